Source: an optimization exercise on an open RTL-to-GDS flow (aim: small area, a short achievable clock period and few clock cycles per item). Production flows keep margins and buffers that such runs may drop.
RTL that was checked went through simulation tests only; none was proved equivalent to the original.
Runs are listed by start time; runs that overlapped did not see each other's results, and the first one shown may already differ from the original design.
The series may have gaps, and a smaller design here may also do less where the tests do not look.
For runs 5 to 20, 22, 24, 25, 28 to 30, 33, 34, 36, 39, 40, 51 and 52, only the layout was checked, not whether the RTL still works.
Power figures rest on the tool's default switching activity, not on a simulated workload.

[flow/config.mk]
export PLATFORM = sky130hd
export DESIGN_NAME = tcp_rx
export DESIGN_NICKNAME = tcp_rx
export VERILOG_FILES = /design/flow/design.v
export SDC_FILE = /design/flow/constraint.sdc
export NUM_CORES = 4
export LEC_CHECK = 0
export CAP_MARGIN = 20
export CORE_MARGIN = 2
export CORE_UTILIZATION = 40
export PLACE_DENSITY = 0.6
export SLEW_MARGIN = 20
[flow/constraint.sdc]
create_clock -name core_clock -period 11.0 [get_ports {clk}]
set_input_delay 2.2000 -clock core_clock [delete_from_list [all_inputs] [get_ports {clk}]]
set_output_delay 2.2000 -clock core_clock [all_outputs]
set_load 0.01 [all_outputs]
[flow/design.v]
module tcp_rx (
    input  wire        clk,
    input  wire        rst,
    input  wire        start,
    output wire        ready,
    input  wire        raw,
    input  wire [31:0] src_addr,
    input  wire [31:0] dst_addr,
    input  wire [15:0] len,
    input  wire        in_valid,
    output wire        in_ready,
    input  wire [31:0] in_data,
    output reg         done,
    output reg  [1:0]  result,
    output reg  [15:0] csum,
    output reg  [2:0]  seg_class,
    output reg  [15:0] payload_len,
    output reg  [15:0] sport,
    output reg  [15:0] dport,
    output reg  [31:0] seq_num,
    output reg  [31:0] ack_num,
    output reg  [3:0]  doff,
    output reg  [5:0]  flags,
    output reg  [15:0] window,
    output reg  [15:0] cksum_field,
    output reg  [15:0] urg_ptr
);
    localparam [1:0] RES_OK        = 2'd0;
    localparam [1:0] RES_MALFORMED = 2'd1;
    localparam [1:0] RES_CHECKSUM  = 2'd2;
    localparam [2:0] C_NONE   = 3'd0;
    localparam [2:0] C_DATA   = 3'd1;
    localparam [2:0] C_SYN    = 3'd2;
    localparam [2:0] C_SYNACK = 3'd3;
    localparam [2:0] C_ACK    = 3'd4;
    localparam [2:0] C_FIN    = 3'd5;
    localparam [2:0] C_FINACK = 3'd6;
    localparam [1:0] S_IDLE   = 2'd0;
    localparam [1:0] S_PSEUDO = 2'd1;
    localparam [1:0] S_DATA   = 2'd2;
    localparam [1:0] S_FINISH = 2'd3;
    function [15:0] oc_add;
        input [15:0] a;
        input [15:0] b;
        reg   [16:0] s;
        begin
            s      = {1'b0, a} + {1'b0, b};
            oc_add = s[15:0] + {15'd0, s[16]};
        end
    endfunction
    reg  [1:0]  state;
    reg  [1:0]  ph_cnt;
    reg         raw_q;
    reg  [31:0] src_q;
    reg  [31:0] dst_q;
    reg  [15:0] len_q;
    reg  [14:0] beat;         
    reg  [15:0] acc;          
    wire [14:0] n_beats   = {1'b0, len_q[15:2]} + {14'd0, |len_q[1:0]};
    wire [14:0] start_beats = {1'b0, len[15:2]} + {14'd0, |len[1:0]};
    wire        last_beat = (beat == n_beats - 15'd1);
    assign ready    = (state == S_IDLE);
    assign in_ready = (state == S_DATA);
    reg  [31:0] beat_mask;
    always @(*) begin
        beat_mask = 32'hFFFF_FFFF;
        if (last_beat) begin
            case (len_q[1:0])
                2'd1:    beat_mask = 32'hFF00_0000;
                2'd2:    beat_mask = 32'hFFFF_0000;
                2'd3:    beat_mask = 32'hFFFF_FF00;
                default: beat_mask = 32'hFFFF_FFFF;
            endcase
        end
    end
    wire [31:0] data_m = in_data & beat_mask;
    reg  [31:0] ph_word;
    always @(*) begin
        case (ph_cnt)
            2'd0:    ph_word = src_q;
            2'd1:    ph_word = dst_q;
            default: ph_word = {16'h0006, len_q};
        endcase
    end
    wire [31:0] add_word = (state == S_PSEUDO) ? ph_word : data_m;
    wire [15:0] acc_next = oc_add(oc_add(acc, add_word[31:16]), add_word[15:0]);
    wire [15:0] hdr_bytes  = {10'd0, doff, 2'b00};
    wire        malformed  = (len_q < 16'd20) || (doff < 4'd5) || (hdr_bytes > len_q);
    wire [15:0] pl_len     = len_q - hdr_bytes;
    wire [5:0]  k          = flags & 6'h17;
    reg  [2:0]  cls;
    always @(*) begin
        if (pl_len != 16'd0)
            cls = ((flags & 6'h07) == 6'h00) ? C_DATA : C_NONE;
        else begin
            case (k)
                6'h02:   cls = C_SYN;
                6'h12:   cls = C_SYNACK;
                6'h10:   cls = C_ACK;
                6'h01:   cls = C_FIN;
                6'h11:   cls = C_FINACK;
                default: cls = C_NONE;
            endcase
        end
    end
    always @(posedge clk) begin
        if (rst) begin
            state <= S_IDLE;
            done  <= 1'b0;
        end else begin
            done <= 1'b0;
            case (state)
                S_IDLE: begin
                    if (start) begin
                        raw_q  <= raw;
                        src_q  <= src_addr;
                        dst_q  <= dst_addr;
                        len_q  <= len;
                        acc    <= 16'd0;
                        beat   <= 15'd0;
                        ph_cnt <= 2'd0;
                        if (!raw)
                            state <= S_PSEUDO;
                        else if (start_beats == 15'd0)
                            state <= S_FINISH;
                        else
                            state <= S_DATA;
                    end
                end
                S_PSEUDO: begin
                    acc    <= acc_next;
                    ph_cnt <= ph_cnt + 2'd1;
                    if (ph_cnt == 2'd2)
                        state <= (n_beats == 15'd0) ? S_FINISH : S_DATA;
                end
                S_DATA: begin
                    if (in_valid) begin
                        acc  <= acc_next;
                        beat <= beat + 15'd1;
                        if (!raw_q) begin
                            case (beat)
                                15'd0: begin
                                    sport <= data_m[31:16];
                                    dport <= data_m[15:0];
                                end
                                15'd1: seq_num <= data_m;
                                15'd2: ack_num <= data_m;
                                15'd3: begin
                                    doff   <= data_m[31:28];
                                    flags  <= data_m[21:16];
                                    window <= data_m[15:0];
                                end
                                15'd4: begin
                                    cksum_field <= data_m[31:16];
                                    urg_ptr     <= data_m[15:0];
                                end
                                default: ;
                            endcase
                        end
                        if (last_beat)
                            state <= S_FINISH;
                    end
                end
                S_FINISH: begin
                    csum        <= ~acc;
                    payload_len <= pl_len;
                    seg_class   <= cls;
                    if (raw_q)
                        result <= RES_OK;
                    else if (malformed)
                        result <= RES_MALFORMED;
                    else if (acc != 16'hFFFF)
                        result <= RES_CHECKSUM;
                    else
                        result <= RES_OK;
                    done  <= 1'b1;
                    state <= S_IDLE;
                end
            endcase
        end
    end
endmodule
[flow/run.sh]
#!/bin/bash
# synth_recipe.tcl (not shown) runs the flow's synth.tcl, then flattens the netlist and writes it again
# the make line also repeats each setting of config.mk as NAME=value (left out here)
make -C /OpenROAD-flow-scripts/flow DESIGN_CONFIG=/design/flow/config.mk WORK_HOME=/design/flow/orfs CLKGATE_MAP_FILE= SYNTH_SCRIPT=/design/flow/synth_recipe.tcl finish
==> metrics.cfg, run 1 <==
[setup_path]
r2r_start=len_q[0]
required_ns=11.28
end_kind=flip-flop
cp_common_cell=ha_1
reg2reg_to=acc[10]
slowest_stage=edfxtp_1
reg2reg_depth=46
path_max_fanout=7
slowest_delay_ns=0.44
rrSetupSlack_ns=0.75
crit_end=acc[10]
crit_start=len_q[0]
cp-start-kind=flip-flop
critPathKind=flip-flop to flip-flop
critical_path_arrival_ns=10.53

[global_routing]
grt_pass1_vias=10000
grt_max_degree=60
grt_use_total=0.231
grt_pass1_wl_mm=65.7
antenna_found_initial=3
overflow=0

[synthesis]
syn_area_um2=14700
ys_seq_elements=308
synth_fp_nets=1296
synthTopCellsByArea=edfxtp_1 (62%), ha_1 (5.0%), xnor2_1 (4.3%)
async_flop_share=0
synth_edf_count=305
ys_types=82
synth_cells=1117
yosys_warnings=1
ys_seq_area_frac=0.625
synth_area_per_cell_um2=13.2
synth_top_cell_by_area=edfxtp_1
synth_top_area_frac=0.621
synth_top_flop_cell=edfxtp_1

[timing]
slew_headroom=0.326
fmax_mhz=97.5
rsz0062_at_grt=no
worst_pin_slew_ns=1.01
period_minus_slack_ns=10.25
finalSetupTns_ns=0
setup_viol=0
hold-worst-slack_ns=0.498
drv_slew=0
hold_viol=0
fin_skew_ns=0.0249
fin_crit_sh=0.932

[detailed_routing]
routed_wl_mm=44.9
drt-wirelength-per-cell_um=23.3
drtAntennaViolNets=0
drt_iter0_markers=831
drc_errors=0
viasPerCell=5.38
firstDrtPassIters=5
vias=10400

[die]
core-area_um2=36400
initial_core_util=0.405
dieArea_um2=38400
rows=70
die_h_um=196
die_w_um=196
ioPinCount=311

[clocking]
cts-root-buf=clkbuf_16
cts_tree=done
clk_latency_ns=0.53
clockBufferDepth=3
ctsHoldBuffers=0
cts_buffers=35
clock_sinks=308
clkTransAtPathRegs_ns=0.07
htreeDepth=2

[finish]
areaGrowthSynthToFinish_pct=32.3
fin_nets=1615
drive_gt1_frac=0.0781
antenna_cells=0
fin_cells=1928
post-route-util=0.535

[worst_hold_path]
holdCritPathClass=flip-flop to flip-flop

[place]
routabilityCongestion=0.926
dp.final_hpwl_mm=33.8
portBuffers=310
dp.cells=1866

[pwr]
p_per_area_nw_per_um2=267
power_uw=5200
power.leakage_uw=0.00681
ir_drop_v=0.000247

[outcome]
outcome=timing/DRC/antenna clean

[run]
drv_cap=0

## worst max-delay path: cells and delay by family, from the launching register on
kind	cells	cell delay (ns)
fa+ha+maj	11	2.74
compound gates	17	3.66
mux	1	0.27
buf+inv	3	0.22
flops	1	0.44
xor+xnor	3	0.53
simple gates	11	2.14
## timing repair
item / in CTS / in global routing
gates resized for setup: 0 / 8
setup buffers: 0 / 1
endpoints found under the setup margin: 0 / 15
## per-stage QoR
stage / instance area (um2) / worst slack [ns]
after floorplan: 14700 / 1.36
after global placement: 18300 / 0.563
after detailed placement: 18300 / 0.289
after CTS: 19500 / 0.243
after global routing: 19500 / 0.0328
final: 19500 / 0.747
## cell type report
cell class              count  area, um2
fillers                  3115      16900
well taps                 468        586
flip-flops and latches    308       9220
repair buffers            322       3190
multi-input cells         713       5170
clock buffers              41        908
clock inverters            20        219
inverters                  56        210
## sequential cells by signal, summed over array words and instances (netlist names), 32 cells and up
signal and flops:
ack_num 32, dst_q 32, seq_num 32, src_q 32
## worst min-delay path by stage
stage / start / slack, ns / end / depth (start not counted)
after floorplan: len_q[1] / 0.45 / payload_len[1] / 0
after global placement: len_q[1] / 0.46 / payload_len[1] / 0
after detailed placement: len_q[1] / 0.48 / payload_len[1] / 0
after CTS: len_q[1] / 0.49 / payload_len[1] / 0
after global routing: len_q[1] / 0.53 / payload_len[1] / 0
final: len_q[1] / 0.50 / payload_len[1] / 0
## routing by layer
metal,part of all wire,vias up,global-route usage
met4,0.016,6,0.0513
met5,0.0010,-,0
met2,0.46,414,0.372
met3,0.069,57,0.0428
li1,-,4823,-
met1,0.46,5064,0.328
## cells in the mapped netlist, drive strengths merged, types with 6 or more instances
cell	number
o21ai	35
nor3	21
nor2	52
o21a	11
nor4	19
xor2	33
and2	42
o21bai	6
a21oi	53
inv	56
a21boi	8
o211ai	7
a22o	7
buf	14
nor2b	22
a21o	9
mux2	11
clkbuf	26
edfxtp	305
xnor2	73
nand2	59
nand3	39
and3	15
a22oi	25
nand4	15
or3	16
a31oi	11
ha	59
## cell families after synthesis
family,count (synthesis),share of synthesized area
mux,16,0.0118
xor+xnor,107,0.0645
fa+ha+maj,62,0.0541
compound gates,198,0.0890
buf+inv,96,0.0278
flops,308,0.625
simple gates,330,0.127
## report_power, final
part	total, uW	switching, uW	leakage, uW	internal, uW
Combinational	2470	1470	0.00345	996
Sequential	1570	117	0.00282	1450
Clock	1160	474	0.000539	688
Total	5200	2060	0.00681	3140
## cell usage in the layout (no fill, tap or decap), types with 8 or more instances in the layout
cell and count:
clkdlybuf4s50_1 310, o21ai_0 34, clkbuf_16 35, a21oi_1 53
nor3_1 20, a21boi_0 8, nand4_1 13, or3_1 14
and2_1 34, nor2_1 51, mux2_2 10, a21o_1 8
a22oi_1 25, nand3_1 38, xnor2_1 73, xor2_1 32
buf_4 12, nand2_1 57, o21a_1 11, ha_1 58
nor4_1 18, nor2b_1 15, inv_1 56, a31oi_1 11
edfxtp_1 305, and3_1 13
Testbench counts, summed over its fixed seeds: cycles 98,594, items 1,280.
==> run 2, diff against run 1 <==
==> flow/design.v (replaced) <==
module tcp_rx (
    input  wire        clk,
    input  wire        rst,
    input  wire        start,
    output wire        ready,
    input  wire        raw,
    input  wire [31:0] src_addr,
    input  wire [31:0] dst_addr,
    input  wire [15:0] len,
    input  wire        in_valid,
    output wire        in_ready,
    input  wire [31:0] in_data,
    output reg         done,
    output reg  [1:0]  result,
    output reg  [15:0] csum,
    output reg  [2:0]  seg_class,
    output reg  [15:0] payload_len,
    output reg  [15:0] sport,
    output reg  [15:0] dport,
    output reg  [31:0] seq_num,
    output reg  [31:0] ack_num,
    output reg  [3:0]  doff,
    output reg  [5:0]  flags,
    output reg  [15:0] window,
    output reg  [15:0] cksum_field,
    output reg  [15:0] urg_ptr
);
    localparam [1:0] RES_OK        = 2'd0;
    localparam [1:0] RES_MALFORMED = 2'd1;
    localparam [1:0] RES_CHECKSUM  = 2'd2;
    localparam [2:0] C_NONE   = 3'd0;
    localparam [2:0] C_DATA   = 3'd1;
    localparam [2:0] C_SYN    = 3'd2;
    localparam [2:0] C_SYNACK = 3'd3;
    localparam [2:0] C_ACK    = 3'd4;
    localparam [2:0] C_FIN    = 3'd5;
    localparam [2:0] C_FINACK = 3'd6;
    function [31:0] csa;
        input [15:0] a;
        input [15:0] b;
        input [15:0] c;
        reg   [15:0] s, k;
        begin
            s   = a ^ b ^ c;
            k   = (a & b) | (a & c) | (b & c);
            csa = {k[14:0], k[15], s};
        end
    endfunction
    reg         ready_q;      
    reg         in_ready_q;   
    reg         pend_q;       
    reg         raw_q;
    reg  [15:0] len_q;
    reg  [13:0] rem_q;        
    reg  [2:0]  hc_q;         
    reg  [15:0] sx_q, sy_q;   
    assign ready    = ready_q;
    assign in_ready = in_ready_q;
    wire beat   = in_valid & in_ready_q;
    wire last   = (rem_q == 14'd0) | ((rem_q == 14'd1) & (len_q[1:0] == 2'd0));
    wire busy0  = ~ready_q & ~in_ready_q;          
    wire clr    = raw_q & (hc_q == 3'd0);          
    wire [3:0] lane_ok;
    assign lane_ok[3] = 1'b1;
    assign lane_ok[2] = (rem_q != 14'd0) | (len_q[1:0] != 2'd1);
    assign lane_ok[1] = (rem_q != 14'd0) | (len_q[1:0] == 2'd3);
    assign lane_ok[0] = (rem_q != 14'd0);
    wire [3:0]  lane = lane_ok & {4{beat}};
    wire [31:0] dm   = in_data & {{8{lane[3]}}, {8{lane[2]}}, {8{lane[1]}}, {8{lane[0]}}};
    wire [15:0] op_a = ready_q ? src_addr[31:16] : (clr ? 16'd0 : sx_q);
    wire [15:0] op_b = ready_q ? src_addr[15:0]  : (clr ? 16'd0 : sy_q);
    wire [15:0] op_c = ready_q ? dst_addr[31:16] : dm[31:16];
    wire [15:0] op_d = ready_q ? dst_addr[15:0]  : dm[15:0];
    wire [31:0] l1 = csa(op_a, op_b, op_c);
    wire [31:0] l2 = csa(l1[15:0], l1[31:16], op_d);
    wire [15:0] t_len = raw_q ? 16'd0 : len_q;
    wire [15:0] t_pro = raw_q ? 16'd0 : 16'd6;
    wire [31:0] f1 = csa(sx_q, sy_q, t_len);
    wire [31:0] f2 = csa(f1[15:0], f1[31:16], t_pro);
    wire [15:0] fs = f2[15:0];
    wire [15:0] fc = f2[31:16];
    wire [16:0] fsum = {1'b0, fs} + {1'b0, fc};
    wire [15:0] fold = fsum[15:0] + {15'd0, fsum[16]};
    wire        sum_ok = ((fs ^ fc) == 16'hFFFF) | ((fs & fc) == 16'hFFFF);
    wire [15:0] hdr_bytes = {10'd0, doff, 2'b00};
    wire        malformed = (len_q < 16'd20) || (doff < 4'd5) || (hdr_bytes > len_q);
    wire [15:0] pl_len    = len_q - hdr_bytes;
    wire [5:0]  k         = flags & 6'h17;
    reg  [2:0]  cls;
    always @(*) begin
        if (pl_len != 16'd0)
            cls = ((flags & 6'h07) == 6'h00) ? C_DATA : C_NONE;
        else begin
            case (k)
                6'h02:   cls = C_SYN;
                6'h12:   cls = C_SYNACK;
                6'h10:   cls = C_ACK;
                6'h01:   cls = C_FIN;
                6'h11:   cls = C_FINACK;
                default: cls = C_NONE;
            endcase
        end
    end
    always @(posedge clk) begin
        csum        <= ~fold;
        payload_len <= pl_len;
        seg_class   <= cls;
        if (raw_q)
            result <= RES_OK;
        else if (malformed)
            result <= RES_MALFORMED;
        else if (!sum_ok)
            result <= RES_CHECKSUM;
        else
            result <= RES_OK;
    end
    always @(posedge clk) begin
        {sy_q, sx_q} <= l2;
    end
    always @(posedge clk) begin
        if (beat) begin
            case (hc_q)
                3'd0: begin
                    sport <= in_data[31:16];
                    dport <= in_data[15:0];
                end
                3'd1: seq_num <= in_data;
                3'd2: ack_num <= in_data;
                3'd3: begin
                    doff   <= in_data[31:28];
                    flags  <= in_data[21:16];
                    window <= in_data[15:0];
                end
                3'd4: begin
                    cksum_field <= in_data[31:16];
                    urg_ptr     <= in_data[15:0];
                end
                default: ;
            endcase
        end
    end
    always @(posedge clk) begin
        if (ready_q && start) begin
            raw_q <= raw;
            len_q <= len;
        end
        if (ready_q)
            hc_q <= 3'd0;
        else if (beat && hc_q != 3'd5)
            hc_q <= hc_q + 3'd1;
        if (ready_q)
            rem_q <= len[15:2];
        else if (beat)
            rem_q <= rem_q - 14'd1;
    end
    always @(posedge clk) begin
        if (rst) begin
            ready_q    <= 1'b1;
            in_ready_q <= 1'b0;
            pend_q     <= 1'b0;
            done       <= 1'b0;
        end else begin
            done <= ready_q & pend_q;
            if (ready_q) begin
                if (start) begin
                    ready_q    <= (len == 16'd0) ? 1'b0 : 1'b0;
                    in_ready_q <= (len != 16'd0);
                    pend_q     <= 1'b0;
                end else begin
                    pend_q     <= 1'b0;
                end
            end else if (busy0) begin
                ready_q <= 1'b1;
                pend_q  <= 1'b1;
            end else if (beat && last) begin
                in_ready_q <= 1'b0;
                ready_q    <= 1'b1;
                pend_q     <= 1'b1;
            end
        end
    end
endmodule
==> run 2 against run 1 <==
Non-clock buffer count decreased by 8. Die area decreased by 21%. Clock power decreased by 25%. Global-route usage decreased by 1.4 points. Hold slack got worse by 0.062 ns. Register-to-register slack improved by 5.0 ns. Combinational power decreased by 33%. Design area decreased by 18%. Synthesized cell count decreased by 24%. Via count decreased by 23%. Clock skew increased by 0.014 ns. Sequential cell count decreased by 47.
==> metrics.cfg, run 2 <==
[clocking]
ctsHoldBuffers=0  ; unchanged
clockBufferDepth=3  ; unchanged
clock_sinks=261  ; -15%
clk_latency_ns=0.57  ; +0.04 ns
post_cts_buffers=0  ; unchanged
cts_tree=done
clkTransAtPathRegs_ns=0.06  ; about the same
cts_resized=0  ; unchanged
cts-root-buf=clkbuf_16
htreeDepth=1  ; -1
cts_buffers=28  ; -20%

[detailed_routing]
drt_iter0_markers=438  ; -47%
routed_wl_mm=33.4  ; -26%
drtAntennaViolNets=0  ; unchanged
vias=7986  ; -23%
firstDrtPassIters=5  ; unchanged
viasPerCell=5.06  ; -5.9%
drt-wirelength-per-cell_um=21.2  ; -9.2%
drc_errors=0  ; unchanged

[setup_path]
cp_common_cell=ha_1
critPathKind=flip-flop to flip-flop
path_max_fanout=14  ; +7
slowest_delay_ns=0.50  ; +0.06 ns
slowest_stage=edfxtp_1
critical_path_arrival_ns=5.71  ; -4.82 ns
r2r_start=raw_q
cp-start-kind=flip-flop
end_kind=flip-flop
crit_end=csum[10]
cp_cell_sequence=inv_1 -> nand2_1 -> fa_1 -> inv_1 -> fa_1 -> ha_1 -> a211o_1 -> nand3_1 -> a31o_2 -> a31oi_1 -> a21o_1 -> a21o_1 -> ha_1 -> ha_1 -> nand2_1 -> a31oi_1 -> nand4_1 -> or3_1 -> a211oi_2 -> xor2_1
rrSetupSlack_ns=5.76  ; +5.01 ns
reg2reg_depth=20  ; -57%
crit_start=raw_q
reg2reg_to=csum[10]
required_ns=11.47  ; +0.19 ns

[pwr]
p_per_area_nw_per_um2=235  ; -12%
power.leakage_uw=0.00601  ; -12%
ir_drop_v=0.000158  ; -36%

[die]
dieArea_um2=30400  ; -21%
initial_core_util=0.405  ; +0.000828
die_w_um=174  ; -11%
ioPinCount=311  ; unchanged
die_h_um=174  ; -11%
rows=62  ; -11%
core-area_um2=28600  ; -21%

[run]
drv_cap=0  ; unchanged

[global_routing]
grt_pass1_vias=8084  ; -19%
grt_pass1_wl_mm=49.8  ; -24%
antenna_found_initial=3  ; unchanged
overflow=0  ; unchanged
grt_use_total=0.218  ; -0.0136
grt_max_degree=112  ; +87%

[synthesis]
synth_mux_area_frac=0.00259  ; -0.00921
yosys_warnings=1  ; unchanged
synth_fp_nets=1059  ; -18%
synth_compound_area_frac=0.0972  ; +0.00821
ys_types=65  ; -21%
async_flop_share=0  ; unchanged
synth_edf_count=185  ; -39%
synth_fa_ha_area_frac=0.136  ; +0.0819
synthTopCellsByArea=edfxtp_1 (48%), dfxtp_1 (13%), fa_1 (9.0%)
synth_top_area_frac=0.479  ; -0.143
yosysMostFrequentCell=edfxtp_1
synthSimpleGateAreaFrac=0.0933  ; -0.0341
ys_seq_elements=261  ; -15%
synth.cells.most_frequent=edfxtp_1 (185), dfxtp_1 (76), inv_1 (70)
synth_top_cell_by_area=edfxtp_1
synth_xor_xnor_area_share=0.0309  ; -0.0336
synth_top_flop_cell=edfxtp_1
synth_comb_area_leader=adder cells
syn_area_um2=11600  ; -21%
synth_cells=847  ; -24%
synth_area_per_cell_um2=13.7  ; +3.8%
ys_seq_area_frac=0.610  ; -0.0156

[timing]
fin_skew_ns=0.0392  ; +0.0142 ns
fmax_mhz=191  ; +96%
rsz0062_at_grt=no
slew_headroom=0.288  ; -0.0379
worst_pin_slew_ns=1.06  ; +0.0487 ns
hold_viol=0  ; unchanged
setup_viol=0  ; unchanged
finalSetupTns_ns=0  ; unchanged
drv_slew=0  ; unchanged
period_minus_slack_ns=5.24  ; -5.01 ns
fin_crit_sh=0.476  ; -0.456

[finish]
layout_common_cells=clkdlybuf4s50_1 (310), edfxtp_1 (185), dfxtp_1 (75)
fillers=2363  ; -24%
top_regs=ack_num x32, seq_num x32
fin_nets=1383  ; -14%
drive_gt1_frac=0.0503  ; -0.0277
areaGrowthSynthToFinish_pct=38.1
final_cell_area_um2=16000  ; -18%
layout_commonest_cell=clkdlybuf4s50_1

[place]
portBuffers=310  ; unchanged
dp.final_hpwl_mm=25.5  ; -25%
place_area_um2=15100  ; -17%
routabilityCongestion=0.871  ; -6.0%

[worst_hold_path]
min_from=pend_q
holdCritPathClass=flip-flop to flip-flop

[outcome]
outcome=timing/DRC/antenna clean

-- run 2: final cells by class --
class	instances	area (um2)	area share
Antenna cell	2	5.00	0.000312
Clock buffer	39	742	0.0463
Clock inverter	12	104	0.00648
Inverter	70	263	0.0164
Multi-Input combinational cell	496	4200	0.262
Sequential cell	261	7080	0.442
Tap cell	384	480	0.0300
Timing Repair Buffer	314	3150	0.197
-- run 2: worst min-delay path by stage --
stage,to,slack [ns],depth (start not counted)
after floorplan,done,0.41,2
after CTS,done,0.43,2
after detailed placement,done,0.43,2
after global placement,done,0.43,2
after global routing,done,0.45,2
final,done,0.44,2
-- run 2: critical path, delay by kind of cell, from the launching register on --
family | cells | cell delay [ns]
adders and majority gates | 5 | 1.72
AOI/OAI and AO/OA | 7 | 1.41
and+or+nand+nor | 5 | 0.88
DFF | 1 | 0.50
buffers and inverters | 2 | 0.49
xor gates and xnor gates | 1 | 0.15
-- run 2: through the flow --
stage,setup slack (ns),total power [uW],utilization,hold WS (ns),cells
after floorplan,6.25,2410,-,0.410,847
after global placement,5.99,2880,0.529,0.433,1524
after detailed placement,5.83,2890,0.529,0.426,1524
after CTS,5.81,3780,0.558,0.434,1575
after global routing,5.36,4000,0.560,0.453,1578
final,5.76,3760,0.560,0.436,1578
-- run 2: per-layer routing --
metal | share of wire | vias up | global-route usage | wire [um]
li1 | - | 3745 | - | -
met1 | 0.42 | 3875 | 0.285 | 14100
met2 | 0.49 | 323 | 0.373 | 16200
met3 | 0.072 | 43 | 0.0416 | 2410
met4 | 0.019 | 0 | 0.0539 | 619
met5 | 0 | - | 0 | 0
-- run 2: logic make-up after synthesis --
family / after synthesis
xor+xnor: 41
buf+inv: 90
simple gates: 206
fa+ha+maj: 95
mux: 3
compound gates: 151
flops: 261
-- run 2: where the power goes --
group | switching, uW | total (uW) | leakage (uW) | internal (uW)
logic | 957 | 1650 | 0.00327 | 693
clock network | 381 | 875 | 0.000411 | 494
registers | 61.3 | 1230 | 0.00234 | 1170
total | 1400 | 3760 | 0.00601 | 2360
Testbench counts for the RTL of run 2, summed over its fixed seeds: cycles 93,989, items 1,280.
==> run 3, diff against run 2 <==
==> flow/flow/run.sh (new file) <==
#!/bin/bash
# Layout flow: the standard ORFS flow (standard.sh), with the ports
# buffered by the smallest plain buffer (buf_1) instead of the delay-cell
# buffer buffer_ports picks by default, and with timing repair aimed at a
# setup margin below the clock period so the resizer works on the paths
# that set the achieved period. The make output goes to standard.log; each
# ORFS step writes its own log under orfs/logs/.
set -euo pipefail
bash standard.sh \
  "BUFFER_PORTS_ARGS=-buffer_cell sky130_fd_sc_hd__buf_1" \
  "SETUP_SLACK_MARGIN=${MARGIN:-0}" \
  finish > standard.log 2>&1
==> flow/standard.sh (new file) <==
#!/bin/bash
# synth_recipe.tcl (not shown) runs the flow's synth.tcl, then flattens the netlist and writes it again
# the make line also repeats each setting of config.mk as NAME=value (left out here)
make -C /OpenROAD-flow-scripts/flow DESIGN_CONFIG=/design/flow/config.mk WORK_HOME=/design/flow/orfs CLKGATE_MAP_FILE= SYNTH_SCRIPT=/design/flow/synth_recipe.tcl "${@:-finish}"
removed: flow/run.sh
==> run 3 against run 2 <==
Critical path depth unchanged. Still clean on timing, DRC and antenna. Largest power group unchanged. First-iteration DRC count down 11%. Die area unchanged. Sequential share of layout area up 5.9 points.
==> metrics.cfg, run 3 <==
[clocking]
clock_sinks=261  ; unchanged
cts-root-buf=clkbuf_16
cts_buffers=27  ; -3.6%
clockBufferDepth=3  ; unchanged
ctsHoldBuffers=0  ; unchanged
htreeDepth=1  ; unchanged
cts_resized=0  ; unchanged
clkTransAtPathRegs_ns=0.06  ; about the same
clk_latency_ns=0.54  ; -0.03 ns
post_cts_buffers=0  ; unchanged
cts_tree=done

[die]
die_h_um=174  ; unchanged
rows=62  ; unchanged
core-area_um2=28600  ; unchanged
dieArea_um2=30400  ; unchanged
initial_core_util=0.405  ; unchanged
ioPinCount=311  ; unchanged
die_w_um=174  ; unchanged

[detailed_routing]
drt-wirelength-per-cell_um=20.1  ; -5.0%
drt_iter0_markers=392  ; -11%
vias=8022  ; +0.45%
routed_wl_mm=31.7  ; -5.0%
viasPerCell=5.09  ; +0.51%
firstDrtPassIters=5  ; unchanged
drtAntennaViolNets=0  ; unchanged
drc_errors=0  ; unchanged

[pwr]
pwr-share-clk=0.248  ; +0.015
ir_drop_v=0.000137  ; -13%
power.leakage_uw=0.00522  ; -13%
internal-power_uw=2340  ; -0.91%
switching_share=0.372  ; about the same
comb_power_share=0.421  ; -0.018
pwr-share-seq=0.332  ; +0.004
p_switching_uw=1380  ; -1.1%
p_per_area_nw_per_um2=263  ; +12%

[setup_path]
rrSetupSlack_ns=5.70  ; -0.06 ns
end_kind=flip-flop
crit_family=adder cells
path_max_fanout=14  ; unchanged
critPathKind=flip-flop to flip-flop
cp_common_cell=ha_1
cp_cell_sequence=inv_1 -> nand2_1 -> fa_1 -> inv_1 -> fa_1 -> ha_1 -> a211o_1 -> nand3_1 -> a31o_2 -> a31oi_1 -> a21o_1 -> a21o_1 -> ha_1 -> ha_1 -> nand2_1 -> a31oi_1 -> nand4_1 -> or3_1 -> a211oi_2 -> xor2_1
slowest_stage=fa_1
cp-start-kind=flip-flop
cp.depth=20  ; unchanged
critical_path_arrival_ns=5.76  ; +0.05 ns
slowest_delay_ns=0.52  ; +0.02 ns
r2r_start=raw_q
required_ns=11.46  ; about the same
cp_num_buf_inv=2  ; unchanged
reg2reg_depth=20  ; unchanged
reg2reg_to=csum[10]

[synthesis]
synth.cells.most_frequent=edfxtp_1 (185), dfxtp_1 (76), inv_1 (70)
yosys_warnings=1  ; unchanged
ys_seq_elements=261  ; unchanged
synth_cells=847  ; unchanged
synth_top_flop_cell=edfxtp_1
ys_seq_area_frac=0.610  ; unchanged
ys_types=65  ; unchanged
yosysMostFrequentCell=edfxtp_1
synthTopCellsByArea=edfxtp_1 (48%), dfxtp_1 (13%), fa_1 (9.0%)
synth_area_per_cell_um2=13.7  ; unchanged
async_flop_share=0  ; unchanged
synth_fp_nets=1059  ; unchanged
synth_edf_count=185  ; unchanged
syn_area_um2=11600  ; unchanged
synth_top_area_frac=0.479  ; unchanged
synth_top_cell_by_area=edfxtp_1

[finish]
layout_common_cells=buf_1 (310), edfxtp_1 (185), dfxtp_1 (75)
antenna_cells=0  ; -2
areaGrowthSynthToFinish_pct=21.9
fillers=2623  ; +11%
top_regs=ack_num x32, seq_num x32
fin_nets=1385  ; +0.14%
layout_commonest_cell=buf_1
final_cell_area_um2=14100  ; -12%
drive_gt1_frac=0.0562  ; +0.00583
fin_cells=1577  ; -0.063%

[worst_hold_path]
min_from=pend_q
hold_end=done
holdCritPathClass=flip-flop to flip-flop
holdPathStages=2  ; unchanged

[global_routing]
overflow=0  ; unchanged
grt_pass1_vias=7993  ; -1.1%
grt_max_degree=111  ; -0.89%
grt_use_total=0.208  ; -0.00986
grt_pass1_wl_mm=47.9  ; -3.8%
antenna_found_initial=0  ; -3

[outcome]
outcome=timing/DRC/antenna clean

[timing]
worst_pin_slew_ns=0.947  ; -0.113 ns
period_minus_slack_ns=5.30  ; +0.0613 ns
hold_viol=0  ; unchanged
fin_skew_ns=0.00991  ; -0.0293 ns
rsz0062_at_grt=no
slew_headroom=0.369  ; +0.0810
fmax_mhz=189  ; -1.2%
fin_crit_sh=0.482  ; +0.00557
finalSetupTns_ns=0  ; unchanged
setup_viol=0  ; unchanged
hold-worst-slack_ns=0.437  ; +0.000871 ns
drv_slew=0  ; unchanged

[place]
dp.cells=1527  ; +0.20%
dp.final_hpwl_mm=24.3  ; -4.9%
place_area_um2=13200  ; -13%
routabilityCongestion=0.873  ; +0.22%
portBuffers=310  ; unchanged

[run]
drv_cap=0  ; unchanged

## run 3: cell counts after synthesis
No cell type changed its count.
## run 3: area by class of cell
type                       count  area, um2  share of cell area
clock inverter                17        199              0.0141
timing repair buffer         317       1240              0.0874
tap                          384        480              0.0340
multi-input combinational    496       4190               0.296
clock buffer                  32        694              0.0491
sequential                   261       7080               0.501
inverter                      70        263              0.0186
## run 3: stage by stage
step           utilization  power [uW]  setup WS [ns]
6_report             0.494        3720           5.70
3_3_place_gp         0.462        2790           5.99
5_1_grt              0.494        3970           5.23
2_1_floorplan            -        2410           6.25
4_1_cts              0.493        3740           5.72
3_5_place_dp         0.462        2800           5.79
## run 3: worst max path at each step
stage                     start       end
final                     raw_q  csum[10]
after global routing      raw_q  csum[10]
after CTS                 raw_q  csum[10]
after detailed placement  raw_q  csum[10]
after global placement    raw_q  csum[10]
after floorplan           raw_q  csum[10]
## run 3: cells by family after synthesis
| group | share of synthesized area |
|---|---|
| compound gates | 0.0972 |
| xor+xnor | 0.0309 |
| fa+ha+maj | 0.136 |
| buf+inv | 0.0302 |
| flops | 0.610 |
| mux | 0.00259 |
| simple gates | 0.0933 |
## run 3: routing by layer
layer  GRT usage  part of all wire
met1       0.275              0.42
met3      0.0503             0.081
met2       0.342              0.48
met5           0                 0
met4      0.0571             0.025
## run 3: worst reg2reg max path: cells and delay by family (launching register included)
| family | cells | cell delay [ns] |
|---|---|---|
| AO/OA/AOI/OAI | 7 | 1.42 |
| AND/OR/NAND/NOR | 5 | 0.90 |
| adder cells (fa/ha/maj) | 5 | 1.73 |
| buffers and inverters | 2 | 0.49 |
| flip-flops | 1 | 0.50 |
| XOR/XNOR | 1 | 0.17 |
## run 3: power by group through the flow
stage	clock network (uW)	registers, uW	logic (uW)
CTS	942	1230	1560
floorplan	0	1250	1150
global placement	0	1260	1530
global route	978	1250	1740
detailed placement	0	1250	1550
finish	923	1230	1560
==> run 4, diff against run 3 <==
--- a/flow/flow/run.sh
+++ b/flow/flow/run.sh
@@ -8,5 +8,5 @@
 set -euo pipefail
 bash standard.sh \
   "BUFFER_PORTS_ARGS=-buffer_cell sky130_fd_sc_hd__buf_1" \
-  "SETUP_SLACK_MARGIN=${MARGIN:-0}" \
+  "SETUP_SLACK_MARGIN=${MARGIN:-7.8}" \
   finish > standard.log 2>&1
==> run 4 against run 3 <==
Register-to-register slack improved by 0.86 ns. Combinational power rose by 22%. First-iteration DRC count rose by 13%. Critical path depth fell by 1. Non-clock buffer count rose by 38. Hold slack improved by 0.0019 ns. Die area did not move. Maximum frequency rose by 19%. Via count rose by 4.1%. Critical path type unchanged. Critical endpoint unchanged. Largest cell class unchanged.
==> metrics.cfg, run 4 <==
[outcome]
outcome=timing/DRC/antenna clean

[pwr]
power.leakage_uw=0.00609  ; +17%
p_per_area_nw_per_um2=263  ; about the same
ir_drop_v=0.000150  ; +9.0%
power_uw=4080  ; +9.6%

[die]
rows=62  ; unchanged
ioPinCount=311  ; unchanged
initial_core_util=0.405  ; unchanged
dieArea_um2=30400  ; unchanged
core-area_um2=28600  ; unchanged
die_w_um=174  ; unchanged
die_h_um=174  ; unchanged

[finish]
fin_cells=1625  ; +3.0%
top_regs=ack_num x32, seq_num x32
layout_common_cells=edfxtp_1 (185), buf_1 (132), clkbuf_2 (94)
multi_input_area_um2=4770  ; +14%
fin_nets=1430  ; +3.2%
fillers=2497  ; -4.8%
layout_commonest_cell=edfxtp_1
drive_gt1_frac=0.321  ; +0.265
seq_area_um2=7110  ; +0.42%
areaGrowthSynthToFinish_pct=33.6

[synthesis]
synth_comb_area_leader=adder cells
ys_seq_area_frac=0.610  ; unchanged
syn_area_um2=11600  ; unchanged
synth_fp_nets=1059  ; unchanged
synth_top_flop_cell=edfxtp_1
synth_cells=847  ; unchanged
synth_top_cell_by_area=edfxtp_1
yosys_warnings=1  ; unchanged
synth_fa_ha_area_frac=0.136  ; unchanged
ys_seq_elements=261  ; unchanged
synthTopCellsByArea=edfxtp_1 (48%), dfxtp_1 (13%), fa_1 (9.0%)
synth.cells.most_frequent=edfxtp_1 (185), dfxtp_1 (76), inv_1 (70)
synth_edf_count=185  ; unchanged
synth_mux_area_frac=0.00259  ; unchanged
synth_area_per_cell_um2=13.7  ; unchanged
synthSimpleGateAreaFrac=0.0933  ; unchanged
yosysMostFrequentCell=edfxtp_1
synth_top_area_frac=0.479  ; unchanged
synth_compound_area_frac=0.0972  ; unchanged
async_flop_share=0  ; unchanged
synth_xor_xnor_area_share=0.0309  ; unchanged
ys_types=65  ; unchanged

[detailed_routing]
firstDrtPassIters=5  ; unchanged
viasPerCell=5.14  ; +1.0%
drt_iter0_markers=441  ; +13%
drc_errors=0  ; unchanged
routed_wl_mm=34.4  ; +8.4%
drt-wirelength-per-cell_um=21.1  ; +5.2%
drtAntennaViolNets=0  ; unchanged
vias=8350  ; +4.1%

[clocking]
cts-root-buf=clkbuf_16
clk_latency_ns=0.57  ; +0.03 ns
cts_buffers=28  ; +3.7%
htreeDepth=1  ; unchanged
clockBufferDepth=3  ; unchanged
clkTransAtPathRegs_ns=0.06  ; about the same
ctsHoldBuffers=0  ; unchanged
cts_tree=done
clock_sinks=261  ; unchanged

[setup_path]
rrSetupSlack_ns=6.56  ; +0.86 ns
required_ns=11.47  ; about the same
r2r_start=raw_q
critPathKind=flip-flop to flip-flop
reg2reg_depth=19  ; -5.0%
reg2reg_to=csum[10]
critical_path_arrival_ns=4.91  ; -0.85 ns
crit_start=raw_q
end_kind=flip-flop
crit_end=csum[10]
cp-start-kind=flip-flop
path_max_fanout=7  ; -7

[place]
dp.cells=1524  ; -0.20%
portBuffers=310  ; unchanged
routabilityCongestion=0.855  ; -2.0%
dp.final_hpwl_mm=24.6  ; +1.5%
dp_worst_setup_slack_ns=6.21  ; +0.422 ns

[timing]
fin_skew_ns=0.0354  ; +0.0255 ns
setup_viol=0  ; unchanged
slew_headroom=0.473  ; +0.104
drv_slew=0  ; unchanged
rsz0062_at_grt=yes
fmax_mhz=225  ; +19%
fin_ws_ns=6.56  ; +0.859 ns
fin_crit_sh=0.404  ; -0.0781
period_minus_slack_ns=4.44  ; -0.859 ns
hold_viol=0  ; unchanged
hold-worst-slack_ns=0.438  ; +0.00188 ns
finalSetupTns_ns=0  ; unchanged
worst_pin_slew_ns=0.791  ; -0.156 ns

[global_routing]
grt_max_degree=62  ; -44%
grt_pass1_wl_mm=51.1  ; +6.8%
grt_use_total=0.223  ; +0.0156
grt_pass1_vias=8492  ; +6.2%
antenna_found_initial=3  ; +3
overflow=0  ; unchanged

[run]
drv_cap=0  ; unchanged

[worst_hold_path]
holdCritPathClass=flip-flop to flip-flop

## run 4: cell types whose count changed in the layout (fill, tap and decap cells not counted), sizes merged
cell      delta
and2         +1
and3         +4
buf         -55
bufinv       -2
clkbuf      +97
clkinv       -3
clkinvlp     +4
diode        +3
inv          -1
## run 4: layer usage
metal,vias to the layer above,track usage,part of all wire
li1,3850,-,-
met1,4129,0.290,0.41
met2,324,0.381,0.49
met3,47,0.0427,0.067
met4,0,0.0641,0.024
met5,-,0,0
## run 4: area by class of cell
cell class | instances | area share
clock inverters | 14 | 0.00960
repair inverters | 1 | 0.000484
flip-flops and latches | 261 | 0.458
clock buffers | 36 | 0.0499
repair buffers | 355 | 0.125
diodes | 3 | 0.000484
inverters | 70 | 0.0174
multi-input cells | 501 | 0.308
well taps | 384 | 0.0310
## run 4: stage by stage
step	cell area (um2)	util
finish	15500	0.542
global route	15500	0.542
CTS	15100	0.528
detailed placement	13500	0.470
global placement	13500	0.470
floorplan	11900	-
## run 4: kinds of logic (layout without fill, tap and decap cells)
group           Yosys count  count (layout)
fa+ha+maj                95              95
mux                       3               3
xor+xnor                 41              41
other cells               0               3
buf+inv                  90             476
simple gates            206             211
compound gates          151             151
flops                   261             261
## run 4: what timing repair did
item,4_1_cts,5_1_grt
pin swaps,45,15
cloned,6,0
gates resized for setup,147,150
setup endpoints to repair,369,257
setup buffers,35,7
## run 4: how the worst min path moves through the flow
stage,depth (start not counted),start,end,slack [ns]
after floorplan,2,pend_q,done,0.41
after global placement,2,pend_q,done,0.43
after detailed placement,2,pend_q,done,0.43
final,2,pend_q,done,0.44
after global routing,2,pend_q,done,0.47
after CTS,2,pend_q,done,0.44
## run 4: worst max-delay path: stages, from the launching register on
cell,delay (ns)
edfxtp_1,0.38
buf_6,0.17
nor2b_2,0.21
fa_1,0.45
ha_1,0.30
ha_1,0.40
and3_4,0.25
nand3_2,0.10
a31o_4,0.26
a31oi_4,0.14
a21o_1,0.14
a21o_1,0.14
ha_4,0.15
ha_4,0.13
nand2_2,0.05
a31oi_1,0.18
nand4_1,0.15
or3_1,0.37
a211oi_2,0.25
xor2_1,0.15
## run 4: where the power goes
group | switching (uW) | internal [uW] | leakage, uW | total, uW
combinational | 1080 | 829 | 0.00331 | 1910
clock | 387 | 544 | 0.000445 | 931
sequential | 64.8 | 1180 | 0.00234 | 1240
total | 1530 | 2550 | 0.00609 | 4080
==> run 5, diff against run 4 <==
--- a/flow/design.v
+++ b/flow/design.v
@@ -46,6 +46,27 @@
             csa = {k[14:0], k[15], s};
         end
     endfunction
+    function [15:0] eac_add;
+        input [15:0] a;
+        input [15:0] b;
+        reg   [15:0] g, p, gg, pp, c;
+        integer i, l;
+        begin
+            g  = a & b;
+            p  = a ^ b;
+            gg = g;
+            pp = a | b;
+            for (l = 1; l < 16; l = l * 2)
+                for (i = 15; i >= l; i = i - 1) begin
+                    gg[i] = gg[i] | (pp[i] & gg[i-l]);
+                    pp[i] = pp[i] & pp[i-l];
+                end
+            c[0] = gg[15];
+            for (i = 1; i < 16; i = i + 1)
+                c[i] = gg[i-1] | (pp[i-1] & gg[15]);
+            eac_add = p ^ c;
+        end
+    endfunction
     reg         ready_q;      
     reg         in_ready_q;   
     reg         pend_q;       
@@ -65,7 +86,7 @@
     assign lane_ok[2] = (rem_q != 14'd0) | (len_q[1:0] != 2'd1);
     assign lane_ok[1] = (rem_q != 14'd0) | (len_q[1:0] == 2'd3);
     assign lane_ok[0] = (rem_q != 14'd0);
-    wire [3:0]  lane = lane_ok & {4{beat}};
+    wire [3:0]  lane = lane_ok & {4{in_ready_q}};
     wire [31:0] dm   = in_data & {{8{lane[3]}}, {8{lane[2]}}, {8{lane[1]}}, {8{lane[0]}}};
     wire [15:0] op_a = ready_q ? src_addr[31:16] : (clr ? 16'd0 : sx_q);
     wire [15:0] op_b = ready_q ? src_addr[15:0]  : (clr ? 16'd0 : sy_q);
@@ -79,8 +100,7 @@
     wire [31:0] f2 = csa(f1[15:0], f1[31:16], t_pro);
     wire [15:0] fs = f2[15:0];
     wire [15:0] fc = f2[31:16];
-    wire [16:0] fsum = {1'b0, fs} + {1'b0, fc};
-    wire [15:0] fold = fsum[15:0] + {15'd0, fsum[16]};
+    wire [15:0] fold = eac_add(fs, fc);
     wire        sum_ok = ((fs ^ fc) == 16'hFFFF) | ((fs & fc) == 16'hFFFF);
     wire [15:0] hdr_bytes = {10'd0, doff, 2'b00};
     wire        malformed = (len_q < 16'd20) || (doff < 4'd5) || (hdr_bytes > len_q);
@@ -115,7 +135,8 @@
             result <= RES_OK;
     end
     always @(posedge clk) begin
-        {sy_q, sx_q} <= l2;
+        if (in_valid || !in_ready_q)
+            {sy_q, sx_q} <= l2;
     end
     always @(posedge clk) begin
         if (beat) begin
@@ -163,7 +184,7 @@
             done <= ready_q & pend_q;
             if (ready_q) begin
                 if (start) begin
-                    ready_q    <= (len == 16'd0) ? 1'b0 : 1'b0;
+                    ready_q    <= 1'b0;
                     in_ready_q <= (len != 16'd0);
                     pend_q     <= 1'b0;
                 end else begin
==> run 5 against run 4 <==
Still clean on timing, DRC and antenna. Sequential share of layout area decreased by 0.46 points. Clock-buffer cell count decreased by 1. Power increased by 5.5%. Critical path depth decreased by 5. Via count increased by 5.6%. Critical endpoint is now csum[1].
==> metrics.cfg, run 5 <==
[outcome]
outcome=timing/DRC/antenna clean

[finish]
drive_gt1_frac=0.328  ; +0.00728
seq_area_um2=7430  ; +4.5%
post-route-util=0.538  ; -0.00379
fillers=2700  ; +8.1%
layout_common_cells=edfxtp_1 (217), buf_1 (114), clkbuf_2 (113)
top_regs=ack_num x32, seq_num x32
areaGrowthSynthToFinish_pct=33.1
multi_input_area_um2=5010  ; +5.0%
layout_commonest_cell=edfxtp_1
fin_nets=1506  ; +5.3%

[setup_path]
cp-start-kind=flip-flop
cp_cell_sequence=buf_6 -> nand2b_4 -> fa_1 -> inv_2 -> ha_4 -> inv_2 -> ha_4 -> or4_4 -> or2_4 -> a21oi_4 -> o31a_1 -> nor3_2 -> fa_2 -> xor2_1
end_kind=flip-flop
path_max_fanout=6  ; -1
slowest_stage=or4_4
slowest_delay_ns=0.54  ; +0.09 ns
critPathKind=flip-flop to flip-flop
required_ns=11.44  ; -0.03 ns
critical_path_arrival_ns=4.01  ; -0.90 ns

[clocking]
clkTransAtPathRegs_ns=0.06  ; about the same
cts-root-buf=clkbuf_16
cts_buffers=29  ; +3.6%
clk_latency_ns=0.55  ; -0.02 ns
cts_resized=155  ; +5.4%
clockBufferDepth=3  ; unchanged
htreeDepth=1  ; unchanged
clock_sinks=261  ; unchanged
post_cts_buffers=30  ; -14%
ctsHoldBuffers=0  ; unchanged
cts_tree=done

[synthesis]
ys_seq_area_frac=0.602  ; -0.00813
synth_top_flop_cell=edfxtp_1
async_flop_share=0  ; unchanged
synth_edf_count=217  ; +17%
synthTopCellsByArea=edfxtp_1 (53%), fa_1 (8.5%), dfxtp_1 (7.2%)
synth_fp_nets=1130  ; +6.7%
yosys_warnings=1  ; unchanged
syn_area_um2=12300  ; +5.9%
synth_top_area_frac=0.530  ; +0.0513
synth_area_per_cell_um2=13.6  ; -0.63%
ys_seq_elements=261  ; unchanged
ys_types=62  ; -4.6%
synth.cells.most_frequent=edfxtp_1 (217), inv_1 (112), a22o_1 (64)
synth_cells=903  ; +6.6%
yosysMostFrequentCell=edfxtp_1
synth_top_cell_by_area=edfxtp_1

[run]
drv_cap=0  ; unchanged

[detailed_routing]
drt_iter0_markers=513  ; +16%
drt-wirelength-per-cell_um=21.6  ; +1.9%
drc_errors=0  ; unchanged
viasPerCell=5.18  ; +0.90%
vias=8814  ; +5.6%
firstDrtPassIters=5  ; unchanged
routed_wl_mm=36.6  ; +6.6%
drtAntennaViolNets=0  ; unchanged

[place]
dp.final_hpwl_mm=26.7  ; +8.3%
portBuffers=310  ; unchanged
routabilityCongestion=0.920  ; +7.6%

[timing]
setup_viol=0  ; unchanged
rsz0062_at_grt=yes
fin_skew_ns=0.0100  ; -0.0254 ns
slew_headroom=0.334  ; -0.139
finalSetupTns_ns=0  ; unchanged
hold-worst-slack_ns=0.439  ; +0.000753 ns
period_minus_slack_ns=3.56  ; -0.880 ns
hold_viol=0  ; unchanged
drv_slew=0  ; unchanged
fmax_mhz=281  ; +25%
fin_crit_sh=0.324  ; -0.0800
worst_pin_slew_ns=0.999  ; +0.208 ns

[die]
core-area_um2=30400  ; +6.3%
die_h_um=179  ; +2.9%
rows=64  ; +3.2%
dieArea_um2=32200  ; +5.8%
initial_core_util=0.404  ; -0.00139
die_w_um=179  ; +2.9%
ioPinCount=311  ; unchanged

[pwr]
ir_drop_v=0.000142  ; -5.4%
p_per_area_nw_per_um2=263  ; about the same
power.leakage_uw=0.00647  ; +6.3%

[global_routing]
grt_use_total=0.225  ; +0.00126
grt_pass1_wl_mm=53.4  ; +4.5%
grt_max_degree=52  ; -16%
overflow=0  ; unchanged
grt_pass1_vias=8817  ; +3.8%
antenna_found_initial=7  ; +4

[worst_hold_path]
holdCritPathClass=flip-flop to flip-flop

==> run 5: final timing paths <==
check | from | endpoint | slack [ns] | cells past startpoint
worst min-delay path | pend_q | done | 0.44 | 2
worst min register to register | pend_q | done | 0.44 | 2
worst max register to register | raw_q | csum[1] | 7.44 | 14
worst max-delay path | raw_q | csum[1] | 7.44 | 14
==> run 5: per-layer routing <==
metal | share of wire | vias to the layer above | GRT usage
li1 | - | 4054 | -
met1 | 0.41 | 4358 | 0.291
met2 | 0.49 | 333 | 0.378
met3 | 0.078 | 59 | 0.0576
met4 | 0.024 | 10 | 0.0578
met5 | 0.0017 | - | 0
==> run 5: kinds of logic (layout without fill, tap and decap cells) <==
logic type                 Yosys count  after routing  share of synthesized area
and+or+nand+nor                    206            206                     0.0918
AOI/OAI and AO/OA                  160            160                     0.0968
muxes                                7              7                    0.00590
buffers and inverters              130            529                     0.0397
adders and majority gates          110            110                      0.144
xor gates and xnor gates            29             29                     0.0207
other                                0              2                          0
DFF                                261            261                      0.602
==> run 5: report_power, final <==
part | switching, uW | total (uW) | internal (uW)
logic | 1140 | 2060 | 920
clock network | 390 | 973 | 583
registers | 63.9 | 1270 | 1210
total | 1590 | 4300 | 2710
==> run 5: critical path, delay by kind of cell (launching register included) <==
kind	cells	cell delay (ns)
flops	1	0.45
xor+xnor	1	0.14
fa+ha+maj	4	1.26
compound gates	2	0.35
simple gates	4	1.01
buf+inv	3	0.26
==> run 5: stage by stage <==
| stage | power (uW) | cell area, um2 | std cells | setup WS (ns) |
|---|---|---|---|---|
| final | 4300 | 16400 | 1700 | 7.44 |
| after global placement | 2840 | 14100 | 1596 | 7.08 |
| after CTS | 4080 | 15800 | 1682 | 7.47 |
| after floorplan | 2380 | 12500 | 903 | 7.29 |
| after detailed placement | 2850 | 14200 | 1597 | 6.98 |
| after global routing | 4560 | 16400 | 1698 | 7.35 |
==> run 5: layout make-up <==
| class | instances | area share |
|---|---|---|
| sequential | 261 | 0.454 |
| multi-input combinational | 512 | 0.306 |
| timing repair buffer | 363 | 0.125 |
| clock buffer | 35 | 0.0463 |
| tap | 396 | 0.0303 |
| inverter | 112 | 0.0257 |
| clock inverter | 19 | 0.0122 |
| antenna | 2 | 0.000306 |
==> run 6, diff against run 5 <==
--- a/flow/flow/run.sh
+++ b/flow/flow/run.sh
@@ -8,5 +8,5 @@
 set -euo pipefail
 bash standard.sh \
   "BUFFER_PORTS_ARGS=-buffer_cell sky130_fd_sc_hd__buf_1" \
-  "SETUP_SLACK_MARGIN=${MARGIN:-7.8}" \
+  "SETUP_SLACK_MARGIN=${MARGIN:-7.4}" \
   finish > standard.log 2>&1
==> run 6 against run 5 <==
Still clean. Synthesized cell count unchanged. Critical path depth unchanged. First-iteration DRC count unchanged. Critical path type unchanged. Maximum frequency decreased by 0.31%. Clock power decreased by 5.0%. Clock skew increased by 0.0039 ns.
==> metrics.cfg, run 6 <==
[outcome]
outcome=timing/DRC/antenna clean

[global_routing]
grt_pass1_wl_mm=50.3  ; -5.9%
antenna_found_initial=3  ; -4
grt_pass1_vias=8451  ; -4.2%
overflow=0  ; unchanged
grt_use_total=0.210  ; -0.0143
grt_max_degree=85  ; +63%

[pwr]
internal-power_uw=2450  ; -9.5%
pwr-share-clk=0.238  ; +0.012
ir_drop_v=0.000132  ; -6.5%
p_per_area_nw_per_um2=255  ; -3.0%
switching_share=0.369  ; -0.000751
p_switching_uw=1430  ; -9.8%
comb_power_share=0.437  ; -0.041
pwr-share-seq=0.325  ; +0.029
power.leakage_uw=0.00558  ; -14%

[die]
initial_core_util=0.404  ; unchanged
dieArea_um2=32200  ; unchanged
core-area_um2=30400  ; unchanged
ioPinCount=311  ; unchanged
die_h_um=179  ; unchanged
rows=64  ; unchanged
die_w_um=179  ; unchanged

[synthesis]
ys_seq_elements=261  ; unchanged
syn_area_um2=12300  ; unchanged
synth_fp_nets=1130  ; unchanged
synth.cells.most_frequent=edfxtp_1 (217), inv_1 (112), a22o_1 (64)
synth_top_flop_cell=edfxtp_1
synth_top_area_frac=0.530  ; unchanged
synth_edf_count=217  ; unchanged
ys_seq_area_frac=0.602  ; unchanged
yosys_warnings=1  ; unchanged
synth_area_per_cell_um2=13.6  ; unchanged
yosysMostFrequentCell=edfxtp_1
ys_types=62  ; unchanged
synthTopCellsByArea=edfxtp_1 (53%), fa_1 (8.5%), dfxtp_1 (7.2%)
synth_top_cell_by_area=edfxtp_1
synth_cells=903  ; unchanged
async_flop_share=0  ; unchanged

[detailed_routing]
drc_errors=0  ; unchanged
drt-wirelength-per-cell_um=20.5  ; -4.8%
drt_iter0_markers=513  ; unchanged
viasPerCell=5.17  ; -0.31%
firstDrtPassIters=5  ; unchanged
drtAntennaViolNets=0  ; unchanged
vias=8585  ; -2.6%
routed_wl_mm=34.1  ; -6.9%

[timing]
hold-worst-slack_ns=0.450  ; +0.0113 ns
period_minus_slack_ns=3.57  ; +0.0111 ns
hold_viol=0  ; unchanged
worst_pin_slew_ns=0.962  ; -0.0369 ns
rsz0062_at_grt=yes
finalSetupTns_ns=0  ; unchanged
fin_crit_sh=0.325  ; +0.00101
drv_slew=0  ; unchanged
fin_skew_ns=0.0139  ; +0.00387 ns
fmax_mhz=280  ; -0.31%
slew_headroom=0.357  ; +0.0233
setup_viol=0  ; unchanged

[finish]
areaGrowthSynthToFinish_pct=24.0
drive_gt1_frac=0.0919  ; -0.236
top_regs=ack_num x32, seq_num x32
fillers=2764  ; +2.4%
fin_nets=1467  ; -2.6%
layout_commonest_cell=buf_1
layout_common_cells=buf_1 (310), edfxtp_1 (217), inv_1 (109)

[clocking]
cts_tree=done
clk_latency_ns=0.55  ; about the same
cts-root-buf=clkbuf_16
clockBufferDepth=3  ; unchanged
clkTransAtPathRegs_ns=0.06  ; about the same
cts_buffers=28  ; -3.4%
htreeDepth=1  ; unchanged
clock_sinks=261  ; unchanged

[worst_hold_path]
hold_end=done
min_from=pend_q
holdPathStages=2  ; unchanged
holdCritPathClass=flip-flop to flip-flop

[setup_path]
reg2reg_to=csum[1]
crit_end=csum[1]
cp-start-kind=flip-flop
crit_start=raw_q
critPathKind=flip-flop to flip-flop
critical_path_arrival_ns=4.01  ; about the same
rrSetupSlack_ns=7.43  ; about the same
end_kind=flip-flop
slowest_delay_ns=0.53  ; about the same
path_max_fanout=11  ; +5
r2r_start=raw_q
slowest_stage=or4_4
required_ns=11.44  ; about the same
cp_cell_sequence=buf_6 -> nand2b_4 -> fa_1 -> inv_2 -> ha_4 -> inv_2 -> ha_4 -> or4_4 -> or2_1 -> a21oi_2 -> o31a_1 -> nor3_2 -> fa_2 -> xor2_1
reg2reg_depth=14  ; unchanged

[place]
portBuffers=310  ; unchanged
dp.final_hpwl_mm=25.8  ; -3.2%
routabilityCongestion=0.911  ; -0.95%

[run]
drv_cap=0  ; unchanged

[run 6: cell count changes in the layout (fill, tap and decap cells not counted), sizes merged]
cell | previous run | this run
clkinvlp | 1 | 2
buf | 250 | 325
bufinv | 4 | 3
diode | 2 | 3
clkinv | 13 | 12
clkbuf | 148 | 34
[run 6: cell families after synthesis]
family | Yosys count | share of synthesized area
mux | 7 | 0.00590
compound gates | 160 | 0.0968
xor+xnor | 29 | 0.0207
fa+ha+maj | 110 | 0.144
simple gates | 206 | 0.0918
buf+inv | 130 | 0.0397
flops | 261 | 0.602
[run 6: critical path, delay by kind of cell (launching register included)]
family | cells | cell delay, ns
compound gates | 2 | 0.35
xor+xnor | 1 | 0.14
fa+ha+maj | 4 | 1.32
buf+inv | 3 | 0.25
flops | 1 | 0.40
simple gates | 4 | 1.00
[run 6: repair_timing]
item | 4_1_cts | 5_1_grt
hold buffers | 0 | 0
resized for setup | 4 | 29
pin swaps | 1 | 8
setup buffers | 4 | 3
endpoints found under the setup margin | 16 | 18
[run 6: through the flow]
stage / worst slack [ns] / utilization / std cells / power (uW) / cell area (um2)
2_1_floorplan: 7.29 / - / 903 / 2370 / 12500
3_3_place_gp: 7.01 / 0.463 / 1598 / 2810 / 14100
3_5_place_dp: 6.98 / 0.463 / 1598 / 2820 / 14100
4_1_cts: 7.31 / 0.494 / 1654 / 3780 / 15000
5_1_grt: 7.27 / 0.501 / 1660 / 4150 / 15200
6_report: 7.43 / 0.501 / 1661 / 3890 / 15200
[run 6: routing by layer]
metal | vias up | wire length, um | global-route usage | share of wire
met5 | - | 13 | 0 | 0.00038
met4 | 2 | 974 | 0.0628 | 0.029
met3 | 54 | 2570 | 0.0382 | 0.075
met2 | 334 | 16100 | 0.348 | 0.47
met1 | 4218 | 14400 | 0.284 | 0.42
li1 | 3977 | - | - | -
[run 6: power groups by stage]
stage          Clock, uW  Sequential, uW  Combinational (uW)
6_report             924            1260                1700
5_1_grt              982            1280                1890
2_1_floorplan          0            1280                1090
3_5_place_dp           0            1290                1530
4_1_cts              945            1270                1560
3_3_place_gp           0            1290                1530
[run 6: final cells by class]
class	instances	area (um2)	area share
clock buffers	34	723	0.0474
multi-input cells	512	4720	0.309
diodes	3	7.51	0.000492
clock inverters	18	180	0.0118
inverters	112	420	0.0276
repair buffers	325	1300	0.0853
well taps	396	495	0.0325
flip-flops and latches	261	7400	0.485
==> run 7, diff against run 6 <==
--- a/flow/design.v
+++ b/flow/design.v
@@ -88,23 +88,22 @@
     assign lane_ok[0] = (rem_q != 14'd0);
     wire [3:0]  lane = lane_ok & {4{in_ready_q}};
     wire [31:0] dm   = in_data & {{8{lane[3]}}, {8{lane[2]}}, {8{lane[1]}}, {8{lane[0]}}};
-    wire [15:0] op_a = ready_q ? src_addr[31:16] : (clr ? 16'd0 : sx_q);
-    wire [15:0] op_b = ready_q ? src_addr[15:0]  : (clr ? 16'd0 : sy_q);
+    wire [16:0] len6 = {1'b0, len_q} + 17'd6;
+    wire [15:0] op_z = raw_q            ? 16'd0 :
+                       (hc_q == 3'd0)   ? len6[15:0] :
+                       (hc_q == 3'd1)   ? {15'd0, len6[16]} : 16'd0;
+    wire [31:0] l1 = csa(clr ? 16'd0 : sx_q, clr ? 16'd0 : sy_q, op_z);
+    wire [15:0] op_a = ready_q ? src_addr[31:16] : l1[15:0];
+    wire [15:0] op_b = ready_q ? src_addr[15:0]  : l1[31:16];
     wire [15:0] op_c = ready_q ? dst_addr[31:16] : dm[31:16];
     wire [15:0] op_d = ready_q ? dst_addr[15:0]  : dm[15:0];
-    wire [31:0] l1 = csa(op_a, op_b, op_c);
-    wire [31:0] l2 = csa(l1[15:0], l1[31:16], op_d);
-    wire [15:0] t_len = raw_q ? 16'd0 : len_q;
-    wire [15:0] t_pro = raw_q ? 16'd0 : 16'd6;
-    wire [31:0] f1 = csa(sx_q, sy_q, t_len);
-    wire [31:0] f2 = csa(f1[15:0], f1[31:16], t_pro);
-    wire [15:0] fs = f2[15:0];
-    wire [15:0] fc = f2[31:16];
-    wire [15:0] fold = eac_add(fs, fc);
-    wire        sum_ok = ((fs ^ fc) == 16'hFFFF) | ((fs & fc) == 16'hFFFF);
-    wire [15:0] hdr_bytes = {10'd0, doff, 2'b00};
-    wire        malformed = (len_q < 16'd20) || (doff < 4'd5) || (hdr_bytes > len_q);
-    wire [15:0] pl_len    = len_q - hdr_bytes;
+    wire [31:0] l2 = csa(op_a, op_b, op_c);
+    wire [31:0] l3 = csa(l2[15:0], l2[31:16], op_d);
+    wire [15:0] fold   = eac_add(sx_q, sy_q);
+    wire        sum_ok = ((sx_q ^ sy_q) == 16'hFFFF) | ((sx_q & sy_q) == 16'hFFFF);
+    wire [16:0] pl_diff   = {1'b0, len_q} - {11'd0, doff, 2'b00};
+    wire [15:0] pl_len    = pl_diff[15:0];
+    wire        malformed = (len_q < 16'd20) || (doff < 4'd5) || pl_diff[16];
     wire [5:0]  k         = flags & 6'h17;
     reg  [2:0]  cls;
     always @(*) begin
@@ -136,7 +135,7 @@
     end
     always @(posedge clk) begin
         if (in_valid || !in_ready_q)
-            {sy_q, sx_q} <= l2;
+            {sy_q, sx_q} <= l3;
     end
     always @(posedge clk) begin
         if (beat) begin
--- a/flow/flow/run.sh
+++ b/flow/flow/run.sh
@@ -8,5 +8,5 @@
 set -euo pipefail
 bash standard.sh \
   "BUFFER_PORTS_ARGS=-buffer_cell sky130_fd_sc_hd__buf_1" \
-  "SETUP_SLACK_MARGIN=${MARGIN:-7.4}" \
+  "SETUP_SLACK_MARGIN=${MARGIN:-7.8}" \
   finish > standard.log 2>&1
==> run 7 against run 6 <==
Still clean. Hold slack got worse by 0.034 ns. Routed wire length rose by 13%. Sequential cell count did not move.
==> metrics.cfg, run 7 <==
[outcome]
outcome=timing/DRC/antenna clean

[setup_path]
required_ns=8.80  ; -2.64 ns
rrSetupSlack_ns=7.72  ; +0.29 ns
critical_path_arrival_ns=1.14  ; -2.87 ns
end_kind=output port
cp_cell_sequence=clkbuf_2
critPathKind=flip-flop to output port
slowest_stage=edfxtp_1
crit_family=flip-flops
slowest_delay_ns=0.43  ; -0.10 ns
path_max_fanout=1  ; -10
cp-start-kind=flip-flop
cp_num_buf_inv=1  ; -2

[clocking]
cts_buffers=28  ; unchanged
cts-root-buf=clkbuf_16
cts_tree=done
clock_sinks=261  ; unchanged
clk_latency_ns=0.56  ; about the same
clockBufferDepth=3  ; unchanged
htreeDepth=1  ; unchanged
clkTransAtPathRegs_ns=0.06  ; about the same
ctsHoldBuffers=0  ; unchanged

[timing]
worst_pin_slew_ns=0.879  ; -0.0834 ns
period_minus_slack_ns=3.34  ; -0.231 ns
rsz0062_at_grt=yes
finalSetupTns_ns=0  ; unchanged
drv_slew=0  ; unchanged
hold_viol=0  ; unchanged
fmax_mhz=299  ; +6.9%
slew_headroom=0.414  ; +0.0569
fin_skew_ns=0.0243  ; +0.0104 ns
setup_viol=0  ; unchanged
fin_crit_sh=0.304  ; -0.0210

[detailed_routing]
drt_iter0_markers=641  ; +25%
routed_wl_mm=38.5  ; +13%
drc_errors=0  ; unchanged
firstDrtPassIters=6  ; +1
drt-wirelength-per-cell_um=22.6  ; +10%
vias=8950  ; +4.3%
viasPerCell=5.26  ; +1.8%
drtAntennaViolNets=0  ; unchanged

[synthesis]
synth.cells.most_frequent=edfxtp_1 (217), inv_1 (104), fa_1 (50), nor2_1 (50), ha_1 (45)
synth_top_cell_by_area=edfxtp_1
ys_types=56  ; -9.7%
ys_seq_area_frac=0.604  ; +0.00203
synth_fp_nets=1132  ; +0.18%
synthTopCellsByArea=edfxtp_1 (53%), fa_1 (8.2%), dfxtp_1 (7.2%)
synth_area_per_cell_um2=13.3  ; -2.2%
yosysMostFrequentCell=edfxtp_1
synth_cells=920  ; +1.9%
async_flop_share=0  ; unchanged
synth_edf_count=217  ; unchanged
synth_top_area_frac=0.532  ; +0.00179
yosys_warnings=1  ; unchanged
syn_area_um2=12300  ; -0.34%
synth_top_flop_cell=edfxtp_1
ys_seq_elements=261  ; unchanged

[finish]
top_regs=ack_num x32, seq_num x32
drive_gt1_frac=0.321  ; +0.229
fin_cells=1701  ; +2.4%
fin_nets=1494  ; +1.8%
layout_common_cells=edfxtp_1 (217), buf_1 (109), inv_1 (95)
layout_commonest_cell=edfxtp_1
areaGrowthSynthToFinish_pct=32.9

[global_routing]
overflow=0  ; unchanged
grt_pass1_wl_mm=55.6  ; +11%
grt_max_degree=37  ; -56%
grt_pass1_vias=8931  ; +5.7%
antenna_found_initial=3  ; unchanged
grt_use_total=0.237  ; +0.0272

[place]
dp.cells=1607  ; +0.56%
portBuffers=310  ; unchanged
dp.final_hpwl_mm=28.2  ; +9.2%
routabilityCongestion=0.868  ; -4.7%

[pwr]
power_uw=3230  ; -17%
power.leakage_uw=0.00641  ; +15%
ir_drop_v=0.000149  ; +13%
p_per_area_nw_per_um2=198  ; -22%

[die]
die_h_um=179  ; -0.16%
die_w_um=179  ; -0.16%
core-area_um2=30300  ; -0.26%
initial_core_util=0.404  ; about the same
ioPinCount=311  ; unchanged
rows=64  ; unchanged
dieArea_um2=32100  ; -0.33%

[worst_hold_path]
holdCritPathClass=flip-flop to flip-flop

[run]
drv_cap=0  ; unchanged

-- run 7: cell types whose count changed in the layout (fill, tap and decap cells not counted), moves of 15 or more --
| cell | previous run | this run |
|---|---|---|
| a22o_1 | 64 | 16 |
| a22oi_2 | 1 | 16 |
| a31oi_1 | 1 | 36 |
| buf_1 | 310 | 109 |
| buf_2 | 0 | 85 |
| buf_4 | 13 | 43 |
| buf_6 | 1 | 30 |
| clkbuf_2 | 0 | 86 |
-- run 7: cells by family after synthesis --
kind of cell / count (synthesis) / share of synthesized area
AND/OR/NAND/NOR: 190 / 0.0792
AO/OA/AOI/OAI: 160 / 0.0861
XOR/XNOR: 46 / 0.0329
buffers and inverters: 132 / 0.0412
multiplexers: 36 / 0.0294
adder cells (fa/ha/maj): 95 / 0.128
flip-flops: 261 / 0.604
-- run 7: final timing paths --
kind	start	end	cells past startpoint
setup / recovery	ack_num[17]	ack_num[17]	1
hold / removal	pend_q	done	2
setup reg to reg	len_q[5]	sx_q[8]	12
hold reg to reg	pend_q	done	2
-- run 7: where the power goes --
| group | leakage [uW] | internal, uW | switching [uW] | total, uW |
|---|---|---|---|---|
| combinational | 0.00353 | 396 | 584 | 981 |
| clock | 0.000468 | 582 | 394 | 977 |
| sequential | 0.00241 | 1210 | 60.2 | 1270 |
| total | 0.00641 | 2190 | 1040 | 3230 |
-- run 7: metrics by stage --
step	setup WS, ns	util	instance area, um2	hold WS [ns]
finish	7.66	0.537	16300	0.417
global route	7.60	0.537	16300	0.437
CTS	7.64	0.519	15800	0.429
detailed placement	6.70	0.468	14200	0.420
global placement	6.84	0.468	14200	0.423
floorplan	7.42	-	12600	0.410
-- run 7: final cells by class --
cell class                      count  area [um2]
Antenna cell                        3        7.51
Clock buffer                       31         712
Clock inverter                     19         234
Fill cell                        2576       14100
Inverter                          104         394
Multi-Input combinational cell    528        4990
Sequential cell                   261        7420
Tap cell                          396         495
Timing Repair Buffer              358        2030
Timing Repair inverter              1        7.51
-- run 7: timing repair --
item	in CTS	in global routing
cloned	2	0
gates resized for setup	159	170
setup buffers	26	13
endpoints found under the setup margin	229	209
pin swaps	15	30
-- run 7: routing by layer --
layer	part of all wire	wire, um	track usage
met5	0	0	0
met4	0.034	1300	0.0857
met3	0.075	2900	0.0500
met1	0.42	16200	0.322
met2	0.47	18200	0.379
==> run 8, diff against run 7 <==
--- a/flow/flow/run.sh
+++ b/flow/flow/run.sh
@@ -8,5 +8,5 @@
 set -euo pipefail
 bash standard.sh \
   "BUFFER_PORTS_ARGS=-buffer_cell sky130_fd_sc_hd__buf_1" \
-  "SETUP_SLACK_MARGIN=${MARGIN:-7.8}" \
+  "SETUP_SLACK_MARGIN=${MARGIN:-7.5}" \
   finish > standard.log 2>&1
==> run 8 against run 7 <==
Synthesized area unchanged. First-iteration DRC count decreased by 2.5%. Register-to-register slack got worse by 0.17 ns. Critical path depth grew 4. Non-clock buffer count decreased by 23. Sequential power is essentially flat. Synthesized cell count unchanged. Cell count decreased by 1.4%. Routed wire length down 2.0%. Die area unchanged. Highest routed layer unchanged.
==> metrics.cfg, run 8 <==
[detailed_routing]
firstDrtPassIters=6  ; unchanged
viasPerCell=5.25  ; -0.27%
drtAntennaViolNets=0  ; unchanged
routed_wl_mm=37.7  ; -2.0%
vias=8805  ; -1.6%
drt-wirelength-per-cell_um=22.5  ; -0.64%
drt_iter0_markers=625  ; -2.5%
drc_errors=0  ; unchanged

[global_routing]
grt_pass1_vias=8635  ; -3.3%
grt_pass1_wl_mm=54.5  ; -2.0%
antenna_found_initial=0  ; -3
grt_max_degree=53  ; +43%
overflow=0  ; unchanged
grt_use_total=0.235  ; -0.00256

[synthesis]
async_flop_share=0  ; unchanged
ys_seq_elements=261  ; unchanged
yosysMostFrequentCell=edfxtp_1
ys_types=56  ; unchanged
synthTopCellsByArea=edfxtp_1 (53%), fa_1 (8.2%), dfxtp_1 (7.2%)
synth_top_flop_cell=edfxtp_1
synth.cells.most_frequent=edfxtp_1 (217), inv_1 (104), fa_1 (50), nor2_1 (50), ha_1 (45)
synth_cells=920  ; unchanged
synth_top_cell_by_area=edfxtp_1
synth_area_per_cell_um2=13.3  ; unchanged
ys_seq_area_frac=0.604  ; unchanged
synth_edf_count=217  ; unchanged
yosys_warnings=1  ; unchanged
syn_area_um2=12300  ; unchanged
synth_top_area_frac=0.532  ; unchanged
synth_fp_nets=1132  ; unchanged

[clocking]
ctsHoldBuffers=0  ; unchanged
cts_buffers=29  ; +3.6%
htreeDepth=1  ; unchanged
clk_latency_ns=0.55  ; about the same
cts_tree=done
clkTransAtPathRegs_ns=0.06  ; about the same
clockBufferDepth=3  ; unchanged
clock_sinks=261  ; unchanged
cts-root-buf=clkbuf_16

[setup_path]
end_kind=flip-flop
cp_cell_sequence=buf_1 -> a22oi_1 -> fa_1 -> inv_1 -> fa_1
crit_family=adder cells
cp_common_cell=fa_1
slowest_delay_ns=0.56  ; +0.13 ns
cp_num_buf_inv=2  ; +1
slowest_stage=fa_1
critPathKind=primary input to flip-flop
path_max_fanout=6  ; +5
critical_path_arrival_ns=3.77  ; +2.63 ns
required_ns=11.28  ; +2.48 ns
cp-start-kind=primary input

[timing]
worst_pin_slew_ns=1.11  ; +0.229 ns
fin_crit_sh=0.317  ; +0.0126
hold_viol=0  ; unchanged
rsz0062_at_grt=yes
fin_skew_ns=0.0142  ; -0.0101 ns
finalSetupTns_ns=0  ; unchanged
period_minus_slack_ns=3.48  ; +0.139 ns
fmax_mhz=287  ; -4.0%
setup_viol=0  ; unchanged
slew_headroom=0.260  ; -0.154
drv_slew=0  ; unchanged

[finish]
fin_cells=1678  ; -1.4%
antenna_cells=0  ; -3
layout_commonest_cell=buf_1
fin_nets=1471  ; -1.5%
top_regs=ack_num x32, seq_num x32
drive_gt1_frac=0.102  ; -0.219
areaGrowthSynthToFinish_pct=24.5
layout_common_cells=buf_1 (309), edfxtp_1 (217), inv_1 (103)

[pwr]
power.leakage_uw=0.00558  ; -13%
pwr-share-seq=0.408  ; +0.015
p_switching_uw=1030  ; -0.82%
pwr-share-clk=0.290  ; -0.013
switching_share=0.333  ; +0.0110
comb_power_share=0.302  ; -0.002
internal-power_uw=2060  ; -5.7%
p_per_area_nw_per_um2=203  ; +2.4%
ir_drop_v=0.000133  ; -11%

[die]
core-area_um2=30300  ; unchanged
initial_core_util=0.404  ; unchanged
die_h_um=179  ; unchanged
die_w_um=179  ; unchanged
rows=64  ; unchanged
ioPinCount=311  ; unchanged
dieArea_um2=32100  ; unchanged

[place]
portBuffers=310  ; unchanged
dp.cells=1608  ; +0.062%
routabilityCongestion=0.862  ; -0.67%
dp.final_hpwl_mm=28.6  ; +1.6%

[worst_hold_path]
holdCritPathClass=flip-flop to flip-flop

[run]
drv_cap=0  ; unchanged

[outcome]
outcome=timing/DRC/antenna clean

==> run 8: per-stage QoR <==
step | total power [uW] | cell area (um2) | setup slack (ns) | hold slack (ns) | util
CTS | 3110 | 15200 | 7.51 | 0.428 | 0.501
global route | 3280 | 15300 | 7.41 | 0.444 | 0.503
finish | 3090 | 15300 | 7.52 | 0.427 | 0.503
detailed placement | 2200 | 14200 | 6.77 | 0.420 | 0.468
floorplan | 1900 | 12600 | 7.42 | 0.410 | -
global placement | 2180 | 14200 | 6.89 | 0.415 | 0.468
==> run 8: per-layer routing <==
layer | GRT usage | vias to the layer above | share of wire
li1 | - | 4022 | -
met1 | 0.315 | 4343 | 0.42
met2 | 0.374 | 382 | 0.47
met3 | 0.0611 | 58 | 0.085
met4 | 0.0749 | 0 | 0.029
met5 | 0 | - | 0
==> run 8: repair_timing <==
action | in CTS | in global routing
gates resized for setup | 7 | 6
gates cloned | 1 | 0
setup buffers | 9 | 6
pin swaps | 0 | 0
setup endpoints to repair | 34 | 18
==> run 8: logic make-up after synthesis <==
| logic type | Yosys count | synth area share |
|---|---|---|
| muxes | 36 | 0.0294 |
| adders and majority gates | 95 | 0.128 |
| buffers and inverters | 132 | 0.0412 |
| and+or+nand+nor | 190 | 0.0792 |
| xor gates and xnor gates | 46 | 0.0329 |
| AOI/OAI and AO/OA | 160 | 0.0861 |
| DFF | 261 | 0.604 |
==> run 8: final cells by class <==
type / instances / area, um2
fill: 2677 / 15100
sequential: 261 / 7400
multi-input combinational: 527 / 4700
timing repair buffer: 335 / 1370
clock buffer: 35 / 768
tap: 396 / 495
inverter: 104 / 394
clock inverter: 19 / 119
timing repair inverter: 1 / 7.51
==> run 8: worst paths after layout <==
path                            slack (ns)   startpoint       end  depth (start not counted)
worst min-delay path                  0.43       pend_q      done                          2
worst max-delay path                  7.52  in_data[30]  sx_q[14]                          5
worst min register to register        0.43       pend_q      done                          2
worst max register to register        7.55     len_q[5]  sx_q[14]                         11
==> run 8: tightest hold or removal path: cells and delay by family, from the launching register on <==
kind,cells,cell delay (ns)
flip-flops,1,0.31
AND/OR/NAND/NOR,2,0.08
==> run 8: power groups by stage <==
stage / combinational, uW / clock (uW) / sequential (uW)
3_5_place_dp: 913 / 0 / 1290
2_1_floorplan: 611 / 0 / 1290
6_report: 935 / 896 / 1260
5_1_grt: 1040 / 956 / 1280
4_1_cts: 928 / 914 / 1260
3_3_place_gp: 896 / 0 / 1290
==> run 9, diff against run 8 <==
==> flow/flow/run.sh (replaced) <==
#!/bin/bash
# Layout flow: the standard ORFS flow (standard.sh) with these changes:
# - ports buffered by the smallest plain buffer (buf_1) instead of the
#   delay-cell buffer buffer_ports picks by default;
# - timing repair aimed at a setup margin below the clock period, so the
#   resizer works on the paths that set the achieved period;
# - clock tree synthesis without dummy loads.
# The make output goes to standard.log; each ORFS step writes its own log
# under orfs/logs/.
set -euo pipefail
bash standard.sh \
  "BUFFER_PORTS_ARGS=-buffer_cell sky130_fd_sc_hd__buf_1" \
  "SETUP_SLACK_MARGIN=7.8" \
  "CTS_ARGS=-sink_clustering_enable -repair_clock_nets -dont_use_dummy_load" \
  finish > standard.log 2>&1
==> run 9 against run 8 <==
Design area up 5.0%. Cell count unchanged. Largest power group unchanged. Sequential power about the same.
==> metrics.cfg, run 9 <==
[setup_path]
cp_num_buf_inv=1  ; -1
required_ns=8.80  ; -2.48 ns
cp_cell_sequence=clkbuf_2
end_kind=output port
critical_path_arrival_ns=1.14  ; -2.63 ns
slowest_delay_ns=0.43  ; -0.13 ns
reg2reg_depth=10  ; -1
critPathKind=flip-flop to output port
crit_family=flip-flops
r2r_start=len_q[3]
path_max_fanout=1  ; -5
rrSetupSlack_ns=7.80  ; +0.25 ns
reg2reg_to=seg_class[0]
cp-start-kind=flip-flop
slowest_stage=edfxtp_1

[detailed_routing]
firstDrtPassIters=6  ; unchanged
vias=8919  ; +1.3%
drt-wirelength-per-cell_um=22.8  ; +1.3%
viasPerCell=5.32  ; +1.3%
drt_iter0_markers=704  ; +13%
routed_wl_mm=38.2  ; +1.3%
drtAntennaViolNets=0  ; unchanged
drc_errors=0  ; unchanged

[synthesis]
ys_seq_area_frac=0.604  ; unchanged
async_flop_share=0  ; unchanged
synth_cells=920  ; unchanged
yosys_warnings=1  ; unchanged
yosysMostFrequentCell=edfxtp_1
synth_edf_count=217  ; unchanged
synth_top_flop_cell=edfxtp_1
synth_area_per_cell_um2=13.3  ; unchanged
syn_area_um2=12300  ; unchanged
synth.cells.most_frequent=edfxtp_1 (217), inv_1 (104), fa_1 (50), nor2_1 (50), ha_1 (45)
synth_top_cell_by_area=edfxtp_1
ys_types=56  ; unchanged
synth_top_area_frac=0.532  ; unchanged
synthTopCellsByArea=edfxtp_1 (53%), fa_1 (8.2%), dfxtp_1 (7.2%)
ys_seq_elements=261  ; unchanged
synth_fp_nets=1132  ; unchanged

[finish]
fin_nets=1493  ; +1.5%
areaGrowthSynthToFinish_pct=30.8
top_regs=ack_num x32, seq_num x32
layout_common_cells=edfxtp_1 (217), buf_1 (106), clkbuf_2 (105)
drive_gt1_frac=0.314  ; +0.211
fillers=2632  ; -1.7%
layout_commonest_cell=edfxtp_1
fin_cells=1678  ; unchanged
final_cell_area_um2=16000  ; +5.0%

[pwr]
ir_drop_v=0.000145  ; +9.1%
p_per_area_nw_per_um2=190  ; -6.4%
pwr-share-clk=0.261  ; -0.029
p_switching_uw=996  ; -3.4%
pwr-share-seq=0.416  ; +0.008
comb_power_share=0.323  ; +0.021
switching_share=0.327  ; -0.00557
internal-power_uw=2040  ; -0.89%
power.leakage_uw=0.00628  ; +13%

[die]
die_w_um=179  ; unchanged
rows=64  ; unchanged
dieArea_um2=32100  ; unchanged
ioPinCount=311  ; unchanged
die_h_um=179  ; unchanged
core-area_um2=30300  ; unchanged
initial_core_util=0.404  ; unchanged

[timing]
drv_slew=0  ; unchanged
worst_pin_slew_ns=0.887  ; -0.221 ns
rsz0062_at_grt=yes
fin_crit_sh=0.304  ; -0.0130
hold_viol=0  ; unchanged
fmax_mhz=299  ; +4.3%
setup_viol=0  ; unchanged
slew_headroom=0.409  ; +0.149
fin_skew_ns=0.0499  ; +0.0357 ns
hold-worst-slack_ns=0.430  ; +0.00353 ns
finalSetupTns_ns=0  ; unchanged
period_minus_slack_ns=3.34  ; -0.143 ns

[clocking]
cts_buffers=28  ; -3.4%
cts-root-buf=clkbuf_16
clockBufferDepth=3  ; unchanged
clk_latency_ns=0.56  ; about the same
htreeDepth=1  ; unchanged
clock_sinks=261  ; unchanged
cts_tree=done
clkTransAtPathRegs_ns=0.05  ; about the same

[worst_hold_path]
hold_end=done
holdPathStages=2  ; unchanged
min_from=pend_q
holdCritPathClass=flip-flop to flip-flop

[global_routing]
grt.met3_usage=0.0496  ; -0.0115
overflow=0  ; unchanged
grtUsageMet2=0.382  ; +0.00833
antenna_found_initial=3  ; +3
busiest_layer=met2
grt_pass1_wl_mm=55.3  ; +1.5%
grt_pass1_vias=8820  ; +2.1%
met1_usage=0.322  ; +0.00691
grt_max_degree=36  ; -32%
grt_use_total=0.236  ; +0.00148

[place]
dp.final_hpwl_mm=28.2  ; -1.6%
routabilityCongestion=0.868  ; +0.67%
dp.cells=1607  ; -0.062%
place_area_um2=14200  ; +0.17%
portBuffers=310  ; unchanged

[run]
drv_cap=0  ; unchanged

[outcome]
outcome=timing/DRC/antenna clean

==> run 9: cell counts after synthesis <==
Identical to the previous run, type by type.
==> run 9: metal layers <==
| layer | part of all wire | vias up |
|---|---|---|
| li1 | - | 4028 |
| met1 | 0.42 | 4457 |
| met2 | 0.47 | 380 |
| met3 | 0.077 | 54 |
| met4 | 0.028 | 0 |
| met5 | 0 | - |
==> run 9: repair_timing <==
action                                  in CTS  in global routing
hold buffers                                 0                  0
gates resized for setup                    154                182
endpoints found under the setup margin     206                211
setup buffers                               26                 12
pin swaps                                   21                 26
gates cloned                                 1                  1
==> run 9: cell families after synthesis <==
logic type / Yosys count / share of synthesized area
flops: 261 / 0.604
simple gates: 190 / 0.0792
compound gates: 160 / 0.0861
buf+inv: 132 / 0.0412
fa+ha+maj: 95 / 0.128
xor+xnor: 46 / 0.0329
mux: 36 / 0.0294
==> run 9: through the flow <==
step	power [uW]	worst slack (ns)	utilization
3_3_place_gp	2190	6.84	0.468
6_report	3040	7.66	0.528
4_1_cts	3020	7.65	0.512
2_1_floorplan	1900	7.42	-
3_5_place_dp	2200	6.70	0.468
5_1_grt	3210	7.60	0.528
==> run 9: layout make-up <==
type / count / area (um2) / area share
Antenna cell: 3 / 7.51 / 0.000468
Multi-Input combinational cell: 527 / 4940 / 0.308
Clock buffer: 28 / 701 / 0.0437
Tap cell: 396 / 495 / 0.0309
Inverter: 104 / 397 / 0.0248
Timing Repair inverter: 1 / 7.51 / 0.000468
Sequential cell: 261 / 7420 / 0.463
Timing Repair Buffer: 358 / 2060 / 0.129
==> run 9: worst max-delay path by stage <==
stage / depth (start not counted) / from / endpoint
6_report: 1 / ack_num[17] / ack_num[17]
5_1_grt: 11 / doff[0] / seg_class[0]
4_1_cts: 1 / ack_num[17] / ack_num[17]
3_5_place_dp: 8 / hc_q[2] / sx_q[0]
3_3_place_gp: 8 / hc_q[2] / sx_q[0]
2_1_floorplan: 2 / in_valid / dport[0]
==> run 9: power groups by stage <==
stage	clock network (uW)	logic, uW	registers [uW]
after CTS	810	945	1260
after global placement	0	895	1290
after global routing	843	1090	1280
after detailed placement	0	905	1290
after floorplan	0	614	1290
final	794	981	1270
==> run 10, diff against run 9 <==
--- a/flow/flow/run.sh
+++ b/flow/flow/run.sh
@@ -11,5 +11,5 @@
 bash standard.sh \
   "BUFFER_PORTS_ARGS=-buffer_cell sky130_fd_sc_hd__buf_1" \
   "SETUP_SLACK_MARGIN=7.8" \
-  "CTS_ARGS=-sink_clustering_enable -repair_clock_nets -dont_use_dummy_load" \
+  "CTS_ARGS=-sink_clustering_enable -repair_clock_nets -dont_use_dummy_load -sink_clustering_size 30 -sink_clustering_max_diameter 100" \
   finish > standard.log 2>&1
==> run 10 against run 9 <==
Synthesized area unchanged. Routed wire length down 0.27%. Synthesized cell count unchanged. Global-route usage down 0.28 points. Sequential cell count unchanged. Combinational power down 1%. Largest cell class unchanged. Largest power group unchanged. Highest routed layer unchanged.
==> metrics.cfg, run 10 <==
[synthesis]
synth_top_flop_cell=edfxtp_1
syn_area_um2=12300  ; unchanged
yosysMostFrequentCell=edfxtp_1
ys_seq_area_frac=0.604  ; unchanged
synth_cells=920  ; unchanged
synth.cells.most_frequent=edfxtp_1 (217), inv_1 (104), fa_1 (50), nor2_1 (50), ha_1 (45)
synth_area_per_cell_um2=13.3  ; unchanged
synth_fp_nets=1132  ; unchanged
synth_edf_count=217  ; unchanged
async_flop_share=0  ; unchanged
ys_types=56  ; unchanged
synth_top_cell_by_area=edfxtp_1
yosys_warnings=1  ; unchanged
synthTopCellsByArea=edfxtp_1 (53%), fa_1 (8.2%), dfxtp_1 (7.2%)
ys_seq_elements=261  ; unchanged
synth_top_area_frac=0.532  ; unchanged

[global_routing]
grt_pass1_wl_mm=54.8  ; -0.99%
overflow=0  ; unchanged
grt_use_total=0.234  ; -0.00278
grt_pass1_vias=8703  ; -1.3%
antenna_found_initial=3  ; unchanged
grt_max_degree=36  ; unchanged

[setup_path]
required_ns=8.80  ; about the same
cp_cell_sequence=clkbuf_2
rrSetupSlack_ns=7.71  ; -0.09 ns
slowest_stage=edfxtp_1
path_max_fanout=1  ; unchanged
critical_path_arrival_ns=1.12  ; -0.02 ns
critPathKind=flip-flop to output port
cp-start-kind=flip-flop
end_kind=output port
cp_num_buf_inv=1  ; unchanged
crit_family=flip-flops
slowest_delay_ns=0.45  ; +0.02 ns

[clocking]
clkTransAtPathRegs_ns=0.12  ; +0.07 ns
cts_buffers=14  ; -50%
cts_tree=done
clock_sinks=261  ; unchanged
ctsHoldBuffers=0  ; unchanged
clockBufferDepth=3  ; unchanged
htreeDepth=1  ; unchanged
clk_latency_ns=0.51  ; -0.05 ns
cts-root-buf=clkbuf_16

[timing]
fin_skew_ns=0.0578  ; +0.00793 ns
rsz0062_at_grt=yes
fin_ws_ns=7.68  ; +0.0231 ns
period_minus_slack_ns=3.32  ; -0.0231 ns
hold-worst-slack_ns=0.376  ; -0.0544 ns
worst_pin_slew_ns=0.911  ; +0.0235 ns
fin_crit_sh=0.301  ; -0.00210
hold_viol=0  ; unchanged
setup_viol=0  ; unchanged
slew_headroom=0.393  ; -0.0157
drv_slew=0  ; unchanged
finalSetupTns_ns=0  ; unchanged
fmax_mhz=302  ; +0.70%

[outcome]
outcome=timing/DRC/antenna clean

[finish]
fin_nets=1487  ; -0.40%
top_regs=ack_num x32, seq_num x32
areaGrowthSynthToFinish_pct=28.4
final_cell_area_um2=15700  ; -1.8%
fin_cells=1672  ; -0.36%
layout_commonest_cell=edfxtp_1
layout_common_cells=edfxtp_1 (217), buf_1 (137), inv_1 (92)
drive_gt1_frac=0.284  ; -0.0292

[detailed_routing]
viasPerCell=5.29  ; -0.45%
drtAntennaViolNets=0  ; unchanged
firstDrtPassIters=5  ; -1
drt-wirelength-per-cell_um=22.8  ; about the same
routed_wl_mm=38.1  ; -0.27%
drt_iter0_markers=718  ; +2.0%
drc_errors=0  ; unchanged
vias=8847  ; -0.81%

[die]
core-area_um2=30300  ; unchanged
die_h_um=179  ; unchanged
initial_core_util=0.404  ; unchanged
ioPinCount=311  ; unchanged
rows=64  ; unchanged
dieArea_um2=32100  ; unchanged
die_w_um=179  ; unchanged

[run]
drv_cap=0  ; unchanged

[place]
portBuffers=310  ; unchanged
dp.final_hpwl_mm=28.2  ; unchanged
place_area_um2=14200  ; unchanged
routabilityCongestion=0.868  ; unchanged
dp_worst_setup_slack_ns=6.70  ; unchanged
dp.cells=1607  ; unchanged

[pwr]
power.leakage_uw=0.00609  ; -3.1%
ir_drop_v=0.000146  ; +0.64%
p_per_area_nw_per_um2=176  ; -7.4%

[worst_hold_path]
holdCritPathClass=flip-flop to flip-flop

[run 10: cell types whose count changed in the layout (fill, tap and decap cells not counted), sizes merged]
cell	delta
clkbuf	-35
buf	+29
[run 10: cells by family after synthesis]
group	share of synthesized area
compound gates	0.0861
xor+xnor	0.0329
fa+ha+maj	0.128
buf+inv	0.0412
flops	0.604
mux	0.0294
simple gates	0.0792
[run 10: cell type report]
cell class	instances	area [um2]
repair inverters	1	7.51
flip-flops and latches	261	7410
clock buffers	14	350
inverters	104	397
repair buffers	366	2100
diodes	3	7.51
multi-input cells	527	4960
fillers	2666	14600
well taps	396	495
[run 10: final timing paths]
check	from	endpoint	depth (start not counted)
worst max register to register	len_q[5]	sx_q[14]	11
worst min register to register	pend_q	done	2
worst min-delay path	pend_q	done	2
worst max-delay path	ack_num[17]	ack_num[17]	1
[run 10: worst min-delay path, delay by kind of cell (launching register included)]
| family | cells | cell delay, ns |
|---|---|---|
| flops | 1 | 0.31 |
| simple gates | 2 | 0.08 |
[run 10: timing repair]
action / 4_1_cts / 5_1_grt
cloned: 1 / 1
setup endpoints to repair: 188 / 186
setup buffers: 28 / 18
pin swaps: 26 / 41
gates resized for setup: 153 / 154
[run 10: through the flow]
stage	power, uW	utilization
6_report	2770	0.518
5_1_grt	2930	0.518
4_1_cts	2750	0.501
3_5_place_dp	2200	0.468
3_3_place_gp	2190	0.468
2_1_floorplan	1900	-
[run 10: power by group]
| group | switching [uW] | total, uW | internal, uW |
|---|---|---|---|
| clock | 306 | 536 | 230 |
| combinational | 586 | 967 | 382 |
| sequential | 58.2 | 1260 | 1200 |
[run 10: layer usage]
metal  GRT usage  vias to the layer above  wire length (um)
met3      0.0458                       58              2910
li1            -                     4009                 -
met4      0.0691                        0              1220
met1       0.318                     4391             16000
met5           0                        -                 0
met2       0.380                      389             18000
==> run 11, diff against run 10 <==
--- a/flow/design.v
+++ b/flow/design.v
@@ -74,7 +74,7 @@
     reg  [15:0] len_q;
     reg  [13:0] rem_q;        
     reg  [2:0]  hc_q;         
-    reg  [15:0] sx_q, sy_q;   
+    reg  [15:0] sx_q, sy_q, sz_q;   
     assign ready    = ready_q;
     assign in_ready = in_ready_q;
     wire beat   = in_valid & in_ready_q;
@@ -92,15 +92,17 @@
     wire [15:0] op_z = raw_q            ? 16'd0 :
                        (hc_q == 3'd0)   ? len6[15:0] :
                        (hc_q == 3'd1)   ? {15'd0, len6[16]} : 16'd0;
-    wire [31:0] l1 = csa(clr ? 16'd0 : sx_q, clr ? 16'd0 : sy_q, op_z);
-    wire [15:0] op_a = ready_q ? src_addr[31:16] : l1[15:0];
-    wire [15:0] op_b = ready_q ? src_addr[15:0]  : l1[31:16];
-    wire [15:0] op_c = ready_q ? dst_addr[31:16] : dm[31:16];
-    wire [15:0] op_d = ready_q ? dst_addr[15:0]  : dm[15:0];
-    wire [31:0] l2 = csa(op_a, op_b, op_c);
-    wire [31:0] l3 = csa(l2[15:0], l2[31:16], op_d);
-    wire [15:0] fold   = eac_add(sx_q, sy_q);
-    wire        sum_ok = ((sx_q ^ sy_q) == 16'hFFFF) | ((sx_q & sy_q) == 16'hFFFF);
+    wire [31:0] l1 = csa(clr ? 16'd0 : sx_q, clr ? 16'd0 : sy_q, clr ? 16'd0 : sz_q);
+    wire [31:0] l2 = csa(l1[15:0], l1[31:16], op_z);
+    wire [15:0] op_a = ready_q ? src_addr[31:16] : l2[15:0];
+    wire [15:0] op_b = ready_q ? src_addr[15:0]  : dm[31:16];
+    wire [15:0] op_c = ready_q ? dst_addr[31:16] : dm[15:0];
+    wire [31:0] l3 = csa(op_a, op_b, op_c);
+    wire [15:0] nz = ready_q ? dst_addr[15:0] : l2[31:16];
+    wire [15:0] fs     = l1[15:0];
+    wire [15:0] fc     = l1[31:16];
+    wire [15:0] fold   = eac_add(fs, fc);
+    wire        sum_ok = ((fs ^ fc) == 16'hFFFF) | ((fs & fc) == 16'hFFFF);
     wire [16:0] pl_diff   = {1'b0, len_q} - {11'd0, doff, 2'b00};
     wire [15:0] pl_len    = pl_diff[15:0];
     wire        malformed = (len_q < 16'd20) || (doff < 4'd5) || pl_diff[16];
@@ -134,8 +136,10 @@
             result <= RES_OK;
     end
     always @(posedge clk) begin
-        if (in_valid || !in_ready_q)
+        if (in_valid || !in_ready_q) begin
             {sy_q, sx_q} <= l3;
+            sz_q         <= nz;
+        end
     end
     always @(posedge clk) begin
         if (beat) begin
--- a/flow/flow/run.sh
+++ b/flow/flow/run.sh
@@ -11,5 +11,5 @@
 bash standard.sh \
   "BUFFER_PORTS_ARGS=-buffer_cell sky130_fd_sc_hd__buf_1" \
   "SETUP_SLACK_MARGIN=7.8" \
-  "CTS_ARGS=-sink_clustering_enable -repair_clock_nets -dont_use_dummy_load -sink_clustering_size 30 -sink_clustering_max_diameter 100" \
+  "CTS_ARGS=-sink_clustering_enable -repair_clock_nets -dont_use_dummy_load" \
   finish > standard.log 2>&1
==> run 11 against run 10 <==
Clock power up about 60%. First-iteration DRC count down 22%. Design area up 7.2%. Clock-buffer cell count up 17. Sequential share of layout area down 0.20 points. Synthesized cell count up 2.9%. Hold slack better by 0.058 ns. Highest routed layer unchanged. Register-to-register slack worse by 0.26 ns. Worst setup slack worse by 0.23 ns. Die area up 2.8%. Clock skew down 0.029 ns. Sequential cell count up 16.
==> metrics.cfg, run 11 <==
[finish]
top_regs=ack_num x32, seq_num x32
layout_commonest_cell=edfxtp_1
layout_common_cells=edfxtp_1 (233), buf_1 (129), inv_1 (100)
drive_gt1_frac=0.343  ; +0.0591
post-route-util=0.547  ; +0.0289
areaGrowthSynthToFinish_pct=33.9
fillers=2628  ; -1.4%
fin_nets=1564  ; +5.2%

[clocking]
cts_tree=done
htreeDepth=1  ; unchanged
clockBufferDepth=3  ; unchanged
clk_latency_ns=0.55  ; +0.04 ns
cts-root-buf=clkbuf_16
post_cts_buffers=47  ; +68%
cts_resized=183  ; +20%
clock_sinks=277  ; +6.1%
ctsHoldBuffers=0  ; unchanged
clkTransAtPathRegs_ns=0.06  ; -0.06 ns
cts_buffers=31  ; +17

[setup_path]
end_kind=flip-flop
reg2reg_depth=16  ; +5
slowest_delay_ns=0.64  ; +0.19 ns
critPathKind=flip-flop to flip-flop
cp.depth=16  ; +15
cp_cell_sequence=inv_2 -> ha_4 -> nand3_4 -> nand2_4 -> fa_2 -> inv_2 -> ha_4 -> nor2b_4 -> o31ai_4 -> a21oi_2 -> o31a_1 -> o2111ai_4 -> buf_6 -> nand2_2 -> a311o_1 -> xnor2_1
path_max_fanout=8  ; +7
cp_num_buf_inv=3  ; +2
slowest_stage=fa_2
required_ns=11.41  ; +2.61 ns
crit_family=compound AO/OA/AOI/OAI gates
cp-start-kind=flip-flop
critical_path_arrival_ns=3.96  ; +2.84 ns

[pwr]
p_switching_uw=912  ; -4.0%
internal-power_uw=2140  ; +18%
ir_drop_v=0.000139  ; -5.1%
p_per_area_nw_per_um2=181  ; +3.0%
pwr-share-seq=0.429  ; -0.027
comb_power_share=0.291  ; -0.059
pwr-share-clk=0.281  ; +0.087
switching_share=0.299  ; -0.0449
power.leakage_uw=0.00666  ; +9.4%

[global_routing]
grt_max_degree=85  ; +140%
grt_pass1_wl_mm=56.7  ; +3.5%
grt_use_total=0.231  ; -0.00293
grt_pass1_vias=9144  ; +5.1%
overflow=0  ; unchanged
antenna_found_initial=2  ; -1

[place]
dp.final_hpwl_mm=27.6  ; -2.1%
portBuffers=310  ; unchanged
routabilityCongestion=0.893  ; +2.8%

[synthesis]
ys_types=59  ; +5.4%
synth_top_cell_by_area=edfxtp_1
synth.cells.most_frequent=edfxtp_1 (233), inv_1 (113), nand2_1 (108)
async_flop_share=0  ; unchanged
synth_top_flop_cell=edfxtp_1
synth_mux_area_frac=0.0161  ; -0.0133
synth_top_area_frac=0.555  ; +0.0234
ys_seq_elements=277  ; +6.1%
synth_edf_count=233  ; +7.4%
synth_area_per_cell_um2=13.3  ; about the same
synth_xor_xnor_area_share=0.0339  ; +0.00107
yosys_warnings=1  ; unchanged
synthSimpleGateAreaFrac=0.0934  ; +0.0142
synth_comb_area_leader=adder cells
synth_compound_area_frac=0.0676  ; -0.0185
synth_fp_nets=1158  ; +2.3%
yosysMostFrequentCell=edfxtp_1
syn_area_um2=12600  ; +2.8%
synthTopCellsByArea=edfxtp_1 (56%), fa_1 (7.9%), dfxtp_1 (7.0%)
ys_seq_area_frac=0.625  ; +0.0214
synth_fa_ha_area_frac=0.123  ; -0.00453
synth_cells=947  ; +2.9%

[outcome]
outcome=timing/DRC/antenna clean

[detailed_routing]
routed_wl_mm=38.9  ; +2.1%
viasPerCell=5.28  ; -0.26%
drtAntennaViolNets=0  ; unchanged
drc_errors=0  ; unchanged
drt-wirelength-per-cell_um=22.3  ; -2.4%
vias=9230  ; +4.3%
drt_iter0_markers=557  ; -22%
firstDrtPassIters=5  ; unchanged

[timing]
worst_pin_slew_ns=1.09  ; +0.176 ns
fmax_mhz=282  ; -6.5%
period_minus_slack_ns=3.55  ; +0.229 ns
hold_viol=0  ; unchanged
fin_skew_ns=0.0287  ; -0.0291 ns
slew_headroom=0.276  ; -0.117
fin_crit_sh=0.322  ; +0.0208
setup_viol=0  ; unchanged
rsz0062_at_grt=yes
drv_slew=0  ; unchanged
finalSetupTns_ns=0  ; unchanged

[die]
core-area_um2=30800  ; +1.6%
initial_core_util=0.409  ; +0.00503
ioPinCount=311  ; unchanged
dieArea_um2=32900  ; +2.8%
rows=64  ; unchanged
die_h_um=182  ; +1.4%
die_w_um=182  ; +1.4%

[run]
drv_cap=0  ; unchanged

[worst_hold_path]
holdPathStages=2  ; unchanged
holdCritPathClass=flip-flop to flip-flop

[run 11: cell types whose count changed after synthesis, sizes merged, moves of 8 or more]
cell    delta
xor2       -8
xnor2     +10
mux2i     -18
nand2     +67
a22o      -16
inv        +9
a31oi     -34
a22oi     +16
edfxtp    +16
nor2      -16
[run 11: per-layer routing]
metal / share of wire / vias to the layer above / GRT usage
met5: 0 / - / 0
met4: 0.028 / 0 / 0.0706
met3: 0.069 / 65 / 0.0546
met2: 0.51 / 360 / 0.406
met1: 0.39 / 4647 / 0.281
li1: - / 4158 / -
[run 11: final timing paths]
| kind | start | end | slack (ns) |
|---|---|---|---|
| worst max register to register | hc_q[0] | csum[9] | 7.45 |
| worst min-delay path | pend_q | done | 0.43 |
| worst max-delay path | hc_q[0] | csum[9] | 7.45 |
| worst min register to register | pend_q | done | 0.43 |
[run 11: power by group through the flow]
| stage | combinational, uW | clock [uW] | sequential (uW) |
|---|---|---|---|
| after floorplan | 425 | 0 | 1320 |
| after global placement | 654 | 0 | 1320 |
| after detailed placement | 660 | 0 | 1320 |
| after CTS | 779 | 874 | 1300 |
| after global routing | 966 | 913 | 1320 |
| final | 888 | 857 | 1310 |
[run 11: worst reg2reg max path: cells and delay by family (launching register included)]
family | cells | cell delay [ns]
AOI/OAI and AO/OA | 5 | 1.19
DFF | 1 | 0.33
adders and majority gates | 3 | 1.03
buffers and inverters | 3 | 0.27
and+or+nand+nor | 4 | 0.45
xor gates and xnor gates | 1 | 0.13
[run 11: logic make-up after synthesis]
group           after synthesis
mux                          20
fa+ha+maj                    94
xor+xnor                     48
compound gates              128
flops                       277
simple gates                243
buf+inv                     137
[run 11: cell type report]
class                           count  area (um2)  area share
Tap cell                          396         495      0.0294
Antenna cell                        2        5.00    0.000297
Timing Repair Buffer              388        2240       0.133
Inverter                          113         428      0.0254
Sequential cell                   277        7920       0.469
Clock buffer                       31         776      0.0460
Multi-Input combinational cell    542        5010       0.297
[run 11: stage by stage]
stage               total power (uW)  setup slack [ns]  cells  hold slack, ns  cell area (um2)
floorplan                       1750              7.42    947           0.408            12800
global placement                1980              7.17   1635           0.422            14400
detailed placement              1980              7.06   1635           0.420            14400
CTS                             2950              7.51   1721           0.435            16100
global route                    3200              7.34   1748           0.476            16900
finish                          3050              7.45   1749           0.434            16900
==> run 12, diff against run 11 <==
--- a/flow/flow/run.sh
+++ b/flow/flow/run.sh
@@ -11,5 +11,5 @@
 bash standard.sh \
   "BUFFER_PORTS_ARGS=-buffer_cell sky130_fd_sc_hd__buf_1" \
   "SETUP_SLACK_MARGIN=7.8" \
-  "CTS_ARGS=-sink_clustering_enable -repair_clock_nets -dont_use_dummy_load" \
+  "CTS_ARGS=-sink_clustering_enable -repair_clock_nets -dont_use_dummy_load -sink_clustering_size 20 -sink_clustering_max_diameter 80" \
   finish > standard.log 2>&1
==> run 12 against run 11 <==
Sequential share of layout area is 1.3 points higher. Worst setup slack gained 0.078 ns. Combinational power down 3.7%. Hold slack gained 0.0055 ns. Synthesized cell count stayed put. Clock power is 23% lower. Clock-buffer cell count shrank 11. Critical path depth unchanged. Critical endpoint is now csum[13].
==> metrics.cfg, run 12 <==
[outcome]
outcome=timing/DRC/antenna clean

[clocking]
clk_latency_ns=0.52  ; -0.03 ns
cts-root-buf=clkbuf_16
htreeDepth=1  ; unchanged
clockBufferDepth=3  ; unchanged
clkTransAtPathRegs_ns=0.08  ; +0.02 ns
cts_buffers=20  ; -35%
cts_tree=done
clock_sinks=277  ; unchanged

[timing]
worst_pin_slew_ns=1.07  ; -0.0212 ns
rsz0062_at_grt=yes
hold-worst-slack_ns=0.439  ; +0.00553 ns
hold_viol=0  ; unchanged
drv_slew=0  ; unchanged
setup_viol=0  ; unchanged
finalSetupTns_ns=0  ; unchanged
fmax_mhz=288  ; +2.2%
fin_skew_ns=0.0388  ; +0.0101 ns
fin_ws_ns=7.53  ; +0.0780 ns
fin_crit_sh=0.315  ; -0.00709
period_minus_slack_ns=3.47  ; -0.0780 ns
slew_headroom=0.290  ; +0.0141

[setup_path]
critical_path_arrival_ns=3.87  ; -0.09 ns
critPathKind=flip-flop to flip-flop
required_ns=11.40  ; about the same
path_max_fanout=8  ; unchanged
end_kind=flip-flop
cp-start-kind=flip-flop

[synthesis]
synth_edf_count=233  ; unchanged
ys_types=59  ; unchanged
synth_area_per_cell_um2=13.3  ; unchanged
async_flop_share=0  ; unchanged
synth_cells=947  ; unchanged
synth_top_flop_cell=edfxtp_1
synth_top_area_frac=0.555  ; unchanged
yosys_warnings=1  ; unchanged
synth.cells.most_frequent=edfxtp_1 (233), inv_1 (113), nand2_1 (108)
yosysMostFrequentCell=edfxtp_1
ys_seq_elements=277  ; unchanged
synth_top_cell_by_area=edfxtp_1
ys_seq_area_frac=0.625  ; unchanged
synth_fp_nets=1158  ; unchanged
synthTopCellsByArea=edfxtp_1 (56%), fa_1 (7.9%), dfxtp_1 (7.0%)
syn_area_um2=12600  ; unchanged

[run]
drv_cap=0  ; unchanged

[detailed_routing]
wl_met1_mm=15.2  ; +0.51%
drt-wirelength-per-cell_um=22.6  ; +1.4%
routed-wl-met3_mm=3.04  ; +14%
vias=9262  ; +0.35%
firstDrtPassIters=5  ; unchanged
viasPerCell=5.34  ; +1.2%
topRoutingLayerUsed=met4
drtAntennaViolNets=0  ; unchanged
route.met2.wl_mm=19.7  ; -1.5%
drc_errors=0  ; unchanged
routed_wl_mm=39.1  ; +0.49%
drt_iter0_markers=648  ; +16%

[place]
portBuffers=310  ; unchanged
dp.final_hpwl_mm=27.6  ; unchanged
dp_worst_setup_slack_ns=7.06  ; unchanged
routabilityCongestion=0.893  ; unchanged
dp.cells=1635  ; unchanged

[global_routing]
antenna_found_initial=1  ; -1
grt_max_degree=85  ; unchanged
grt_pass1_wl_mm=56.3  ; -0.65%
grt_pass1_vias=9102  ; -0.46%
grt_use_total=0.230  ; -0.000819
overflow=0  ; unchanged

[die]
dieArea_um2=32900  ; unchanged
die_h_um=182  ; unchanged
core-area_um2=30800  ; unchanged
initial_core_util=0.409  ; unchanged
die_w_um=182  ; unchanged
ioPinCount=311  ; unchanged
rows=64  ; unchanged

[pwr]
power.leakage_uw=0.00645  ; -3.2%
ir_drop_v=0.0000919  ; -34%
p_per_area_nw_per_um2=172  ; -5.1%

[finish]
areaGrowthSynthToFinish_pct=30.0
fin_nets=1549  ; -0.96%
top_regs=ack_num x32, seq_num x32
layout_commonest_cell=edfxtp_1
fin_cells=1734  ; -0.86%
layout_common_cells=edfxtp_1 (233), buf_1 (136), clkbuf_2 (105)
drive_gt1_frac=0.312  ; -0.0313

[worst_hold_path]
holdCritPathClass=flip-flop to flip-flop

-- run 12: area by class of cell --
cell class / count / area (um2)
flip-flops and latches: 277 / 7900
inverters: 113 / 430
fillers: 2668 / 14400
clock buffers: 20 / 500
well taps: 396 / 495
repair buffers: 384 / 2050
diodes: 2 / 5.00
multi-input cells: 542 / 5010
-- run 12: what timing repair did --
action,in CTS,in global routing
pin swaps,38,51
hold buffers,0,0
gates cloned,7,2
setup endpoints to repair,267,231
setup buffers,41,27
resized for setup,140,192
-- run 12: cell families (layout without fill, tap and decap cells) --
family                   after synthesis  count (layout)  synth area share
flip-flops                           277             277             0.625
AND/OR/NAND/NOR                      243             252            0.0934
buffers and inverters                137             517            0.0409
AO/OA/AOI/OAI                        128             128            0.0676
adder cells (fa/ha/maj)               94              94             0.123
XOR/XNOR                              48              48            0.0339
multiplexers                          20              20            0.0161
other                                  0               2                 0
-- run 12: per-layer routing --
metal	up-vias	track usage
met5	-	0
met4	0	0.0741
met3	67	0.0580
met2	380	0.399
met1	4687	0.281
li1	4128	-
-- run 12: final timing paths --
check	from	end	slack, ns	cells past startpoint
setup / recovery	hc_q[0]	csum[13]	7.53	16
hold / removal	pend_q	done	0.44	2
setup reg to reg	hc_q[0]	csum[13]	7.53	16
hold reg to reg	pend_q	done	0.44	2
-- run 12: critical path, cell delays in order (launching register included) --
cell and delay [ns]:
dfxtp_4 0.37, inv_4 0.04, ha_4 0.23, nand3_4 0.17, buf_6 0.16, nand2_1 0.08, fa_2 0.59, ha_4 0.17
inv_2 0.07, a21oi_4 0.18, o31ai_2 0.09, o31a_1 0.34, o2111ai_4 0.24, buf_6 0.16, a21oi_2 0.06, or3_1 0.33
o311ai_1 0.09
-- run 12: stage by stage --
stage,power [uW],area (um2),utilization
finish,2810,16400,0.532
global route,2960,16400,0.532
CTS,2720,15700,0.508
detailed placement,1980,14400,0.467
global placement,1980,14400,0.467
floorplan,1750,12800,-
-- run 12: where the power goes --
part	switching [uW]	internal, uW
Sequential	48.8	1250
Combinational	486	368
Clock	338	322
Total	873	1940
==> run 13, diff against run 12 <==
--- a/flow/config.mk
+++ b/flow/config.mk
@@ -5,6 +5,7 @@
 export SDC_FILE = /design/flow/constraint.sdc
 export NUM_CORES = 4
 export LEC_CHECK = 0
+export ABC_CLOCK_PERIOD_IN_PS = 3000
 export CAP_MARGIN = 20
 export CORE_MARGIN = 2
 export CORE_UTILIZATION = 40
==> run 13 against run 12 <==
Still clean on timing, DRC and antenna. Via count unchanged. Critical endpoint unchanged. Clock-buffer cell count unchanged. Synthesized cell count unchanged. Cell count unchanged. Critical path type unchanged.
==> metrics.cfg, run 13 <==
[detailed_routing]
drtAntennaViolNets=0  ; unchanged
routed-wl-met3_mm=3.04  ; unchanged
vias=9262  ; unchanged
routed_wl_mm=39.1  ; unchanged
drc_errors=0  ; unchanged
wl_met1_mm=15.2  ; unchanged
topRoutingLayerUsed=met4
viasPerCell=5.34  ; unchanged
drt-wirelength-per-cell_um=22.6  ; unchanged
drt_iter0_markers=648  ; unchanged
firstDrtPassIters=5  ; unchanged
route.met2.wl_mm=19.7  ; unchanged

[synthesis]
synth_cells=947  ; unchanged
synth_area_per_cell_um2=13.3  ; unchanged
synth.cells.most_frequent=edfxtp_1 (233), inv_1 (113), nand2_1 (108)
ys_seq_area_frac=0.625  ; unchanged
syn_area_um2=12600  ; unchanged
synthTopCellsByArea=edfxtp_1 (56%), fa_1 (7.9%), dfxtp_1 (7.0%)
ys_seq_elements=277  ; unchanged
async_flop_share=0  ; unchanged
synth_top_area_frac=0.555  ; unchanged
yosys_warnings=1  ; unchanged
synth_top_flop_cell=edfxtp_1
yosysMostFrequentCell=edfxtp_1
synth_fp_nets=1158  ; unchanged
synth_top_cell_by_area=edfxtp_1
synth_edf_count=233  ; unchanged
ys_types=59  ; unchanged

[run]
drv_cap=0  ; unchanged

[timing]
rsz0062_at_grt=yes
hold_viol=0  ; unchanged
hold-worst-slack_ns=0.439  ; unchanged
slew_headroom=0.290  ; unchanged
fmax_mhz=288  ; unchanged
drv_slew=0  ; unchanged
fin_crit_sh=0.315  ; unchanged
finalSetupTns_ns=0  ; unchanged
setup_viol=0  ; unchanged
fin_skew_ns=0.0388  ; unchanged
worst_pin_slew_ns=1.07  ; unchanged
period_minus_slack_ns=3.47  ; unchanged

[die]
ioPinCount=311  ; unchanged
rows=64  ; unchanged
dieArea_um2=32900  ; unchanged
die_h_um=182  ; unchanged
initial_core_util=0.409  ; unchanged
core-area_um2=30800  ; unchanged
die_w_um=182  ; unchanged

[setup_path]
reg2reg_to=csum[13]
reg2reg_depth=16  ; unchanged
critical_path_arrival_ns=3.87  ; about the same
r2r_start=hc_q[0]
end_kind=flip-flop
rrSetupSlack_ns=7.53  ; about the same
cp-start-kind=flip-flop
critPathKind=flip-flop to flip-flop
required_ns=11.40  ; about the same
path_max_fanout=8  ; unchanged

[pwr]
switching_share=0.310  ; unchanged
p_switching_uw=873  ; unchanged
p_per_area_nw_per_um2=172  ; unchanged
power_uw=2810  ; unchanged
ir_drop_v=0.0000919  ; unchanged
internal-power_uw=1940  ; unchanged
pwr-share-seq=0.462  ; about the same
power.leakage_uw=0.00645  ; unchanged
pwr-share-clk=0.235  ; about the same
comb_power_share=0.304  ; about the same

[finish]
post-route-util=0.532  ; unchanged
final_cell_area_um2=16400  ; unchanged
areaGrowthSynthToFinish_pct=30.0  ; unchanged
layout_commonest_cell=edfxtp_1
layout_common_cells=edfxtp_1 (233), buf_1 (136), clkbuf_2 (105)
top_regs=ack_num x32, seq_num x32
drive_gt1_frac=0.312  ; unchanged
fin_nets=1549  ; unchanged

[place]
dp.final_hpwl_mm=27.6  ; unchanged
portBuffers=310  ; unchanged
routabilityCongestion=0.893  ; unchanged
place_area_um2=14400  ; unchanged

[worst_hold_path]
holdCritPathClass=flip-flop to flip-flop
holdPathStages=2  ; unchanged
min_from=pend_q
hold_end=done

[clocking]
htreeDepth=1  ; unchanged
clockBufferDepth=3  ; unchanged
cts_tree=done
cts_buffers=20  ; unchanged
clock_sinks=277  ; unchanged
cts-root-buf=clkbuf_16
clkTransAtPathRegs_ns=0.08  ; about the same
clk_latency_ns=0.52  ; about the same

[global_routing]
grt_use_total=0.230  ; unchanged
grt_pass1_vias=9102  ; unchanged
busiest_layer=met2
antenna_found_initial=1  ; unchanged
overflow=0  ; unchanged
met1_usage=0.281  ; unchanged
grt.met3_usage=0.0580  ; unchanged
grt_max_degree=85  ; unchanged
grtUsageMet2=0.399  ; unchanged
grt_pass1_wl_mm=56.3  ; unchanged

[outcome]
outcome=timing/DRC/antenna clean

run 13: cell counts in the layout (fill, tap and decap cells not counted):
Identical to the previous run, type by type.
run 13: power groups by stage:
stage | Combinational, uW | Sequential [uW] | Clock (uW)
2_1_floorplan | 425 | 1320 | 0
3_3_place_gp | 654 | 1320 | 0
3_5_place_dp | 660 | 1320 | 0
4_1_cts | 744 | 1300 | 678
5_1_grt | 931 | 1310 | 714
6_report | 855 | 1300 | 660
run 13: area by class of cell:
type                            instances  area (um2)
Antenna cell                            2        5.00
Clock buffer                           20         500
Fill cell                            2668       14400
Inverter                              113         430
Multi-Input combinational cell        542        5010
Sequential cell                       277        7900
Tap cell                              396         495
Timing Repair Buffer                  384        2050
run 13: how the worst max path moves through the flow:
stage	start	endpoint	cells past startpoint
floorplan	in_valid	seq_num[0]	2
global placement	hc_q[0]	csum[14]	15
CTS	hc_q[2]	csum[12]	14
finish	hc_q[0]	csum[13]	16
detailed placement	hc_q[1]	csum[12]	15
global route	hc_q[2]	csum[9]	16
run 13: critical path, cell delays in order, from the launching register on:
cell and delay (ns):
dfxtp_4 0.37, inv_4 0.04, ha_4 0.23, nand3_4 0.17, buf_6 0.16, nand2_1 0.08
fa_2 0.59, ha_4 0.17, inv_2 0.07, a21oi_4 0.18, o31ai_2 0.09, o31a_1 0.34
o2111ai_4 0.24, buf_6 0.16, a21oi_2 0.06, or3_1 0.33, o311ai_1 0.09
run 13: through the flow:
| step | cells | setup WS (ns) |
|---|---|---|
| 2_1_floorplan | 947 | 7.42 |
| 3_3_place_gp | 1635 | 7.17 |
| 3_5_place_dp | 1635 | 7.06 |
| 4_1_cts | 1703 | 7.52 |
| 5_1_grt | 1732 | 7.43 |
| 6_report | 1734 | 7.53 |
run 13: cell families after synthesis:
kind of cell,Yosys count,synth area share
adders and majority gates,94,0.123
buffers and inverters,137,0.0409
muxes,20,0.0161
DFF,277,0.625
and+or+nand+nor,243,0.0934
AOI/OAI and AO/OA,128,0.0676
xor gates and xnor gates,48,0.0339
run 13: what timing repair did:
action / 4_1_cts / 5_1_grt
setup buffers: 41 / 27
gates cloned: 7 / 2
endpoints found under the setup margin: 267 / 231
endpoints found under the hold margin: 0 / 0
hold buffers: 0 / 0
gates resized for setup: 140 / 192
pin swaps: 38 / 51
==> run 14, diff against run 13 <==
--- a/flow/design.v
+++ b/flow/design.v
@@ -74,7 +74,7 @@
     reg  [15:0] len_q;
     reg  [13:0] rem_q;        
     reg  [2:0]  hc_q;         
-    reg  [15:0] sx_q, sy_q, sz_q;   
+    reg  [15:0] sx_q, sy_q;   
     assign ready    = ready_q;
     assign in_ready = in_ready_q;
     wire beat   = in_valid & in_ready_q;
@@ -92,17 +92,15 @@
     wire [15:0] op_z = raw_q            ? 16'd0 :
                        (hc_q == 3'd0)   ? len6[15:0] :
                        (hc_q == 3'd1)   ? {15'd0, len6[16]} : 16'd0;
-    wire [31:0] l1 = csa(clr ? 16'd0 : sx_q, clr ? 16'd0 : sy_q, clr ? 16'd0 : sz_q);
-    wire [31:0] l2 = csa(l1[15:0], l1[31:16], op_z);
-    wire [15:0] op_a = ready_q ? src_addr[31:16] : l2[15:0];
-    wire [15:0] op_b = ready_q ? src_addr[15:0]  : dm[31:16];
-    wire [15:0] op_c = ready_q ? dst_addr[31:16] : dm[15:0];
-    wire [31:0] l3 = csa(op_a, op_b, op_c);
-    wire [15:0] nz = ready_q ? dst_addr[15:0] : l2[31:16];
-    wire [15:0] fs     = l1[15:0];
-    wire [15:0] fc     = l1[31:16];
-    wire [15:0] fold   = eac_add(fs, fc);
-    wire        sum_ok = ((fs ^ fc) == 16'hFFFF) | ((fs & fc) == 16'hFFFF);
+    wire [31:0] l1 = csa(clr ? 16'd0 : sx_q, clr ? 16'd0 : sy_q, op_z);
+    wire [15:0] op_a = ready_q ? src_addr[31:16] : l1[15:0];
+    wire [15:0] op_b = ready_q ? src_addr[15:0]  : l1[31:16];
+    wire [15:0] op_c = ready_q ? dst_addr[31:16] : dm[31:16];
+    wire [15:0] op_d = ready_q ? dst_addr[15:0]  : dm[15:0];
+    wire [31:0] l2 = csa(op_a, op_b, op_c);
+    wire [31:0] l3 = csa(l2[15:0], l2[31:16], op_d);
+    wire [15:0] fold   = eac_add(sx_q, sy_q);
+    wire        sum_ok = ((sx_q ^ sy_q) == 16'hFFFF) | ((sx_q & sy_q) == 16'hFFFF);
     wire [16:0] pl_diff   = {1'b0, len_q} - {11'd0, doff, 2'b00};
     wire [15:0] pl_len    = pl_diff[15:0];
     wire        malformed = (len_q < 16'd20) || (doff < 4'd5) || pl_diff[16];
@@ -136,10 +134,8 @@
             result <= RES_OK;
     end
     always @(posedge clk) begin
-        if (in_valid || !in_ready_q) begin
+        if (in_valid || !in_ready_q)
             {sy_q, sx_q} <= l3;
-            sz_q         <= nz;
-        end
     end
     always @(posedge clk) begin
         if (beat) begin
==> run 14 against run 13 <==
Still clean. Clock power decreased by 6.8%. Cell count decreased by 3.2%. Combinational power increased by 14%. Sequential cell count decreased by 16. Critical endpoint is now ack_num[17].
==> metrics.cfg, run 14 <==
[place]
routabilityCongestion=0.868  ; -2.8%
dp.cells=1607  ; -1.7%
dp.final_hpwl_mm=28.2  ; +2.2%
place_area_um2=14200  ; -1.3%
portBuffers=310  ; unchanged

[detailed_routing]
drc_errors=0  ; unchanged
drt-wirelength-per-cell_um=22.9  ; +1.6%
viasPerCell=5.32  ; -0.39%
drtAntennaViolNets=0  ; unchanged
routed_wl_mm=38.5  ; -1.6%
drt_iter0_markers=715  ; +10%
firstDrtPassIters=5  ; unchanged
vias=8933  ; -3.6%

[synthesis]
synth_top_flop_cell=edfxtp_1
async_flop_share=0  ; unchanged
syn_area_um2=12300  ; -2.8%
synth_edf_count=217  ; -6.9%
synth_cells=920  ; -2.9%
ys_types=56  ; -5.1%
ys_seq_elements=261  ; -5.8%
synth_fp_nets=1132  ; -2.2%
yosysMostFrequentCell=edfxtp_1
ys_seq_area_frac=0.604  ; -0.0214
synth_area_per_cell_um2=13.3  ; about the same
yosys_warnings=1  ; unchanged
synth_top_area_frac=0.532  ; -0.0234
synthTopCellsByArea=edfxtp_1 (53%), fa_1 (8.2%), dfxtp_1 (7.2%)
synth_top_cell_by_area=edfxtp_1
synth.cells.most_frequent=edfxtp_1 (217), inv_1 (104), fa_1 (50), nor2_1 (50), ha_1 (45)

[timing]
setup_viol=0  ; unchanged
fin_skew_ns=0.0599  ; +0.0211 ns
worst_pin_slew_ns=0.885  ; -0.180 ns
fmax_mhz=301  ; +4.4%
hold_viol=0  ; unchanged
slew_headroom=0.410  ; +0.120
drv_slew=0  ; unchanged
hold-worst-slack_ns=0.431  ; -0.00841 ns
finalSetupTns_ns=0  ; unchanged
fin_crit_sh=0.302  ; -0.0131
rsz0062_at_grt=yes
period_minus_slack_ns=3.32  ; -0.145 ns

[global_routing]
grt_pass1_vias=8742  ; -4.0%
grt_use_total=0.235  ; +0.00549
grt_max_degree=37  ; -56%
overflow=0  ; unchanged
grt_pass1_wl_mm=54.8  ; -2.8%
antenna_found_initial=3  ; +2

[setup_path]
slowest_delay_ns=0.44  ; -0.15 ns
critPathKind=flip-flop to output port
critical_path_arrival_ns=1.12  ; -2.75 ns
slowest_stage=edfxtp_1
end_kind=output port
r2r_start=len_q[8]
crit_family=flip-flops
cp-start-kind=flip-flop
reg2reg_depth=11  ; -5
reg2reg_to=sx_q[14]
required_ns=8.80  ; -2.60 ns
cp_cell_sequence=clkbuf_2
cp_num_buf_inv=1  ; -3
rrSetupSlack_ns=7.79  ; +0.26 ns
path_max_fanout=1  ; -7

[pwr]
power.leakage_uw=0.00620  ; -3.8%
p_per_area_nw_per_um2=180  ; +4.8%
ir_drop_v=0.000137  ; +49%

[clocking]
clk_latency_ns=0.53  ; about the same
cts_buffers=18  ; -10%
clockBufferDepth=3  ; unchanged
clock_sinks=261  ; -5.8%
ctsHoldBuffers=0  ; unchanged
cts-root-buf=clkbuf_16
clkTransAtPathRegs_ns=0.08  ; about the same
htreeDepth=1  ; unchanged
cts_tree=done

[worst_hold_path]
min_from=pend_q
holdCritPathClass=flip-flop to flip-flop
holdPathStages=2  ; unchanged
hold_end=done

[die]
initial_core_util=0.404  ; -0.00503
rows=64  ; unchanged
dieArea_um2=32100  ; -2.7%
die_w_um=179  ; -1.4%
ioPinCount=311  ; unchanged
die_h_um=179  ; -1.4%
core-area_um2=30300  ; -1.6%

[outcome]
outcome=timing/DRC/antenna clean

[finish]
multi_input_area_um2=4960  ; -0.85%
final_cell_area_um2=15900  ; -3.2%
layout_commonest_cell=edfxtp_1
top_regs=ack_num x32, seq_num x32
layout_common_cells=edfxtp_1 (217), buf_1 (119), clkbuf_2 (101)
fin_cells=1679  ; -3.2%
drive_gt1_frac=0.302  ; -0.0106
fin_nets=1494  ; -3.6%
seq_area_um2=7410  ; -6.2%
areaGrowthSynthToFinish_pct=29.5
fillers=2652  ; -0.60%

[run]
drv_cap=0  ; unchanged

==> run 14: worst register-to-register path, cell delays in order (launching register included) <==
cell,delay (ns)
edfxtp_1,0.38
and3_4,0.19
and3_4,0.21
nand3_4,0.08
or3_1,0.33
a21o_1,0.17
fa_1,0.47
inv_1,0.03
mux2i_1,0.14
fa_1,0.44
inv_2,0.07
fa_2,0.42
==> run 14: stage by stage <==
stage | worst slack, ns | total power [uW] | util
6_report | 7.68 | 2860 | 0.523
5_1_grt | 7.66 | 3020 | 0.523
4_1_cts | 7.65 | 2830 | 0.504
3_5_place_dp | 6.70 | 2200 | 0.468
3_3_place_gp | 6.84 | 2190 | 0.468
2_1_floorplan | 7.42 | 1900 | -
==> run 14: cells by family (layout without fill, tap and decap cells) <==
group	count (synthesis)	count (layout)	synth area share
other	0	3	0
adder cells (fa/ha/maj)	95	95	0.128
buffers and inverters	132	491	0.0412
multiplexers	36	36	0.0294
flip-flops	261	261	0.604
XOR/XNOR	46	46	0.0329
AO/OA/AOI/OAI	160	160	0.0861
AND/OR/NAND/NOR	190	191	0.0792
==> run 14: how the worst max path moves through the flow <==
| stage | from | end | cells past startpoint |
|---|---|---|---|
| after floorplan | in_valid | dport[0] | 2 |
| after global placement | hc_q[2] | sx_q[0] | 8 |
| after detailed placement | hc_q[2] | sx_q[0] | 8 |
| after CTS | hc_q[0] | sx_q[0] | 11 |
| after global routing | ack_num[17] | ack_num[17] | 1 |
| final | ack_num[17] | ack_num[17] | 1 |
==> run 14: metal layers <==
metal	wire (um)	global-route usage	part of all wire	vias up
li1	-	-	-	4043
met4	1540	0.0901	0.040	0
met2	17800	0.373	0.46	388
met3	3030	0.0564	0.079	75
met1	16100	0.314	0.42	4427
met5	0	0	0	-
==> run 14: final cells by class <==
cell class                 instances  area share
multi-input combinational        528       0.313
tap                              396      0.0312
timing repair inverter             1    0.000473
sequential                       261       0.467
timing repair buffer             368       0.135
antenna                            3    0.000473
clock buffer                      18      0.0284
inverter                         104      0.0250
==> run 14: where the power goes <==
group          internal [uW]  switching, uW  total, uW  leakage, uW
Sequential              1200           58.7       1260      0.00241
Clock                    291            324        615     0.000222
Combinational            389            588        977      0.00357
==> run 14: what timing repair did <==
| item | in CTS | in global routing |
|---|---|---|
| resized for setup | 165 | 165 |
| endpoints found under the setup margin | 193 | 197 |
| setup buffers | 25 | 23 |
| cloned | 2 | 1 |
| pin swaps | 31 | 31 |
==> run 15, diff against run 14 <==
--- a/flow/design.v
+++ b/flow/design.v
@@ -74,13 +74,14 @@
     reg  [15:0] len_q;
     reg  [13:0] rem_q;        
     reg  [2:0]  hc_q;         
-    reg  [15:0] sx_q, sy_q;   
+    reg         clr_q;        
+    reg  [15:0] sx_q, sy_q, sz_q;   
     assign ready    = ready_q;
     assign in_ready = in_ready_q;
     wire beat   = in_valid & in_ready_q;
     wire last   = (rem_q == 14'd0) | ((rem_q == 14'd1) & (len_q[1:0] == 2'd0));
     wire busy0  = ~ready_q & ~in_ready_q;          
-    wire clr    = raw_q & (hc_q == 3'd0);          
+    wire clr    = clr_q;                           
     wire [3:0] lane_ok;
     assign lane_ok[3] = 1'b1;
     assign lane_ok[2] = (rem_q != 14'd0) | (len_q[1:0] != 2'd1);
@@ -92,15 +93,17 @@
     wire [15:0] op_z = raw_q            ? 16'd0 :
                        (hc_q == 3'd0)   ? len6[15:0] :
                        (hc_q == 3'd1)   ? {15'd0, len6[16]} : 16'd0;
-    wire [31:0] l1 = csa(clr ? 16'd0 : sx_q, clr ? 16'd0 : sy_q, op_z);
-    wire [15:0] op_a = ready_q ? src_addr[31:16] : l1[15:0];
-    wire [15:0] op_b = ready_q ? src_addr[15:0]  : l1[31:16];
-    wire [15:0] op_c = ready_q ? dst_addr[31:16] : dm[31:16];
-    wire [15:0] op_d = ready_q ? dst_addr[15:0]  : dm[15:0];
-    wire [31:0] l2 = csa(op_a, op_b, op_c);
-    wire [31:0] l3 = csa(l2[15:0], l2[31:16], op_d);
-    wire [15:0] fold   = eac_add(sx_q, sy_q);
-    wire        sum_ok = ((sx_q ^ sy_q) == 16'hFFFF) | ((sx_q & sy_q) == 16'hFFFF);
+    wire [31:0] l1 = csa(clr ? 16'd0 : sx_q, clr ? 16'd0 : sy_q, clr ? 16'd0 : sz_q);
+    wire [31:0] l2 = csa(l1[15:0], l1[31:16], op_z);
+    wire [15:0] op_a = ready_q ? src_addr[31:16] : l2[15:0];
+    wire [15:0] op_b = ready_q ? src_addr[15:0]  : dm[31:16];
+    wire [15:0] op_c = ready_q ? dst_addr[31:16] : dm[15:0];
+    wire [31:0] l3 = csa(op_a, op_b, op_c);
+    wire [15:0] nz = ready_q ? dst_addr[15:0] : l2[31:16];
+    wire [15:0] fs     = l1[15:0];
+    wire [15:0] fc     = l1[31:16];
+    wire [15:0] fold   = eac_add(fs, fc);
+    wire        sum_ok = ((fs ^ fc) == 16'hFFFF) | ((fs & fc) == 16'hFFFF);
     wire [16:0] pl_diff   = {1'b0, len_q} - {11'd0, doff, 2'b00};
     wire [15:0] pl_len    = pl_diff[15:0];
     wire        malformed = (len_q < 16'd20) || (doff < 4'd5) || pl_diff[16];
@@ -134,8 +137,10 @@
             result <= RES_OK;
     end
     always @(posedge clk) begin
-        if (in_valid || !in_ready_q)
+        if (in_valid || !in_ready_q) begin
             {sy_q, sx_q} <= l3;
+            sz_q         <= nz;
+        end
     end
     always @(posedge clk) begin
         if (beat) begin
@@ -164,6 +169,10 @@
             raw_q <= raw;
             len_q <= len;
         end
+        if (ready_q)
+            clr_q <= raw;
+        else if (beat)
+            clr_q <= 1'b0;
         if (ready_q)
             hc_q <= 3'd0;
         else if (beat && hc_q != 3'd5)
--- a/flow/config.mk
+++ b/flow/config.mk
@@ -5,7 +5,6 @@
 export SDC_FILE = /design/flow/constraint.sdc
 export NUM_CORES = 4
 export LEC_CHECK = 0
-export ABC_CLOCK_PERIOD_IN_PS = 3000
 export CAP_MARGIN = 20
 export CORE_MARGIN = 2
 export CORE_UTILIZATION = 40
==> run 15 against run 14 <==
Still clean on timing, DRC and antenna. Clock power increased by 5.2%. Via count down 0.29%. Combinational power rose by 12%. Hold slack improved by 0.0075 ns. Routed wire length decreased by 3.1%. Synthesized area increased by 5.0%. Worst setup slack lost 0.10 ns. Critical path type is now flip-flop to flip-flop. Largest power group unchanged.
==> metrics.cfg, run 15 <==
[setup_path]
reg2reg_to=csum[10]
path_max_fanout=9  ; +8
rrSetupSlack_ns=7.57  ; -0.22 ns
critical_path_arrival_ns=3.84  ; +2.72 ns
required_ns=11.41  ; +2.61 ns
end_kind=flip-flop
reg2reg_depth=11  ; unchanged
cp-start-kind=flip-flop
critPathKind=flip-flop to flip-flop
r2r_start=clr_q

[place]
portBuffers=310  ; unchanged
dp.final_hpwl_mm=27.3  ; -3.2%
routabilityCongestion=1.01  ; +16%

[timing]
fin_skew_ns=0.0490  ; -0.0109 ns
finalSetupTns_ns=0  ; unchanged
hold-worst-slack_ns=0.438  ; +0.00748 ns
fmax_mhz=292  ; -3.1%
fin_crit_sh=0.312  ; +0.00951
hold_viol=0  ; unchanged
rsz0062_at_grt=yes
slew_headroom=0.330  ; -0.0801
worst_pin_slew_ns=1.01  ; +0.120 ns
setup_viol=0  ; unchanged
period_minus_slack_ns=3.43  ; +0.105 ns
drv_slew=0  ; unchanged

[synthesis]
synthTopCellsByArea=edfxtp_1 (55%), fa_1 (7.8%), dfxtp_1 (6.8%)
synth.cells.most_frequent=edfxtp_1 (234), inv_1 (108), nand2b_1 (60)
synth_edf_count=234  ; +7.8%
synth_cells=960  ; +4.3%
yosysMostFrequentCell=edfxtp_1
syn_area_um2=12900  ; +5.0%
ys_seq_elements=278  ; +6.5%
synth_top_area_frac=0.546  ; +0.0142
synth_fp_nets=1171  ; +3.4%
synth_top_cell_by_area=edfxtp_1
ys_seq_area_frac=0.614  ; +0.0108
synth_area_per_cell_um2=13.4  ; +0.65%
synth_top_flop_cell=edfxtp_1
async_flop_share=0  ; unchanged
yosys_warnings=1  ; unchanged
ys_types=63  ; +13%

[clocking]
clock_sinks=278  ; +6.5%
clockBufferDepth=3  ; unchanged
clk_latency_ns=0.52  ; about the same
clkTransAtPathRegs_ns=0.09  ; about the same
cts-root-buf=clkbuf_16
cts_tree=done
cts_buffers=19  ; +1
ctsHoldBuffers=0  ; unchanged
htreeDepth=1  ; unchanged

[finish]
fin_nets=1532  ; +2.5%
top_regs=ack_num x32, seq_num x32
post-route-util=0.511  ; -0.0118
seq_area_um2=7920  ; +6.8%
layout_commonest_cell=edfxtp_1
multi_input_area_um2=4960  ; -0.10%
layout_common_cells=edfxtp_1 (234), buf_1 (141), clkbuf_2 (107)
fillers=2853  ; +7.6%
areaGrowthSynthToFinish_pct=25.7
drive_gt1_frac=0.262  ; -0.0392

[detailed_routing]
drt_iter0_markers=599  ; -16%
vias=8907  ; -0.29%
drc_errors=0  ; unchanged
firstDrtPassIters=5  ; unchanged
viasPerCell=5.17  ; -2.9%
drt-wirelength-per-cell_um=21.6  ; -5.7%
drtAntennaViolNets=0  ; unchanged
routed_wl_mm=37.3  ; -3.1%

[worst_hold_path]
hold_end=done
holdPathStages=2  ; unchanged
holdCritPathClass=flip-flop to flip-flop
min_from=pend_q

[die]
die_w_um=183  ; +2.4%
ioPinCount=311  ; unchanged
initial_core_util=0.407  ; +0.00302
rows=65  ; +1.6%
dieArea_um2=33600  ; +4.9%
core-area_um2=31600  ; +4.2%
die_h_um=183  ; +2.4%

[pwr]
switching_share=0.328  ; -0.0120
powerComb_uw=1090  ; +12%
power.leakage_uw=0.00634  ; +2.3%
ir_drop_v=0.0000927  ; -32%
power_uw=3060  ; +7.1%
internal-power_uw=2060  ; +9.0%
p_switching_uw=1000  ; +3.3%
pwr-share-seq=0.431  ; -0.012
p_clk_uw=647  ; +5.2%
comb_power_share=0.358  ; +0.016
pwr-share-clk=0.211  ; -0.004
p_per_area_nw_per_um2=189  ; +5.1%
power.group.top=sequential cells
seq-power_uw=1320  ; +5%

[global_routing]
grt_pass1_vias=9001  ; +3.0%
grt_pass1_wl_mm=54.5  ; -0.50%
overflow=0  ; unchanged
grt_use_total=0.218  ; -0.0173
antenna_found_initial=3  ; unchanged
grt_max_degree=81  ; +120%

[run]
drv_cap=0  ; unchanged

[outcome]
outcome=timing/DRC/antenna clean

run 15: cell count changes after synthesis, sizes merged, moves of 16 or more:
cell    previous run  this run
a22o              16         0
a22oi             16        32
a31oi             36         5
edfxtp           217       234
mux2i             36        18
nand2b             5        60
run 15: area by class of cell:
class,instances,share of cell area
flip-flops and latches,278,0.490
inverters,111,0.0258
clock buffers,19,0.0294
repair buffers,365,0.117
well taps,402,0.0311
multi-input cells,546,0.307
diodes,3,0.000464
run 15: what timing repair did:
action | CTS | global route
gates cloned | 3 | 1
pin swaps | 28 | 22
resized for setup | 139 | 142
setup buffers | 35 | 12
setup endpoints to repair | 231 | 222
run 15: how the worst max path moves through the flow:
stage               cells past startpoint  slack, ns      from       end
finish                                 11       7.57     clr_q  csum[10]
global placement                       10       7.15     clr_q  csum[13]
global route                           11       7.45     clr_q  csum[10]
CTS                                     1       7.56   doff[0]   doff[0]
floorplan                               2       7.42  in_valid  dport[0]
detailed placement                     10       7.14     clr_q  csum[13]
run 15: kinds of logic (layout without fill, tap and decap cells):
logic type / count (synthesis) / after routing / share of synthesized area
other: 0 / 3 / 0
xor gates and xnor gates: 49 / 49 / 0.0333
AOI/OAI and AO/OA: 133 / 133 / 0.0681
adders and majority gates: 94 / 94 / 0.121
and+or+nand+nor: 247 / 248 / 0.105
DFF: 278 / 278 / 0.614
buffers and inverters: 137 / 495 / 0.0409
muxes: 22 / 22 / 0.0175
run 15: stage by stage:
step | area, um2 | setup WS [ns] | cells
final | 16200 | 7.57 | 1724
after global routing | 16200 | 7.45 | 1723
after CTS | 15800 | 7.56 | 1708
after detailed placement | 14600 | 7.14 | 1651
after global placement | 14600 | 7.15 | 1651
after floorplan | 13000 | 7.42 | 960
run 15: layer usage:
layer  track usage  part of all wire  up-vias  routed length (um)
li1              -                 -     4099                   -
met2         0.386              0.51      335               19100
met3        0.0506             0.071       56                2630
met1         0.264              0.39     4415               14700
met4        0.0643             0.025        2                 915
met5             0           0.00035        -                  13
run 15: worst max-delay path, cell delays in order (launching register included):
cell,delay [ns]
edfxtp_1,0.44
buf_6,0.19
buf_12,0.14
nand2b_4,0.14
fa_1,0.52
ha_2,0.24
or4_4,0.52
a211oi_4,0.27
a211oi_4,0.11
o31a_1,0.35
o41ai_2,0.26
xnor2_1,0.16
==> run 16, diff against run 15 <==
--- a/flow/design.v
+++ b/flow/design.v
@@ -142,27 +142,19 @@
             sz_q         <= nz;
         end
     end
-    always @(posedge clk) begin
-        if (beat) begin
-            case (hc_q)
-                3'd0: begin
-                    sport <= in_data[31:16];
-                    dport <= in_data[15:0];
-                end
-                3'd1: seq_num <= in_data;
-                3'd2: ack_num <= in_data;
-                3'd3: begin
-                    doff   <= in_data[31:28];
-                    flags  <= in_data[21:16];
-                    window <= in_data[15:0];
-                end
-                3'd4: begin
-                    cksum_field <= in_data[31:16];
-                    urg_ptr     <= in_data[15:0];
-                end
-                default: ;
-            endcase
-        end
+    wire       hb  = in_valid & in_ready_q;
+    wire [4:0] cap = {5{hb}} & {hc_q == 3'd4, hc_q == 3'd3, hc_q == 3'd2,
+                                hc_q == 3'd1, hc_q == 3'd0};
+    always @(posedge clk) begin
+        sport       <= (in_data[31:16] & {16{cap[0]}}) | (sport       & {16{~cap[0]}});
+        dport       <= (in_data[15:0]  & {16{cap[0]}}) | (dport       & {16{~cap[0]}});
+        seq_num     <= (in_data        & {32{cap[1]}}) | (seq_num     & {32{~cap[1]}});
+        ack_num     <= (in_data        & {32{cap[2]}}) | (ack_num     & {32{~cap[2]}});
+        doff        <= (in_data[31:28] & {4{cap[3]}})  | (doff        & {4{~cap[3]}});
+        flags       <= (in_data[21:16] & {6{cap[3]}})  | (flags       & {6{~cap[3]}});
+        window      <= (in_data[15:0]  & {16{cap[3]}}) | (window      & {16{~cap[3]}});
+        cksum_field <= (in_data[31:16] & {16{cap[4]}}) | (cksum_field & {16{~cap[4]}});
+        urg_ptr     <= (in_data[15:0]  & {16{cap[4]}}) | (urg_ptr     & {16{~cap[4]}});
     end
     always @(posedge clk) begin
         if (ready_q && start) begin
==> run 16 against run 15 <==
First-iteration DRC count down 8.2%. Synthesized area down 0.15%. Worst setup slack better by 0.036 ns. Highest routed layer unchanged. Maximum frequency up 1.1%. Synthesized cell count up 1.0%. Combinational power up 6%. Cell count up 0.75%. Clock-buffer cell count unchanged.
==> metrics.cfg, run 16 <==
[detailed_routing]
drtAntennaViolNets=0  ; unchanged
drt-wirelength-per-cell_um=21.5  ; -0.71%
vias=8945  ; +0.43%
viasPerCell=5.15  ; -0.32%
firstDrtPassIters=5  ; unchanged
routed_wl_mm=37.3  ; about the same
drc_errors=0  ; unchanged
drt_iter0_markers=550  ; -8.2%

[clocking]
htreeDepth=1  ; unchanged
clk_latency_ns=0.51  ; about the same
clkTransAtPathRegs_ns=0.08  ; about the same
ctsHoldBuffers=0  ; unchanged
cts_buffers=19  ; unchanged
cts-root-buf=clkbuf_16
clockBufferDepth=3  ; unchanged
cts_tree=done
clock_sinks=278  ; unchanged

[finish]
drive_gt1_frac=0.264  ; +0.00210
areaGrowthSynthToFinish_pct=26.8
multi_input_area_um2=5080  ; +2.4%
final_cell_area_um2=16300  ; +0.72%
layout_commonest_cell=edfxtp_1
seq_area_um2=7920  ; unchanged
fillers=2809  ; -1.5%
antenna_cells=0  ; -3
fin_nets=1548  ; +1.0%
layout_common_cells=edfxtp_1 (234), buf_1 (152), clkbuf_2 (104)

[place]
portBuffers=310  ; unchanged
dp.final_hpwl_mm=27.3  ; +0.17%
place_area_um2=14500  ; -0.21%
routabilityCongestion=0.912  ; -9.7%

[setup_path]
cp_num_buf_inv=1  ; -1
path_max_fanout=2  ; -7
cp_cell_sequence=clkbuf_2
reg2reg_depth=14  ; +3
crit_family=flip-flops
slowest_stage=edfxtp_1
end_kind=output port
rrSetupSlack_ns=7.67  ; +0.10 ns
cp-start-kind=flip-flop
required_ns=8.80  ; -2.61 ns
slowest_delay_ns=0.49  ; -0.03 ns
cp.depth=1  ; -10
critPathKind=flip-flop to output port
critical_path_arrival_ns=1.19  ; -2.65 ns

[timing]
worst_pin_slew_ns=1.01  ; +0.00474 ns
setup_viol=0  ; unchanged
slew_headroom=0.326  ; -0.00316
drv_slew=0  ; unchanged
hold_viol=0  ; unchanged
fin_skew_ns=0.0432  ; -0.00585 ns
period_minus_slack_ns=3.39  ; -0.0358 ns
fmax_mhz=295  ; +1.1%
rsz0062_at_grt=yes
fin_crit_sh=0.308  ; -0.00326
finalSetupTns_ns=0  ; unchanged

[pwr]
internal-power_uw=2090  ; +1.4%
switching_share=0.329  ; +0.000972
pwr-share-clk=0.207  ; -0.004
p_per_area_nw_per_um2=191  ; +0.86%
ir_drop_v=0.0000900  ; -2.9%
power.leakage_uw=0.00636  ; +0.32%
pwr-share-seq=0.424  ; -0.007
comb_power_share=0.369  ; +0.011
p_switching_uw=1020  ; +1.9%

[global_routing]
grt_pass1_wl_mm=54.2  ; -0.46%
grt_max_degree=81  ; unchanged
grt_use_total=0.216  ; -0.00219
overflow=0  ; unchanged
antenna_found_initial=1  ; -2
grt_pass1_vias=8944  ; -0.63%

[synthesis]
synth_edf_count=234  ; unchanged
async_flop_share=0  ; unchanged
synth_area_per_cell_um2=13.2  ; -1.2%
ys_seq_area_frac=0.615  ; +0.000897
synthTopCellsByArea=edfxtp_1 (55%), fa_1 (7.8%), dfxtp_1 (6.9%)
synth_top_cell_by_area=edfxtp_1
syn_area_um2=12900  ; -0.15%
synth_top_flop_cell=edfxtp_1
yosys_warnings=1  ; unchanged
ys_types=55  ; -13%
synth_cells=970  ; +1.0%
ys_seq_elements=278  ; unchanged
yosysMostFrequentCell=edfxtp_1
synth_fp_nets=1181  ; +0.85%
synth_top_area_frac=0.547  ; +0.000797
synth.cells.most_frequent=edfxtp_1 (234), inv_1 (106), nand2_1 (66)

[worst_hold_path]
holdCritPathClass=flip-flop to flip-flop
holdPathStages=2  ; unchanged

[die]
die_h_um=183  ; about the same
dieArea_um2=33600  ; -0.14%
die_w_um=183  ; about the same
initial_core_util=0.406  ; -0.000593
ioPinCount=311  ; unchanged
rows=65  ; unchanged
core-area_um2=31600  ; unchanged

[outcome]
outcome=timing/DRC/antenna clean

[run]
drv_cap=0  ; unchanged

-- run 16: path summary, 6_finish.rpt --
kind             start       to
max reg2reg      clr_q  csum[0]
min reg2reg     pend_q     done
max          flip-flop  doff[2]
min             pend_q     done
-- run 16: through the flow --
| step | hold WS [ns] | setup WS, ns | cells | util | power (uW) |
|---|---|---|---|---|---|
| floorplan | 0.408 | 7.42 | 970 | - | 1880 |
| global placement | 0.422 | 7.24 | 1662 | 0.459 | 2190 |
| detailed placement | 0.428 | 7.17 | 1662 | 0.459 | 2190 |
| CTS | 0.445 | 7.58 | 1714 | 0.496 | 2980 |
| global route | 0.484 | 7.57 | 1737 | 0.515 | 3280 |
| finish | 0.446 | 7.61 | 1737 | 0.515 | 3110 |
-- run 16: cell type report --
class,count,share of cell area
clock buffer,19,0.0292
multi-input combinational,560,0.312
tap,402,0.0309
sequential,278,0.486
inverter,107,0.0247
timing repair buffer,371,0.118
-- run 16: power groups by stage --
stage | Clock (uW) | Sequential, uW | Combinational (uW)
4_1_cts | 664 | 1320 | 1000
5_1_grt | 698 | 1330 | 1250
6_report | 644 | 1320 | 1150
2_1_floorplan | 0 | 1340 | 548
3_3_place_gp | 0 | 1350 | 842
3_5_place_dp | 0 | 1340 | 844
-- run 16: logic make-up (layout without fill, tap and decap cells) --
family,after synthesis,in the layout,share of synthesized area
adders and majority gates,94,94,0.121
buffers and inverters,133,497,0.0389
muxes,23,23,0.0184
DFF,278,278,0.615
xor gates and xnor gates,49,49,0.0334
AOI/OAI and AO/OA,136,136,0.0691
and+or+nand+nor,257,258,0.104
-- run 16: per-layer routing --
| layer | up-vias | part of all wire | GRT usage |
|---|---|---|---|
| li1 | 4139 | - | - |
| met1 | 4420 | 0.41 | 0.271 |
| met2 | 319 | 0.50 | 0.379 |
| met3 | 65 | 0.062 | 0.0401 |
| met4 | 2 | 0.028 | 0.0669 |
| met5 | - | 0.00024 | 0 |
-- run 16: repair_timing --
item	CTS	global route
pin swaps	18	27
setup buffers	31	23
gates resized for setup	135	162
cloned	2	0
setup endpoints to repair	232	229
hold endpoints to repair	0	0
==> run 17, diff against run 16 <==
==> flow/design.v: back to that of run 7 <==
--- a/flow/flow/run.sh
+++ b/flow/flow/run.sh
@@ -10,6 +10,6 @@
 set -euo pipefail
 bash standard.sh \
   "BUFFER_PORTS_ARGS=-buffer_cell sky130_fd_sc_hd__buf_1" \
-  "SETUP_SLACK_MARGIN=7.8" \
+  "SETUP_SLACK_MARGIN=7.0" \
   "CTS_ARGS=-sink_clustering_enable -repair_clock_nets -dont_use_dummy_load -sink_clustering_size 20 -sink_clustering_max_diameter 80" \
   finish > standard.log 2>&1
==> run 17 against run 16 <==
Still clean on timing, DRC and antenna. Register-to-register slack got worse by 0.48 ns. Clock power decreased by 4.7%. Hold slack got worse by 0.0065 ns. Power decreased by 11%. Sequential share of layout area increased by 2.7 points. Combinational power fell by 22%. Die area shrank 4.5%. Non-clock buffer count down 48.
==> metrics.cfg, run 17 <==
[finish]
fin_nets=1448  ; -6.5%
top_regs=ack_num x32, seq_num x32
fillers=2785  ; -0.85%
drive_gt1_frac=0.0389  ; -0.226
final_cell_area_um2=14400  ; -11%
post-route-util=0.476  ; -0.0393
fin_cells=1633  ; -6.0%
layout_commonest_cell=buf_1
areaGrowthSynthToFinish_pct=17.8
layout_common_cells=buf_1 (310), edfxtp_1 (217), inv_1 (103)

[setup_path]
rrSetupSlack_ns=7.19  ; -0.48 ns
crit_end=sx_q[13]
r2r_start=hc_q[2]
crit_start=hc_q[2]
critPathKind=flip-flop to flip-flop
path_max_fanout=17  ; +15
critical_path_arrival_ns=4.02  ; +2.83 ns
cp-start-kind=flip-flop
end_kind=flip-flop
reg2reg_depth=8  ; -6
reg2reg_to=sx_q[13]
required_ns=11.22  ; +2.42 ns

[global_routing]
grt_pass1_wl_mm=53.5  ; -1.4%
grt_use_total=0.229  ; +0.0128
antenna_found_initial=3  ; +2
overflow=0  ; unchanged
grt_pass1_vias=8653  ; -3.3%
grt_max_degree=75  ; -7.4%

[die]
dieArea_um2=32100  ; -4.5%
ioPinCount=311  ; unchanged
initial_core_util=0.404  ; -0.00243
die_w_um=179  ; -2.3%
rows=64  ; -1.5%
core-area_um2=30300  ; -4.1%
die_h_um=179  ; -2.3%

[detailed_routing]
vias=8587  ; -4.0%
drtAntennaViolNets=0  ; unchanged
routed_wl_mm=36.7  ; -1.7%
drt_iter0_markers=665  ; +21%
viasPerCell=5.26  ; +2.1%
drc_errors=0  ; unchanged
drt-wirelength-per-cell_um=22.4  ; +4.6%
firstDrtPassIters=5  ; unchanged

[synthesis]
synth.cells.most_frequent=edfxtp_1 (217), inv_1 (104), fa_1 (50), nor2_1 (50), ha_1 (45)
synth_edf_count=217  ; -7.3%
synth_cells=920  ; -5.2%
synth_top_flop_cell=edfxtp_1
synth_area_per_cell_um2=13.3  ; +0.54%
async_flop_share=0  ; unchanged
ys_types=56  ; +1.8%
syn_area_um2=12300  ; -4.6%
yosysMostFrequentCell=edfxtp_1
synth_top_area_frac=0.532  ; -0.0150
yosys_warnings=1  ; unchanged
ys_seq_area_frac=0.604  ; -0.0117
synth_top_cell_by_area=edfxtp_1
synthTopCellsByArea=edfxtp_1 (53%), fa_1 (8.2%), dfxtp_1 (7.2%)
synth_fp_nets=1132  ; -4.1%
ys_seq_elements=261  ; -6.1%

[timing]
drv_slew=0  ; unchanged
fin_skew_ns=0.0574  ; +0.0142 ns
finalSetupTns_ns=0  ; unchanged
worst_pin_slew_ns=0.973  ; -0.0371 ns
hold_viol=0  ; unchanged
fmax_mhz=263  ; -11%
fin_crit_sh=0.346  ; +0.0379
setup_viol=0  ; unchanged
rsz0062_at_grt=no
slew_headroom=0.350  ; +0.0241
period_minus_slack_ns=3.81  ; +0.417 ns

[clocking]
clockBufferDepth=3  ; unchanged
clk_latency_ns=0.53  ; +0.02 ns
cts_tree=done
cts_buffers=18  ; -1
htreeDepth=1  ; unchanged
cts-root-buf=clkbuf_16
clock_sinks=261  ; -6.1%
clkTransAtPathRegs_ns=0.09  ; about the same
ctsHoldBuffers=0  ; unchanged

[pwr]
ir_drop_v=0.000150  ; +66%
power.leakage_uw=0.00538  ; -15%
p_per_area_nw_per_um2=192  ; +0.81%
power_uw=2770  ; -11%

[place]
portBuffers=310  ; unchanged
place_area_um2=13900  ; -4.3%
dp.final_hpwl_mm=27.8  ; +1.8%
dp.cells=1606  ; -3.4%
routabilityCongestion=0.896  ; -1.8%

[run]
drv_cap=0  ; unchanged

[worst_hold_path]
holdCritPathClass=flip-flop to flip-flop

[outcome]
outcome=timing/DRC/antenna clean

## run 17: repair_timing
action	4_1_cts	5_1_grt
resized for setup	2	0
gates cloned	0	1
setup buffers	0	4
endpoints found under the setup margin	26	32
## run 17: logic make-up after synthesis
group	Yosys count	synth area share
compound gates	160	0.0861
xor+xnor	46	0.0329
fa+ha+maj	95	0.128
buf+inv	132	0.0412
flops	261	0.604
mux	36	0.0294
simple gates	190	0.0792
## run 17: cell type report
class	count	area [um2]	share of cell area
Timing Repair inverter	1	5.00	0.000347
Timing Repair Buffer	323	1280	0.0888
Antenna cell	3	7.51	0.000520
Tap cell	396	495	0.0343
Inverter	104	394	0.0273
Multi-Input combinational cell	527	4400	0.305
Sequential cell	261	7400	0.513
Clock buffer	18	450	0.0312
## run 17: report_power, final
group / switching [uW] / internal, uW
sequential: 60.9 / 1210
combinational: 557 / 337
clock: 323 / 291
total: 941 / 1830
## run 17: per-layer routing
layer,GRT usage,share of wire,up-vias
met3,0.0543,0.085,52
met2,0.365,0.47,365
li1,-,-,3944
met1,0.311,0.42,4226
met4,0.0684,0.027,0
met5,0,0,-
## run 17: how the worst min path moves through the flow
stage	from	end	slack, ns	cells past startpoint
after global routing	pend_q	done	0.46	2
after global placement	pend_q	done	0.42	2
final	pend_q	done	0.44	2
after detailed placement	pend_q	done	0.43	2
after CTS	pend_q	done	0.44	2
after floorplan	pend_q	done	0.41	2
## run 17: critical path, stage by stage, from the launching register on
cell,delay [ns]
dfxtp_1,0.73
clkinvlp_4,0.55
nand3_2,0.44
nor2_1,0.12
fa_1,0.50
mux2i_1,0.11
fa_1,0.56
inv_1,0.05
fa_1,0.46
## run 17: stage by stage
| step | setup WS [ns] | hold WS, ns |
|---|---|---|
| 4_1_cts | 7.09 | 0.436 |
| 6_report | 7.19 | 0.439 |
| 2_1_floorplan | 6.84 | 0.410 |
| 3_3_place_gp | 6.70 | 0.421 |
| 3_5_place_dp | 6.66 | 0.430 |
| 5_1_grt | 7.05 | 0.459 |
==> run 18, diff against run 17 <==
--- a/flow/flow/run.sh
+++ b/flow/flow/run.sh
@@ -10,6 +10,6 @@
 set -euo pipefail
 bash standard.sh \
   "BUFFER_PORTS_ARGS=-buffer_cell sky130_fd_sc_hd__buf_1" \
-  "SETUP_SLACK_MARGIN=7.0" \
+  "SETUP_SLACK_MARGIN=0.0" \
   "CTS_ARGS=-sink_clustering_enable -repair_clock_nets -dont_use_dummy_load -sink_clustering_size 20 -sink_clustering_max_diameter 80" \
   finish > standard.log 2>&1
==> run 18 against run 17 <==
Power shrank 0.25%. Clock-buffer cell count unchanged. Clock skew is 0.015 ns higher. Combinational power shrank 0.4%. First-iteration DRC count shrank 9.0%. Via count down 0.63%. Core utilization shrank 0.21 points. Maximum frequency shrank 11%.
==> metrics.cfg, run 18 <==
[worst_hold_path]
holdCritPathClass=flip-flop to flip-flop
min_from=pend_q

[timing]
setup_viol=0  ; unchanged
finalSetupTns_ns=0  ; unchanged
rsz0062_at_grt=no
fmax_mhz=233  ; -11%
drv_slew=0  ; unchanged
worst_pin_slew_ns=0.995  ; +0.0213 ns
fin_crit_sh=0.391  ; +0.0446
slew_headroom=0.337  ; -0.0135
period_minus_slack_ns=4.30  ; +0.490 ns
fin_skew_ns=0.0728  ; +0.0154 ns
hold_viol=0  ; unchanged
hold-worst-slack_ns=0.431  ; -0.00869 ns

[clocking]
cts_resized=0  ; -2
clk_latency_ns=0.53  ; about the same
post_cts_buffers=0  ; unchanged
cts-root-buf=clkbuf_16
ctsHoldBuffers=0  ; unchanged
cts_buffers=18  ; unchanged
cts_tree=done
clockBufferDepth=3  ; unchanged
clkTransAtPathRegs_ns=0.08  ; about the same
htreeDepth=1  ; unchanged
clock_sinks=261  ; unchanged

[die]
ioPinCount=311  ; unchanged
rows=64  ; unchanged
initial_core_util=0.404  ; unchanged
die_h_um=179  ; unchanged
dieArea_um2=32100  ; unchanged
die_w_um=179  ; unchanged
core-area_um2=30300  ; unchanged

[synthesis]
syn_area_um2=12300  ; unchanged
synth.cells.most_frequent=edfxtp_1 (217), inv_1 (104), fa_1 (50), nor2_1 (50), ha_1 (45)
ys_types=56  ; unchanged
synth_edf_count=217  ; unchanged
synth_top_area_frac=0.532  ; unchanged
ys_seq_area_frac=0.604  ; unchanged
synth_xor_xnor_area_share=0.0329  ; unchanged
synth_comb_area_leader=adder cells
synth_top_flop_cell=edfxtp_1
synth_fp_nets=1132  ; unchanged
yosysMostFrequentCell=edfxtp_1
synth_mux_area_frac=0.0294  ; unchanged
async_flop_share=0  ; unchanged
ys_seq_elements=261  ; unchanged
yosys_warnings=1  ; unchanged
synth_area_per_cell_um2=13.3  ; unchanged
synth_compound_area_frac=0.0861  ; unchanged
synth_top_cell_by_area=edfxtp_1
synthTopCellsByArea=edfxtp_1 (53%), fa_1 (8.2%), dfxtp_1 (7.2%)
synthSimpleGateAreaFrac=0.0792  ; unchanged
synth_fa_ha_area_frac=0.128  ; unchanged
synth_cells=920  ; unchanged

[place]
dp.final_hpwl_mm=28.1  ; +1.2%
dp.cells=1607  ; +0.062%
routabilityCongestion=0.887  ; -1.0%
place_area_um2=13900  ; about the same
portBuffers=310  ; unchanged

[finish]
top_regs=ack_num x32, seq_num x32
layout_common_cells=buf_1 (310), edfxtp_1 (217), inv_1 (104)
final_cell_area_um2=14400  ; -0.45%
layout_commonest_cell=buf_1
fin_cells=1630  ; -0.18%
drive_gt1_frac=0.0341  ; -0.00475
post-route-util=0.473  ; -0.00214
fin_nets=1444  ; -0.28%
areaGrowthSynthToFinish_pct=17.2

[pwr]
ir_drop_v=0.000147  ; -2.1%
p_per_area_nw_per_um2=193  ; +0.21%
power.leakage_uw=0.00536  ; -0.40%

[global_routing]
grt_max_degree=61  ; -19%
grt_pass1_vias=8427  ; -2.6%
overflow=0  ; unchanged
grt_pass1_wl_mm=53.4  ; -0.18%
grt_use_total=0.229  ; +0.000392
antenna_found_initial=3  ; unchanged

[setup_path]
r2r_start=hc_q[2]
path_max_fanout=33  ; +16
end_kind=flip-flop
critPathKind=flip-flop to flip-flop
cp-start-kind=flip-flop
critical_path_arrival_ns=4.54  ; +0.52 ns
required_ns=11.24  ; +0.02 ns
crit_start=hc_q[2]

[detailed_routing]
drt-wirelength-per-cell_um=22.6  ; +0.63%
drtAntennaViolNets=0  ; unchanged
routed_wl_mm=36.8  ; +0.44%
drc_errors=0  ; unchanged
viasPerCell=5.23  ; -0.45%
firstDrtPassIters=5  ; unchanged
drt_iter0_markers=605  ; -9.0%
vias=8533  ; -0.63%

[outcome]
outcome=timing/DRC/antenna clean

[run]
drv_cap=0  ; unchanged

run 18: cell types whose count changed in the layout (fill, tap and decap cells not counted), sizes merged:
| cell | delta |
|---|---|
| buf | -3 |
| clkinvlp | -2 |
| diode | +1 |
| inv | +1 |
run 18: cell type report:
cell class | instances | area [um2]
repair buffers | 320 | 1250
well taps | 396 | 495
diodes | 4 | 10.0
clock buffers | 18 | 450
flip-flops and latches | 261 | 7400
multi-input cells | 527 | 4380
fillers | 2790 | 16000
inverters | 104 | 390
run 18: final timing paths:
| kind | end | cells past startpoint | slack [ns] |
|---|---|---|---|
| worst max-delay path | sx_q[0] | 8 | 6.70 |
| worst min-delay path | done | 2 | 0.43 |
| worst max register to register | sx_q[0] | 8 | 6.70 |
| worst min register to register | done | 2 | 0.43 |
run 18: power by group:
part | total (uW) | switching [uW] | internal [uW]
Sequential | 1270 | 68.6 | 1210
Clock | 604 | 313 | 291
Combinational | 890 | 558 | 332
run 18: critical path, stage by stage, from the launching register on:
cell and delay, ns:
dfxtp_1 0.40, inv_1 0.74, nand3_1 0.80, o22ai_1 0.53, fa_1 0.48, mux2i_1 0.20, fa_1 0.44, inv_1 0.09
fa_1 0.38
run 18: per-stage QoR:
step / setup WS, ns / total power (uW)
2_1_floorplan: 5.75 / 1870
3_3_place_gp: 6.74 / 2160
3_5_place_dp: 6.75 / 2170
4_1_cts: 6.74 / 2770
5_1_grt: 6.38 / 2940
6_report: 6.70 / 2770
run 18: cells by family after synthesis:
family | Yosys count
AOI/OAI and AO/OA | 160
xor gates and xnor gates | 46
adders and majority gates | 95
buffers and inverters | 132
DFF | 261
muxes | 36
and+or+nand+nor | 190
run 18: routing by layer:
metal	up-vias	GRT usage	wire, um
met5	-	0	0
met4	0	0.0667	943
met3	50	0.0560	2920
met2	342	0.361	17200
met1	4207	0.315	15800
li1	3934	-	-
==> run 19, diff against run 18 <==
--- a/flow/design.v
+++ b/flow/design.v
@@ -71,24 +71,27 @@
     reg         in_ready_q;   
     reg         pend_q;       
     reg         raw_q;
-    reg  [15:0] len_q;
+    reg  [1:0]  low_q;        
+    reg         short_q;      
+    reg         bad_q;        
+    reg         clr_q;        
     reg  [13:0] rem_q;        
     reg  [2:0]  hc_q;         
     reg  [15:0] sx_q, sy_q;   
     assign ready    = ready_q;
     assign in_ready = in_ready_q;
     wire beat   = in_valid & in_ready_q;
-    wire last   = (rem_q == 14'd0) | ((rem_q == 14'd1) & (len_q[1:0] == 2'd0));
+    wire last   = (rem_q == 14'd0) | ((rem_q == 14'd1) & (low_q == 2'd0));
     wire busy0  = ~ready_q & ~in_ready_q;          
-    wire clr    = raw_q & (hc_q == 3'd0);          
+    wire clr    = clr_q;                           
     wire [3:0] lane_ok;
     assign lane_ok[3] = 1'b1;
-    assign lane_ok[2] = (rem_q != 14'd0) | (len_q[1:0] != 2'd1);
-    assign lane_ok[1] = (rem_q != 14'd0) | (len_q[1:0] == 2'd3);
+    assign lane_ok[2] = (rem_q != 14'd0) | (low_q != 2'd1);
+    assign lane_ok[1] = (rem_q != 14'd0) | (low_q == 2'd3);
     assign lane_ok[0] = (rem_q != 14'd0);
     wire [3:0]  lane = lane_ok & {4{in_ready_q}};
     wire [31:0] dm   = in_data & {{8{lane[3]}}, {8{lane[2]}}, {8{lane[1]}}, {8{lane[0]}}};
-    wire [16:0] len6 = {1'b0, len_q} + 17'd6;
+    wire [16:0] len6 = {1'b0, rem_q, low_q} + 17'd6;
     wire [15:0] op_z = raw_q            ? 16'd0 :
                        (hc_q == 3'd0)   ? len6[15:0] :
                        (hc_q == 3'd1)   ? {15'd0, len6[16]} : 16'd0;
@@ -101,13 +104,13 @@
     wire [31:0] l3 = csa(l2[15:0], l2[31:16], op_d);
     wire [15:0] fold   = eac_add(sx_q, sy_q);
     wire        sum_ok = ((sx_q ^ sy_q) == 16'hFFFF) | ((sx_q & sy_q) == 16'hFFFF);
-    wire [16:0] pl_diff   = {1'b0, len_q} - {11'd0, doff, 2'b00};
-    wire [15:0] pl_len    = pl_diff[15:0];
-    wire        malformed = (len_q < 16'd20) || (doff < 4'd5) || pl_diff[16];
+    wire [14:0] pl_diff   = {1'b0, rem_q} + 15'd4 - {11'd0, doff};
+    wire        pl_take   = in_valid & in_ready_q & (hc_q == 3'd4);
+    wire        malformed = short_q | (doff < 4'd5) | bad_q;
     wire [5:0]  k         = flags & 6'h17;
     reg  [2:0]  cls;
     always @(*) begin
-        if (pl_len != 16'd0)
+        if (payload_len != 16'd0)
             cls = ((flags & 6'h07) == 6'h00) ? C_DATA : C_NONE;
         else begin
             case (k)
@@ -122,7 +125,6 @@
     end
     always @(posedge clk) begin
         csum        <= ~fold;
-        payload_len <= pl_len;
         seg_class   <= cls;
         if (raw_q)
             result <= RES_OK;
@@ -162,8 +164,17 @@
     always @(posedge clk) begin
         if (ready_q && start) begin
             raw_q <= raw;
-            len_q <= len;
-        end
+            low_q   <= len[1:0];
+            short_q <= (len[15:2] < 14'd5);
+        end
+        if (pl_take) begin
+            payload_len <= {pl_diff[13:0], low_q};
+            bad_q       <= pl_diff[14];
+        end
+        if (ready_q)
+            clr_q <= raw;
+        else if (beat)
+            clr_q <= 1'b0;
         if (ready_q)
             hc_q <= 3'd0;
         else if (beat && hc_q != 3'd5)
--- a/flow/flow/run.sh
+++ b/flow/flow/run.sh
@@ -10,6 +10,6 @@
 set -euo pipefail
 bash standard.sh \
   "BUFFER_PORTS_ARGS=-buffer_cell sky130_fd_sc_hd__buf_1" \
-  "SETUP_SLACK_MARGIN=0.0" \
+  "SETUP_SLACK_MARGIN=7.6" \
   "CTS_ARGS=-sink_clustering_enable -repair_clock_nets -dont_use_dummy_load -sink_clustering_size 20 -sink_clustering_max_diameter 80" \
   finish > standard.log 2>&1
==> run 19 against run 18 <==
Via count up 3.9%. Sequential share of layout area down 4.8 points. Register-to-register slack better by 0.85 ns. Clock-buffer cell count unchanged. Clock skew up 0.032 ns. Global-route usage down 0.74 points. Non-clock buffer count up 17. First-iteration DRC count down 3.3%. Die area up 2.9%.
==> metrics.cfg, run 19 <==
[timing]
setup_viol=0  ; unchanged
rsz0062_at_grt=yes
fin_skew_ns=0.105  ; +0.0320 ns
hold-worst-slack_ns=0.438  ; +0.00699 ns
finalSetupTns_ns=0  ; unchanged
slew_headroom=0.331  ; -0.00614
drv_slew=0  ; unchanged
hold_viol=0  ; unchanged
period_minus_slack_ns=3.45  ; -0.846 ns
fin_crit_sh=0.314  ; -0.0769
worst_pin_slew_ns=1.00  ; +0.00715 ns
fmax_mhz=290  ; +25%

[synthesis]
ys_types=62  ; +11%
syn_area_um2=12600  ; +3.0%
async_flop_share=0  ; unchanged
synth_top_flop_cell=edfxtp_1
yosysMostFrequentCell=edfxtp_1
synth_cells=962  ; +4.6%
synth_edf_count=222  ; +2.3%
yosys_warnings=1  ; unchanged
synth_area_per_cell_um2=13.1  ; -1.5%
synth_top_cell_by_area=edfxtp_1
synth_fp_nets=1211  ; +7.0%
synth.cells.most_frequent=edfxtp_1 (222), inv_1 (112), nor2_1 (84)
synthTopCellsByArea=edfxtp_1 (53%), ha_1 (8.1%), fa_1 (7.9%)
ys_seq_elements=250  ; -4.2%
synth_top_area_frac=0.528  ; -0.00355
ys_seq_area_frac=0.573  ; -0.0310

[die]
die_w_um=182  ; +1.5%
ioPinCount=311  ; unchanged
dieArea_um2=33000  ; +2.9%
core-area_um2=31300  ; +3.2%
die_h_um=182  ; +1.5%
initial_core_util=0.403  ; -0.000701
rows=65  ; +1.6%

[detailed_routing]
firstDrtPassIters=5  ; unchanged
routed_wl_mm=37.2  ; +1.2%
drt-wirelength-per-cell_um=21.9  ; -3.1%
drt_iter0_markers=585  ; -3.3%
drc_errors=0  ; unchanged
viasPerCell=5.21  ; -0.46%
vias=8864  ; +3.9%
drtAntennaViolNets=0  ; unchanged

[finish]
top_regs=ack_num x32, seq_num x32
fillers=2819  ; +1.0%
areaGrowthSynthToFinish_pct=22.7
fin_nets=1548  ; +7.2%
layout_commonest_cell=buf_1
post-route-util=0.494  ; +0.0210
drive_gt1_frac=0.132  ; +0.0977
layout_common_cells=buf_1 (305), edfxtp_1 (222), inv_1 (106)

[clocking]
cts-root-buf=clkbuf_16
htreeDepth=1  ; unchanged
clk_latency_ns=0.54  ; about the same
cts_tree=done
clock_sinks=250  ; -4.2%
clockBufferDepth=3  ; unchanged
cts_buffers=18  ; unchanged
ctsHoldBuffers=0  ; unchanged
clkTransAtPathRegs_ns=0.09  ; about the same

[global_routing]
grt_pass1_vias=8790  ; +4.3%
grtUsageMet2=0.389  ; +0.0279
busiest_layer=met2
grt.met3_usage=0.0307  ; -0.0253
antenna_found_initial=2  ; -1
met1_usage=0.290  ; -0.0249
grt_max_degree=56  ; -8.2%
grt_use_total=0.222  ; -0.00737
overflow=0  ; unchanged
grt_pass1_wl_mm=54.4  ; +2.0%

[worst_hold_path]
holdCritPathClass=flip-flop to flip-flop
min_from=pend_q

[setup_path]
crit_start=rem_q[0]
path_max_fanout=5  ; -85%
end_kind=flip-flop
rrSetupSlack_ns=7.55  ; +0.85 ns
r2r_start=rem_q[0]
critical_path_arrival_ns=3.63  ; -0.91 ns
cp-start-kind=flip-flop
critPathKind=flip-flop to flip-flop
required_ns=11.18  ; -0.06 ns

[pwr]
ir_drop_v=0.000107  ; -27%
power.leakage_uw=0.00565  ; +5.4%
power_uw=2990  ; +7.9%
p_per_area_nw_per_um2=193  ; +0.15%

[outcome]
outcome=timing/DRC/antenna clean

[run]
drv_cap=0  ; unchanged

[place]
portBuffers=310  ; unchanged
routabilityCongestion=0.837  ; -5.5%
dp.final_hpwl_mm=28.4  ; +0.84%

run 19: changes by cell type after synthesis, sizes merged, moves of 12 or more:
| cell | before | now |
|---|---|---|
| ha | 45 | 82 |
| nor2 | 50 | 84 |
| a31oi | 36 | 6 |
| dfxtp | 44 | 28 |
| xor2 | 24 | 12 |
run 19: worst paths after layout:
| path | cells after the start | end |
|---|---|---|
| worst min-delay path | 2 | done |
| worst min register to register | 2 | done |
| worst max-delay path | 12 | sx_q[12] |
| worst max register to register | 12 | sx_q[12] |
run 19: power by group:
group          internal (uW)  switching, uW
sequential              1170           66.7
clock                    291            313
combinational            461            684
run 19: layout make-up:
class,count,area [um2],share of cell area
Sequential cell,250,7230,0.467
Timing Repair Buffer,337,1420,0.0917
Clock buffer,18,450,0.0291
Antenna cell,2,5.00,0.000323
Inverter,112,420,0.0272
Multi-Input combinational cell,580,5450,0.352
Tap cell,402,503,0.0325
run 19: routing by layer:
metal / vias to the layer above / part of all wire / wire length [um]
met5: - / 0 / 0
met4: 0 / 0.022 / 824
met3: 45 / 0.058 / 2160
met2: 323 / 0.50 / 18500
met1: 4390 / 0.42 / 15700
li1: 4106 / - / -
run 19: cell families after synthesis:
family,count (synthesis),share of synthesized area
muxes,37,0.0293
AOI/OAI and AO/OA,136,0.0786
buffers and inverters,133,0.0396
xor gates and xnor gates,43,0.0298
DFF,250,0.573
and+or+nand+nor,231,0.0895
adders and majority gates,132,0.161
run 19: what timing repair did:
item / 4_1_cts / 5_1_grt
setup endpoints to repair: 64 / 24
gates cloned: 1 / 0
pin swaps: 14 / 9
gates resized for setup: 27 / 16
setup buffers: 16 / 2
run 19: through the flow:
step	instance area (um2)	instances	setup slack, ns
floorplan	13100	962	7.42
global placement	14700	1661	7.03
detailed placement	14700	1661	6.94
CTS	15400	1696	7.42
global route	15500	1701	7.39
finish	15500	1701	7.55
run 19: worst max-delay path: stages, from the launching register on:
cell and delay [ns]:
edfxtp_1 0.42, buf_4 0.17, ha_2 0.18, a21oi_2 0.16, nor2_2 0.08, and4_4 0.19
xnor2_1 0.11, nor2_1 0.14, fa_1 0.45, mux2i_2 0.25, fa_1 0.44, inv_1 0.08
fa_2 0.42
==> run 20, diff against run 19 <==
--- a/flow/flow/run.sh
+++ b/flow/flow/run.sh
@@ -10,6 +10,6 @@
 set -euo pipefail
 bash standard.sh \
   "BUFFER_PORTS_ARGS=-buffer_cell sky130_fd_sc_hd__buf_1" \
-  "SETUP_SLACK_MARGIN=7.6" \
+  "SETUP_SLACK_MARGIN=7.0" \
   "CTS_ARGS=-sink_clustering_enable -repair_clock_nets -dont_use_dummy_load -sink_clustering_size 20 -sink_clustering_max_diameter 80" \
   finish > standard.log 2>&1
==> run 20 against run 19 <==
Synthesized cell count is the same. Power shrank 3.5%. Synthesized area is the same. Sequential cell count is the same. Maximum frequency shrank 10%. Sequential power is essentially flat. Die area is the same. Hold slack gained 0.010 ns. Clock power shrank 4.6%. Cell count shrank 1.3%. Global-route usage shrank 0.67 points. Register-to-register slack lost 0.26 ns.
==> metrics.cfg, run 20 <==
[outcome]
outcome=timing/DRC/antenna clean

[timing]
fin_skew_ns=0.0322  ; -0.0726 ns
fmax_mhz=261  ; -10%
rsz0062_at_grt=no
hold_viol=0  ; unchanged
period_minus_slack_ns=3.84  ; +0.385 ns
drv_slew=0  ; unchanged
fin_crit_sh=0.349  ; +0.0350
setup_viol=0  ; unchanged
finalSetupTns_ns=0  ; unchanged
worst_pin_slew_ns=1.04  ; +0.0365 ns
slew_headroom=0.301  ; -0.0293

[die]
dieArea_um2=33000  ; unchanged
die_h_um=182  ; unchanged
rows=65  ; unchanged
die_w_um=182  ; unchanged
initial_core_util=0.403  ; unchanged
core-area_um2=31300  ; unchanged
ioPinCount=311  ; unchanged

[setup_path]
critPathKind=flip-flop to output port
crit_family=buffers and inverters
crit_start=ready_q
critical_path_arrival_ns=1.64  ; -1.99 ns
required_ns=8.80  ; -2.38 ns
rrSetupSlack_ns=7.29  ; -0.26 ns
end_kind=output port
reg2reg_to=sx_q[0]
cp-start-kind=flip-flop
crit_end=ready
cp_num_buf_inv=2  ; unchanged
cp_cell_sequence=buf_12 -> buf_1
slowest_delay_ns=0.50  ; +0.05 ns
slowest_stage=dfxtp_4
path_max_fanout=84  ; +79
reg2reg_depth=14  ; +2
r2r_start=rem_q[0]
cp.depth=2  ; -10

[synthesis]
ys_types=62  ; unchanged
synthTopCellsByArea=edfxtp_1 (53%), ha_1 (8.1%), fa_1 (7.9%)
async_flop_share=0  ; unchanged
ys_seq_elements=250  ; unchanged
synth_area_per_cell_um2=13.1  ; unchanged
yosys_warnings=1  ; unchanged
ys_seq_area_frac=0.573  ; unchanged
synth_edf_count=222  ; unchanged
synth_top_flop_cell=edfxtp_1
synth_top_area_frac=0.528  ; unchanged
yosysMostFrequentCell=edfxtp_1
syn_area_um2=12600  ; unchanged
synth_top_cell_by_area=edfxtp_1
synth_fp_nets=1211  ; unchanged
synth_cells=962  ; unchanged
synth.cells.most_frequent=edfxtp_1 (222), inv_1 (112), nor2_1 (84)

[detailed_routing]
drtAntennaViolNets=0  ; unchanged
firstDrtPassIters=5  ; unchanged
vias=8644  ; -2.5%
routed_wl_mm=35.5  ; -4.6%
drt-wirelength-per-cell_um=21.2  ; -3.4%
viasPerCell=5.15  ; -1.2%
drt_iter0_markers=670  ; +15%
drc_errors=0  ; unchanged

[clocking]
ctsHoldBuffers=0  ; unchanged
cts_buffers=17  ; -1
htreeDepth=1  ; unchanged
clock_sinks=250  ; unchanged
cts-root-buf=clkbuf_16
cts_tree=done
clkTransAtPathRegs_ns=0.09  ; about the same
clk_latency_ns=0.50  ; -0.04 ns
clockBufferDepth=3  ; unchanged

[worst_hold_path]
holdCritPathClass=flip-flop to flip-flop

[place]
routabilityCongestion=0.855  ; +2.1%
portBuffers=310  ; unchanged
dp.cells=1660  ; -0.060%
dp.final_hpwl_mm=27.7  ; -2.3%

[finish]
layout_common_cells=buf_1 (310), edfxtp_1 (222), inv_1 (112)
areaGrowthSynthToFinish_pct=17.1
layout_commonest_cell=buf_1
fin_cells=1679  ; -1.3%
drive_gt1_frac=0.0431  ; -0.0888
fin_nets=1528  ; -1.3%
antenna_cells=0  ; -2
top_regs=ack_num x32, seq_num x32

[global_routing]
grt_max_degree=85  ; +52%
antenna_found_initial=2  ; unchanged
grt_pass1_vias=8591  ; -2.3%
grt_pass1_wl_mm=53.0  ; -2.6%
overflow=0  ; unchanged
grt_use_total=0.215  ; -0.00672

[pwr]
power.leakage_uw=0.00563  ; -0.35%
ir_drop_v=0.000116  ; +8.8%
p_per_area_nw_per_um2=195  ; +1.1%

[run]
drv_cap=0  ; unchanged

run 20: how the worst min path moves through the flow:
stage                     slack (ns)  depth (start not counted)   start    to
after CTS                       0.44                          2  pend_q  done
after floorplan                 0.41                          2  pend_q  done
after global routing            0.48                          2  pend_q  done
after global placement          0.43                          2  pend_q  done
after detailed placement        0.43                          2  pend_q  done
final                           0.45                          2  pend_q  done
run 20: cells by family after synthesis:
group / Yosys count / share of synthesized area
muxes: 37 / 0.0293
DFF: 250 / 0.573
adders and majority gates: 132 / 0.161
xor gates and xnor gates: 43 / 0.0298
AOI/OAI and AO/OA: 136 / 0.0786
buffers and inverters: 133 / 0.0396
and+or+nand+nor: 231 / 0.0895
run 20: what timing repair did:
item,in CTS,in global routing
setup buffers,0,1
setup endpoints to repair,1,5
gates resized for setup,2,3
run 20: cell type report:
type / instances / area, um2
Tap cell: 402 / 503
Sequential cell: 250 / 7230
Multi-Input combinational cell: 579 / 4950
Timing Repair Buffer: 319 / 1250
Inverter: 112 / 420
Clock buffer: 17 / 425
Fill cell: 2877 / 16500
run 20: metal layers:
layer | wire, um | global-route usage
met5 | 29 | 0
met4 | 684 | 0.0436
met3 | 2140 | 0.0345
met2 | 17500 | 0.370
met1 | 15200 | 0.288
run 20: tightest hold or removal path: cells and delay by family, from the launching register on:
family / cells / cell delay [ns]
DFF: 1 / 0.32
and+or+nand+nor: 2 / 0.09
run 20: through the flow:
| stage | hold WS [ns] | worst slack, ns | power [uW] | instance area, um2 | utilization |
|---|---|---|---|---|---|
| 2_1_floorplan | 0.410 | 6.85 | 1990 | 12600 | - |
| 3_3_place_gp | 0.432 | 6.90 | 2300 | 14300 | 0.457 |
| 3_5_place_dp | 0.428 | 6.84 | 2320 | 14300 | 0.457 |
| 4_1_cts | 0.444 | 7.02 | 2890 | 14700 | 0.471 |
| 5_1_grt | 0.481 | 7.05 | 3080 | 14800 | 0.472 |
| 6_report | 0.448 | 7.16 | 2880 | 14800 | 0.472 |
run 20: power breakdown:
group          leakage, uW  internal [uW]  switching [uW]
clock network     0.000209            275             301
registers          0.00231           1170            67.6
logic              0.00311            417             650
==> run 21, diff against run 20 <==
--- a/flow/design.v
+++ b/flow/design.v
@@ -91,10 +91,10 @@
     assign lane_ok[0] = (rem_q != 14'd0);
     wire [3:0]  lane = lane_ok & {4{in_ready_q}};
     wire [31:0] dm   = in_data & {{8{lane[3]}}, {8{lane[2]}}, {8{lane[1]}}, {8{lane[0]}}};
-    wire [16:0] len6 = {1'b0, rem_q, low_q} + 17'd6;
-    wire [15:0] op_z = raw_q            ? 16'd0 :
-                       (hc_q == 3'd0)   ? len6[15:0] :
-                       (hc_q == 3'd1)   ? {15'd0, len6[16]} : 16'd0;
+    wire [15:0] op_z = raw_q          ? 16'd0 :
+                       busy0          ? 16'd6 :
+                       (hc_q == 3'd0) ? {rem_q, low_q} :
+                       (hc_q == 3'd1) ? 16'd6 : 16'd0;
     wire [31:0] l1 = csa(clr ? 16'd0 : sx_q, clr ? 16'd0 : sy_q, op_z);
     wire [15:0] op_a = ready_q ? src_addr[31:16] : l1[15:0];
     wire [15:0] op_b = ready_q ? src_addr[15:0]  : l1[31:16];
@@ -104,7 +104,8 @@
     wire [31:0] l3 = csa(l2[15:0], l2[31:16], op_d);
     wire [15:0] fold   = eac_add(sx_q, sy_q);
     wire        sum_ok = ((sx_q ^ sy_q) == 16'hFFFF) | ((sx_q & sy_q) == 16'hFFFF);
-    wire [14:0] pl_diff   = {1'b0, rem_q} + 15'd4 - {11'd0, doff};
+    wire [4:0]  doff_m4   = 5'd4 - {1'b0, doff};
+    wire [14:0] pl_diff   = {1'b0, rem_q} + {{10{doff_m4[4]}}, doff_m4};
     wire        pl_take   = in_valid & in_ready_q & (hc_q == 3'd4);
     wire        malformed = short_q | (doff < 4'd5) | bad_q;
     wire [5:0]  k         = flags & 6'h17;
--- a/flow/flow/run.sh
+++ b/flow/flow/run.sh
@@ -10,6 +10,6 @@
 set -euo pipefail
 bash standard.sh \
   "BUFFER_PORTS_ARGS=-buffer_cell sky130_fd_sc_hd__buf_1" \
-  "SETUP_SLACK_MARGIN=7.0" \
+  "SETUP_SLACK_MARGIN=7.8" \
   "CTS_ARGS=-sink_clustering_enable -repair_clock_nets -dont_use_dummy_load -sink_clustering_size 20 -sink_clustering_max_diameter 80" \
   finish > standard.log 2>&1
==> run 21 against run 20 <==
Still clean. Routed wire length down 4.2%. Non-clock buffer count up 43. Design area increased by 4.6%. Maximum frequency up 17%. Register-to-register slack better by 0.55 ns. Combinational power about the same.
==> metrics.cfg, run 21 <==
[synthesis]
synth.cells.most_frequent=edfxtp_1 (222), inv_1 (92), nor2_1 (75)
synth_edf_count=222  ; unchanged
synth_fp_nets=1089  ; -10%
synth_area_per_cell_um2=13.8  ; +5.1%
synth_top_cell_by_area=edfxtp_1
syn_area_um2=12000  ; -5.3%
synthTopCellsByArea=edfxtp_1 (56%), fa_1 (8.4%), ha_1 (5.8%)
yosysMostFrequentCell=edfxtp_1
ys_seq_area_frac=0.604  ; +0.0318
synth_cells=867  ; -9.9%
synth_top_area_frac=0.557  ; +0.0293
async_flop_share=0  ; unchanged
synth_top_flop_cell=edfxtp_1
ys_seq_elements=250  ; unchanged
yosys_warnings=1  ; unchanged
ys_types=58  ; -6.5%

[timing]
fin_skew_ns=0.0446  ; +0.0125 ns
fin_ws_ns=7.72  ; +0.559 ns
finalSetupTns_ns=0  ; unchanged
worst_pin_slew_ns=0.796  ; -0.242 ns
rsz0062_at_grt=yes
fmax_mhz=305  ; +17%
hold_viol=0  ; unchanged
slew_headroom=0.469  ; +0.168
hold-worst-slack_ns=0.442  ; -0.00646 ns
setup_viol=0  ; unchanged
drv_slew=0  ; unchanged
period_minus_slack_ns=3.28  ; -0.559 ns
fin_crit_sh=0.298  ; -0.0508

[finish]
fillers=2585  ; -10%
top_regs=ack_num x32, seq_num x32
layout_common_cells=edfxtp_1 (222), clkbuf_2 (118), buf_1 (115)
areaGrowthSynthToFinish_pct=29.3
fin_cells=1619  ; -3.6%
layout_commonest_cell=edfxtp_1
drive_gt1_frac=0.320  ; +0.277
fin_nets=1452  ; -5.0%
final_cell_area_um2=15500  ; +4.6%
post-route-util=0.523  ; +0.0509

[global_routing]
grt_max_degree=53  ; -38%
grt_pass1_wl_mm=50.0  ; -5.8%
grt_pass1_vias=8173  ; -4.9%
grt_use_total=0.216  ; +0.000916
antenna_found_initial=1  ; -1
overflow=0  ; unchanged

[setup_path]
rrSetupSlack_ns=7.84  ; +0.55 ns
critical_path_arrival_ns=3.54  ; +1.90 ns
end_kind=flip-flop
critPathKind=primary input to flip-flop
required_ns=11.27  ; +2.47 ns
cp-start-kind=primary input
path_max_fanout=1  ; -99%
reg2reg_depth=11  ; -3

[place]
portBuffers=310  ; unchanged
routabilityCongestion=0.844  ; -1.2%
dp.cells=1556  ; -6.3%
place_area_um2=13900  ; -3.0%
dp.final_hpwl_mm=25.4  ; -8.3%
dp_worst_setup_slack_ns=7.04  ; +0.204 ns

[die]
ioPinCount=311  ; unchanged
initial_core_util=0.405  ; +0.00141
die_w_um=177  ; -2.6%
core-area_um2=29600  ; -5.6%
rows=63  ; -3.1%
die_h_um=177  ; -2.6%
dieArea_um2=31300  ; -5.2%

[detailed_routing]
drt-wirelength-per-cell_um=21.0  ; -0.60%
drt_iter0_markers=634  ; -5.4%
drc_errors=0  ; unchanged
drtAntennaViolNets=0  ; unchanged
viasPerCell=5.07  ; -1.6%
routed_wl_mm=34.1  ; -4.2%
firstDrtPassIters=7  ; +2
vias=8205  ; -5.1%

[outcome]
outcome=timing/DRC/antenna clean

[worst_hold_path]
holdPathStages=2  ; unchanged
holdCritPathClass=flip-flop to flip-flop

[run]
drv_cap=0  ; unchanged

[clocking]
cts-root-buf=clkbuf_16
clock_sinks=250  ; unchanged
clkTransAtPathRegs_ns=0.08  ; about the same
cts_tree=done
clockBufferDepth=3  ; unchanged
clk_latency_ns=0.51  ; about the same
cts_buffers=18  ; +1
htreeDepth=1  ; unchanged
ctsHoldBuffers=0  ; unchanged

[pwr]
power.leakage_uw=0.00609  ; +8.3%
ir_drop_v=0.0000948  ; -18%
p_per_area_nw_per_um2=190  ; -2.4%
power_uw=2940  ; +2.1%

[run 21: cell types whose count changed after synthesis, moves of 7 or more]
cell / previous run / this run
ha_1: 82 / 55
nand2_1: 45 / 24
inv_1: 112 / 92
and2_1: 2 / 17
nor2_1: 84 / 75
nand2b_1: 4 / 11
nand3_1: 13 / 6
[run 21: repair_timing]
action | 4_1_cts | 5_1_grt
pin swaps | 29 | 52
setup buffers | 28 | 15
hold endpoints to repair | 0 | 0
cloned | 0 | 1
endpoints found under the setup margin | 239 | 207
resized for setup | 126 | 216
[run 21: where the power goes]
part	switching (uW)	internal, uW	leakage, uW	total, uW
logic	627	467	0.00356	1090
registers	73.7	1180	0.00231	1250
clock network	304	291	0.000222	594
total	1000	1940	0.00609	2940
[run 21: cell type report]
| type | count | area [um2] | share of cell area |
|---|---|---|---|
| flip-flops and latches | 250 | 7250 | 0.469 |
| repair buffers | 362 | 2040 | 0.132 |
| diodes | 1 | 2.50 | 0.000162 |
| well taps | 390 | 488 | 0.0316 |
| multi-input cells | 506 | 4880 | 0.316 |
| inverters | 92 | 348 | 0.0225 |
| clock buffers | 18 | 450 | 0.0291 |
[run 21: cells by family (layout without fill, tap and decap cells)]
| family | Yosys count | after routing | share of synthesized area |
|---|---|---|---|
| muxes | 35 | 35 | 0.0293 |
| adders and majority gates | 105 | 105 | 0.141 |
| xor gates and xnor gates | 40 | 40 | 0.0293 |
| other | 0 | 1 | 0 |
| and+or+nand+nor | 195 | 195 | 0.0835 |
| AOI/OAI and AO/OA | 131 | 131 | 0.0773 |
| DFF | 250 | 250 | 0.604 |
| buffers and inverters | 111 | 472 | 0.0349 |
[run 21: worst max-delay path, cell delays in order]
cell and delay (ns):
buf_6 0.09, a22oi_2 0.28, fa_1 0.48, inv_2 0.07, fa_2 0.42
[run 21: worst paths after layout]
| kind | start | to |
|---|---|---|
| worst min register to register | pend_q | done |
| worst min-delay path | pend_q | done |
| worst max-delay path | dst_addr[29] | sx_q[13] |
| worst max register to register | hc_q[1] | sx_q[14] |
[run 21: routing by layer]
metal / global-route usage / up-vias / routed length, um
li1: - / 3819 / -
met1: 0.287 / 4042 / 14200
met2: 0.368 / 303 / 16800
met3: 0.0449 / 41 / 2440
met4: 0.0427 / 0 / 619
met5: 0 / - / 0
Testbench counts for the RTL of run 21, summed over its fixed seeds: cycles 93,989, items 1,280.
==> run 22, diff against run 21 <==
--- a/flow/design.v
+++ b/flow/design.v
@@ -46,27 +46,6 @@
             csa = {k[14:0], k[15], s};
         end
     endfunction
-    function [15:0] eac_add;
-        input [15:0] a;
-        input [15:0] b;
-        reg   [15:0] g, p, gg, pp, c;
-        integer i, l;
-        begin
-            g  = a & b;
-            p  = a ^ b;
-            gg = g;
-            pp = a | b;
-            for (l = 1; l < 16; l = l * 2)
-                for (i = 15; i >= l; i = i - 1) begin
-                    gg[i] = gg[i] | (pp[i] & gg[i-l]);
-                    pp[i] = pp[i] & pp[i-l];
-                end
-            c[0] = gg[15];
-            for (i = 1; i < 16; i = i + 1)
-                c[i] = gg[i-1] | (pp[i-1] & gg[15]);
-            eac_add = p ^ c;
-        end
-    endfunction
     reg         ready_q;      
     reg         in_ready_q;   
     reg         pend_q;       
@@ -102,7 +81,9 @@
     wire [15:0] op_d = ready_q ? dst_addr[15:0]  : dm[15:0];
     wire [31:0] l2 = csa(op_a, op_b, op_c);
     wire [31:0] l3 = csa(l2[15:0], l2[31:16], op_d);
-    wire [15:0] fold   = eac_add(sx_q, sy_q);
+    wire [16:0] fs0    = {1'b0, sx_q} + {1'b0, sy_q};
+    wire [15:0] fs1    = sx_q + sy_q + 16'd1;
+    wire [15:0] fold   = fs0[16] ? fs1 : fs0[15:0];
     wire        sum_ok = ((sx_q ^ sy_q) == 16'hFFFF) | ((sx_q & sy_q) == 16'hFFFF);
     wire [4:0]  doff_m4   = 5'd4 - {1'b0, doff};
     wire [14:0] pl_diff   = {1'b0, rem_q} + {{10{doff_m4[4]}}, doff_m4};
--- a/flow/flow/run.sh
+++ b/flow/flow/run.sh
@@ -10,6 +10,6 @@
 set -euo pipefail
 bash standard.sh \
   "BUFFER_PORTS_ARGS=-buffer_cell sky130_fd_sc_hd__buf_1" \
-  "SETUP_SLACK_MARGIN=7.8" \
+  "SETUP_SLACK_MARGIN=7.6" \
   "CTS_ARGS=-sink_clustering_enable -repair_clock_nets -dont_use_dummy_load -sink_clustering_size 20 -sink_clustering_max_diameter 80" \
   finish > standard.log 2>&1
==> run 22 against run 21 <==
Still clean on timing, DRC and antenna. Non-clock buffer count fell by 18. Cell count fell by 4.2%. Design area is 7.3% lower. Worst setup slack got worse by 0.22 ns. Clock-buffer cell count shrank 1. First-iteration DRC count down 35%. Clock skew down 0.029 ns. Global-route usage shrank 1.2 points.
==> metrics.cfg, run 22 <==
[outcome]
outcome=timing/DRC/antenna clean

[finish]
fillers=2584  ; -0.039%
top_regs=ack_num x32, seq_num x32
seq_area_um2=7230  ; -0.16%
layout_commonest_cell=buf_1
layout_common_cells=buf_1 (301), edfxtp_1 (222), inv_1 (54)
antenna_cells=0  ; -1
drive_gt1_frac=0.0951  ; -0.225
areaGrowthSynthToFinish_pct=22.2
fin_cells=1551  ; -4.2%
post-route-util=0.498  ; -0.0252
multi_input_area_um2=4400  ; -9.8%
fin_nets=1377  ; -5.2%

[detailed_routing]
routed_wl_mm=31.9  ; -6.4%
vias=7807  ; -4.9%
firstDrtPassIters=5  ; -2
viasPerCell=5.03  ; -0.68%
drt-wirelength-per-cell_um=20.6  ; -2.2%
drt_iter0_markers=414  ; -35%
drc_errors=0  ; unchanged
drtAntennaViolNets=0  ; unchanged

[pwr]
pwr-share-clk=0.216  ; +0.014
power.leakage_uw=0.00529  ; -13%
switching_share=0.327  ; -0.0144
internal-power_uw=1810  ; -6.5%
p_per_area_nw_per_um2=188  ; -1.3%
p_switching_uw=880  ; -12%
pwr-share-seq=0.456  ; +0.030
power_uw=2690  ; -8.5%
ir_drop_v=0.0000989  ; +4.3%
comb_power_share=0.327  ; -0.045

[die]
dieArea_um2=30700  ; -1.9%
die_h_um=175  ; -0.95%
core-area_um2=28800  ; -2.6%
die_w_um=175  ; -0.95%
initial_core_util=0.407  ; +0.00291
rows=62  ; -1.6%
ioPinCount=311  ; unchanged

[timing]
worst_pin_slew_ns=0.986  ; +0.190 ns
hold_viol=0  ; unchanged
drv_slew=0  ; unchanged
finalSetupTns_ns=0  ; unchanged
slew_headroom=0.341  ; -0.128
hold-worst-slack_ns=0.457  ; +0.0152 ns
period_minus_slack_ns=3.50  ; +0.219 ns
setup_viol=0  ; unchanged
fmax_mhz=286  ; -6.3%
rsz0062_at_grt=yes
fin_skew_ns=0.0159  ; -0.0287 ns
fin_crit_sh=0.318  ; +0.0199

[global_routing]
overflow=0  ; unchanged
grt_pass1_vias=7788  ; -4.7%
antenna_found_initial=0  ; -1
grt_max_degree=33  ; -38%
grt_pass1_wl_mm=47.1  ; -5.8%
grt_use_total=0.204  ; -0.0117

[synthesis]
synth_compound_area_frac=0.0859  ; +0.00857
synth.cells.most_frequent=edfxtp_1 (222), inv_1 (60), fa_1 (51)
synth_cells=823  ; -5.1%
synthTopCellsByArea=edfxtp_1 (57%), fa_1 (8.7%), dfxtp_1 (4.8%)
synth_mux_area_frac=0.0307  ; +0.00143
synthSimpleGateAreaFrac=0.0824  ; -0.00113
synth_fp_nets=1031  ; -5.3%
yosys_warnings=1  ; unchanged
ys_seq_elements=250  ; unchanged
synth_top_area_frac=0.569  ; +0.0110
synth_edf_count=222  ; unchanged
ys_types=55  ; -5.2%
syn_area_um2=11700  ; -1.9%
synth_top_cell_by_area=edfxtp_1
synth_fa_ha_area_frac=0.130  ; -0.0115
synth_area_per_cell_um2=14.2  ; +3.3%
yosysMostFrequentCell=edfxtp_1
synth_top_flop_cell=edfxtp_1
ys_seq_area_frac=0.616  ; +0.0119
async_flop_share=0  ; unchanged
synth_xor_xnor_area_share=0.0299  ; +0.000578
synth_comb_area_leader=adder cells

[setup_path]
cp-start-kind=flip-flop
end_kind=flip-flop
cp_cell_sequence=or3_4 -> or4_4 -> or4b_4 -> inv_4 -> a41oi_4 -> buf_12 -> a22oi_2 -> fa_1 -> inv_2 -> fa_1
slowest_stage=or4b_4
critPathKind=flip-flop to flip-flop
cp_common_cell=fa_1
crit_family=simple AND/OR/NAND/NOR gates
cp_num_buf_inv=3  ; +1
critical_path_arrival_ns=3.73  ; +0.19 ns
path_max_fanout=8  ; +7
slowest_delay_ns=0.53  ; +0.05 ns
required_ns=11.23  ; -0.04 ns

[place]
routabilityCongestion=0.821  ; -2.7%
dp.cells=1506  ; -3.2%
portBuffers=310  ; unchanged
dp.final_hpwl_mm=22.8  ; -10%

[run]
drv_cap=0  ; unchanged

[clocking]
clockBufferDepth=3  ; unchanged
cts_tree=done
htreeDepth=1  ; unchanged
clkTransAtPathRegs_ns=0.08  ; about the same
ctsHoldBuffers=0  ; unchanged
clk_latency_ns=0.50  ; about the same
clock_sinks=250  ; unchanged
cts-root-buf=clkbuf_16
cts_buffers=17  ; -1

[worst_hold_path]
holdCritPathClass=flip-flop to flip-flop

-- run 22: cell types whose count changed in the layout (fill, tap and decap cells not counted), sizes merged, moves of 5 or more --
| cell | change |
|---|---|
| clkbuf | -110 |
| inv | -32 |
| a21oi | +11 |
| ha | -15 |
| nor2b | +24 |
| nand2 | +18 |
| nor2 | -45 |
| buf | +90 |
| nand2b | -5 |
-- run 22: cell type report --
class | instances | area share
multi-input combinational | 496 | 0.307
clock buffer | 17 | 0.0297
sequential | 250 | 0.505
inverter | 60 | 0.0159
tap | 384 | 0.0335
timing repair buffer | 344 | 0.109
-- run 22: path summary, 6_finish.rpt --
kind	from	to	slack [ns]	cells past startpoint
worst max register to register	rem_q[8]	sx_q[2]	7.50	10
worst min-delay path	pend_q	done	0.46	2
worst max-delay path	rem_q[8]	sx_q[2]	7.50	10
worst min register to register	pend_q	done	0.46	2
-- run 22: metal layers --
layer | vias up | wire length (um) | part of all wire | GRT usage
li1 | 3686 | - | - | -
met1 | 3810 | 13800 | 0.43 | 0.275
met2 | 281 | 15100 | 0.47 | 0.336
met3 | 30 | 2300 | 0.072 | 0.0481
met4 | 0 | 652 | 0.020 | 0.0455
met5 | - | 0 | 0 | 0
-- run 22: cell families after synthesis --
family / after synthesis
and+or+nand+nor: 180
DFF: 250
buffers and inverters: 78
muxes: 36
xor gates and xnor gates: 40
adders and majority gates: 91
AOI/OAI and AO/OA: 148
-- run 22: stage by stage --
step           setup WS (ns)  cell area (um2)
2_1_floorplan           7.41            11800
3_3_place_gp            6.66            13500
3_5_place_dp            6.81            13500
4_1_cts                 7.50            14200
5_1_grt                 7.37            14300
6_report                7.50            14300
-- run 22: power groups by stage --
stage / clock [uW] / combinational [uW] / sequential [uW]
after floorplan: 0 / 610 / 1240
final: 582 / 881 / 1230
after global placement: 0 / 829 / 1260
after detailed placement: 0 / 849 / 1260
after global routing: 625 / 998 / 1240
after CTS: 598 / 876 / 1230
-- run 22: repair_timing --
| item | in CTS | in global routing |
|---|---|---|
| setup buffers | 15 | 8 |
| gates cloned | 2 | 1 |
| pin swaps | 21 | 12 |
| endpoints found under the setup margin | 115 | 51 |
| resized for setup | 22 | 14 |
==> run 23, diff against run 22 <==
--- a/flow/design.v
+++ b/flow/design.v
@@ -46,6 +46,27 @@
             csa = {k[14:0], k[15], s};
         end
     endfunction
+    function [15:0] eac_add;
+        input [15:0] a;
+        input [15:0] b;
+        reg   [15:0] g, p, gg, pp, c;
+        integer i, l;
+        begin
+            g  = a & b;
+            p  = a ^ b;
+            gg = g;
+            pp = a | b;
+            for (l = 1; l < 16; l = l * 2)
+                for (i = 15; i >= l; i = i - 1) begin
+                    gg[i] = gg[i] | (pp[i] & gg[i-l]);
+                    pp[i] = pp[i] & pp[i-l];
+                end
+            c[0] = gg[15];
+            for (i = 1; i < 16; i = i + 1)
+                c[i] = gg[i-1] | (pp[i-1] & gg[15]);
+            eac_add = p ^ c;
+        end
+    endfunction
     reg         ready_q;      
     reg         in_ready_q;   
     reg         pend_q;       
@@ -81,9 +102,7 @@
     wire [15:0] op_d = ready_q ? dst_addr[15:0]  : dm[15:0];
     wire [31:0] l2 = csa(op_a, op_b, op_c);
     wire [31:0] l3 = csa(l2[15:0], l2[31:16], op_d);
-    wire [16:0] fs0    = {1'b0, sx_q} + {1'b0, sy_q};
-    wire [15:0] fs1    = sx_q + sy_q + 16'd1;
-    wire [15:0] fold   = fs0[16] ? fs1 : fs0[15:0];
+    wire [15:0] fold   = eac_add(sx_q, sy_q);
     wire        sum_ok = ((sx_q ^ sy_q) == 16'hFFFF) | ((sx_q & sy_q) == 16'hFFFF);
     wire [4:0]  doff_m4   = 5'd4 - {1'b0, doff};
     wire [14:0] pl_diff   = {1'b0, rem_q} + {{10{doff_m4[4]}}, doff_m4};
==> run 23 against run 22 <==
Power is 6.8% higher. Synthesized cell count up 5.3%. Largest cell class unchanged. Critical endpoint is now doff[3]. Via count up 3.4%. Global-route usage grew 0.59 points. Routed wire length rose by 5.3%. Sequential power barely moved. Clock power increased by 2%.
==> metrics.cfg, run 23 <==
[synthesis]
synth_compound_area_frac=0.0773  ; -0.00857
ys_seq_elements=250  ; unchanged
synth_mux_area_frac=0.0293  ; -0.00143
yosys_warnings=1  ; unchanged
async_flop_share=0  ; unchanged
synth_top_cell_by_area=edfxtp_1
synth_xor_xnor_area_share=0.0293  ; -0.000578
yosysMostFrequentCell=edfxtp_1
synth_area_per_cell_um2=13.8  ; -3.2%
synth.cells.most_frequent=edfxtp_1 (222), inv_1 (92), nor2_1 (75)
synth_fp_nets=1089  ; +5.6%
synth_comb_area_leader=adder cells
synth_edf_count=222  ; unchanged
synth_cells=867  ; +5.3%
synth_top_flop_cell=edfxtp_1
synth_top_area_frac=0.557  ; -0.0110
ys_types=58  ; +5.5%
ys_seq_area_frac=0.604  ; -0.0119
synth_fa_ha_area_frac=0.141  ; +0.0115
synthTopCellsByArea=edfxtp_1 (56%), fa_1 (8.4%), ha_1 (5.8%)
synthSimpleGateAreaFrac=0.0835  ; +0.00113
syn_area_um2=12000  ; +2.0%

[setup_path]
rrSetupSlack_ns=7.70  ; +0.20 ns
crit_family=flip-flops
critPathKind=flip-flop to output port
slowest_stage=edfxtp_1
crit_start=doff[3]
path_max_fanout=3  ; -5
cp_cell_sequence=buf_1
cp_num_buf_inv=1  ; -2
reg2reg_depth=10  ; unchanged
slowest_delay_ns=0.48  ; -0.05 ns
crit_end=doff[3]
reg2reg_to=sx_q[7]
cp.depth=1  ; -9
r2r_start=rem_q[10]
required_ns=8.80  ; -2.43 ns
cp-start-kind=flip-flop
end_kind=output port
critical_path_arrival_ns=1.17  ; -2.56 ns

[global_routing]
grt_max_degree=47  ; +42%
grt_pass1_wl_mm=48.4  ; +2.8%
grt_use_total=0.210  ; +0.00594
overflow=0  ; unchanged
antenna_found_initial=5  ; +5
grt_pass1_vias=7925  ; +1.8%

[detailed_routing]
drt-wirelength-per-cell_um=21.1  ; +2.8%
drt_iter0_markers=569  ; +37%
firstDrtPassIters=5  ; unchanged
drtAntennaViolNets=0  ; unchanged
routed_wl_mm=33.6  ; +5.3%
drc_errors=0  ; unchanged
vias=8072  ; +3.4%
viasPerCell=5.08  ; +0.99%

[finish]
layout_common_cells=buf_1 (302), edfxtp_1 (222), inv_1 (91)
fin_cells=1588  ; +2.4%
fin_nets=1420  ; +3.1%
drive_gt1_frac=0.0987  ; +0.00355
areaGrowthSynthToFinish_pct=21.7
layout_commonest_cell=buf_1
top_regs=ack_num x32, seq_num x32

[place]
portBuffers=310  ; unchanged
routabilityCongestion=0.842  ; +2.6%
dp_worst_setup_slack_ns=7.03  ; +0.220 ns
dp.final_hpwl_mm=25.8  ; +13%
dp.cells=1557  ; +3.4%

[timing]
fin_skew_ns=0.0470  ; +0.0311 ns
period_minus_slack_ns=3.37  ; -0.126 ns
slew_headroom=0.441  ; +0.0994
setup_viol=0  ; unchanged
hold_viol=0  ; unchanged
fin_crit_sh=0.307  ; -0.0115
rsz0062_at_grt=yes
worst_pin_slew_ns=0.818  ; -0.168 ns
fin_ws_ns=7.63  ; +0.126 ns
fmax_mhz=297  ; +3.7%
finalSetupTns_ns=0  ; unchanged
drv_slew=0  ; unchanged

[run]
drv_cap=0  ; unchanged

[clocking]
clk_latency_ns=0.51  ; about the same
cts-root-buf=clkbuf_16
cts_buffers=18  ; +1
clockBufferDepth=3  ; unchanged
htreeDepth=1  ; unchanged
ctsHoldBuffers=0  ; unchanged
cts_tree=done
clkTransAtPathRegs_ns=0.09  ; about the same
clock_sinks=250  ; unchanged

[die]
initial_core_util=0.405  ; -0.00291
core-area_um2=29600  ; +2.7%
rows=63  ; +1.6%
ioPinCount=311  ; unchanged
die_w_um=177  ; +0.96%
die_h_um=177  ; +0.96%
dieArea_um2=31300  ; +1.9%

[outcome]
outcome=timing/DRC/antenna clean

[pwr]
ir_drop_v=0.000100  ; +1.5%
p_per_area_nw_per_um2=197  ; +5.1%
power.leakage_uw=0.00535  ; +1.2%

[worst_hold_path]
holdPathStages=2  ; unchanged
holdCritPathClass=flip-flop to flip-flop

[run 23: cell types whose count changed after synthesis, moves of 10 or more]
cell / previous run / this run
inv_1: 60 / 92
a21oi_1: 39 / 29
nor2b_1: 30 / 6
nand2_1: 42 / 24
ha_1: 40 / 55
nor2_1: 30 / 75
[run 23: worst min path at each step]
stage                  start            to  slack [ns]
floorplan             pend_q          done        0.41
global placement      pend_q          done        0.42
detailed placement    pend_q          done        0.43
CTS                   pend_q          done        0.45
global route        flags[2]  seg_class[0]        0.47
finish                pend_q          done        0.45
[run 23: layer usage]
layer	vias up	GRT usage	wire, um
met1	3937	0.274	14200
met5	-	0	31
met2	318	0.360	16200
met4	6	0.0461	657
met3	46	0.0466	2480
li1	3765	-	-
[run 23: cell type report]
class / instances / area [um2]
Timing Repair Buffer: 330 / 1370
Inverter: 92 / 348
Tap cell: 390 / 488
Antenna cell: 2 / 5.00
Clock buffer: 18 / 450
Sequential cell: 250 / 7230
Multi-Input combinational cell: 506 / 4660
Fill cell: 2694 / 15000
[run 23: cell families after synthesis]
group | count (synthesis)
AO/OA/AOI/OAI | 131
XOR/XNOR | 40
adder cells (fa/ha/maj) | 105
buffers and inverters | 111
flip-flops | 250
multiplexers | 35
AND/OR/NAND/NOR | 195
[run 23: through the flow]
step / area (um2) / power [uW] / hold WS (ns) / utilization
finish: 14600 / 2870 / 0.446 / 0.492
detailed placement: 13900 / 2290 / 0.431 / 0.470
floorplan: 12200 / 1970 / 0.410 / -
global placement: 13900 / 2270 / 0.423 / 0.470
CTS: 14400 / 2890 / 0.449 / 0.488
global route: 14600 / 3060 / 0.467 / 0.492
[run 23: timing repair]
item                       in CTS  in global routing
setup endpoints to repair      61                 25
gates cloned                    0                  1
pin swaps                       0                  3
setup buffers                   5                  4
gates resized for setup         7                 25
[run 23: tightest hold or removal path: cells and delay by family (launching register included)]
family           cells  cell delay (ns)
flip-flops           1             0.32
AND/OR/NAND/NOR      2             0.08
[run 23: power breakdown]
group,switching [uW],internal (uW)
registers,69.3,1180
logic,612,419
clock network,305,291
total,987,1890
Testbench counts for the RTL of run 23, summed over its fixed seeds: cycles 93,989, items 1,280.
==> run 24, diff against run 23 <==
--- a/flow/design.v
+++ b/flow/design.v
@@ -46,27 +46,6 @@
             csa = {k[14:0], k[15], s};
         end
     endfunction
-    function [15:0] eac_add;
-        input [15:0] a;
-        input [15:0] b;
-        reg   [15:0] g, p, gg, pp, c;
-        integer i, l;
-        begin
-            g  = a & b;
-            p  = a ^ b;
-            gg = g;
-            pp = a | b;
-            for (l = 1; l < 16; l = l * 2)
-                for (i = 15; i >= l; i = i - 1) begin
-                    gg[i] = gg[i] | (pp[i] & gg[i-l]);
-                    pp[i] = pp[i] & pp[i-l];
-                end
-            c[0] = gg[15];
-            for (i = 1; i < 16; i = i + 1)
-                c[i] = gg[i-1] | (pp[i-1] & gg[15]);
-            eac_add = p ^ c;
-        end
-    endfunction
     reg         ready_q;      
     reg         in_ready_q;   
     reg         pend_q;       
@@ -76,19 +55,21 @@
     reg         bad_q;        
     reg         clr_q;        
     reg  [13:0] rem_q;        
+    reg         rz_q;         
+    reg         r1_q;         
     reg  [2:0]  hc_q;         
     reg  [15:0] sx_q, sy_q;   
     assign ready    = ready_q;
     assign in_ready = in_ready_q;
     wire beat   = in_valid & in_ready_q;
-    wire last   = (rem_q == 14'd0) | ((rem_q == 14'd1) & (low_q == 2'd0));
+    wire last   = rz_q | (r1_q & (low_q == 2'd0));
     wire busy0  = ~ready_q & ~in_ready_q;          
     wire clr    = clr_q;                           
     wire [3:0] lane_ok;
     assign lane_ok[3] = 1'b1;
-    assign lane_ok[2] = (rem_q != 14'd0) | (low_q != 2'd1);
-    assign lane_ok[1] = (rem_q != 14'd0) | (low_q == 2'd3);
-    assign lane_ok[0] = (rem_q != 14'd0);
+    assign lane_ok[2] = ~rz_q | (low_q != 2'd1);
+    assign lane_ok[1] = ~rz_q | (low_q == 2'd3);
+    assign lane_ok[0] = ~rz_q;
     wire [3:0]  lane = lane_ok & {4{in_ready_q}};
     wire [31:0] dm   = in_data & {{8{lane[3]}}, {8{lane[2]}}, {8{lane[1]}}, {8{lane[0]}}};
     wire [15:0] op_z = raw_q          ? 16'd0 :
@@ -102,7 +83,9 @@
     wire [15:0] op_d = ready_q ? dst_addr[15:0]  : dm[15:0];
     wire [31:0] l2 = csa(op_a, op_b, op_c);
     wire [31:0] l3 = csa(l2[15:0], l2[31:16], op_d);
-    wire [15:0] fold   = eac_add(sx_q, sy_q);
+    wire [16:0] fs0    = {1'b0, sx_q} + {1'b0, sy_q};
+    wire [15:0] fs1    = sx_q + sy_q + 16'd1;
+    wire [15:0] fold   = fs0[16] ? fs1 : fs0[15:0];
     wire        sum_ok = ((sx_q ^ sy_q) == 16'hFFFF) | ((sx_q & sy_q) == 16'hFFFF);
     wire [4:0]  doff_m4   = 5'd4 - {1'b0, doff};
     wire [14:0] pl_diff   = {1'b0, rem_q} + {{10{doff_m4[4]}}, doff_m4};
@@ -180,10 +163,15 @@
             hc_q <= 3'd0;
         else if (beat && hc_q != 3'd5)
             hc_q <= hc_q + 3'd1;
-        if (ready_q)
+        if (ready_q) begin
             rem_q <= len[15:2];
-        else if (beat)
+            rz_q  <= (len[15:2] == 14'd0);
+            r1_q  <= (len[15:2] == 14'd1);
+        end else if (beat) begin
             rem_q <= rem_q - 14'd1;
+            rz_q  <= (rem_q == 14'd1);
+            r1_q  <= (rem_q == 14'd2);
+        end
     end
     always @(posedge clk) begin
         if (rst) begin
==> run 24 against run 23 <==
Still clean. Hold slack lost 0.00099 ns. Global-route usage up 0.47 points. Synthesized cell count rose by 1.0%. First-iteration DRC count fell by 11%. Register-to-register slack hardly changed. Clock skew increased by 0.038 ns. Largest cell class unchanged.
==> metrics.cfg, run 24 <==
[global_routing]
grt_use_total=0.215  ; +0.00470
grt_max_degree=62  ; +32%
overflow=0  ; unchanged
grt_pass1_wl_mm=50.2  ; +3.8%
grt_pass1_vias=8120  ; +2.5%
antenna_found_initial=4  ; -1

[clocking]
htreeDepth=1  ; unchanged
cts-root-buf=clkbuf_16
cts_tree=done
clkTransAtPathRegs_ns=0.08  ; about the same
clock_sinks=252  ; +0.80%
cts_buffers=18  ; unchanged
clockBufferDepth=3  ; unchanged
clk_latency_ns=0.53  ; +0.02 ns
ctsHoldBuffers=0  ; unchanged

[setup_path]
end_kind=flip-flop
cp-start-kind=primary input
cp_cell_sequence=clkbuf_2 -> a22oi_2 -> fa_1 -> inv_1 -> fa_1
path_max_fanout=5  ; +2
rrSetupSlack_ns=7.69  ; about the same
required_ns=11.19  ; +2.39 ns
critPathKind=primary input to flip-flop
crit_family=adder cells
cp_num_buf_inv=2  ; +1
slowest_delay_ns=0.48  ; about the same
critical_path_arrival_ns=3.57  ; +2.40 ns
slowest_stage=fa_1
cp_common_cell=fa_1

[detailed_routing]
drt-wirelength-per-cell_um=21.7  ; +2.4%
firstDrtPassIters=5  ; unchanged
drtAntennaViolNets=0  ; unchanged
drt_iter0_markers=508  ; -11%
drc_errors=0  ; unchanged
routed_wl_mm=34.3  ; +2.1%
viasPerCell=5.21  ; +2.5%
vias=8253  ; +2.2%

[place]
routabilityCongestion=0.844  ; +0.17%
dp_worst_setup_slack_ns=6.97  ; -0.0612 ns
dp.final_hpwl_mm=25.8  ; about the same
portBuffers=310  ; unchanged

[synthesis]
synth_edf_count=224  ; +0.90%
ys_seq_elements=252  ; +0.80%
synth.cells.most_frequent=edfxtp_1 (224), inv_1 (63), fa_1 (51), nand2_1 (51), ha_1 (40)
async_flop_share=0  ; unchanged
synthTopCellsByArea=edfxtp_1 (55%), fa_1 (8.4%), dfxtp_1 (4.6%)
synth_top_flop_cell=edfxtp_1
synth_top_cell_by_area=edfxtp_1
yosysMostFrequentCell=edfxtp_1
synth_top_area_frac=0.555  ; -0.00287
yosys_warnings=1  ; unchanged
synth_area_per_cell_um2=13.8  ; +0.38%
ys_types=65  ; +12%
syn_area_um2=12100  ; +1.4%
synth_cells=876  ; +1.0%
ys_seq_area_frac=0.601  ; -0.00353
synth_fp_nets=1084  ; -0.46%

[pwr]
p_per_area_nw_per_um2=197  ; -0.41%
ir_drop_v=0.0000948  ; -5.5%
power_uw=2880  ; about the same
power.leakage_uw=0.00524  ; -2.2%

[finish]
fillers=2638  ; -2.1%
layout_commonest_cell=buf_1
multi_input_area_um2=4810  ; +3.2%
seq_area_um2=7300  ; +0.85%
top_regs=ack_num x32, seq_num x32
drive_gt1_frac=0.103  ; +0.00453
layout_common_cells=buf_1 (301), edfxtp_1 (224), inv_1 (61)
areaGrowthSynthToFinish_pct=20.6
fin_nets=1402  ; -1.3%

[timing]
setup_viol=0  ; unchanged
fmax_mhz=296  ; -0.24%
fin_ws_ns=7.62  ; -0.00826 ns
period_minus_slack_ns=3.38  ; +0.00826 ns
finalSetupTns_ns=0  ; unchanged
fin_skew_ns=0.0852  ; +0.0382 ns
slew_headroom=0.313  ; -0.127
worst_pin_slew_ns=1.03  ; +0.210 ns
rsz0062_at_grt=yes
drv_slew=0  ; unchanged
hold_viol=0  ; unchanged
fin_crit_sh=0.307  ; +0.000751

[die]
dieArea_um2=31700  ; +1.4%
core-area_um2=29700  ; +0.53%
initial_core_util=0.408  ; +0.00358
die_h_um=178  ; +0.69%
rows=63  ; unchanged
die_w_um=178  ; +0.69%
ioPinCount=311  ; unchanged

[outcome]
outcome=timing/DRC/antenna clean

[run]
drv_cap=0  ; unchanged

[worst_hold_path]
holdCritPathClass=flip-flop to flip-flop

[run 24: cell count changes after synthesis, sizes merged, moves of 10 or more]
cell / previous run / this run
nand2: 24 / 52
nor2b: 6 / 33
inv: 92 / 63
ha: 55 / 40
buf: 3 / 13
nor2: 76 / 27
[run 24: routing by layer]
metal	wire, um	global-route usage	part of all wire	vias to the layer above
met3	2510	0.0364	0.073	40
met1	14400	0.290	0.42	4051
met2	16700	0.362	0.49	333
met5	27	0	0.00079	-
met4	682	0.0536	0.020	4
li1	-	-	-	3825
[run 24: tightest hold or removal path, stage by stage (launching register included)]
cell     delay [ns]
dfxtp_1        0.31
nand2_1        0.05
nor2_1         0.04
[run 24: power by group]
| part | switching, uW | total [uW] | leakage, uW | internal, uW |
|---|---|---|---|---|
| Sequential | 69.4 | 1250 | 0.00233 | 1180 |
| Clock | 303 | 593 | 0.000222 | 290 |
| Combinational | 620 | 1040 | 0.00268 | 416 |
| Total | 992 | 2880 | 0.00524 | 1880 |
[run 24: worst paths after layout]
path | startpoint | endpoint | cells past startpoint
setup / recovery | in_data[27] | sx_q[11] | 5
hold / removal | pend_q | done | 2
setup reg to reg | raw_q | sx_q[5] | 8
hold reg to reg | pend_q | done | 2
[run 24: layout make-up]
type	count	area share
well taps	390	0.0334
repair buffers	327	0.0916
diodes	2	0.000342
multi-input cells	532	0.329
clock buffers	18	0.0308
flip-flops and latches	252	0.499
inverters	63	0.0162
[run 24: cell families after synthesis]
| family | share of synthesized area |
|---|---|
| xor+xnor | 0.0282 |
| compound gates | 0.0955 |
| buf+inv | 0.0306 |
| simple gates | 0.0896 |
| flops | 0.601 |
| mux | 0.0298 |
| fa+ha+maj | 0.125 |
[run 24: repair_timing]
item | CTS | global route
endpoints found under the setup margin | 29 | 18
pin swaps | 0 | 0
resized for setup | 13 | 17
setup buffers | 5 | 1
cloned | 0 | 1
[run 24: metrics by stage]
stage               cells  utilization  area (um2)  hold slack, ns
detailed placement   1556        0.471       14000           0.443
floorplan             876            -       12400           0.410
global route         1583        0.492       14600           0.477
CTS                  1579        0.489       14500           0.454
global placement     1556        0.471       14000           0.441
finish               1584        0.492       14600           0.445
==> run 25, diff against run 24 <==
--- a/flow/design.v
+++ b/flow/design.v
@@ -46,6 +46,27 @@
             csa = {k[14:0], k[15], s};
         end
     endfunction
+    function [15:0] eac_add;
+        input [15:0] a;
+        input [15:0] b;
+        reg   [15:0] g, p, gg, pp, c;
+        integer i, l;
+        begin
+            g  = a & b;
+            p  = a ^ b;
+            gg = g;
+            pp = a | b;
+            for (l = 1; l < 16; l = l * 2)
+                for (i = 15; i >= l; i = i - 1) begin
+                    gg[i] = gg[i] | (pp[i] & gg[i-l]);
+                    pp[i] = pp[i] & pp[i-l];
+                end
+            c[0] = gg[15];
+            for (i = 1; i < 16; i = i + 1)
+                c[i] = gg[i-1] | (pp[i-1] & gg[15]);
+            eac_add = p ^ c;
+        end
+    endfunction
     reg         ready_q;      
     reg         in_ready_q;   
     reg         pend_q;       
@@ -83,9 +104,7 @@
     wire [15:0] op_d = ready_q ? dst_addr[15:0]  : dm[15:0];
     wire [31:0] l2 = csa(op_a, op_b, op_c);
     wire [31:0] l3 = csa(l2[15:0], l2[31:16], op_d);
-    wire [16:0] fs0    = {1'b0, sx_q} + {1'b0, sy_q};
-    wire [15:0] fs1    = sx_q + sy_q + 16'd1;
-    wire [15:0] fold   = fs0[16] ? fs1 : fs0[15:0];
+    wire [15:0] fold   = eac_add(sx_q, sy_q);
     wire        sum_ok = ((sx_q ^ sy_q) == 16'hFFFF) | ((sx_q & sy_q) == 16'hFFFF);
     wire [4:0]  doff_m4   = 5'd4 - {1'b0, doff};
     wire [14:0] pl_diff   = {1'b0, rem_q} + {{10{doff_m4[4]}}, doff_m4};
==> run 25 against run 24 <==
Sequential cell count stayed put. Routed wire length is essentially flat. Largest cell class unchanged. Worst setup slack better by 0.018 ns. Still clean on timing, DRC and antenna. Register-to-register slack about the same.
==> metrics.cfg, run 25 <==
[synthesis]
synth_cells=907  ; +3.5%
synth_top_flop_cell=edfxtp_1
ys_seq_elements=252  ; unchanged
ys_seq_area_frac=0.600  ; -0.000743
synth.cells.most_frequent=edfxtp_1 (224), inv_1 (97), nor2_1 (72)
synth_fp_nets=1129  ; +4.2%
synth_area_per_cell_um2=13.4  ; -3.3%
synth_edf_count=224  ; unchanged
ys_types=54  ; -17%
synth_top_area_frac=0.554  ; -0.000686
yosys_warnings=1  ; unchanged
async_flop_share=0  ; unchanged
yosysMostFrequentCell=edfxtp_1
syn_area_um2=12100  ; +0.12%
synth_top_cell_by_area=edfxtp_1
synthTopCellsByArea=edfxtp_1 (55%), fa_1 (8.2%), ha_1 (5.7%)

[detailed_routing]
drc_errors=0  ; unchanged
firstDrtPassIters=5  ; unchanged
routed_wl_mm=34.3  ; about the same
drt-wirelength-per-cell_um=21.1  ; -2.6%
drt_iter0_markers=579  ; +14%
viasPerCell=5.12  ; -1.7%
drtAntennaViolNets=0  ; unchanged
vias=8325  ; +0.87%

[timing]
finalSetupTns_ns=0  ; unchanged
fin_skew_ns=0.0483  ; -0.0369 ns
drv_slew=0  ; unchanged
hold_viol=0  ; unchanged
setup_viol=0  ; unchanged
slew_headroom=0.278  ; -0.0355
worst_pin_slew_ns=1.08  ; +0.0531 ns
fin_crit_sh=0.306  ; -0.00165
period_minus_slack_ns=3.36  ; -0.0182 ns
rsz0062_at_grt=yes
fmax_mhz=297  ; +0.54%

[die]
ioPinCount=311  ; unchanged
rows=63  ; unchanged
core-area_um2=29800  ; +0.27%
initial_core_util=0.408  ; -0.000576
dieArea_um2=31800  ; +0.12%
die_h_um=178  ; about the same
die_w_um=178  ; about the same

[setup_path]
end_kind=output port
critPathKind=flip-flop to output port
crit_family=flip-flops
required_ns=8.80  ; -2.39 ns
cp_num_buf_inv=1  ; -1
critical_path_arrival_ns=1.16  ; -2.41 ns
slowest_stage=edfxtp_1
r2r_start=hc_q[0]
crit_start=flags[1]
path_max_fanout=6  ; +1
slowest_delay_ns=0.49  ; about the same
cp-start-kind=flip-flop
cp_cell_sequence=buf_6

[global_routing]
grt_max_degree=54  ; -13%
grt_pass1_vias=8338  ; +2.7%
antenna_found_initial=3  ; -1
grt_pass1_wl_mm=50.4  ; +0.27%
grt_use_total=0.214  ; -0.000911
overflow=0  ; unchanged

[place]
portBuffers=310  ; unchanged
dp.final_hpwl_mm=26.2  ; +1.7%
place_area_um2=14200  ; +1.5%
routabilityCongestion=0.852  ; +1.1%

[finish]
layout_common_cells=buf_1 (304), edfxtp_1 (224), inv_1 (95)
fin_nets=1457  ; +3.9%
layout_commonest_cell=buf_1
final_cell_area_um2=14800  ; +1.2%
top_regs=ack_num x32, seq_num x32
drive_gt1_frac=0.106  ; +0.00306
areaGrowthSynthToFinish_pct=21.9

[pwr]
power.leakage_uw=0.00535  ; +2.2%
p_per_area_nw_per_um2=189  ; -3.7%
power_uw=2800  ; -2.5%
ir_drop_v=0.0000828  ; -13%

[run]
drv_cap=0  ; unchanged

[clocking]
cts_tree=done
clockBufferDepth=3  ; unchanged
clk_latency_ns=0.50  ; -0.03 ns
cts-root-buf=clkbuf_16
cts_buffers=17  ; -1
htreeDepth=1  ; unchanged
ctsHoldBuffers=0  ; unchanged
clkTransAtPathRegs_ns=0.09  ; about the same
clock_sinks=252  ; unchanged

[worst_hold_path]
holdCritPathClass=flip-flop to flip-flop
min_from=pend_q

[outcome]
outcome=timing/DRC/antenna clean

## run 25: per-stage QoR
stage / hold WS [ns] / util / instances / worst slack (ns)
after floorplan: 0.410 / - / 907 / 7.41
after global routing: 0.463 / 0.496 / 1624 / 7.58
final: 0.430 / 0.497 / 1626 / 7.64
after global placement: 0.424 / 0.477 / 1597 / 7.12
after CTS: 0.435 / 0.493 / 1619 / 7.60
after detailed placement: 0.426 / 0.477 / 1597 / 7.07
## run 25: routing by layer
metal  GRT usage  vias to the layer above  wire length [um]  part of all wire
li1            -                     3880                 -                 -
met1       0.280                     4109             14500              0.42
met2       0.372                      298             17000              0.49
met3      0.0388                       38              2260             0.066
met4      0.0471                        0               625             0.018
met5           0                        -                 0                 0
## run 25: final cells by class
class | count | area [um2]
flip-flops and latches | 252 | 7290
diodes | 3 | 7.51
well taps | 390 | 488
clock buffers | 17 | 425
fillers | 2655 | 15000
repair buffers | 328 | 1360
multi-input cells | 539 | 4860
inverters | 97 | 364
## run 25: timing repair
action / in CTS / in global routing
setup buffers: 5 / 2
setup endpoints to repair: 27 / 20
pin swaps: 0 / 3
cloned: 0 / 1
resized for setup: 4 / 22
## run 25: logic make-up after synthesis
kind of cell               after synthesis  synth area share
DFF                                    252             0.600
and+or+nand+nor                        222            0.0935
AOI/OAI and AO/OA                      137            0.0735
buffers and inverters                  116            0.0359
adders and majority gates              105             0.139
xor gates and xnor gates                38            0.0274
muxes                                   37            0.0306
## run 25: worst paths after layout
check                                end  slack (ns)  cells past startpoint
worst max-delay path            flags[1]        7.64                      1
worst min register to register      done        0.43                      2
worst max register to register   sx_q[3]        7.70                     10
worst min-delay path                done        0.43                      2
## run 25: power by group
part | total, uW | internal (uW) | switching [uW]
registers | 1250 | 1180 | 70.6
logic | 983 | 397 | 587
clock network | 573 | 275 | 298
==> run 26, diff against run 25 <==
--- a/flow/design.v
+++ b/flow/design.v
@@ -76,21 +76,19 @@
     reg         bad_q;        
     reg         clr_q;        
     reg  [13:0] rem_q;        
-    reg         rz_q;         
-    reg         r1_q;         
     reg  [2:0]  hc_q;         
     reg  [15:0] sx_q, sy_q;   
     assign ready    = ready_q;
     assign in_ready = in_ready_q;
     wire beat   = in_valid & in_ready_q;
-    wire last   = rz_q | (r1_q & (low_q == 2'd0));
+    wire last   = (rem_q == 14'd0) | ((rem_q == 14'd1) & (low_q == 2'd0));
     wire busy0  = ~ready_q & ~in_ready_q;          
     wire clr    = clr_q;                           
     wire [3:0] lane_ok;
     assign lane_ok[3] = 1'b1;
-    assign lane_ok[2] = ~rz_q | (low_q != 2'd1);
-    assign lane_ok[1] = ~rz_q | (low_q == 2'd3);
-    assign lane_ok[0] = ~rz_q;
+    assign lane_ok[2] = (rem_q != 14'd0) | (low_q != 2'd1);
+    assign lane_ok[1] = (rem_q != 14'd0) | (low_q == 2'd3);
+    assign lane_ok[0] = (rem_q != 14'd0);
     wire [3:0]  lane = lane_ok & {4{in_ready_q}};
     wire [31:0] dm   = in_data & {{8{lane[3]}}, {8{lane[2]}}, {8{lane[1]}}, {8{lane[0]}}};
     wire [15:0] op_z = raw_q          ? 16'd0 :
@@ -182,15 +180,10 @@
             hc_q <= 3'd0;
         else if (beat && hc_q != 3'd5)
             hc_q <= hc_q + 3'd1;
-        if (ready_q) begin
+        if (ready_q)
             rem_q <= len[15:2];
-            rz_q  <= (len[15:2] == 14'd0);
-            r1_q  <= (len[15:2] == 14'd1);
-        end else if (beat) begin
+        else if (beat)
             rem_q <= rem_q - 14'd1;
-            rz_q  <= (rem_q == 14'd1);
-            r1_q  <= (rem_q == 14'd2);
-        end
     end
     always @(posedge clk) begin
         if (rst) begin
--- a/flow/config.mk
+++ b/flow/config.mk
@@ -7,6 +7,6 @@
 export LEC_CHECK = 0
 export CAP_MARGIN = 20
 export CORE_MARGIN = 2
-export CORE_UTILIZATION = 40
-export PLACE_DENSITY = 0.6
+export CORE_UTILIZATION = 60
+export PLACE_DENSITY = 0.75
 export SLEW_MARGIN = 20
==> run 26 against run 25 <==
Still clean. Sequential cell count down 2. Hold slack about the same. Via count down 1.3%.
==> metrics.cfg, run 26 <==
[outcome]
outcome=timing/DRC/antenna clean

[synthesis]
synthTopCellsByArea=edfxtp_1 (56%), fa_1 (8.4%), ha_1 (5.8%)
synth_top_flop_cell=edfxtp_1
synth_top_cell_by_area=edfxtp_1
synth_cells=867  ; -4.4%
yosys_warnings=1  ; unchanged
syn_area_um2=12000  ; -1.5%
yosysMostFrequentCell=edfxtp_1
synth.cells.most_frequent=edfxtp_1 (222), inv_1 (92), nor2_1 (75)
ys_seq_area_frac=0.604  ; +0.00427
async_flop_share=0  ; unchanged
ys_seq_elements=250  ; -0.79%
synth_area_per_cell_um2=13.8  ; +3.0%
synth_edf_count=222  ; -0.89%
synth_fp_nets=1089  ; -3.5%
synth_top_area_frac=0.557  ; +0.00356
ys_types=58  ; +7.4%

[global_routing]
grt_max_degree=54  ; unchanged
antenna_found_initial=0  ; -3
grt_pass1_vias=8080  ; -3.1%
grt_use_total=0.293  ; +0.0787
overflow=0  ; unchanged
grt_pass1_wl_mm=47.0  ; -6.7%

[finish]
top_regs=ack_num x32, seq_num x32
areaGrowthSynthToFinish_pct=20.0
post-route-util=0.735  ; +0.238
fillers=1332  ; -50%
antenna_cells=0  ; -3
final_cell_area_um2=14400  ; -3.0%
layout_common_cells=buf_1 (303), edfxtp_1 (222), inv_1 (91)
layout_commonest_cell=buf_1
fin_cells=1463  ; -10%
fin_nets=1422  ; -2.4%
drive_gt1_frac=0.0968  ; -0.00942

[clocking]
ctsHoldBuffers=0  ; unchanged
clockBufferDepth=3  ; unchanged
cts_buffers=17  ; unchanged
clk_latency_ns=0.50  ; about the same
clock_sinks=250  ; -0.79%
cts-root-buf=clkbuf_16
clkTransAtPathRegs_ns=0.08  ; about the same
cts_tree=done
htreeDepth=1  ; unchanged

[setup_path]
required_ns=11.23  ; +2.43 ns
cp_cell_sequence=buf_1 -> a22oi_2 -> fa_1 -> inv_1 -> fa_2
slowest_delay_ns=0.47  ; -0.02 ns
critPathKind=primary input to flip-flop
end_kind=flip-flop
cp-start-kind=primary input
rrSetupSlack_ns=7.72  ; +0.02 ns
slowest_stage=fa_1
cp_num_buf_inv=2  ; +1
crit_family=adder cells
path_max_fanout=5  ; -1
critical_path_arrival_ns=3.60  ; +2.44 ns

[timing]
fin_crit_sh=0.306  ; +0.000798
slew_headroom=0.366  ; +0.0882
period_minus_slack_ns=3.37  ; +0.00878 ns
finalSetupTns_ns=0  ; unchanged
worst_pin_slew_ns=0.947  ; -0.134 ns
fmax_mhz=297  ; -0.26%
rsz0062_at_grt=yes
hold_viol=0  ; unchanged
setup_viol=0  ; unchanged
drv_slew=0  ; unchanged
fin_skew_ns=0.0382  ; -0.0101 ns

[die]
rows=51  ; -19%
die_w_um=145  ; -19%
initial_core_util=0.612  ; +0.205
dieArea_um2=21100  ; -34%
die_h_um=145  ; -19%
core-area_um2=19500  ; -34%
ioPinCount=311  ; unchanged

[pwr]
power.leakage_uw=0.00532  ; -0.56%
switching_share=0.341  ; about the same
ir_drop_v=0.000126  ; +52%
pwr-share-seq=0.439  ; -0.006
p_switching_uw=971  ; +1.7%
pwr-share-clk=0.198  ; -0.006
internal-power_uw=1880  ; +1.5%
p_per_area_nw_per_um2=198  ; +4.7%
comb_power_share=0.362  ; +0.011
power_uw=2850  ; +1.6%

[place]
dp.final_hpwl_mm=23.4  ; -11%
routabilityCongestion=0.882  ; +3.4%
portBuffers=310  ; unchanged
dp.cells=1432  ; -10%
place_area_um2=13700  ; -3.4%

[detailed_routing]
drt_iter0_markers=618  ; +6.7%
viasPerCell=5.61  ; +9.7%
drc_errors=0  ; unchanged
firstDrtPassIters=6  ; +1
routed_wl_mm=31.1  ; -9.3%
drt-wirelength-per-cell_um=21.3  ; +0.86%
vias=8214  ; -1.3%
drtAntennaViolNets=0  ; unchanged

[worst_hold_path]
holdCritPathClass=flip-flop to flip-flop

[run]
drv_cap=0  ; unchanged

-- run 26: changes by cell type in the layout (fill, tap and decap cells not counted), sizes merged, moves of 6 or more --
cell / change
nand2: -24
o21ai: -9
a21oi: -8
nor4: -8
a22o: +7
xnor2: +6
-- run 26: worst reg2reg max path, cell delays in order, from the launching register on --
cell     delay [ns]
dfxtp_1        0.41
inv_1          0.09
ha_2           0.22
nor4b_2        0.16
buf_4          0.19
and2_1         0.21
fa_1           0.49
mux2i_2        0.24
fa_1           0.45
inv_1          0.09
fa_2           0.43
-- run 26: final timing paths --
kind               startpoint  cells after the start  endpoint
setup / recovery  in_data[27]                      5  sx_q[11]
hold / removal         pend_q                      2      done
setup reg to reg      hc_q[0]                     10   sx_q[9]
hold reg to reg        pend_q                      2      done
-- run 26: layout make-up --
type	count	area [um2]	area share
Sequential cell	250	7230	0.504
Multi-Input combinational cell	506	4630	0.323
Tap cell	265	332	0.0231
Inverter	92	345	0.0241
Clock buffer	17	425	0.0296
Timing Repair Buffer	333	1390	0.0965
-- run 26: logic make-up after synthesis --
logic type,Yosys count,synth area share
muxes,35,0.0293
buffers and inverters,111,0.0349
DFF,250,0.604
AOI/OAI and AO/OA,131,0.0773
xor gates and xnor gates,40,0.0293
adders and majority gates,105,0.141
and+or+nand+nor,195,0.0835
-- run 26: routing by layer --
layer | vias to the layer above | wire [um] | track usage
li1 | 3759 | - | -
met3 | 63 | 2340 | 0.0550
met1 | 3997 | 12400 | 0.393
met2 | 395 | 15500 | 0.494
met4 | 0 | 927 | 0.0848
met5 | - | 0 | 0
-- run 26: through the flow --
stage	setup slack, ns	hold slack, ns
2_1_floorplan	7.41	0.410
3_5_place_dp	7.01	0.429
5_1_grt	7.55	0.452
4_1_cts	7.53	0.431
3_3_place_gp	7.09	0.424
6_report	7.63	0.430
-- run 26: power by group through the flow --
stage / clock network [uW] / registers, uW / logic, uW
after floorplan: 0 / 1260 / 713
after global placement: 0 / 1280 / 962
after detailed placement: 0 / 1280 / 992
after CTS: 569 / 1250 / 1010
after global routing: 600 / 1260 / 1150
final: 565 / 1250 / 1030
-- run 26: what timing repair did --
item                                    in CTS  in global routing
endpoints found under the setup margin      57                 50
hold endpoints to repair                     0                  0
pin swaps                                    0                  5
resized for setup                            5                 17
setup buffers                                2                 12
Testbench counts for the RTL of run 26, summed over its fixed seeds: cycles 93,989, items 1,280.
==> run 27, diff against run 26 <==
--- a/flow/config.mk
+++ b/flow/config.mk
@@ -5,8 +5,9 @@
 export SDC_FILE = /design/flow/constraint.sdc
 export NUM_CORES = 4
 export LEC_CHECK = 0
+export ABC_AREA = 1
 export CAP_MARGIN = 20
 export CORE_MARGIN = 2
-export CORE_UTILIZATION = 60
-export PLACE_DENSITY = 0.75
+export CORE_UTILIZATION = 40
+export PLACE_DENSITY = 0.6
 export SLEW_MARGIN = 20
==> run 27 against run 26 <==
Still clean on timing, DRC and antenna. Via count increased by 16%. Global-route usage decreased by 6.4 points. Cell count increased by 30%. Hold slack improved by 0.013 ns.
==> metrics.cfg, run 27 <==
[outcome]
outcome=timing/DRC/antenna clean

[finish]
drive_gt1_frac=0.122  ; +0.0250
fin_nets=1726  ; +21%
layout_common_cells=buf_1 (298), edfxtp_1 (222), nand2_1 (204)
top_regs=ack_num x32, seq_num x32
areaGrowthSynthToFinish_pct=23.1
post-route-util=0.498  ; -0.237
layout_commonest_cell=buf_1
fillers=2906  ; +120%

[die]
core-area_um2=31500  ; +61%
die_h_um=182  ; +26%
dieArea_um2=33300  ; +58%
rows=65  ; +27%
initial_core_util=0.405  ; -0.208
die_w_um=182  ; +26%
ioPinCount=311  ; unchanged

[timing]
slew_headroom=0.372  ; +0.00626
fin_ws_ns=7.62  ; -0.0135 ns
fin_crit_sh=0.308  ; +0.00123
worst_pin_slew_ns=0.939  ; -0.00812 ns
fmax_mhz=296  ; -0.40%
rsz0062_at_grt=yes
finalSetupTns_ns=0  ; unchanged
fin_skew_ns=0.0550  ; +0.0168 ns
drv_slew=0  ; unchanged
setup_viol=0  ; unchanged
period_minus_slack_ns=3.38  ; +0.0135 ns
hold_viol=0  ; unchanged

[global_routing]
grt_pass1_vias=9490  ; +17%
antenna_found_initial=1  ; +1
grt_pass1_wl_mm=57.1  ; +22%
grt_max_degree=50  ; -7.4%
grt_use_total=0.229  ; -0.0638
overflow=0  ; unchanged

[setup_path]
end_kind=flip-flop
required_ns=11.24  ; about the same
critical_path_arrival_ns=3.62  ; +0.02 ns
cp-start-kind=primary input
critPathKind=primary input to flip-flop
path_max_fanout=6  ; +1

[clocking]
cts-root-buf=clkbuf_16
cts_tree=done
clkTransAtPathRegs_ns=0.07  ; about the same
cts_buffers=19  ; +2
clock_sinks=250  ; unchanged
clk_latency_ns=0.52  ; +0.02 ns
ctsHoldBuffers=0  ; unchanged
clockBufferDepth=3  ; unchanged
htreeDepth=1  ; unchanged

[synthesis]
synth_comb_area_leader=simple AND/OR/NAND/NOR gates
synth_top_cell_by_area=edfxtp_1
syn_area_um2=12700  ; +6.5%
ys_seq_elements=250  ; unchanged
synth_top_flop_cell=edfxtp_1
synth_compound_area_frac=0.0451  ; -0.0322
synth.cells.most_frequent=edfxtp_1 (222), nand2_1 (211), inv_1 (177)
synth_mux_area_frac=0.0236  ; -0.00571
synthTopCellsByArea=edfxtp_1 (52%), fa_1 (7.9%), nand2_1 (6.2%)
synth_fp_nets=1395  ; +28%
synth_cells=1173  ; +35%
yosys_warnings=1  ; unchanged
ys_types=38  ; -34%
synth_top_area_frac=0.524  ; -0.0339
synth_area_per_cell_um2=10.9  ; -21%
synthSimpleGateAreaFrac=0.156  ; +0.0727
ys_seq_area_frac=0.568  ; -0.0368
yosysMostFrequentCell=edfxtp_1
synth_xor_xnor_area_share=0.0117  ; -0.0176
async_flop_share=0  ; unchanged
synth_edf_count=222  ; unchanged
synth_fa_ha_area_frac=0.133  ; -0.00859

[pwr]
pwr-share-seq=0.401  ; -0.038
p_per_area_nw_per_um2=198  ; -0.27%
pwr-share-clk=0.201  ; +0.003
internal-power_uw=1910  ; +2.0%
ir_drop_v=0.000141  ; +12%
p_switching_uw=1190  ; +22%
power.leakage_uw=0.00619  ; +16%
switching_share=0.383  ; +0.0420
comb_power_share=0.399  ; +0.037

[detailed_routing]
drt-wirelength-per-cell_um=20.2  ; -5.2%
viasPerCell=5.00  ; -11%
drc_errors=0  ; unchanged
vias=9517  ; +16%
drtAntennaViolNets=0  ; unchanged
drt_iter0_markers=647  ; +4.7%
firstDrtPassIters=6  ; unchanged
routed_wl_mm=38.4  ; +23%

[run]
drv_cap=0  ; unchanged

[place]
routabilityCongestion=0.914  ; +3.7%
dp.final_hpwl_mm=30.0  ; +28%
portBuffers=310  ; unchanged
dp_worst_setup_slack_ns=6.76  ; -0.246 ns

[worst_hold_path]
holdCritPathClass=flip-flop to flip-flop

-- run 27: cell types whose count changed in the layout (fill, tap and decap cells not counted), sizes merged, moves of 12 or more --
cell,before,now
nand2b,12,0
nor2,76,139
nand2,24,214
nor3,13,28
xnor2,26,4
a22o,16,0
inv,92,179
o21ai,24,47
nand3,6,54
and2,17,1
-- run 27: worst paths after layout --
kind	from	to	slack [ns]	depth (start not counted)
min reg2reg	pend_q	done	0.44	2
max reg2reg	hc_q[1]	sx_q[12]	7.66	15
max	in_data[18]	sx_q[2]	7.62	9
min	pend_q	done	0.44	2
-- run 27: critical path: stages --
cell and delay, ns:
buf_8 0.10, inv_8 0.03, nor2_4 0.08, nand3_2 0.07, nand2_2 0.09, inv_1 0.05, fa_1 0.49, inv_1 0.06
fa_2 0.43
-- run 27: repair_timing --
item | in CTS | in global routing
endpoints found under the setup margin | 47 | 29
pin swaps | 3 | 17
setup buffers | 2 | 12
gates resized for setup | 48 | 58
-- run 27: cell type report --
| type | instances | area (um2) | share of cell area |
|---|---|---|---|
| Sequential cell | 250 | 7240 | 0.462 |
| Tap cell | 402 | 503 | 0.0321 |
| Timing Repair Buffer | 333 | 1480 | 0.0942 |
| Inverter | 180 | 751 | 0.0479 |
| Clock buffer | 19 | 475 | 0.0303 |
| Multi-Input combinational cell | 720 | 5230 | 0.334 |
| Antenna cell | 1 | 2.50 | 0.000160 |
-- run 27: power by group through the flow --
stage | clock, uW | sequential (uW) | combinational (uW)
floorplan | 0 | 1260 | 806
global placement | 0 | 1270 | 1150
detailed placement | 0 | 1270 | 1170
CTS | 638 | 1250 | 1200
global route | 665 | 1260 | 1400
finish | 623 | 1240 | 1240
-- run 27: through the flow --
stage | area [um2] | cells | hold slack, ns | power, uW
6_report | 15700 | 1905 | 0.443 | 3100
5_1_grt | 15700 | 1904 | 0.469 | 3320
4_1_cts | 15300 | 1890 | 0.443 | 3080
3_5_place_dp | 14700 | 1869 | 0.428 | 2440
3_3_place_gp | 14700 | 1869 | 0.430 | 2420
2_1_floorplan | 13100 | 1173 | 0.410 | 2070
-- run 27: metal layers --
layer,share of wire,vias up,GRT usage,routed length [um]
li1,-,4549,-,-
met5,0,-,0,0
met3,0.068,44,0.0513,2610
met2,0.47,330,0.372,17900
met4,0.026,0,0.0584,999
met1,0.44,4594,0.312,16900
==> run 28, diff against run 27 <==
--- a/flow/design.v
+++ b/flow/design.v
@@ -74,7 +74,8 @@
     reg  [1:0]  low_q;        
     reg         short_q;      
     reg         bad_q;        
-    reg         clr_q;        
+    reg         f1_q;         
+    reg         f2_q;         
     reg  [13:0] rem_q;        
     reg  [2:0]  hc_q;         
     reg  [15:0] sx_q, sy_q;   
@@ -83,18 +84,17 @@
     wire beat   = in_valid & in_ready_q;
     wire last   = (rem_q == 14'd0) | ((rem_q == 14'd1) & (low_q == 2'd0));
     wire busy0  = ~ready_q & ~in_ready_q;          
-    wire clr    = clr_q;                           
+    wire clr    = f1_q & raw_q;                    
     wire [3:0] lane_ok;
     assign lane_ok[3] = 1'b1;
     assign lane_ok[2] = (rem_q != 14'd0) | (low_q != 2'd1);
     assign lane_ok[1] = (rem_q != 14'd0) | (low_q == 2'd3);
     assign lane_ok[0] = (rem_q != 14'd0);
-    wire [3:0]  lane = lane_ok & {4{in_ready_q}};
+    wire [3:0]  lane = lane_ok & {4{beat}};
     wire [31:0] dm   = in_data & {{8{lane[3]}}, {8{lane[2]}}, {8{lane[1]}}, {8{lane[0]}}};
-    wire [15:0] op_z = raw_q          ? 16'd0 :
-                       busy0          ? 16'd6 :
-                       (hc_q == 3'd0) ? {rem_q, low_q} :
-                       (hc_q == 3'd1) ? 16'd6 : 16'd0;
+    wire [15:0] op_z = raw_q ? 16'd0 :
+                       f1_q  ? (busy0 ? 16'd6 : {rem_q, low_q}) :
+                       f2_q  ? 16'd6 : 16'd0;
     wire [31:0] l1 = csa(clr ? 16'd0 : sx_q, clr ? 16'd0 : sy_q, op_z);
     wire [15:0] op_a = ready_q ? src_addr[31:16] : l1[15:0];
     wire [15:0] op_b = ready_q ? src_addr[15:0]  : l1[31:16];
@@ -137,8 +137,7 @@
             result <= RES_OK;
     end
     always @(posedge clk) begin
-        if (in_valid || !in_ready_q)
-            {sy_q, sx_q} <= l3;
+        {sy_q, sx_q} <= l3;
     end
     always @(posedge clk) begin
         if (beat) begin
@@ -172,10 +171,8 @@
             payload_len <= {pl_diff[13:0], low_q};
             bad_q       <= pl_diff[14];
         end
-        if (ready_q)
-            clr_q <= raw;
-        else if (beat)
-            clr_q <= 1'b0;
+        f1_q <= ready_q;
+        f2_q <= f1_q & ~ready_q;
         if (ready_q)
             hc_q <= 3'd0;
         else if (beat && hc_q != 3'd5)
--- a/flow/config.mk
+++ b/flow/config.mk
@@ -5,7 +5,6 @@
 export SDC_FILE = /design/flow/constraint.sdc
 export NUM_CORES = 4
 export LEC_CHECK = 0
-export ABC_AREA = 1
 export CAP_MARGIN = 20
 export CORE_MARGIN = 2
 export CORE_UTILIZATION = 40
==> run 28 against run 27 <==
Still clean. Maximum frequency decreased by 5.5%. Core utilization is 0.35 points lower. Sequential power about the same. Non-clock buffer count is 4 lower. Sequential cell count grew 1. Sequential share of layout area is 2.4 points higher. Clock-buffer cell count shrank 1. Power down 11%. Die area decreased by 7.1%. Cell count down 14%. Combinational power down 24%. Worst setup slack got worse by 0.20 ns. Largest cell class unchanged. Highest routed layer is now met5.
==> metrics.cfg, run 28 <==
[die]
die_w_um=176  ; -3.6%
ioPinCount=311  ; unchanged
core-area_um2=28900  ; -8.3%
rows=62  ; -4.6%
initial_core_util=0.409  ; +0.00485
dieArea_um2=30900  ; -7.1%
die_h_um=176  ; -3.6%

[timing]
setup_viol=0  ; unchanged
worst_pin_slew_ns=0.795  ; -0.144 ns
fin_skew_ns=0.119  ; +0.0642 ns
hold_viol=0  ; unchanged
slew_headroom=0.470  ; +0.0976
rsz0062_at_grt=yes
fin_crit_sh=0.325  ; +0.0179
finalSetupTns_ns=0  ; unchanged
drv_slew=0  ; unchanged
fmax_mhz=279  ; -5.5%
period_minus_slack_ns=3.58  ; +0.196 ns
fin_ws_ns=7.42  ; -0.196 ns

[finish]
drive_gt1_frac=0.0843  ; -0.0375
multi_input_area_um2=4600  ; -12%
fin_nets=1481  ; -14%
layout_commonest_cell=buf_1
areaGrowthSynthToFinish_pct=20.8
fin_cells=1643  ; -14%
fillers=2666  ; -8.3%
layout_common_cells=buf_1 (304), edfxtp_1 (189), inv_1 (116)
top_regs=ack_num x32, seq_num x32
final_cell_area_um2=14300  ; -9.0%
seq_area_um2=6920  ; -4.3%

[clocking]
clk_latency_ns=0.55  ; +0.03 ns
htreeDepth=1  ; unchanged
clkTransAtPathRegs_ns=0.09  ; +0.02 ns
clockBufferDepth=3  ; unchanged
cts_buffers=18  ; -1
cts_tree=done
ctsHoldBuffers=0  ; unchanged
cts-root-buf=clkbuf_16
clock_sinks=251  ; +0.40%

[synthesis]
ys_types=57  ; +50%
yosysMostFrequentCell=edfxtp_1
syn_area_um2=11800  ; -7.2%
synth_comb_area_leader=adder cells
ys_seq_elements=251  ; +0.40%
synth_fp_nets=1150  ; -18%
async_flop_share=0  ; unchanged
synth_compound_area_frac=0.0804  ; +0.0353
ys_seq_area_frac=0.585  ; +0.0179
synth_top_flop_cell=edfxtp_1
synth_top_cell_by_area=edfxtp_1
synth_xor_xnor_area_share=0.0282  ; +0.0165
yosys_warnings=1  ; unchanged
synth_fa_ha_area_frac=0.143  ; +0.0103
synthSimpleGateAreaFrac=0.0925  ; -0.0637
synthTopCellsByArea=edfxtp_1 (48%), dfxtp_1 (11%), fa_1 (8.5%)
synth_top_area_frac=0.480  ; -0.0432
synth.cells.most_frequent=edfxtp_1 (189), inv_1 (120), nand2_1 (77)
synth_edf_count=189  ; -15%
synth_mux_area_frac=0.0254  ; +0.00183
synth_area_per_cell_um2=12.7  ; +17%
synth_cells=928  ; -21%

[setup_path]
cp_common_cell=fa_1
critical_path_arrival_ns=3.89  ; +0.27 ns
required_ns=11.31  ; +0.07 ns
slowest_delay_ns=0.53  ; +0.04 ns
crit_family=adder cells
rrSetupSlack_ns=7.53  ; -0.13 ns
critPathKind=primary input to flip-flop
cp_cell_sequence=buf_8 -> nand2_8 -> buf_4 -> nor3b_2 -> a21oi_1 -> fa_1 -> inv_1 -> fa_1
path_max_fanout=8  ; +2
end_kind=flip-flop
reg2reg_to=sx_q[7]
cp-start-kind=primary input
cp_num_buf_inv=3  ; -1
reg2reg_depth=11  ; -4
slowest_stage=fa_1
r2r_start=rem_q[4]

[place]
dp.cells=1608  ; -14%
portBuffers=310  ; unchanged
dp.final_hpwl_mm=26.9  ; -10%
dp_worst_setup_slack_ns=6.53  ; -0.226 ns
routabilityCongestion=0.882  ; -3.5%
place_area_um2=13600  ; -7.7%

[detailed_routing]
routed_wl_mm=34.9  ; -9.1%
drc_errors=0  ; unchanged
vias=8443  ; -11%
viasPerCell=5.14  ; +2.9%
drt_iter0_markers=585  ; -9.6%
drt-wirelength-per-cell_um=21.3  ; +5.4%
drtAntennaViolNets=0  ; unchanged
firstDrtPassIters=6  ; unchanged

[global_routing]
grt_pass1_vias=8067  ; -15%
overflow=0  ; unchanged
grt_max_degree=62  ; +24%
antenna_found_initial=3  ; +2
grt_use_total=0.220  ; -0.00863
grt_pass1_wl_mm=50.4  ; -12%

[outcome]
outcome=timing/DRC/antenna clean

[worst_hold_path]
min_from=pend_q
holdCritPathClass=flip-flop to flip-flop
hold_end=done
holdPathStages=2  ; unchanged

[run]
drv_cap=0  ; unchanged

[pwr]
power.leakage_uw=0.00541  ; -13%
ir_drop_v=0.0000907  ; -35%
p_per_area_nw_per_um2=193  ; -2.7%

## run 28: cell count changes after synthesis, sizes merged, moves of 23 or more
| cell | before | now |
|---|---|---|
| nand2 | 214 | 77 |
| nor2 | 139 | 47 |
| inv | 180 | 120 |
| nand3 | 54 | 5 |
| dfxtp | 28 | 62 |
| edfxtp | 222 | 189 |
| xnor2 | 4 | 27 |
## run 28: final cells by class
cell class                 instances  share of cell area
clock buffer                      18              0.0316
tap                              384              0.0337
antenna                            2            0.000351
timing repair buffer             329              0.0958
sequential                       251               0.485
inverter                         120              0.0316
multi-input combinational        539               0.322
## run 28: worst max-delay path by stage
stage	to	cells past startpoint	startpoint
2_1_floorplan	sx_q[0]	7	in_valid
3_3_place_gp	sx_q[5]	7	in_valid
3_5_place_dp	sx_q[3]	7	in_valid
4_1_cts	sx_q[1]	9	in_valid
5_1_grt	sx_q[7]	11	rem_q[4]
6_report	sx_q[15]	8	in_valid
## run 28: cell families after synthesis
logic type | Yosys count
compound gates | 141
xor+xnor | 38
fa+ha+maj | 105
buf+inv | 140
flops | 251
mux | 30
simple gates | 223
## run 28: through the flow
step	hold WS (ns)	utilization	total power (uW)
after global placement	0.442	0.470	2140
after global routing	0.465	0.495	2930
after floorplan	0.410	-	1870
after detailed placement	0.444	0.470	2160
after CTS	0.447	0.492	2760
final	0.451	0.495	2750
## run 28: worst reg2reg max path: stages, from the launching register on
cell	delay [ns]
edfxtp_1	0.52
or3_1	0.44
nor3_2	0.19
and4b_1	0.27
and2_1	0.31
a311oi_4	0.14
buf_12	0.18
buf_6	0.11
a22oi_1	0.19
fa_1	0.44
inv_1	0.09
fa_2	0.44
## run 28: power breakdown
group          switching (uW)  leakage, uW  internal (uW)
combinational             556      0.00294            381
sequential               85.4      0.00225           1130
clock                     306     0.000222            290
total                     948      0.00541           1800
## run 28: what timing repair did
| action | CTS | global route |
|---|---|---|
| setup buffers | 11 | 2 |
| endpoints found under the setup margin | 65 | 61 |
| resized for setup | 19 | 16 |
| cloned | 1 | 1 |
| pin swaps | 7 | 11 |
## run 28: layer usage
layer  track usage  up-vias  wire length [um]
met5             0        -                16
met4        0.0582        2               817
met3        0.0513       52              2750
met2         0.384      342             17500
met1         0.275     4131             13900
li1              -     3916                 -
==> run 29, diff against run 28 <==
--- a/flow/design.v
+++ b/flow/design.v
@@ -46,27 +46,6 @@
             csa = {k[14:0], k[15], s};
         end
     endfunction
-    function [15:0] eac_add;
-        input [15:0] a;
-        input [15:0] b;
-        reg   [15:0] g, p, gg, pp, c;
-        integer i, l;
-        begin
-            g  = a & b;
-            p  = a ^ b;
-            gg = g;
-            pp = a | b;
-            for (l = 1; l < 16; l = l * 2)
-                for (i = 15; i >= l; i = i - 1) begin
-                    gg[i] = gg[i] | (pp[i] & gg[i-l]);
-                    pp[i] = pp[i] & pp[i-l];
-                end
-            c[0] = gg[15];
-            for (i = 1; i < 16; i = i + 1)
-                c[i] = gg[i-1] | (pp[i-1] & gg[15]);
-            eac_add = p ^ c;
-        end
-    endfunction
     reg         ready_q;      
     reg         in_ready_q;   
     reg         pend_q;       
@@ -102,7 +81,9 @@
     wire [15:0] op_d = ready_q ? dst_addr[15:0]  : dm[15:0];
     wire [31:0] l2 = csa(op_a, op_b, op_c);
     wire [31:0] l3 = csa(l2[15:0], l2[31:16], op_d);
-    wire [15:0] fold   = eac_add(sx_q, sy_q);
+    wire [16:0] fs0    = {1'b0, sx_q} + {1'b0, sy_q};
+    wire [15:0] fs1    = sx_q + sy_q + 16'd1;
+    wire [15:0] fold   = fs0[16] ? fs1 : fs0[15:0];
     wire        sum_ok = ((sx_q ^ sy_q) == 16'hFFFF) | ((sx_q & sy_q) == 16'hFFFF);
     wire [4:0]  doff_m4   = 5'd4 - {1'b0, doff};
     wire [14:0] pl_diff   = {1'b0, rem_q} + {{10{doff_m4[4]}}, doff_m4};
==> run 29 against run 28 <==
Maximum frequency grew 0.70%. Sequential share of layout area increased by 0.94 points. Core utilization is 0.57 points lower. Critical path type unchanged. Critical endpoint is now sx_q[1]. Largest cell class unchanged. Largest power group unchanged. Highest routed layer unchanged.
==> metrics.cfg, run 29 <==
[outcome]
outcome=timing/DRC/antenna clean

[timing]
fin_skew_ns=0.0423  ; -0.0769 ns
fin_ws_ns=7.44  ; +0.0250 ns
hold_viol=0  ; unchanged
finalSetupTns_ns=0  ; unchanged
fmax_mhz=281  ; +0.70%
fin_crit_sh=0.323  ; -0.00227
setup_viol=0  ; unchanged
slew_headroom=0.334  ; -0.136
worst_pin_slew_ns=0.999  ; +0.204 ns
rsz0062_at_grt=yes
drv_slew=0  ; unchanged
hold-worst-slack_ns=0.440  ; -0.0113 ns
period_minus_slack_ns=3.56  ; -0.0250 ns

[run]
drv_cap=0  ; unchanged

[synthesis]
ys_seq_area_frac=0.595  ; +0.00977
yosys_warnings=1  ; unchanged
yosysMostFrequentCell=edfxtp_1
syn_area_um2=11600  ; -1.6%
synth_fp_nets=1090  ; -5.2%
synth_top_cell_by_area=edfxtp_1
synth_top_flop_cell=edfxtp_1
synth_top_area_frac=0.488  ; +0.00802
synth_edf_count=189  ; unchanged
synth_area_per_cell_um2=13.2  ; +3.5%
ys_types=58  ; +1.8%
async_flop_share=0  ; unchanged
synthTopCellsByArea=edfxtp_1 (49%), dfxtp_1 (11%), fa_1 (8.8%)
ys_seq_elements=251  ; unchanged
synth.cells.most_frequent=edfxtp_1 (189), inv_1 (91), nand2_1 (87)
synth_cells=882  ; -5.0%

[finish]
areaGrowthSynthToFinish_pct=20.4
post-route-util=0.489  ; -0.00568
fin_nets=1414  ; -4.5%
final_cell_area_um2=14000  ; -1.9%
layout_commonest_cell=buf_1
top_regs=ack_num x32, seq_num x32
layout_common_cells=buf_1 (306), edfxtp_1 (189), inv_1 (86)
fillers=2671  ; +0.19%
drive_gt1_frac=0.0814  ; -0.00293
fin_cells=1598  ; -2.7%

[die]
ioPinCount=311  ; unchanged
die_w_um=174  ; -0.80%
die_h_um=174  ; -0.80%
dieArea_um2=30400  ; -1.6%
rows=62  ; unchanged
initial_core_util=0.406  ; -0.00345
core-area_um2=28600  ; -0.81%

[detailed_routing]
viasPerCell=5.03  ; -2.2%
vias=8033  ; -4.9%
firstDrtPassIters=5  ; -1
drtAntennaViolNets=0  ; unchanged
routed_wl_mm=33.2  ; -5.0%
drt_iter0_markers=582  ; -0.51%
drt-wirelength-per-cell_um=20.8  ; -2.3%
drc_errors=0  ; unchanged

[pwr]
power_uw=2730  ; -0.55%
ir_drop_v=0.000111  ; +23%
power.leakage_uw=0.00523  ; -3.3%
p_per_area_nw_per_um2=195  ; +1.4%

[place]
portBuffers=310  ; unchanged
dp.cells=1555  ; -3.3%
place_area_um2=13300  ; -2.0%
dp.final_hpwl_mm=25.3  ; -5.8%
dp_worst_setup_slack_ns=6.52  ; -0.0128 ns
routabilityCongestion=0.888  ; +0.67%

[clocking]
cts_tree=done
clk_latency_ns=0.51  ; -0.04 ns
cts-root-buf=clkbuf_16
htreeDepth=1  ; unchanged
clkTransAtPathRegs_ns=0.08  ; about the same
clock_sinks=251  ; unchanged
ctsHoldBuffers=0  ; unchanged
cts_buffers=17  ; -1
clockBufferDepth=3  ; unchanged

[global_routing]
grt_pass1_wl_mm=48.8  ; -3.1%
grt_max_degree=73  ; +18%
grt_use_total=0.214  ; -0.00617
overflow=0  ; unchanged
antenna_found_initial=11  ; +8
grt_pass1_vias=7929  ; -1.7%

[setup_path]
path_max_fanout=8  ; unchanged
critPathKind=primary input to flip-flop
required_ns=11.35  ; +0.04 ns
critical_path_arrival_ns=3.90  ; about the same
end_kind=flip-flop
cp-start-kind=primary input

[worst_hold_path]
holdCritPathClass=flip-flop to flip-flop

-- run 29: cell count changes in the layout (fill, tap and decap cells not counted), moves of 5 or more --
cell / before / now
ha_1: 55 / 40
nor3_1: 20 / 9
o21ai_1: 1 / 8
nor2_1: 45 / 26
nor2b_1: 7 / 2
inv_1: 116 / 86
diode_2: 2 / 10
a21o_1: 8 / 16
nor4_1: 14 / 9
fa_1: 38 / 44
fa_2: 12 / 7
nand2_1: 75 / 85
-- run 29: final timing paths --
| path | cells after the start | slack, ns | end | start |
|---|---|---|---|---|
| setup / recovery | 8 | 7.44 | sx_q[1] | in_valid |
| hold / removal | 2 | 0.44 | done | pend_q |
| setup reg to reg | 10 | 7.53 | sx_q[5] | rem_q[8] |
| hold reg to reg | 2 | 0.44 | done | pend_q |
-- run 29: worst max-delay path: stages --
cell      delay (ns)
buf_8           0.09
nand2_8         0.06
a311oi_4        0.25
buf_12          0.17
a22oi_2         0.06
fa_1            0.59
inv_2           0.04
fa_1            0.43
-- run 29: area by class of cell --
type | instances | area (um2) | share of cell area
timing repair buffer | 330 | 1350 | 0.0966
multi-input combinational | 515 | 4450 | 0.318
sequential | 251 | 6920 | 0.495
inverter | 91 | 342 | 0.0244
tap | 384 | 480 | 0.0343
clock buffer | 17 | 425 | 0.0304
antenna | 10 | 25.0 | 0.00179
-- run 29: where the power goes --
| part | switching, uW | leakage [uW] | internal (uW) |
|---|---|---|---|
| clock network | 297 | 0.000210 | 275 |
| logic | 585 | 0.00277 | 374 |
| registers | 70.5 | 0.00225 | 1130 |
-- run 29: cell families after synthesis --
| logic type | share of synthesized area |
|---|---|
| xor gates and xnor gates | 0.0317 |
| buffers and inverters | 0.0406 |
| DFF | 0.595 |
| adders and majority gates | 0.131 |
| and+or+nand+nor | 0.0801 |
| AOI/OAI and AO/OA | 0.0938 |
| muxes | 0.0277 |
-- run 29: routing by layer --
metal	GRT usage	share of wire	vias up	wire, um
met5	0	0.00039	-	13
met4	0.0641	0.023	2	752
met3	0.0488	0.076	37	2520
met2	0.361	0.48	306	16100
met1	0.275	0.42	3896	13800
li1	-	-	3792	-
-- run 29: what timing repair did --
action                                  CTS  global route
endpoints found under the setup margin   63            38
pin swaps                                 6            12
gates cloned                              2             0
setup buffers                             4            10
resized for setup                        16            19
==> run 30, diff against run 29 <==
--- a/flow/design.v
+++ b/flow/design.v
@@ -46,6 +46,27 @@
             csa = {k[14:0], k[15], s};
         end
     endfunction
+    function [15:0] eac_add;
+        input [15:0] a;
+        input [15:0] b;
+        reg   [15:0] g, p, gg, pp, c;
+        integer i, l;
+        begin
+            g  = a & b;
+            p  = a ^ b;
+            gg = g;
+            pp = a | b;
+            for (l = 1; l < 16; l = l * 2)
+                for (i = 15; i >= l; i = i - 1) begin
+                    gg[i] = gg[i] | (pp[i] & gg[i-l]);
+                    pp[i] = pp[i] & pp[i-l];
+                end
+            c[0] = gg[15];
+            for (i = 1; i < 16; i = i + 1)
+                c[i] = gg[i-1] | (pp[i-1] & gg[15]);
+            eac_add = p ^ c;
+        end
+    endfunction
     reg         ready_q;      
     reg         in_ready_q;   
     reg         pend_q;       
@@ -53,38 +74,38 @@
     reg  [1:0]  low_q;        
     reg         short_q;      
     reg         bad_q;        
-    reg         f1_q;         
-    reg         f2_q;         
+    reg         clr_q;        
     reg  [13:0] rem_q;        
     reg  [2:0]  hc_q;         
-    reg  [15:0] sx_q, sy_q;   
+    reg  [15:0] sx_q, sy_q, sz_q;   
     assign ready    = ready_q;
     assign in_ready = in_ready_q;
     wire beat   = in_valid & in_ready_q;
     wire last   = (rem_q == 14'd0) | ((rem_q == 14'd1) & (low_q == 2'd0));
     wire busy0  = ~ready_q & ~in_ready_q;          
-    wire clr    = f1_q & raw_q;                    
+    wire clr    = clr_q;                           
     wire [3:0] lane_ok;
     assign lane_ok[3] = 1'b1;
     assign lane_ok[2] = (rem_q != 14'd0) | (low_q != 2'd1);
     assign lane_ok[1] = (rem_q != 14'd0) | (low_q == 2'd3);
     assign lane_ok[0] = (rem_q != 14'd0);
-    wire [3:0]  lane = lane_ok & {4{beat}};
+    wire [3:0]  lane = lane_ok & {4{in_ready_q}};
     wire [31:0] dm   = in_data & {{8{lane[3]}}, {8{lane[2]}}, {8{lane[1]}}, {8{lane[0]}}};
-    wire [15:0] op_z = raw_q ? 16'd0 :
-                       f1_q  ? (busy0 ? 16'd6 : {rem_q, low_q}) :
-                       f2_q  ? 16'd6 : 16'd0;
-    wire [31:0] l1 = csa(clr ? 16'd0 : sx_q, clr ? 16'd0 : sy_q, op_z);
-    wire [15:0] op_a = ready_q ? src_addr[31:16] : l1[15:0];
-    wire [15:0] op_b = ready_q ? src_addr[15:0]  : l1[31:16];
-    wire [15:0] op_c = ready_q ? dst_addr[31:16] : dm[31:16];
-    wire [15:0] op_d = ready_q ? dst_addr[15:0]  : dm[15:0];
-    wire [31:0] l2 = csa(op_a, op_b, op_c);
-    wire [31:0] l3 = csa(l2[15:0], l2[31:16], op_d);
-    wire [16:0] fs0    = {1'b0, sx_q} + {1'b0, sy_q};
-    wire [15:0] fs1    = sx_q + sy_q + 16'd1;
-    wire [15:0] fold   = fs0[16] ? fs1 : fs0[15:0];
-    wire        sum_ok = ((sx_q ^ sy_q) == 16'hFFFF) | ((sx_q & sy_q) == 16'hFFFF);
+    wire [15:0] op_z = raw_q          ? 16'd0 :
+                       busy0          ? 16'd6 :
+                       (hc_q == 3'd0) ? {rem_q, low_q} :
+                       (hc_q == 3'd1) ? 16'd6 : 16'd0;
+    wire [31:0] l1 = csa(clr ? 16'd0 : sx_q, clr ? 16'd0 : sy_q, clr ? 16'd0 : sz_q);
+    wire [31:0] l2 = csa(l1[15:0], l1[31:16], op_z);
+    wire [15:0] op_a = ready_q ? src_addr[31:16] : l2[15:0];
+    wire [15:0] op_b = ready_q ? src_addr[15:0]  : dm[31:16];
+    wire [15:0] op_c = ready_q ? dst_addr[31:16] : dm[15:0];
+    wire [31:0] l3 = csa(op_a, op_b, op_c);
+    wire [15:0] nz = ready_q ? dst_addr[15:0] : l2[31:16];
+    wire [15:0] fs     = l1[15:0];
+    wire [15:0] fc     = l1[31:16];
+    wire [15:0] fold   = eac_add(fs, fc);
+    wire        sum_ok = ((fs ^ fc) == 16'hFFFF) | ((fs & fc) == 16'hFFFF);
     wire [4:0]  doff_m4   = 5'd4 - {1'b0, doff};
     wire [14:0] pl_diff   = {1'b0, rem_q} + {{10{doff_m4[4]}}, doff_m4};
     wire        pl_take   = in_valid & in_ready_q & (hc_q == 3'd4);
@@ -118,7 +139,10 @@
             result <= RES_OK;
     end
     always @(posedge clk) begin
-        {sy_q, sx_q} <= l3;
+        if (in_valid || !in_ready_q) begin
+            {sy_q, sx_q} <= l3;
+            sz_q         <= nz;
+        end
     end
     always @(posedge clk) begin
         if (beat) begin
@@ -152,8 +176,10 @@
             payload_len <= {pl_diff[13:0], low_q};
             bad_q       <= pl_diff[14];
         end
-        f1_q <= ready_q;
-        f2_q <= f1_q & ~ready_q;
+        if (ready_q)
+            clr_q <= raw;
+        else if (beat)
+            clr_q <= 1'b0;
         if (ready_q)
             hc_q <= 3'd0;
         else if (beat && hc_q != 3'd5)
==> run 30 against run 29 <==
Still clean on timing, DRC and antenna. Sequential share of layout area grew 0.86 points. First-iteration DRC count grew 1.7%. Via count grew 9.6%. Critical endpoint is now csum[1]. Highest routed layer is now met4.
==> metrics.cfg, run 30 <==
[outcome]
outcome=timing/DRC/antenna clean

[place]
dp.final_hpwl_mm=26.4  ; +4.5%
routabilityCongestion=0.914  ; +2.9%
dp_worst_setup_slack_ns=7.04  ; +0.515 ns
portBuffers=310  ; unchanged

[global_routing]
grt_pass1_vias=8757  ; +10%
grt_max_degree=79  ; +8.2%
grt_pass1_wl_mm=53.5  ; +9.5%
antenna_found_initial=4  ; -7
overflow=0  ; unchanged
grt_use_total=0.215  ; +0.000854

[finish]
layout_commonest_cell=buf_1
areaGrowthSynthToFinish_pct=21.3
drive_gt1_frac=0.0879  ; +0.00650
top_regs=ack_num x32, seq_num x32
layout_common_cells=buf_1 (310), edfxtp_1 (238), inv_1 (101)
fillers=2879  ; +7.8%
post-route-util=0.490  ; +0.000729
fin_nets=1521  ; +7.6%

[die]
ioPinCount=311  ; unchanged
rows=65  ; +4.8%
initial_core_util=0.404  ; -0.00226
core-area_um2=31300  ; +9.4%
die_h_um=182  ; +4.2%
die_w_um=182  ; +4.2%
dieArea_um2=33000  ; +8.6%

[setup_path]
reg2reg_depth=11  ; +1
end_kind=flip-flop
crit_end=csum[1]
critical_path_arrival_ns=3.80  ; -0.10 ns
reg2reg_to=csum[1]
cp-start-kind=flip-flop
crit_start=clr_q
required_ns=11.38  ; +0.03 ns
path_max_fanout=10  ; +2
critPathKind=flip-flop to flip-flop
rrSetupSlack_ns=7.58  ; +0.05 ns
r2r_start=clr_q

[clocking]
clk_latency_ns=0.52  ; about the same
htreeDepth=1  ; unchanged
clock_sinks=266  ; +6.0%
clockBufferDepth=3  ; unchanged
cts_buffers=18  ; +1
cts-root-buf=clkbuf_16
cts_tree=done
clkTransAtPathRegs_ns=0.09  ; about the same

[synthesis]
yosysMostFrequentCell=edfxtp_1
synthTopCellsByArea=edfxtp_1 (57%), fa_1 (7.9%), ha_1 (5.4%)
synth_area_per_cell_um2=13.3  ; +0.67%
synth_cells=953  ; +8.0%
synth_fp_nets=1175  ; +7.8%
async_flop_share=0  ; unchanged
ys_seq_area_frac=0.610  ; +0.0145
ys_types=48  ; -17%
yosys_warnings=1  ; unchanged
syn_area_um2=12600  ; +8.8%
synth_top_cell_by_area=edfxtp_1
synth_edf_count=238  ; +26%
synth_top_flop_cell=edfxtp_1
synth.cells.most_frequent=edfxtp_1 (238), inv_1 (101), nand2_1 (60)
synth_top_area_frac=0.565  ; +0.0770
ys_seq_elements=266  ; +6.0%

[detailed_routing]
routed_wl_mm=36.1  ; +8.8%
topRoutingLayerUsed=met4
wl_met1_mm=15.3  ; +11%
drc_errors=0  ; unchanged
route.met2.wl_mm=17.6  ; +9.6%
drt_iter0_markers=592  ; +1.7%
firstDrtPassIters=4  ; -1
routed-wl-met3_mm=2.25  ; -11%
viasPerCell=5.17  ; +2.9%
vias=8805  ; +9.6%
drtAntennaViolNets=0  ; unchanged
drt-wirelength-per-cell_um=21.2  ; +2.1%

[worst_hold_path]
min_from=pend_q
holdCritPathClass=flip-flop to flip-flop

[timing]
fin_ws_ns=7.58  ; +0.139 ns
rsz0062_at_grt=yes
fin_crit_sh=0.311  ; -0.0127
drv_slew=0  ; unchanged
setup_viol=0  ; unchanged
hold_viol=0  ; unchanged
finalSetupTns_ns=0  ; unchanged
slew_headroom=0.400  ; +0.0660
worst_pin_slew_ns=0.900  ; -0.0990 ns
period_minus_slack_ns=3.42  ; -0.139 ns
fin_skew_ns=0.0569  ; +0.0146 ns
fmax_mhz=293  ; +4.1%

[pwr]
power_uw=2790  ; +2.0%
p_per_area_nw_per_um2=182  ; -6.9%
power.leakage_uw=0.00561  ; +7.3%
ir_drop_v=0.000127  ; +14%

[run]
drv_cap=0  ; unchanged

==> run 30: report_power, final <==
group | total [uW] | switching [uW] | internal, uW
combinational | 916 | 538 | 379
sequential | 1260 | 46.4 | 1210
clock | 616 | 324 | 291
==> run 30: kinds of logic after synthesis <==
family          Yosys count  share of synthesized area
simple gates            247                      0.102
xor+xnor                 36                     0.0249
mux                      14                     0.0113
compound gates          161                     0.0816
flops                   266                      0.610
buf+inv                 124                     0.0368
fa+ha+maj               105                      0.134
==> run 30: how the worst min path moves through the flow <==
stage	depth (start not counted)	to	slack, ns
6_report	2	done	0.44
5_1_grt	2	done	0.47
4_1_cts	2	done	0.44
3_5_place_dp	2	done	0.42
3_3_place_gp	2	done	0.42
2_1_floorplan	2	done	0.41
==> run 30: repair_timing <==
item	4_1_cts	5_1_grt
hold buffers	0	0
gates resized for setup	27	32
cloned	0	0
setup endpoints to repair	46	55
pin swaps	9	10
setup buffers	15	17
==> run 30: routing by layer <==
layer  track usage  vias up
met3        0.0345       41
met1         0.290     4380
met5             0        -
li1              -     4073
met4        0.0621        0
met2         0.360      311
==> run 30: area by class of cell <==
cell class | count | area, um2 | share of cell area
antenna | 4 | 10.0 | 0.000653
clock buffer | 18 | 450 | 0.0294
inverter | 101 | 379 | 0.0247
multi-input combinational | 563 | 4780 | 0.312
sequential | 266 | 7710 | 0.503
tap | 402 | 503 | 0.0328
timing repair buffer | 349 | 1490 | 0.0973
==> run 30: metrics by stage <==
stage,cells,area [um2],hold slack [ns]
after CTS,1682,15100,0.444
after global routing,1701,15300,0.467
final,1703,15300,0.444
after detailed placement,1649,14300,0.424
after global placement,1649,14300,0.423
after floorplan,953,12700,0.410
==> run 30: worst max-delay path, stage by stage (launching register included) <==
cell and delay, ns:
edfxtp_1 0.43, buf_6 0.17, nand2b_1 0.17, fa_2 0.61
ha_1 0.20, inv_1 0.06, a21o_1 0.21, a221o_1 0.42
o311ai_4 0.32, nand2_1 0.14, fa_1 0.39, xnor2_1 0.14
==> run 31, diff against run 30 <==
--- a/flow/design.v
+++ b/flow/design.v
@@ -77,7 +77,7 @@
     reg         clr_q;        
     reg  [13:0] rem_q;        
     reg  [2:0]  hc_q;         
-    reg  [15:0] sx_q, sy_q, sz_q;   
+    reg  [15:0] sx_q, sy_q;   
     assign ready    = ready_q;
     assign in_ready = in_ready_q;
     wire beat   = in_valid & in_ready_q;
@@ -95,17 +95,15 @@
                        busy0          ? 16'd6 :
                        (hc_q == 3'd0) ? {rem_q, low_q} :
                        (hc_q == 3'd1) ? 16'd6 : 16'd0;
-    wire [31:0] l1 = csa(clr ? 16'd0 : sx_q, clr ? 16'd0 : sy_q, clr ? 16'd0 : sz_q);
-    wire [31:0] l2 = csa(l1[15:0], l1[31:16], op_z);
-    wire [15:0] op_a = ready_q ? src_addr[31:16] : l2[15:0];
-    wire [15:0] op_b = ready_q ? src_addr[15:0]  : dm[31:16];
-    wire [15:0] op_c = ready_q ? dst_addr[31:16] : dm[15:0];
-    wire [31:0] l3 = csa(op_a, op_b, op_c);
-    wire [15:0] nz = ready_q ? dst_addr[15:0] : l2[31:16];
-    wire [15:0] fs     = l1[15:0];
-    wire [15:0] fc     = l1[31:16];
-    wire [15:0] fold   = eac_add(fs, fc);
-    wire        sum_ok = ((fs ^ fc) == 16'hFFFF) | ((fs & fc) == 16'hFFFF);
+    wire [31:0] l1 = csa(clr ? 16'd0 : sx_q, clr ? 16'd0 : sy_q, op_z);
+    wire [15:0] op_a = ready_q ? src_addr[31:16] : l1[15:0];
+    wire [15:0] op_b = ready_q ? src_addr[15:0]  : l1[31:16];
+    wire [15:0] op_c = ready_q ? dst_addr[31:16] : dm[31:16];
+    wire [15:0] op_d = ready_q ? dst_addr[15:0]  : dm[15:0];
+    wire [31:0] l2 = csa(op_a, op_b, op_c);
+    wire [31:0] l3 = csa(l2[15:0], l2[31:16], op_d);
+    wire [15:0] fold   = eac_add(sx_q, sy_q);
+    wire        sum_ok = ((sx_q ^ sy_q) == 16'hFFFF) | ((sx_q & sy_q) == 16'hFFFF);
     wire [4:0]  doff_m4   = 5'd4 - {1'b0, doff};
     wire [14:0] pl_diff   = {1'b0, rem_q} + {{10{doff_m4[4]}}, doff_m4};
     wire        pl_take   = in_valid & in_ready_q & (hc_q == 3'd4);
@@ -139,10 +137,8 @@
             result <= RES_OK;
     end
     always @(posedge clk) begin
-        if (in_valid || !in_ready_q) begin
+        if (in_valid || !in_ready_q)
             {sy_q, sx_q} <= l3;
-            sz_q         <= nz;
-        end
     end
     always @(posedge clk) begin
         if (beat) begin
--- a/flow/flow/run.sh
+++ b/flow/flow/run.sh
@@ -10,6 +10,6 @@
 set -euo pipefail
 bash standard.sh \
   "BUFFER_PORTS_ARGS=-buffer_cell sky130_fd_sc_hd__buf_1" \
-  "SETUP_SLACK_MARGIN=7.6" \
-  "CTS_ARGS=-sink_clustering_enable -repair_clock_nets -dont_use_dummy_load -sink_clustering_size 20 -sink_clustering_max_diameter 80" \
+  "SETUP_SLACK_MARGIN=7.5" \
+  "CTS_ARGS=-sink_clustering_enable -repair_clock_nets -dont_use_dummy_load -sink_clustering_size 25 -sink_clustering_max_diameter 150" \
   finish > standard.log 2>&1
==> run 31 against run 30 <==
Largest cell class unchanged. Largest power group unchanged. First-iteration DRC count decreased by 12%. Power is 0.92% lower. Sequential share of layout area grew 0.37 points. Design area is 7.0% lower. Routed wire length decreased by 8.2%.
==> metrics.cfg, run 31 <==
[detailed_routing]
drt-wirelength-per-cell_um=21.0  ; -1.0%
drtAntennaViolNets=0  ; unchanged
topRoutingLayerUsed=met5
firstDrtPassIters=5  ; +1
route.met2.wl_mm=16.3  ; -7.7%
wl_met1_mm=14.1  ; -7.6%
routed-wl-met3_mm=2.14  ; -5.0%
vias=7990  ; -9.3%
drc_errors=0  ; unchanged
drt_iter0_markers=522  ; -12%
viasPerCell=5.06  ; -2.1%
routed_wl_mm=33.2  ; -8.2%

[synthesis]
synthTopCellsByArea=edfxtp_1 (56%), fa_1 (8.4%), ha_1 (5.8%)
synth_area_per_cell_um2=13.8  ; +4.0%
ys_seq_elements=250  ; -6.0%
synth_fp_nets=1089  ; -7.3%
ys_seq_area_frac=0.604  ; -0.00541
synth_top_cell_by_area=edfxtp_1
synth_edf_count=222  ; -6.7%
yosys_warnings=1  ; unchanged
async_flop_share=0  ; unchanged
synth_cells=867  ; -9.0%
synth_top_area_frac=0.557  ; -0.00794
syn_area_um2=12000  ; -5.4%
synth.cells.most_frequent=edfxtp_1 (222), inv_1 (92), nor2_1 (75)
ys_types=58  ; +21%
yosysMostFrequentCell=edfxtp_1
synth_top_flop_cell=edfxtp_1

[worst_hold_path]
hold_end=done
holdPathStages=2  ; unchanged
holdCritPathClass=flip-flop to flip-flop
min_from=pend_q

[clocking]
clk_latency_ns=0.49  ; -0.03 ns
ctsHoldBuffers=0  ; unchanged
cts_buffers=13  ; -5
clkTransAtPathRegs_ns=0.10  ; about the same
cts_tree=done
htreeDepth=1  ; unchanged
cts-root-buf=clkbuf_16
clockBufferDepth=3  ; unchanged
clock_sinks=250  ; -6.0%

[global_routing]
busiest_layer=met2
grt_use_total=0.212  ; -0.00323
overflow=0  ; unchanged
grtUsageMet2=0.366  ; +0.00635
antenna_found_initial=5  ; +1
grt_pass1_wl_mm=48.9  ; -8.6%
met1_usage=0.281  ; -0.00966
grt_pass1_vias=7977  ; -8.9%
grt.met3_usage=0.0374  ; +0.00287
grt_max_degree=58  ; -27%

[setup_path]
cp-start-kind=primary input
cp_cell_sequence=buf_1 -> a22oi_1 -> fa_1 -> inv_1 -> fa_1
rrSetupSlack_ns=7.66  ; +0.08 ns
cp_num_buf_inv=2  ; unchanged
cp_common_cell=fa_1
crit_family=adder cells
critPathKind=primary input to flip-flop
end_kind=flip-flop
reg2reg_to=sx_q[4]
slowest_delay_ns=0.54  ; -0.07 ns
required_ns=11.22  ; -0.16 ns
critical_path_arrival_ns=3.65  ; -0.15 ns
slowest_stage=fa_1
path_max_fanout=6  ; -4
r2r_start=rem_q[10]
reg2reg_depth=10  ; -1

[die]
dieArea_um2=31300  ; -5.3%
die_w_um=177  ; -2.7%
core-area_um2=29600  ; -5.6%
ioPinCount=311  ; unchanged
die_h_um=177  ; -2.7%
initial_core_util=0.405  ; +0.000853
rows=63  ; -3.1%

[place]
dp.final_hpwl_mm=25.6  ; -3.0%
portBuffers=310  ; unchanged
routabilityCongestion=0.831  ; -9.1%

[pwr]
p_per_area_nw_per_um2=194  ; +6.5%
ir_drop_v=0.0000849  ; -33%
power.leakage_uw=0.00521  ; -7.2%

[timing]
worst_pin_slew_ns=0.873  ; -0.0271 ns
fin_skew_ns=0.0281  ; -0.0288 ns
drv_slew=0  ; unchanged
fmax_mhz=291  ; -0.66%
setup_viol=0  ; unchanged
rsz0062_at_grt=no
finalSetupTns_ns=0  ; unchanged
period_minus_slack_ns=3.44  ; +0.0228 ns
hold-worst-slack_ns=0.435  ; -0.00917 ns
slew_headroom=0.418  ; +0.0181
fin_crit_sh=0.313  ; +0.00208
hold_viol=0  ; unchanged

[finish]
layout_commonest_cell=buf_1
areaGrowthSynthToFinish_pct=19.3
layout_common_cells=buf_1 (309), edfxtp_1 (222), inv_1 (91)
fin_nets=1409  ; -7.4%
drive_gt1_frac=0.0726  ; -0.0153
top_regs=ack_num x32, seq_num x32

[outcome]
outcome=timing/DRC/antenna clean

[run]
drv_cap=0  ; unchanged

==> run 31: cell count changes in the layout (fill, tap and decap cells not counted), moves of 14 or more <==
cell,before,now
mux2i_2,0,14
edfxtp_1,238,222
nand2_1,59,23
buf_4,33,10
a22o_1,0,16
nor2_1,39,74
a22oi_1,32,5
a21oi_1,43,28
nand2b_1,55,11
==> run 31: metrics by stage <==
step / setup slack, ns / power (uW) / std cells / area, um2 / utilization
2_1_floorplan: 7.41 / 1960 / 867 / 12200 / -
3_3_place_gp: 7.05 / 2260 / 1557 / 13800 / 0.468
3_5_place_dp: 7.02 / 2280 / 1557 / 13800 / 0.468
4_1_cts: 7.52 / 2790 / 1572 / 14200 / 0.480
5_1_grt: 7.50 / 2950 / 1575 / 14300 / 0.482
6_report: 7.56 / 2760 / 1579 / 14300 / 0.483
==> run 31: kinds of logic (layout without fill, tap and decap cells) <==
logic type / count (synthesis) / count (layout) / synth area share
buffers and inverters: 111 / 429 / 0.0349
DFF: 250 / 250 / 0.604
adders and majority gates: 105 / 105 / 0.141
xor gates and xnor gates: 40 / 40 / 0.0293
AOI/OAI and AO/OA: 131 / 131 / 0.0773
other: 0 / 4 / 0
muxes: 35 / 35 / 0.0293
and+or+nand+nor: 195 / 195 / 0.0835
==> run 31: area by class of cell <==
type | count | area (um2)
clock buffer | 13 | 325
timing repair buffer | 324 | 1310
fill | 2713 | 15300
inverter | 92 | 345
tap | 390 | 488
multi-input combinational | 506 | 4560
sequential | 250 | 7230
antenna | 4 | 10.0
==> run 31: worst max-delay path by stage <==
stage,start,endpoint,slack [ns],depth (start not counted)
after floorplan,in_valid,dport[0],7.41,2
after global placement,in_valid,cksum_field[6],7.05,4
after detailed placement,in_valid,cksum_field[6],7.02,4
after CTS,in_valid,cksum_field[3],7.52,4
after global routing,rem_q[7],sx_q[1],7.50,9
final,in_data[20],sx_q[4],7.56,5
==> run 31: where the power goes <==
part | internal [uW] | total, uW | switching [uW]
Clock | 214 | 500 | 286
Sequential | 1180 | 1250 | 76.3
Combinational | 414 | 1010 | 595
==> run 31: timing repair <==
| action | CTS | global route |
|---|---|---|
| gates resized for setup | 1 | 10 |
| pin swaps | 0 | 0 |
| endpoints found under the setup margin | 17 | 42 |
| cloned | 0 | 0 |
| setup buffers | 2 | 2 |
Testbench counts for the RTL of run 31, summed over its fixed seeds: cycles 93,989, items 1,280.
==> run 32, diff against run 31 <==
--- a/flow/flow/run.sh
+++ b/flow/flow/run.sh
@@ -10,6 +10,6 @@
 set -euo pipefail
 bash standard.sh \
   "BUFFER_PORTS_ARGS=-buffer_cell sky130_fd_sc_hd__buf_1" \
-  "SETUP_SLACK_MARGIN=7.5" \
+  "SETUP_SLACK_MARGIN=7.7" \
   "CTS_ARGS=-sink_clustering_enable -repair_clock_nets -dont_use_dummy_load -sink_clustering_size 25 -sink_clustering_max_diameter 150" \
   finish > standard.log 2>&1
==> run 32 against run 31 <==
Critical path type is now flip-flop to output port. Highest routed layer unchanged. Non-clock buffer count is 22 higher. Power is 1.3% higher. Largest power group unchanged. Register-to-register slack better by 0.14 ns. Via count is 1.6% higher. Core utilization is 1.5 points higher. Synthesized cell count stayed put. Clock skew is 0.010 ns higher. First-iteration DRC count is 1.9% higher. Sequential power hardly changed. Combinational power is 4% higher. Sequential cell count stayed put.
==> metrics.cfg, run 32 <==
[outcome]
outcome=timing/DRC/antenna clean

[timing]
hold_viol=0  ; unchanged
fin_skew_ns=0.0385  ; +0.0104 ns
fin_crit_sh=0.301  ; -0.0115
slew_headroom=0.443  ; +0.0253
finalSetupTns_ns=0  ; unchanged
fmax_mhz=302  ; +3.8%
worst_pin_slew_ns=0.814  ; -0.0591 ns
period_minus_slack_ns=3.31  ; -0.126 ns
setup_viol=0  ; unchanged
drv_slew=0  ; unchanged
rsz0062_at_grt=yes

[finish]
final_cell_area_um2=14700  ; +3.1%
multi_input_area_um2=4700  ; +3.2%
areaGrowthSynthToFinish_pct=23.0
fin_cells=1599  ; +1.3%
fillers=2685  ; -1.0%
layout_commonest_cell=buf_1
drive_gt1_frac=0.140  ; +0.0674
fin_nets=1431  ; +1.6%
layout_common_cells=buf_1 (279), edfxtp_1 (222), inv_1 (83)
seq_area_um2=7240  ; about the same
post-route-util=0.498  ; +0.0150
top_regs=ack_num x32, seq_num x32

[synthesis]
yosysMostFrequentCell=edfxtp_1
synth_fp_nets=1089  ; unchanged
synth_cells=867  ; unchanged
synth_top_cell_by_area=edfxtp_1
synth_area_per_cell_um2=13.8  ; unchanged
synth_top_flop_cell=edfxtp_1
syn_area_um2=12000  ; unchanged
yosys_warnings=1  ; unchanged
synth_edf_count=222  ; unchanged
synthTopCellsByArea=edfxtp_1 (56%), fa_1 (8.4%), ha_1 (5.8%)
ys_seq_area_frac=0.604  ; unchanged
ys_types=58  ; unchanged
synth.cells.most_frequent=edfxtp_1 (222), inv_1 (92), nor2_1 (75)
ys_seq_elements=250  ; unchanged
synth_top_area_frac=0.557  ; unchanged
async_flop_share=0  ; unchanged

[place]
routabilityCongestion=0.842  ; +1.4%
dp.final_hpwl_mm=25.8  ; +0.62%
dp.cells=1557  ; unchanged
portBuffers=310  ; unchanged
place_area_um2=13900  ; +0.37%

[detailed_routing]
firstDrtPassIters=5  ; unchanged
viasPerCell=5.08  ; +0.33%
vias=8118  ; +1.6%
drt_iter0_markers=532  ; +1.9%
drc_errors=0  ; unchanged
drt-wirelength-per-cell_um=21.1  ; +0.36%
routed_wl_mm=33.7  ; +1.6%
drtAntennaViolNets=0  ; unchanged

[clocking]
clkTransAtPathRegs_ns=0.11  ; about the same
clock_sinks=250  ; unchanged
ctsHoldBuffers=0  ; unchanged
cts_tree=done
cts-root-buf=clkbuf_16
clockBufferDepth=3  ; unchanged
clk_latency_ns=0.49  ; about the same
htreeDepth=1  ; unchanged
cts_buffers=13  ; unchanged

[setup_path]
crit_family=flip-flops
cp_num_buf_inv=1  ; -1
slowest_delay_ns=0.48  ; -0.06 ns
slowest_stage=edfxtp_1
r2r_start=hc_q[2]
critPathKind=flip-flop to output port
required_ns=8.80  ; -2.42 ns
crit_start=doff[0]
cp_cell_sequence=buf_2
path_max_fanout=4  ; -2
critical_path_arrival_ns=1.11  ; -2.54 ns
cp-start-kind=flip-flop
end_kind=output port

[global_routing]
grt_pass1_wl_mm=48.5  ; -0.78%
grt_pass1_vias=7939  ; -0.48%
grt_use_total=0.211  ; -0.000755
antenna_found_initial=5  ; unchanged
overflow=0  ; unchanged
grt_max_degree=47  ; -19%

[pwr]
p_per_area_nw_per_um2=190  ; -1.7%
power_uw=2800  ; +1.3%
ir_drop_v=0.000110  ; +30%
power.leakage_uw=0.00545  ; +4.6%

[die]
die_h_um=177  ; unchanged
initial_core_util=0.405  ; unchanged
rows=63  ; unchanged
dieArea_um2=31300  ; unchanged
core-area_um2=29600  ; unchanged
die_w_um=177  ; unchanged
ioPinCount=311  ; unchanged

[worst_hold_path]
min_from=pend_q
holdCritPathClass=flip-flop to flip-flop

[run]
drv_cap=0  ; unchanged

run 32: final cells by class:
type,count,share of cell area
clock buffer,13,0.0221
antenna,2,0.000340
inverter,92,0.0236
sequential,250,0.492
tap,390,0.0332
timing repair buffer,346,0.109
multi-input combinational,506,0.320
run 32: worst paths after layout:
check	end	slack, ns	depth (start not counted)
worst max-delay path	doff[0]	7.69	1
worst min-delay path	done	0.46	2
worst max register to register	sx_q[13]	7.80	9
worst min register to register	done	0.46	2
run 32: cells by family (layout without fill, tap and decap cells):
logic type | Yosys count | after routing | synth area share
AND/OR/NAND/NOR | 195 | 195 | 0.0835
adder cells (fa/ha/maj) | 105 | 105 | 0.141
XOR/XNOR | 40 | 40 | 0.0293
buffers and inverters | 111 | 451 | 0.0349
AO/OA/AOI/OAI | 131 | 131 | 0.0773
flip-flops | 250 | 250 | 0.604
multiplexers | 35 | 35 | 0.0293
other | 0 | 2 | 0
run 32: what timing repair did:
item	in CTS	in global routing
resized for setup	23	81
cloned	0	1
pin swaps	4	27
setup buffers	14	12
setup endpoints to repair	73	34
run 32: report_power, final:
part / total, uW / switching (uW) / leakage [uW] / internal (uW)
registers: 1250 / 69.5 / 0.00231 / 1180
logic: 1050 / 621 / 0.00298 / 433
clock network: 500 / 286 / 0.000160 / 214
total: 2800 / 976 / 0.00545 / 1820
run 32: metrics by stage:
stage	setup WS, ns	hold WS [ns]
after CTS	7.65	0.457
after floorplan	7.41	0.410
after global routing	7.59	0.485
final	7.69	0.458
after detailed placement	7.03	0.431
after global placement	7.08	0.423
run 32: worst register-to-register path, cell delays in order, from the launching register on:
cell,delay [ns]
dfxtp_1,0.72
nor4b_4,0.13
buf_4,0.19
buf_4,0.13
and2_1,0.16
fa_1,0.51
mux2i_4,0.20
fa_1,0.46
inv_2,0.07
fa_2,0.42
run 32: routing by layer:
metal | track usage | vias up | wire [um]
met5 | 0 | - | 43
met4 | 0.0403 | 6 | 650
met3 | 0.0447 | 38 | 2240
met2 | 0.363 | 308 | 16400
met1 | 0.277 | 3983 | 14400
li1 | - | 3783 | -
==> run 33, diff against run 32 <==
--- a/flow/design.v
+++ b/flow/design.v
@@ -46,27 +46,6 @@
             csa = {k[14:0], k[15], s};
         end
     endfunction
-    function [15:0] eac_add;
-        input [15:0] a;
-        input [15:0] b;
-        reg   [15:0] g, p, gg, pp, c;
-        integer i, l;
-        begin
-            g  = a & b;
-            p  = a ^ b;
-            gg = g;
-            pp = a | b;
-            for (l = 1; l < 16; l = l * 2)
-                for (i = 15; i >= l; i = i - 1) begin
-                    gg[i] = gg[i] | (pp[i] & gg[i-l]);
-                    pp[i] = pp[i] & pp[i-l];
-                end
-            c[0] = gg[15];
-            for (i = 1; i < 16; i = i + 1)
-                c[i] = gg[i-1] | (pp[i-1] & gg[15]);
-            eac_add = p ^ c;
-        end
-    endfunction
     reg         ready_q;      
     reg         in_ready_q;   
     reg         pend_q;       
@@ -76,19 +55,20 @@
     reg         bad_q;        
     reg         clr_q;        
     reg  [13:0] rem_q;        
+    reg         rz_q;         
     reg  [2:0]  hc_q;         
     reg  [15:0] sx_q, sy_q;   
     assign ready    = ready_q;
     assign in_ready = in_ready_q;
     wire beat   = in_valid & in_ready_q;
-    wire last   = (rem_q == 14'd0) | ((rem_q == 14'd1) & (low_q == 2'd0));
+    wire last   = rz_q | ((rem_q == 14'd1) & (low_q == 2'd0));
     wire busy0  = ~ready_q & ~in_ready_q;          
     wire clr    = clr_q;                           
     wire [3:0] lane_ok;
     assign lane_ok[3] = 1'b1;
-    assign lane_ok[2] = (rem_q != 14'd0) | (low_q != 2'd1);
-    assign lane_ok[1] = (rem_q != 14'd0) | (low_q == 2'd3);
-    assign lane_ok[0] = (rem_q != 14'd0);
+    assign lane_ok[2] = ~rz_q | (low_q != 2'd1);
+    assign lane_ok[1] = ~rz_q | (low_q == 2'd3);
+    assign lane_ok[0] = ~rz_q;
     wire [3:0]  lane = lane_ok & {4{in_ready_q}};
     wire [31:0] dm   = in_data & {{8{lane[3]}}, {8{lane[2]}}, {8{lane[1]}}, {8{lane[0]}}};
     wire [15:0] op_z = raw_q          ? 16'd0 :
@@ -102,7 +82,9 @@
     wire [15:0] op_d = ready_q ? dst_addr[15:0]  : dm[15:0];
     wire [31:0] l2 = csa(op_a, op_b, op_c);
     wire [31:0] l3 = csa(l2[15:0], l2[31:16], op_d);
-    wire [15:0] fold   = eac_add(sx_q, sy_q);
+    wire [16:0] fs0    = {1'b0, sx_q} + {1'b0, sy_q};
+    wire [15:0] fs1    = sx_q + sy_q + 16'd1;
+    wire [15:0] fold   = fs0[16] ? fs1 : fs0[15:0];
     wire        sum_ok = ((sx_q ^ sy_q) == 16'hFFFF) | ((sx_q & sy_q) == 16'hFFFF);
     wire [4:0]  doff_m4   = 5'd4 - {1'b0, doff};
     wire [14:0] pl_diff   = {1'b0, rem_q} + {{10{doff_m4[4]}}, doff_m4};
@@ -180,10 +162,13 @@
             hc_q <= 3'd0;
         else if (beat && hc_q != 3'd5)
             hc_q <= hc_q + 3'd1;
-        if (ready_q)
+        if (ready_q) begin
             rem_q <= len[15:2];
-        else if (beat)
+            rz_q  <= (len[15:2] == 14'd0);
+        end else if (beat) begin
             rem_q <= rem_q - 14'd1;
+            rz_q  <= (rem_q == 14'd1);
+        end
     end
     always @(posedge clk) begin
         if (rst) begin
==> run 33 against run 32 <==
Worst setup slack got worse by 0.0036 ns. Power fell by 3.4%. Clock power grew 3%. Non-clock buffer count is 7 lower. Design area fell by 0.66%. Synthesized area shrank 0.25%. Still clean on timing, DRC and antenna.
==> metrics.cfg, run 33 <==
[clocking]
cts-root-buf=clkbuf_16
htreeDepth=1  ; unchanged
ctsHoldBuffers=0  ; unchanged
clock_sinks=251  ; +0.40%
clk_latency_ns=0.50  ; about the same
cts_buffers=14  ; +1
cts_tree=done
clockBufferDepth=3  ; unchanged
clkTransAtPathRegs_ns=0.10  ; about the same

[global_routing]
grt_use_total=0.216  ; +0.00530
overflow=0  ; unchanged
grt_pass1_wl_mm=50.2  ; +3.6%
antenna_found_initial=6  ; +1
grt_max_degree=51  ; +8.5%
grt_pass1_vias=8080  ; +1.8%

[setup_path]
cp.depth=1  ; unchanged
cp-start-kind=flip-flop
required_ns=8.80  ; about the same
end_kind=output port
critPathKind=flip-flop to output port
slowest_stage=edfxtp_1
critical_path_arrival_ns=1.12  ; about the same
cp_num_buf_inv=1  ; unchanged
crit_family=flip-flops
cp_cell_sequence=clkbuf_2
slowest_delay_ns=0.46  ; -0.02 ns
reg2reg_depth=7  ; -2
path_max_fanout=2  ; -2

[synthesis]
ys_types=58  ; unchanged
synth_area_per_cell_um2=13.7  ; -0.37%
synth_top_cell_by_area=edfxtp_1
ys_seq_elements=251  ; +0.40%
synth_top_area_frac=0.561  ; +0.00392
ys_seq_area_frac=0.608  ; +0.00404
synth.cells.most_frequent=edfxtp_1 (223), inv_1 (66), fa_1 (51), nand2_1 (51), ha_1 (39)
synth_cells=868  ; +0.12%
synth_top_flop_cell=edfxtp_1
async_flop_share=0  ; unchanged
yosys_warnings=1  ; unchanged
synth_edf_count=223  ; +0.45%
syn_area_um2=11900  ; -0.25%
yosysMostFrequentCell=edfxtp_1
synth_fp_nets=1075  ; -1.3%
synthTopCellsByArea=edfxtp_1 (56%), fa_1 (8.6%), dfxtp_1 (4.7%)

[die]
ioPinCount=311  ; unchanged
die_h_um=177  ; -0.12%
initial_core_util=0.405  ; about the same
rows=63  ; unchanged
die_w_um=177  ; -0.12%
core-area_um2=29500  ; -0.27%
dieArea_um2=31200  ; -0.25%

[finish]
layout_commonest_cell=buf_1
final_cell_area_um2=14600  ; -0.66%
layout_common_cells=buf_1 (274), edfxtp_1 (223), inv_1 (60)
fin_nets=1405  ; -1.8%
areaGrowthSynthToFinish_pct=22.5
top_regs=ack_num x32, seq_num x32
drive_gt1_frac=0.140  ; -0.000384
post-route-util=0.496  ; -0.00198

[pwr]
p_per_area_nw_per_um2=185  ; -2.7%
switching_share=0.337  ; -0.0115
pwr-share-clk=0.191  ; +0.013
power.leakage_uw=0.00531  ; -2.5%
comb_power_share=0.352  ; -0.024
internal-power_uw=1790  ; -1.7%
p_switching_uw=912  ; -6.5%
ir_drop_v=0.000123  ; +12%
pwr-share-seq=0.457  ; +0.012
power_uw=2710  ; -3.4%

[timing]
rsz0062_at_grt=yes
hold_viol=0  ; unchanged
slew_headroom=0.431  ; -0.0117
setup_viol=0  ; unchanged
period_minus_slack_ns=3.32  ; +0.00361 ns
fmax_mhz=302  ; -0.11%
fin_crit_sh=0.301  ; +0.000328
finalSetupTns_ns=0  ; unchanged
worst_pin_slew_ns=0.853  ; +0.0387 ns
fin_skew_ns=0.0598  ; +0.0213 ns
drv_slew=0  ; unchanged

[outcome]
outcome=timing/DRC/antenna clean

[run]
drv_cap=0  ; unchanged

[detailed_routing]
vias=8234  ; +1.4%
firstDrtPassIters=5  ; unchanged
drt_iter0_markers=669  ; +26%
viasPerCell=5.18  ; +1.9%
drc_errors=0  ; unchanged
routed_wl_mm=33.9  ; +0.70%
drt-wirelength-per-cell_um=21.3  ; +1.2%
drtAntennaViolNets=0  ; unchanged

[place]
routabilityCongestion=0.850  ; +0.89%
dp.final_hpwl_mm=25.2  ; -2.5%
place_area_um2=13800  ; -0.79%
portBuffers=310  ; unchanged

[worst_hold_path]
holdPathStages=2  ; unchanged
holdCritPathClass=flip-flop to flip-flop

==> run 33: cell count changes in the layout (fill, tap and decap cells not counted), moves of 17 or more <==
| cell | before | now |
|---|---|---|
| nand2_1 | 23 | 50 |
| o21ai_1 | 1 | 21 |
| nor2_1 | 72 | 26 |
| inv_1 | 83 | 60 |
| ha_1 | 54 | 37 |
| nor2b_1 | 5 | 30 |
==> run 33: metal layers <==
| layer | vias up | global-route usage | share of wire |
|---|---|---|---|
| met5 | - | 0 | 0.00021 |
| met4 | 2 | 0.0465 | 0.018 |
| met3 | 33 | 0.0434 | 0.074 |
| met2 | 318 | 0.369 | 0.49 |
| met1 | 4061 | 0.286 | 0.42 |
| li1 | 3820 | - | - |
==> run 33: cell families after synthesis <==
family | after synthesis | share of synthesized area
compound gates | 143 | 0.0798
buf+inv | 93 | 0.0301
simple gates | 218 | 0.0977
xor+xnor | 36 | 0.0264
mux | 37 | 0.0311
flops | 251 | 0.608
fa+ha+maj | 90 | 0.127
==> run 33: cell type report <==
cell class,instances,area [um2]
Fill cell,2628,14900
Sequential cell,251,7270
Multi-Input combinational cell,525,4720
Timing Repair Buffer,339,1520
Tap cell,390,488
Clock buffer,14,350
Inverter,67,251
Antenna cell,5,12.5
==> run 33: power by group through the flow <==
stage	Clock, uW	Sequential [uW]	Combinational (uW)
floorplan	0	1250	671
global placement	0	1260	897
detailed placement	0	1260	909
CTS	532	1240	935
global route	561	1250	1080
finish	516	1240	953
==> run 33: worst paths after layout <==
path                  start              to  slack (ns)
max          payload_len[1]  payload_len[1]        7.68
min                  pend_q            done        0.47
min reg2reg          pend_q            done        0.47
max reg2reg           clr_q         sx_q[0]        7.82
==> run 33: timing repair <==
action | CTS | global route
resized for setup | 44 | 69
setup buffers | 16 | 3
setup endpoints to repair | 92 | 43
pin swaps | 18 | 24
cloned | 1 | 1
==> run 33: through the flow <==
step           cells  hold WS [ns]  setup WS (ns)
2_1_floorplan    868         0.410           7.41
3_3_place_gp    1551         0.426           6.99
3_5_place_dp    1551         0.428           6.95
4_1_cts         1582         0.476           7.65
5_1_grt         1588         0.515           7.64
6_report        1591         0.473           7.68
==> run 34, diff against run 33 <==
--- a/flow/design.v
+++ b/flow/design.v
@@ -46,35 +46,55 @@
             csa = {k[14:0], k[15], s};
         end
     endfunction
+    function [15:0] eac_add;
+        input [15:0] a;
+        input [15:0] b;
+        reg   [15:0] g, p, gg, pp, c;
+        integer i, l;
+        begin
+            g  = a & b;
+            p  = a ^ b;
+            gg = g;
+            pp = a | b;
+            for (l = 1; l < 16; l = l * 2)
+                for (i = 15; i >= l; i = i - 1) begin
+                    gg[i] = gg[i] | (pp[i] & gg[i-l]);
+                    pp[i] = pp[i] & pp[i-l];
+                end
+            c[0] = gg[15];
+            for (i = 1; i < 16; i = i + 1)
+                c[i] = gg[i-1] | (pp[i-1] & gg[15]);
+            eac_add = p ^ c;
+        end
+    endfunction
     reg         ready_q;      
     reg         in_ready_q;   
     reg         pend_q;       
     reg         raw_q;
     reg  [1:0]  low_q;        
     reg         short_q;      
-    reg         bad_q;        
+    reg         hok_q;        
     reg         clr_q;        
     reg  [13:0] rem_q;        
-    reg         rz_q;         
-    reg  [2:0]  hc_q;         
+    reg  [4:0]  hc_q;         
     reg  [15:0] sx_q, sy_q;   
     assign ready    = ready_q;
     assign in_ready = in_ready_q;
     wire beat   = in_valid & in_ready_q;
-    wire last   = rz_q | ((rem_q == 14'd1) & (low_q == 2'd0));
+    wire last   = (rem_q == 14'd0) | ((rem_q == 14'd1) & (low_q == 2'd0));
     wire busy0  = ~ready_q & ~in_ready_q;          
     wire clr    = clr_q;                           
     wire [3:0] lane_ok;
     assign lane_ok[3] = 1'b1;
-    assign lane_ok[2] = ~rz_q | (low_q != 2'd1);
-    assign lane_ok[1] = ~rz_q | (low_q == 2'd3);
-    assign lane_ok[0] = ~rz_q;
+    assign lane_ok[2] = (rem_q != 14'd0) | (low_q != 2'd1);
+    assign lane_ok[1] = (rem_q != 14'd0) | (low_q == 2'd3);
+    assign lane_ok[0] = (rem_q != 14'd0);
     wire [3:0]  lane = lane_ok & {4{in_ready_q}};
     wire [31:0] dm   = in_data & {{8{lane[3]}}, {8{lane[2]}}, {8{lane[1]}}, {8{lane[0]}}};
     wire [15:0] op_z = raw_q          ? 16'd0 :
                        busy0          ? 16'd6 :
-                       (hc_q == 3'd0) ? {rem_q, low_q} :
-                       (hc_q == 3'd1) ? 16'd6 : 16'd0;
+                       (hc_q == 5'd0) ? {rem_q, low_q} :
+                       (hc_q == 5'd1) ? 16'd6 : 16'd0;
     wire [31:0] l1 = csa(clr ? 16'd0 : sx_q, clr ? 16'd0 : sy_q, op_z);
     wire [15:0] op_a = ready_q ? src_addr[31:16] : l1[15:0];
     wire [15:0] op_b = ready_q ? src_addr[15:0]  : l1[31:16];
@@ -82,14 +102,14 @@
     wire [15:0] op_d = ready_q ? dst_addr[15:0]  : dm[15:0];
     wire [31:0] l2 = csa(op_a, op_b, op_c);
     wire [31:0] l3 = csa(l2[15:0], l2[31:16], op_d);
-    wire [16:0] fs0    = {1'b0, sx_q} + {1'b0, sy_q};
-    wire [15:0] fs1    = sx_q + sy_q + 16'd1;
-    wire [15:0] fold   = fs0[16] ? fs1 : fs0[15:0];
+    wire [15:0] fold   = eac_add(sx_q, sy_q);
     wire        sum_ok = ((sx_q ^ sy_q) == 16'hFFFF) | ((sx_q & sy_q) == 16'hFFFF);
-    wire [4:0]  doff_m4   = 5'd4 - {1'b0, doff};
-    wire [14:0] pl_diff   = {1'b0, rem_q} + {{10{doff_m4[4]}}, doff_m4};
-    wire        pl_take   = in_valid & in_ready_q & (hc_q == 3'd4);
-    wire        malformed = short_q | (doff < 4'd5) | bad_q;
+    wire [4:0]  hc_inc    = hc_q + 5'd1;
+    wire        hc_ge4    = (hc_q[4:2] != 3'd0);    
+    wire        pl_take   = beat & hc_ge4 & (hc_q == {1'b0, doff});
+    wire        pl_clear  = beat & (hc_q == 5'd0);
+    wire        hdr_fit   = beat & hc_ge4 & (hc_inc == {1'b0, doff}) & (rem_q != 14'd0);
+    wire        malformed = short_q | (doff < 4'd5) | ~hok_q;
     wire [5:0]  k         = flags & 6'h17;
     reg  [2:0]  cls;
     always @(*) begin
@@ -125,18 +145,18 @@
     always @(posedge clk) begin
         if (beat) begin
             case (hc_q)
-                3'd0: begin
+                5'd0: begin
                     sport <= in_data[31:16];
                     dport <= in_data[15:0];
                 end
-                3'd1: seq_num <= in_data;
-                3'd2: ack_num <= in_data;
-                3'd3: begin
+                5'd1: seq_num <= in_data;
+                5'd2: ack_num <= in_data;
+                5'd3: begin
                     doff   <= in_data[31:28];
                     flags  <= in_data[21:16];
                     window <= in_data[15:0];
                 end
-                3'd4: begin
+                5'd4: begin
                     cksum_field <= in_data[31:16];
                     urg_ptr     <= in_data[15:0];
                 end
@@ -150,25 +170,26 @@
             low_q   <= len[1:0];
             short_q <= (len[15:2] < 14'd5);
         end
-        if (pl_take) begin
-            payload_len <= {pl_diff[13:0], low_q};
-            bad_q       <= pl_diff[14];
-        end
+        if (pl_clear)
+            payload_len <= 16'd0;
+        else if (pl_take)
+            payload_len <= {rem_q, low_q};
+        if (pl_clear)
+            hok_q <= 1'b0;
+        else if (hdr_fit)
+            hok_q <= 1'b1;
         if (ready_q)
             clr_q <= raw;
         else if (beat)
             clr_q <= 1'b0;
         if (ready_q)
-            hc_q <= 3'd0;
-        else if (beat && hc_q != 3'd5)
-            hc_q <= hc_q + 3'd1;
-        if (ready_q) begin
+            hc_q <= 5'd0;
+        else if (beat && hc_q != 5'd16)
+            hc_q <= hc_inc;
+        if (ready_q)
             rem_q <= len[15:2];
-            rz_q  <= (len[15:2] == 14'd0);
-        end else if (beat) begin
+        else if (beat)
             rem_q <= rem_q - 14'd1;
-            rz_q  <= (rem_q == 14'd1);
-        end
     end
     always @(posedge clk) begin
         if (rst) begin
==> run 34 against run 33 <==
Still clean. Sequential share of layout area down 1.1 points. Combinational power up 7%. Non-clock buffer count up 15. Core utilization up 1.4 points. Hold slack worse by 0.0069 ns. Synthesized cell count down 1.3%. Sequential cell count up 1. Register-to-register slack worse by 0.19 ns. Critical path type is now primary input to flip-flop. Highest routed layer is now met4.
==> metrics.cfg, run 34 <==
[clocking]
ctsHoldBuffers=0  ; unchanged
clockBufferDepth=3  ; unchanged
clk_latency_ns=0.51  ; about the same
cts-root-buf=clkbuf_16
cts_buffers=14  ; unchanged
cts_tree=done
htreeDepth=1  ; unchanged
clkTransAtPathRegs_ns=0.11  ; about the same
clock_sinks=252  ; +0.40%

[detailed_routing]
drt-wirelength-per-cell_um=21.9  ; +2.6%
routed_wl_mm=34.8  ; +2.4%
firstDrtPassIters=5  ; unchanged
drc_errors=0  ; unchanged
drtAntennaViolNets=0  ; unchanged
viasPerCell=5.15  ; -0.46%
vias=8186  ; -0.58%
drt_iter0_markers=562  ; -16%

[synthesis]
async_flop_share=0  ; unchanged
synthTopCellsByArea=edfxtp_1 (53%), fa_1 (8.4%), dfxtp_1 (8.1%)
synth_fa_ha_area_frac=0.126  ; -0.000596
synth_top_flop_cell=edfxtp_1
synth_xor_xnor_area_share=0.0270  ; +0.000593
yosys_warnings=1  ; unchanged
synth_edf_count=205  ; -8.1%
synth_compound_area_frac=0.0724  ; -0.00743
synth_mux_area_frac=0.0396  ; +0.00853
synth_cells=857  ; -1.3%
synth_top_area_frac=0.528  ; -0.0337
synth.cells.most_frequent=edfxtp_1 (205), inv_1 (88), nor2_1 (80)
synth_fp_nets=1062  ; -1.2%
syn_area_um2=11700  ; -2.2%
ys_types=59  ; +1.7%
ys_seq_elements=252  ; +0.40%
synth_comb_area_leader=adder cells
synth_top_cell_by_area=edfxtp_1
synth_area_per_cell_um2=13.6  ; -0.94%
yosysMostFrequentCell=edfxtp_1
synthSimpleGateAreaFrac=0.0909  ; -0.00671
ys_seq_area_frac=0.608  ; about the same

[finish]
top_regs=ack_num x32, seq_num x32
fillers=2623  ; -0.19%
post-route-util=0.510  ; +0.0143
layout_common_cells=buf_1 (297), edfxtp_1 (205), inv_1 (83)
final_cell_area_um2=14600  ; +0.16%
fin_nets=1411  ; +0.43%
fin_cells=1589  ; -0.13%
drive_gt1_frac=0.165  ; +0.0257
areaGrowthSynthToFinish_pct=25.5
layout_commonest_cell=buf_1

[pwr]
power.leakage_uw=0.00538  ; +1.2%
power_uw=2760  ; +2.1%
p_per_area_nw_per_um2=189  ; +1.9%
p_switching_uw=956  ; +4.8%
comb_power_share=0.370  ; +0.018
pwr-share-seq=0.442  ; -0.015
pwr-share-clk=0.189  ; -0.002
switching_share=0.346  ; +0.00894
ir_drop_v=0.0000992  ; -20%
internal-power_uw=1810  ; +0.73%

[global_routing]
grt_pass1_vias=8039  ; -0.51%
overflow=0  ; unchanged
antenna_found_initial=2  ; -4
grt_max_degree=43  ; -16%
grt_pass1_wl_mm=50.5  ; +0.59%
grt_use_total=0.222  ; +0.00538

[setup_path]
slowest_delay_ns=0.49  ; +0.03 ns
path_max_fanout=1  ; -1
reg2reg_depth=13  ; +6
critical_path_arrival_ns=3.65  ; +2.53 ns
cp-start-kind=primary input
slowest_stage=fa_1
reg2reg_to=sx_q[4]
rrSetupSlack_ns=7.63  ; -0.19 ns
end_kind=flip-flop
critPathKind=primary input to flip-flop
r2r_start=hc_q[0]
cp_cell_sequence=buf_1 -> a22oi_2 -> fa_1 -> inv_2 -> fa_2
required_ns=11.27  ; +2.47 ns

[timing]
worst_pin_slew_ns=0.924  ; +0.0713 ns
hold-worst-slack_ns=0.466  ; -0.00688 ns
fmax_mhz=295  ; -2.1%
slew_headroom=0.382  ; -0.0498
hold_viol=0  ; unchanged
fin_ws_ns=7.61  ; -0.0713 ns
setup_viol=0  ; unchanged
fin_crit_sh=0.308  ; +0.00648
period_minus_slack_ns=3.39  ; +0.0713 ns
finalSetupTns_ns=0  ; unchanged
rsz0062_at_grt=yes
drv_slew=0  ; unchanged
fin_skew_ns=0.0929  ; +0.0331 ns

[die]
initial_core_util=0.406  ; +0.00186
ioPinCount=311  ; unchanged
rows=62  ; -1.6%
die_w_um=175  ; -1.1%
dieArea_um2=30500  ; -2.1%
die_h_um=175  ; -1.1%
core-area_um2=28700  ; -2.6%

[run]
drv_cap=0  ; unchanged

[place]
dp_worst_setup_slack_ns=6.89  ; -0.0648 ns
dp.final_hpwl_mm=25.4  ; +0.99%
place_area_um2=13700  ; -0.43%
routabilityCongestion=0.910  ; +7.1%
portBuffers=310  ; unchanged
dp.cells=1534  ; -1.1%

[worst_hold_path]
min_from=pend_q
holdPathStages=2  ; unchanged
holdCritPathClass=flip-flop to flip-flop
hold_end=done

[outcome]
outcome=timing/DRC/antenna clean

==> run 34: cell count changes in the layout (fill, tap and decap cells not counted), moves of 12 or more <==
cell / delta
a21o_1: -13
buf_1: +23
dfxtp_1: +15
edfxtp_1: -18
inv_1: +23
nand2_1: -25
nor2_1: +52
nor2b_1: -25
nor3_1: -12
o21ai_1: -21
==> run 34: worst max path at each step <==
| stage | start | to | slack, ns | cells after the start |
|---|---|---|---|---|
| after floorplan | in_valid | cksum_field[0] | 7.21 | 2 |
| after global placement | in_valid | payload_len[3] | 6.91 | 6 |
| after detailed placement | in_valid | payload_len[11] | 6.89 | 6 |
| after CTS | in_valid | seq_num[28] | 7.60 | 3 |
| after global routing | hc_q[0] | sx_q[6] | 7.54 | 13 |
| final | dst_addr[26] | sx_q[10] | 7.61 | 5 |
==> run 34: critical path: cells and delay by family <==
kind | cells | cell delay (ns)
adders and majority gates | 2 | 0.92
AOI/OAI and AO/OA | 1 | 0.38
buffers and inverters | 2 | 0.16
==> run 34: metal layers <==
layer  track usage  part of all wire
met5             0                 0
met4        0.0632             0.026
met3        0.0352             0.066
met2         0.372              0.48
met1         0.298              0.43
==> run 34: repair_timing <==
action                                  CTS  global route
setup buffers                            29             7
endpoints found under the setup margin  125           151
resized for setup                        37            33
endpoints found under the hold margin     0             0
pin swaps                                16            31
cloned                                    1             2
==> run 34: power by group through the flow <==
stage / combinational [uW] / clock (uW) / sequential (uW)
floorplan: 683 / 0 / 1240
global placement: 964 / 0 / 1250
global route: 1130 / 563 / 1230
finish: 1020 / 521 / 1220
CTS: 1020 / 537 / 1220
detailed placement: 980 / 0 / 1250
==> run 34: cell type report <==
class | instances | area, um2 | share of cell area
timing repair buffer | 354 | 1600 | 0.110
sequential | 252 | 7120 | 0.486
tap | 384 | 480 | 0.0328
clock buffer | 14 | 350 | 0.0239
antenna | 1 | 2.50 | 0.000171
multi-input combinational | 496 | 4750 | 0.324
inverter | 88 | 335 | 0.0229
==> run 34: kinds of logic (layout without fill, tap and decap cells) <==
family,Yosys count,count (layout)
other,0,1
adder cells (fa/ha/maj),88,88
XOR/XNOR,36,36
flip-flops,252,252
multiplexers,46,46
AO/OA/AOI/OAI,116,116
buffers and inverters,111,456
AND/OR/NAND/NOR,208,210
==> run 35, diff against run 34 <==
==> flow/design.v: back to that of run 21 <==
--- a/flow/flow/run.sh
+++ b/flow/flow/run.sh
@@ -11,5 +11,6 @@
 bash standard.sh \
   "BUFFER_PORTS_ARGS=-buffer_cell sky130_fd_sc_hd__buf_1" \
   "SETUP_SLACK_MARGIN=7.7" \
+  "TNS_END_PERCENT=0" \
   "CTS_ARGS=-sink_clustering_enable -repair_clock_nets -dont_use_dummy_load -sink_clustering_size 25 -sink_clustering_max_diameter 150" \
   finish > standard.log 2>&1
==> run 35 against run 34 <==
Clock-buffer cell count fell by 1. Sequential cell count fell by 2. Synthesized cell count rose by 1.2%. Clock skew fell by 0.059 ns. Largest power group unchanged. Register-to-register slack got worse by 0.09 ns. Worst setup slack got worse by 0.070 ns. Via count barely moved. Highest routed layer is now met5.
==> metrics.cfg, run 35 <==
[synthesis]
syn_area_um2=12000  ; +2.5%
yosys_warnings=1  ; unchanged
synth_fp_nets=1089  ; +2.5%
async_flop_share=0  ; unchanged
ys_seq_elements=250  ; -0.79%
synth_top_area_frac=0.557  ; +0.0298
synth_top_flop_cell=edfxtp_1
synthTopCellsByArea=edfxtp_1 (56%), fa_1 (8.4%), ha_1 (5.8%)
synth.cells.most_frequent=edfxtp_1 (222), inv_1 (92), nor2_1 (75)
ys_seq_area_frac=0.604  ; -0.00395
synth_area_per_cell_um2=13.8  ; +1.3%
synth_edf_count=222  ; +8.3%
synth_cells=867  ; +1.2%
synth_top_cell_by_area=edfxtp_1
yosysMostFrequentCell=edfxtp_1
ys_types=58  ; -1.7%

[setup_path]
critPathKind=flip-flop to flip-flop
crit_family=adder cells
slowest_stage=fa_1
cp-start-kind=flip-flop
critical_path_arrival_ns=3.70  ; +0.05 ns
slowest_delay_ns=0.49  ; about the same
cp_cell_sequence=buf_12 -> nor2_1 -> nor4b_4 -> buf_6 -> and2_1 -> fa_1 -> mux2i_1 -> fa_1 -> inv_1 -> fa_1
required_ns=11.24  ; -0.03 ns
end_kind=flip-flop
cp_common_cell=fa_1
path_max_fanout=12  ; +11
cp_num_buf_inv=3  ; +1

[timing]
finalSetupTns_ns=0  ; unchanged
worst_pin_slew_ns=0.936  ; +0.0116 ns
period_minus_slack_ns=3.46  ; +0.0697 ns
hold_viol=0  ; unchanged
setup_viol=0  ; unchanged
rsz0062_at_grt=yes
fin_ws_ns=7.54  ; -0.0697 ns
slew_headroom=0.375  ; -0.00675
hold-worst-slack_ns=0.439  ; -0.0266 ns
drv_slew=0  ; unchanged
fmax_mhz=289  ; -2.0%
fin_crit_sh=0.314  ; +0.00634
fin_skew_ns=0.0339  ; -0.0590 ns

[clocking]
htreeDepth=1  ; unchanged
clkTransAtPathRegs_ns=0.10  ; about the same
clock_sinks=250  ; -0.79%
clockBufferDepth=3  ; unchanged
clk_latency_ns=0.50  ; about the same
cts_tree=done
ctsHoldBuffers=0  ; unchanged
cts_buffers=13  ; -1
cts-root-buf=clkbuf_16

[place]
dp.final_hpwl_mm=26.0  ; +2.4%
routabilityCongestion=0.867  ; -4.7%
portBuffers=310  ; unchanged
dp_worst_setup_slack_ns=6.81  ; -0.0781 ns
place_area_um2=13700  ; -0.25%
dp.cells=1556  ; +1.4%

[die]
rows=63  ; +1.6%
dieArea_um2=31300  ; +2.4%
die_h_um=177  ; +1.2%
initial_core_util=0.405  ; -0.00192
ioPinCount=311  ; unchanged
core-area_um2=29600  ; +3.0%
die_w_um=177  ; +1.2%

[finish]
final_cell_area_um2=14300  ; -2.1%
top_regs=ack_num x32, seq_num x32
fin_nets=1418  ; +0.50%
post-route-util=0.485  ; -0.0252
drive_gt1_frac=0.0704  ; -0.0949
fin_cells=1587  ; -0.13%
areaGrowthSynthToFinish_pct=19.8
layout_common_cells=buf_1 (305), edfxtp_1 (222), inv_1 (91)
fillers=2737  ; +4.3%
layout_commonest_cell=buf_1

[global_routing]
overflow=0  ; unchanged
grt_max_degree=45  ; +4.7%
grt_pass1_wl_mm=49.7  ; -1.5%
antenna_found_initial=5  ; +3
grt_pass1_vias=8000  ; -0.49%
grt_use_total=0.216  ; -0.00575

[detailed_routing]
drt-wirelength-per-cell_um=21.6  ; -1.1%
viasPerCell=5.16  ; about the same
drt_iter0_markers=677  ; +20%
routed_wl_mm=34.3  ; -1.2%
vias=8182  ; -0.049%
drtAntennaViolNets=0  ; unchanged
drc_errors=0  ; unchanged
firstDrtPassIters=5  ; unchanged

[pwr]
p_per_area_nw_per_um2=193  ; +2.3%
power.leakage_uw=0.00535  ; -0.50%
ir_drop_v=0.0000872  ; -12%
power_uw=2770  ; +0.17%

[worst_hold_path]
holdCritPathClass=flip-flop to flip-flop

[outcome]
outcome=timing/DRC/antenna clean

[run]
drv_cap=0  ; unchanged

run 35: changes by cell type in the layout (fill, tap and decap cells not counted), moves of 11 or more:
cell | before | now
mux2i_1 | 13 | 27
buf_4 | 36 | 15
and2_4 | 11 | 0
edfxtp_1 | 205 | 222
fa_2 | 16 | 0
and2_1 | 3 | 17
dfxtp_1 | 39 | 26
mux2i_4 | 16 | 0
fa_1 | 33 | 50
ha_1 | 38 | 55
run 35: cells by family (layout without fill, tap and decap cells):
kind of cell               count (synthesis)  after routing  share of synthesized area
other                                      0              3                          0
xor gates and xnor gates                  40             40                     0.0293
DFF                                      250            250                      0.604
adders and majority gates                105            105                      0.141
buffers and inverters                    111            438                     0.0349
AOI/OAI and AO/OA                        131            131                     0.0773
muxes                                     35             35                     0.0293
and+or+nand+nor                          195            195                     0.0835
run 35: where the power goes:
group / leakage, uW / internal (uW) / switching, uW / total [uW]
clock network: 0.000160 / 214 / 286 / 500
logic: 0.00288 / 416 / 601 / 1020
registers: 0.00231 / 1180 / 73.6 / 1250
run 35: per-layer routing:
layer  wire, um  share of wire  up-vias  track usage
li1           -              -     3757            -
met1      14200           0.41     4029        0.284
met2      16900           0.49      346        0.370
met3       2400          0.070       46       0.0374
met4        843          0.025        4       0.0565
met5         23        0.00067        -            0
run 35: worst paths after layout:
check | startpoint | to | slack [ns] | cells past startpoint
worst max-delay path | ready_q | sx_q[10] | 7.54 | 10
worst min-delay path | pend_q | done | 0.44 | 2
worst max register to register | ready_q | sx_q[10] | 7.54 | 10
worst min register to register | pend_q | done | 0.44 | 2
run 35: cell type report:
| type | count | area (um2) | share of cell area |
|---|---|---|---|
| sequential | 250 | 7230 | 0.505 |
| multi-input combinational | 506 | 4470 | 0.312 |
| timing repair buffer | 333 | 1460 | 0.102 |
| tap | 390 | 488 | 0.0341 |
| inverter | 92 | 345 | 0.0241 |
| clock buffer | 13 | 325 | 0.0227 |
| antenna | 3 | 7.51 | 0.000524 |
run 35: what timing repair did:
item / 4_1_cts / 5_1_grt
setup buffers: 6 / 6
pin swaps: 0 / 2
resized for setup: 19 / 17
cloned: 2 / 1
setup endpoints to repair: 107 / 113
endpoints found under the hold margin: 0 / 0
Testbench counts for the RTL of run 35, summed over its fixed seeds: cycles 93,989, items 1,280.
==> run 36, diff against run 35 <==
==> flow/design.v: back to that of run 33 <==
==> run 36 against run 35 <==
Still clean on timing, DRC and antenna. Worst setup slack worse by 0.084 ns. Via count is 1.5% lower. Clock skew is 0.037 ns higher. Critical path depth is 8 lower. Hold slack better by 0.0018 ns. Synthesized area is 0.25% lower. Largest cell class unchanged.
==> metrics.cfg, run 36 <==
[outcome]
outcome=timing/DRC/antenna clean

[die]
die_h_um=177  ; -0.12%
initial_core_util=0.405  ; about the same
core-area_um2=29500  ; -0.27%
rows=63  ; unchanged
dieArea_um2=31200  ; -0.25%
ioPinCount=311  ; unchanged
die_w_um=177  ; -0.12%

[global_routing]
overflow=0  ; unchanged
grt_pass1_vias=8023  ; +0.29%
antenna_found_initial=0  ; -5
grt_pass1_wl_mm=47.8  ; -3.9%
grt_max_degree=65  ; +44%
grt_use_total=0.205  ; -0.0110

[setup_path]
reg2reg_depth=12  ; +2
required_ns=8.80  ; -2.44 ns
path_max_fanout=32  ; +20
end_kind=output port
r2r_start=hc_q[0]
critPathKind=flip-flop to output port
cp-start-kind=flip-flop
critical_path_arrival_ns=1.34  ; -2.36 ns
reg2reg_to=sx_q[1]
rrSetupSlack_ns=7.65  ; +0.11 ns

[synthesis]
synth_fp_nets=1075  ; -1.3%
synth_top_cell_by_area=edfxtp_1
synth_area_per_cell_um2=13.7  ; -0.37%
ys_seq_elements=251  ; +0.40%
synthTopCellsByArea=edfxtp_1 (56%), fa_1 (8.6%), dfxtp_1 (4.7%)
synth.cells.most_frequent=edfxtp_1 (223), inv_1 (66), fa_1 (51), nand2_1 (51), ha_1 (39)
synth_edf_count=223  ; +0.45%
yosys_warnings=1  ; unchanged
synth_top_area_frac=0.561  ; +0.00392
synth_top_flop_cell=edfxtp_1
ys_seq_area_frac=0.608  ; +0.00404
ys_types=58  ; unchanged
syn_area_um2=11900  ; -0.25%
synth_cells=868  ; +0.12%
async_flop_share=0  ; unchanged
yosysMostFrequentCell=edfxtp_1

[clocking]
clk_latency_ns=0.50  ; about the same
ctsHoldBuffers=0  ; unchanged
clockBufferDepth=3  ; unchanged
htreeDepth=1  ; unchanged
cts-root-buf=clkbuf_16
cts_buffers=14  ; +1
cts_tree=done
clkTransAtPathRegs_ns=0.10  ; about the same
clock_sinks=251  ; +0.40%

[finish]
fillers=2738  ; +0.037%
antenna_cells=0  ; -3
areaGrowthSynthToFinish_pct=18.3
layout_common_cells=buf_1 (310), edfxtp_1 (223), inv_1 (65)
post-route-util=0.479  ; -0.00605
drive_gt1_frac=0.0440  ; -0.0263
fin_nets=1390  ; -2.0%
top_regs=ack_num x32, seq_num x32
layout_commonest_cell=buf_1

[timing]
slew_headroom=0.286  ; -0.0894
hold_viol=0  ; unchanged
fin_skew_ns=0.0711  ; +0.0372 ns
drv_slew=0  ; unchanged
fmax_mhz=282  ; -2.4%
rsz0062_at_grt=yes
finalSetupTns_ns=0  ; unchanged
period_minus_slack_ns=3.54  ; +0.0838 ns
worst_pin_slew_ns=1.07  ; +0.136 ns
setup_viol=0  ; unchanged
fin_crit_sh=0.322  ; +0.00762

[pwr]
pwr-share-clk=0.196  ; +0.015
switching_share=0.338  ; -0.00853
internal-power_uw=1770  ; -2.0%
p_per_area_nw_per_um2=190  ; -1.8%
comb_power_share=0.340  ; -0.027
pwr-share-seq=0.465  ; +0.013
ir_drop_v=0.000134  ; +54%
power.leakage_uw=0.00522  ; -2.5%
p_switching_uw=906  ; -5.7%

[detailed_routing]
drt_iter0_markers=636  ; -6.1%
vias=8057  ; -1.5%
drc_errors=0  ; unchanged
routed_wl_mm=32.5  ; -5.5%
drt-wirelength-per-cell_um=20.7  ; -4.5%
drtAntennaViolNets=0  ; unchanged
viasPerCell=5.13  ; -0.52%
firstDrtPassIters=7  ; +2

[place]
dp.final_hpwl_mm=24.1  ; -7.5%
portBuffers=310  ; unchanged
routabilityCongestion=0.866  ; -0.20%

[worst_hold_path]
hold_end=done
min_from=pend_q
holdCritPathClass=flip-flop to flip-flop
holdPathStages=2  ; unchanged

[run]
drv_cap=0  ; unchanged

run 36: worst max path at each step:
stage | slack (ns) | depth (start not counted) | start | endpoint
final | 7.46 | 2 | ready_q | ready
after global routing | 7.40 | 2 | ready_q | ready
after CTS | 7.37 | 2 | ready_q | ready
after detailed placement | 6.87 | 4 | in_valid | dport[14]
after global placement | 6.92 | 4 | in_valid | sport[8]
after floorplan | 7.41 | 2 | in_valid | dport[0]
run 36: routing by layer:
| metal | GRT usage | vias up | part of all wire |
|---|---|---|---|
| li1 | - | 3777 | - |
| met1 | 0.281 | 3956 | 0.43 |
| met2 | 0.333 | 294 | 0.48 |
| met3 | 0.0442 | 30 | 0.073 |
| met5 | 0 | - | 0 |
| met4 | 0.0496 | 0 | 0.020 |
run 36: final cells by class:
cell class,count,area (um2),area share
flip-flops and latches,251,7260,0.515
multi-input cells,524,4400,0.312
repair buffers,325,1360,0.0965
well taps,390,488,0.0346
clock buffers,14,350,0.0248
inverters,67,251,0.0178
run 36: kinds of logic (layout without fill, tap and decap cells):
group	count (synthesis)	count (layout)	share of synthesized area
fa+ha+maj	90	90	0.127
buf+inv	93	406	0.0301
mux	37	37	0.0311
flops	251	251	0.608
xor+xnor	36	36	0.0264
simple gates	218	218	0.0977
compound gates	143	143	0.0798
run 36: critical path, stage by stage, from the launching register on:
cell,delay [ns]
dfxtp_4,0.42
buf_16,0.21
buf_1,0.20
run 36: repair_timing:
item | 4_1_cts | 5_1_grt
setup endpoints to repair | 142 | 130
setup buffers | 5 | 2
resized for setup | 4 | 5
cloned | 0 | 1
pin swaps | 1 | 2
run 36: through the flow:
step	setup WS (ns)	instances	hold slack [ns]	power, uW	area [um2]
global route	7.40	1571	0.488	2850	14100
finish	7.46	1571	0.441	2680	14100
detailed placement	6.87	1549	0.428	2160	13600
CTS	7.37	1568	0.442	2690	14000
floorplan	7.41	868	0.410	1900	12000
global placement	6.92	1548	0.426	2150	13600
run 36: power groups by stage:
stage                     Clock [uW]  Combinational [uW]  Sequential [uW]
after floorplan                    0                 650             1250
after global placement             0                 876             1270
after detailed placement           0                 893             1270
after CTS                        538                 909             1240
after global routing             566                1030             1260
final                            524                 910             1240
==> run 37, diff against run 36 <==
--- a/flow/design.v
+++ b/flow/design.v
@@ -52,11 +52,11 @@
     reg         raw_q;
     reg  [1:0]  low_q;        
     reg         short_q;      
-    reg         bad_q;        
+    reg         hok_q;        
     reg         clr_q;        
     reg  [13:0] rem_q;        
     reg         rz_q;         
-    reg  [2:0]  hc_q;         
+    reg  [4:0]  hc_q;         
     reg  [15:0] sx_q, sy_q;   
     assign ready    = ready_q;
     assign in_ready = in_ready_q;
@@ -73,8 +73,8 @@
     wire [31:0] dm   = in_data & {{8{lane[3]}}, {8{lane[2]}}, {8{lane[1]}}, {8{lane[0]}}};
     wire [15:0] op_z = raw_q          ? 16'd0 :
                        busy0          ? 16'd6 :
-                       (hc_q == 3'd0) ? {rem_q, low_q} :
-                       (hc_q == 3'd1) ? 16'd6 : 16'd0;
+                       (hc_q == 5'd0) ? {rem_q, low_q} :
+                       (hc_q == 5'd1) ? 16'd6 : 16'd0;
     wire [31:0] l1 = csa(clr ? 16'd0 : sx_q, clr ? 16'd0 : sy_q, op_z);
     wire [15:0] op_a = ready_q ? src_addr[31:16] : l1[15:0];
     wire [15:0] op_b = ready_q ? src_addr[15:0]  : l1[31:16];
@@ -86,10 +86,12 @@
     wire [15:0] fs1    = sx_q + sy_q + 16'd1;
     wire [15:0] fold   = fs0[16] ? fs1 : fs0[15:0];
     wire        sum_ok = ((sx_q ^ sy_q) == 16'hFFFF) | ((sx_q & sy_q) == 16'hFFFF);
-    wire [4:0]  doff_m4   = 5'd4 - {1'b0, doff};
-    wire [14:0] pl_diff   = {1'b0, rem_q} + {{10{doff_m4[4]}}, doff_m4};
-    wire        pl_take   = in_valid & in_ready_q & (hc_q == 3'd4);
-    wire        malformed = short_q | (doff < 4'd5) | bad_q;
+    wire [4:0]  hc_inc    = hc_q + 5'd1;
+    wire        hc_ge4    = (hc_q[4:2] != 3'd0);    
+    wire        pl_take   = beat & hc_ge4 & (hc_q == {1'b0, doff});
+    wire        pl_clear  = beat & (hc_q == 5'd0);
+    wire        hdr_fit   = beat & hc_ge4 & (hc_inc == {1'b0, doff}) & ~rz_q;
+    wire        malformed = short_q | (doff < 4'd5) | ~hok_q;
     wire [5:0]  k         = flags & 6'h17;
     reg  [2:0]  cls;
     always @(*) begin
@@ -125,18 +127,18 @@
     always @(posedge clk) begin
         if (beat) begin
             case (hc_q)
-                3'd0: begin
+                5'd0: begin
                     sport <= in_data[31:16];
                     dport <= in_data[15:0];
                 end
-                3'd1: seq_num <= in_data;
-                3'd2: ack_num <= in_data;
-                3'd3: begin
+                5'd1: seq_num <= in_data;
+                5'd2: ack_num <= in_data;
+                5'd3: begin
                     doff   <= in_data[31:28];
                     flags  <= in_data[21:16];
                     window <= in_data[15:0];
                 end
-                3'd4: begin
+                5'd4: begin
                     cksum_field <= in_data[31:16];
                     urg_ptr     <= in_data[15:0];
                 end
@@ -150,18 +152,22 @@
             low_q   <= len[1:0];
             short_q <= (len[15:2] < 14'd5);
         end
-        if (pl_take) begin
-            payload_len <= {pl_diff[13:0], low_q};
-            bad_q       <= pl_diff[14];
-        end
+        if (pl_clear)
+            payload_len <= 16'd0;
+        else if (pl_take)
+            payload_len <= {rem_q, low_q};
+        if (pl_clear)
+            hok_q <= 1'b0;
+        else if (hdr_fit)
+            hok_q <= 1'b1;
         if (ready_q)
             clr_q <= raw;
         else if (beat)
             clr_q <= 1'b0;
         if (ready_q)
-            hc_q <= 3'd0;
-        else if (beat && hc_q != 3'd5)
-            hc_q <= hc_q + 3'd1;
+            hc_q <= 5'd0;
+        else if (beat && hc_q != 5'd16)
+            hc_q <= hc_inc;
         if (ready_q) begin
             rem_q <= len[15:2];
             rz_q  <= (len[15:2] == 14'd0);
--- a/flow/flow/run.sh
+++ b/flow/flow/run.sh
@@ -11,6 +11,5 @@
 bash standard.sh \
   "BUFFER_PORTS_ARGS=-buffer_cell sky130_fd_sc_hd__buf_1" \
   "SETUP_SLACK_MARGIN=7.7" \
-  "TNS_END_PERCENT=0" \
   "CTS_ARGS=-sink_clustering_enable -repair_clock_nets -dont_use_dummy_load -sink_clustering_size 25 -sink_clustering_max_diameter 150" \
   finish > standard.log 2>&1
==> run 37 against run 36 <==
Critical path type is now flip-flop to flip-flop. Power increased by 0.94%. Still clean. Critical endpoint is now sx_q[0]. Synthesized cell count decreased by 1.5%. Die area decreased by 3.0%. Sequential power about the same. Hold slack improved by 0.0081 ns. Sequential share of layout area decreased by 1.4 points. Largest power group unchanged. Combinational power increased by 4.8%. Global-route usage increased by 0.56 points.
==> metrics.cfg, run 37 <==
[place]
dp.final_hpwl_mm=23.5  ; -2.6%
routabilityCongestion=0.878  ; +1.5%
portBuffers=310  ; unchanged

[setup_path]
end_kind=flip-flop
reg2reg_to=sx_q[0]
reg2reg_depth=12  ; unchanged
critPathKind=flip-flop to flip-flop
critical_path_arrival_ns=3.60  ; +2.26 ns
rrSetupSlack_ns=7.66  ; about the same
cp-start-kind=flip-flop
r2r_start=hc_q[1]
crit_end=sx_q[0]
required_ns=11.26  ; +2.46 ns
crit_start=hc_q[1]
path_max_fanout=7  ; -78%

[timing]
finalSetupTns_ns=0  ; unchanged
period_minus_slack_ns=3.34  ; -0.198 ns
fin_crit_sh=0.304  ; -0.0180
setup_viol=0  ; unchanged
rsz0062_at_grt=yes
fin_skew_ns=0.0613  ; -0.00988 ns
fmax_mhz=299  ; +5.9%
hold_viol=0  ; unchanged
slew_headroom=0.409  ; +0.124
worst_pin_slew_ns=0.886  ; -0.186 ns
drv_slew=0  ; unchanged

[global_routing]
grt_pass1_wl_mm=48.0  ; +0.36%
overflow=0  ; unchanged
grt_pass1_vias=7844  ; -2.2%
grt_max_degree=67  ; +3.1%
grt_use_total=0.210  ; +0.00562
antenna_found_initial=4  ; +4

[synthesis]
synth_edf_count=206  ; -7.6%
synth_top_flop_cell=edfxtp_1
synth_area_per_cell_um2=13.5  ; -1.6%
synth_top_cell_by_area=edfxtp_1
synth.cells.most_frequent=edfxtp_1 (206), nand2_1 (59), fa_1 (50), inv_1 (50), nor2_1 (49)
synth_compound_area_frac=0.0738  ; -0.00602
synth_xor_xnor_area_share=0.0250  ; -0.00143
ys_seq_area_frac=0.616  ; +0.00804
synth_top_area_frac=0.535  ; -0.0264
ys_seq_elements=253  ; +0.80%
synth_fp_nets=1045  ; -2.8%
synth_cells=855  ; -1.5%
synth_comb_area_leader=adder cells
yosys_warnings=1  ; unchanged
ys_types=56  ; -3.4%
synthTopCellsByArea=edfxtp_1 (54%), fa_1 (8.7%), dfxtp_1 (8.1%)
yosysMostFrequentCell=edfxtp_1
synth_mux_area_frac=0.0425  ; +0.0115
async_flop_share=0  ; unchanged
synth_fa_ha_area_frac=0.111  ; -0.0150
synthSimpleGateAreaFrac=0.103  ; +0.00537
syn_area_um2=11600  ; -3.1%

[detailed_routing]
routed_wl_mm=32.4  ; -0.22%
drtAntennaViolNets=0  ; unchanged
vias=7878  ; -2.2%
firstDrtPassIters=5  ; -2
drt-wirelength-per-cell_um=20.6  ; -0.15%
drt_iter0_markers=478  ; -25%
drc_errors=0  ; unchanged
viasPerCell=5.02  ; -2.2%

[die]
initial_core_util=0.405  ; about the same
die_h_um=174  ; -1.5%
die_w_um=174  ; -1.5%
ioPinCount=311  ; unchanged
rows=62  ; -1.6%
dieArea_um2=30300  ; -3.0%
core-area_um2=28500  ; -3.2%

[outcome]
outcome=timing/DRC/antenna clean

[pwr]
ir_drop_v=0.000129  ; -3.7%
power.leakage_uw=0.00511  ; -2.1%
p_per_area_nw_per_um2=189  ; -0.33%

[finish]
fin_nets=1374  ; -1.2%
post-route-util=0.501  ; +0.0219
layout_common_cells=buf_1 (303), edfxtp_1 (206), nand2_1 (58)
drive_gt1_frac=0.151  ; +0.107
areaGrowthSynthToFinish_pct=23.6
top_regs=ack_num x32, seq_num x32
layout_commonest_cell=buf_1

[clocking]
clock_sinks=253  ; +0.80%
ctsHoldBuffers=0  ; unchanged
htreeDepth=1  ; unchanged
clockBufferDepth=3  ; unchanged
cts_buffers=14  ; unchanged
cts-root-buf=clkbuf_16
clk_latency_ns=0.48  ; -0.02 ns
cts_tree=done
clkTransAtPathRegs_ns=0.10  ; about the same

[worst_hold_path]
min_from=pend_q
holdCritPathClass=flip-flop to flip-flop

[run]
drv_cap=0  ; unchanged

[run 37: critical path, stage by stage (launching register included)]
cell	delay (ns)
dfxtp_4	0.37
inv_4	0.06
ha_4	0.14
nand2b_4	0.05
or3_4	0.36
nor3_4	0.23
buf_6	0.16
and2_4	0.17
fa_1	0.43
mux2i_2	0.18
fa_1	0.48
inv_2	0.09
fa_2	0.40
[run 37: report_power, final]
group | switching, uW | total [uW] | internal [uW]
clock | 289 | 518 | 229
sequential | 66.7 | 1230 | 1160
combinational | 567 | 954 | 388
total | 922 | 2700 | 1780
[run 37: cell type report]
class	instances	area, um2
Multi-Input combinational cell	523	4660
Inverter	51	201
Timing Repair Buffer	341	1440
Clock buffer	14	350
Tap cell	384	480
Antenna cell	4	10.0
Sequential cell	253	7150
Fill cell	2626	14300
[run 37: cells by family after synthesis]
kind of cell               after synthesis
muxes                                   49
buffers and inverters                   82
adders and majority gates               73
DFF                                    253
xor gates and xnor gates                33
and+or+nand+nor                        232
AOI/OAI and AO/OA                      133
[run 37: worst min-delay path by stage]
stage	to	cells after the start	slack, ns
finish	done	2	0.45
global route	done	2	0.48
CTS	done	2	0.45
detailed placement	done	2	0.43
global placement	done	2	0.43
floorplan	done	2	0.41
[run 37: timing repair]
item	in CTS	in global routing
endpoints found under the setup margin	163	42
gates cloned	4	0
setup buffers	15	7
pin swaps	19	28
resized for setup	53	20
[run 37: layer usage]
layer | global-route usage | wire, um | vias up
li1 | - | - | 3732
met5 | 0 | 0 | -
met3 | 0.0462 | 2500 | 28
met2 | 0.353 | 15600 | 321
met4 | 0.0459 | 595 | 0
met1 | 0.282 | 13700 | 3797
[run 37: per-stage QoR]
stage / cell area [um2] / setup slack [ns] / power (uW) / cells / hold WS [ns]
2_1_floorplan: 11900 / 7.21 / 1900 / 855 / 0.410
3_3_place_gp: 13500 / 6.85 / 2180 / 1525 / 0.426
3_5_place_dp: 13500 / 6.79 / 2190 / 1525 / 0.431
4_1_cts: 14200 / 7.61 / 2720 / 1558 / 0.446
5_1_grt: 14300 / 7.54 / 2860 / 1566 / 0.480
6_report: 14300 / 7.66 / 2700 / 1570 / 0.449
Testbench counts for the RTL of run 37, summed over its fixed seeds: cycles 93,989, items 1,280.
==> run 38, diff against run 37 <==
--- a/flow/flow/run.sh
+++ b/flow/flow/run.sh
@@ -10,6 +10,6 @@
 set -euo pipefail
 bash standard.sh \
   "BUFFER_PORTS_ARGS=-buffer_cell sky130_fd_sc_hd__buf_1" \
-  "SETUP_SLACK_MARGIN=7.7" \
+  "SETUP_SLACK_MARGIN=7.8" \
   "CTS_ARGS=-sink_clustering_enable -repair_clock_nets -dont_use_dummy_load -sink_clustering_size 25 -sink_clustering_max_diameter 150" \
   finish > standard.log 2>&1
==> run 38 against run 37 <==
Sequential power is essentially flat. Sequential share of layout area shrank 2.3 points. Cell count grew 1.8%. Critical path type unchanged. Synthesized cell count is the same. Still clean on timing, DRC and antenna. Critical path depth is the same. Worst setup slack lost 0.078 ns.
==> metrics.cfg, run 38 <==
[synthesis]
yosys_warnings=1  ; unchanged
yosysMostFrequentCell=edfxtp_1
synth_top_flop_cell=edfxtp_1
ys_types=56  ; unchanged
async_flop_share=0  ; unchanged
synth.cells.most_frequent=edfxtp_1 (206), nand2_1 (59), fa_1 (50), inv_1 (50), nor2_1 (49)
synth_top_cell_by_area=edfxtp_1
synth_area_per_cell_um2=13.5  ; unchanged
synth_top_area_frac=0.535  ; unchanged
ys_seq_elements=253  ; unchanged
syn_area_um2=11600  ; unchanged
synth_fp_nets=1045  ; unchanged
synth_edf_count=206  ; unchanged
synth_cells=855  ; unchanged
ys_seq_area_frac=0.616  ; unchanged
synthTopCellsByArea=edfxtp_1 (54%), fa_1 (8.7%), dfxtp_1 (8.1%)

[pwr]
pwr-share-clk=0.190  ; -0.002
power.leakage_uw=0.00588  ; +15%
ir_drop_v=0.000106  ; -18%
switching_share=0.341  ; about the same
p_switching_uw=934  ; +1.3%
internal-power_uw=1810  ; +1.5%
p_per_area_nw_per_um2=183  ; -3.5%
comb_power_share=0.360  ; +0.007
pwr-share-seq=0.450  ; -0.005

[place]
portBuffers=310  ; unchanged
dp.final_hpwl_mm=23.8  ; +1.7%
routabilityCongestion=0.872  ; -0.76%

[finish]
post-route-util=0.526  ; +0.0253
areaGrowthSynthToFinish_pct=29.9
drive_gt1_frac=0.337  ; +0.186
layout_common_cells=edfxtp_1 (206), buf_1 (126), clkbuf_2 (116)
top_regs=ack_num x32, seq_num x32
layout_commonest_cell=edfxtp_1
fin_nets=1406  ; +2.3%

[detailed_routing]
vias=8156  ; +3.5%
viasPerCell=5.10  ; +1.7%
drtAntennaViolNets=0  ; unchanged
drt_iter0_markers=559  ; +17%
drc_errors=0  ; unchanged
drt-wirelength-per-cell_um=21.2  ; +3.0%
firstDrtPassIters=5  ; unchanged
routed_wl_mm=34.0  ; +4.9%

[timing]
period_minus_slack_ns=3.42  ; +0.0777 ns
worst_pin_slew_ns=1.10  ; +0.214 ns
setup_viol=0  ; unchanged
fmax_mhz=292  ; -2.3%
slew_headroom=0.265  ; -0.144
fin_skew_ns=0.0585  ; -0.00278 ns
fin_crit_sh=0.311  ; +0.00706
rsz0062_at_grt=yes
hold_viol=0  ; unchanged
finalSetupTns_ns=0  ; unchanged
drv_slew=0  ; unchanged

[clocking]
clockBufferDepth=3  ; unchanged
clkTransAtPathRegs_ns=0.11  ; about the same
htreeDepth=1  ; unchanged
ctsHoldBuffers=0  ; unchanged
cts_tree=done
cts-root-buf=clkbuf_16
clock_sinks=253  ; unchanged
cts_buffers=14  ; unchanged
clk_latency_ns=0.50  ; +0.02 ns

[die]
core-area_um2=28500  ; unchanged
dieArea_um2=30300  ; unchanged
rows=62  ; unchanged
ioPinCount=311  ; unchanged
die_h_um=174  ; unchanged
initial_core_util=0.405  ; unchanged
die_w_um=174  ; unchanged

[setup_path]
cp_num_buf_inv=3  ; unchanged
cp_common_cell=fa_2
critical_path_arrival_ns=3.67  ; +0.07 ns
slowest_delay_ns=0.47  ; about the same
crit_start=hc_q[0]
cp-start-kind=flip-flop
r2r_start=hc_q[0]
crit_family=adder cells
end_kind=flip-flop
critPathKind=flip-flop to flip-flop
path_max_fanout=7  ; unchanged
required_ns=11.25  ; about the same
cp_cell_sequence=inv_4 -> ha_4 -> nand2b_4 -> or3_4 -> nor3_4 -> buf_6 -> and2_4 -> fa_2 -> mux2i_2 -> fa_2 -> inv_2 -> fa_2
slowest_stage=fa_2

[outcome]
outcome=timing/DRC/antenna clean

[global_routing]
grt_max_degree=59  ; -12%
grt_pass1_vias=8107  ; +3.4%
antenna_found_initial=0  ; -4
grt_use_total=0.218  ; +0.00721
grt_pass1_wl_mm=49.3  ; +2.8%
overflow=0  ; unchanged

[worst_hold_path]
holdCritPathClass=flip-flop to flip-flop
min_from=pend_q

[run]
drv_cap=0  ; unchanged

run 38: cell counts after synthesis:
Identical to the previous run, type by type.
run 38: logic make-up after synthesis:
kind of cell | after synthesis | share of synthesized area
xor+xnor | 33 | 0.0250
mux | 49 | 0.0425
simple gates | 232 | 0.103
fa+ha+maj | 73 | 0.111
flops | 253 | 0.616
buf+inv | 82 | 0.0277
compound gates | 133 | 0.0738
run 38: cell type report:
type | instances | area [um2]
repair buffers | 372 | 2120
inverters | 51 | 200
multi-input cells | 524 | 4690
diodes | 1 | 2.50
fillers | 2539 | 13500
flip-flops and latches | 253 | 7170
well taps | 384 | 480
clock buffers | 14 | 350
run 38: timing repair:
item / CTS / global route
pin swaps: 19 / 26
cloned: 7 / 0
setup buffers: 37 / 15
endpoints found under the setup margin: 304 / 237
resized for setup: 134 / 172
endpoints found under the hold margin: 0 / 0
run 38: path summary, 6_finish.rpt:
kind                   to  slack, ns  cells past startpoint
hold reg to reg      done       0.45                      2
setup / recovery  sx_q[0]       7.58                     12
hold / removal       done       0.45                      2
setup reg to reg  sx_q[0]       7.58                     12
run 38: metal layers:
metal  GRT usage  routed length [um]  up-vias
met2       0.379               16900      301
met5           0                   0        -
met3      0.0444                2210       32
met4      0.0494                 612        0
li1            -                   -     3802
met1       0.281               14200     4021
run 38: metrics by stage:
| step | setup slack (ns) | power [uW] | area, um2 | hold slack (ns) | std cells |
|---|---|---|---|---|---|
| after floorplan | 7.21 | 1900 | 12000 | 0.410 | 855 |
| after global placement | 6.93 | 2180 | 13500 | 0.431 | 1525 |
| after detailed placement | 6.87 | 2200 | 13500 | 0.439 | 1525 |
| after CTS | 7.60 | 2740 | 14500 | 0.453 | 1583 |
| after global routing | 7.47 | 2900 | 15000 | 0.487 | 1598 |
| final | 7.58 | 2740 | 15000 | 0.449 | 1599 |
run 38: worst min-delay path, cell delays in order (launching register included):
cell and delay, ns:
dfxtp_1 0.33, nand2_1 0.05, nor2_1 0.04
run 38: power by group through the flow:
stage | registers [uW] | clock network (uW) | logic, uW
final | 1230 | 522 | 987
after global routing | 1240 | 562 | 1100
after CTS | 1230 | 537 | 975
after detailed placement | 1250 | 0 | 944
after global placement | 1250 | 0 | 931
after floorplan | 1240 | 0 | 657
==> run 39, diff against run 38 <==
--- a/flow/design.v
+++ b/flow/design.v
@@ -57,7 +57,7 @@
     reg  [13:0] rem_q;        
     reg         rz_q;         
     reg  [4:0]  hc_q;         
-    reg  [15:0] sx_q, sy_q;   
+    reg  [15:0] sx_q, sy_q, sz_q;   
     assign ready    = ready_q;
     assign in_ready = in_ready_q;
     wire beat   = in_valid & in_ready_q;
@@ -75,17 +75,19 @@
                        busy0          ? 16'd6 :
                        (hc_q == 5'd0) ? {rem_q, low_q} :
                        (hc_q == 5'd1) ? 16'd6 : 16'd0;
-    wire [31:0] l1 = csa(clr ? 16'd0 : sx_q, clr ? 16'd0 : sy_q, op_z);
-    wire [15:0] op_a = ready_q ? src_addr[31:16] : l1[15:0];
-    wire [15:0] op_b = ready_q ? src_addr[15:0]  : l1[31:16];
-    wire [15:0] op_c = ready_q ? dst_addr[31:16] : dm[31:16];
-    wire [15:0] op_d = ready_q ? dst_addr[15:0]  : dm[15:0];
-    wire [31:0] l2 = csa(op_a, op_b, op_c);
-    wire [31:0] l3 = csa(l2[15:0], l2[31:16], op_d);
-    wire [16:0] fs0    = {1'b0, sx_q} + {1'b0, sy_q};
-    wire [15:0] fs1    = sx_q + sy_q + 16'd1;
+    wire [31:0] l1 = csa(clr ? 16'd0 : sx_q, clr ? 16'd0 : sy_q, clr ? 16'd0 : sz_q);
+    wire [31:0] l2 = csa(l1[15:0], l1[31:16], op_z);
+    wire [15:0] op_a = ready_q ? src_addr[31:16] : l2[15:0];
+    wire [15:0] op_b = ready_q ? src_addr[15:0]  : dm[31:16];
+    wire [15:0] op_c = ready_q ? dst_addr[31:16] : dm[15:0];
+    wire [31:0] l3 = csa(op_a, op_b, op_c);
+    wire [15:0] nz = ready_q ? dst_addr[15:0] : l2[31:16];
+    wire [15:0] fs     = l1[15:0];
+    wire [15:0] fc     = l1[31:16];
+    wire [16:0] fs0    = {1'b0, fs} + {1'b0, fc};
+    wire [15:0] fs1    = fs + fc + 16'd1;
     wire [15:0] fold   = fs0[16] ? fs1 : fs0[15:0];
-    wire        sum_ok = ((sx_q ^ sy_q) == 16'hFFFF) | ((sx_q & sy_q) == 16'hFFFF);
+    wire        sum_ok = ((fs ^ fc) == 16'hFFFF) | ((fs & fc) == 16'hFFFF);
     wire [4:0]  hc_inc    = hc_q + 5'd1;
     wire        hc_ge4    = (hc_q[4:2] != 3'd0);    
     wire        pl_take   = beat & hc_ge4 & (hc_q == {1'b0, doff});
@@ -121,8 +123,10 @@
             result <= RES_OK;
     end
     always @(posedge clk) begin
-        if (in_valid || !in_ready_q)
+        if (in_valid || !in_ready_q) begin
             {sy_q, sx_q} <= l3;
+            sz_q         <= nz;
+        end
     end
     always @(posedge clk) begin
         if (beat) begin
--- a/flow/flow/run.sh
+++ b/flow/flow/run.sh
@@ -10,6 +10,6 @@
 set -euo pipefail
 bash standard.sh \
   "BUFFER_PORTS_ARGS=-buffer_cell sky130_fd_sc_hd__buf_1" \
-  "SETUP_SLACK_MARGIN=7.8" \
+  "SETUP_SLACK_MARGIN=7.7" \
   "CTS_ARGS=-sink_clustering_enable -repair_clock_nets -dont_use_dummy_load -sink_clustering_size 25 -sink_clustering_max_diameter 150" \
   finish > standard.log 2>&1
==> run 39 against run 38 <==
Maximum frequency up 2.3%. Critical path depth unchanged. Core utilization down 3.6 points. Still clean. Via count up 5.6%. Register-to-register slack better by 0.08 ns. Highest routed layer unchanged. Largest power group unchanged. Cell count up 2.8%. Non-clock buffer count down 24.
==> metrics.cfg, run 39 <==
[place]
dp.final_hpwl_mm=25.4  ; +6.7%
dp.cells=1595  ; +4.6%
routabilityCongestion=0.882  ; +1.2%
portBuffers=310  ; unchanged

[finish]
top_regs=ack_num x32, seq_num x32
fin_nets=1437  ; +2.2%
fin_cells=1643  ; +2.8%
drive_gt1_frac=0.108  ; -0.228
post-route-util=0.490  ; -0.0356
layout_commonest_cell=buf_1
layout_common_cells=buf_1 (306), edfxtp_1 (222), inv_1 (77)
areaGrowthSynthToFinish_pct=21.1

[timing]
period_minus_slack_ns=3.34  ; -0.0761 ns
worst_pin_slew_ns=1.05  ; -0.0489 ns
hold_viol=0  ; unchanged
fin_skew_ns=0.0456  ; -0.0129 ns
drv_slew=0  ; unchanged
rsz0062_at_grt=yes
finalSetupTns_ns=0  ; unchanged
setup_viol=0  ; unchanged
slew_headroom=0.299  ; +0.0341
fin_crit_sh=0.304  ; -0.00692
fmax_mhz=299  ; +2.3%

[detailed_routing]
routed-wl-met3_mm=2.10  ; -4.9%
wl_met1_mm=14.8  ; +3.6%
route.met2.wl_mm=16.8  ; -0.44%
drt-wirelength-per-cell_um=21.0  ; -1.2%
topRoutingLayerUsed=met4
firstDrtPassIters=5  ; unchanged
drtAntennaViolNets=0  ; unchanged
viasPerCell=5.24  ; +2.8%
vias=8615  ; +5.6%
drt_iter0_markers=751  ; +34%
drc_errors=0  ; unchanged
routed_wl_mm=34.5  ; +1.5%

[global_routing]
grt_use_total=0.207  ; -0.0103
met1_usage=0.284  ; +0.00334
grt_pass1_vias=8430  ; +4.0%
grt.met3_usage=0.0302  ; -0.0142
antenna_found_initial=1  ; +1
overflow=0  ; unchanged
busiest_layer=met2
grt_max_degree=67  ; +14%
grt_pass1_wl_mm=51.6  ; +4.5%
grtUsageMet2=0.347  ; -0.0312

[die]
ioPinCount=311  ; unchanged
initial_core_util=0.405  ; about the same
rows=64  ; +3.2%
core-area_um2=30500  ; +6.9%
die_h_um=180  ; +3.3%
dieArea_um2=32300  ; +6.7%
die_w_um=180  ; +3.3%

[worst_hold_path]
holdPathStages=2  ; unchanged
holdCritPathClass=flip-flop to flip-flop

[run]
drv_cap=0  ; unchanged

[synthesis]
synth_top_flop_cell=edfxtp_1
synth_top_area_frac=0.540  ; +0.00481
async_flop_share=0  ; unchanged
yosys_warnings=1  ; unchanged
synth_top_cell_by_area=edfxtp_1
synth_fp_nets=1111  ; +6.3%
ys_types=59  ; +5.4%
synth_area_per_cell_um2=13.4  ; -0.85%
ys_seq_area_frac=0.616  ; about the same
yosysMostFrequentCell=edfxtp_1
ys_seq_elements=269  ; +6.3%
synth_cells=921  ; +7.7%
syn_area_um2=12300  ; +6.8%
synth.cells.most_frequent=edfxtp_1 (222), inv_1 (78), nand2b_1 (55)
synth_edf_count=222  ; +7.8%
synthTopCellsByArea=edfxtp_1 (54%), fa_1 (7.9%), dfxtp_1 (7.6%)

[outcome]
outcome=timing/DRC/antenna clean

[setup_path]
critical_path_arrival_ns=3.75  ; +0.08 ns
required_ns=11.40  ; +0.15 ns
end_kind=flip-flop
path_max_fanout=48  ; +41
cp-start-kind=flip-flop
reg2reg_depth=12  ; unchanged
critPathKind=flip-flop to flip-flop

[clocking]
clk_latency_ns=0.50  ; about the same
cts-root-buf=clkbuf_16
cts_buffers=14  ; unchanged
cts_tree=done
clkTransAtPathRegs_ns=0.11  ; about the same
clock_sinks=269  ; +6.3%
clockBufferDepth=3  ; unchanged
htreeDepth=1  ; unchanged
ctsHoldBuffers=0  ; unchanged

[pwr]
power_uw=2790  ; +1.9%
power.leakage_uw=0.00556  ; -5.5%
ir_drop_v=0.0000853  ; -19%
p_per_area_nw_per_um2=187  ; +2.3%

[run 39: changes by cell type in the layout (fill, tap and decap cells not counted), sizes merged, moves of 28 or more]
cell,change
nand2b,+51
buf,+92
clkbuf,-114
nor2b,-29
inv,+28
[run 39: path summary, 6_finish.rpt]
| path | from | end | slack [ns] |
|---|---|---|---|
| worst min-delay path | hok_q | hok_q | 0.49 |
| worst min register to register | hok_q | hok_q | 0.49 |
| worst max-delay path | clr_q | csum[14] | 7.66 |
| worst max register to register | clr_q | csum[14] | 7.66 |
[run 39: where the power goes]
group | switching, uW | leakage (uW) | internal [uW]
Clock | 311 | 0.000173 | 230
Sequential | 40.2 | 0.00249 | 1210
Combinational | 568 | 0.00289 | 429
Total | 920 | 0.00556 | 1870
[run 39: timing repair]
| item | CTS | global route |
|---|---|---|
| pin swaps | 11 | 7 |
| setup buffers | 21 | 11 |
| setup endpoints to repair | 64 | 105 |
| gates resized for setup | 52 | 29 |
[run 39: logic make-up (layout without fill, tap and decap cells)]
group	count (synthesis)	after routing	share of synthesized area
simple gates	242	242	0.106
flops	269	269	0.616
fa+ha+maj	73	73	0.104
other cells	0	2	0
compound gates	140	140	0.0724
mux	47	47	0.0396
buf+inv	116	440	0.0383
xor+xnor	34	34	0.0241
[run 39: critical path, stage by stage (launching register included)]
cell and delay, ns:
edfxtp_1 0.43, buf_12 0.19, nand2b_1 0.18, fa_1 0.54
inv_1 0.09, ha_4 0.33, and3_4 0.23, nand4_1 0.26
a2bb2oi_4 0.24, nand2_4 0.14, mux2i_4 0.31, a41oi_2 0.15
xor2_1 0.16
[run 39: layout make-up]
type / count / area, um2
clock buffer: 14 / 350
fill: 2815 / 15600
multi-input combinational: 536 / 4690
inverter: 78 / 293
antenna: 2 / 5.00
timing repair buffer: 348 / 1500
tap: 396 / 495
sequential: 269 / 7620
[run 39: per-stage QoR]
stage | hold slack [ns] | area [um2] | setup slack, ns
6_report | 0.485 | 15000 | 7.66
5_1_grt | 0.521 | 15000 | 7.51
4_1_cts | 0.477 | 14800 | 7.67
3_5_place_dp | 0.435 | 13900 | 6.96
3_3_place_gp | 0.429 | 13900 | 7.00
2_1_floorplan | 0.410 | 12400 | 7.49
==> run 40, diff against run 39 <==
--- a/flow/flow/run.sh
+++ b/flow/flow/run.sh
@@ -10,6 +10,6 @@
 set -euo pipefail
 bash standard.sh \
   "BUFFER_PORTS_ARGS=-buffer_cell sky130_fd_sc_hd__buf_1" \
-  "SETUP_SLACK_MARGIN=7.7" \
+  "SETUP_SLACK_MARGIN=7.8" \
   "CTS_ARGS=-sink_clustering_enable -repair_clock_nets -dont_use_dummy_load -sink_clustering_size 25 -sink_clustering_max_diameter 150" \
   finish > standard.log 2>&1
==> run 40 against run 39 <==
Still clean. Register-to-register slack got worse by 0.05 ns. Non-clock buffer count rose by 48. First-iteration DRC count fell by 21%. Sequential cell count did not move. Critical path depth rose by 2. Critical path type unchanged.
==> metrics.cfg, run 40 <==
[timing]
fin_crit_sh=0.309  ; +0.00483
setup_viol=0  ; unchanged
hold_viol=0  ; unchanged
hold-worst-slack_ns=0.440  ; -0.0458 ns
worst_pin_slew_ns=1.14  ; +0.0858 ns
rsz0062_at_grt=yes
fin_skew_ns=0.0311  ; -0.0145 ns
slew_headroom=0.242  ; -0.0572
period_minus_slack_ns=3.40  ; +0.0531 ns
fmax_mhz=294  ; -1.6%
fin_ws_ns=7.60  ; -0.0531 ns
drv_slew=0  ; unchanged
finalSetupTns_ns=0  ; unchanged

[setup_path]
reg2reg_depth=14  ; +2
path_max_fanout=7  ; -85%
rrSetupSlack_ns=7.60  ; -0.05 ns
cp_common_cell=buf_8
critical_path_arrival_ns=3.78  ; +0.03 ns
r2r_start=clr_q
cp_cell_sequence=buf_8 -> buf_8 -> nand2b_4 -> fa_1 -> inv_2 -> ha_4 -> buf_6 -> nand4_1 -> nor4_4 -> a2bb2oi_4 -> nand2_4 -> mux2i_4 -> a41oi_2 -> xor2_1
required_ns=11.38  ; -0.02 ns
critPathKind=flip-flop to flip-flop
cp-start-kind=flip-flop
reg2reg_to=csum[14]
slowest_stage=fa_1
slowest_delay_ns=0.54  ; about the same
end_kind=flip-flop

[synthesis]
ys_seq_area_frac=0.616  ; unchanged
yosys_warnings=1  ; unchanged
async_flop_share=0  ; unchanged
synth_edf_count=222  ; unchanged
ys_types=59  ; unchanged
yosysMostFrequentCell=edfxtp_1
synth_top_flop_cell=edfxtp_1
synth.cells.most_frequent=edfxtp_1 (222), inv_1 (78), nand2b_1 (55)
synthTopCellsByArea=edfxtp_1 (54%), fa_1 (7.9%), dfxtp_1 (7.6%)
syn_area_um2=12300  ; unchanged
synth_area_per_cell_um2=13.4  ; unchanged
synth_fp_nets=1111  ; unchanged
ys_seq_elements=269  ; unchanged
synth_cells=921  ; unchanged
synth_top_cell_by_area=edfxtp_1
synth_top_area_frac=0.540  ; unchanged

[outcome]
outcome=timing/DRC/antenna clean

[global_routing]
busiest_layer=met2
grt_max_degree=63  ; -6.0%
grt_pass1_vias=8689  ; +3.1%
antenna_found_initial=2  ; +1
met1_usage=0.287  ; +0.00297
grtUsageMet2=0.367  ; +0.0192
grt_use_total=0.217  ; +0.00988
overflow=0  ; unchanged
grt.met3_usage=0.0334  ; +0.00324
grt_pass1_wl_mm=53.8  ; +4.4%

[place]
place_area_um2=14000  ; +0.51%
routabilityCongestion=0.857  ; -2.8%
dp.final_hpwl_mm=25.2  ; -1.1%
dp.cells=1594  ; -0.063%
portBuffers=310  ; unchanged
dp_worst_setup_slack_ns=6.88  ; -0.0809 ns

[worst_hold_path]
holdCritPathClass=flip-flop to flip-flop
holdPathStages=2  ; unchanged
hold_end=done
min_from=pend_q

[pwr]
power.leakage_uw=0.00650  ; +17%
p_switching_uw=983  ; +6.9%
pwr-share-clk=0.179  ; -0.015
power_uw=2980  ; +6.9%
comb_power_share=0.393  ; +0.036
ir_drop_v=0.0000926  ; +8.5%
pwr-share-seq=0.427  ; -0.022
switching_share=0.330  ; about the same
p_per_area_nw_per_um2=185  ; -0.77%
internal-power_uw=2000  ; +6.8%

[finish]
fin_cells=1696  ; +3.2%
top_regs=ack_num x32, seq_num x32
layout_common_cells=edfxtp_1 (222), buf_1 (139), clkbuf_2 (114)
final_cell_area_um2=16100  ; +7.7%
drive_gt1_frac=0.326  ; +0.218
areaGrowthSynthToFinish_pct=30.5
post-route-util=0.528  ; +0.0378
fillers=2680  ; -4.8%
layout_commonest_cell=edfxtp_1
fin_nets=1488  ; +3.5%

[detailed_routing]
drc_errors=0  ; unchanged
vias=8769  ; +1.8%
routed_wl_mm=36.0  ; +4.6%
drt-wirelength-per-cell_um=21.2  ; +1.3%
drt_iter0_markers=593  ; -21%
viasPerCell=5.17  ; -1.4%
firstDrtPassIters=5  ; unchanged
drtAntennaViolNets=0  ; unchanged

[clocking]
cts_tree=done
clk_latency_ns=0.50  ; about the same
clockBufferDepth=3  ; unchanged
cts_buffers=14  ; unchanged
cts-root-buf=clkbuf_16
clkTransAtPathRegs_ns=0.11  ; about the same
htreeDepth=1  ; unchanged
clock_sinks=269  ; unchanged

[die]
initial_core_util=0.405  ; unchanged
core-area_um2=30500  ; unchanged
rows=64  ; unchanged
die_h_um=180  ; unchanged
ioPinCount=311  ; unchanged
dieArea_um2=32300  ; unchanged
die_w_um=180  ; unchanged

[run]
drv_cap=0  ; unchanged

-- run 40: changes by cell type in the layout (fill, tap and decap cells not counted), sizes merged --
cell and change:
buf -64, inv -1, diode +2, clkinvlp +1, and3 +3, clkbuf +112
-- run 40: cell type report --
cell class	instances	area, um2	share of cell area
Inverter	78	297	0.0184
Sequential cell	269	7640	0.475
Clock buffer	14	350	0.0217
Tap cell	396	495	0.0308
Timing Repair Buffer	396	2310	0.143
Antenna cell	4	10.0	0.000621
Multi-Input combinational cell	539	5000	0.311
-- run 40: timing repair --
action / in CTS / in global routing
endpoints found under the setup margin: 272 / 330
hold buffers: 0 / 0
resized for setup: 170 / 175
pin swaps: 32 / 35
cloned: 4 / 2
setup buffers: 54 / 24
-- run 40: logic make-up after synthesis --
| group | count (synthesis) | synth area share |
|---|---|---|
| compound gates | 140 | 0.0724 |
| xor+xnor | 34 | 0.0241 |
| fa+ha+maj | 73 | 0.104 |
| buf+inv | 116 | 0.0383 |
| flops | 269 | 0.616 |
| mux | 47 | 0.0396 |
| simple gates | 242 | 0.106 |
-- run 40: power by group through the flow --
| stage | Sequential (uW) | Clock (uW) | Combinational, uW |
|---|---|---|---|
| after floorplan | 1280 | 0 | 562 |
| after global placement | 1290 | 0 | 789 |
| after detailed placement | 1290 | 0 | 798 |
| after CTS | 1270 | 555 | 1050 |
| after global routing | 1290 | 582 | 1290 |
| final | 1270 | 535 | 1170 |
-- run 40: how the worst max path moves through the flow --
stage | startpoint | to | slack [ns] | cells after the start
after detailed placement | in_valid | payload_len[4] | 6.88 | 6
after floorplan | in_valid | cksum_field[0] | 7.50 | 2
after global placement | in_valid | payload_len[14] | 6.93 | 6
after CTS | flags[4] | flags[4] | 7.67 | 1
final | clr_q | csum[14] | 7.60 | 14
after global routing | clr_q | csum[14] | 7.49 | 14
-- run 40: worst max-delay path, delay by kind of cell (launching register included) --
| kind | cells | cell delay (ns) |
|---|---|---|
| AOI/OAI and AO/OA | 2 | 0.28 |
| xor gates and xnor gates | 1 | 0.16 |
| adders and majority gates | 2 | 0.81 |
| buffers and inverters | 4 | 0.46 |
| DFF | 1 | 0.43 |
| muxes | 1 | 0.33 |
| and+or+nand+nor | 4 | 0.83 |
-- run 40: metal layers --
layer	share of wire	vias to the layer above	wire length (um)
met1	0.42	4348	15000
met4	0.031	0	1120
met3	0.055	47	1970
met5	0	-	0
met2	0.50	349	17900
li1	-	4025	-
==> run 41, diff against run 40 <==
--- a/flow/design.v
+++ b/flow/design.v
@@ -57,7 +57,7 @@
     reg  [13:0] rem_q;        
     reg         rz_q;         
     reg  [4:0]  hc_q;         
-    reg  [15:0] sx_q, sy_q, sz_q;   
+    reg  [15:0] sx_q, sy_q;   
     assign ready    = ready_q;
     assign in_ready = in_ready_q;
     wire beat   = in_valid & in_ready_q;
@@ -75,19 +75,17 @@
                        busy0          ? 16'd6 :
                        (hc_q == 5'd0) ? {rem_q, low_q} :
                        (hc_q == 5'd1) ? 16'd6 : 16'd0;
-    wire [31:0] l1 = csa(clr ? 16'd0 : sx_q, clr ? 16'd0 : sy_q, clr ? 16'd0 : sz_q);
-    wire [31:0] l2 = csa(l1[15:0], l1[31:16], op_z);
-    wire [15:0] op_a = ready_q ? src_addr[31:16] : l2[15:0];
-    wire [15:0] op_b = ready_q ? src_addr[15:0]  : dm[31:16];
-    wire [15:0] op_c = ready_q ? dst_addr[31:16] : dm[15:0];
-    wire [31:0] l3 = csa(op_a, op_b, op_c);
-    wire [15:0] nz = ready_q ? dst_addr[15:0] : l2[31:16];
-    wire [15:0] fs     = l1[15:0];
-    wire [15:0] fc     = l1[31:16];
-    wire [16:0] fs0    = {1'b0, fs} + {1'b0, fc};
-    wire [15:0] fs1    = fs + fc + 16'd1;
+    wire [31:0] l1 = csa(clr ? 16'd0 : sx_q, clr ? 16'd0 : sy_q, op_z);
+    wire [15:0] op_a = ready_q ? src_addr[31:16] : l1[15:0];
+    wire [15:0] op_b = ready_q ? src_addr[15:0]  : l1[31:16];
+    wire [15:0] op_c = ready_q ? dst_addr[31:16] : dm[31:16];
+    wire [15:0] op_d = ready_q ? dst_addr[15:0]  : dm[15:0];
+    wire [31:0] l2 = csa(op_a, op_b, op_c);
+    wire [31:0] l3 = csa(l2[15:0], l2[31:16], op_d);
+    wire [16:0] fs0    = {1'b0, sx_q} + {1'b0, sy_q};
+    wire [15:0] fs1    = sx_q + sy_q + 16'd1;
     wire [15:0] fold   = fs0[16] ? fs1 : fs0[15:0];
-    wire        sum_ok = ((fs ^ fc) == 16'hFFFF) | ((fs & fc) == 16'hFFFF);
+    wire        sum_ok = ((sx_q ^ sy_q) == 16'hFFFF) | ((sx_q & sy_q) == 16'hFFFF);
     wire [4:0]  hc_inc    = hc_q + 5'd1;
     wire        hc_ge4    = (hc_q[4:2] != 3'd0);    
     wire        pl_take   = beat & hc_ge4 & (hc_q == {1'b0, doff});
@@ -123,10 +121,8 @@
             result <= RES_OK;
     end
     always @(posedge clk) begin
-        if (in_valid || !in_ready_q) begin
+        if (in_valid || !in_ready_q)
             {sy_q, sx_q} <= l3;
-            sz_q         <= nz;
-        end
     end
     always @(posedge clk) begin
         if (beat) begin
--- a/flow/flow/run.sh
+++ b/flow/flow/run.sh
@@ -10,6 +10,6 @@
 set -euo pipefail
 bash standard.sh \
   "BUFFER_PORTS_ARGS=-buffer_cell sky130_fd_sc_hd__buf_1" \
-  "SETUP_SLACK_MARGIN=7.8" \
+  "SETUP_SLACK_MARGIN=7.7" \
   "CTS_ARGS=-sink_clustering_enable -repair_clock_nets -dont_use_dummy_load -sink_clustering_size 25 -sink_clustering_max_diameter 150" \
   finish > standard.log 2>&1
--- a/flow/config.mk
+++ b/flow/config.mk
@@ -7,6 +7,6 @@
 export LEC_CHECK = 0
 export CAP_MARGIN = 20
 export CORE_MARGIN = 2
-export CORE_UTILIZATION = 40
-export PLACE_DENSITY = 0.6
+export CORE_UTILIZATION = 55
+export PLACE_DENSITY = 0.7
 export SLEW_MARGIN = 20
==> run 41 against run 40 <==
Still clean. Maximum frequency fell by 0.34%. Sequential share of layout area rose by 2.7 points. Design area fell by 12%. Clock power fell by 4.1%.
==> metrics.cfg, run 41 <==
[outcome]
outcome=timing/DRC/antenna clean

[global_routing]
grt_pass1_wl_mm=46.3  ; -14%
grt.met3_usage=0.0581  ; +0.0247
met1_usage=0.367  ; +0.0801
grt_use_total=0.278  ; +0.0607
overflow=0  ; unchanged
grt_max_degree=50  ; -21%
busiest_layer=met2
antenna_found_initial=0  ; -2
grt_pass1_vias=7980  ; -8.2%
grtUsageMet2=0.477  ; +0.110

[clocking]
cts_tree=done
cts-root-buf=clkbuf_16
clkTransAtPathRegs_ns=0.10  ; about the same
htreeDepth=1  ; unchanged
clockBufferDepth=3  ; unchanged
cts_buffers=14  ; unchanged
clock_sinks=253  ; -5.9%
clk_latency_ns=0.50  ; about the same

[place]
dp_worst_setup_slack_ns=6.83  ; -0.0522 ns
dp.cells=1416  ; -11%
dp.final_hpwl_mm=22.0  ; -13%
portBuffers=310  ; unchanged
routabilityCongestion=0.926  ; +8.0%

[pwr]
ir_drop_v=0.000137  ; +48%
p_per_area_nw_per_um2=189  ; +2.1%
power.leakage_uw=0.00517  ; -20%

[setup_path]
critical_path_arrival_ns=3.64  ; -0.14 ns
crit_start=hc_q[1]
critPathKind=flip-flop to flip-flop
r2r_start=hc_q[1]
path_max_fanout=3  ; -4
cp-start-kind=flip-flop
end_kind=flip-flop
required_ns=11.23  ; -0.15 ns

[finish]
top_regs=ack_num x32, seq_num x32
seq_area_um2=7140  ; -6.6%
layout_commonest_cell=buf_1
fin_cells=1461  ; -14%
layout_common_cells=buf_1 (300), edfxtp_1 (206), nand2_1 (58)
multi_input_area_um2=4660  ; -6.9%
antenna_cells=0  ; -4
areaGrowthSynthToFinish_pct=23.1
drive_gt1_frac=0.150  ; -0.176
fillers=1617  ; -40%
fin_nets=1378  ; -7.4%

[synthesis]
async_flop_share=0  ; unchanged
synth_edf_count=206  ; -7.2%
synth_cells=855  ; -7.2%
ys_seq_area_frac=0.616  ; about the same
synthTopCellsByArea=edfxtp_1 (54%), fa_1 (8.7%), dfxtp_1 (8.1%)
synth_area_per_cell_um2=13.5  ; +0.85%
synth_fp_nets=1045  ; -5.9%
ys_types=56  ; -5.1%
synth_top_cell_by_area=edfxtp_1
synth.cells.most_frequent=edfxtp_1 (206), nand2_1 (59), fa_1 (50), inv_1 (50), nor2_1 (49)
synth_top_flop_cell=edfxtp_1
syn_area_um2=11600  ; -6.4%
ys_seq_elements=253  ; -5.9%
synth_top_area_frac=0.535  ; -0.00481
yosysMostFrequentCell=edfxtp_1
yosys_warnings=1  ; unchanged

[die]
initial_core_util=0.555  ; +0.150
rows=53  ; -17%
core-area_um2=20800  ; -32%
dieArea_um2=22200  ; -31%
die_w_um=149  ; -17%
ioPinCount=311  ; unchanged
die_h_um=149  ; -17%

[run]
drv_cap=0  ; unchanged

[timing]
hold_viol=0  ; unchanged
finalSetupTns_ns=0  ; unchanged
fin_ws_ns=7.59  ; -0.0116 ns
fin_crit_sh=0.310  ; +0.00105
fin_skew_ns=0.0625  ; +0.0314 ns
period_minus_slack_ns=3.41  ; +0.0116 ns
fmax_mhz=293  ; -0.34%
setup_viol=0  ; unchanged
worst_pin_slew_ns=1.03  ; -0.105 ns
rsz0062_at_grt=yes
slew_headroom=0.311  ; +0.0686
drv_slew=0  ; unchanged
hold-worst-slack_ns=0.442  ; +0.00270 ns

[detailed_routing]
drtAntennaViolNets=0  ; unchanged
drt-wirelength-per-cell_um=21.3  ; +0.48%
firstDrtPassIters=4  ; -1
viasPerCell=5.61  ; +8.4%
vias=8191  ; -6.6%
drt_iter0_markers=553  ; -6.7%
drc_errors=0  ; unchanged
routed_wl_mm=31.2  ; -13%

[worst_hold_path]
min_from=pend_q
holdCritPathClass=flip-flop to flip-flop

-- run 41: final timing paths --
path	cells after the start	slack [ns]	to
max reg2reg	10	7.59	sx_q[3]
min	2	0.44	done
max	10	7.59	sx_q[3]
min reg2reg	2	0.44	done
-- run 41: cells by family after synthesis --
| group | Yosys count | synth area share |
|---|---|---|
| compound gates | 133 | 0.0738 |
| xor+xnor | 33 | 0.0250 |
| fa+ha+maj | 73 | 0.111 |
| buf+inv | 82 | 0.0277 |
| flops | 253 | 0.616 |
| mux | 49 | 0.0425 |
| simple gates | 232 | 0.103 |
-- run 41: repair_timing --
item                       CTS  global route
resized for setup           53            20
gates cloned                 6             0
hold buffers                 0             0
pin swaps                   29            17
setup endpoints to repair  143            76
setup buffers               15            10
-- run 41: per-layer routing --
metal,up-vias,part of all wire
li1,3744,-
met1,4050,0.40
met2,354,0.50
met3,43,0.082
met4,0,0.022
met5,-,0
-- run 41: cell type report --
class,instances,share of cell area
well taps,275,0.0242
multi-input cells,523,0.327
flip-flops and latches,253,0.502
inverters,51,0.0143
clock buffers,14,0.0246
repair buffers,345,0.108
-- run 41: worst max-delay path, stage by stage (launching register included) --
cell      delay (ns)
dfxtp_4         0.36
inv_4           0.06
ha_4            0.14
nand2b_4        0.05
or3_4           0.40
nor4_4          0.45
fa_1            0.48
mux2i_2         0.20
fa_1            0.48
inv_2           0.09
fa_2            0.42
-- run 41: power breakdown --
part           switching, uW  internal (uW)  total [uW]
Clock                    284            229         513
Sequential              64.2           1160        1230
Combinational            559            391         951
Total                    908           1780        2690
-- run 41: metrics by stage --
step           total power, uW  cell area [um2]  utilization
2_1_floorplan             1900            11900            -
3_5_place_dp              2170            13400        0.643
6_report                  2690            14200        0.684
5_1_grt                   2860            14200        0.684
3_3_place_gp              2160            13400        0.643
4_1_cts                   2690            14100        0.677
Testbench counts for the RTL of run 41, summed over its fixed seeds: cycles 93,989, items 1,280.
==> run 42, diff against run 41 <==
--- a/flow/config.mk
+++ b/flow/config.mk
@@ -7,6 +7,6 @@
 export LEC_CHECK = 0
 export CAP_MARGIN = 20
 export CORE_MARGIN = 2
-export CORE_UTILIZATION = 55
-export PLACE_DENSITY = 0.7
+export CORE_UTILIZATION = 40
+export PLACE_DENSITY = 0.75
 export SLEW_MARGIN = 20
==> run 42 against run 41 <==
Register-to-register slack barely moved. Combinational power rose by 2%. Routed wire length increased by 8.9%. Critical path depth down 8. Sequential power barely moved. Critical endpoint is now ready. Critical path type is now flip-flop to output port. Sequential share of layout area decreased by 0.48 points. Still clean on timing, DRC and antenna. Clock skew up 0.0064 ns. Synthesized area did not move.
==> metrics.cfg, run 42 <==
[die]
die_w_um=174  ; +17%
initial_core_util=0.405  ; -0.150
core-area_um2=28500  ; +37%
dieArea_um2=30300  ; +36%
die_h_um=174  ; +17%
ioPinCount=311  ; unchanged
rows=62  ; +17%

[global_routing]
antenna_found_initial=1  ; +1
grt_use_total=0.219  ; -0.0592
overflow=0  ; unchanged
grt_pass1_vias=8205  ; +2.8%
grt_pass1_wl_mm=49.9  ; +7.9%
grt_max_degree=47  ; -6.0%

[setup_path]
end_kind=output port
reg2reg_to=sx_q[12]
critical_path_arrival_ns=1.27  ; -2.37 ns
cp-start-kind=flip-flop
path_max_fanout=11  ; +8
rrSetupSlack_ns=7.59  ; about the same
r2r_start=hc_q[1]
required_ns=8.80  ; -2.43 ns
reg2reg_depth=13  ; +3
critPathKind=flip-flop to output port

[synthesis]
yosysMostFrequentCell=edfxtp_1
synth_area_per_cell_um2=13.5  ; unchanged
syn_area_um2=11600  ; unchanged
ys_types=56  ; unchanged
ys_seq_elements=253  ; unchanged
synth_top_area_frac=0.535  ; unchanged
synth_edf_count=206  ; unchanged
synth_cells=855  ; unchanged
synth_top_cell_by_area=edfxtp_1
async_flop_share=0  ; unchanged
synth_top_flop_cell=edfxtp_1
synth.cells.most_frequent=edfxtp_1 (206), nand2_1 (59), fa_1 (50), inv_1 (50), nor2_1 (49)
yosys_warnings=1  ; unchanged
synth_fp_nets=1045  ; unchanged
synthTopCellsByArea=edfxtp_1 (54%), fa_1 (8.7%), dfxtp_1 (8.1%)
ys_seq_area_frac=0.616  ; unchanged

[finish]
layout_commonest_cell=buf_1
fin_nets=1379  ; +0.073%
drive_gt1_frac=0.158  ; +0.00746
post-route-util=0.504  ; -0.180
layout_common_cells=buf_1 (292), edfxtp_1 (206), nand2_1 (58)
antenna_cells=0  ; unchanged
areaGrowthSynthToFinish_pct=24.3
top_regs=ack_num x32, seq_num x32

[clocking]
cts_buffers=14  ; unchanged
clk_latency_ns=0.51  ; about the same
cts_tree=done
htreeDepth=1  ; unchanged
clkTransAtPathRegs_ns=0.10  ; about the same
cts-root-buf=clkbuf_16
clockBufferDepth=3  ; unchanged
ctsHoldBuffers=0  ; unchanged
clock_sinks=253  ; unchanged

[detailed_routing]
drtAntennaViolNets=0  ; unchanged
drt_iter0_markers=660  ; +19%
routed_wl_mm=34.0  ; +8.9%
viasPerCell=5.26  ; -6.2%
vias=8262  ; +0.87%
drc_errors=0  ; unchanged
drt-wirelength-per-cell_um=21.6  ; +1.2%
firstDrtPassIters=7  ; +3

[timing]
fin_crit_sh=0.316  ; +0.00563
rsz0062_at_grt=yes
fin_skew_ns=0.0689  ; +0.00643 ns
hold_viol=0  ; unchanged
drv_slew=0  ; unchanged
slew_headroom=0.398  ; +0.0870
period_minus_slack_ns=3.47  ; +0.0619 ns
setup_viol=0  ; unchanged
fmax_mhz=288  ; -1.8%
worst_pin_slew_ns=0.903  ; -0.128 ns
finalSetupTns_ns=0  ; unchanged

[place]
routabilityCongestion=0.880  ; -4.9%
portBuffers=310  ; unchanged
dp.final_hpwl_mm=24.2  ; +10%

[pwr]
power.leakage_uw=0.00520  ; +0.61%
p_per_area_nw_per_um2=190  ; +0.20%
ir_drop_v=0.000109  ; -20%

[worst_hold_path]
min_from=pend_q
hold_end=done
holdPathStages=2  ; unchanged
holdCritPathClass=flip-flop to flip-flop

[outcome]
outcome=timing/DRC/antenna clean

[run]
drv_cap=0  ; unchanged

-- run 42: report_power, final --
group          switching [uW]  total, uW  internal, uW
registers                67.9       1230          1160
clock network             292        521           229
logic                     578        971           394
total                     937       2720          1790
-- run 42: critical path, stage by stage, from the launching register on --
cell	delay [ns]
dfxtp_4	0.42
buf_16	0.18
clkbuf_2	0.17
-- run 42: worst max path at each step --
stage               slack (ns)         endpoint  cells after the start  startpoint
global placement          6.85  cksum_field[11]                      4    in_valid
floorplan                 7.21   cksum_field[0]                      2    in_valid
detailed placement        6.73  cksum_field[13]                      4    in_valid
CTS                       7.38            ready                      2     ready_q
finish                    7.53            ready                      2     ready_q
global route              7.50            ready                      2     ready_q
-- run 42: cell type report --
class	instances	area (um2)
Inverter	51	198
Clock buffer	14	350
Timing Repair Buffer	345	1540
Tap cell	384	480
Fill cell	2510	14200
Sequential cell	253	7150
Multi-Input combinational cell	524	4660
-- run 42: kinds of logic (layout without fill, tap and decap cells) --
logic type,after synthesis,after routing,synth area share
simple gates,232,236,0.103
xor+xnor,33,33,0.0250
compound gates,133,133,0.0738
mux,49,49,0.0425
fa+ha+maj,73,73,0.111
flops,253,253,0.616
buf+inv,82,410,0.0277
-- run 42: through the flow --
stage / hold WS (ns) / std cells / instance area, um2 / total power (uW) / setup WS, ns
3_3_place_gp: 0.426 / 1525 / 13500 / 2170 / 6.85
4_1_cts: 0.450 / 1564 / 14300 / 2730 / 7.38
5_1_grt: 0.483 / 1571 / 14400 / 2870 / 7.50
2_1_floorplan: 0.410 / 855 / 11900 / 1900 / 7.21
3_5_place_dp: 0.436 / 1525 / 13500 / 2190 / 6.73
6_report: 0.446 / 1571 / 14400 / 2720 / 7.53
-- run 42: timing repair --
| item | in CTS | in global routing |
|---|---|---|
| setup buffers | 18 | 7 |
| pin swaps | 21 | 21 |
| hold endpoints to repair | 0 | 0 |
| cloned | 7 | 0 |
| gates resized for setup | 52 | 28 |
| endpoints found under the setup margin | 211 | 167 |
-- run 42: metal layers --
layer,vias up,GRT usage,part of all wire
li1,3744,-,-
met1,4085,0.286,0.40
met2,395,0.376,0.49
met3,38,0.0488,0.084
met4,0,0.0424,0.019
met5,-,0,0
==> run 43, diff against run 42 <==
--- a/flow/flow/run.sh
+++ b/flow/flow/run.sh
@@ -10,6 +10,6 @@
 set -euo pipefail
 bash standard.sh \
   "BUFFER_PORTS_ARGS=-buffer_cell sky130_fd_sc_hd__buf_1" \
-  "SETUP_SLACK_MARGIN=7.7" \
+  "SETUP_SLACK_MARGIN=7.75" \
   "CTS_ARGS=-sink_clustering_enable -repair_clock_nets -dont_use_dummy_load -sink_clustering_size 25 -sink_clustering_max_diameter 150" \
   finish > standard.log 2>&1
--- a/flow/config.mk
+++ b/flow/config.mk
@@ -8,5 +8,5 @@
 export CAP_MARGIN = 20
 export CORE_MARGIN = 2
 export CORE_UTILIZATION = 40
-export PLACE_DENSITY = 0.75
+export PLACE_DENSITY = 0.6
 export SLEW_MARGIN = 20
==> run 43 against run 42 <==
Via count decreased by 3.8%. Synthesized cell count did not move. Worst setup slack gained 0.094 ns. Clock skew down 0.0071 ns. Sequential share of layout area up 0.15 points. Cell count about the same. Combinational power down 1%. Maximum frequency up 2.8%. Largest power group unchanged. Global-route usage shrank 0.86 points.
==> metrics.cfg, run 43 <==
[synthesis]
ys_seq_elements=253  ; unchanged
yosysMostFrequentCell=edfxtp_1
synth_top_flop_cell=edfxtp_1
synth_edf_count=206  ; unchanged
async_flop_share=0  ; unchanged
ys_types=56  ; unchanged
ys_seq_area_frac=0.616  ; unchanged
synth_top_area_frac=0.535  ; unchanged
synth_area_per_cell_um2=13.5  ; unchanged
synth_cells=855  ; unchanged
synth.cells.most_frequent=edfxtp_1 (206), nand2_1 (59), fa_1 (50), inv_1 (50), nor2_1 (49)
synthTopCellsByArea=edfxtp_1 (54%), fa_1 (8.7%), dfxtp_1 (8.1%)
synth_top_cell_by_area=edfxtp_1
yosys_warnings=1  ; unchanged
synth_fp_nets=1045  ; unchanged
syn_area_um2=11600  ; unchanged

[finish]
layout_commonest_cell=buf_1
drive_gt1_frac=0.207  ; +0.0492
fin_cells=1570  ; -0.064%
multi_input_area_um2=4630  ; -0.75%
fin_nets=1377  ; -0.15%
seq_area_um2=7160  ; +0.26%
fillers=2629  ; +4.7%
top_regs=ack_num x32, seq_num x32
final_cell_area_um2=14400  ; about the same
layout_common_cells=buf_1 (238), edfxtp_1 (206), nand2_1 (58)
areaGrowthSynthToFinish_pct=24.3  ; about the same

[timing]
fmax_mhz=296  ; +2.8%
worst_pin_slew_ns=0.863  ; -0.0401 ns
finalSetupTns_ns=0  ; unchanged
hold_viol=0  ; unchanged
setup_viol=0  ; unchanged
period_minus_slack_ns=3.38  ; -0.0940 ns
fin_skew_ns=0.0618  ; -0.00711 ns
slew_headroom=0.425  ; +0.0267
drv_slew=0  ; unchanged
fin_crit_sh=0.307  ; -0.00854
rsz0062_at_grt=yes

[die]
ioPinCount=311  ; unchanged
core-area_um2=28500  ; unchanged
die_h_um=174  ; unchanged
dieArea_um2=30300  ; unchanged
initial_core_util=0.405  ; unchanged
rows=62  ; unchanged
die_w_um=174  ; unchanged

[setup_path]
rrSetupSlack_ns=7.62  ; +0.03 ns
path_max_fanout=6  ; -5
cp-start-kind=flip-flop
cp_common_cell=fa_1
required_ns=11.26  ; +2.46 ns
crit_family=adder cells
slowest_delay_ns=0.45  ; +0.03 ns
cp_num_buf_inv=3  ; +1
end_kind=flip-flop
r2r_start=hc_q[0]
slowest_stage=fa_1
crit_start=hc_q[0]
critPathKind=flip-flop to flip-flop
cp_cell_sequence=inv_4 -> ha_4 -> nand2b_4 -> or3_4 -> nor3_4 -> buf_4 -> and2_1 -> fa_1 -> mux2i_1 -> fa_1 -> inv_1 -> fa_2
critical_path_arrival_ns=3.63  ; +2.36 ns

[detailed_routing]
drtAntennaViolNets=0  ; unchanged
drt-wirelength-per-cell_um=20.6  ; -4.8%
drt_iter0_markers=404  ; -39%
routed_wl_mm=32.3  ; -4.9%
firstDrtPassIters=5  ; -2
vias=7952  ; -3.8%
viasPerCell=5.06  ; -3.7%
drc_errors=0  ; unchanged

[pwr]
power.leakage_uw=0.00533  ; +2.5%
p_per_area_nw_per_um2=188  ; -0.69%
ir_drop_v=0.000100  ; -8.0%

[place]
dp.final_hpwl_mm=23.6  ; -2.6%
dp.cells=1525  ; unchanged
place_area_um2=13500  ; unchanged
routabilityCongestion=0.870  ; -1.2%
portBuffers=310  ; unchanged

[clocking]
ctsHoldBuffers=0  ; unchanged
clk_latency_ns=0.50  ; about the same
clockBufferDepth=3  ; unchanged
cts_tree=done
cts-root-buf=clkbuf_16
clkTransAtPathRegs_ns=0.10  ; about the same
htreeDepth=1  ; unchanged
clock_sinks=253  ; unchanged
cts_buffers=14  ; unchanged

[global_routing]
grt_max_degree=64  ; +36%
grt_use_total=0.210  ; -0.00862
antenna_found_initial=1  ; unchanged
grt_pass1_vias=8009  ; -2.4%
grt_pass1_wl_mm=48.0  ; -3.8%
overflow=0  ; unchanged

[outcome]
outcome=timing/DRC/antenna clean

[worst_hold_path]
holdCritPathClass=flip-flop to flip-flop
min_from=pend_q

[run]
drv_cap=0  ; unchanged

[run 43: cell counts after synthesis]
Identical to the previous run, type by type.
[run 43: final timing paths]
kind / to / cells past startpoint
setup / recovery: sx_q[13] / 12
hold reg to reg: done / 2
setup reg to reg: sx_q[13] / 12
hold / removal: done / 2
[run 43: area by class of cell]
cell class	count	share of cell area
timing repair buffer	344	0.107
sequential	253	0.499
inverter	51	0.0139
multi-input combinational	523	0.322
clock buffer	14	0.0244
antenna	1	0.000174
tap	384	0.0334
[run 43: worst reg2reg max path: cells and delay by family (launching register included)]
family / cells / cell delay, ns
adder cells (fa/ha/maj): 4 / 1.46
buffers and inverters: 3 / 0.32
flip-flops: 1 / 0.37
multiplexers: 1 / 0.21
AND/OR/NAND/NOR: 4 / 0.76
[run 43: report_power, final]
| group | switching, uW | internal (uW) | total, uW |
|---|---|---|---|
| sequential | 62.7 | 1160 | 1230 |
| clock | 292 | 229 | 521 |
| combinational | 570 | 387 | 957 |
[run 43: logic make-up after synthesis]
logic type	count (synthesis)	share of synthesized area
adders and majority gates	73	0.111
xor gates and xnor gates	33	0.0250
buffers and inverters	82	0.0277
and+or+nand+nor	232	0.103
muxes	49	0.0425
DFF	253	0.616
AOI/OAI and AO/OA	133	0.0738
[run 43: metrics by stage]
step	hold slack (ns)	power, uW	utilization	setup slack [ns]
5_1_grt	0.470	2870	0.503	7.52
6_report	0.444	2700	0.503	7.62
3_5_place_dp	0.436	2200	0.473	6.86
4_1_cts	0.449	2730	0.499	7.62
2_1_floorplan	0.410	1900	-	7.21
3_3_place_gp	0.425	2180	0.473	6.89
[run 43: timing repair]
action,in CTS,in global routing
hold endpoints to repair,0,0
setup buffers,20,5
gates cloned,4,0
setup endpoints to repair,194,81
gates resized for setup,80,61
pin swaps,20,11
[run 43: routing by layer]
| layer | part of all wire | global-route usage | vias up | wire length (um) |
|---|---|---|---|---|
| li1 | - | - | 3733 | - |
| met1 | 0.42 | 0.277 | 3904 | 13700 |
| met2 | 0.48 | 0.353 | 274 | 15600 |
| met3 | 0.067 | 0.0455 | 41 | 2170 |
| met4 | 0.026 | 0.0539 | 0 | 824 |
| met5 | 0 | 0 | - | 0 |
==> run 44, diff against run 43 <==
--- a/flow/flow/run.sh
+++ b/flow/flow/run.sh
@@ -10,6 +10,6 @@
 set -euo pipefail
 bash standard.sh \
   "BUFFER_PORTS_ARGS=-buffer_cell sky130_fd_sc_hd__buf_1" \
-  "SETUP_SLACK_MARGIN=7.75" \
+  "SETUP_SLACK_MARGIN=7.65" \
   "CTS_ARGS=-sink_clustering_enable -repair_clock_nets -dont_use_dummy_load -sink_clustering_size 25 -sink_clustering_max_diameter 150" \
   finish > standard.log 2>&1
==> run 44 against run 43 <==
Global-route usage down 0.71 points. Still clean. Clock power about the same. Clock skew up 0.0082 ns. Via count down 1.1%. Sequential power about the same. Non-clock buffer count down 4. Sequential cell count unchanged. Critical path type unchanged. Critical path depth unchanged. Worst setup slack better by 0.0026 ns.
==> metrics.cfg, run 44 <==
[outcome]
outcome=timing/DRC/antenna clean

[synthesis]
yosys_warnings=1  ; unchanged
synth_area_per_cell_um2=13.5  ; unchanged
synth_cells=855  ; unchanged
synth_top_flop_cell=edfxtp_1
synthTopCellsByArea=edfxtp_1 (54%), fa_1 (8.7%), dfxtp_1 (8.1%)
ys_seq_elements=253  ; unchanged
ys_types=56  ; unchanged
synth_edf_count=206  ; unchanged
ys_seq_area_frac=0.616  ; unchanged
synth_top_area_frac=0.535  ; unchanged
yosysMostFrequentCell=edfxtp_1
synth_fp_nets=1045  ; unchanged
async_flop_share=0  ; unchanged
synth_top_cell_by_area=edfxtp_1
synth.cells.most_frequent=edfxtp_1 (206), nand2_1 (59), fa_1 (50), inv_1 (50), nor2_1 (49)
syn_area_um2=11600  ; unchanged

[finish]
areaGrowthSynthToFinish_pct=23.1
fin_nets=1371  ; -0.44%
layout_commonest_cell=buf_1
layout_common_cells=buf_1 (305), edfxtp_1 (206), nand2_1 (58)
drive_gt1_frac=0.142  ; -0.0643
top_regs=ack_num x32, seq_num x32
fin_cells=1565  ; -0.32%
fillers=2630  ; +0.038%
post-route-util=0.499  ; -0.00465

[timing]
fin_crit_sh=0.307  ; about the same
fin_ws_ns=7.63  ; +0.00258 ns
finalSetupTns_ns=0  ; unchanged
fin_skew_ns=0.0700  ; +0.00823 ns
setup_viol=0  ; unchanged
hold_viol=0  ; unchanged
rsz0062_at_grt=yes
period_minus_slack_ns=3.37  ; -0.00258 ns
fmax_mhz=296  ; about the same
worst_pin_slew_ns=0.885  ; +0.0218 ns
drv_slew=0  ; unchanged
slew_headroom=0.410  ; -0.0145

[place]
dp.final_hpwl_mm=23.5  ; -0.42%
portBuffers=310  ; unchanged
dp_worst_setup_slack_ns=6.79  ; -0.0759 ns
routabilityCongestion=0.878  ; +0.97%
dp.cells=1525  ; unchanged

[setup_path]
slowest_stage=fa_1
cp-start-kind=flip-flop
end_kind=flip-flop
path_max_fanout=7  ; +1
crit_start=hc_q[0]
cp_common_cell=fa_1
reg2reg_to=sx_q[13]
slowest_delay_ns=0.47  ; +0.02 ns
crit_end=sx_q[13]
reg2reg_depth=12  ; unchanged
cp_cell_sequence=inv_4 -> ha_4 -> nand2b_4 -> or3_4 -> nor3_4 -> buf_6 -> and2_4 -> fa_1 -> mux2i_2 -> fa_1 -> inv_1 -> fa_2
critPathKind=flip-flop to flip-flop
required_ns=11.24  ; -0.02 ns
r2r_start=hc_q[0]
rrSetupSlack_ns=7.63  ; about the same
critical_path_arrival_ns=3.61  ; -0.02 ns

[detailed_routing]
drtAntennaViolNets=0  ; unchanged
firstDrtPassIters=4  ; -1
viasPerCell=5.02  ; -0.82%
routed_wl_mm=31.7  ; -1.8%
wl_met1_mm=13.7  ; -0.16%
vias=7862  ; -1.1%
route.met2.wl_mm=15.3  ; -1.9%
drt_iter0_markers=452  ; +12%
topRoutingLayerUsed=met4
routed-wl-met3_mm=2.14  ; -1.3%
drt-wirelength-per-cell_um=20.3  ; -1.5%
drc_errors=0  ; unchanged

[worst_hold_path]
holdCritPathClass=flip-flop to flip-flop
holdPathStages=2  ; unchanged

[die]
ioPinCount=311  ; unchanged
die_h_um=174  ; unchanged
die_w_um=174  ; unchanged
core-area_um2=28500  ; unchanged
dieArea_um2=30300  ; unchanged
initial_core_util=0.405  ; unchanged
rows=62  ; unchanged

[clocking]
cts_buffers=14  ; unchanged
clockBufferDepth=3  ; unchanged
htreeDepth=1  ; unchanged
cts_tree=done
cts-root-buf=clkbuf_16
clock_sinks=253  ; unchanged
ctsHoldBuffers=0  ; unchanged
clk_latency_ns=0.49  ; about the same
clkTransAtPathRegs_ns=0.11  ; about the same

[run]
drv_cap=0  ; unchanged

[pwr]
power.leakage_uw=0.00508  ; -4.8%
ir_drop_v=0.000128  ; +28%
power_uw=2700  ; about the same
p_per_area_nw_per_um2=190  ; +0.90%

[global_routing]
grt_pass1_wl_mm=46.7  ; -2.8%
grt_use_total=0.203  ; -0.00710
grt_max_degree=67  ; +4.7%
overflow=0  ; unchanged
grt_pass1_vias=7768  ; -3.0%
antenna_found_initial=4  ; +3

==> run 44: timing repair <==
item | in CTS | in global routing
cloned | 1 | 1
pin swaps | 12 | 28
gates resized for setup | 37 | 26
setup endpoints to repair | 101 | 135
setup buffers | 10 | 11
==> run 44: where the power goes <==
part | total (uW) | leakage [uW] | internal, uW | switching [uW]
combinational | 955 | 0.00258 | 387 | 568
clock | 518 | 0.000173 | 229 | 289
sequential | 1230 | 0.00232 | 1160 | 66.7
total | 2700 | 0.00508 | 1780 | 924
==> run 44: area by class of cell <==
| class | instances | area (um2) | area share |
|---|---|---|---|
| well taps | 384 | 480 | 0.0337 |
| flip-flops and latches | 253 | 7140 | 0.502 |
| inverters | 51 | 204 | 0.0143 |
| repair buffers | 340 | 1420 | 0.0998 |
| multi-input cells | 521 | 4630 | 0.325 |
| diodes | 2 | 5.00 | 0.000352 |
| clock buffers | 14 | 350 | 0.0246 |
==> run 44: worst min path at each step <==
stage	start	to
after detailed placement	pend_q	done
final	pend_q	done
after global placement	pend_q	done
after global routing	pend_q	done
after floorplan	pend_q	done
after CTS	pend_q	done
==> run 44: stage by stage <==
step | hold WS [ns] | cell area [um2]
5_1_grt | 0.480 | 14200
6_report | 0.449 | 14200
4_1_cts | 0.446 | 14100
2_1_floorplan | 0.410 | 11900
3_5_place_dp | 0.431 | 13500
3_3_place_gp | 0.426 | 13500
==> run 44: routing by layer <==
| layer | vias up | GRT usage |
|---|---|---|
| met1 | 3815 | 0.273 |
| met4 | 0 | 0.0399 |
| met5 | - | 0 |
| met2 | 300 | 0.346 |
| li1 | 3720 | - |
| met3 | 27 | 0.0381 |
==> run 44: critical path: cells and delay by family (launching register included) <==
kind	cells	cell delay [ns]
AND/OR/NAND/NOR	4	0.78
flip-flops	1	0.37
adder cells (fa/ha/maj)	4	1.47
multiplexers	1	0.20
buffers and inverters	3	0.30
==> run 44: cells by family (layout without fill, tap and decap cells) <==
kind of cell	Yosys count	count (layout)	synth area share
xor gates and xnor gates	33	33	0.0250
adders and majority gates	73	73	0.111
buffers and inverters	82	405	0.0277
and+or+nand+nor	232	233	0.103
DFF	253	253	0.616
muxes	49	49	0.0425
AOI/OAI and AO/OA	133	133	0.0738
other	0	2	0
==> run 45, diff against run 44 <==
==> flow/run.sh (new file) <==
#!/bin/bash
# synth_recipe.tcl (not shown) runs the flow's synth.tcl, then flattens the netlist and writes it again
# the make line also repeats each setting of config.mk as NAME=value (left out here)
make -C /OpenROAD-flow-scripts/flow DESIGN_CONFIG=/design/flow/config.mk WORK_HOME=/design/flow/orfs CLKGATE_MAP_FILE= SYNTH_SCRIPT=/design/flow/synth_recipe.tcl finish
--- a/flow/config.mk
+++ b/flow/config.mk
@@ -9,4 +9,5 @@
 export CORE_MARGIN = 2
 export CORE_UTILIZATION = 40
 export PLACE_DENSITY = 0.6
+export SETUP_SLACK_MARGIN = 5
 export SLEW_MARGIN = 20
removed: flow/flow/run.sh
removed: flow/standard.sh
==> run 45 against run 44 <==
Design area rose by 12%. Routed wire length up 4.3%. Hold slack lost 0.017 ns. Still clean on timing, DRC and antenna.
==> metrics.cfg, run 45 <==
[outcome]
outcome=timing/DRC/antenna clean

[setup_path]
reg2reg_depth=8  ; -4
critical_path_arrival_ns=2.65  ; -0.96 ns
rrSetupSlack_ns=6.69  ; -0.94 ns
r2r_start=ready_q
critPathKind=flip-flop to output port
required_ns=8.80  ; -2.44 ns
path_max_fanout=61  ; +54
reg2reg_to=sx_q[3]
end_kind=output port
cp-start-kind=flip-flop

[synthesis]
synth_top_area_frac=0.535  ; unchanged
synth_top_flop_cell=edfxtp_1
syn_area_um2=11600  ; unchanged
synth_cells=855  ; unchanged
ys_seq_elements=253  ; unchanged
synthTopCellsByArea=edfxtp_1 (54%), fa_1 (8.7%), dfxtp_1 (8.1%)
ys_seq_area_frac=0.616  ; unchanged
yosysMostFrequentCell=edfxtp_1
synth_area_per_cell_um2=13.5  ; unchanged
synth_fp_nets=1045  ; unchanged
yosys_warnings=1  ; unchanged
async_flop_share=0  ; unchanged
synth_edf_count=206  ; unchanged
synth_top_cell_by_area=edfxtp_1
synth.cells.most_frequent=edfxtp_1 (206), nand2_1 (59), fa_1 (50), inv_1 (50), nor2_1 (49)
ys_types=56  ; unchanged

[clocking]
clockBufferDepth=3  ; unchanged
htreeDepth=1  ; unchanged
clock_sinks=253  ; unchanged
post_cts_buffers=0  ; -10
ctsHoldBuffers=0  ; unchanged
cts_resized=0  ; -100%
clkTransAtPathRegs_ns=0.06  ; -0.05 ns
cts-root-buf=clkbuf_16
clk_latency_ns=0.53  ; +0.04 ns
cts_tree=done
cts_buffers=27  ; +13

[die]
rows=62  ; unchanged
dieArea_um2=30300  ; unchanged
core-area_um2=28500  ; unchanged
initial_core_util=0.405  ; unchanged
die_w_um=174  ; unchanged
ioPinCount=311  ; unchanged
die_h_um=174  ; unchanged

[timing]
fmax_mhz=206  ; -30%
slew_headroom=0.337  ; -0.0726
fin_skew_ns=0.00991  ; -0.0601 ns
fin_crit_sh=0.441  ; +0.134
period_minus_slack_ns=4.85  ; +1.47 ns
finalSetupTns_ns=0  ; unchanged
rsz0062_at_grt=no
fin_ws_ns=6.15  ; -1.47 ns
setup_viol=0  ; unchanged
worst_pin_slew_ns=0.994  ; +0.109 ns
drv_slew=0  ; unchanged
hold_viol=0  ; unchanged

[global_routing]
overflow=0  ; unchanged
grtUsageMet2=0.361  ; +0.0151
grt_pass1_vias=8236  ; +6.0%
grt_max_degree=62  ; -7.5%
grt_pass1_wl_mm=50.5  ; +8.1%
grt.met3_usage=0.0586  ; +0.0206
met1_usage=0.288  ; +0.0153
grt_use_total=0.219  ; +0.0159
antenna_found_initial=2  ; -2
busiest_layer=met2

[place]
portBuffers=310  ; unchanged
dp.final_hpwl_mm=24.5  ; +4.7%
routabilityCongestion=0.927  ; +5.5%
place_area_um2=15100  ; +12%
dp_worst_setup_slack_ns=6.45  ; -0.338 ns

[pwr]
p_switching_uw=966  ; +4.5%
power_uw=3050  ; +13%
internal-power_uw=2080  ; +17%
power.leakage_uw=0.00609  ; +20%
comb_power_share=0.314  ; -0.039
ir_drop_v=0.000121  ; -5.4%
pwr-share-seq=0.406  ; -0.049
pwr-share-clk=0.280  ; +0.088
switching_share=0.317  ; -0.0248
p_per_area_nw_per_um2=191  ; +0.73%

[detailed_routing]
drt_iter0_markers=486  ; +7.5%
vias=7861  ; -0.013%
drtAntennaViolNets=0  ; unchanged
drt-wirelength-per-cell_um=21.0  ; +3.7%
firstDrtPassIters=5  ; +1
routed_wl_mm=33.1  ; +4.3%
viasPerCell=4.99  ; -0.58%
drc_errors=0  ; unchanged

[worst_hold_path]
hold_end=done
min_from=pend_q
holdCritPathClass=flip-flop to flip-flop
holdPathStages=2  ; unchanged

[finish]
drive_gt1_frac=0.0505  ; -0.0920
fin_nets=1361  ; -0.73%
post-route-util=0.558  ; +0.0593
layout_common_cells=clkdlybuf4s50_1 (310), edfxtp_1 (206), nand2_1 (59)
areaGrowthSynthToFinish_pct=37.8
top_regs=ack_num x32, seq_num x32
layout_commonest_cell=clkdlybuf4s50_1
final_cell_area_um2=15900  ; +12%

[run]
drv_cap=0  ; unchanged

==> run 45: layout make-up <==
cell class              count  area, um2
flip-flops and latches    253       7130
well taps                 384        480
fillers                  2402      12600
clock buffers              34        702
clock inverters            13        114
multi-input cells         520       4140
inverters                  51        191
diodes                      1       2.50
repair buffers            318       3170
==> run 45: metal layers <==
metal | vias to the layer above | share of wire
met2 | 296 | 0.47
met5 | - | 0.00039
met1 | 3818 | 0.43
met4 | 2 | 0.023
met3 | 44 | 0.076
li1 | 3701 | -
==> run 45: power by group through the flow <==
stage	Clock (uW)	Combinational, uW	Sequential (uW)
2_1_floorplan	0	616	1240
3_3_place_gp	0	944	1260
3_5_place_dp	0	952	1260
4_1_cts	874	958	1240
5_1_grt	906	1070	1250
6_report	853	956	1240
==> run 45: how the worst max path moves through the flow <==
| stage | start | endpoint | slack [ns] | cells after the start |
|---|---|---|---|---|
| after floorplan | in_valid | cksum_field[0] | 5.12 | 2 |
| after global placement | in_valid | payload_len[2] | 6.51 | 6 |
| after detailed placement | in_valid | payload_len[9] | 6.45 | 6 |
| after CTS | ready_q | ready | 6.10 | 2 |
| after global routing | ready_q | ready | 5.99 | 2 |
| final | ready_q | ready | 6.15 | 2 |
==> run 45: through the flow <==
stage	instances	hold WS (ns)
CTS	1572	0.431
global placement	1525	0.417
floorplan	855	0.410
global route	1574	0.465
finish	1574	0.432
detailed placement	1525	0.423
==> run 45: cell families after synthesis <==
kind of cell | synth area share
simple gates | 0.103
flops | 0.616
buf+inv | 0.0277
fa+ha+maj | 0.111
mux | 0.0425
compound gates | 0.0738
xor+xnor | 0.0250
==> run 45: critical path, stage by stage, from the launching register on <==
cell             delay [ns]
dfxtp_4                0.71
buf_4                  0.70
clkdlybuf4s50_1        0.67
==> run 46, diff against run 45 <==
==> flow/flow/run.sh (new file) <==
#!/bin/bash
# Layout flow: the standard ORFS flow (standard.sh) with these changes:
# - ports buffered by the smallest plain buffer (buf_1) instead of the
#   delay-cell buffer buffer_ports picks by default;
# - timing repair aimed at a setup margin below the clock period, so the
#   resizer works on the paths that set the achieved period;
# - clock tree synthesis without dummy loads.
# The make output goes to standard.log; each ORFS step writes its own log
# under orfs/logs/.
set -euo pipefail
bash standard.sh \
  "BUFFER_PORTS_ARGS=-buffer_cell sky130_fd_sc_hd__buf_1" \
  "SETUP_SLACK_MARGIN=7.7" \
  "SETUP_MOVE_SEQUENCE=unbuffer,sizeup,swap" \
  "CTS_ARGS=-sink_clustering_enable -repair_clock_nets -dont_use_dummy_load -sink_clustering_size 25 -sink_clustering_max_diameter 150" \
  finish > standard.log 2>&1
==> flow/standard.sh (new file) <==
#!/bin/bash
# synth_recipe.tcl (not shown) runs the flow's synth.tcl, then flattens the netlist and writes it again
# the make line also repeats each setting of config.mk as NAME=value (left out here)
make -C /OpenROAD-flow-scripts/flow DESIGN_CONFIG=/design/flow/config.mk WORK_HOME=/design/flow/orfs CLKGATE_MAP_FILE= SYNTH_SCRIPT=/design/flow/synth_recipe.tcl "${@:-finish}"
--- a/flow/config.mk
+++ b/flow/config.mk
@@ -9,5 +9,4 @@
 export CORE_MARGIN = 2
 export CORE_UTILIZATION = 40
 export PLACE_DENSITY = 0.6
-export SETUP_SLACK_MARGIN = 5
 export SLEW_MARGIN = 20
removed: flow/run.sh
==> run 46 against run 45 <==
Sequential power hardly changed. Critical path type unchanged. Non-clock buffer count stayed put. Highest routed layer is now met4. Register-to-register slack better by 0.95 ns. Maximum frequency is 44% higher.
==> metrics.cfg, run 46 <==
[global_routing]
grt_pass1_wl_mm=46.6  ; -7.7%
grtUsageMet2=0.344  ; -0.0174
grt_pass1_vias=7757  ; -5.8%
grt.met3_usage=0.0387  ; -0.0199
grt_max_degree=67  ; +8.1%
antenna_found_initial=1  ; -1
overflow=0  ; unchanged
busiest_layer=met2
met1_usage=0.272  ; -0.0156
grt_use_total=0.202  ; -0.0164

[clocking]
cts_buffers=14  ; -48%
htreeDepth=1  ; unchanged
clock_sinks=253  ; unchanged
cts-root-buf=clkbuf_16
post_cts_buffers=0  ; unchanged
cts_tree=done
clkTransAtPathRegs_ns=0.10  ; +0.04 ns
clk_latency_ns=0.48  ; -0.05 ns
ctsHoldBuffers=0  ; unchanged
clockBufferDepth=3  ; unchanged

[detailed_routing]
routed_wl_mm=31.1  ; -6.0%
vias=7732  ; -1.6%
drtAntennaViolNets=0  ; unchanged
firstDrtPassIters=4  ; -1
drt_iter0_markers=445  ; -8.4%
drc_errors=0  ; unchanged
drt-wirelength-per-cell_um=20.2  ; -4.0%
viasPerCell=5.02  ; +0.53%

[finish]
fin_cells=1540  ; -2.2%
top_regs=ack_num x32, seq_num x32
post-route-util=0.492  ; -0.0657
drive_gt1_frac=0.128  ; +0.0776
antenna_cells=0  ; -1
layout_commonest_cell=buf_1
layout_common_cells=buf_1 (302), edfxtp_1 (206), nand2_1 (58)
fin_nets=1348  ; -0.96%
areaGrowthSynthToFinish_pct=21.5

[synthesis]
ys_seq_elements=253  ; unchanged
syn_area_um2=11600  ; unchanged
synthTopCellsByArea=edfxtp_1 (54%), fa_1 (8.7%), dfxtp_1 (8.1%)
ys_seq_area_frac=0.616  ; unchanged
synth_fp_nets=1045  ; unchanged
synth_top_cell_by_area=edfxtp_1
yosys_warnings=1  ; unchanged
async_flop_share=0  ; unchanged
synth_area_per_cell_um2=13.5  ; unchanged
synth.cells.most_frequent=edfxtp_1 (206), nand2_1 (59), fa_1 (50), inv_1 (50), nor2_1 (49)
synth_top_flop_cell=edfxtp_1
synth_edf_count=206  ; unchanged
yosysMostFrequentCell=edfxtp_1
ys_types=56  ; unchanged
synth_cells=855  ; unchanged
synth_top_area_frac=0.535  ; unchanged

[place]
portBuffers=310  ; unchanged
dp_worst_setup_slack_ns=6.79  ; +0.338 ns
dp.cells=1525  ; unchanged
dp.final_hpwl_mm=23.5  ; -4.5%
routabilityCongestion=0.878  ; -5.2%

[timing]
finalSetupTns_ns=0  ; unchanged
setup_viol=0  ; unchanged
fin_crit_sh=0.306  ; -0.135
drv_slew=0  ; unchanged
worst_pin_slew_ns=0.902  ; -0.0914 ns
fmax_mhz=297  ; +44%
slew_headroom=0.398  ; +0.0609
fin_skew_ns=0.0634  ; +0.0535 ns
hold_viol=0  ; unchanged
period_minus_slack_ns=3.36  ; -1.49 ns
fin_ws_ns=7.64  ; +1.49 ns
rsz0062_at_grt=yes

[outcome]
outcome=timing/DRC/antenna clean

[die]
ioPinCount=311  ; unchanged
dieArea_um2=30300  ; unchanged
rows=62  ; unchanged
initial_core_util=0.405  ; unchanged
die_h_um=174  ; unchanged
die_w_um=174  ; unchanged
core-area_um2=28500  ; unchanged

[setup_path]
cp_num_buf_inv=1  ; -1
reg2reg_depth=12  ; +4
slowest_stage=edfxtp_1
reg2reg_to=sx_q[13]
rrSetupSlack_ns=7.64  ; +0.95 ns
critPathKind=flip-flop to output port
slowest_delay_ns=0.51  ; -0.20 ns
required_ns=8.80  ; about the same
cp_cell_sequence=buf_1
critical_path_arrival_ns=1.16  ; -1.49 ns
r2r_start=hc_q[1]
path_max_fanout=6  ; -90%
crit_family=flip-flops
cp-start-kind=flip-flop
end_kind=output port

[worst_hold_path]
holdPathStages=2  ; unchanged
holdCritPathClass=flip-flop to flip-flop
hold_end=done
min_from=pend_q

[pwr]
power.leakage_uw=0.00497  ; -18%
ir_drop_v=0.000129  ; +6.6%
p_per_area_nw_per_um2=192  ; +0.43%

[run]
drv_cap=0  ; unchanged

==> run 46: cell counts after synthesis <==
No cell type changed its count.
==> run 46: report_power, final <==
part	internal [uW]	switching, uW	total (uW)	leakage [uW]
sequential	1160	67.5	1230	0.00233
combinational	386	566	952	0.00248
clock	229	287	516	0.000173
==> run 46: how the worst max path moves through the flow <==
| stage | start | to | slack [ns] | cells after the start |
|---|---|---|---|---|
| global placement | in_valid | payload_len[2] | 6.85 | 6 |
| finish | doff[2] | doff[2] | 7.64 | 1 |
| detailed placement | in_valid | payload_len[8] | 6.79 | 6 |
| floorplan | in_valid | cksum_field[0] | 7.21 | 2 |
| global route | hc_q[1] | sx_q[13] | 7.52 | 12 |
| CTS | doff[2] | doff[2] | 7.62 | 1 |
==> run 46: routing by layer <==
metal / part of all wire / wire length, um
met5: 0 / 0
met4: 0.018 / 547
met3: 0.072 / 2240
met2: 0.49 / 15100
met1: 0.42 / 13200
==> run 46: kinds of logic after synthesis <==
group                    Yosys count  share of synthesized area
AO/OA/AOI/OAI                    133                     0.0738
adder cells (fa/ha/maj)           73                      0.111
buffers and inverters             82                     0.0277
XOR/XNOR                          33                     0.0250
multiplexers                      49                     0.0425
AND/OR/NAND/NOR                  232                      0.103
flip-flops                       253                      0.616
==> run 46: cell type report <==
cell class                 instances  area [um2]
fill                            2649       14500
timing repair buffer             318        1260
sequential                       253        7150
tap                              384         480
clock buffer                      14         350
inverter                          51         198
multi-input combinational        520        4610
==> run 46: repair_timing <==
action                     in CTS  in global routing
resized for setup              45                 18
setup endpoints to repair     163                 44
pin swaps                      24                 13
==> run 46: through the flow <==
step | cell area [um2] | total power (uW) | hold WS [ns]
6_report | 14100 | 2700 | 0.449
3_3_place_gp | 13500 | 2180 | 0.426
4_1_cts | 14000 | 2720 | 0.446
5_1_grt | 14100 | 2860 | 0.480
2_1_floorplan | 11900 | 1900 | 0.410
3_5_place_dp | 13500 | 2190 | 0.431
==> run 47, diff against run 46 <==
--- a/flow/flow/run.sh
+++ b/flow/flow/run.sh
@@ -3,8 +3,11 @@
 # - ports buffered by the smallest plain buffer (buf_1) instead of the
 #   delay-cell buffer buffer_ports picks by default;
 # - timing repair aimed at a setup margin below the clock period, so the
-#   resizer works on the paths that set the achieved period;
-# - clock tree synthesis without dummy loads.
+#   resizer works on the paths that set the achieved period; that
+#   timing repair only resizes cells, swaps pins and removes buffers
+#   (SETUP_MOVE_SEQUENCE), it inserts no buffers;
+# - clock tree synthesis without dummy loads, with sink clusters of up to
+#   25 registers.
 # The make output goes to standard.log; each ORFS step writes its own log
 # under orfs/logs/.
 set -euo pipefail
==> run 47 against run 46 <==
Routed wire length is the same. Design area did not move. Core utilization is the same. Largest power group unchanged. Worst setup slack stayed put.
==> metrics.cfg, run 47 <==
[detailed_routing]
drt-wirelength-per-cell_um=20.2  ; unchanged
viasPerCell=5.02  ; unchanged
drtAntennaViolNets=0  ; unchanged
drc_errors=0  ; unchanged
routed_wl_mm=31.1  ; unchanged
firstDrtPassIters=4  ; unchanged
drt_iter0_markers=445  ; unchanged
vias=7732  ; unchanged

[global_routing]
grt_max_degree=67  ; unchanged
antenna_found_initial=1  ; unchanged
grt_pass1_vias=7757  ; unchanged
grt_use_total=0.202  ; unchanged
grt_pass1_wl_mm=46.6  ; unchanged
overflow=0  ; unchanged

[synthesis]
synth_top_cell_by_area=edfxtp_1
yosysMostFrequentCell=edfxtp_1
synth_top_flop_cell=edfxtp_1
synth_edf_count=206  ; unchanged
synth_area_per_cell_um2=13.5  ; unchanged
syn_area_um2=11600  ; unchanged
async_flop_share=0  ; unchanged
ys_seq_elements=253  ; unchanged
synth_fp_nets=1045  ; unchanged
synth_top_area_frac=0.535  ; unchanged
ys_types=56  ; unchanged
synth.cells.most_frequent=edfxtp_1 (206), nand2_1 (59), fa_1 (50), inv_1 (50), nor2_1 (49)
ys_seq_area_frac=0.616  ; unchanged
yosys_warnings=1  ; unchanged
synthTopCellsByArea=edfxtp_1 (54%), fa_1 (8.7%), dfxtp_1 (8.1%)
synth_cells=855  ; unchanged

[die]
initial_core_util=0.405  ; unchanged
rows=62  ; unchanged
ioPinCount=311  ; unchanged
die_h_um=174  ; unchanged
die_w_um=174  ; unchanged
core-area_um2=28500  ; unchanged
dieArea_um2=30300  ; unchanged

[setup_path]
path_max_fanout=6  ; unchanged
r2r_start=hc_q[1]
slowest_delay_ns=0.51  ; about the same
cp_num_buf_inv=1  ; unchanged
end_kind=output port
critPathKind=flip-flop to output port
required_ns=8.80  ; about the same
crit_start=doff[2]
critical_path_arrival_ns=1.16  ; about the same
crit_family=flip-flops
slowest_stage=edfxtp_1
cp-start-kind=flip-flop
cp_cell_sequence=buf_1

[timing]
period_minus_slack_ns=3.36  ; unchanged
fmax_mhz=297  ; unchanged
rsz0062_at_grt=yes
drv_slew=0  ; unchanged
hold_viol=0  ; unchanged
fin_crit_sh=0.306  ; unchanged
setup_viol=0  ; unchanged
worst_pin_slew_ns=0.902  ; unchanged
finalSetupTns_ns=0  ; unchanged
slew_headroom=0.398  ; unchanged
fin_skew_ns=0.0634  ; unchanged

[place]
portBuffers=310  ; unchanged
routabilityCongestion=0.878  ; unchanged
dp.final_hpwl_mm=23.5  ; unchanged
dp.cells=1525  ; unchanged

[finish]
drive_gt1_frac=0.128  ; unchanged
fin_nets=1348  ; unchanged
multi_input_area_um2=4610  ; unchanged
areaGrowthSynthToFinish_pct=21.5  ; unchanged
top_regs=ack_num x32, seq_num x32
fin_cells=1540  ; unchanged
antenna_cells=0  ; unchanged
fillers=2649  ; unchanged
layout_commonest_cell=buf_1
layout_common_cells=buf_1 (302), edfxtp_1 (206), nand2_1 (58)
seq_area_um2=7150  ; unchanged

[clocking]
clock_sinks=253  ; unchanged
cts-root-buf=clkbuf_16
cts_tree=done
cts_buffers=14  ; unchanged
clockBufferDepth=3  ; unchanged
post_cts_buffers=0  ; unchanged
clk_latency_ns=0.48  ; about the same
htreeDepth=1  ; unchanged
clkTransAtPathRegs_ns=0.10  ; about the same
ctsHoldBuffers=0  ; unchanged

[pwr]
power.leakage_uw=0.00497  ; unchanged
ir_drop_v=0.000129  ; unchanged
p_per_area_nw_per_um2=192  ; unchanged
power_uw=2700  ; unchanged

[worst_hold_path]
holdCritPathClass=flip-flop to flip-flop
min_from=pend_q

[run]
drv_cap=0  ; unchanged

[outcome]
outcome=timing/DRC/antenna clean

run 47: logic make-up (layout without fill, tap and decap cells):
family                     after synthesis  in the layout  synth area share
muxes                                   49             49            0.0425
adders and majority gates               73             73             0.111
buffers and inverters                   82            383            0.0277
xor gates and xnor gates                33             33            0.0250
and+or+nand+nor                        232            232             0.103
DFF                                    253            253             0.616
AOI/OAI and AO/OA                      133            133            0.0738
run 47: final timing paths:
check        depth (start not counted)  slack (ns)  endpoint
max                                  1        7.64   doff[2]
min                                  2        0.45      done
max reg2reg                         12        7.64  sx_q[13]
min reg2reg                          2        0.45      done
run 47: through the flow:
step                      instance area, um2  worst slack [ns]   util  hold WS, ns
final                                  14100              7.64  0.492        0.449
after detailed placement               13500              6.79  0.473        0.431
after floorplan                        11900              7.21      -        0.410
after global placement                 13500              6.85  0.473        0.426
after CTS                              14000              7.62  0.490        0.446
after global routing                   14100              7.52  0.492        0.480
run 47: layer usage:
metal | track usage | share of wire | vias to the layer above | wire, um
li1 | - | - | 3666 | -
met1 | 0.272 | 0.42 | 3734 | 13200
met2 | 0.344 | 0.49 | 306 | 15100
met3 | 0.0387 | 0.072 | 26 | 2240
met4 | 0.0410 | 0.018 | 0 | 547
met5 | 0 | 0 | - | 0
run 47: what timing repair did:
item	4_1_cts	5_1_grt
endpoints found under the setup margin	163	44
pin swaps	24	13
gates resized for setup	45	18
run 47: cell type report:
class / instances / share of cell area
sequential: 253 / 0.509
clock buffer: 14 / 0.0249
tap: 384 / 0.0342
timing repair buffer: 318 / 0.0898
multi-input combinational: 520 / 0.328
inverter: 51 / 0.0141
run 47: power by group:
group | internal, uW | switching (uW) | total [uW]
Sequential | 1160 | 67.5 | 1230
Combinational | 386 | 566 | 952
Clock | 229 | 287 | 516
Total | 1780 | 921 | 2700
==> run 48, diff against run 47 <==
--- a/flow/flow/run.sh
+++ b/flow/flow/run.sh
@@ -13,7 +13,7 @@
 set -euo pipefail
 bash standard.sh \
   "BUFFER_PORTS_ARGS=-buffer_cell sky130_fd_sc_hd__buf_1" \
-  "SETUP_SLACK_MARGIN=7.7" \
+  "SETUP_SLACK_MARGIN=7.8" \
   "SETUP_MOVE_SEQUENCE=unbuffer,sizeup,swap" \
   "CTS_ARGS=-sink_clustering_enable -repair_clock_nets -dont_use_dummy_load -sink_clustering_size 25 -sink_clustering_max_diameter 150" \
   finish > standard.log 2>&1
==> run 48 against run 47 <==
Still clean on timing, DRC and antenna. Clock power about the same. Maximum frequency decreased by 5.1%. Power increased by 0.91%. Sequential share of layout area decreased by 1.5 points. Core utilization increased by 1.7 points. Via count increased by 1.3%. Combinational power increased by 2.5%. Register-to-register slack about the same. Worst setup slack got worse by 0.18 ns. Hold slack about the same. Critical path type unchanged. Critical endpoint is now ready.
==> metrics.cfg, run 48 <==
[setup_path]
critical_path_arrival_ns=1.34  ; +0.18 ns
path_max_fanout=53  ; +47
rrSetupSlack_ns=7.65  ; about the same
required_ns=8.80  ; about the same
slowest_delay_ns=0.38  ; -0.13 ns
cp_cell_sequence=buf_16 -> buf_6
cp_num_buf_inv=2  ; +1
crit_family=buffers and inverters
cp-start-kind=flip-flop
end_kind=output port
slowest_stage=dfxtp_4
critPathKind=flip-flop to output port

[synthesis]
yosys_warnings=1  ; unchanged
synth_top_flop_cell=edfxtp_1
synthTopCellsByArea=edfxtp_1 (54%), fa_1 (8.7%), dfxtp_1 (8.1%)
ys_seq_area_frac=0.616  ; unchanged
async_flop_share=0  ; unchanged
synth_area_per_cell_um2=13.5  ; unchanged
synth_edf_count=206  ; unchanged
syn_area_um2=11600  ; unchanged
synth_top_area_frac=0.535  ; unchanged
synth_fp_nets=1045  ; unchanged
synth_cells=855  ; unchanged
synth.cells.most_frequent=edfxtp_1 (206), nand2_1 (59), fa_1 (50), inv_1 (50), nor2_1 (49)
ys_types=56  ; unchanged
yosysMostFrequentCell=edfxtp_1
ys_seq_elements=253  ; unchanged
synth_top_cell_by_area=edfxtp_1

[die]
die_w_um=174  ; unchanged
core-area_um2=28500  ; unchanged
dieArea_um2=30300  ; unchanged
initial_core_util=0.405  ; unchanged
ioPinCount=311  ; unchanged
rows=62  ; unchanged
die_h_um=174  ; unchanged

[finish]
fin_cells=1540  ; unchanged
antenna_cells=0  ; unchanged
post-route-util=0.509  ; +0.0168
drive_gt1_frac=0.311  ; +0.183
multi_input_area_um2=4650  ; +0.71%
layout_common_cells=edfxtp_1 (206), buf_1 (126), clkbuf_2 (115)
fin_nets=1348  ; unchanged
areaGrowthSynthToFinish_pct=25.7
seq_area_um2=7180  ; +0.46%
layout_commonest_cell=edfxtp_1
top_regs=ack_num x32, seq_num x32
fillers=2575  ; -2.8%

[outcome]
outcome=timing/DRC/antenna clean

[global_routing]
grt_max_degree=59  ; -12%
antenna_found_initial=0  ; -1
grt_use_total=0.204  ; +0.00171
grt_pass1_wl_mm=46.9  ; +0.55%
overflow=0  ; unchanged
grt_pass1_vias=7855  ; +1.3%

[clocking]
clockBufferDepth=3  ; unchanged
cts_tree=done
clk_latency_ns=0.50  ; +0.02 ns
cts_buffers=14  ; unchanged
htreeDepth=1  ; unchanged
cts-root-buf=clkbuf_16
clock_sinks=253  ; unchanged
clkTransAtPathRegs_ns=0.09  ; about the same
post_cts_buffers=0  ; unchanged

[timing]
fin_crit_sh=0.322  ; +0.0164
hold_viol=0  ; unchanged
slew_headroom=0.287  ; -0.111
drv_slew=0  ; unchanged
finalSetupTns_ns=0  ; unchanged
rsz0062_at_grt=yes
period_minus_slack_ns=3.54  ; +0.181 ns
setup_viol=0  ; unchanged
fmax_mhz=282  ; -5.1%
worst_pin_slew_ns=1.07  ; +0.164 ns
fin_skew_ns=0.0572  ; -0.00618 ns
hold-worst-slack_ns=0.449  ; +0.000149 ns

[pwr]
p_switching_uw=923  ; +0.20%
power.leakage_uw=0.00558  ; +12%
ir_drop_v=0.000106  ; -18%
comb_power_share=0.358  ; +0.005
pwr-share-clk=0.190  ; about the same
switching_share=0.339  ; -0.00242
internal-power_uw=1800  ; +1.3%
pwr-share-seq=0.452  ; -0.004
p_per_area_nw_per_um2=187  ; -2.4%

[detailed_routing]
viasPerCell=5.09  ; +1.3%
drt_iter0_markers=464  ; +4.3%
vias=7832  ; +1.3%
drt-wirelength-per-cell_um=20.2  ; about the same
firstDrtPassIters=7  ; +3
drc_errors=0  ; unchanged
drtAntennaViolNets=0  ; unchanged
routed_wl_mm=31.1  ; about the same

[run]
drv_cap=0  ; unchanged

[worst_hold_path]
holdCritPathClass=flip-flop to flip-flop

[place]
dp.final_hpwl_mm=23.8  ; +1.7%
routabilityCongestion=0.872  ; -0.76%
portBuffers=310  ; unchanged
dp.cells=1525  ; unchanged

run 48: cell counts after synthesis:
No cell type changed its count.
run 48: per-layer routing:
metal,global-route usage,vias to the layer above,part of all wire
met5,0,-,0
met3,0.0459,26,0.069
met1,0.262,3825,0.41
met2,0.353,300,0.50
li1,-,3681,-
met4,0.0459,0,0.018
run 48: final timing paths:
check | from | depth (start not counted) | end
setup reg to reg | hc_q[1] | 12 | sx_q[0]
setup / recovery | ready_q | 2 | ready
hold reg to reg | pend_q | 2 | done
hold / removal | pend_q | 2 | done
run 48: worst register-to-register path, stage by stage (launching register included):
cell      delay [ns]
dfxtp_4         0.38
inv_4           0.07
ha_4            0.14
nand2b_4        0.07
or3_4           0.38
nor3_4          0.13
buf_6           0.17
and2_4          0.18
fa_2            0.44
mux2i_2         0.20
fa_1            0.44
inv_2           0.09
fa_2            0.41
run 48: metrics by stage:
stage	setup WS, ns	area, um2	power, uW
after global routing	7.39	14500	2890
after detailed placement	6.87	13500	2200
final	7.46	14500	2720
after CTS	7.41	14300	2740
after global placement	6.93	13500	2180
after floorplan	7.21	12000	1900
run 48: cell type report:
type,count,share of cell area
Clock buffer,14,0.0241
Inverter,51,0.0135
Multi-Input combinational cell,520,0.320
Sequential cell,253,0.494
Tap cell,384,0.0331
Timing Repair Buffer,318,0.116
run 48: kinds of logic after synthesis:
kind of cell,Yosys count,share of synthesized area
and+or+nand+nor,232,0.103
DFF,253,0.616
muxes,49,0.0425
buffers and inverters,82,0.0277
xor gates and xnor gates,33,0.0250
AOI/OAI and AO/OA,133,0.0738
adders and majority gates,73,0.111
run 48: what timing repair did:
action	CTS	global route
gates cloned	0	0
pin swaps	32	20
hold buffers	0	0
endpoints found under the setup margin	304	275
resized for setup	167	147
run 48: power groups by stage:
stage | combinational, uW | clock (uW) | sequential [uW]
3_3_place_gp | 931 | 0 | 1250
3_5_place_dp | 944 | 0 | 1250
4_1_cts | 974 | 537 | 1230
5_1_grt | 1090 | 562 | 1240
2_1_floorplan | 657 | 0 | 1240
6_report | 976 | 518 | 1230
==> run 49, diff against run 48 <==
--- a/flow/flow/run.sh
+++ b/flow/flow/run.sh
@@ -13,7 +13,8 @@
 set -euo pipefail
 bash standard.sh \
   "BUFFER_PORTS_ARGS=-buffer_cell sky130_fd_sc_hd__buf_1" \
-  "SETUP_SLACK_MARGIN=7.8" \
+  "SETUP_SLACK_MARGIN=7.7" \
+  "CAP_MARGIN=5" "SLEW_MARGIN=5" \
   "SETUP_MOVE_SEQUENCE=unbuffer,sizeup,swap" \
   "CTS_ARGS=-sink_clustering_enable -repair_clock_nets -dont_use_dummy_load -sink_clustering_size 25 -sink_clustering_max_diameter 150" \
   finish > standard.log 2>&1
==> run 49 against run 48 <==
Still clean on timing, DRC and antenna. Hold slack better by 0.00065 ns. Power fell by 0.97%. Clock-buffer cell count did not move. Sequential cell count stayed put. Non-clock buffer count down 1. Core utilization down 1.7 points. Synthesized cell count unchanged. Sequential share of layout area is 1.5 points higher. Synthesized area is the same. Critical endpoint is now doff[2]. Largest cell class unchanged. Largest power group unchanged.
==> metrics.cfg, run 49 <==
[pwr]
power_uw=2700  ; -0.97%
power.leakage_uw=0.00496  ; -11%
p_per_area_nw_per_um2=192  ; +2.5%
ir_drop_v=0.000129  ; +22%

[die]
rows=62  ; unchanged
die_h_um=174  ; unchanged
core-area_um2=28500  ; unchanged
ioPinCount=311  ; unchanged
initial_core_util=0.405  ; unchanged
die_w_um=174  ; unchanged
dieArea_um2=30300  ; unchanged

[timing]
hold_viol=0  ; unchanged
drv_slew=0  ; unchanged
finalSetupTns_ns=0  ; unchanged
rsz0062_at_grt=yes
slew_headroom=0.269  ; -0.0185
worst_pin_slew_ns=1.10  ; +0.0300 ns
fin_crit_sh=0.305  ; -0.0166
setup_viol=0  ; unchanged
fin_skew_ns=0.0631  ; +0.00591 ns
fmax_mhz=298  ; +5.4%
hold-worst-slack_ns=0.450  ; +0.000645 ns
period_minus_slack_ns=3.36  ; -0.182 ns

[clocking]
clk_latency_ns=0.48  ; -0.02 ns
cts-root-buf=clkbuf_16
cts_buffers=14  ; unchanged
clkTransAtPathRegs_ns=0.10  ; about the same
cts_tree=done
clock_sinks=253  ; unchanged
htreeDepth=1  ; unchanged
clockBufferDepth=3  ; unchanged
post_cts_buffers=0  ; unchanged

[worst_hold_path]
holdCritPathClass=flip-flop to flip-flop
min_from=pend_q

[detailed_routing]
viasPerCell=5.00  ; -1.7%
routed_wl_mm=31.0  ; -0.29%
drt-wirelength-per-cell_um=20.2  ; -0.23%
vias=7692  ; -1.8%
drt_iter0_markers=418  ; -9.9%
firstDrtPassIters=5  ; -2
drc_errors=0  ; unchanged
drtAntennaViolNets=0  ; unchanged

[synthesis]
ys_types=56  ; unchanged
synthTopCellsByArea=edfxtp_1 (54%), fa_1 (8.7%), dfxtp_1 (8.1%)
synth.cells.most_frequent=edfxtp_1 (206), nand2_1 (59), fa_1 (50), inv_1 (50), nor2_1 (49)
ys_seq_area_frac=0.616  ; unchanged
yosys_warnings=1  ; unchanged
ys_seq_elements=253  ; unchanged
synth_area_per_cell_um2=13.5  ; unchanged
synth_top_flop_cell=edfxtp_1
syn_area_um2=11600  ; unchanged
synth_top_area_frac=0.535  ; unchanged
yosysMostFrequentCell=edfxtp_1
synth_edf_count=206  ; unchanged
async_flop_share=0  ; unchanged
synth_top_cell_by_area=edfxtp_1
synth_fp_nets=1045  ; unchanged
synth_cells=855  ; unchanged

[finish]
top_regs=ack_num x32, seq_num x32
final_cell_area_um2=14000  ; -3.4%
fillers=2649  ; +2.9%
antenna_cells=0  ; unchanged
layout_commonest_cell=buf_1
layout_common_cells=buf_1 (303), edfxtp_1 (206), nand2_1 (58)
fin_nets=1347  ; -0.074%
drive_gt1_frac=0.127  ; -0.183
areaGrowthSynthToFinish_pct=21.4

[place]
place_area_um2=13500  ; unchanged
portBuffers=310  ; unchanged
routabilityCongestion=0.878  ; +0.77%
dp.final_hpwl_mm=23.5  ; -1.6%

[global_routing]
grt_pass1_wl_mm=46.6  ; -0.54%
grt_max_degree=67  ; +14%
antenna_found_initial=1  ; +1
grt_pass1_vias=7757  ; -1.2%
grt_use_total=0.202  ; -0.00171
overflow=0  ; unchanged

[setup_path]
r2r_start=hc_q[1]
crit_family=flip-flops
required_ns=8.80  ; about the same
cp_cell_sequence=buf_1
cp-start-kind=flip-flop
cp_num_buf_inv=1  ; -1
path_max_fanout=6  ; -89%
end_kind=output port
slowest_delay_ns=0.51  ; +0.13 ns
critPathKind=flip-flop to output port
slowest_stage=edfxtp_1
critical_path_arrival_ns=1.16  ; -0.18 ns
crit_start=doff[2]

[outcome]
outcome=timing/DRC/antenna clean

[run]
drv_cap=0  ; unchanged

==> run 49: cell families after synthesis <==
family | after synthesis | share of synthesized area
XOR/XNOR | 33 | 0.0250
buffers and inverters | 82 | 0.0277
adder cells (fa/ha/maj) | 73 | 0.111
AND/OR/NAND/NOR | 232 | 0.103
multiplexers | 49 | 0.0425
flip-flops | 253 | 0.616
AO/OA/AOI/OAI | 133 | 0.0738
==> run 49: path summary, 6_finish.rpt <==
path / to / slack (ns) / depth (start not counted)
worst min-delay path: done / 0.45 / 2
worst max-delay path: doff[2] / 7.64 / 1
worst max register to register: sx_q[13] / 7.65 / 12
worst min register to register: done / 0.45 / 2
==> run 49: where the power goes <==
group          internal, uW  total (uW)  switching (uW)
Combinational           385         947             562
Clock                   229         517             288
Sequential             1160        1230            69.4
==> run 49: layout make-up <==
type,count,area (um2),area share
sequential,253,7150,0.509
multi-input combinational,520,4620,0.329
timing repair buffer,317,1250,0.0888
tap,384,480,0.0342
clock buffer,14,350,0.0250
inverter,51,198,0.0141
==> run 49: what timing repair did <==
action | 4_1_cts | 5_1_grt
pin swaps | 24 | 8
cloned | 0 | 0
resized for setup | 45 | 18
hold buffers | 0 | 0
endpoints found under the setup margin | 163 | 51
==> run 49: metrics by stage <==
step | std cells | util | setup WS [ns]
after floorplan | 855 | - | 7.21
after global placement | 1525 | 0.473 | 6.85
after detailed placement | 1525 | 0.473 | 6.79
after CTS | 1539 | 0.490 | 7.62
after global routing | 1539 | 0.492 | 7.52
final | 1539 | 0.492 | 7.64
==> run 49: layer usage <==
| layer | GRT usage | wire length, um | vias up |
|---|---|---|---|
| met4 | 0.0410 | 548 | 0 |
| li1 | - | - | 3665 |
| met5 | 0 | 0 | - |
| met1 | 0.272 | 13400 | 3712 |
| met2 | 0.344 | 15000 | 289 |
| met3 | 0.0387 | 2030 | 26 |
==> run 50, diff against run 49 <==
--- a/flow/flow/run.sh
+++ b/flow/flow/run.sh
@@ -13,8 +13,7 @@
 set -euo pipefail
 bash standard.sh \
   "BUFFER_PORTS_ARGS=-buffer_cell sky130_fd_sc_hd__buf_1" \
-  "SETUP_SLACK_MARGIN=7.7" \
-  "CAP_MARGIN=5" "SLEW_MARGIN=5" \
+  "SETUP_SLACK_MARGIN=7.6" \
   "SETUP_MOVE_SEQUENCE=unbuffer,sizeup,swap" \
   "CTS_ARGS=-sink_clustering_enable -repair_clock_nets -dont_use_dummy_load -sink_clustering_size 25 -sink_clustering_max_diameter 150" \
   finish > standard.log 2>&1
==> run 50 against run 49 <==
Design area decreased by 0.51%. Register-to-register slack worse by 0.15 ns. Synthesized area unchanged. Critical path depth unchanged. Sequential cell count stayed put. Cell count is the same. Clock skew grew 0.0043 ns. Sequential power hardly changed. Die area unchanged. Global-route usage shrank 0.26 points.
==> metrics.cfg, run 50 <==
[synthesis]
synth_edf_count=206  ; unchanged
synth_compound_area_frac=0.0738  ; unchanged
syn_area_um2=11600  ; unchanged
synth_top_cell_by_area=edfxtp_1
synth_comb_area_leader=adder cells
ys_seq_elements=253  ; unchanged
synth_fp_nets=1045  ; unchanged
synth.cells.most_frequent=edfxtp_1 (206), nand2_1 (59), fa_1 (50), inv_1 (50), nor2_1 (49)
synth_fa_ha_area_frac=0.111  ; unchanged
synth_top_area_frac=0.535  ; unchanged
synthSimpleGateAreaFrac=0.103  ; unchanged
ys_seq_area_frac=0.616  ; unchanged
ys_types=56  ; unchanged
synth_xor_xnor_area_share=0.0250  ; unchanged
yosys_warnings=1  ; unchanged
synth_cells=855  ; unchanged
async_flop_share=0  ; unchanged
synthTopCellsByArea=edfxtp_1 (54%), fa_1 (8.7%), dfxtp_1 (8.1%)
synth_top_flop_cell=edfxtp_1
synth_mux_area_frac=0.0425  ; unchanged
yosysMostFrequentCell=edfxtp_1
synth_area_per_cell_um2=13.5  ; unchanged

[setup_path]
rrSetupSlack_ns=7.50  ; -0.15 ns
slowest_stage=dfxtp_4
crit_family=flip-flops
critical_path_arrival_ns=1.52  ; +0.36 ns
cp_num_buf_inv=1  ; unchanged
end_kind=output port
r2r_start=hc_q[4]
critPathKind=flip-flop to output port
reg2reg_depth=8  ; -4
cp-start-kind=flip-flop
cp.depth=1  ; unchanged
reg2reg_to=sx_q[2]
required_ns=8.80  ; about the same
path_max_fanout=45  ; +39
slowest_delay_ns=0.83  ; +0.32 ns
cp_cell_sequence=buf_6

[worst_hold_path]
holdPathStages=2  ; unchanged
hold_end=done
min_from=pend_q
holdCritPathClass=flip-flop to flip-flop

[finish]
final_cell_area_um2=14000  ; -0.51%
drive_gt1_frac=0.106  ; -0.0216
layout_commonest_cell=buf_1
top_regs=ack_num x32, seq_num x32
layout_common_cells=buf_1 (308), edfxtp_1 (206), nand2_1 (58)
areaGrowthSynthToFinish_pct=20.8
fillers=2625  ; -0.91%
fin_nets=1346  ; -0.074%
post-route-util=0.489  ; -0.00250

[detailed_routing]
viasPerCell=5.05  ; +1.1%
routed_wl_mm=30.7  ; -0.93%
drt_iter0_markers=436  ; +4.3%
drtAntennaViolNets=0  ; unchanged
firstDrtPassIters=5  ; unchanged
drc_errors=0  ; unchanged
drt-wirelength-per-cell_um=20.0  ; -0.93%
vias=7778  ; +1.1%

[die]
die_h_um=174  ; unchanged
ioPinCount=311  ; unchanged
die_w_um=174  ; unchanged
core-area_um2=28500  ; unchanged
initial_core_util=0.405  ; unchanged
dieArea_um2=30300  ; unchanged
rows=62  ; unchanged

[timing]
fin_ws_ns=7.28  ; -0.360 ns
hold_viol=0  ; unchanged
worst_pin_slew_ns=1.05  ; -0.0436 ns
setup_viol=0  ; unchanged
period_minus_slack_ns=3.72  ; +0.360 ns
rsz0062_at_grt=yes
fin_crit_sh=0.338  ; +0.0327
slew_headroom=0.296  ; +0.0276
drv_slew=0  ; unchanged
finalSetupTns_ns=0  ; unchanged
fin_skew_ns=0.0674  ; +0.00433 ns
fmax_mhz=269  ; -9.7%

[pwr]
pwr-share-seq=0.461  ; +0.004
ir_drop_v=0.0000901  ; -30%
p_switching_uw=911  ; -0.99%
comb_power_share=0.347  ; -0.004
internal-power_uw=1770  ; -0.37%
pwr-share-clk=0.192  ; about the same
switching_share=0.340  ; -0.00142
power.leakage_uw=0.00495  ; -0.33%
p_per_area_nw_per_um2=192  ; about the same

[place]
routabilityCongestion=0.878  ; about the same
portBuffers=310  ; unchanged
dp_worst_setup_slack_ns=6.88  ; +0.0934 ns
place_area_um2=13500  ; about the same
dp.final_hpwl_mm=23.4  ; -0.39%

[outcome]
outcome=timing/DRC/antenna clean

[global_routing]
grt_max_degree=68  ; +1.5%
grt_use_total=0.200  ; -0.00258
grt_pass1_wl_mm=46.1  ; -1.1%
overflow=0  ; unchanged
antenna_found_initial=2  ; +1
grt_pass1_vias=7642  ; -1.5%

[clocking]
clkTransAtPathRegs_ns=0.11  ; about the same
cts_buffers=14  ; unchanged
cts_tree=done
clock_sinks=253  ; unchanged
cts-root-buf=clkbuf_16
clockBufferDepth=3  ; unchanged
clk_latency_ns=0.50  ; +0.02 ns
ctsHoldBuffers=0  ; unchanged
post_cts_buffers=0  ; unchanged
htreeDepth=1  ; unchanged

[run]
drv_cap=0  ; unchanged

[run 50: cell count changes in the layout (fill, tap and decap cells not counted), sizes merged]
cell	before	now
diode	0	1
clkbuf	17	14
buf	314	316
[run 50: kinds of logic (layout without fill, tap and decap cells)]
logic type	Yosys count	count (layout)
AND/OR/NAND/NOR	232	232
other	0	1
AO/OA/AOI/OAI	133	133
adder cells (fa/ha/maj)	73	73
buffers and inverters	82	381
multiplexers	49	49
XOR/XNOR	33	33
flip-flops	253	253
[run 50: final cells by class]
type / instances / area (um2) / area share
well taps: 384 / 480 / 0.0344
multi-input cells: 520 / 4570 / 0.327
clock buffers: 14 / 350 / 0.0251
repair buffers: 316 / 1220 / 0.0874
flip-flops and latches: 253 / 7140 / 0.511
inverters: 51 / 196 / 0.0141
diodes: 1 / 2.50 / 0.000179
[run 50: power by group through the flow]
stage               combinational, uW  sequential [uW]  clock [uW]
finish                            930             1240         515
global route                     1030             1250         556
CTS                               938             1240         533
detailed placement                928             1260           0
global placement                  916             1260           0
floorplan                         657             1240           0
[run 50: worst max-delay path by stage]
stage	startpoint	end	slack, ns
5_1_grt	ready_q	ready	7.18
3_3_place_gp	in_valid	payload_len[3]	6.90
3_5_place_dp	in_valid	payload_len[5]	6.88
4_1_cts	ready_q	ready	7.22
2_1_floorplan	in_valid	cksum_field[0]	7.21
6_report	ready_q	ready	7.28
[run 50: what timing repair did]
action | CTS | global route
gates resized for setup | 33 | 2
pin swaps | 16 | 1
setup endpoints to repair | 66 | 62
hold endpoints to repair | 0 | 0
[run 50: metal layers]
layer  share of wire  GRT usage
met5               0          0
met4           0.020     0.0424
met3           0.071     0.0486
met2            0.49      0.338
met1            0.42      0.263
[run 50: metrics by stage]
| stage | instances | power (uW) | hold slack (ns) |
|---|---|---|---|
| 6_report | 1539 | 2680 | 0.449 |
| 5_1_grt | 1538 | 2840 | 0.475 |
| 4_1_cts | 1538 | 2710 | 0.454 |
| 3_5_place_dp | 1524 | 2190 | 0.432 |
| 3_3_place_gp | 1524 | 2180 | 0.426 |
| 2_1_floorplan | 855 | 1900 | 0.410 |
==> run 51, diff against run 50 <==
==> flow/design.v: back to that of run 33 <==
--- a/flow/flow/run.sh
+++ b/flow/flow/run.sh
@@ -13,7 +13,7 @@
 set -euo pipefail
 bash standard.sh \
   "BUFFER_PORTS_ARGS=-buffer_cell sky130_fd_sc_hd__buf_1" \
-  "SETUP_SLACK_MARGIN=7.6" \
+  "SETUP_SLACK_MARGIN=7.7" \
   "SETUP_MOVE_SEQUENCE=unbuffer,sizeup,swap" \
   "CTS_ARGS=-sink_clustering_enable -repair_clock_nets -dont_use_dummy_load -sink_clustering_size 25 -sink_clustering_max_diameter 150" \
   finish > standard.log 2>&1
==> run 51 against run 50 <==
Synthesized area grew 3.2%. Combinational power up 0.5%. Critical path depth did not move. Design area is 2.4% higher. Sequential cell count decreased by 2. Via count is 3.6% higher. First-iteration DRC count rose by 51%. Sequential power barely moved. Critical endpoint unchanged. Largest cell class unchanged. Highest routed layer is now met5.
==> metrics.cfg, run 51 <==
[setup_path]
crit_family=flip-flops
critPathKind=flip-flop to output port
critical_path_arrival_ns=1.54  ; +0.02 ns
path_max_fanout=65  ; +44%
required_ns=8.80  ; about the same
cp_cell_sequence=buf_6
slowest_delay_ns=0.83  ; about the same
cp_num_buf_inv=1  ; unchanged
cp-start-kind=flip-flop
end_kind=output port
slowest_stage=dfxtp_4

[pwr]
ir_drop_v=0.000122  ; +36%
p_per_area_nw_per_um2=188  ; -2.0%
internal-power_uw=1790  ; +0.78%
switching_share=0.337  ; -0.00237
pwr-share-clk=0.192  ; about the same
power.leakage_uw=0.00516  ; +4.2%
comb_power_share=0.347  ; about the same
pwr-share-seq=0.461  ; about the same
p_switching_uw=908  ; -0.28%

[finish]
fin_nets=1385  ; +2.9%
areaGrowthSynthToFinish_pct=19.9
multi_input_area_um2=4640  ; +1.4%
drive_gt1_frac=0.0918  ; -0.0139
layout_common_cells=buf_1 (289), edfxtp_1 (223), inv_1 (65)
layout_commonest_cell=buf_1
seq_area_um2=7260  ; +1.7%
final_cell_area_um2=14300  ; +2.4%
fillers=2652  ; +1.0%
top_regs=ack_num x32, seq_num x32

[detailed_routing]
drtAntennaViolNets=0  ; unchanged
vias=8059  ; +3.6%
firstDrtPassIters=5  ; unchanged
drc_errors=0  ; unchanged
drt_iter0_markers=658  ; +51%
drt-wirelength-per-cell_um=21.0  ; +5.4%
routed_wl_mm=33.0  ; +7.5%
viasPerCell=5.14  ; +1.6%

[synthesis]
synth_top_cell_by_area=edfxtp_1
synth_top_area_frac=0.561  ; +0.0264
synth_edf_count=223  ; +8.3%
ys_seq_area_frac=0.608  ; -0.00804
synthTopCellsByArea=edfxtp_1 (56%), fa_1 (8.6%), dfxtp_1 (4.7%)
ys_seq_elements=251  ; -0.79%
synth_area_per_cell_um2=13.7  ; +1.6%
yosys_warnings=1  ; unchanged
async_flop_share=0  ; unchanged
synth.cells.most_frequent=edfxtp_1 (223), inv_1 (66), fa_1 (51), nand2_1 (51), ha_1 (39)
synth_fp_nets=1075  ; +2.9%
ys_types=58  ; +3.6%
synth_top_flop_cell=edfxtp_1
synth_cells=868  ; +1.5%
syn_area_um2=11900  ; +3.2%
yosysMostFrequentCell=edfxtp_1

[timing]
period_minus_slack_ns=3.74  ; +0.0242 ns
fin_skew_ns=0.0591  ; -0.00830 ns
hold_viol=0  ; unchanged
slew_headroom=0.359  ; +0.0627
rsz0062_at_grt=yes
drv_slew=0  ; unchanged
fmax_mhz=267  ; -0.65%
fin_crit_sh=0.340  ; +0.00220
finalSetupTns_ns=0  ; unchanged
setup_viol=0  ; unchanged
worst_pin_slew_ns=0.961  ; -0.0919 ns

[clocking]
clk_latency_ns=0.50  ; about the same
clkTransAtPathRegs_ns=0.10  ; about the same
ctsHoldBuffers=0  ; unchanged
cts_tree=done
clockBufferDepth=3  ; unchanged
cts_buffers=14  ; unchanged
htreeDepth=1  ; unchanged
clock_sinks=251  ; -0.79%
cts-root-buf=clkbuf_16
post_cts_buffers=0  ; unchanged

[place]
dp.final_hpwl_mm=25.2  ; +7.7%
portBuffers=310  ; unchanged
routabilityCongestion=0.850  ; -3.2%
place_area_um2=13800  ; +2.0%

[outcome]
outcome=timing/DRC/antenna clean

[die]
ioPinCount=311  ; unchanged
initial_core_util=0.405  ; about the same
core-area_um2=29500  ; +3.3%
rows=63  ; +1.6%
dieArea_um2=31200  ; +3.1%
die_w_um=177  ; +1.5%
die_h_um=177  ; +1.5%

[global_routing]
grt_use_total=0.212  ; +0.0119
overflow=0  ; unchanged
grt_pass1_vias=7911  ; +3.5%
grt_max_degree=66  ; -2.9%
grt_pass1_wl_mm=49.3  ; +6.9%
antenna_found_initial=5  ; +3

[worst_hold_path]
holdCritPathClass=flip-flop to flip-flop

[run]
drv_cap=0  ; unchanged

## run 51: changes by cell type in the layout (fill, tap and decap cells not counted), moves of 13 or more
cell and change:
buf_1 -19, dfxtp_1 -17, inv_1 +18, ha_1 +15, o21ai_1 +13, o21ai_0 -19
edfxtp_1 +17, nor2_1 -18
## run 51: power groups by stage
stage	clock network, uW	registers (uW)	logic (uW)
after global routing	562	1250	1060
after global placement	0	1260	897
final	518	1240	935
after floorplan	0	1250	671
after detailed placement	0	1260	909
after CTS	532	1240	921
## run 51: final cells by class
class / count / share of cell area
sequential: 251 / 0.508
clock buffer: 14 / 0.0245
antenna: 3 / 0.000525
inverter: 67 / 0.0176
tap: 390 / 0.0341
timing repair buffer: 320 / 0.0912
multi-input combinational: 524 / 0.324
## run 51: layer usage
metal	global-route usage	share of wire	vias up
li1	-	-	3769
met4	0.0451	0.017	4
met2	0.361	0.49	306
met5	0	0.00064	-
met1	0.284	0.43	3949
met3	0.0382	0.068	31
## run 51: repair_timing
| item | in CTS | in global routing |
|---|---|---|
| pin swaps | 2 | 4 |
| cloned | 0 | 0 |
| setup endpoints to repair | 92 | 54 |
| resized for setup | 28 | 23 |
## run 51: path summary, 6_finish.rpt
path / startpoint / end / slack, ns / cells past startpoint
worst max register to register: ready_q / sx_q[0] / 7.40 / 7
worst min register to register: pend_q / done / 0.47 / 2
worst min-delay path: pend_q / done / 0.47 / 2
worst max-delay path: ready_q / ready / 7.26 / 1
## run 51: per-stage QoR
| stage | setup slack [ns] | cells | total power, uW | hold slack (ns) | util |
|---|---|---|---|---|---|
| finish | 7.26 | 1569 | 2690 | 0.470 | 0.485 |
| global route | 7.17 | 1568 | 2880 | 0.515 | 0.485 |
| CTS | 7.24 | 1565 | 2700 | 0.476 | 0.482 |
| detailed placement | 6.95 | 1551 | 2170 | 0.428 | 0.467 |
| global placement | 6.99 | 1551 | 2160 | 0.426 | 0.467 |
| floorplan | 7.41 | 868 | 1920 | 0.410 | - |
## run 51: logic make-up (layout without fill, tap and decap cells)
kind of cell / Yosys count / in the layout / share of synthesized area
compound gates: 143 / 143 / 0.0798
xor+xnor: 36 / 36 / 0.0264
fa+ha+maj: 90 / 90 / 0.127
buf+inv: 93 / 401 / 0.0301
flops: 251 / 251 / 0.608
mux: 37 / 37 / 0.0311
other cells: 0 / 3 / 0
simple gates: 218 / 218 / 0.0977
==> run 52, diff against run 51 <==
==> flow/design.v: back to that of run 34 <==
==> run 52 against run 51 <==
Clock-buffer cell count unchanged. Maximum frequency decreased by 2.8%. Routed wire length increased by 0.52%. Combinational power increased by 5.8%. Non-clock buffer count decreased by 3. Core utilization increased by 1.1 points. Synthesized cell count decreased by 1.3%. Design area decreased by 0.46%. Worst setup slack got worse by 0.11 ns. Die area decreased by 2.1%. Power increased by 1.8%. Cell count decreased by 1.2%. Critical path type unchanged. Largest cell class unchanged.
==> metrics.cfg, run 52 <==
[outcome]
outcome=timing/DRC/antenna clean

[setup_path]
slowest_delay_ns=0.95  ; +0.12 ns
reg2reg_to=sx_q[6]
cp.depth=1  ; unchanged
rrSetupSlack_ns=7.23  ; -0.17 ns
cp_num_buf_inv=1  ; unchanged
cp-start-kind=flip-flop
crit_start=ready_q
crit_family=flip-flops
crit_end=ready
critPathKind=flip-flop to output port
slowest_stage=dfxtp_4
reg2reg_depth=8  ; +1
cp_cell_sequence=buf_6
path_max_fanout=62  ; -4.6%
r2r_start=ready_q
critical_path_arrival_ns=1.65  ; +0.11 ns
end_kind=output port
required_ns=8.80  ; about the same

[finish]
layout_commonest_cell=buf_1
layout_common_cells=buf_1 (301), edfxtp_1 (205), inv_1 (86)
top_regs=ack_num x32, seq_num x32
fin_nets=1372  ; -0.94%
areaGrowthSynthToFinish_pct=22.1
drive_gt1_frac=0.126  ; +0.0343
final_cell_area_um2=14200  ; -0.46%
fillers=2638  ; -0.53%

[die]
die_h_um=175  ; -1.1%
ioPinCount=311  ; unchanged
initial_core_util=0.406  ; +0.00186
rows=62  ; -1.6%
dieArea_um2=30500  ; -2.1%
die_w_um=175  ; -1.1%
core-area_um2=28700  ; -2.6%

[detailed_routing]
viasPerCell=5.13  ; about the same
drc_errors=0  ; unchanged
drtAntennaViolNets=0  ; unchanged
drt-wirelength-per-cell_um=21.4  ; +1.8%
routed_wl_mm=33.2  ; +0.52%
vias=7954  ; -1.3%
drt_iter0_markers=473  ; -28%
firstDrtPassIters=4  ; -1

[place]
place_area_um2=13700  ; -0.43%
dp.final_hpwl_mm=25.4  ; +0.99%
routabilityCongestion=0.910  ; +7.1%
portBuffers=310  ; unchanged

[synthesis]
synth_edf_count=205  ; -8.1%
synthTopCellsByArea=edfxtp_1 (53%), fa_1 (8.4%), dfxtp_1 (8.1%)
synth.cells.most_frequent=edfxtp_1 (205), inv_1 (88), nor2_1 (80)
ys_types=59  ; +1.7%
ys_seq_elements=252  ; +0.40%
synth_area_per_cell_um2=13.6  ; -0.94%
yosysMostFrequentCell=edfxtp_1
synth_cells=857  ; -1.3%
async_flop_share=0  ; unchanged
synth_fp_nets=1062  ; -1.2%
ys_seq_area_frac=0.608  ; about the same
yosys_warnings=1  ; unchanged
synth_top_cell_by_area=edfxtp_1
syn_area_um2=11700  ; -2.2%
synth_top_area_frac=0.528  ; -0.0337
synth_top_flop_cell=edfxtp_1

[timing]
period_minus_slack_ns=3.85  ; +0.107 ns
worst_pin_slew_ns=0.914  ; -0.0471 ns
rsz0062_at_grt=yes
slew_headroom=0.391  ; +0.0314
finalSetupTns_ns=0  ; unchanged
hold_viol=0  ; unchanged
fmax_mhz=260  ; -2.8%
fin_crit_sh=0.350  ; +0.00974
setup_viol=0  ; unchanged
fin_skew_ns=0.0884  ; +0.0293 ns
drv_slew=0  ; unchanged

[clocking]
post_cts_buffers=0  ; unchanged
clk_latency_ns=0.50  ; about the same
ctsHoldBuffers=0  ; unchanged
htreeDepth=1  ; unchanged
cts-root-buf=clkbuf_16
clkTransAtPathRegs_ns=0.10  ; about the same
cts_tree=done
clockBufferDepth=3  ; unchanged
clock_sinks=252  ; +0.40%
cts_buffers=14  ; unchanged

[pwr]
ir_drop_v=0.0000981  ; -20%
p_per_area_nw_per_um2=193  ; +2.3%
power.leakage_uw=0.00515  ; -0.10%
power_uw=2740  ; +1.8%

[global_routing]
grt_max_degree=63  ; -4.5%
grt_pass1_vias=7839  ; -0.91%
grt_pass1_wl_mm=49.1  ; -0.27%
overflow=0  ; unchanged
antenna_found_initial=1  ; -4
grt_use_total=0.216  ; +0.00394

[run]
drv_cap=0  ; unchanged

[worst_hold_path]
holdPathStages=2  ; unchanged
holdCritPathClass=flip-flop to flip-flop

[run 52: cell count changes after synthesis, sizes merged, moves of 18 or more]
cell,previous run,this run
nor2b,31,5
dfxtp,28,47
edfxtp,223,205
nand2,51,26
nor2,32,80
inv,67,88
[run 52: kinds of logic after synthesis]
logic type | after synthesis | share of synthesized area
xor gates and xnor gates | 36 | 0.0270
adders and majority gates | 88 | 0.126
AOI/OAI and AO/OA | 116 | 0.0724
muxes | 46 | 0.0396
and+or+nand+nor | 208 | 0.0909
DFF | 252 | 0.608
buffers and inverters | 111 | 0.0358
[run 52: area by class of cell]
| cell class | count | area [um2] | share of cell area |
|---|---|---|---|
| Antenna cell | 1 | 2.50 | 0.000176 |
| Clock buffer | 14 | 350 | 0.0246 |
| Inverter | 88 | 330 | 0.0232 |
| Multi-Input combinational cell | 494 | 4700 | 0.330 |
| Sequential cell | 252 | 7110 | 0.499 |
| Tap cell | 384 | 480 | 0.0337 |
| Timing Repair Buffer | 317 | 1270 | 0.0890 |
[run 52: worst min-delay path by stage]
stage                      start  endpoint  slack, ns
after detailed placement  pend_q      done       0.45
after floorplan           pend_q      done       0.42
final                     pend_q      done       0.46
after global routing      pend_q      done       0.48
after global placement    pend_q      done       0.44
after CTS                 pend_q      done       0.46
[run 52: power breakdown]
group | switching (uW) | total [uW] | internal (uW)
logic | 585 | 989 | 404
registers | 70.6 | 1230 | 1160
clock network | 292 | 521 | 229
[run 52: what timing repair did]
item | CTS | global route
gates resized for setup | 13 | 37
endpoints found under the setup margin | 125 | 82
pin swaps | 2 | 4
[run 52: worst min-delay path, delay by kind of cell, from the launching register on]
family,cells,cell delay (ns)
simple gates,1,0.05
buf+inv,1,0.06
flops,1,0.31
[run 52: metal layers]
layer,share of wire,global-route usage
met5,0,0
met4,0.031,0.0667
met3,0.062,0.0376
met2,0.48,0.356
met1,0.43,0.292
[run 52: metrics by stage]
step | utilization | setup WS, ns | std cells | hold slack (ns)
floorplan | - | 7.21 | 857 | 0.420
global placement | 0.478 | 6.91 | 1534 | 0.444
detailed placement | 0.478 | 6.89 | 1534 | 0.445
CTS | 0.492 | 7.14 | 1548 | 0.463
global route | 0.496 | 7.06 | 1550 | 0.483
finish | 0.496 | 7.15 | 1550 | 0.459
==> run 53, diff against run 52 <==
==> flow/design.v: back to that of run 37 <==
--- a/flow/flow/run.sh
+++ b/flow/flow/run.sh
@@ -15,5 +15,5 @@
   "BUFFER_PORTS_ARGS=-buffer_cell sky130_fd_sc_hd__buf_1" \
   "SETUP_SLACK_MARGIN=7.7" \
   "SETUP_MOVE_SEQUENCE=unbuffer,sizeup,swap" \
-  "CTS_ARGS=-sink_clustering_enable -repair_clock_nets -dont_use_dummy_load -sink_clustering_size 25 -sink_clustering_max_diameter 150" \
+  "CTS_ARGS=-sink_clustering_enable -repair_clock_nets -dont_use_dummy_load -sink_clustering_size 20 -sink_clustering_max_diameter 80" \
   finish > standard.log 2>&1
==> run 53 against run 52 <==
Still clean on timing, DRC and antenna. Clock-buffer cell count rose by 3. Via count fell by 3.0%. Power rose by 0.78%. Routed wire length fell by 6.0%. Sequential power barely moved. Die area fell by 0.88%. Register-to-register slack improved by 0.43 ns. Sequential share of layout area rose by 0.57 points. Synthesized cell count fell by 0.23%. First-iteration DRC count fell by 22%. Clock power rose by 11%. Largest power group unchanged.
==> metrics.cfg, run 53 <==
[pwr]
power.leakage_uw=0.00502  ; -2.5%
pwr-share-seq=0.446  ; -0.003
pwr-share-clk=0.209  ; +0.019
switching_share=0.339  ; -0.00667
p_switching_uw=936  ; -1.2%
internal-power_uw=1830  ; +1.8%
p_per_area_nw_per_um2=195  ; +1.5%
power_uw=2760  ; +0.78%
comb_power_share=0.345  ; -0.016
ir_drop_v=0.000117  ; +19%

[synthesis]
yosysMostFrequentCell=edfxtp_1
yosys_warnings=1  ; unchanged
synth_comb_area_leader=adder cells
synth_fp_nets=1045  ; -1.6%
synth_mux_area_frac=0.0425  ; +0.00296
synthTopCellsByArea=edfxtp_1 (54%), fa_1 (8.7%), dfxtp_1 (8.1%)
synth_top_flop_cell=edfxtp_1
synth_fa_ha_area_frac=0.111  ; -0.0144
synth_xor_xnor_area_share=0.0250  ; -0.00203
synthSimpleGateAreaFrac=0.103  ; +0.0121
syn_area_um2=11600  ; -0.90%
ys_types=56  ; -5.1%
synth_cells=855  ; -0.23%
synth_edf_count=206  ; +0.49%
synth_top_cell_by_area=edfxtp_1
ys_seq_area_frac=0.616  ; +0.00813
async_flop_share=0  ; unchanged
synth_compound_area_frac=0.0738  ; +0.00142
synth_top_area_frac=0.535  ; +0.00739
synth_area_per_cell_um2=13.5  ; -0.67%
synth.cells.most_frequent=edfxtp_1 (206), nand2_1 (59), fa_1 (50), inv_1 (50), nor2_1 (49)
ys_seq_elements=253  ; +0.40%

[setup_path]
cp_cell_sequence=buf_1
critPathKind=flip-flop to output port
cp_num_buf_inv=1  ; unchanged
required_ns=8.80  ; about the same
path_max_fanout=6  ; -90%
crit_family=flip-flops
end_kind=output port
slowest_delay_ns=0.50  ; -0.45 ns
slowest_stage=edfxtp_1
critical_path_arrival_ns=1.19  ; -0.46 ns
cp-start-kind=flip-flop

[finish]
areaGrowthSynthToFinish_pct=22.3
layout_commonest_cell=buf_1
fin_cells=1543  ; -0.45%
fillers=2652  ; +0.53%
drive_gt1_frac=0.135  ; +0.00842
final_cell_area_um2=14100  ; -0.67%
layout_common_cells=buf_1 (301), edfxtp_1 (206), nand2_1 (58)
fin_nets=1351  ; -1.5%
antenna_cells=0  ; -1
top_regs=ack_num x32, seq_num x32

[die]
rows=62  ; unchanged
initial_core_util=0.405  ; -0.00147
ioPinCount=311  ; unchanged
die_h_um=174  ; -0.44%
core-area_um2=28500  ; -0.54%
die_w_um=174  ; -0.44%
dieArea_um2=30300  ; -0.88%

[timing]
worst_pin_slew_ns=0.884  ; -0.0306 ns
hold-worst-slack_ns=0.447  ; -0.0125 ns
finalSetupTns_ns=0  ; unchanged
period_minus_slack_ns=3.39  ; -0.464 ns
fin_crit_sh=0.308  ; -0.0422
fin_skew_ns=0.0543  ; -0.0342 ns
hold_viol=0  ; unchanged
fmax_mhz=295  ; +14%
slew_headroom=0.411  ; +0.0204
rsz0062_at_grt=yes
setup_viol=0  ; unchanged
drv_slew=0  ; unchanged

[detailed_routing]
drc_errors=0  ; unchanged
drt-wirelength-per-cell_um=20.2  ; -5.5%
drtAntennaViolNets=0  ; unchanged
routed_wl_mm=31.2  ; -6.0%
drt_iter0_markers=369  ; -22%
vias=7716  ; -3.0%
firstDrtPassIters=5  ; +1
viasPerCell=5.00  ; -2.6%

[clocking]
htreeDepth=1  ; unchanged
cts_tree=done
clk_latency_ns=0.51  ; about the same
clkTransAtPathRegs_ns=0.09  ; about the same
clock_sinks=253  ; +0.40%
clockBufferDepth=3  ; unchanged
ctsHoldBuffers=0  ; unchanged
cts-root-buf=clkbuf_16
cts_buffers=17  ; +3

[global_routing]
grt_pass1_vias=7808  ; -0.40%
grt_pass1_wl_mm=46.8  ; -4.8%
grt_max_degree=67  ; +6.3%
antenna_found_initial=1  ; unchanged
overflow=0  ; unchanged
grt_use_total=0.203  ; -0.0122

[run]
drv_cap=0  ; unchanged

[place]
routabilityCongestion=0.878  ; -3.5%
dp.final_hpwl_mm=23.5  ; -7.7%
place_area_um2=13500  ; -1.4%
dp.cells=1525  ; -0.59%
portBuffers=310  ; unchanged

[worst_hold_path]
holdCritPathClass=flip-flop to flip-flop

[outcome]
outcome=timing/DRC/antenna clean

run 53: area by class of cell:
class	instances	area, um2	share of cell area
clock buffers	17	425	0.0301
inverters	51	198	0.0140
multi-input cells	520	4630	0.327
flip-flops and latches	253	7150	0.505
well taps	384	480	0.0340
repair buffers	318	1260	0.0893
run 53: logic make-up after synthesis:
group / Yosys count
simple gates: 232
compound gates: 133
flops: 253
buf+inv: 82
xor+xnor: 33
fa+ha+maj: 73
mux: 49
run 53: final timing paths:
| path | startpoint | endpoint | slack (ns) | cells after the start |
|---|---|---|---|---|
| min | pend_q | done | 0.45 | 2 |
| max reg2reg | hc_q[1] | sx_q[8] | 7.66 | 12 |
| min reg2reg | pend_q | done | 0.45 | 2 |
| max | doff[2] | doff[2] | 7.61 | 1 |
run 53: worst register-to-register path, cell delays in order (launching register included):
cell,delay [ns]
dfxtp_4,0.38
inv_4,0.07
ha_4,0.14
nand2b_4,0.07
or3_4,0.38
nor3_4,0.13
buf_6,0.17
and2_4,0.15
fa_1,0.44
mux2i_2,0.19
fa_1,0.45
inv_1,0.08
fa_2,0.42
run 53: power groups by stage:
stage | registers (uW) | clock network [uW] | logic [uW]
final | 1230 | 577 | 954
after global routing | 1240 | 625 | 1060
after CTS | 1240 | 596 | 953
after detailed placement | 1260 | 0 | 938
after global placement | 1260 | 0 | 927
after floorplan | 1240 | 0 | 657
run 53: what timing repair did:
action                                  4_1_cts  5_1_grt
endpoints found under the setup margin      160       44
cloned                                        0        0
pin swaps                                    29       10
setup buffers                                 0        0
gates resized for setup                      53       16
run 53: per-layer routing:
layer	wire, um	share of wire	global-route usage
met1	13500	0.43	0.271
met3	1970	0.063	0.0378
met2	15100	0.48	0.346
met5	0	0	0
met4	688	0.022	0.0483
run 53: through the flow:
step / worst slack (ns) / util
finish: 7.61 / 0.495
global route: 7.55 / 0.495
CTS: 7.60 / 0.494
detailed placement: 6.79 / 0.473
global placement: 6.85 / 0.473
floorplan: 7.21 / -
Testbench counts for the RTL of run 53, summed over its fixed seeds: cycles 93,989, items 1,280.
==> run 54, diff against run 53 <==
--- a/flow/flow/run.sh
+++ b/flow/flow/run.sh
@@ -14,6 +14,7 @@
 bash standard.sh \
   "BUFFER_PORTS_ARGS=-buffer_cell sky130_fd_sc_hd__buf_1" \
   "SETUP_SLACK_MARGIN=7.7" \
+  "GPL_TIMING_DRIVEN=0" \
   "SETUP_MOVE_SEQUENCE=unbuffer,sizeup,swap" \
-  "CTS_ARGS=-sink_clustering_enable -repair_clock_nets -dont_use_dummy_load -sink_clustering_size 20 -sink_clustering_max_diameter 80" \
+  "CTS_ARGS=-sink_clustering_enable -repair_clock_nets -dont_use_dummy_load -sink_clustering_size 25 -sink_clustering_max_diameter 150" \
   finish > standard.log 2>&1
==> run 54 against run 53 <==
Still clean. Register-to-register slack got worse by 0.11 ns. Non-clock buffer count grew 29. Sequential cell count stayed put. Clock power down 9.7%. Power is 1.2% lower. Clock-buffer cell count is 3 lower. Maximum frequency fell by 1.9%. Combinational power is 3.1% higher. Worst setup slack worse by 0.067 ns. Hold slack better by 0.0051 ns. Sequential share of layout area decreased by 0.24 points. Largest cell class unchanged. Highest routed layer unchanged.
==> metrics.cfg, run 54 <==
[outcome]
outcome=timing/DRC/antenna clean

[finish]
drive_gt1_frac=0.137  ; +0.00211
fin_nets=1377  ; +1.9%
layout_common_cells=buf_1 (302), edfxtp_1 (206), nand2_1 (58)
areaGrowthSynthToFinish_pct=22.9
final_cell_area_um2=14200  ; +0.43%
top_regs=ack_num x32, seq_num x32
antenna_cells=0  ; unchanged
layout_commonest_cell=buf_1

[timing]
fmax_mhz=290  ; -1.9%
hold_viol=0  ; unchanged
drv_slew=0  ; unchanged
hold-worst-slack_ns=0.452  ; +0.00513 ns
finalSetupTns_ns=0  ; unchanged
fin_skew_ns=0.0808  ; +0.0265 ns
fin_ws_ns=7.55  ; -0.0666 ns
period_minus_slack_ns=3.45  ; +0.0666 ns
worst_pin_slew_ns=1.03  ; +0.149 ns
setup_viol=0  ; unchanged
rsz0062_at_grt=yes
slew_headroom=0.312  ; -0.0991
fin_crit_sh=0.314  ; +0.00605

[pwr]
power_uw=2730  ; -1.2%
power.leakage_uw=0.00509  ; +1.3%
p_per_area_nw_per_um2=192  ; -1.6%
pwr-share-clk=0.191  ; -0.018
ir_drop_v=0.000134  ; +15%
pwr-share-seq=0.449  ; +0.003
switching_share=0.347  ; +0.00797
p_switching_uw=947  ; +1.2%
comb_power_share=0.360  ; +0.015
internal-power_uw=1780  ; -2.4%

[synthesis]
synth_top_cell_by_area=edfxtp_1
syn_area_um2=11600  ; unchanged
synth_fp_nets=1045  ; unchanged
synthTopCellsByArea=edfxtp_1 (54%), fa_1 (8.7%), dfxtp_1 (8.1%)
synth_edf_count=206  ; unchanged
synth_area_per_cell_um2=13.5  ; unchanged
ys_seq_area_frac=0.616  ; unchanged
synth_top_flop_cell=edfxtp_1
synth_top_area_frac=0.535  ; unchanged
synth_cells=855  ; unchanged
ys_types=56  ; unchanged
synth.cells.most_frequent=edfxtp_1 (206), nand2_1 (59), fa_1 (50), inv_1 (50), nor2_1 (49)
ys_seq_elements=253  ; unchanged
yosys_warnings=1  ; unchanged
async_flop_share=0  ; unchanged
yosysMostFrequentCell=edfxtp_1

[die]
initial_core_util=0.405  ; unchanged
core-area_um2=28500  ; unchanged
dieArea_um2=30300  ; unchanged
die_h_um=174  ; unchanged
rows=62  ; unchanged
ioPinCount=311  ; unchanged
die_w_um=174  ; unchanged

[setup_path]
cp-start-kind=flip-flop
crit_start=hc_q[1]
critical_path_arrival_ns=3.70  ; +2.51 ns
critPathKind=flip-flop to flip-flop
crit_end=sx_q[5]
reg2reg_depth=12  ; unchanged
rrSetupSlack_ns=7.55  ; -0.11 ns
required_ns=11.24  ; +2.44 ns
reg2reg_to=sx_q[5]
path_max_fanout=10  ; +4
end_kind=flip-flop
r2r_start=hc_q[1]

[clocking]
ctsHoldBuffers=0  ; unchanged
cts_tree=done
cts_buffers=14  ; -3
clockBufferDepth=3  ; unchanged
clkTransAtPathRegs_ns=0.11  ; +0.02 ns
clk_latency_ns=0.50  ; about the same
cts-root-buf=clkbuf_16
clock_sinks=253  ; unchanged
htreeDepth=1  ; unchanged

[detailed_routing]
vias=7936  ; +2.9%
routed_wl_mm=32.9  ; +5.5%
drt_iter0_markers=510  ; +38%
viasPerCell=5.06  ; +1.1%
drt-wirelength-per-cell_um=21.0  ; +3.7%
drc_errors=0  ; unchanged
firstDrtPassIters=6  ; +1
drtAntennaViolNets=0  ; unchanged

[global_routing]
grt_pass1_wl_mm=49.0  ; +4.7%
overflow=0  ; unchanged
antenna_found_initial=0  ; -1
grt_use_total=0.215  ; +0.0120
grt_max_degree=42  ; -37%
grt_pass1_vias=8004  ; +2.5%

[place]
routabilityCongestion=0.944  ; +7.5%
dp_worst_setup_slack_ns=6.88  ; +0.0983 ns
dp.final_hpwl_mm=25.5  ; +8.9%
place_area_um2=13700  ; +1.2%
portBuffers=310  ; unchanged

[worst_hold_path]
holdCritPathClass=flip-flop to flip-flop

[run]
drv_cap=0  ; unchanged

## run 54: layout make-up
type	count	area, um2
clock buffer	14	350
buffer	31	173
timing repair buffer	316	1260
fill	2645	14300
tap	384	480
sequential	253	7140
multi-input combinational	520	4600
inverter	51	196
## run 54: stage by stage
stage | utilization | std cells
final | 0.498 | 1569
after global routing | 0.498 | 1569
after CTS | 0.496 | 1569
after detailed placement | 0.479 | 1555
after global placement | 0.476 | 1549
after floorplan | - | 855
## run 54: logic make-up after synthesis
kind of cell | after synthesis | share of synthesized area
DFF | 253 | 0.616
and+or+nand+nor | 232 | 0.103
AOI/OAI and AO/OA | 133 | 0.0738
buffers and inverters | 82 | 0.0277
adders and majority gates | 73 | 0.111
muxes | 49 | 0.0425
xor gates and xnor gates | 33 | 0.0250
## run 54: repair_timing
action,4_1_cts,5_1_grt
endpoints found under the setup margin,209,55
pin swaps,18,13
setup buffers,0,0
gates resized for setup,48,22
## run 54: per-layer routing
| layer | GRT usage | routed length, um | part of all wire | vias to the layer above |
|---|---|---|---|---|
| met3 | 0.0556 | 2710 | 0.082 | 33 |
| li1 | - | - | - | 3726 |
| met4 | 0.0417 | 570 | 0.017 | 0 |
| met5 | 0 | 0 | 0 | - |
| met1 | 0.281 | 13800 | 0.42 | 3873 |
| met2 | 0.366 | 15800 | 0.48 | 304 |
## run 54: critical path: stages, from the launching register on
cell and delay (ns):
dfxtp_4 0.39, inv_4 0.07, ha_4 0.14, nand2b_4 0.06, or3_4 0.37, nor3_4 0.24, buf_8 0.16, and2_4 0.17
fa_1 0.44, mux2i_2 0.18, fa_1 0.46, inv_2 0.08, fa_2 0.43
## run 54: how the worst min path moves through the flow
stage               startpoint   end  slack (ns)  cells past startpoint
floorplan               pend_q  done        0.41                      2
global placement        pend_q  done        0.43                      2
detailed placement      pend_q  done        0.44                      2
CTS                     pend_q  done        0.45                      2
global route            pend_q  done        0.49                      2
finish                  pend_q  done        0.45                      2
## run 54: power by group through the flow
stage / Combinational [uW] / Sequential [uW] / Clock [uW]
floorplan: 657 / 1240 / 0
global placement: 963 / 1240 / 0
detailed placement: 969 / 1250 / 0
CTS: 986 / 1230 / 535
global route: 1100 / 1240 / 563
finish: 984 / 1230 / 521

==> afterwards: timing with drivers on the ports <==
No port has a modelled driver above. Below, the same layouts with a new extraction and two added sets of constraints.
Step 1: set_driving_cell puts a clkbuf_16 on clk and a buf_2 on each other input, an assumption about the parent block.
Step 2, shift: input delay + t, output delay - t, t = (earliest + latest rising clock arrival at the registers) / 2. This alone moves slack from input paths to output paths.
a / b / c = ideal / step 1 / step 2; a / b = the first two.
| run | t, ns | setup slack, ns | slew at the worst register clock pin (ns) | worst slew at a driven data input, ns |
|---|---|---|---|---|
| run 1 | 0.569 | 0.747 / 0.747 / 0.747 | 0.07 / 0.07 | 0.12 |
| run 2 | 0.601 | 5.759 / 5.759 / 5.759 | 0.06 / 0.06 | 0.08 |
| run 3 | 0.587 | 5.698 / 5.698 / 5.698 | 0.06 / 0.06 | 0.08 |
| run 4 | 0.600 | 6.557 / 6.557 / 6.557 | 0.06 / 0.06 | 0.09 |
| run 5 | 0.595 | 7.437 / 7.437 / 7.147 | 0.06 / 0.06 | 0.10 |
| run 6 | 0.594 | 7.426 / 7.426 / 7.019 | 0.06 / 0.06 | 0.09 |
| run 7 | 0.597 | 7.657 / 7.607 / 7.145 | 0.07 / 0.07 | 0.08 |
| run 8 | 0.597 | 7.518 / 7.493 / 6.952 | 0.06 / 0.06 | 0.08 |
| run 9 | 0.580 | 7.661 / 7.613 / 7.164 | 0.06 / 0.06 | 0.08 |
| run 10 | 0.530 | 7.684 / 7.637 / 7.188 | 0.12 / 0.12 | 0.10 |
| run 11 | 0.589 | 7.455 / 7.455 / 7.298 | 0.06 / 0.06 | 0.08 |
| run 12 | 0.548 | 7.533 / 7.533 / 7.293 | 0.08 / 0.08 | 0.09 |
| run 13 | 0.548 | 7.533 / 7.533 / 7.293 | 0.08 / 0.08 | 0.09 |
| run 14 | 0.547 | 7.677 / 7.628 / 7.172 | 0.09 / 0.09 | 0.09 |
| run 15 | 0.549 | 7.573 / 7.548 / 7.355 | 0.09 / 0.09 | 0.08 |
| run 16 | 0.542 | 7.608 / 7.556 / 7.357 | 0.09 / 0.09 | 0.09 |
| run 17 | 0.551 | 7.191 / 7.186 / 6.635 | 0.09 / 0.09 | 0.09 |
| run 18 | 0.542 | 6.701 / 6.701 / 6.701 | 0.09 / 0.09 | 0.09 |
| run 19 | 0.532 | 7.547 / 7.547 / 7.036 | 0.09 / 0.09 | 0.09 |
| run 20 | 0.534 | 7.162 / 7.112 / 6.816 | 0.09 / 0.09 | 0.10 |
| run 21 | 0.540 | 7.721 / 7.673 / 7.188 | 0.09 / 0.09 | 0.08 |
| run 22 | 0.547 | 7.502 / 7.502 / 7.136 | 0.08 / 0.08 | 0.07 |
| run 23 | 0.539 | 7.628 / 7.580 / 7.122 | 0.09 / 0.09 | 0.08 |
| run 24 | 0.540 | 7.620 / 7.586 / 7.101 | 0.08 / 0.08 | 0.08 |
| run 25 | 0.524 | 7.638 / 7.590 / 7.136 | 0.09 / 0.09 | 0.09 |
| run 26 | 0.526 | 7.630 / 7.589 / 7.123 | 0.08 / 0.08 | 0.08 |
| run 27 | 0.543 | 7.616 / 7.587 / 7.043 | 0.09 / 0.09 | 0.08 |
| run 28 | 0.537 | 7.420 / 7.400 / 6.863 | 0.10 / 0.10 | 0.09 |
| run 29 | 0.533 | 7.445 / 7.432 / 6.899 | 0.09 / 0.09 | 0.09 |
| run 30 | 0.541 | 7.584 / 7.584 / 7.191 | 0.09 / 0.09 | 0.10 |
| run 31 | 0.528 | 7.561 / 7.523 / 7.049 | 0.11 / 0.11 | 0.08 |
| run 32 | 0.522 | 7.687 / 7.637 / 7.187 | 0.11 / 0.11 | 0.08 |
| run 33 | 0.524 | 7.684 / 7.631 / 7.188 | 0.10 / 0.10 | 0.08 |
| run 34 | 0.511 | 7.613 / 7.627 / 7.120 | 0.11 / 0.11 | 0.08 |
| run 35 | 0.530 | 7.543 / 7.543 / 7.032 | 0.11 / 0.11 | 0.08 |
| run 36 | 0.518 | 7.459 / 7.410 / 6.953 | 0.11 / 0.11 | 0.06 |
| run 37 | 0.510 | 7.657 / 7.657 / 7.190 | 0.10 / 0.10 | 0.07 |
| run 38 | 0.529 | 7.579 / 7.579 / 7.207 | 0.11 / 0.11 | 0.07 |
| run 39 | 0.532 | 7.655 / 7.630 / 7.317 | 0.11 / 0.11 | 0.07 |
| run 40 | 0.534 | 7.602 / 7.602 / 7.314 | 0.11 / 0.11 | 0.07 |
| run 41 | 0.512 | 7.591 / 7.591 / 7.200 | 0.10 / 0.10 | 0.06 |
| run 42 | 0.524 | 7.529 / 7.480 / 7.190 | 0.11 / 0.11 | 0.11 |
| run 43 | 0.524 | 7.623 / 7.623 / 7.181 | 0.11 / 0.11 | 0.08 |
| run 44 | 0.510 | 7.625 / 7.625 / 7.199 | 0.11 / 0.11 | 0.07 |
| run 45 | 0.578 | 6.151 / 6.099 / 6.631 | 0.06 / 0.06 | 0.07 |
| run 46 | 0.510 | 7.639 / 7.586 / 7.190 | 0.10 / 0.10 | 0.07 |
| run 47 | 0.510 | 7.639 / 7.586 / 7.190 | 0.10 / 0.10 | 0.07 |
| run 48 | 0.524 | 7.458 / 7.406 / 7.222 | 0.10 / 0.10 | 0.07 |
| run 49 | 0.509 | 7.640 / 7.589 / 7.191 | 0.10 / 0.10 | 0.07 |
| run 50 | 0.520 | 7.280 / 7.230 / 7.117 | 0.11 / 0.11 | 0.07 |
| run 51 | 0.527 | 7.256 / 7.202 / 6.988 | 0.11 / 0.11 | 0.08 |
| run 52 | 0.509 | 7.149 / 7.100 / 7.072 | 0.11 / 0.11 | 0.08 |
| run 53 | 0.532 | 7.613 / 7.563 / 7.157 | 0.09 / 0.09 | 0.07 |
| run 54 | 0.514 | 7.547 / 7.547 / 7.198 | 0.11 / 0.11 | 0.07 |
After both steps every run listed still meets setup and hold. For run 27, which loses most, drivers alone change the setup slack by -0.029 ns; drivers and shift together by -0.573 ns.
